Source: an optimization exercise on an open RTL-to-GDS flow (aim: small area, a short achievable clock period and few clock cycles per item). Production flows keep margins and buffers that such runs may drop. At most, simulation tests tie the RTL to the original design; equivalence was not proved. Order is by start time. A run may have started before the one above it ended, and the first run may already hold edits. Not every run is shown, and edits may drop behaviour that the tests do not exercise. Function not checked in runs 2 to 4: the RTL went through the layout flow alone. Power is estimated from default activity; no workload was simulated.

==> design/flow/design.v <==
module sds_share #(
    parameter integer W = 7
) (
    input  wire signed [12:0] e,
    output wire signed [12:0] s
);
    wire        neg = e[12];
    wire [12:0] mag = neg ? -e : e;
    wire [15:0] prod = mag * W + 16'd8;
    wire [11:0] q = prod[15:4];
    assign s = neg ? -$signed({1'b0, q}) : $signed({1'b0, q});
endmodule
module sds_clamp_add (
    input  wire        [11:0] a,
    input  wire signed [12:0] s,
    output wire        [11:0] y
);
    wire signed [14:0] sum = $signed({3'b000, a}) + s;
    assign y = sum < 0           ? 12'd0    :
               sum > 15'sd4080   ? 12'd4080 : sum[11:0];
endmodule
module sds_nearest (
    input  wire        [11:0] vr,
    input  wire        [11:0] vg,
    input  wire        [11:0] vb,
    output reg         [2:0]  idx,
    output wire signed [12:0] er,
    output wire signed [12:0] eg,
    output wire signed [12:0] eb
);
    wire [23:0] pal [0:7];
    assign pal[0] = 24'h000000;   
    assign pal[1] = 24'hFFFFFF;   
    assign pal[2] = 24'h438A1C;   
    assign pal[3] = 24'h6440FF;   
    assign pal[4] = 24'hBF0000;   
    assign pal[5] = 24'hFFF338;   
    assign pal[6] = 24'hE87E00;   
    assign pal[7] = 24'hC2A4F4;   
    wire [25:0] dsq [0:7];
    genvar i;
    generate
        for (i = 0; i < 8; i = i + 1) begin : g_dist
            wire signed [12:0] dr = $signed({1'b0, vr}) - $signed({1'b0, pal[i][23:16], 4'b0});
            wire signed [12:0] dg = $signed({1'b0, vg}) - $signed({1'b0, pal[i][15:8], 4'b0});
            wire signed [12:0] db = $signed({1'b0, vb}) - $signed({1'b0, pal[i][7:0], 4'b0});
            wire [25:0] sr = dr * dr;
            wire [25:0] sg = dg * dg;
            wire [25:0] sb = db * db;
            assign dsq[i] = sr + sg + sb;
        end
    endgenerate
    integer j;
    reg [25:0] best;
    always @(*) begin
        idx  = 3'd0;
        best = dsq[0];
        for (j = 1; j < 8; j = j + 1) begin
            if (dsq[j] < best) begin
                idx  = j[2:0];
                best = dsq[j];
            end
        end
    end
    wire [23:0] pk = pal[idx];
    assign er = $signed({1'b0, vr}) - $signed({1'b0, pk[23:16], 4'b0});
    assign eg = $signed({1'b0, vg}) - $signed({1'b0, pk[15:8], 4'b0});
    assign eb = $signed({1'b0, vb}) - $signed({1'b0, pk[7:0], 4'b0});
endmodule
module sds_dither (
    input  wire        clk,
    input  wire        rst,
    input  wire        start,
    input  wire [6:0]  cfg_width,
    input  wire [8:0]  cfg_height,
    output wire        busy,
    output reg         geom_err,
    input  wire        in_valid,
    output wire        in_ready,
    input  wire [23:0] in_rgb,
    output reg         out_valid,
    input  wire        out_ready,
    output reg  [2:0]  out_idx
);
    localparam integer MAX_W = 64;
    localparam integer MAX_H = 480;
    reg        run;            
    reg [6:0]  w;              
    reg [8:0]  h;
    reg [5:0]  x;              
    reg [8:0]  y;
    assign busy     = run | out_valid;
    assign in_ready = run & (~out_valid | out_ready);
    wire fire     = in_valid & in_ready;
    wire last_col = ({1'b0, x} == w - 7'd1);
    wire last_row = (y == h - 9'd1);
    wire geom_ok  = (cfg_width  != 7'd0) && (cfg_width  <= MAX_W) &&
                    (cfg_height != 9'd0) && (cfg_height <= MAX_H);
    always @(posedge clk) begin
        if (rst) begin
            run      <= 1'b0;
            geom_err <= 1'b0;
            w        <= 7'd0;
            h        <= 9'd0;
            x        <= 6'd0;
            y        <= 9'd0;
        end else if (!busy) begin
            if (start) begin
                geom_err <= ~geom_ok;
                run      <= geom_ok;
                w        <= cfg_width;
                h        <= cfg_height;
                x        <= 6'd0;
                y        <= 9'd0;
            end
        end else if (fire) begin
            if (last_col) begin
                x <= 6'd0;
                y <= y + 9'd1;
                if (last_row)
                    run <= 1'b0;
            end else begin
                x <= x + 6'd1;
            end
        end
    end
    reg [38:0] ebuf [0:MAX_W-1];
    reg [38:0] up_left;
    reg [38:0] e_left;
    wire has_up    = (y != 9'd0);
    wire has_left  = (x != 6'd0);
    wire has_right = !last_col;
    wire [38:0] up_mid   = has_up ? ebuf[x] : 39'd0;
    wire [38:0] up_right = (has_up && has_right) ? ebuf[x + 6'd1] : 39'd0;
    wire [38:0] up_lft   = (has_up && has_left) ? up_left : 39'd0;
    wire [38:0] lft      = has_left ? e_left : 39'd0;
    wire [11:0] v [0:2];
    wire signed [12:0] e [0:2];
    wire [2:0] k;
    genvar c;
    generate
        for (c = 0; c < 3; c = c + 1) begin : g_ch
            localparam integer PB = 16 - 8 * c;
            localparam integer EB = 26 - 13 * c;
            wire [11:0] load = {in_rgb[PB +: 8], 4'b0000};
            wire signed [12:0] s1, s5, s3, s7;
            wire [11:0] a1, a2, a3;
            sds_share #(.W(1)) u_s1 (.e(up_lft[EB +: 13]),   .s(s1));
            sds_share #(.W(5)) u_s5 (.e(up_mid[EB +: 13]),   .s(s5));
            sds_share #(.W(3)) u_s3 (.e(up_right[EB +: 13]), .s(s3));
            sds_share #(.W(7)) u_s7 (.e(lft[EB +: 13]),      .s(s7));
            sds_clamp_add u_a1 (.a(load), .s(s1), .y(a1));
            sds_clamp_add u_a2 (.a(a1),   .s(s5), .y(a2));
            sds_clamp_add u_a3 (.a(a2),   .s(s3), .y(a3));
            sds_clamp_add u_a4 (.a(a3),   .s(s7), .y(v[c]));
        end
    endgenerate
    sds_nearest u_nearest (
        .vr(v[0]), .vg(v[1]), .vb(v[2]),
        .idx(k),
        .er(e[0]), .eg(e[1]), .eb(e[2])
    );
    wire [38:0] e_cur = {e[0], e[1], e[2]};
    always @(posedge clk) begin
        if (fire) begin
            ebuf[x] <= e_cur;
            up_left <= ebuf[x];
            e_left  <= e_cur;
        end
    end
    always @(posedge clk) begin
        if (rst) begin
            out_valid <= 1'b0;
            out_idx   <= 3'd0;
        end else if (fire) begin
            out_valid <= 1'b1;
            out_idx   <= k;
        end else if (out_ready) begin
            out_valid <= 1'b0;
        end
    end
endmodule
==> design/flow/run.sh <==
#!/bin/bash
# synth_recipe.tcl (not shown) runs the flow's synth.tcl, then flattens the netlist and writes it again
# the make line also repeats each setting of config.mk as NAME=value (left out here)
make -C /OpenROAD-flow-scripts/flow DESIGN_CONFIG=/design/flow/config.mk WORK_HOME=/design/flow/orfs CLKGATE_MAP_FILE= SYNTH_SCRIPT=/design/flow/synth_recipe.tcl finish
==> design/flow/config.mk <==
export PLATFORM = sky130hd
export DESIGN_NAME = sds_dither
export DESIGN_NICKNAME = sds_dither
export VERILOG_FILES = /design/flow/design.v
export SDC_FILE = /design/flow/constraint.sdc
export NUM_CORES = 4
export LEC_CHECK = 0
export CAP_MARGIN = 20
export CORE_MARGIN = 2
export CORE_UTILIZATION = 40
export SLEW_MARGIN = 20
==> design/flow/constraint.sdc <==
create_clock -name core_clock -period 70.0 [get_ports {clk}]
set_input_delay 14.0000 -clock core_clock [delete_from_list [all_inputs] [get_ports {clk}]]
set_output_delay 14.0000 -clock core_clock [all_outputs]
set_load 0.01 [all_outputs]
==> results of run 1 <==
-- through the flow --
stage | setup WS, ps | cell area [um2] | util [%]
floorplan | 10500 | 254000 | -
global placement | 4540 | 268000 | 42.3
detailed placement | 4320 | 268000 | 42.3
CTS | 5020 | 277000 | 43.8
global route | 1160 | 278000 | 43.8
finish | 4990 | 278000 | 43.8
-- sequential cells by signal (all words and copies together) (netlist names), named ones only --
signal     count
ebuf        2496
e_left        39
up_left       39
h              9
y              9
w              7
x              6
out_idx        3
geom_err       1
out_valid      1
run            1
-- cells by family (layout without fill, tap and decap cells) --
group	count (synthesis)	after routing	share of synthesized area, %
other	1	33	0.00147
and+or+nand+nor	3626	3626	6.33
muxes	1663	1663	14.4
adders and majority gates	4847	4847	33.1
DFF	2617	2617	30.7
xor gates and xnor gates	1079	1079	3.73
buffers and inverters	4661	5058	7.03
AOI/OAI and AO/OA	1858	1858	4.70
-- Yosys cell counts, types with 22 or more instances --
library cell | n | share of area (%)
nor3b_1 | 22 | 0.065
o21a_1 | 84 | 0.25
xnor2_1 | 788 | 2.7
fa_1 | 3131 | 25
nand4_1 | 67 | 0.16
and2_1 | 101 | 0.25
nor3_1 | 170 | 0.33
inv_1 | 3900 | 5.8
mux2i_1 | 35 | 0.14
clkbuf_1 | 427 | 0.63
a31oi_1 | 68 | 0.17
ha_1 | 1715 | 8.4
dfxtp_1 | 43 | 0.34
a211oi_1 | 55 | 0.16
nand2b_1 | 99 | 0.24
xor2_1 | 286 | 0.98
a21oi_1 | 626 | 1.2
a21o_1 | 178 | 0.53
nand3_1 | 159 | 0.31
o21ai_0 | 306 | 0.60
or4_1 | 29 | 0.086
buf_2 | 89 | 0.18
nor2_1 | 1243 | 1.8
o211ai_1 | 58 | 0.17
and3_1 | 68 | 0.17
mux4_2 | 1583 | 14
buf_4 | 31 | 0.091
clkinv_1 | 48 | 0.071
mux2_2 | 32 | 0.14
edfxtp_1 | 2574 | 30
or2_2 | 77 | 0.19
buf_1 | 135 | 0.20
nor2b_1 | 93 | 0.23
or3_1 | 70 | 0.17
o21bai_1 | 154 | 0.45
o31ai_1 | 50 | 0.15
nand2_1 | 1325 | 2.0
nor4_1 | 29 | 0.071
-- per-layer routing --
| metal | global-route usage, % | vias to the layer above | routed length (um) |
|---|---|---|---|
| met2 | 43.8 | 9880 | 410000 |
| met4 | 13.8 | 42 | 57000 |
| li1 | - | 69861 | - |
| met5 | 0 | - | 284 |
| met3 | 6.86 | 2016 | 104000 |
| met1 | 37.7 | 88899 | 347000 |
-- worst paths after layout --
check	start	endpoint	slack (ps)	cells past startpoint
worst max-delay path	in_rgb[16]	ebuf[0][11]$_DFFE_PP_	4990	215
worst min-delay path	h[8]$_SDFFE_PP0P_	h[8]$_SDFFE_PP0P_	470	2
worst max register to register	flop	ebuf[0][11]$_DFFE_PP_	12890	215
worst min register to register	h[8]$_SDFFE_PP0P_	h[8]$_SDFFE_PP0P_	470	2
-- critical path, delay by kind of cell --
family          cells  cell delay (ps)
buf+inv            29             5320
xor+xnor            8             2270
fa+ha+maj          32            12000
simple gates       46             8750
mux                 3              640
compound gates     97            22460
-- cell type report --
cell class	count	area, um2	share of cell area [%]
multi-input combinational	13075	160000	57.6
inverter	3960	14900	5.36
antenna	31	77.6	0.0279
timing repair buffer	586	4820	1.74
clock inverter	146	1430	0.516
sequential	2617	78200	28.2
clock buffer	366	7860	2.83
tap	8379	10500	3.78
==> flow_results.org, run 1 <==
** Clocking
- Counting the buffers created by CTS gives 290.
- Number of buffers between clock root and the deepest sink :: 4
- TritonCTS built the clock tree.
- Number of clock sinks seen by CTS :: 2617
- Htree depth :: 5
- Clock root cell :: clkbuf_16
- Post-CTS Setup Bufs :: 0
- Clock slew at reported path FFs :: around 60 ps
- After clock tree synthesis, the flow added hold-fix buffers numbering 0.
- Resized Gates After CTS :: 0
- The clock reaches the later pin of the worst-skew pair after 970 ps.

** Synth
- Flip-flop and latch count after synthesis :: 2617
- In the synthesized netlist the dominant register cell turns out to be edfxtp_1.
- The synthesized netlist contains 107 unique library cells.
- Post-synth design cell area :: about 0.25 mm2
- Sequential elements use 30.7% of the synthesized area.
- Count of synthesis-stage warnings from yosys :: 2
- After synthesis, the share of flip-flops with an asynchronous set or reset is 0%.
- Number of flops mapped to enable cells by yosys :: 2574
- Gate Count Post-Synth :: 20.4k
- Synthesized area divided by synthesized cell count :: 12.5 um2

** STA
- For the final routed database, the setup TNS stands at 0 ps.
- For the pin with the worst max-slew slack, the measured transition is ~1400 ps.
- The worst pin sits at a relative slew slack of 8.48%.
- For the finished layout, the period the worst path requires is 65010 ps.
- Setup violations remaining at the end of the flow were counted as 0.
- Minimum hold slack :: ~470 ps
- The total count of hold-check failures in the final report came to 0.
- For this run, the top clock speed supported by timing is 15.4 MHz.
- Worst clock skew on the final layout :: 113 ps
- In the finished design, the share of the clock period the worst path needs comes to 92.9%.
- The final-report max-slew violation count is 0.
- Setup repair after global routing left no endpoint under its margin.

** Floorplan
- The die covers ~0.64 mm2.
- For this design the top-level I/O count stands at 52.
- Placeable core area :: 0.633 mm2
- Num rows :: 292
- Die boundary height :: 802 um
- Effective utilization at floorplan :: between 40% and 50%
- From left edge to right edge, the die measures 802 um.

** Layout
- Number of fillers in the final layout :: 57.6k
- Commonest non-fill, non-tap cells in the layout :: 3888 x inv_1, 3131 x fa_1, 2574 x edfxtp_1
- Of the cells placed in the final design, the portion with a size suffix greater than 1 is between 10% and 20%.
- Most common library cell in the layout ignoring fill and taps :: inv_1
- Final layout net count :: about 25k
- Area added between synthesis and finish :: 9.08%
- After the flow finishes, the layout carries non-filler instances totaling 29.2k.

** Run status
- Result of the run :: finished clean

** Placement
- Routability-driven placement congestion ratio :: slightly above 1
- Number of buffer cells added on primary ports :: a little over 50
- Counting tap cells, the placed design contains a total of approximately 29k instances.
- Detailed-placement wirelength estimate :: 699000 um

** Detailed routing
- Summed over all layers, the routed wires come to slightly above 900000 um.
- After detailed routing, the number of remaining DRC violations is 0.
- Via count normalized by instance count :: 5.85
- The detail route stage leaves a number of antenna-violating nets equal to 0.
- For this run, the detailed router's first-pass iteration total came to 8.
- Starting DRT DRC Count :: 21.4k
- Summing over every cut layer, the via total after detailed routing is 171k.
- Average routed wire per standard cell :: 31.5 um

** Worst setup path
- Crit Path Max Fanout :: 65
- The worst setup path is launched from a primary input.
- Library cell contributing the largest single delay on the critical path :: and2_2
- Critical path start-end classification :: primary input to flop
- At the worst endpoint, the arrival time is 65630 ps.
- Type of destination of the critical path :: flop
- For the worst setup path, the data required time is 70620 ps.
- On the worst path, the slowest cell contributes a delay of 850 ps.

** Worst hold path
- Classification of the worst-slack hold path :: flop to flop

** Global route
- The first global-routing pass estimated 1300000 um of wire.
- Overflow left after global routing :: 0
- Across every metal layer, demand over resource in global routing totals around 28%.
- The initial antenna violation count came to 80.
- Vias in the first global route :: about 180k
- Pin count of the biggest net entering global routing :: 129

** Job
- Max-cap violations in this run came to 0.
Testbench counts, summed over its fixed seeds: cycles 60,768, pixels 60,672.
Power of run 1 is left out: the tool's default activity adds up to more than one toggle a clock period on the data nets, which glitch-free logic cannot reach.
==> inputs of run 2 (changes only) <==
==> design/flow/design.v (replaced) <==
module sds_share_add #(
    parameter integer W = 7
) (
    input  wire        [11:0] t,
    input  wire signed [12:0] e,
    output wire        [11:0] y
);
    wire neg = e[12];
    wire [15:0] x;                   
    generate
        if (W == 1) begin : g1
            assign x = {{3{e[12]}}, e};
        end else if (W == 3) begin : g3
            sds_rca #(16) u_x (.a({{2{e[12]}}, e, 1'b0}), .b({{3{e[12]}}, e}), .ci(1'b0), .s(x));
        end else if (W == 5) begin : g5
            sds_rca #(16) u_x (.a({e[12], e, 2'b00}), .b({{3{e[12]}}, e}), .ci(1'b0), .s(x));
        end else begin : g7
            sds_rca #(16) u_x (.a({e, 3'b000}), .b(~{{3{e[12]}}, e}), .ci(1'b1), .s(x));
        end
    endgenerate
    wire c4 = x[3] & (|x[2:0] | ~neg);
    wire [13:0] s;
    sds_rca #(14) u_s (.a({2'b00, t}), .b({{2{x[15]}}, x[15:4]}), .ci(c4), .s(s));
    sds_clamp u_c (.s(s), .y(y));
endmodule
module sds_rca #(
    parameter integer W = 8
) (
    input  wire [W-1:0] a,
    input  wire [W-1:0] b,
    input  wire         ci,
    output wire [W-1:0] s
);
    wire [W:0] c;
    assign c[0] = ci;
    genvar i;
    generate
        for (i = 0; i < W; i = i + 1) begin : g
            assign s[i]   = a[i] ^ b[i] ^ c[i];
            assign c[i+1] = (a[i] & b[i]) | (c[i] & (a[i] ^ b[i]));
        end
    endgenerate
endmodule
module sds_clamp (
    input  wire [13:0] s,
    output wire [11:0] y
);
    wire neg = s[13];
    wire ovf = ~s[13] & (s[12] | (&s[11:4] & |s[3:0]));
    assign y[11:4] = {8{~neg}} & ({8{ovf}} | s[11:4]);
    assign y[3:0]  = {4{~(neg | ovf)}} & s[3:0];
endmodule
module sds_nearest (
    input  wire        [11:0] vr,
    input  wire        [11:0] vg,
    input  wire        [11:0] vb,
    output wire        [2:0]  idx,
    output wire signed [12:0] er,
    output wire signed [12:0] eg,
    output wire signed [12:0] eb
);
    wire [19:0] r3, r67, r100, r191, r194, r232, r255;
    wire [19:0] g5, g9, g13, g126, g138, g164, g243, g255;
    wire [19:0] b3, b28, b244, b255;
    sds_rca #(20) a01 (.a({8'b0, vr}),            .b({7'b0, vr, 1'b0}),       .ci(1'b0), .s(r3));
    sds_rca #(20) a02 (.a({2'b0, vr, 6'b0}),      .b(r3),                     .ci(1'b0), .s(r67));
    sds_rca #(20) a03 (.a({r3[14:0], 5'b0}),      .b({6'b0, vr, 2'b0}),       .ci(1'b0), .s(r100));
    sds_rca #(20) a04 (.a({r3[13:0], 6'b0}),      .b(~{8'b0, vr}),            .ci(1'b1), .s(r191));
    sds_rca #(20) a05 (.a({r3[13:0], 6'b0}),      .b({7'b0, vr, 1'b0}),       .ci(1'b0), .s(r194));
    sds_rca #(20) a06 (.a({vr, 8'b0}),            .b(~{r3[16:0], 3'b0}),      .ci(1'b1), .s(r232));
    sds_rca #(20) a07 (.a({vr, 8'b0}),            .b(~{8'b0, vr}),            .ci(1'b1), .s(r255));
    sds_rca #(20) a08 (.a({6'b0, vg, 2'b0}),      .b({8'b0, vg}),             .ci(1'b0), .s(g5));
    sds_rca #(20) a09 (.a({5'b0, vg, 3'b0}),      .b({8'b0, vg}),             .ci(1'b0), .s(g9));
    sds_rca #(20) a10 (.a({vg, 8'b0}),            .b(~{8'b0, vg}),            .ci(1'b1), .s(g255));
    sds_rca #(20) a11 (.a({1'b0, vg, 7'b0}),      .b(~{7'b0, vg, 1'b0}),      .ci(1'b1), .s(g126));
    sds_rca #(20) a12 (.a({1'b0, vg, 7'b0}),      .b({g5[18:0], 1'b0}),       .ci(1'b0), .s(g138));
    sds_rca #(20) a13 (.a({1'b0, vg, 7'b0}),      .b({g9[17:0], 2'b0}),       .ci(1'b0), .s(g164));
    sds_rca #(20) a14 (.a({5'b0, vg, 3'b0}),      .b(g5),                     .ci(1'b0), .s(g13));
    sds_rca #(20) a15 (.a({vg, 8'b0}),            .b(~g13),                   .ci(1'b1), .s(g243));
    sds_rca #(20) a16 (.a({vb, 8'b0}),            .b(~{8'b0, vb}),            .ci(1'b1), .s(b255));
    sds_rca #(20) a17 (.a({3'b0, vb, 5'b0}),      .b(~{6'b0, vb, 2'b0}),      .ci(1'b1), .s(b28));
    sds_rca #(20) a18 (.a({8'b0, vb}),            .b({7'b0, vb, 1'b0}),       .ci(1'b0), .s(b3));
    sds_rca #(20) a19 (.a({vb, 8'b0}),            .b(~{b3[17:0], 2'b0}),      .ci(1'b1), .s(b244));
    localparam [23:0] K1 = 24'd8388608 - 24'd1560600;
    localparam [23:0] K2 = 24'd8388608 - 24'd194536;
    localparam [23:0] K3 = 24'd8388608 - 24'd632968;
    localparam [23:0] K4 = 24'd8388608 - 24'd291848;
    localparam [23:0] K5 = 24'd8388608 - 24'd1017680;
    localparam [23:0] K6 = 24'd8388608 - 24'd557600;
    localparam [23:0] K7 = 24'd8388608 - 24'd992544;
    wire [23:0] h0 = 24'd8388608;
    wire [23:0] h1, h2, h3, h4, h5, h6, h7, t1, t2, t3, t5, t7;
    sds_rca #(24) s1a (.a({4'b0, r255}), .b({4'b0, g255}),        .ci(1'b0), .s(t1));
    sds_rca #(24) s1b (.a(t1),           .b({4'b0, b255} + K1),   .ci(1'b0), .s(h1));
    sds_rca #(24) s2a (.a({4'b0, r67}),  .b({4'b0, g138}),        .ci(1'b0), .s(t2));
    sds_rca #(24) s2b (.a(t2),           .b({4'b0, b28} + K2),    .ci(1'b0), .s(h2));
    sds_rca #(24) s3a (.a({4'b0, r100}), .b({6'b0, vg, 6'b0}),    .ci(1'b0), .s(t3));
    sds_rca #(24) s3b (.a(t3),           .b({4'b0, b255} + K3),   .ci(1'b0), .s(h3));
    sds_rca #(24) s4  (.a({4'b0, r191}), .b(K4),                  .ci(1'b0), .s(h4));
    sds_rca #(24) s5a (.a({4'b0, r255}), .b({4'b0, g243}),        .ci(1'b0), .s(t5));
    sds_rca #(24) s5b (.a(t5),           .b({3'b0, b28, 1'b0} + K5), .ci(1'b0), .s(h5));
    sds_rca #(24) s6  (.a({4'b0, r232}), .b({4'b0, g126} + K6),   .ci(1'b0), .s(h6));
    sds_rca #(24) s7a (.a({4'b0, r194}), .b({4'b0, g164}),        .ci(1'b0), .s(t7));
    sds_rca #(24) s7b (.a(t7),           .b({4'b0, b244} + K7),   .ci(1'b0), .s(h7));
    wire ge02 = h0 >= h2, ge03 = h0 >= h3, ge04 = h0 >= h4;
    wire ge15 = h1 >= h5, ge17 = h1 >= h7;
    wire ge23 = h2 >= h3, ge24 = h2 >= h4, ge25 = h2 >= h5, ge26 = h2 >= h6, ge27 = h2 >= h7;
    wire ge34 = h3 >= h4, ge36 = h3 >= h6, ge37 = h3 >= h7;
    wire ge46 = h4 >= h6, ge47 = h4 >= h7;
    wire ge56 = h5 >= h6, ge57 = h5 >= h7;
    wire ge67 = h6 >= h7;
    wire w0 =  ge02 &  ge03 &  ge04;
    wire w1 =  ge15 &  ge17;
    wire w2 = ~ge02 &  ge23 &  ge24 &  ge25 &  ge26 & ge27;
    wire w3 = ~ge03 & ~ge23 &  ge34 &  ge36 &  ge37;
    wire w4 = ~ge04 & ~ge24 & ~ge34 &  ge46 &  ge47;
    wire w5 = ~ge15 & ~ge25 &  ge56 &  ge57;
    wire w6 = ~ge26 & ~ge36 & ~ge46 & ~ge56 &  ge67;
    wire w7 = ~ge17 & ~ge27 & ~ge37 & ~ge47 & ~ge57 & ~ge67;
    assign idx = {w4 | w5 | w6 | w7, w2 | w3 | w6 | w7, w1 | w3 | w5 | w7};
    wire [7:0] pr = ({8{w1}} & 8'd255) | ({8{w2}} & 8'd67)  | ({8{w3}} & 8'd100) | ({8{w4}} & 8'd191) |
                    ({8{w5}} & 8'd255) | ({8{w6}} & 8'd232) | ({8{w7}} & 8'd194);
    wire [7:0] pg = ({8{w1}} & 8'd255) | ({8{w2}} & 8'd138) | ({8{w3}} & 8'd64)  |
                    ({8{w5}} & 8'd243) | ({8{w6}} & 8'd126) | ({8{w7}} & 8'd164);
    wire [7:0] pb = ({8{w1}} & 8'd255) | ({8{w2}} & 8'd28)  | ({8{w3}} & 8'd255) |
                    ({8{w5}} & 8'd56)  | ({8{w7}} & 8'd244);
    wire [8:0] dr, dg, db;
    sds_rca #(9) u_er (.a({1'b0, vr[11:4]}), .b(~{1'b0, pr}), .ci(1'b1), .s(dr));
    sds_rca #(9) u_eg (.a({1'b0, vg[11:4]}), .b(~{1'b0, pg}), .ci(1'b1), .s(dg));
    sds_rca #(9) u_eb (.a({1'b0, vb[11:4]}), .b(~{1'b0, pb}), .ci(1'b1), .s(db));
    assign er = {dr, vr[3:0]};
    assign eg = {dg, vg[3:0]};
    assign eb = {db, vb[3:0]};
endmodule
module sds_dither (
    input  wire        clk,
    input  wire        rst,
    input  wire        start,
    input  wire [6:0]  cfg_width,
    input  wire [8:0]  cfg_height,
    output reg         busy,
    output reg         geom_err,
    input  wire        in_valid,
    output reg         in_ready,
    input  wire [23:0] in_rgb,
    output reg         out_valid,
    input  wire        out_ready,
    output reg  [2:0]  out_idx
);
    localparam integer MAX_W = 64;
    localparam integer MAX_H = 480;
    localparam integer CAP   = 5;       
    localparam integer EW    = 39;      
    reg        run;            
    reg [6:0]  w;              
    reg [8:0]  h;
    reg        vi;             
    reg [23:0] rgb_q;
    reg [5:0]  px;             
    reg [8:0]  py;
    reg        vb;             
    reg        xb0;            
    reg        ph1, ph2;       
    reg [2:0]  nfl;            
    reg        pop_q;
    wire geom_ok = (cfg_width  != 7'd0) && (cfg_width  <= MAX_W) &&
                   (cfg_height != 9'd0) && (cfg_height <= MAX_H);
    wire acc_start = start & ~busy & ~rst;
    wire take      = in_valid & in_ready;
    wire pop       = out_valid & out_ready;
    wire slow      = (w < 7'd3);                     
    wire px_last   = ({1'b0, px} == w - 7'd1);
    wire px_penult = ({1'b0, px} == w - 7'd2);
    wire py_last   = (py == h - 9'd1);
    wire py_penult = (py == h - 9'd2);
    wire last_in   = vi ? ((px_penult & py_last) | ((w == 7'd1) & py_penult))
                        : (px_last & py_last);
    wire run_nx    = acc_start ? geom_ok : (run & ~(take & last_in));
    wire [2:0] nf  = nfl + {2'b0, vi} - {2'b0, pop_q};
    wire room      = ({1'b0, nf} + {3'b0, in_ready} + 4'd1) <= CAP;
    wire last_out  = ~run & (nf == 3'd1);
    always @(posedge clk) begin
        rgb_q <= in_rgb;
        if (acc_start) begin
            w <= cfg_width;
            h <= cfg_height;
        end
        if (rst) begin
            run      <= 1'b0;
            busy     <= 1'b0;
            geom_err <= 1'b0;
            in_ready <= 1'b0;
            vi       <= 1'b0;
            vb       <= 1'b0;
            ph1      <= 1'b0;
            ph2      <= 1'b0;
            nfl      <= 3'd0;
            pop_q    <= 1'b0;
        end else begin
            run      <= run_nx;
            busy     <= busy ? ~(pop & last_out) : (start & geom_ok);
            if (acc_start)
                geom_err <= ~geom_ok;
            in_ready <= run_nx & (acc_start | (room & ~(slow & (take | vi))));
            vi       <= take;
            vb       <= vi;
            ph1      <= vi & slow & px_last;
            ph2      <= ph1 & (w == 7'd1);
            nfl      <= nf;
            pop_q    <= pop;
        end
        if (acc_start) begin
            px <= 6'd0;
            py <= 9'd0;
        end else if (vi) begin
            if (px_last) begin
                px <= 6'd0;
                py <= py + 9'd1;
            end else begin
                px <= px + 6'd1;
            end
        end
        xb0 <= (px == 6'd0);
    end
    wire shift = vi | ph1 | ph2;
    wire [EW-1:0] e_cur;             
    reg  [EW-1:0] sr0, sr1;          
    reg  [EW-1:0] t_u, t_ul;         
    reg  [30*EW-1:0] seg30;
    reg  [16*EW-1:0] seg16;
    reg  [8*EW-1:0]  seg8;
    reg  [4*EW-1:0]  seg4;
    reg  [2*EW-1:0]  seg2;
    reg  [EW-1:0]    seg1;
    wire [6:0] weff = slow ? 7'd3 : w;
    wire [5:0] m    = weff[5:0] - 6'd3;
    wire       u30  = (m >= 6'd30);
    wire [4:0] mr   = u30 ? (m - 6'd30) : m[4:0];
    wire [EW-1:0] o30 = u30   ? seg30[30*EW-1 -: EW] : sr1;
    wire [EW-1:0] o16 = mr[4] ? seg16[16*EW-1 -: EW] : o30;
    wire [EW-1:0] o8  = mr[3] ? seg8[8*EW-1 -: EW]   : o16;
    wire [EW-1:0] o4  = mr[2] ? seg4[4*EW-1 -: EW]   : o8;
    wire [EW-1:0] o2  = mr[1] ? seg2[2*EW-1 -: EW]   : o4;
    wire [EW-1:0] t_ur = mr[0] ? seg1 : o2;
    always @(posedge clk) begin
        if (shift | vb)
            sr0 <= e_cur;
        if (shift)
            sr1 <= vb ? e_cur : sr0;
        if (shift) begin
            seg30 <= {seg30[29*EW-1:0], sr1};
            seg16 <= {seg16[15*EW-1:0], o30};
            seg8  <= {seg8[7*EW-1:0],   o16};
            seg4  <= {seg4[3*EW-1:0],   o8};
            seg2  <= {seg2[EW-1:0],     o4};
            seg1  <= o2;
            t_u   <= t_ur;
            t_ul  <= t_u;
        end
    end
    wire up   = (py != 9'd0);
    wire m_ul = up & (px != 6'd0);
    wire m_u  = up;
    wire m_ur = up & ~px_last;
    wire [EW-1:0] e_ul = {EW{m_ul}} & t_ul;
    wire [EW-1:0] e_u  = {EW{m_u}}  & t_u;
    wire [EW-1:0] e_ur = {EW{m_ur}} & t_ur;
    reg  [35:0] a3_q;
    wire [35:0] a3;
    genvar c;
    generate
        for (c = 0; c < 3; c = c + 1) begin : g_a
            localparam integer PB = 16 - 8 * c;
            localparam integer EB = 26 - 13 * c;
            localparam integer VB = 24 - 12 * c;
            wire [11:0] t1, t2;
            sds_share_add #(.W(1)) u_s1 (.t({rgb_q[PB +: 8], 4'b0000}), .e(e_ul[EB +: 13]), .y(t1));
            sds_share_add #(.W(5)) u_s5 (.t(t1), .e(e_u[EB +: 13]),  .y(t2));
            sds_share_add #(.W(3)) u_s3 (.t(t2), .e(e_ur[EB +: 13]), .y(a3[VB +: 12]));
        end
    endgenerate
    always @(posedge clk)
        a3_q <= a3;
    wire [EW-1:0] e_l = {EW{~xb0}} & sr1;
    wire [35:0] v;
    generate
        for (c = 0; c < 3; c = c + 1) begin : g_b
            localparam integer EB = 26 - 13 * c;
            localparam integer VB = 24 - 12 * c;
            sds_share_add #(.W(7)) u_s7 (.t(a3_q[VB +: 12]), .e(e_l[EB +: 13]), .y(v[VB +: 12]));
        end
    endgenerate
    wire [2:0] k;
    wire signed [12:0] er, eg, eb;
    sds_nearest u_nearest (
        .vr(v[35:24]), .vg(v[23:12]), .vb(v[11:0]),
        .idx(k),
        .er(er), .eg(eg), .eb(eb)
    );
    assign e_cur = {er, eg, eb};
    reg [2:0] fq0, fq1, fq2, fq3;
    reg [1:0] wp, rp;
    reg [2:0] fc;
    wire      ofree = ~out_valid | out_ready;
    wire      fq_pop  = ofree & (fc != 3'd0);
    wire      bypass  = ofree & (fc == 3'd0);
    wire      fq_push = vb & ~bypass;
    wire [2:0] fq_head = rp[1] ? (rp[0] ? fq3 : fq2) : (rp[0] ? fq1 : fq0);
    always @(posedge clk) begin
        if (rst) begin
            out_valid <= 1'b0;
            wp <= 2'd0;
            rp <= 2'd0;
            fc <= 3'd0;
        end else begin
            if (ofree) begin
                out_valid <= fq_pop | vb;
                out_idx   <= fq_pop ? fq_head : k;
            end
            if (fq_push) begin
                case (wp)
                    2'd0: fq0 <= k;
                    2'd1: fq1 <= k;
                    2'd2: fq2 <= k;
                    default: fq3 <= k;
                endcase
                wp <= wp + 2'd1;
            end
            if (fq_pop)
                rp <= rp + 2'd1;
            fc <= fc + {2'b0, fq_push} - {2'b0, fq_pop};
        end
    end
endmodule
==> flow_results.org, run 2 <==
** Worst setup path
- The largest individual stage delay along the critical path comes from the cell nor4_1.
- Of all nets on the critical path, the largest fanout is 39.
- The kind of cell with the highest combined delay along the critical path is adder cells.
- STA classifies the critical path startpoint as a flop.
- In this design, the stage delay of the slowest critical-path cell is 980 ps.
- Reg-to-Reg Start :: xb0$_DFF_P_
- Data on the critical path is required at its endpoint by around 70000 ps.
- Critical Path Start :: xb0$_DFF_P_
- Type of destination of the critical path :: flop
- Buffers plus inverters on the worst setup path :: 16
- Data arrival, critical path :: 24180 ps
- The critical path in this run is classified as flop to flop.
- Among the stages of the critical path, the cell type that occurs most often is fa_1.

** Clocking
- TritonCTS built the clock tree.
- Clock root cell :: clkbuf_16
- Once the clock tree was built, the resizer swapped 0 gates to a different size.
- Post-CTS Setup Bufs :: 0
- Number of clock sinks seen by CTS :: 2662
- After clock tree synthesis, the clock-pin slew on the worst setup and hold paths is 60 ps.
- The number of hold buffers added after CTS was 0.
- Clock latency of the later-clocked register in the worst-skew pair :: 870 ps
- Htree depth :: 5
- The clock passes through at most 4 buffers.
- Number of buffers created by CTS :: approximately 280

** STA
- Minimum hold slack :: 359 ps
- Max-Slew Margin vs Limit :: approximately a fifth
- Worst clock skew on the final layout :: 86.9 ps
- The final-report max-slew violation count came to 0.
- Post-route setup TNS :: 0 ps
- Setup repair after global routing left no endpoint under its margin.
- Setup violations remaining at the end of the flow were counted as 0.
- Timing would allow up to 42.4 MHz.
- The total count of hold-check failures in the final report was 0.
- Worst setup margin :: 46430 ps
- Period utilization :: 33.7%
- Minimum clock period after layout :: 23570 ps
- For the pin with the worst max-slew slack, the measured transition is between 1000 and 1500 ps.

** Global route
- Pin count of the biggest net entering global routing :: between 200 and 250
- The first global-routing pass estimated 370000 um of wire.
- Overflow left after global routing :: 0
- Vias in the first global route :: 56.6k
- Global-route usage over all layers :: 17.1%
- The initial antenna violation count is 12.

** Detailed routing
- Wire segments on met3 add up to 14700 um in the final route.
- The highest layer touched by signal routing is met5.
- Starting DRT DRC Count :: roughly 5.2k
- The first detailed-routing pass ran for 6 iterations.
- In the routed design, unresolved DRC markers number 0.
- Length of routed wiring on met1 :: 116000 um
- Via Count :: around 56k
- Total Routed Length :: 250000 um
- Via count normalized by instance count :: 5.09
- After detailed routing, the average wire length per cell comes to 22.7 um.
- Met2 WL post-DR :: 113000 um
- Residual antenna-violating net count after detailed routing :: 0

** Synth
- Proportion of synthesized chip area in sequential cells :: between 60% and 70%
- The biggest area contributor in the post-synthesis netlist is edfxtp_1.
- Gate Count Post-Synth :: 6811
- Flip-flop and latch count after synthesis :: around 2.7k
- Dominant cells by area after synthesis :: edfxtp_1 67%, fa_1 10%, ha_1 6.2%
- The synthesized design devotes to its leading area cell type 67.3% of total area.
- The commonest cells after synthesis are 2566 x edfxtp_1, 782 x inv_1, 592 x fa_1, 570 x ha_1, 314 x nand2_1.
- Count of synthesis-stage warnings from yosys :: 1
- Each instance of the synthesized netlist takes up on average 16.8 um2.
- Post-synth design cell area :: between 0.1 and 0.15 mm2
- The synthesized design contains 2566 enable-type register cells.
- Among all cell types in the netlist, the one instantiated most often is edfxtp_1.
- Distinct cell type count of the synthesized netlist :: 95
- Prevailing post-synth register cell :: edfxtp_1
- For this run, asynchronously set or reset flops after synthesis account for 0%.

** Worst hold path
- Start point of the worst hold path :: seg30[550]$_DFFE_PP_
- In this run the worst hold path is classified as flop to flop.

** Layout
- Biggest registers after layout :: seg30: 1170 flops, seg16: 624 flops, seg8: 312 flops
- From synthesis to final layout, the design area changed by 12.0%.
- Final layout net count :: ~8.3k
- In the final layout, the share of cells above drive strength 1 is 8.60%.
- Commonest non-fill, non-tap cells in the layout :: 2566 x edfxtp_1, 782 x inv_1, 592 x fa_1
- Leaving out fill and tap cells, the most frequent cell in the layout is edfxtp_1.
- For this run, the number of standard cells in the final layout without fillers is 11.0k.
- The register with the most flip-flops in the final layout is seg30.
- The register with the most flip-flops in the layout has 1170 of them.

** Floorplan
- In this run the core area contains ~200 standard-cell rows.
- The floorplan step defined a core boundary enclosing between 0.2 and 0.3 mm2.
- 52 I/O pins were placed.
- For this configuration, the core starts out at a cell density of around two fifths.
- The die covers slightly below 0.3 mm2.
- The floorplan step set the die width to between 500 and 600 um.
- Measured along the y axis, the die boundary spans 539 um.

** Job
- The tool flagged a number of max-cap violations equal to 0.

** Placement
- Counting tap cells, the placed design contains a total of between 10k and 15k instances.
- During placement, the flow inserted port buffers numbering 51.
- Detailed-placement wirelength estimate :: 177000 um
- Before CTS, the worst setup slack after placement is 46510 ps.
- Routability-driven placement congestion ratio :: 0.949

** Run status
- The run finished with no timing, DRC or antenna violations.
## run 2: cell count changes in the layout (fill, tap and decap cells not counted), sizes merged, moves of 993 or more
| cell | change |
|---|---|
| nand2 | -1011 |
| inv | -3128 |
| nor2 | -993 |
| ha | -1145 |
| mux4 | -1593 |
| fa | -2539 |
## run 2: final timing paths
path,endpoint,slack (ps),depth (start not counted)
max,sr1[37]$_DFFE_PP_,46430,79
min,seg30[589]$_DFFE_PP_,360,0
max reg2reg,sr1[37]$_DFFE_PP_,46430,79
min reg2reg,seg30[589]$_DFFE_PP_,360,0
## run 2: cell type report
| type | count | area [um2] |
|---|---|---|
| inverter | 787 | 2960 |
| clock inverter | 119 | 938 |
| sequential | 2662 | 79000 |
| clock buffer | 351 | 7400 |
| fill | 24523 | 157000 |
| multi-input combinational | 3226 | 32100 |
| timing repair buffer | 136 | 1240 |
| tap | 3762 | 4710 |
| antenna | 1 | 2.50 |
## run 2: routing by layer
metal,global-route usage [%],up-vias
met1,25.0,28840
met2,25.9,1527
met3,3.05,392
met4,5.34,4
li1,-,25411
met5,0,-
## run 2: stage by stage
stage	utilization [%]	instance area [um2]
after floorplan	-	115000
after global placement	42.1	120000
after detailed placement	42.1	120000
after CTS	45.0	128000
after global routing	45.0	128000
final	45.0	128000
## run 2: logic make-up (layout without fill, tap and decap cells)
kind of cell / Yosys count / after routing / share of synthesized area, %
AOI/OAI and AO/OA: 827 / 827 / 5.21
xor gates and xnor gates: 133 / 133 / 1.02
adders and majority gates: 1163 / 1163 / 16.6
buffers and inverters: 923 / 1393 / 3.13
DFF: 2662 / 2662 / 68.9
muxes: 54 / 54 / 0.569
other: 0 / 1 / 0
and+or+nand+nor: 1049 / 1049 / 4.55
## run 2: worst register-to-register path: cells and delay by family (launching register included)
kind            cells  cell delay, ps
fa+ha+maj          51           17530
simple gates        8            2650
buf+inv            16            1630
xor+xnor            1             610
compound gates      2             390
flops               1             300
mux                 1             280
Power of run 2 is left out for the same reason.
==> inputs of run 3 (changes only) <==
==> design/flow/design.v (replaced) <==
module sds_sa1 (
    input  wire [11:0] t,
    input  wire [12:0] e,
    output wire [11:0] y
);
    wire [17:0] n1;
    ad_bk18 u_n1 (.a({2'b00, t, 4'b0111}), .b({{5{e[12]}}, e}), .ci(~e[12]), .s(n1));
    sds_clamp u_c (.s(n1[17:4]), .y(y));
endmodule
module sds_sa3 (
    input  wire [11:0] t,
    input  wire [12:0] e,
    output wire [11:0] y
);
    wire [17:0] n1 = {2'b00, t, 4'b0111} ^ {{4{e[12]}}, e, 1'b0} ^ {{5{e[12]}}, e};
    wire [17:0] n2 = {(({2'b00, t, 4'b0111} & {{4{e[12]}}, e, 1'b0}) | ({2'b00, t, 4'b0111} & {{5{e[12]}}, e}) | ({{4{e[12]}}, e, 1'b0} & {{5{e[12]}}, e}))} << 1;
    wire [17:0] n3;
    ad_bk18 u_n3 (.a(n1), .b(n2), .ci(~e[12]), .s(n3));
    sds_clamp u_c (.s(n3[17:4]), .y(y));
endmodule
module sds_sa5 (
    input  wire [11:0] t,
    input  wire [12:0] e,
    output wire [11:0] y
);
    wire [17:0] n1 = {2'b00, t, 4'b0111} ^ {{3{e[12]}}, e, 2'b00} ^ {{5{e[12]}}, e};
    wire [17:0] n2 = {(({2'b00, t, 4'b0111} & {{3{e[12]}}, e, 2'b00}) | ({2'b00, t, 4'b0111} & {{5{e[12]}}, e}) | ({{3{e[12]}}, e, 2'b00} & {{5{e[12]}}, e}))} << 1;
    wire [17:0] n3;
    ad_bk18 u_n3 (.a(n1), .b(n2), .ci(~e[12]), .s(n3));
    sds_clamp u_c (.s(n3[17:4]), .y(y));
endmodule
module sds_sa7 (
    input  wire [11:0] t,
    input  wire [12:0] e,
    output wire [11:0] y
);
    wire [17:0] n1 = {2'b00, t, 4'b1000} ^ {{2{e[12]}}, e, 3'b000} ^ ~{{5{e[12]}}, e};
    wire [17:0] n2 = {(({2'b00, t, 4'b1000} & {{2{e[12]}}, e, 3'b000}) | ({2'b00, t, 4'b1000} & ~{{5{e[12]}}, e}) | ({{2{e[12]}}, e, 3'b000} & ~{{5{e[12]}}, e}))} << 1;
    wire [17:0] n3;
    ad_sk18 u_n3 (.a(n1), .b(n2), .ci(~e[12]), .s(n3));
    sds_clamp u_c (.s(n3[17:4]), .y(y));
endmodule
module sds_clamp (
    input  wire [13:0] s,
    output wire [11:0] y
);
    wire neg = s[13];
    wire ovf = ~s[13] & (s[12] | (&s[11:4] & |s[3:0]));
    assign y[11:4] = {8{~neg}} & ({8{ovf}} | s[11:4]);
    assign y[3:0]  = {4{~(neg | ovf)}} & s[3:0];
endmodule
module ad_bk18 (input [17:0] a, input [17:0] b, input ci, output [17:0] s);
  wire [17:0] p0 = a ^ b;
  wire [17:0] g0 = a & b;
  wire g1_1 = g0[1] | (p0[1] & (g0[0] | (p0[0] & ci)));
  wire g1_3 = g0[3] | (p0[3] & g0[2]);
  wire p1_3 = p0[3] & p0[2];
  wire g1_5 = g0[5] | (p0[5] & g0[4]);
  wire p1_5 = p0[5] & p0[4];
  wire g1_7 = g0[7] | (p0[7] & g0[6]);
  wire p1_7 = p0[7] & p0[6];
  wire g1_9 = g0[9] | (p0[9] & g0[8]);
  wire p1_9 = p0[9] & p0[8];
  wire g1_11 = g0[11] | (p0[11] & g0[10]);
  wire p1_11 = p0[11] & p0[10];
  wire g1_13 = g0[13] | (p0[13] & g0[12]);
  wire p1_13 = p0[13] & p0[12];
  wire g1_15 = g0[15] | (p0[15] & g0[14]);
  wire p1_15 = p0[15] & p0[14];
  wire g1_17 = g0[17] | (p0[17] & g0[16]);
  wire p1_17 = p0[17] & p0[16];
  wire g2_3 = g1_3 | (p1_3 & g1_1);
  wire g2_7 = g1_7 | (p1_7 & g1_5);
  wire p2_7 = p1_7 & p1_5;
  wire g2_11 = g1_11 | (p1_11 & g1_9);
  wire p2_11 = p1_11 & p1_9;
  wire g2_15 = g1_15 | (p1_15 & g1_13);
  wire p2_15 = p1_15 & p1_13;
  wire g3_7 = g2_7 | (p2_7 & g2_3);
  wire g3_15 = g2_15 | (p2_15 & g2_11);
  wire p3_15 = p2_15 & p2_11;
  wire g4_15 = g3_15 | (p3_15 & g3_7);
  wire g5_11 = g2_11 | (p2_11 & g3_7);
  wire g6_5 = g1_5 | (p1_5 & g2_3);
  wire g6_9 = g1_9 | (p1_9 & g3_7);
  wire g6_13 = g1_13 | (p1_13 & g5_11);
  wire g6_17 = g1_17 | (p1_17 & g4_15);
  wire g7_2 = g0[2] | (p0[2] & g1_1);
  wire g7_4 = g0[4] | (p0[4] & g2_3);
  wire g7_6 = g0[6] | (p0[6] & g6_5);
  wire g7_8 = g0[8] | (p0[8] & g3_7);
  wire g7_10 = g0[10] | (p0[10] & g6_9);
  wire g7_12 = g0[12] | (p0[12] & g5_11);
  wire g7_14 = g0[14] | (p0[14] & g6_13);
  wire g7_16 = g0[16] | (p0[16] & g4_15);
  assign s[0] = p0[0] ^ ci;
  assign s[1] = p0[1] ^ (g0[0] | (p0[0] & ci));
  assign s[2] = p0[2] ^ g1_1;
  assign s[3] = p0[3] ^ g7_2;
  assign s[4] = p0[4] ^ g2_3;
  assign s[5] = p0[5] ^ g7_4;
  assign s[6] = p0[6] ^ g6_5;
  assign s[7] = p0[7] ^ g7_6;
  assign s[8] = p0[8] ^ g3_7;
  assign s[9] = p0[9] ^ g7_8;
  assign s[10] = p0[10] ^ g6_9;
  assign s[11] = p0[11] ^ g7_10;
  assign s[12] = p0[12] ^ g5_11;
  assign s[13] = p0[13] ^ g7_12;
  assign s[14] = p0[14] ^ g6_13;
  assign s[15] = p0[15] ^ g7_14;
  assign s[16] = p0[16] ^ g4_15;
  assign s[17] = p0[17] ^ g7_16;
endmodule
module ad_sk18 (input [17:0] a, input [17:0] b, input ci, output [17:0] s);
  wire [17:0] p0 = a ^ b;
  wire [17:0] g0 = a & b;
  wire g1_1 = g0[1] | (p0[1] & (g0[0] | (p0[0] & ci)));
  wire g1_3 = g0[3] | (p0[3] & g0[2]);
  wire p1_3 = p0[3] & p0[2];
  wire g1_5 = g0[5] | (p0[5] & g0[4]);
  wire p1_5 = p0[5] & p0[4];
  wire g1_7 = g0[7] | (p0[7] & g0[6]);
  wire p1_7 = p0[7] & p0[6];
  wire g1_9 = g0[9] | (p0[9] & g0[8]);
  wire p1_9 = p0[9] & p0[8];
  wire g1_11 = g0[11] | (p0[11] & g0[10]);
  wire p1_11 = p0[11] & p0[10];
  wire g1_13 = g0[13] | (p0[13] & g0[12]);
  wire p1_13 = p0[13] & p0[12];
  wire g1_15 = g0[15] | (p0[15] & g0[14]);
  wire p1_15 = p0[15] & p0[14];
  wire g1_17 = g0[17] | (p0[17] & g0[16]);
  wire p1_17 = p0[17] & p0[16];
  wire g2_2 = g0[2] | (p0[2] & g1_1);
  wire g2_3 = g1_3 | (p1_3 & g1_1);
  wire g2_6 = g0[6] | (p0[6] & g1_5);
  wire p2_6 = p0[6] & p1_5;
  wire g2_7 = g1_7 | (p1_7 & g1_5);
  wire p2_7 = p1_7 & p1_5;
  wire g2_10 = g0[10] | (p0[10] & g1_9);
  wire p2_10 = p0[10] & p1_9;
  wire g2_11 = g1_11 | (p1_11 & g1_9);
  wire p2_11 = p1_11 & p1_9;
  wire g2_14 = g0[14] | (p0[14] & g1_13);
  wire p2_14 = p0[14] & p1_13;
  wire g2_15 = g1_15 | (p1_15 & g1_13);
  wire p2_15 = p1_15 & p1_13;
  wire g3_4 = g0[4] | (p0[4] & g2_3);
  wire g3_5 = g1_5 | (p1_5 & g2_3);
  wire g3_6 = g2_6 | (p2_6 & g2_3);
  wire g3_7 = g2_7 | (p2_7 & g2_3);
  wire g3_12 = g0[12] | (p0[12] & g2_11);
  wire p3_12 = p0[12] & p2_11;
  wire g3_13 = g1_13 | (p1_13 & g2_11);
  wire p3_13 = p1_13 & p2_11;
  wire g3_14 = g2_14 | (p2_14 & g2_11);
  wire p3_14 = p2_14 & p2_11;
  wire g3_15 = g2_15 | (p2_15 & g2_11);
  wire p3_15 = p2_15 & p2_11;
  wire g4_8 = g0[8] | (p0[8] & g3_7);
  wire g4_9 = g1_9 | (p1_9 & g3_7);
  wire g4_10 = g2_10 | (p2_10 & g3_7);
  wire g4_11 = g2_11 | (p2_11 & g3_7);
  wire g4_12 = g3_12 | (p3_12 & g3_7);
  wire g4_13 = g3_13 | (p3_13 & g3_7);
  wire g4_14 = g3_14 | (p3_14 & g3_7);
  wire g4_15 = g3_15 | (p3_15 & g3_7);
  wire g5_16 = g0[16] | (p0[16] & g4_15);
  wire g5_17 = g1_17 | (p1_17 & g4_15);
  assign s[0] = p0[0] ^ ci;
  assign s[1] = p0[1] ^ (g0[0] | (p0[0] & ci));
  assign s[2] = p0[2] ^ g1_1;
  assign s[3] = p0[3] ^ g2_2;
  assign s[4] = p0[4] ^ g2_3;
  assign s[5] = p0[5] ^ g3_4;
  assign s[6] = p0[6] ^ g3_5;
  assign s[7] = p0[7] ^ g3_6;
  assign s[8] = p0[8] ^ g3_7;
  assign s[9] = p0[9] ^ g4_8;
  assign s[10] = p0[10] ^ g4_9;
  assign s[11] = p0[11] ^ g4_10;
  assign s[12] = p0[12] ^ g4_11;
  assign s[13] = p0[13] ^ g4_12;
  assign s[14] = p0[14] ^ g4_13;
  assign s[15] = p0[15] ^ g4_14;
  assign s[16] = p0[16] ^ g4_15;
  assign s[17] = p0[17] ^ g5_16;
endmodule
module ad_sk24 (input [23:0] a, input [23:0] b, input ci, output [23:0] s);
  wire [23:0] p0 = a ^ b;
  wire [23:0] g0 = a & b;
  wire g1_1 = g0[1] | (p0[1] & (g0[0] | (p0[0] & ci)));
  wire g1_3 = g0[3] | (p0[3] & g0[2]);
  wire p1_3 = p0[3] & p0[2];
  wire g1_5 = g0[5] | (p0[5] & g0[4]);
  wire p1_5 = p0[5] & p0[4];
  wire g1_7 = g0[7] | (p0[7] & g0[6]);
  wire p1_7 = p0[7] & p0[6];
  wire g1_9 = g0[9] | (p0[9] & g0[8]);
  wire p1_9 = p0[9] & p0[8];
  wire g1_11 = g0[11] | (p0[11] & g0[10]);
  wire p1_11 = p0[11] & p0[10];
  wire g1_13 = g0[13] | (p0[13] & g0[12]);
  wire p1_13 = p0[13] & p0[12];
  wire g1_15 = g0[15] | (p0[15] & g0[14]);
  wire p1_15 = p0[15] & p0[14];
  wire g1_17 = g0[17] | (p0[17] & g0[16]);
  wire p1_17 = p0[17] & p0[16];
  wire g1_19 = g0[19] | (p0[19] & g0[18]);
  wire p1_19 = p0[19] & p0[18];
  wire g1_21 = g0[21] | (p0[21] & g0[20]);
  wire p1_21 = p0[21] & p0[20];
  wire g1_23 = g0[23] | (p0[23] & g0[22]);
  wire p1_23 = p0[23] & p0[22];
  wire g2_2 = g0[2] | (p0[2] & g1_1);
  wire g2_3 = g1_3 | (p1_3 & g1_1);
  wire g2_6 = g0[6] | (p0[6] & g1_5);
  wire p2_6 = p0[6] & p1_5;
  wire g2_7 = g1_7 | (p1_7 & g1_5);
  wire p2_7 = p1_7 & p1_5;
  wire g2_10 = g0[10] | (p0[10] & g1_9);
  wire p2_10 = p0[10] & p1_9;
  wire g2_11 = g1_11 | (p1_11 & g1_9);
  wire p2_11 = p1_11 & p1_9;
  wire g2_14 = g0[14] | (p0[14] & g1_13);
  wire p2_14 = p0[14] & p1_13;
  wire g2_15 = g1_15 | (p1_15 & g1_13);
  wire p2_15 = p1_15 & p1_13;
  wire g2_18 = g0[18] | (p0[18] & g1_17);
  wire p2_18 = p0[18] & p1_17;
  wire g2_19 = g1_19 | (p1_19 & g1_17);
  wire p2_19 = p1_19 & p1_17;
  wire g2_22 = g0[22] | (p0[22] & g1_21);
  wire p2_22 = p0[22] & p1_21;
  wire g2_23 = g1_23 | (p1_23 & g1_21);
  wire p2_23 = p1_23 & p1_21;
  wire g3_4 = g0[4] | (p0[4] & g2_3);
  wire g3_5 = g1_5 | (p1_5 & g2_3);
  wire g3_6 = g2_6 | (p2_6 & g2_3);
  wire g3_7 = g2_7 | (p2_7 & g2_3);
  wire g3_12 = g0[12] | (p0[12] & g2_11);
  wire p3_12 = p0[12] & p2_11;
  wire g3_13 = g1_13 | (p1_13 & g2_11);
  wire p3_13 = p1_13 & p2_11;
  wire g3_14 = g2_14 | (p2_14 & g2_11);
  wire p3_14 = p2_14 & p2_11;
  wire g3_15 = g2_15 | (p2_15 & g2_11);
  wire p3_15 = p2_15 & p2_11;
  wire g3_20 = g0[20] | (p0[20] & g2_19);
  wire p3_20 = p0[20] & p2_19;
  wire g3_21 = g1_21 | (p1_21 & g2_19);
  wire p3_21 = p1_21 & p2_19;
  wire g3_22 = g2_22 | (p2_22 & g2_19);
  wire p3_22 = p2_22 & p2_19;
  wire g3_23 = g2_23 | (p2_23 & g2_19);
  wire p3_23 = p2_23 & p2_19;
  wire g4_8 = g0[8] | (p0[8] & g3_7);
  wire g4_9 = g1_9 | (p1_9 & g3_7);
  wire g4_10 = g2_10 | (p2_10 & g3_7);
  wire g4_11 = g2_11 | (p2_11 & g3_7);
  wire g4_12 = g3_12 | (p3_12 & g3_7);
  wire g4_13 = g3_13 | (p3_13 & g3_7);
  wire g4_14 = g3_14 | (p3_14 & g3_7);
  wire g4_15 = g3_15 | (p3_15 & g3_7);
  wire g5_16 = g0[16] | (p0[16] & g4_15);
  wire g5_17 = g1_17 | (p1_17 & g4_15);
  wire g5_18 = g2_18 | (p2_18 & g4_15);
  wire g5_19 = g2_19 | (p2_19 & g4_15);
  wire g5_20 = g3_20 | (p3_20 & g4_15);
  wire g5_21 = g3_21 | (p3_21 & g4_15);
  wire g5_22 = g3_22 | (p3_22 & g4_15);
  wire g5_23 = g3_23 | (p3_23 & g4_15);
  assign s[0] = p0[0] ^ ci;
  assign s[1] = p0[1] ^ (g0[0] | (p0[0] & ci));
  assign s[2] = p0[2] ^ g1_1;
  assign s[3] = p0[3] ^ g2_2;
  assign s[4] = p0[4] ^ g2_3;
  assign s[5] = p0[5] ^ g3_4;
  assign s[6] = p0[6] ^ g3_5;
  assign s[7] = p0[7] ^ g3_6;
  assign s[8] = p0[8] ^ g3_7;
  assign s[9] = p0[9] ^ g4_8;
  assign s[10] = p0[10] ^ g4_9;
  assign s[11] = p0[11] ^ g4_10;
  assign s[12] = p0[12] ^ g4_11;
  assign s[13] = p0[13] ^ g4_12;
  assign s[14] = p0[14] ^ g4_13;
  assign s[15] = p0[15] ^ g4_14;
  assign s[16] = p0[16] ^ g4_15;
  assign s[17] = p0[17] ^ g5_16;
  assign s[18] = p0[18] ^ g5_17;
  assign s[19] = p0[19] ^ g5_18;
  assign s[20] = p0[20] ^ g5_19;
  assign s[21] = p0[21] ^ g5_20;
  assign s[22] = p0[22] ^ g5_21;
  assign s[23] = p0[23] ^ g5_22;
endmodule
module ge_sk24 (input [23:0] a, input [23:0] b, output ge);
  wire [23:0] nb = ~b;
  wire t0_0g = (a[1] & nb[1]) | ((a[1] | nb[1]) & (a[0] | nb[0]));
  wire t0_2g = (a[3] & nb[3]) | ((a[3] | nb[3]) & (a[2] & nb[2]));
  wire t0_2p = (a[3] | nb[3]) & (a[2] | nb[2]);
  wire t0_4g = (a[5] & nb[5]) | ((a[5] | nb[5]) & (a[4] & nb[4]));
  wire t0_4p = (a[5] | nb[5]) & (a[4] | nb[4]);
  wire t0_6g = (a[7] & nb[7]) | ((a[7] | nb[7]) & (a[6] & nb[6]));
  wire t0_6p = (a[7] | nb[7]) & (a[6] | nb[6]);
  wire t0_8g = (a[9] & nb[9]) | ((a[9] | nb[9]) & (a[8] & nb[8]));
  wire t0_8p = (a[9] | nb[9]) & (a[8] | nb[8]);
  wire t0_10g = (a[11] & nb[11]) | ((a[11] | nb[11]) & (a[10] & nb[10]));
  wire t0_10p = (a[11] | nb[11]) & (a[10] | nb[10]);
  wire t0_12g = (a[13] & nb[13]) | ((a[13] | nb[13]) & (a[12] & nb[12]));
  wire t0_12p = (a[13] | nb[13]) & (a[12] | nb[12]);
  wire t0_14g = (a[15] & nb[15]) | ((a[15] | nb[15]) & (a[14] & nb[14]));
  wire t0_14p = (a[15] | nb[15]) & (a[14] | nb[14]);
  wire t0_16g = (a[17] & nb[17]) | ((a[17] | nb[17]) & (a[16] & nb[16]));
  wire t0_16p = (a[17] | nb[17]) & (a[16] | nb[16]);
  wire t0_18g = (a[19] & nb[19]) | ((a[19] | nb[19]) & (a[18] & nb[18]));
  wire t0_18p = (a[19] | nb[19]) & (a[18] | nb[18]);
  wire t0_20g = (a[21] & nb[21]) | ((a[21] | nb[21]) & (a[20] & nb[20]));
  wire t0_20p = (a[21] | nb[21]) & (a[20] | nb[20]);
  wire t0_22g = (a[23] & nb[23]) | ((a[23] | nb[23]) & (a[22] & nb[22]));
  wire t0_22p = (a[23] | nb[23]) & (a[22] | nb[22]);
  wire t1_0g = t0_2g | (t0_2p & t0_0g);
  wire t1_2g = t0_6g | (t0_6p & t0_4g);
  wire t1_2p = t0_6p & t0_4p;
  wire t1_4g = t0_10g | (t0_10p & t0_8g);
  wire t1_4p = t0_10p & t0_8p;
  wire t1_6g = t0_14g | (t0_14p & t0_12g);
  wire t1_6p = t0_14p & t0_12p;
  wire t1_8g = t0_18g | (t0_18p & t0_16g);
  wire t1_8p = t0_18p & t0_16p;
  wire t1_10g = t0_22g | (t0_22p & t0_20g);
  wire t1_10p = t0_22p & t0_20p;
  wire t2_0g = t1_2g | (t1_2p & t1_0g);
  wire t2_2g = t1_6g | (t1_6p & t1_4g);
  wire t2_2p = t1_6p & t1_4p;
  wire t2_4g = t1_10g | (t1_10p & t1_8g);
  wire t2_4p = t1_10p & t1_8p;
  wire t3_0g = t2_2g | (t2_2p & t2_0g);
  wire t4_0g = t2_4g | (t2_4p & t3_0g);
  assign ge = t4_0g;
endmodule
module ad_rc9 (input [8:0] a, input [8:0] b, input ci, output [8:0] s);
  wire [9:0] c; assign c[0] = ci;
  genvar i;
  generate for (i = 0; i < 9; i = i + 1) begin : g
    assign s[i] = a[i] ^ b[i] ^ c[i];
    assign c[i+1] = (a[i] & b[i]) | (c[i] & (a[i] ^ b[i]));
  end endgenerate
endmodule
module sds_nearest (
    input  wire [11:0] vr,
    input  wire [11:0] vg,
    input  wire [11:0] vb,
    output wire [2:0]  idx,
    output wire [12:0] er,
    output wire [12:0] eg,
    output wire [12:0] eb
);
    wire [23:0] n1 = ~{12'b0, vr} ^ {4'b0, vr, 8'b0} ^ ~{12'b0, vg};
    wire [23:0] n2 = {((~{12'b0, vr} & {4'b0, vr, 8'b0}) | (~{12'b0, vr} & ~{12'b0, vg}) | ({4'b0, vr, 8'b0} & ~{12'b0, vg}))} << 1;
    wire [23:0] n3 = {4'b0, vg, 8'b0} ^ ~{12'b0, vb} ^ {4'b0, vb, 8'b0};
    wire [23:0] n4 = {(({4'b0, vg, 8'b0} & ~{12'b0, vb}) | ({4'b0, vg, 8'b0} & {4'b0, vb, 8'b0}) | (~{12'b0, vb} & {4'b0, vb, 8'b0}))} << 1;
    wire [23:0] n5 = n1 ^ n2 ^ n3;
    wire [23:0] n6 = {((n1 & n2) | (n1 & n3) | (n2 & n3))} << 1;
    wire [23:0] n7 = n5 ^ n6 ^ n4;
    wire [23:0] n8 = {((n5 & n6) | (n5 & n4) | (n6 & n4))} << 1;
    wire [23:0] n9 = n7 ^ n8 ^ 24'd6828011;
    wire [23:0] n10 = {((n7 & n8) | (n7 & 24'd6828011) | (n8 & 24'd6828011))} << 1;
    wire [23:0] n11;
    ad_sk24 u_n11 (.a(n9), .b(n10), .ci(1'b0), .s(n11));
    wire [23:0] h1 = n11;
    wire [23:0] n12 = ~{12'b0, vr} ^ {10'b0, vr, 2'b0} ^ {6'b0, vr, 6'b0};
    wire [23:0] n13 = {((~{12'b0, vr} & {10'b0, vr, 2'b0}) | (~{12'b0, vr} & {6'b0, vr, 6'b0}) | ({10'b0, vr, 2'b0} & {6'b0, vr, 6'b0}))} << 1;
    wire [23:0] n14 = {11'b0, vg, 1'b0} ^ {9'b0, vg, 3'b0} ^ {5'b0, vg, 7'b0};
    wire [23:0] n15 = {(({11'b0, vg, 1'b0} & {9'b0, vg, 3'b0}) | ({11'b0, vg, 1'b0} & {5'b0, vg, 7'b0}) | ({9'b0, vg, 3'b0} & {5'b0, vg, 7'b0}))} << 1;
    wire [23:0] n16 = ~{10'b0, vb, 2'b0} ^ {7'b0, vb, 5'b0} ^ 24'd8194074;
    wire [23:0] n17 = {((~{10'b0, vb, 2'b0} & {7'b0, vb, 5'b0}) | (~{10'b0, vb, 2'b0} & 24'd8194074) | ({7'b0, vb, 5'b0} & 24'd8194074))} << 1;
    wire [23:0] n18 = n12 ^ n13 ^ n14;
    wire [23:0] n19 = {((n12 & n13) | (n12 & n14) | (n13 & n14))} << 1;
    wire [23:0] n20 = n15 ^ n16 ^ n17;
    wire [23:0] n21 = {((n15 & n16) | (n15 & n17) | (n16 & n17))} << 1;
    wire [23:0] n22 = n18 ^ n19 ^ n20;
    wire [23:0] n23 = {((n18 & n19) | (n18 & n20) | (n19 & n20))} << 1;
    wire [23:0] n24 = n22 ^ n23 ^ n21;
    wire [23:0] n25 = {((n22 & n23) | (n22 & n21) | (n23 & n21))} << 1;
    wire [23:0] n26;
    ad_sk24 u_n26 (.a(n24), .b(n25), .ci(1'b0), .s(n26));
    wire [23:0] h2 = n26;
    wire [23:0] n27 = {10'b0, vr, 2'b0} ^ ~{7'b0, vr, 5'b0} ^ {5'b0, vr, 7'b0};
    wire [23:0] n28 = {(({10'b0, vr, 2'b0} & ~{7'b0, vr, 5'b0}) | ({10'b0, vr, 2'b0} & {5'b0, vr, 7'b0}) | (~{7'b0, vr, 5'b0} & {5'b0, vr, 7'b0}))} << 1;
    wire [23:0] n29 = {6'b0, vg, 6'b0} ^ ~{12'b0, vb} ^ {4'b0, vb, 8'b0};
    wire [23:0] n30 = {(({6'b0, vg, 6'b0} & ~{12'b0, vb}) | ({6'b0, vg, 6'b0} & {4'b0, vb, 8'b0}) | (~{12'b0, vb} & {4'b0, vb, 8'b0}))} << 1;
    wire [23:0] n31 = n27 ^ n28 ^ n29;
    wire [23:0] n32 = {((n27 & n28) | (n27 & n29) | (n28 & n29))} << 1;
    wire [23:0] n33 = n31 ^ n32 ^ n30;
    wire [23:0] n34 = {((n31 & n32) | (n31 & n30) | (n32 & n30))} << 1;
    wire [23:0] n35 = n33 ^ n34 ^ 24'd7755642;
    wire [23:0] n36 = {((n33 & n34) | (n33 & 24'd7755642) | (n34 & 24'd7755642))} << 1;
    wire [23:0] n37;
    ad_sk24 u_n37 (.a(n35), .b(n36), .ci(1'b0), .s(n37));
    wire [23:0] h3 = n37;
    wire [23:0] n38 = ~{12'b0, vr} ^ ~{6'b0, vr, 6'b0} ^ {4'b0, vr, 8'b0};
    wire [23:0] n39 = {((~{12'b0, vr} & ~{6'b0, vr, 6'b0}) | (~{12'b0, vr} & {4'b0, vr, 8'b0}) | (~{6'b0, vr, 6'b0} & {4'b0, vr, 8'b0}))} << 1;
    wire [23:0] n40 = n38 ^ n39 ^ 24'd8096762;
    wire [23:0] n41 = {((n38 & n39) | (n38 & 24'd8096762) | (n39 & 24'd8096762))} << 1;
    wire [23:0] n42;
    ad_sk24 u_n42 (.a(n40), .b(n41), .ci(1'b0), .s(n42));
    wire [23:0] h4 = n42;
    wire [23:0] n43 = ~{12'b0, vr} ^ {4'b0, vr, 8'b0} ^ ~{12'b0, vg};
    wire [23:0] n44 = {((~{12'b0, vr} & {4'b0, vr, 8'b0}) | (~{12'b0, vr} & ~{12'b0, vg}) | ({4'b0, vr, 8'b0} & ~{12'b0, vg}))} << 1;
    wire [23:0] n45 = {10'b0, vg, 2'b0} ^ ~{8'b0, vg, 4'b0} ^ {4'b0, vg, 8'b0};
    wire [23:0] n46 = {(({10'b0, vg, 2'b0} & ~{8'b0, vg, 4'b0}) | ({10'b0, vg, 2'b0} & {4'b0, vg, 8'b0}) | (~{8'b0, vg, 4'b0} & {4'b0, vg, 8'b0}))} << 1;
    wire [23:0] n47 = ~{9'b0, vb, 3'b0} ^ {6'b0, vb, 6'b0} ^ 24'd7370932;
    wire [23:0] n48 = {((~{9'b0, vb, 3'b0} & {6'b0, vb, 6'b0}) | (~{9'b0, vb, 3'b0} & 24'd7370932) | ({6'b0, vb, 6'b0} & 24'd7370932))} << 1;
    wire [23:0] n49 = n43 ^ n44 ^ n45;
    wire [23:0] n50 = {((n43 & n44) | (n43 & n45) | (n44 & n45))} << 1;
    wire [23:0] n51 = n46 ^ n47 ^ n48;
    wire [23:0] n52 = {((n46 & n47) | (n46 & n48) | (n47 & n48))} << 1;
    wire [23:0] n53 = n49 ^ n50 ^ n51;
    wire [23:0] n54 = {((n49 & n50) | (n49 & n51) | (n50 & n51))} << 1;
    wire [23:0] n55 = n53 ^ n54 ^ n52;
    wire [23:0] n56 = {((n53 & n54) | (n53 & n52) | (n54 & n52))} << 1;
    wire [23:0] n57;
    ad_sk24 u_n57 (.a(n55), .b(n56), .ci(1'b0), .s(n57));
    wire [23:0] h5 = n57;
    wire [23:0] n58 = {9'b0, vr, 3'b0} ^ ~{7'b0, vr, 5'b0} ^ {4'b0, vr, 8'b0};
    wire [23:0] n59 = {(({9'b0, vr, 3'b0} & ~{7'b0, vr, 5'b0}) | ({9'b0, vr, 3'b0} & {4'b0, vr, 8'b0}) | (~{7'b0, vr, 5'b0} & {4'b0, vr, 8'b0}))} << 1;
    wire [23:0] n60 = ~{11'b0, vg, 1'b0} ^ {5'b0, vg, 7'b0} ^ 24'd7831010;
    wire [23:0] n61 = {((~{11'b0, vg, 1'b0} & {5'b0, vg, 7'b0}) | (~{11'b0, vg, 1'b0} & 24'd7831010) | ({5'b0, vg, 7'b0} & 24'd7831010))} << 1;
    wire [23:0] n62 = n58 ^ n59 ^ n60;
    wire [23:0] n63 = {((n58 & n59) | (n58 & n60) | (n59 & n60))} << 1;
    wire [23:0] n64 = n62 ^ n63 ^ n61;
    wire [23:0] n65 = {((n62 & n63) | (n62 & n61) | (n63 & n61))} << 1;
    wire [23:0] n66;
    ad_sk24 u_n66 (.a(n64), .b(n65), .ci(1'b0), .s(n66));
    wire [23:0] h6 = n66;
    wire [23:0] n67 = {11'b0, vr, 1'b0} ^ ~{6'b0, vr, 6'b0} ^ {4'b0, vr, 8'b0};
    wire [23:0] n68 = {(({11'b0, vr, 1'b0} & ~{6'b0, vr, 6'b0}) | ({11'b0, vr, 1'b0} & {4'b0, vr, 8'b0}) | (~{6'b0, vr, 6'b0} & {4'b0, vr, 8'b0}))} << 1;
    wire [23:0] n69 = {10'b0, vg, 2'b0} ^ {7'b0, vg, 5'b0} ^ {5'b0, vg, 7'b0};
    wire [23:0] n70 = {(({10'b0, vg, 2'b0} & {7'b0, vg, 5'b0}) | ({10'b0, vg, 2'b0} & {5'b0, vg, 7'b0}) | ({7'b0, vg, 5'b0} & {5'b0, vg, 7'b0}))} << 1;
    wire [23:0] n71 = {10'b0, vb, 2'b0} ^ ~{8'b0, vb, 4'b0} ^ {4'b0, vb, 8'b0};
    wire [23:0] n72 = {(({10'b0, vb, 2'b0} & ~{8'b0, vb, 4'b0}) | ({10'b0, vb, 2'b0} & {4'b0, vb, 8'b0}) | (~{8'b0, vb, 4'b0} & {4'b0, vb, 8'b0}))} << 1;
    wire [23:0] n73 = n67 ^ n68 ^ n69;
    wire [23:0] n74 = {((n67 & n68) | (n67 & n69) | (n68 & n69))} << 1;
    wire [23:0] n75 = n70 ^ n71 ^ n72;
    wire [23:0] n76 = {((n70 & n71) | (n70 & n72) | (n71 & n72))} << 1;
    wire [23:0] n77 = n73 ^ n74 ^ n75;
    wire [23:0] n78 = {((n73 & n74) | (n73 & n75) | (n74 & n75))} << 1;
    wire [23:0] n79 = n77 ^ n78 ^ n76;
    wire [23:0] n80 = {((n77 & n78) | (n77 & n76) | (n78 & n76))} << 1;
    wire [23:0] n81 = n79 ^ n80 ^ 24'd7396066;
    wire [23:0] n82 = {((n79 & n80) | (n79 & 24'd7396066) | (n80 & 24'd7396066))} << 1;
    wire [23:0] n83;
    ad_sk24 u_n83 (.a(n81), .b(n82), .ci(1'b0), .s(n83));
    wire [23:0] h7 = n83;
    wire [23:0] h0 = 24'd8388608;
    wire ge02;
    ge_sk24 u_ge02 (.a(h0), .b(h2), .ge(ge02));
    wire ge03;
    ge_sk24 u_ge03 (.a(h0), .b(h3), .ge(ge03));
    wire ge04;
    ge_sk24 u_ge04 (.a(h0), .b(h4), .ge(ge04));
    wire ge15;
    ge_sk24 u_ge15 (.a(h1), .b(h5), .ge(ge15));
    wire ge17;
    ge_sk24 u_ge17 (.a(h1), .b(h7), .ge(ge17));
    wire ge23;
    ge_sk24 u_ge23 (.a(h2), .b(h3), .ge(ge23));
    wire ge24;
    ge_sk24 u_ge24 (.a(h2), .b(h4), .ge(ge24));
    wire ge25;
    ge_sk24 u_ge25 (.a(h2), .b(h5), .ge(ge25));
    wire ge26;
    ge_sk24 u_ge26 (.a(h2), .b(h6), .ge(ge26));
    wire ge27;
    ge_sk24 u_ge27 (.a(h2), .b(h7), .ge(ge27));
    wire ge34;
    ge_sk24 u_ge34 (.a(h3), .b(h4), .ge(ge34));
    wire ge36;
    ge_sk24 u_ge36 (.a(h3), .b(h6), .ge(ge36));
    wire ge37;
    ge_sk24 u_ge37 (.a(h3), .b(h7), .ge(ge37));
    wire ge46;
    ge_sk24 u_ge46 (.a(h4), .b(h6), .ge(ge46));
    wire ge47;
    ge_sk24 u_ge47 (.a(h4), .b(h7), .ge(ge47));
    wire ge56;
    ge_sk24 u_ge56 (.a(h5), .b(h6), .ge(ge56));
    wire ge57;
    ge_sk24 u_ge57 (.a(h5), .b(h7), .ge(ge57));
    wire ge67;
    ge_sk24 u_ge67 (.a(h6), .b(h7), .ge(ge67));
    wire w0 = ge02 & ge03 & ge04;
    wire w1 = ge15 & ge17;
    wire w2 = ~ge02 & ge23 & ge24 & ge25 & ge26 & ge27;
    wire w3 = ~ge03 & ~ge23 & ge34 & ge36 & ge37;
    wire w4 = ~ge04 & ~ge24 & ~ge34 & ge46 & ge47;
    wire w5 = ~ge15 & ~ge25 & ge56 & ge57;
    wire w6 = ~ge26 & ~ge36 & ~ge46 & ~ge56 & ge67;
    wire w7 = ~ge17 & ~ge27 & ~ge37 & ~ge47 & ~ge57 & ~ge67;
    assign idx = {w4 | w5 | w6 | w7, w2 | w3 | w6 | w7, w1 | w3 | w5 | w7};
    wire [8:0] n84;
    ad_rc9 u_n84 (.a({1'b0, vr[11:4]}), .b(9'd445), .ci(1'b0), .s(n84));
    wire [8:0] n85;
    ad_rc9 u_n85 (.a({1'b0, vr[11:4]}), .b(9'd412), .ci(1'b0), .s(n85));
    wire [8:0] n86;
    ad_rc9 u_n86 (.a({1'b0, vr[11:4]}), .b(9'd321), .ci(1'b0), .s(n86));
    wire [8:0] n87;
    ad_rc9 u_n87 (.a({1'b0, vr[11:4]}), .b(9'd318), .ci(1'b0), .s(n87));
    wire [8:0] n88;
    ad_rc9 u_n88 (.a({1'b0, vr[11:4]}), .b(9'd280), .ci(1'b0), .s(n88));
    wire [8:0] n89;
    ad_rc9 u_n89 (.a({1'b0, vr[11:4]}), .b(9'd257), .ci(1'b0), .s(n89));
    assign er = {({9{w0}} & {1'b0, vr[11:4]}) | ({9{w2}} & n84) | ({9{w3}} & n85) | ({9{w4}} & n86) | ({9{w7}} & n87) | ({9{w6}} & n88) | ({9{w1 | w5}} & n89), vr[3:0]};
    wire [8:0] n90;
    ad_rc9 u_n90 (.a({1'b0, vg[11:4]}), .b(9'd448), .ci(1'b0), .s(n90));
    wire [8:0] n91;
    ad_rc9 u_n91 (.a({1'b0, vg[11:4]}), .b(9'd386), .ci(1'b0), .s(n91));
    wire [8:0] n92;
    ad_rc9 u_n92 (.a({1'b0, vg[11:4]}), .b(9'd374), .ci(1'b0), .s(n92));
    wire [8:0] n93;
    ad_rc9 u_n93 (.a({1'b0, vg[11:4]}), .b(9'd348), .ci(1'b0), .s(n93));
    wire [8:0] n94;
    ad_rc9 u_n94 (.a({1'b0, vg[11:4]}), .b(9'd269), .ci(1'b0), .s(n94));
    wire [8:0] n95;
    ad_rc9 u_n95 (.a({1'b0, vg[11:4]}), .b(9'd257), .ci(1'b0), .s(n95));
    assign eg = {({9{w0 | w4}} & {1'b0, vg[11:4]}) | ({9{w3}} & n90) | ({9{w6}} & n91) | ({9{w2}} & n92) | ({9{w7}} & n93) | ({9{w5}} & n94) | ({9{w1}} & n95), vg[3:0]};
    wire [8:0] n96;
    ad_rc9 u_n96 (.a({1'b0, vb[11:4]}), .b(9'd484), .ci(1'b0), .s(n96));
    wire [8:0] n97;
    ad_rc9 u_n97 (.a({1'b0, vb[11:4]}), .b(9'd456), .ci(1'b0), .s(n97));
    wire [8:0] n98;
    ad_rc9 u_n98 (.a({1'b0, vb[11:4]}), .b(9'd268), .ci(1'b0), .s(n98));
    wire [8:0] n99;
    ad_rc9 u_n99 (.a({1'b0, vb[11:4]}), .b(9'd257), .ci(1'b0), .s(n99));
    assign eb = {({9{w0 | w4 | w6}} & {1'b0, vb[11:4]}) | ({9{w2}} & n96) | ({9{w5}} & n97) | ({9{w7}} & n98) | ({9{w1 | w3}} & n99), vb[3:0]};
endmodule
module sds_dither (
    input  wire        clk,
    input  wire        rst,
    input  wire        start,
    input  wire [6:0]  cfg_width,
    input  wire [8:0]  cfg_height,
    output reg         busy,
    output reg         geom_err,
    input  wire        in_valid,
    output reg         in_ready,
    input  wire [23:0] in_rgb,
    output reg         out_valid,
    input  wire        out_ready,
    output reg  [2:0]  out_idx
);
    localparam integer MAX_W = 64;
    localparam integer MAX_H = 480;
    localparam integer CAP   = 5;       
    localparam integer EW    = 39;      
    reg        run;            
    reg [6:0]  w;              
    reg [8:0]  h;
    reg        vi;             
    reg [23:0] rgb_q;
    reg [5:0]  px;             
    reg [8:0]  py;
    reg        vb;             
    reg        xb0;            
    reg        ph1, ph2;       
    reg [2:0]  nfl;            
    reg        pop_q;
    wire geom_ok = (cfg_width  != 7'd0) && (cfg_width  <= MAX_W) &&
                   (cfg_height != 9'd0) && (cfg_height <= MAX_H);
    wire acc_start = start & ~busy & ~rst;
    wire take      = in_valid & in_ready;
    wire pop       = out_valid & out_ready;
    wire slow      = (w < 7'd3);                     
    wire px_last   = ({1'b0, px} == w - 7'd1);
    wire px_penult = ({1'b0, px} == w - 7'd2);
    wire py_last   = (py == h - 9'd1);
    wire py_penult = (py == h - 9'd2);
    wire last_in   = vi ? ((px_penult & py_last) | ((w == 7'd1) & py_penult))
                        : (px_last & py_last);
    wire run_nx    = acc_start ? geom_ok : (run & ~(take & last_in));
    wire [2:0] nf  = nfl + {2'b0, vi} - {2'b0, pop_q};
    wire room      = ({1'b0, nf} + {3'b0, in_ready} + 4'd1) <= CAP;
    wire last_out  = ~run & (nf == 3'd1);
    always @(posedge clk) begin
        rgb_q <= in_rgb;
        if (acc_start) begin
            w <= cfg_width;
            h <= cfg_height;
        end
        if (rst) begin
            run      <= 1'b0;
            busy     <= 1'b0;
            geom_err <= 1'b0;
            in_ready <= 1'b0;
            vi       <= 1'b0;
            vb       <= 1'b0;
            ph1      <= 1'b0;
            ph2      <= 1'b0;
            nfl      <= 3'd0;
            pop_q    <= 1'b0;
        end else begin
            run      <= run_nx;
            busy     <= busy ? ~(pop & last_out) : (start & geom_ok);
            if (acc_start)
                geom_err <= ~geom_ok;
            in_ready <= run_nx & (acc_start | (room & ~(slow & (take | vi))));
            vi       <= take;
            vb       <= vi;
            ph1      <= vi & slow & px_last;
            ph2      <= ph1 & (w == 7'd1);
            nfl      <= nf;
            pop_q    <= pop;
        end
        if (acc_start) begin
            px <= 6'd0;
            py <= 9'd0;
        end else if (vi) begin
            if (px_last) begin
                px <= 6'd0;
                py <= py + 9'd1;
            end else begin
                px <= px + 6'd1;
            end
        end
        xb0 <= (px == 6'd0);
    end
    wire shift = vi | ph1 | ph2;
    wire [EW-1:0] e_cur;             
    reg  [EW-1:0] sr0, sr1;          
    reg  [EW-1:0] t_u, t_ul;         
    reg  [30*EW-1:0] seg30;
    reg  [16*EW-1:0] seg16;
    reg  [8*EW-1:0]  seg8;
    reg  [4*EW-1:0]  seg4;
    reg  [2*EW-1:0]  seg2;
    reg  [EW-1:0]    seg1;
    wire [6:0] weff = slow ? 7'd3 : w;
    wire [5:0] m    = weff[5:0] - 6'd3;
    wire       u30  = (m >= 6'd30);
    wire [4:0] mr   = u30 ? (m - 6'd30) : m[4:0];
    wire [EW-1:0] o30 = u30   ? seg30[30*EW-1 -: EW] : sr1;
    wire [EW-1:0] o16 = mr[4] ? seg16[16*EW-1 -: EW] : o30;
    wire [EW-1:0] o8  = mr[3] ? seg8[8*EW-1 -: EW]   : o16;
    wire [EW-1:0] o4  = mr[2] ? seg4[4*EW-1 -: EW]   : o8;
    wire [EW-1:0] o2  = mr[1] ? seg2[2*EW-1 -: EW]   : o4;
    wire [EW-1:0] t_ur = mr[0] ? seg1 : o2;
    always @(posedge clk) begin
        if (shift | vb)
            sr0 <= e_cur;
        if (shift)
            sr1 <= vb ? e_cur : sr0;
        if (shift) begin
            seg30 <= {seg30[29*EW-1:0], sr1};
            seg16 <= {seg16[15*EW-1:0], o30};
            seg8  <= {seg8[7*EW-1:0],   o16};
            seg4  <= {seg4[3*EW-1:0],   o8};
            seg2  <= {seg2[EW-1:0],     o4};
            seg1  <= o2;
            t_u   <= t_ur;
            t_ul  <= t_u;
        end
    end
    wire up   = (py != 9'd0);
    wire m_ul = up & (px != 6'd0);
    wire m_u  = up;
    wire m_ur = up & ~px_last;
    wire [EW-1:0] e_ul = {EW{m_ul}} & t_ul;
    wire [EW-1:0] e_u  = {EW{m_u}}  & t_u;
    wire [EW-1:0] e_ur = {EW{m_ur}} & t_ur;
    reg  [35:0] a3_q;
    wire [35:0] a3;
    genvar c;
    generate
        for (c = 0; c < 3; c = c + 1) begin : g_a
            localparam integer PB = 16 - 8 * c;
            localparam integer EB = 26 - 13 * c;
            localparam integer VB = 24 - 12 * c;
            wire [11:0] t1, t2;
            sds_sa1 u_s1 (.t({rgb_q[PB +: 8], 4'b0000}), .e(e_ul[EB +: 13]), .y(t1));
            sds_sa5 u_s5 (.t(t1), .e(e_u[EB +: 13]),  .y(t2));
            sds_sa3 u_s3 (.t(t2), .e(e_ur[EB +: 13]), .y(a3[VB +: 12]));
        end
    endgenerate
    always @(posedge clk)
        a3_q <= a3;
    wire [EW-1:0] e_l = {EW{~xb0}} & sr1;
    wire [35:0] v;
    generate
        for (c = 0; c < 3; c = c + 1) begin : g_b
            localparam integer EB = 26 - 13 * c;
            localparam integer VB = 24 - 12 * c;
            sds_sa7 u_s7 (.t(a3_q[VB +: 12]), .e(e_l[EB +: 13]), .y(v[VB +: 12]));
        end
    endgenerate
    wire [2:0] k;
    wire signed [12:0] er, eg, eb;
    sds_nearest u_nearest (
        .vr(v[35:24]), .vg(v[23:12]), .vb(v[11:0]),
        .idx(k),
        .er(er), .eg(eg), .eb(eb)
    );
    assign e_cur = {er, eg, eb};
    reg [2:0] fq0, fq1, fq2, fq3;
    reg [1:0] wp, rp;
    reg [2:0] fc;
    wire      ofree = ~out_valid | out_ready;
    wire      fq_pop  = ofree & (fc != 3'd0);
    wire      bypass  = ofree & (fc == 3'd0);
    wire      fq_push = vb & ~bypass;
    wire [2:0] fq_head = rp[1] ? (rp[0] ? fq3 : fq2) : (rp[0] ? fq1 : fq0);
    always @(posedge clk) begin
        if (rst) begin
            out_valid <= 1'b0;
            wp <= 2'd0;
            rp <= 2'd0;
            fc <= 3'd0;
        end else begin
            if (ofree) begin
                out_valid <= fq_pop | vb;
                out_idx   <= fq_pop ? fq_head : k;
            end
            if (fq_push) begin
                case (wp)
                    2'd0: fq0 <= k;
                    2'd1: fq1 <= k;
                    2'd2: fq2 <= k;
                    default: fq3 <= k;
                endcase
                wp <= wp + 2'd1;
            end
            if (fq_pop)
                rp <= rp + 2'd1;
            fc <= fc + {2'b0, fq_push} - {2'b0, fq_pop};
        end
    end
endmodule
==> flow_results.org, run 3 <==
** Layout
- Cells with a size suffix above 1 make up 7.44% of the layout.
- Area of all placed cells without fillers :: 0.137 mm2
- The largest registers in the layout are seg30: 1170 flops, seg16: 624 flops, seg8: 312 flops.
- The library cells used most frequently in the layout, excluding fill and tap cells, are 2566 x edfxtp_1, 1265 x inv_1, 703 x ha_1.
- In the final design database the tool counted 9990 nets.
- seg30 holds more flip-flops than any other register.
- The library cell used most frequently in the layout, excluding fill and tap cells, is edfxtp_1.
- Number of flip-flops under the largest register name :: approximately 1.2k
- Compared with the post-synthesis result, the final layout area differs by 11.5%.

** Placement
- The HPWL after detailed placement is 195000 um.
- The count of buffers added on input and output ports is 51.
- Routability-driven placement congestion ratio :: 0.916
- In this run the cell area measured after placement is 0.129 mm2.

** STA
- Setup repair after global routing left no endpoint under its margin.
- Static timing analysis puts the maximum clock frequency at 63.2 MHz.
- Worst clock skew on the final layout :: 76.6 ps
- Max-Slew Margin vs Limit :: about a fifth
- After layout, the minimum clock period comes to ~16000 ps.
- Period utilization :: a little under a quarter
- Minimum hold slack :: 373 ps
- Setup violations remaining at the end of the flow were counted as 0.
- Number of pins exceeding their max-slew limit in the final report :: 0
- At the pin with the least slew margin, the transition time is 1210 ps.
- Final hold violation count :: 0
- Post-route setup TNS :: 0 ps

** Worst setup path
- CP Depth :: 1
- Buffers plus inverters on the worst setup path :: 1
- Critical Path Source Type :: flop
- Required @ worst endpoint :: 56000 ps
- Library cell contributing the largest single delay on the critical path :: clkdlybuf4s50_1
- The cell family contributing the most delay on the critical path is buffers and inverters.
- For this run, the slowest stage of the critical path takes approximately 560 ps.
- Reg-to-Reg Start :: xb0$_DFF_P_
- Worst-case reg-to-reg path depth :: 49
- Data arrival, critical path :: 1810 ps
- STA classifies the critical path endpoint as a primary output.
- In this run the critical register-to-register path is captured at out_idx[0]$_DFFE_PP_.
- In this run the register-to-register setup slack is 54650 ps.
- Crit Path Max Fanout :: 4
- Cell Chain, Critical Path :: clkdlybuf4s50_1
- The critical path in this run is classified as flop to primary output.

** Synth
- Post-synth design cell area :: between 0.1 and 0.15 mm2
- Mux contribution to synthesized area :: 1.27%
- The synthesized netlist devotes 6.89% of its cell area to compound gates.
- In the post-synthesis netlist, the cell with the most instances is edfxtp_1.
- In this run, distinct cell masters in the synthesized netlist total 118.
- Gate Count Post-Synth :: around 8.5k
- Count of synthesis-stage warnings from yosys :: 1
- Yosys mapped a number of flops with a built-in enable equal to 2566.
- By area, the combinational part of the netlist is dominated by adder cells.
- Top post-synthesis cells by count :: 2566 x edfxtp_1, 1265 x inv_1, 703 x ha_1, 497 x fa_1, 476 x nand2_1
- Post-synth top area share :: 62.5%
- Summing the areas of all xor and xnor instances in the mapped netlist gives under 10% of the synthesized area.
- Share of synthesized registers carrying an async set or reset :: 0%
- After Yosys synthesis, full adders, half adders and majority gates account for 15.7% of the synthesized area.
- Prevailing post-synth register cell :: edfxtp_1
- For this run, the register share of the synthesized area comes to around 64%.
- The synthesized design contains 2662 register bits.
- Cell accounting for the most synthesized area :: edfxtp_1
- Synthesized area divided by synthesized cell count :: 14.6 um2
- Sorting the synthesized cells by area gives the leading types as edfxtp_1 63%, fa_1 8.1%, ha_1 7.1%.
- Post-synthesis simple-gate area fraction :: 5.70%

** Detailed routing
- Average routed wire per standard cell :: roughly 21 um
- The pre-antenna-repair detailed-routing pass consisted of 6 iterations.
- Number of design rule violations left after detail routing :: 0
- Via Count :: between 60k and 70k
- The detail route stage leaves a number of antenna-violating nets equal to 0.
- Using the TritonRoute via totals, the vias-per-cell ratio works out to just over 5.
- Total Routed Length :: 278000 um
- The detailed router finished its first iteration with about 6.3k violations.

** Clocking
- Clock slew at reported path FFs :: 70 ps
- TritonCTS clock tree :: built
- Hold buffer count at cts :: 0
- Buffers inserted during clock tree synthesis total 246.
- Htree depth :: 4
- Clock latency of the later-clocked register in the worst-skew pair :: about 900 ps
- The clock drives 2662 sinks.
- The number of setup buffers added after CTS is 0.
- Clock root cell :: clkbuf_16
- The clock passes through at most 4 buffers.
- Post-CTS repair changed the size of 0 cells.

** Job
- Max-capacitance violation count :: 0

** Worst hold path
- The worst hold path was traced through 0 stages.
- In this run the most critical hold path is launched from seg4[104]$_DFFE_PP_.
- The path class of the tightest hold or removal check is flop to flop.
- The path with the worst hold slack has its endpoint at seg4[143]$_DFFE_PP_.

** Global route
- Global-route usage over all layers :: 17.5%
- Entering global routing, the biggest net connects 210 pins.
- The first global-routing pass estimated 420000 um of wire.
- Vias in the first global route :: 67.2k
- After global routing the overflow that remains totals 0.
- The initial antenna violation count was 15.

** Floorplan
- Placeable core area :: 0.306 mm2
- Num rows :: roughly 200
- Measured along the x axis, the die boundary spans 559 um.
- Ports :: 52
- Once the floorplan was initialized, standard cells occupied between 40% and 50% of the core.
- The floorplan step set the die height to approximately 560 um.
- The die covers 0.313 mm2.

** Run status
- Result of the run :: finished clean
run 3: cell count changes after synthesis, moves of 95 or more:
cell	before	now
xnor2_1	68	172
inv_1	782	1265
ha_1	570	703
nor2_1	249	361
a21oi_1	168	278
nand2_1	314	476
fa_1	592	497
run 3: routing by layer:
layer	wire length [um]	vias to the layer above	track usage, %	share of wire [%]
met1	133000	33995	26.4	48
met5	27	-	0	0.0097
met2	120000	1737	26.0	43
met3	15400	429	2.47	5.5
met4	9240	4	5.85	3.3
li1	-	30867	-	-
run 3: worst max-delay path by stage:
stage,startpoint,to
2_1_floorplan,vi$_SDFF_PP0_,sr0[0]$_DFFE_PP_
3_3_place_gp,out_ready,fc[2]$_SDFF_PP0_
3_5_place_dp,out_ready,fc[2]$_SDFF_PP0_
4_1_cts,in_ready$_SDFF_PP0_,in_ready
5_1_grt,xb0$_DFF_P_,out_idx[0]$_DFFE_PP_
6_report,in_ready$_SDFF_PP0_,in_ready
run 3: logic make-up after synthesis:
group	Yosys count
flops	2662
simple gates	1462
buf+inv	1431
fa+ha+maj	1264
compound gates	1232
xor+xnor	269
mux	146
run 3: through the flow:
step / util [%] / instances / setup WS (ps)
global route: 44.9 / 13037 / 54070
floorplan: - / 8466 / 12350
global placement: 42.3 / 12595 / 53500
CTS: 44.9 / 13034 / 54110
finish: 44.9 / 13041 / 54190
detailed placement: 42.3 / 12595 / 53500
run 3: layout make-up:
class,instances,area (um2)
Clock inverter,140,1350
Inverter,1266,4750
Clock buffer,299,6470
Sequential cell,2662,79000
Antenna cell,5,12.5
Tap cell,4100,5130
Timing Repair Buffer,196,1710
Fill cell,26897,169000
Multi-Input combinational cell,4373,39000
Power of run 3 is left out for the same reason.
==> inputs of run 4 (changes only) <==
--- a/design/flow/design.v
+++ b/design/flow/design.v
@@ -32,13 +32,23 @@
 module sds_sa7 (
     input  wire [11:0] t,
     input  wire [12:0] e,
+    input  wire        en,
     output wire [11:0] y
 );
     wire [17:0] n1 = {2'b00, t, 4'b1000} ^ {{2{e[12]}}, e, 3'b000} ^ ~{{5{e[12]}}, e};
     wire [17:0] n2 = {(({2'b00, t, 4'b1000} & {{2{e[12]}}, e, 3'b000}) | ({2'b00, t, 4'b1000} & ~{{5{e[12]}}, e}) | ({{2{e[12]}}, e, 3'b000} & ~{{5{e[12]}}, e}))} << 1;
     wire [17:0] n3;
     ad_sk18 u_n3 (.a(n1), .b(n2), .ci(~e[12]), .s(n3));
-    sds_clamp u_c (.s(n3[17:4]), .y(y));
+    wire [17:0] n4 = n1 ^ n2 ^ 18'd196848;
+    wire [17:0] n5 = {((n1 & n2) | (n1 & 18'd196848) | (n2 & 18'd196848))} << 1;
+    wire zc;
+    cy_sk17 u_zc (.a(n4[16:0]), .b(n5[16:0]), .ci(~e[12]), .co(zc));
+    wire ov = ~(n4[17] ^ n5[17] ^ zc);
+    wire ng = n3[17];
+    wire keep = ~en;
+    wire pass = en & ~ng & ~ov;
+    assign y[11:4] = ({8{keep}} & t[11:4]) | ({8{pass}} & n3[15:8]) | {8{en & ov}};
+    assign y[3:0]  = ({4{keep}} & t[3:0])  | ({4{pass}} & n3[7:4]);
 endmodule
 module sds_clamp (
     input  wire [13:0] s,
@@ -187,6 +197,36 @@
   assign s[16] = p0[16] ^ g4_15;
   assign s[17] = p0[17] ^ g5_16;
 endmodule
+module cy_sk17 (input [16:0] a, input [16:0] b, input ci, output co);
+  wire t0_0g = (a[1] & b[1]) | ((a[1] | b[1]) & ((a[0] & b[0]) | ((a[0] | b[0]) & ci)));
+  wire t0_2g = (a[3] & b[3]) | ((a[3] | b[3]) & (a[2] & b[2]));
+  wire t0_2p = (a[3] | b[3]) & (a[2] | b[2]);
+  wire t0_4g = (a[5] & b[5]) | ((a[5] | b[5]) & (a[4] & b[4]));
+  wire t0_4p = (a[5] | b[5]) & (a[4] | b[4]);
+  wire t0_6g = (a[7] & b[7]) | ((a[7] | b[7]) & (a[6] & b[6]));
+  wire t0_6p = (a[7] | b[7]) & (a[6] | b[6]);
+  wire t0_8g = (a[9] & b[9]) | ((a[9] | b[9]) & (a[8] & b[8]));
+  wire t0_8p = (a[9] | b[9]) & (a[8] | b[8]);
+  wire t0_10g = (a[11] & b[11]) | ((a[11] | b[11]) & (a[10] & b[10]));
+  wire t0_10p = (a[11] | b[11]) & (a[10] | b[10]);
+  wire t0_12g = (a[13] & b[13]) | ((a[13] | b[13]) & (a[12] & b[12]));
+  wire t0_12p = (a[13] | b[13]) & (a[12] | b[12]);
+  wire t0_14g = (a[15] & b[15]) | ((a[15] | b[15]) & (a[14] & b[14]));
+  wire t0_14p = (a[15] | b[15]) & (a[14] | b[14]);
+  wire t1_0g = t0_2g | (t0_2p & t0_0g);
+  wire t1_2g = t0_6g | (t0_6p & t0_4g);
+  wire t1_2p = t0_6p & t0_4p;
+  wire t1_4g = t0_10g | (t0_10p & t0_8g);
+  wire t1_4p = t0_10p & t0_8p;
+  wire t1_6g = t0_14g | (t0_14p & t0_12g);
+  wire t1_6p = t0_14p & t0_12p;
+  wire t2_0g = t1_2g | (t1_2p & t1_0g);
+  wire t2_2g = t1_6g | (t1_6p & t1_4g);
+  wire t2_2p = t1_6p & t1_4p;
+  wire t3_0g = t2_2g | (t2_2p & t2_0g);
+  wire t4_0g = (a[16] & b[16]) | ((a[16] | b[16]) & t3_0g);
+  assign co = t4_0g;
+endmodule
 module ad_sk24 (input [23:0] a, input [23:0] b, input ci, output [23:0] s);
   wire [23:0] p0 = a ^ b;
   wire [23:0] g0 = a & b;
@@ -570,9 +610,7 @@
     reg        pop_q;
     wire geom_ok = (cfg_width  != 7'd0) && (cfg_width  <= MAX_W) &&
                    (cfg_height != 9'd0) && (cfg_height <= MAX_H);
-    wire acc_start = start & ~busy & ~rst;
-    wire take      = in_valid & in_ready;
-    wire pop       = out_valid & out_ready;
+    wire go = start & geom_ok;                       
     wire slow      = (w < 7'd3);                     
     wire px_last   = ({1'b0, px} == w - 7'd1);
     wire px_penult = ({1'b0, px} == w - 7'd2);
@@ -580,13 +618,15 @@
     wire py_penult = (py == h - 9'd2);
     wire last_in   = vi ? ((px_penult & py_last) | ((w == 7'd1) & py_penult))
                         : (px_last & py_last);
-    wire run_nx    = acc_start ? geom_ok : (run & ~(take & last_in));
     wire [2:0] nf  = nfl + {2'b0, vi} - {2'b0, pop_q};
     wire room      = ({1'b0, nf} + {3'b0, in_ready} + 4'd1) <= CAP;
     wire last_out  = ~run & (nf == 3'd1);
+    wire rdy_v1    = run & ~(in_ready & last_in) & room & ~(slow & (in_ready | vi));
+    wire rdy_v0    = run & room & ~(slow & vi);
+    wire run_v1    = run & ~(in_ready & last_in);
     always @(posedge clk) begin
         rgb_q <= in_rgb;
-        if (acc_start) begin
+        if (~busy) begin                             
             w <= cfg_width;
             h <= cfg_height;
         end
@@ -602,19 +642,25 @@
             nfl      <= 3'd0;
             pop_q    <= 1'b0;
         end else begin
-            run      <= run_nx;
-            busy     <= busy ? ~(pop & last_out) : (start & geom_ok);
-            if (acc_start)
-                geom_err <= ~geom_ok;
-            in_ready <= run_nx & (acc_start | (room & ~(slow & (take | vi))));
-            vi       <= take;
+            if (busy) begin
+                run      <= in_valid ? run_v1 : run;
+                busy     <= ~(out_ready & out_valid & last_out);
+                in_ready <= in_valid ? rdy_v1 : rdy_v0;
+            end else begin
+                run      <= go;
+                busy     <= go;
+                in_ready <= go;
+                if (start)
+                    geom_err <= ~geom_ok;
+            end
+            vi       <= in_valid & in_ready;
             vb       <= vi;
             ph1      <= vi & slow & px_last;
             ph2      <= ph1 & (w == 7'd1);
             nfl      <= nf;
-            pop_q    <= pop;
+            pop_q    <= out_valid & out_ready;
         end
-        if (acc_start) begin
+        if (~busy) begin
             px <= 6'd0;
             py <= 9'd0;
         end else if (vi) begin
@@ -686,13 +732,12 @@
     endgenerate
     always @(posedge clk)
         a3_q <= a3;
-    wire [EW-1:0] e_l = {EW{~xb0}} & sr1;
     wire [35:0] v;
     generate
         for (c = 0; c < 3; c = c + 1) begin : g_b
             localparam integer EB = 26 - 13 * c;
             localparam integer VB = 24 - 12 * c;
-            sds_sa7 u_s7 (.t(a3_q[VB +: 12]), .e(e_l[EB +: 13]), .y(v[VB +: 12]));
+            sds_sa7 u_s7 (.t(a3_q[VB +: 12]), .e(sr1[EB +: 13]), .en(~xb0), .y(v[VB +: 12]));
         end
     endgenerate
     wire [2:0] k;
@@ -706,11 +751,14 @@
     reg [2:0] fq0, fq1, fq2, fq3;
     reg [1:0] wp, rp;
     reg [2:0] fc;
-    wire      ofree = ~out_valid | out_ready;
-    wire      fq_pop  = ofree & (fc != 3'd0);
-    wire      bypass  = ofree & (fc == 3'd0);
-    wire      fq_push = vb & ~bypass;
+    wire      fq_any  = (fc != 3'd0);
     wire [2:0] fq_head = rp[1] ? (rp[0] ? fq3 : fq2) : (rp[0] ? fq1 : fq0);
+    wire [2:0] fc_f1  = fq_any ? (fc - {2'b0, ~vb}) : fc;
+    wire [1:0] rp_f1  = rp + {1'b0, fq_any};
+    wire       psh_f1 = vb & fq_any;
+    wire [2:0] fc_f0  = fc + {2'b0, vb};
+    wire       ofree  = ~out_valid | out_ready;
+    wire       fq_push = ofree ? psh_f1 : vb;
     always @(posedge clk) begin
         if (rst) begin
             out_valid <= 1'b0;
@@ -719,8 +767,12 @@
             fc <= 3'd0;
         end else begin
             if (ofree) begin
-                out_valid <= fq_pop | vb;
-                out_idx   <= fq_pop ? fq_head : k;
+                out_valid <= fq_any | vb;
+                out_idx   <= fq_any ? fq_head : k;
+                fc        <= fc_f1;
+                rp        <= rp_f1;
+            end else begin
+                fc        <= fc_f0;
             end
             if (fq_push) begin
                 case (wp)
@@ -731,9 +783,6 @@
                 endcase
                 wp <= wp + 2'd1;
             end
-            if (fq_pop)
-                rp <= rp + 2'd1;
-            fc <= fc + {2'b0, fq_push} - {2'b0, fq_pop};
         end
     end
 endmodule
==> flow_results.org, run 4 <==
** Run status
- The run finished with no timing, DRC or antenna violations.

** STA
- The total count of hold-check failures in the final report came to 0.
- For the final database, setup skew stands at just under 100 ps.
- At the pin with the least slew margin, the transition time is 1170 ps.
- # setup viols final :: 0
- Period utilization :: 22.8%
- Minimum clock period after layout :: around 16000 ps
- The worst pin sits at a relative slew slack of roughly 22%.
- Based on the critical path, the design can be clocked at up to approximately 63 MHz.
- Post-route setup TNS :: 0 ps
- The final-report max-slew violation count was 0.
- Setup repair after global routing missed its margin :: false

** Detailed routing
- Dividing the detail-routed wire length by the instance count gives 21.3 um.
- Residual antenna-violating net count after detailed routing :: 0
- Number of design rule violations left after detail routing :: 0
- Via Count :: 67.4k
- Via count normalized by instance count :: about 5
- First drt pass iteration count :: 8
- Starting DRT DRC Count :: between 5k and 6k
- Total Routed Length :: between 200000 and 300000 um

** Global route
- The first global-routing pass estimated around 420000 um of wire.
- Global-route usage over all layers :: approximately 18%
- Vias in the first global route :: 67.2k
- Number of antenna violations at the first check in global routing :: 9
- Overflow left after global routing :: 0
- Pin count of the biggest net entering global routing :: between 200 and 250

** Placement
- Routability-driven placement finished with a final weighted congestion of 0.932.
- Placed insts :: 12.6k
- Number of buffer cells added on primary ports :: 51
- After legalization and detailed placement, the total HPWL measured 195000 um.
- DP Area :: 0.130 mm2

** Layout
- Area added between synthesis and finish :: 12.5%
- Ranked by flip-flop count, first place goes to seg30.
- The finished cells cover 0.139 mm2.
- Commonest non-fill, non-tap cells in the layout :: 2566 x edfxtp_1, 1220 x inv_1, 718 x ha_1
- Cells with a size suffix above 1 make up 8.55% of the layout.
- Biggest registers after layout :: seg30: 1170 flops, seg16: 624 flops, seg8: 312 flops
- Leaving out fill and tap cells, the most frequent cell in the layout is edfxtp_1.
- The finished layout holds 13.1k standard cells, fillers aside.
- Number of flip-flops under the largest register name :: 1170
- Final layout net count :: 10.1k

** Synth
- Synthesized area divided by synthesized cell count :: around 15 um2
- Synthesis inferred 2662 register bits.
- Of all cell types, the one taking the most synthesized area is edfxtp_1.
- Post-synth design cell area :: 0.123 mm2
- The synthesized design devotes to its leading area cell type 62.5% of total area.
- By area the synthesized netlist is led by edfxtp_1 63%, fa_1 8.1%, ha_1 7.3%.
- After synthesis, the largest family of logic cells by area is adder cells.
- For this run, the number of Yosys warnings is 1.
- The most common cell in the synthesized netlist is edfxtp_1.
- Gate Count Post-Synth :: between 8k and 9k
- Summing the areas of all xor and xnor instances in the mapped netlist gives 1.78% of the synthesized area.
- Proportion of synthesized chip area in sequential cells :: roughly 64%
- The synthesized netlist devotes 6.93% of its cell area to compound gates.
- Post-synthesis adder-cell area fraction :: 15.9%
- Top post-synthesis cells by count :: 2566 x edfxtp_1, 1222 x inv_1, 718 x ha_1, 553 x nand2_1, 497 x fa_1
- The synthesized netlist devotes 5.78% of its cell area to simple gates.
- Prevailing post-synth register cell :: edfxtp_1
- Yosys mapped a number of flops with a built-in enable equal to 2566.
- Share of synthesized registers carrying an async set or reset :: 0%
- Synthesis instantiated about 110 different standard cells from the library.
- Mux contribution to synthesized area :: 1.35%

** Clocking
- Post-CTS Setup Bufs :: 0
- Number of buffers between clock root and the deepest sink :: 4
- Post-CTS repair changed the size of 0 cells.
- TritonCTS created 272 clock buffers.
- After clock tree synthesis, the clock-pin slew on the worst setup and hold paths is roughly 70 ps.
- Htree depth :: 5
- TritonCTS built the clock tree.
- Clock root cell :: clkbuf_16
- Clock latency of the later-clocked register in the worst-skew pair :: 860 ps
- Hold buffer count at cts :: 0
- Number of clock sinks seen by CTS :: 2662

** Worst setup path
- For this run, the slowest stage of the critical path takes 620 ps.
- Critical Path Source Type :: flop
- For the worst setup path, the data required time is 56000 ps.
- STA puts the critical path data arrival time at between 1500 and 2000 ps.
- Crit Path Max Fanout :: 9
- Largest delay share family, worst path :: buffers and inverters
- Together, buffers and inverters on the worst path number 1.
- Cell Chain, Critical Path :: clkdlybuf4s50_1
- Critical path start-end classification :: flop to primary output
- Type of destination of the critical path :: primary output
- Library cell contributing the largest single delay on the critical path :: clkdlybuf4s50_1

** Power
- Combinational logic burns 45.2% of the power.
- Summed over all nets, the switching power comes to 2.38 mW.
- The internal power of the cells totals 3.49 mW.
- For this design the ratio of total power to cell area is roughly 42 mW/mm2.
- Clock power share :: 24.2%
- Flop pwr share :: a little under a third
- In this run the static leakage power is 52.7 nW.
- The design draws 5.87 mW.
- IR analysis of the VDD net gives a maximum drop of 0.100 mV.
- Switching share of total power :: 40.6%

** Floorplan
- Placeable core area :: 0.306 mm2
- The die is 559 um tall.
- Ports :: 52
- Num rows :: a little over 200
- Once the floorplan was initialized, standard cells occupied around two fifths of the core.
- Floorplan die width :: 559 um
- Die area :: around 0.31 mm2

** Job
- Max-capacitance violation count :: 0

** Worst hold path
- In this run the worst hold path is classified as flop to flop.
==> run 4: cell types whose count changed in the layout (fill, tap and decap cells not counted), sizes merged, moves of 19 or more <==
cell / delta
a22oi: +19
a31oi: -19
clkbuf: +35
inv: -49
mux2: +53
mux2i: -50
nand2: +77
nand2b: -46
nand3: -27
nor2: +46
o21ai: -56
==> run 4: power by group through the flow <==
stage          clock network, mW  registers, mW  logic (mW)
6_report                    1.42           1.80        2.65
5_1_grt                     1.53           1.80        2.83
4_1_cts                     1.47           1.80        2.59
3_5_place_dp                   0           1.83        2.57
3_3_place_gp                   0           1.83        2.55
2_1_floorplan                  0           1.88        1.64
==> run 4: final timing paths <==
path | startpoint | to | slack, ps | cells after the start
worst max-delay path | busy$_SDFF_PP0_ | busy | 54020 | 1
worst min-delay path | seg16[131]$_DFFE_PP_ | seg16[170]$_DFFE_PP_ | 350 | 0
worst max register to register | sr1[11]$_DFFE_PP_ | out_idx[2]$_DFFE_PP_ | 55810 | 39
worst min register to register | seg16[131]$_DFFE_PP_ | seg16[170]$_DFFE_PP_ | 350 | 0
==> run 4: kinds of logic (layout without fill, tap and decap cells) <==
kind of cell               count (synthesis)  count (layout)
AOI/OAI and AO/OA                       1222            1222
xor gates and xnor gates                 249             249
adders and majority gates               1277            1277
buffers and inverters                   1374            1910
DFF                                     2662            2662
muxes                                    149             149
other                                      0               7
and+or+nand+nor                         1528            1528
==> run 4: layout make-up <==
cell class	count	area (um2)
inverter	1225	4600
clock inverter	145	1530
multi-input combinational	4425	39300
antenna	7	17.5
fill	26929	167000
clock buffer	334	7230
sequential	2662	79000
timing repair buffer	206	1790
tap	4100	5130
==> run 4: stage by stage <==
step                hold slack (ps)  setup WS (ps)  utilization, %
floorplan                       400          12340               -
detailed placement              405          53550            42.4
global route                    359          53930            45.3
CTS                             349          53910            45.3
global placement                400          53530            42.4
finish                          352          54020            45.3
==> run 4: metal layers <==
layer | wire, um | vias up | track usage, %
met4 | 7950 | 0 | 5.39
met1 | 131000 | 34173 | 26.0
met3 | 14600 | 414 | 2.34
met2 | 125000 | 1791 | 26.7
met5 | 0 | - | 0
li1 | - | 31043 | -
==> inputs of run 5 (changes only) <==
--- a/design/flow/design.v
+++ b/design/flow/design.v
@@ -227,7 +227,7 @@
   wire t4_0g = (a[16] & b[16]) | ((a[16] | b[16]) & t3_0g);
   assign co = t4_0g;
 endmodule
-module ad_sk24 (input [23:0] a, input [23:0] b, input ci, output [23:0] s);
+module ad_bk24 (input [23:0] a, input [23:0] b, input ci, output [23:0] s);
   wire [23:0] p0 = a ^ b;
   wire [23:0] g0 = a & b;
   wire g1_1 = g0[1] | (p0[1] & (g0[0] | (p0[0] & ci)));
@@ -253,88 +253,66 @@
   wire p1_21 = p0[21] & p0[20];
   wire g1_23 = g0[23] | (p0[23] & g0[22]);
   wire p1_23 = p0[23] & p0[22];
-  wire g2_2 = g0[2] | (p0[2] & g1_1);
   wire g2_3 = g1_3 | (p1_3 & g1_1);
-  wire g2_6 = g0[6] | (p0[6] & g1_5);
-  wire p2_6 = p0[6] & p1_5;
   wire g2_7 = g1_7 | (p1_7 & g1_5);
   wire p2_7 = p1_7 & p1_5;
-  wire g2_10 = g0[10] | (p0[10] & g1_9);
-  wire p2_10 = p0[10] & p1_9;
   wire g2_11 = g1_11 | (p1_11 & g1_9);
   wire p2_11 = p1_11 & p1_9;
-  wire g2_14 = g0[14] | (p0[14] & g1_13);
-  wire p2_14 = p0[14] & p1_13;
   wire g2_15 = g1_15 | (p1_15 & g1_13);
   wire p2_15 = p1_15 & p1_13;
-  wire g2_18 = g0[18] | (p0[18] & g1_17);
-  wire p2_18 = p0[18] & p1_17;
   wire g2_19 = g1_19 | (p1_19 & g1_17);
   wire p2_19 = p1_19 & p1_17;
-  wire g2_22 = g0[22] | (p0[22] & g1_21);
-  wire p2_22 = p0[22] & p1_21;
   wire g2_23 = g1_23 | (p1_23 & g1_21);
   wire p2_23 = p1_23 & p1_21;
-  wire g3_4 = g0[4] | (p0[4] & g2_3);
-  wire g3_5 = g1_5 | (p1_5 & g2_3);
-  wire g3_6 = g2_6 | (p2_6 & g2_3);
   wire g3_7 = g2_7 | (p2_7 & g2_3);
-  wire g3_12 = g0[12] | (p0[12] & g2_11);
-  wire p3_12 = p0[12] & p2_11;
-  wire g3_13 = g1_13 | (p1_13 & g2_11);
-  wire p3_13 = p1_13 & p2_11;
-  wire g3_14 = g2_14 | (p2_14 & g2_11);
-  wire p3_14 = p2_14 & p2_11;
   wire g3_15 = g2_15 | (p2_15 & g2_11);
   wire p3_15 = p2_15 & p2_11;
-  wire g3_20 = g0[20] | (p0[20] & g2_19);
-  wire p3_20 = p0[20] & p2_19;
-  wire g3_21 = g1_21 | (p1_21 & g2_19);
-  wire p3_21 = p1_21 & p2_19;
-  wire g3_22 = g2_22 | (p2_22 & g2_19);
-  wire p3_22 = p2_22 & p2_19;
   wire g3_23 = g2_23 | (p2_23 & g2_19);
   wire p3_23 = p2_23 & p2_19;
-  wire g4_8 = g0[8] | (p0[8] & g3_7);
-  wire g4_9 = g1_9 | (p1_9 & g3_7);
-  wire g4_10 = g2_10 | (p2_10 & g3_7);
-  wire g4_11 = g2_11 | (p2_11 & g3_7);
-  wire g4_12 = g3_12 | (p3_12 & g3_7);
-  wire g4_13 = g3_13 | (p3_13 & g3_7);
-  wire g4_14 = g3_14 | (p3_14 & g3_7);
   wire g4_15 = g3_15 | (p3_15 & g3_7);
-  wire g5_16 = g0[16] | (p0[16] & g4_15);
-  wire g5_17 = g1_17 | (p1_17 & g4_15);
-  wire g5_18 = g2_18 | (p2_18 & g4_15);
-  wire g5_19 = g2_19 | (p2_19 & g4_15);
-  wire g5_20 = g3_20 | (p3_20 & g4_15);
-  wire g5_21 = g3_21 | (p3_21 & g4_15);
-  wire g5_22 = g3_22 | (p3_22 & g4_15);
   wire g5_23 = g3_23 | (p3_23 & g4_15);
+  wire g6_11 = g2_11 | (p2_11 & g3_7);
+  wire g6_19 = g2_19 | (p2_19 & g4_15);
+  wire g7_5 = g1_5 | (p1_5 & g2_3);
+  wire g7_9 = g1_9 | (p1_9 & g3_7);
+  wire g7_13 = g1_13 | (p1_13 & g6_11);
+  wire g7_17 = g1_17 | (p1_17 & g4_15);
+  wire g7_21 = g1_21 | (p1_21 & g6_19);
+  wire g8_2 = g0[2] | (p0[2] & g1_1);
+  wire g8_4 = g0[4] | (p0[4] & g2_3);
+  wire g8_6 = g0[6] | (p0[6] & g7_5);
+  wire g8_8 = g0[8] | (p0[8] & g3_7);
+  wire g8_10 = g0[10] | (p0[10] & g7_9);
+  wire g8_12 = g0[12] | (p0[12] & g6_11);
+  wire g8_14 = g0[14] | (p0[14] & g7_13);
+  wire g8_16 = g0[16] | (p0[16] & g4_15);
+  wire g8_18 = g0[18] | (p0[18] & g7_17);
+  wire g8_20 = g0[20] | (p0[20] & g6_19);
+  wire g8_22 = g0[22] | (p0[22] & g7_21);
   assign s[0] = p0[0] ^ ci;
   assign s[1] = p0[1] ^ (g0[0] | (p0[0] & ci));
   assign s[2] = p0[2] ^ g1_1;
-  assign s[3] = p0[3] ^ g2_2;
+  assign s[3] = p0[3] ^ g8_2;
   assign s[4] = p0[4] ^ g2_3;
-  assign s[5] = p0[5] ^ g3_4;
-  assign s[6] = p0[6] ^ g3_5;
-  assign s[7] = p0[7] ^ g3_6;
+  assign s[5] = p0[5] ^ g8_4;
+  assign s[6] = p0[6] ^ g7_5;
+  assign s[7] = p0[7] ^ g8_6;
   assign s[8] = p0[8] ^ g3_7;
-  assign s[9] = p0[9] ^ g4_8;
-  assign s[10] = p0[10] ^ g4_9;
-  assign s[11] = p0[11] ^ g4_10;
-  assign s[12] = p0[12] ^ g4_11;
-  assign s[13] = p0[13] ^ g4_12;
-  assign s[14] = p0[14] ^ g4_13;
-  assign s[15] = p0[15] ^ g4_14;
+  assign s[9] = p0[9] ^ g8_8;
+  assign s[10] = p0[10] ^ g7_9;
+  assign s[11] = p0[11] ^ g8_10;
+  assign s[12] = p0[12] ^ g6_11;
+  assign s[13] = p0[13] ^ g8_12;
+  assign s[14] = p0[14] ^ g7_13;
+  assign s[15] = p0[15] ^ g8_14;
   assign s[16] = p0[16] ^ g4_15;
-  assign s[17] = p0[17] ^ g5_16;
-  assign s[18] = p0[18] ^ g5_17;
-  assign s[19] = p0[19] ^ g5_18;
-  assign s[20] = p0[20] ^ g5_19;
-  assign s[21] = p0[21] ^ g5_20;
-  assign s[22] = p0[22] ^ g5_21;
-  assign s[23] = p0[23] ^ g5_22;
+  assign s[17] = p0[17] ^ g8_16;
+  assign s[18] = p0[18] ^ g7_17;
+  assign s[19] = p0[19] ^ g8_18;
+  assign s[20] = p0[20] ^ g6_19;
+  assign s[21] = p0[21] ^ g8_20;
+  assign s[22] = p0[22] ^ g7_21;
+  assign s[23] = p0[23] ^ g8_22;
 endmodule
 module ge_sk24 (input [23:0] a, input [23:0] b, output ge);
   wire [23:0] nb = ~b;
@@ -409,7 +387,7 @@
     wire [23:0] n9 = n7 ^ n8 ^ 24'd6828011;
     wire [23:0] n10 = {((n7 & n8) | (n7 & 24'd6828011) | (n8 & 24'd6828011))} << 1;
     wire [23:0] n11;
-    ad_sk24 u_n11 (.a(n9), .b(n10), .ci(1'b0), .s(n11));
+    ad_bk24 u_n11 (.a(n9), .b(n10), .ci(1'b0), .s(n11));
     wire [23:0] h1 = n11;
     wire [23:0] n12 = ~{12'b0, vr} ^ {10'b0, vr, 2'b0} ^ {6'b0, vr, 6'b0};
     wire [23:0] n13 = {((~{12'b0, vr} & {10'b0, vr, 2'b0}) | (~{12'b0, vr} & {6'b0, vr, 6'b0}) | ({10'b0, vr, 2'b0} & {6'b0, vr, 6'b0}))} << 1;
@@ -426,7 +404,7 @@
     wire [23:0] n24 = n22 ^ n23 ^ n21;
     wire [23:0] n25 = {((n22 & n23) | (n22 & n21) | (n23 & n21))} << 1;
     wire [23:0] n26;
-    ad_sk24 u_n26 (.a(n24), .b(n25), .ci(1'b0), .s(n26));
+    ad_bk24 u_n26 (.a(n24), .b(n25), .ci(1'b0), .s(n26));
     wire [23:0] h2 = n26;
     wire [23:0] n27 = {10'b0, vr, 2'b0} ^ ~{7'b0, vr, 5'b0} ^ {5'b0, vr, 7'b0};
     wire [23:0] n28 = {(({10'b0, vr, 2'b0} & ~{7'b0, vr, 5'b0}) | ({10'b0, vr, 2'b0} & {5'b0, vr, 7'b0}) | (~{7'b0, vr, 5'b0} & {5'b0, vr, 7'b0}))} << 1;
@@ -439,14 +417,14 @@
     wire [23:0] n35 = n33 ^ n34 ^ 24'd7755642;
     wire [23:0] n36 = {((n33 & n34) | (n33 & 24'd7755642) | (n34 & 24'd7755642))} << 1;
     wire [23:0] n37;
-    ad_sk24 u_n37 (.a(n35), .b(n36), .ci(1'b0), .s(n37));
+    ad_bk24 u_n37 (.a(n35), .b(n36), .ci(1'b0), .s(n37));
     wire [23:0] h3 = n37;
     wire [23:0] n38 = ~{12'b0, vr} ^ ~{6'b0, vr, 6'b0} ^ {4'b0, vr, 8'b0};
     wire [23:0] n39 = {((~{12'b0, vr} & ~{6'b0, vr, 6'b0}) | (~{12'b0, vr} & {4'b0, vr, 8'b0}) | (~{6'b0, vr, 6'b0} & {4'b0, vr, 8'b0}))} << 1;
     wire [23:0] n40 = n38 ^ n39 ^ 24'd8096762;
     wire [23:0] n41 = {((n38 & n39) | (n38 & 24'd8096762) | (n39 & 24'd8096762))} << 1;
     wire [23:0] n42;
-    ad_sk24 u_n42 (.a(n40), .b(n41), .ci(1'b0), .s(n42));
+    ad_bk24 u_n42 (.a(n40), .b(n41), .ci(1'b0), .s(n42));
     wire [23:0] h4 = n42;
     wire [23:0] n43 = ~{12'b0, vr} ^ {4'b0, vr, 8'b0} ^ ~{12'b0, vg};
     wire [23:0] n44 = {((~{12'b0, vr} & {4'b0, vr, 8'b0}) | (~{12'b0, vr} & ~{12'b0, vg}) | ({4'b0, vr, 8'b0} & ~{12'b0, vg}))} << 1;
@@ -463,7 +441,7 @@
     wire [23:0] n55 = n53 ^ n54 ^ n52;
     wire [23:0] n56 = {((n53 & n54) | (n53 & n52) | (n54 & n52))} << 1;
     wire [23:0] n57;
-    ad_sk24 u_n57 (.a(n55), .b(n56), .ci(1'b0), .s(n57));
+    ad_bk24 u_n57 (.a(n55), .b(n56), .ci(1'b0), .s(n57));
     wire [23:0] h5 = n57;
     wire [23:0] n58 = {9'b0, vr, 3'b0} ^ ~{7'b0, vr, 5'b0} ^ {4'b0, vr, 8'b0};
     wire [23:0] n59 = {(({9'b0, vr, 3'b0} & ~{7'b0, vr, 5'b0}) | ({9'b0, vr, 3'b0} & {4'b0, vr, 8'b0}) | (~{7'b0, vr, 5'b0} & {4'b0, vr, 8'b0}))} << 1;
@@ -474,7 +452,7 @@
     wire [23:0] n64 = n62 ^ n63 ^ n61;
     wire [23:0] n65 = {((n62 & n63) | (n62 & n61) | (n63 & n61))} << 1;
     wire [23:0] n66;
-    ad_sk24 u_n66 (.a(n64), .b(n65), .ci(1'b0), .s(n66));
+    ad_bk24 u_n66 (.a(n64), .b(n65), .ci(1'b0), .s(n66));
     wire [23:0] h6 = n66;
     wire [23:0] n67 = {11'b0, vr, 1'b0} ^ ~{6'b0, vr, 6'b0} ^ {4'b0, vr, 8'b0};
     wire [23:0] n68 = {(({11'b0, vr, 1'b0} & ~{6'b0, vr, 6'b0}) | ({11'b0, vr, 1'b0} & {4'b0, vr, 8'b0}) | (~{6'b0, vr, 6'b0} & {4'b0, vr, 8'b0}))} << 1;
@@ -493,7 +471,7 @@
     wire [23:0] n81 = n79 ^ n80 ^ 24'd7396066;
     wire [23:0] n82 = {((n79 & n80) | (n79 & 24'd7396066) | (n80 & 24'd7396066))} << 1;
     wire [23:0] n83;
-    ad_sk24 u_n83 (.a(n81), .b(n82), .ci(1'b0), .s(n83));
+    ad_bk24 u_n83 (.a(n81), .b(n82), .ci(1'b0), .s(n83));
     wire [23:0] h7 = n83;
     wire [23:0] h0 = 24'd8388608;
     wire ge02;
@@ -626,7 +604,7 @@
     wire run_v1    = run & ~(in_ready & last_in);
     always @(posedge clk) begin
         rgb_q <= in_rgb;
-        if (~busy) begin                             
+        if (~run & ~vi) begin                        
             w <= cfg_width;
             h <= cfg_height;
         end
@@ -660,7 +638,7 @@
             nfl      <= nf;
             pop_q    <= out_valid & out_ready;
         end
-        if (~busy) begin
+        if (~run & ~vi) begin
             px <= 6'd0;
             py <= 9'd0;
         end else if (vi) begin
==> flow_results.org, run 5 <==
** Floorplan
- The floorplan has 202 rows.
- Ports :: 52
- Die boundary height :: between 500 and 600 um
- The die covers 0.310 mm2.
- From left edge to right edge, the die measures 557 um.
- Effective utilization at floorplan :: 40.3%
- The core region is 0.303 mm2.

** Placement
- Routability-driven placement congestion ratio :: 0.914
- During placement, the flow inserted port buffers numbering 51.
- Including well taps, the total number of placed cells is ~12k.
- Summed over all nets, the half-perimeter wirelength after detailed placement is roughly 190000 um.
- Worst slack, placed :: 53840 ps
- DP Area :: about 0.13 mm2

** Synth
- In this run, distinct cell masters in the synthesized netlist total about 110.
- For this run, the number of Yosys warnings is 1.
- Top post-synthesis cells by count :: 2566 x edfxtp_1, 1271 x inv_1, 720 x ha_1, 538 x fa_1, 384 x nor2_1
- The synthesized design contains between 2k and 3k enable-type register cells.
- Of the synthesized area, sequential elements account for between 60% and 70%.
- Each instance of the synthesized netlist takes up on average 15.0 um2.
- Yosys attributes the largest share of cell area to edfxtp_1 63%, fa_1 8.8%, ha_1 7.4%.
- Gate Count Post-Synth :: 8155
- Flip-flop and latch count after synthesis :: between 2k and 3k
- By instance count, the leading cell after synthesis is edfxtp_1.
- Summing every instance area after synthesis gives roughly 0.12 mm2.
- For this run, the leading register cell type out of synthesis is edfxtp_1.
- Share of synthesized registers carrying an async set or reset :: 0%
- Post-synth top area share :: 63.1%
- Cell accounting for the most synthesized area :: edfxtp_1

** Detailed routing
- In this run, the number of DRC markers left after iteration 0 of detailed routing was 6114.
- Dividing the detail-routed via count by the number of cells gives approximately 5.
- First drt pass iteration count :: 7
- Via Count :: around 65k
- After detailed routing, the average wire length per cell comes to between 20 and 25 um.
- Residual antenna-violating net count after detailed routing :: 0
- Total Routed Length :: 271000 um
- In the routed design, unresolved DRC markers number 0.

** Worst setup path
- Critical Path Source Type :: flop
- Slowest Stage Delay on Critical Path :: 570 ps
- Among all stages on the critical path, the largest delay is contributed by clkdlybuf4s50_1.
- The endpoint identified for the worst register-to-register timing path is out_idx[0]$_DFFE_PP_.
- The critical path is of the flop to primary output type.
- Required @ worst endpoint :: 56000 ps
- The worst register-to-register path begins at sr1[24]$_DFFE_PP_.
- The signal on the critical path passes through clkdlybuf4s50_1.
- Flop2flop setup slack :: 55180 ps
- Data arrival, critical path :: ~1700 ps
- Buffers plus inverters on the worst setup path :: 1
- On the critical path the largest part of the delay comes from buffers and inverters.
- Along the worst path, the maximum fanout reaches 4.
- The worst setup path is captured at a primary output.
- Worst-case reg-to-reg path depth :: 47

** Layout
- The library cell used most frequently in the layout, excluding fill and tap cells, is edfxtp_1.
- Area added between synthesis and finish :: 12.0%
- Ranked by flip-flop count, first place goes to seg30.
- Area of all placed cells without fillers :: 0.137 mm2
- Fraction of final layout cells with drive strength greater than 1 :: under 10%
- For this run, the post-layout net count is 9764.
- Number of fillers in the final layout :: roughly 26k
- The register with the most flip-flops in the layout has 1170 of them.
- Commonest non-fill, non-tap cells in the layout :: 2566 x edfxtp_1, 1271 x inv_1, 720 x ha_1
- Biggest registers after layout :: seg30: 1170 flops, seg16: 624 flops, seg8: 312 flops
- Final non-filler cell total :: 12.6k

** Clocking
- Number of clock sinks seen by CTS :: 2662
- The number of hold buffers added after CTS was 0.
- Clock tree synthesis selected as its root buffer the cell clkbuf_16.
- Once the clock tree was built, the setup fixing pass inserted 0 buffers.
- Clock slew at reported path FFs :: 60 ps
- Htree depth :: 5
- The longest clock path from root to sink contains 4 buffers.
- Clock latency of the later-clocked register in the worst-skew pair :: 820 ps
- Counting the buffers created by CTS gives roughly 270.
- After clock tree synthesis, the repair step resized 0 gates.
- TritonCTS built the clock tree.

** Job
- Max-cap violations in this run came to 0.

** Global route
- Entering global routing, the biggest net connects ~220 pins.
- Global-route usage over all layers :: 17.3%
- The number of global-route vias before repair was roughly 65k.
- Number of antenna violations at the first check in global routing :: 9
- Overflow left after global routing :: 0
- Global-route wire length before repair :: 409000 um

** STA
- Setup repair after global routing left no endpoint under its margin.
- Max-Slew Margin vs Limit :: 18.4%
- Worst setup margin :: 54260 ps
- Period utilization :: roughly 22%
- Slew @ Worst Pin :: 1220 ps
- Setup violations remaining at the end of the flow were counted as 0.
- Timing would allow up to around 64 MHz.
- Worst clock skew on the final layout :: 40.0 ps
- For the finished layout, the period the worst path requires is 15740 ps.
- Number of pins exceeding their max-slew limit in the final report :: 0
- The total count of hold-check failures in the final report is 0.
- Post-route setup TNS :: 0 ps

** Worst hold path
- Along the worst hold path, the cell count comes to 0.
- The path with the worst hold slack has its endpoint at seg8[230]$_DFFE_PP_.
- Start point of the worst hold path :: seg8[191]$_DFFE_PP_
- Classification of the worst-slack hold path :: flop to flop

** Run status
- The flow ran to the end and the layout has no timing, DRC or antenna violations.
==> run 5: cell count changes in the layout (fill, tap and decap cells not counted), moves of 25 or more <==
cell and delta:
a211oi_1 -29, nand2_1 -200, a21oi_1 -53, fa_1 +41
o21ai_0 +34, buf_4 -25, inv_1 +51, xnor2_1 -28
==> run 5: stage by stage <==
| stage | hold slack, ps | utilization, % |
|---|---|---|
| after floorplan | 400 | - |
| after CTS | 391 | 45.1 |
| after global placement | 400 | 42.3 |
| after global routing | 400 | 45.1 |
| after detailed placement | 405 | 42.3 |
| final | 389 | 45.1 |
==> run 5: cells by family (layout without fill, tap and decap cells) <==
group	Yosys count	in the layout	synth area share, %
AOI/OAI and AO/OA	1093	1093	6.15
xor gates and xnor gates	233	233	1.67
adders and majority gates	1332	1332	16.8
buffers and inverters	1423	1929	4.41
DFF	2662	2662	64.6
muxes	167	167	1.51
other	0	4	0
and+or+nand+nor	1245	1245	4.84
==> run 5: cell type report <==
type | instances | area [um2] | area share (%)
Antenna cell | 4 | 10.0 | 0.00731
Clock buffer | 331 | 7200 | 5.26
Clock inverter | 142 | 1330 | 0.968
Inverter | 1272 | 4770 | 3.49
Multi-Input combinational cell | 4070 | 38000 | 27.8
Sequential cell | 2662 | 79000 | 57.7
Tap cell | 3978 | 4980 | 3.64
Timing Repair Buffer | 184 | 1610 | 1.18
==> run 5: worst max-delay path by stage <==
| stage | startpoint | end | slack, ps | cells after the start |
|---|---|---|---|---|
| after CTS | busy$_SDFF_PP0_ | busy | 54180 | 1 |
| after global placement | out_ready | fc[2]$_SDFFE_PP0P_ | 53720 | 9 |
| final | busy$_SDFF_PP0_ | busy | 54260 | 1 |
| after global routing | busy$_SDFF_PP0_ | busy | 54170 | 1 |
| after floorplan | vi$_SDFF_PP0_ | sr0[0]$_DFFE_PP_ | 12730 | 2 |
| after detailed placement | out_ready | fc[2]$_SDFFE_PP0P_ | 53840 | 9 |
==> run 5: metal layers <==
| metal | share of wire (%) | GRT usage, % |
|---|---|---|
| met1 | 47 | 25.7 |
| met2 | 45 | 26.5 |
| met3 | 4.9 | 2.37 |
| met4 | 2.9 | 5.25 |
| met5 | 0.0037 | 0 |
Testbench counts for the RTL of run 5, summed over its fixed seeds: cycles 60,864, pixels 60,672.
Power of run 5 is not shown: the default activity estimate is doubtful for this run.
==> inputs of run 6 (changes only) <==
==> design/flow/flow/run.sh (new file) <==
#!/bin/bash
# Layout flow: the standard ORFS layout (standard.sh), with two changes to
# how the layout is made:
#  - port buffers are buf_4 cells instead of the resizer's default pick;
#  - clock tree: larger sink clusters and no dummy loads.
# Each step's full output goes to orfs/logs as usual; standard.sh's own output
# goes to std.log in this folder.
set -euo pipefail
export BUFFER_PORTS_ARGS="-buffer_cell sky130_fd_sc_hd__buf_4"
export CTS_ARGS="-sink_clustering_enable -repair_clock_nets -dont_use_dummy_load -sink_clustering_size 24 -sink_clustering_max_diameter 100"
bash standard.sh > std.log 2>&1
==> design/flow/standard.sh (new file) <==
#!/bin/bash
# synth_recipe.tcl (not shown) runs the flow's synth.tcl, then flattens the netlist and writes it again
# the make line also repeats each setting of config.mk as NAME=value (left out here)
make -C /OpenROAD-flow-scripts/flow DESIGN_CONFIG=/design/flow/config.mk WORK_HOME=/design/flow/orfs CLKGATE_MAP_FILE= SYNTH_SCRIPT=/design/flow/synth_recipe.tcl "${@:-finish}"
removed: design/flow/run.sh
==> flow_results.org, run 6 <==
** Run status
- The run finished with no timing, DRC or antenna violations.

** Worst setup path
- The startpoint identified for the worst register-to-register timing path is sr1[17]$_DFFE_PP_.
- The largest individual stage delay along the critical path comes from the cell edfxtp_1.
- On the worst path, the slowest cell contributes a delay of 410 ps.
- Cell Chain, Critical Path :: buf_4
- Buffers plus inverters on the worst setup path :: 1
- Data on the critical path arrives at its endpoint at approximately 1400 ps.
- Critical Path Start :: out_idx[1]$_DFFE_PP_
- Largest delay share family, worst path :: flip-flops
- Critical Path Source Type :: flop
- Critical path start-end classification :: flop to primary output
- The worst setup path is captured at a primary output.
- Crit Path Max Fanout :: 1
- Required @ worst endpoint :: 56000 ps

** Synth
- Post-synth design cell area :: 0.122 mm2
- Gate Count Post-Synth :: 8155
- Sorting the synthesized cells by how often they occur yields 2566 x edfxtp_1, 1271 x inv_1, 720 x ha_1, 538 x fa_1, 384 x nor2_1.
- For this run, the register share of the synthesized area comes to 64.6%.
- Cell accounting for the most synthesized area :: edfxtp_1
- Number of flops mapped to enable cells by yosys :: about 2.6k
- Each instance of the synthesized netlist takes up on average 15.0 um2.
- Dominant cells by area after synthesis :: edfxtp_1 63%, fa_1 8.8%, ha_1 7.4%
- Distinct cell type count of the synthesized netlist :: between 100 and 150
- Post-synth top area share :: 63.1%
- Cell with the most instances after synthesis :: edfxtp_1
- The most used flip-flop cell after synthesis is edfxtp_1.
- Flip-flop and latch count after synthesis :: 2662
- Count of synthesis-stage warnings from yosys :: 1
- Of all flip-flops after synthesis, the portion carrying an async set or reset was 0%.

** Placement
- Routability-driven placement congestion ratio :: 0.901
- Detailed-placement wirelength estimate :: 189000 um
- Input and output buffers added on the ports amount to 51.

** Floorplan
- Placeable core area :: approximately 0.3 mm2
- Effective utilization at floorplan :: between 40 and 50%
- Num rows :: 202
- Ports :: 52
- Floorplan die width :: approximately 560 um
- The floorplan step defined a die boundary enclosing 0.310 mm2.
- Die boundary height :: 557 um

** Layout
- The register with the most flip-flops in the layout has 1170 of them.
- seg30 holds more flip-flops than any other register.
- The library cell used most frequently in the layout, excluding fill and tap cells, is edfxtp_1.
- At the end of the flow, the number of nets in the layout was 9636.
- Commonest non-fill, non-tap cells in the layout :: 2566 x edfxtp_1, 1270 x inv_1, 720 x ha_1
- The largest registers in the layout are seg30: 1170 flops, seg16: 624 flops, seg8: 312 flops.
- Cells with a size suffix above 1 make up 6.39% of the layout.
- Relative to the synthesized area, the layout overhead comes to 7.83%.

** Clocking
- The longest clock path from root to sink contains 4 buffers.
- Clock slew at reported path FFs :: 90 ps
- Number of clock sinks seen by CTS :: 2662
- TritonCTS clock tree :: built
- The clock reaches the later pin of the worst-skew pair after 840 ps.
- Hold buffer count at cts :: 0
- The H-tree was split into 4 levels.
- Post-CTS Setup Bufs :: 0
- Gates resized during post-CTS repair numbered 0.
- Number of buffers created by CTS :: between 100 and 150
- Clock root cell :: clkbuf_16

** STA
- Minimum clock period after layout :: 15370 ps
- Setup repair after global routing left no endpoint under its margin.
- Final hold violation count :: 0
- Post-route setup TNS :: 0 ps
- Headroom to the max-slew limit came out at 22.2%.
- Worst clock skew on the final layout :: 89.7 ps
- Slew @ Worst Pin :: 1160 ps
- Period utilization :: between 20% and 30%
- The final-report max-slew violation count was 0.
- # setup viols final :: 0
- Peak clock frequency supported by timing :: 65.1 MHz

** Detailed routing
- Number of design rule violations left after detail routing :: 0
- Residual antenna-violating net count after detailed routing :: 0
- The detailed router finished its first iteration with approximately 6.3k violations.
- The routed layout has 64.0k vias.
- Total Routed Length :: 269000 um
- Average routed wire per standard cell :: around 22 um
- First drt pass iteration count :: 7
- Dividing the detail-routed via count by the number of cells gives 5.20.

** Job
- Across the run, the number of max-cap violations was 0.

** Global route
- Overflow left after global routing :: 0
- Entering global routing, the biggest net connects 221 pins.
- Global-route wire length before repair :: slightly above 400000 um
- Number of antenna violations at the first check in global routing :: 14
- Global-route usage over all layers :: 17.2%
- The number of global-route vias before repair came to ~64k.

** Worst hold path
- The worst hold path begins at seg30[46]$_DFFE_PP_.
- Classification of the worst-slack hold path :: flop to flop
==> run 6: cell counts after synthesis <==
No cell type changed its count.
==> run 6: path summary, 6_finish.rpt <==
path	to	cells past startpoint	slack, ps
max reg2reg	out_idx[1]$_DFFE_PP_	42	54860
min	seg30[85]$_DFFE_PP_	0	380
max	out_idx[1]	1	54630
min reg2reg	seg30[85]$_DFFE_PP_	0	380
==> run 6: layout make-up <==
cell class | instances | area, um2
fill | 27057 | 172000
sequential | 2662 | 79000
multi-input combinational | 4070 | 38000
tap | 3978 | 4980
inverter | 1272 | 4770
clock buffer | 139 | 3480
timing repair buffer | 188 | 1510
antenna | 3 | 7.51
==> run 6: worst register-to-register path: cells and delay by family, from the launching register on <==
kind	cells	cell delay, ps
adders and majority gates	10	5340
and+or+nand+nor	10	3500
AOI/OAI and AO/OA	13	3130
buffers and inverters	8	1920
DFF	1	620
muxes	1	430
==> run 6: kinds of logic (layout without fill, tap and decap cells) <==
family	Yosys count	after routing	synth area share [%]
xor gates and xnor gates	233	233	1.67
and+or+nand+nor	1245	1245	4.84
buffers and inverters	1423	1599	4.41
adders and majority gates	1332	1332	16.8
other	0	3	0
DFF	2662	2662	64.6
AOI/OAI and AO/OA	1093	1093	6.15
muxes	167	167	1.51
==> run 6: metal layers <==
metal | track usage [%] | share of wire, %
met1 | 25.2 | 47
met2 | 26.5 | 45
met3 | 2.40 | 5.3
met4 | 5.23 | 3.2
met5 | 0 | 0.0052
==> run 6: stage by stage <==
| stage | util (%) | cells | hold slack (ps) | area, um2 | setup WS, ps |
|---|---|---|---|---|---|
| 4_1_cts | 43.4 | 12308 | 363 | 132000 | 54530 |
| 2_1_floorplan | - | 8155 | 400 | 122000 | 12730 |
| 5_1_grt | 43.4 | 12310 | 380 | 132000 | 54320 |
| 3_5_place_dp | 42.3 | 12169 | 405 | 128000 | 54190 |
| 6_report | 43.4 | 12312 | 377 | 132000 | 54630 |
| 3_3_place_gp | 42.3 | 12169 | 400 | 128000 | 54100 |
Power of run 6 is not shown: the default activity estimate is doubtful for this run.
==> inputs of run 7 (changes only) <==
--- a/design/flow/design.v
+++ b/design/flow/design.v
@@ -1,33 +1,51 @@
 module sds_sa1 (
     input  wire [11:0] t,
     input  wire [12:0] e,
+    input  wire        en,
     output wire [11:0] y
 );
     wire [17:0] n1;
     ad_bk18 u_n1 (.a({2'b00, t, 4'b0111}), .b({{5{e[12]}}, e}), .ci(~e[12]), .s(n1));
-    sds_clamp u_c (.s(n1[17:4]), .y(y));
+    wire ov = ~n1[17] & (n1[16] | (&n1[15:8] & |n1[7:4]));
+    wire ng = n1[17];
+    wire keep = ~en;
+    wire pass = en & ~ng & ~ov;
+    assign y[11:4] = ({8{keep}} & t[11:4]) | ({8{pass}} & n1[15:8]) | {8{en & ov}};
+    assign y[3:0]  = ({4{keep}} & t[3:0])  | ({4{pass}} & n1[7:4]);
 endmodule
 module sds_sa3 (
     input  wire [11:0] t,
     input  wire [12:0] e,
+    input  wire        en,
     output wire [11:0] y
 );
     wire [17:0] n1 = {2'b00, t, 4'b0111} ^ {{4{e[12]}}, e, 1'b0} ^ {{5{e[12]}}, e};
     wire [17:0] n2 = {(({2'b00, t, 4'b0111} & {{4{e[12]}}, e, 1'b0}) | ({2'b00, t, 4'b0111} & {{5{e[12]}}, e}) | ({{4{e[12]}}, e, 1'b0} & {{5{e[12]}}, e}))} << 1;
     wire [17:0] n3;
     ad_bk18 u_n3 (.a(n1), .b(n2), .ci(~e[12]), .s(n3));
-    sds_clamp u_c (.s(n3[17:4]), .y(y));
+    wire ov = ~n3[17] & (n3[16] | (&n3[15:8] & |n3[7:4]));
+    wire ng = n3[17];
+    wire keep = ~en;
+    wire pass = en & ~ng & ~ov;
+    assign y[11:4] = ({8{keep}} & t[11:4]) | ({8{pass}} & n3[15:8]) | {8{en & ov}};
+    assign y[3:0]  = ({4{keep}} & t[3:0])  | ({4{pass}} & n3[7:4]);
 endmodule
 module sds_sa5 (
     input  wire [11:0] t,
     input  wire [12:0] e,
+    input  wire        en,
     output wire [11:0] y
 );
     wire [17:0] n1 = {2'b00, t, 4'b0111} ^ {{3{e[12]}}, e, 2'b00} ^ {{5{e[12]}}, e};
     wire [17:0] n2 = {(({2'b00, t, 4'b0111} & {{3{e[12]}}, e, 2'b00}) | ({2'b00, t, 4'b0111} & {{5{e[12]}}, e}) | ({{3{e[12]}}, e, 2'b00} & {{5{e[12]}}, e}))} << 1;
     wire [17:0] n3;
     ad_bk18 u_n3 (.a(n1), .b(n2), .ci(~e[12]), .s(n3));
-    sds_clamp u_c (.s(n3[17:4]), .y(y));
+    wire ov = ~n3[17] & (n3[16] | (&n3[15:8] & |n3[7:4]));
+    wire ng = n3[17];
+    wire keep = ~en;
+    wire pass = en & ~ng & ~ov;
+    assign y[11:4] = ({8{keep}} & t[11:4]) | ({8{pass}} & n3[15:8]) | {8{en & ov}};
+    assign y[3:0]  = ({4{keep}} & t[3:0])  | ({4{pass}} & n3[7:4]);
 endmodule
 module sds_sa7 (
     input  wire [11:0] t,
@@ -50,15 +68,6 @@
     assign y[11:4] = ({8{keep}} & t[11:4]) | ({8{pass}} & n3[15:8]) | {8{en & ov}};
     assign y[3:0]  = ({4{keep}} & t[3:0])  | ({4{pass}} & n3[7:4]);
 endmodule
-module sds_clamp (
-    input  wire [13:0] s,
-    output wire [11:0] y
-);
-    wire neg = s[13];
-    wire ovf = ~s[13] & (s[12] | (&s[11:4] & |s[3:0]));
-    assign y[11:4] = {8{~neg}} & ({8{ovf}} | s[11:4]);
-    assign y[3:0]  = {4{~(neg | ovf)}} & s[3:0];
-endmodule
 module ad_bk18 (input [17:0] a, input [17:0] b, input ci, output [17:0] s);
   wire [17:0] p0 = a ^ b;
   wire [17:0] g0 = a & b;
@@ -376,104 +385,98 @@
     output wire [12:0] eg,
     output wire [12:0] eb
 );
-    wire [23:0] n1 = ~{12'b0, vr} ^ {4'b0, vr, 8'b0} ^ ~{12'b0, vg};
-    wire [23:0] n2 = {((~{12'b0, vr} & {4'b0, vr, 8'b0}) | (~{12'b0, vr} & ~{12'b0, vg}) | ({4'b0, vr, 8'b0} & ~{12'b0, vg}))} << 1;
-    wire [23:0] n3 = {4'b0, vg, 8'b0} ^ ~{12'b0, vb} ^ {4'b0, vb, 8'b0};
-    wire [23:0] n4 = {(({4'b0, vg, 8'b0} & ~{12'b0, vb}) | ({4'b0, vg, 8'b0} & {4'b0, vb, 8'b0}) | (~{12'b0, vb} & {4'b0, vb, 8'b0}))} << 1;
-    wire [23:0] n5 = n1 ^ n2 ^ n3;
-    wire [23:0] n6 = {((n1 & n2) | (n1 & n3) | (n2 & n3))} << 1;
-    wire [23:0] n7 = n5 ^ n6 ^ n4;
-    wire [23:0] n8 = {((n5 & n6) | (n5 & n4) | (n6 & n4))} << 1;
-    wire [23:0] n9 = n7 ^ n8 ^ 24'd6828011;
-    wire [23:0] n10 = {((n7 & n8) | (n7 & 24'd6828011) | (n8 & 24'd6828011))} << 1;
-    wire [23:0] n11;
-    ad_bk24 u_n11 (.a(n9), .b(n10), .ci(1'b0), .s(n11));
-    wire [23:0] h1 = n11;
-    wire [23:0] n12 = ~{12'b0, vr} ^ {10'b0, vr, 2'b0} ^ {6'b0, vr, 6'b0};
-    wire [23:0] n13 = {((~{12'b0, vr} & {10'b0, vr, 2'b0}) | (~{12'b0, vr} & {6'b0, vr, 6'b0}) | ({10'b0, vr, 2'b0} & {6'b0, vr, 6'b0}))} << 1;
-    wire [23:0] n14 = {11'b0, vg, 1'b0} ^ {9'b0, vg, 3'b0} ^ {5'b0, vg, 7'b0};
-    wire [23:0] n15 = {(({11'b0, vg, 1'b0} & {9'b0, vg, 3'b0}) | ({11'b0, vg, 1'b0} & {5'b0, vg, 7'b0}) | ({9'b0, vg, 3'b0} & {5'b0, vg, 7'b0}))} << 1;
-    wire [23:0] n16 = ~{10'b0, vb, 2'b0} ^ {7'b0, vb, 5'b0} ^ 24'd8194074;
-    wire [23:0] n17 = {((~{10'b0, vb, 2'b0} & {7'b0, vb, 5'b0}) | (~{10'b0, vb, 2'b0} & 24'd8194074) | ({7'b0, vb, 5'b0} & 24'd8194074))} << 1;
-    wire [23:0] n18 = n12 ^ n13 ^ n14;
-    wire [23:0] n19 = {((n12 & n13) | (n12 & n14) | (n13 & n14))} << 1;
-    wire [23:0] n20 = n15 ^ n16 ^ n17;
-    wire [23:0] n21 = {((n15 & n16) | (n15 & n17) | (n16 & n17))} << 1;
-    wire [23:0] n22 = n18 ^ n19 ^ n20;
-    wire [23:0] n23 = {((n18 & n19) | (n18 & n20) | (n19 & n20))} << 1;
-    wire [23:0] n24 = n22 ^ n23 ^ n21;
-    wire [23:0] n25 = {((n22 & n23) | (n22 & n21) | (n23 & n21))} << 1;
-    wire [23:0] n26;
-    ad_bk24 u_n26 (.a(n24), .b(n25), .ci(1'b0), .s(n26));
-    wire [23:0] h2 = n26;
-    wire [23:0] n27 = {10'b0, vr, 2'b0} ^ ~{7'b0, vr, 5'b0} ^ {5'b0, vr, 7'b0};
-    wire [23:0] n28 = {(({10'b0, vr, 2'b0} & ~{7'b0, vr, 5'b0}) | ({10'b0, vr, 2'b0} & {5'b0, vr, 7'b0}) | (~{7'b0, vr, 5'b0} & {5'b0, vr, 7'b0}))} << 1;
-    wire [23:0] n29 = {6'b0, vg, 6'b0} ^ ~{12'b0, vb} ^ {4'b0, vb, 8'b0};
-    wire [23:0] n30 = {(({6'b0, vg, 6'b0} & ~{12'b0, vb}) | ({6'b0, vg, 6'b0} & {4'b0, vb, 8'b0}) | (~{12'b0, vb} & {4'b0, vb, 8'b0}))} << 1;
-    wire [23:0] n31 = n27 ^ n28 ^ n29;
-    wire [23:0] n32 = {((n27 & n28) | (n27 & n29) | (n28 & n29))} << 1;
-    wire [23:0] n33 = n31 ^ n32 ^ n30;
-    wire [23:0] n34 = {((n31 & n32) | (n31 & n30) | (n32 & n30))} << 1;
-    wire [23:0] n35 = n33 ^ n34 ^ 24'd7755642;
-    wire [23:0] n36 = {((n33 & n34) | (n33 & 24'd7755642) | (n34 & 24'd7755642))} << 1;
-    wire [23:0] n37;
-    ad_bk24 u_n37 (.a(n35), .b(n36), .ci(1'b0), .s(n37));
-    wire [23:0] h3 = n37;
-    wire [23:0] n38 = ~{12'b0, vr} ^ ~{6'b0, vr, 6'b0} ^ {4'b0, vr, 8'b0};
-    wire [23:0] n39 = {((~{12'b0, vr} & ~{6'b0, vr, 6'b0}) | (~{12'b0, vr} & {4'b0, vr, 8'b0}) | (~{6'b0, vr, 6'b0} & {4'b0, vr, 8'b0}))} << 1;
-    wire [23:0] n40 = n38 ^ n39 ^ 24'd8096762;
-    wire [23:0] n41 = {((n38 & n39) | (n38 & 24'd8096762) | (n39 & 24'd8096762))} << 1;
-    wire [23:0] n42;
-    ad_bk24 u_n42 (.a(n40), .b(n41), .ci(1'b0), .s(n42));
-    wire [23:0] h4 = n42;
-    wire [23:0] n43 = ~{12'b0, vr} ^ {4'b0, vr, 8'b0} ^ ~{12'b0, vg};
-    wire [23:0] n44 = {((~{12'b0, vr} & {4'b0, vr, 8'b0}) | (~{12'b0, vr} & ~{12'b0, vg}) | ({4'b0, vr, 8'b0} & ~{12'b0, vg}))} << 1;
-    wire [23:0] n45 = {10'b0, vg, 2'b0} ^ ~{8'b0, vg, 4'b0} ^ {4'b0, vg, 8'b0};
-    wire [23:0] n46 = {(({10'b0, vg, 2'b0} & ~{8'b0, vg, 4'b0}) | ({10'b0, vg, 2'b0} & {4'b0, vg, 8'b0}) | (~{8'b0, vg, 4'b0} & {4'b0, vg, 8'b0}))} << 1;
-    wire [23:0] n47 = ~{9'b0, vb, 3'b0} ^ {6'b0, vb, 6'b0} ^ 24'd7370932;
-    wire [23:0] n48 = {((~{9'b0, vb, 3'b0} & {6'b0, vb, 6'b0}) | (~{9'b0, vb, 3'b0} & 24'd7370932) | ({6'b0, vb, 6'b0} & 24'd7370932))} << 1;
-    wire [23:0] n49 = n43 ^ n44 ^ n45;
-    wire [23:0] n50 = {((n43 & n44) | (n43 & n45) | (n44 & n45))} << 1;
-    wire [23:0] n51 = n46 ^ n47 ^ n48;
-    wire [23:0] n52 = {((n46 & n47) | (n46 & n48) | (n47 & n48))} << 1;
-    wire [23:0] n53 = n49 ^ n50 ^ n51;
-    wire [23:0] n54 = {((n49 & n50) | (n49 & n51) | (n50 & n51))} << 1;
-    wire [23:0] n55 = n53 ^ n54 ^ n52;
-    wire [23:0] n56 = {((n53 & n54) | (n53 & n52) | (n54 & n52))} << 1;
-    wire [23:0] n57;
-    ad_bk24 u_n57 (.a(n55), .b(n56), .ci(1'b0), .s(n57));
-    wire [23:0] h5 = n57;
-    wire [23:0] n58 = {9'b0, vr, 3'b0} ^ ~{7'b0, vr, 5'b0} ^ {4'b0, vr, 8'b0};
-    wire [23:0] n59 = {(({9'b0, vr, 3'b0} & ~{7'b0, vr, 5'b0}) | ({9'b0, vr, 3'b0} & {4'b0, vr, 8'b0}) | (~{7'b0, vr, 5'b0} & {4'b0, vr, 8'b0}))} << 1;
-    wire [23:0] n60 = ~{11'b0, vg, 1'b0} ^ {5'b0, vg, 7'b0} ^ 24'd7831010;
-    wire [23:0] n61 = {((~{11'b0, vg, 1'b0} & {5'b0, vg, 7'b0}) | (~{11'b0, vg, 1'b0} & 24'd7831010) | ({5'b0, vg, 7'b0} & 24'd7831010))} << 1;
-    wire [23:0] n62 = n58 ^ n59 ^ n60;
-    wire [23:0] n63 = {((n58 & n59) | (n58 & n60) | (n59 & n60))} << 1;
-    wire [23:0] n64 = n62 ^ n63 ^ n61;
-    wire [23:0] n65 = {((n62 & n63) | (n62 & n61) | (n63 & n61))} << 1;
-    wire [23:0] n66;
-    ad_bk24 u_n66 (.a(n64), .b(n65), .ci(1'b0), .s(n66));
-    wire [23:0] h6 = n66;
-    wire [23:0] n67 = {11'b0, vr, 1'b0} ^ ~{6'b0, vr, 6'b0} ^ {4'b0, vr, 8'b0};
-    wire [23:0] n68 = {(({11'b0, vr, 1'b0} & ~{6'b0, vr, 6'b0}) | ({11'b0, vr, 1'b0} & {4'b0, vr, 8'b0}) | (~{6'b0, vr, 6'b0} & {4'b0, vr, 8'b0}))} << 1;
-    wire [23:0] n69 = {10'b0, vg, 2'b0} ^ {7'b0, vg, 5'b0} ^ {5'b0, vg, 7'b0};
-    wire [23:0] n70 = {(({10'b0, vg, 2'b0} & {7'b0, vg, 5'b0}) | ({10'b0, vg, 2'b0} & {5'b0, vg, 7'b0}) | ({7'b0, vg, 5'b0} & {5'b0, vg, 7'b0}))} << 1;
-    wire [23:0] n71 = {10'b0, vb, 2'b0} ^ ~{8'b0, vb, 4'b0} ^ {4'b0, vb, 8'b0};
-    wire [23:0] n72 = {(({10'b0, vb, 2'b0} & ~{8'b0, vb, 4'b0}) | ({10'b0, vb, 2'b0} & {4'b0, vb, 8'b0}) | (~{8'b0, vb, 4'b0} & {4'b0, vb, 8'b0}))} << 1;
-    wire [23:0] n73 = n67 ^ n68 ^ n69;
-    wire [23:0] n74 = {((n67 & n68) | (n67 & n69) | (n68 & n69))} << 1;
-    wire [23:0] n75 = n70 ^ n71 ^ n72;
-    wire [23:0] n76 = {((n70 & n71) | (n70 & n72) | (n71 & n72))} << 1;
-    wire [23:0] n77 = n73 ^ n74 ^ n75;
-    wire [23:0] n78 = {((n73 & n74) | (n73 & n75) | (n74 & n75))} << 1;
-    wire [23:0] n79 = n77 ^ n78 ^ n76;
-    wire [23:0] n80 = {((n77 & n78) | (n77 & n76) | (n78 & n76))} << 1;
-    wire [23:0] n81 = n79 ^ n80 ^ 24'd7396066;
-    wire [23:0] n82 = {((n79 & n80) | (n79 & 24'd7396066) | (n80 & 24'd7396066))} << 1;
-    wire [23:0] n83;
-    ad_bk24 u_n83 (.a(n81), .b(n82), .ci(1'b0), .s(n83));
-    wire [23:0] h7 = n83;
-    wire [23:0] h0 = 24'd8388608;
+    wire [23:0] n1 = {12'b0, vr} ^ {6'b0, vr, 6'b0} ^ ~{4'b0, vr, 8'b0};
+    wire [23:0] n2 = {(({12'b0, vr} & {6'b0, vr, 6'b0}) | ({12'b0, vr} & ~{4'b0, vr, 8'b0}) | ({6'b0, vr, 6'b0} & ~{4'b0, vr, 8'b0}))} << 1;
+    wire [23:0] n3 = n1 ^ n2 ^ 24'd8388609;
+    wire [23:0] n4 = {((n1 & n2) | (n1 & 24'd8388609) | (n2 & 24'd8388609))} << 1;
+    wire [23:0] n5;
+    ad_bk24 u_n5 (.a(n3), .b(n4), .ci(1'b0), .s(n5));
+    wire [23:0] h0 = n5;
+    wire [23:0] n6 = {6'b0, vr, 6'b0} ^ ~{12'b0, vg} ^ {4'b0, vg, 8'b0};
+    wire [23:0] n7 = {(({6'b0, vr, 6'b0} & ~{12'b0, vg}) | ({6'b0, vr, 6'b0} & {4'b0, vg, 8'b0}) | (~{12'b0, vg} & {4'b0, vg, 8'b0}))} << 1;
+    wire [23:0] n8 = ~{12'b0, vb} ^ {4'b0, vb, 8'b0} ^ 24'd6828010;
+    wire [23:0] n9 = {((~{12'b0, vb} & {4'b0, vb, 8'b0}) | (~{12'b0, vb} & 24'd6828010) | ({4'b0, vb, 8'b0} & 24'd6828010))} << 1;
+    wire [23:0] n10 = n6 ^ n7 ^ n8;
+    wire [23:0] n11 = {((n6 & n7) | (n6 & n8) | (n7 & n8))} << 1;
+    wire [23:0] n12 = n10 ^ n11 ^ n9;
+    wire [23:0] n13 = {((n10 & n11) | (n10 & n9) | (n11 & n9))} << 1;
+    wire [23:0] n14;
+    ad_bk24 u_n14 (.a(n12), .b(n13), .ci(1'b0), .s(n14));
+    wire [23:0] h1 = n14;
+    wire [23:0] n15 = {10'b0, vr, 2'b0} ^ ~{5'b0, vr, 7'b0} ^ {11'b0, vg, 1'b0};
+    wire [23:0] n16 = {(({10'b0, vr, 2'b0} & ~{5'b0, vr, 7'b0}) | ({10'b0, vr, 2'b0} & {11'b0, vg, 1'b0}) | (~{5'b0, vr, 7'b0} & {11'b0, vg, 1'b0}))} << 1;
+    wire [23:0] n17 = {9'b0, vg, 3'b0} ^ {5'b0, vg, 7'b0} ^ ~{10'b0, vb, 2'b0};
+    wire [23:0] n18 = {(({9'b0, vg, 3'b0} & {5'b0, vg, 7'b0}) | ({9'b0, vg, 3'b0} & ~{10'b0, vb, 2'b0}) | ({5'b0, vg, 7'b0} & ~{10'b0, vb, 2'b0}))} << 1;
+    wire [23:0] n19 = n15 ^ n16 ^ n17;
+    wire [23:0] n20 = {((n15 & n16) | (n15 & n17) | (n16 & n17))} << 1;
+    wire [23:0] n21 = n18 ^ {7'b0, vb, 5'b0} ^ 24'd8194074;
+    wire [23:0] n22 = {((n18 & {7'b0, vb, 5'b0}) | (n18 & 24'd8194074) | ({7'b0, vb, 5'b0} & 24'd8194074))} << 1;
+    wire [23:0] n23 = n19 ^ n20 ^ n21;
+    wire [23:0] n24 = {((n19 & n20) | (n19 & n21) | (n20 & n21))} << 1;
+    wire [23:0] n25 = n23 ^ n24 ^ n22;
+    wire [23:0] n26 = {((n23 & n24) | (n23 & n22) | (n24 & n22))} << 1;
+    wire [23:0] n27;
+    ad_bk24 u_n27 (.a(n25), .b(n26), .ci(1'b0), .s(n27));
+    wire [23:0] h2 = n27;
+    wire [23:0] n28 = {12'b0, vr} ^ {10'b0, vr, 2'b0} ^ {7'b0, vr, 5'b0};
+    wire [23:0] n29 = {(({12'b0, vr} & {10'b0, vr, 2'b0}) | ({12'b0, vr} & {7'b0, vr, 5'b0}) | ({10'b0, vr, 2'b0} & {7'b0, vr, 5'b0}))} << 1;
+    wire [23:0] n30 = ~{5'b0, vr, 7'b0} ^ {6'b0, vg, 6'b0} ^ ~{12'b0, vb};
+    wire [23:0] n31 = {((~{5'b0, vr, 7'b0} & {6'b0, vg, 6'b0}) | (~{5'b0, vr, 7'b0} & ~{12'b0, vb}) | ({6'b0, vg, 6'b0} & ~{12'b0, vb}))} << 1;
+    wire [23:0] n32 = n28 ^ n29 ^ n30;
+    wire [23:0] n33 = {((n28 & n29) | (n28 & n30) | (n29 & n30))} << 1;
+    wire [23:0] n34 = n31 ^ {4'b0, vb, 8'b0} ^ 24'd7755642;
+    wire [23:0] n35 = {((n31 & {4'b0, vb, 8'b0}) | (n31 & 24'd7755642) | ({4'b0, vb, 8'b0} & 24'd7755642))} << 1;
+    wire [23:0] n36 = n32 ^ n33 ^ n34;
+    wire [23:0] n37 = {((n32 & n33) | (n32 & n34) | (n33 & n34))} << 1;
+    wire [23:0] n38 = n36 ^ n37 ^ n35;
+    wire [23:0] n39 = {((n36 & n37) | (n36 & n35) | (n37 & n35))} << 1;
+    wire [23:0] n40;
+    ad_bk24 u_n40 (.a(n38), .b(n39), .ci(1'b0), .s(n40));
+    wire [23:0] h3 = n40;
+    wire [23:0] h4 = 24'd8096760;
+    wire [23:0] n41 = {6'b0, vr, 6'b0} ^ ~{12'b0, vg} ^ {10'b0, vg, 2'b0};
+    wire [23:0] n42 = {(({6'b0, vr, 6'b0} & ~{12'b0, vg}) | ({6'b0, vr, 6'b0} & {10'b0, vg, 2'b0}) | (~{12'b0, vg} & {10'b0, vg, 2'b0}))} << 1;
+    wire [23:0] n43 = ~{8'b0, vg, 4'b0} ^ {4'b0, vg, 8'b0} ^ ~{9'b0, vb, 3'b0};
+    wire [23:0] n44 = {((~{8'b0, vg, 4'b0} & {4'b0, vg, 8'b0}) | (~{8'b0, vg, 4'b0} & ~{9'b0, vb, 3'b0}) | ({4'b0, vg, 8'b0} & ~{9'b0, vb, 3'b0}))} << 1;
+    wire [23:0] n45 = n41 ^ n42 ^ n43;
+    wire [23:0] n46 = {((n41 & n42) | (n41 & n43) | (n42 & n43))} << 1;
+    wire [23:0] n47 = n44 ^ {6'b0, vb, 6'b0} ^ 24'd7370931;
+    wire [23:0] n48 = {((n44 & {6'b0, vb, 6'b0}) | (n44 & 24'd7370931) | ({6'b0, vb, 6'b0} & 24'd7370931))} << 1;
+    wire [23:0] n49 = n45 ^ n46 ^ n47;
+    wire [23:0] n50 = {((n45 & n46) | (n45 & n47) | (n46 & n47))} << 1;
+    wire [23:0] n51 = n49 ^ n50 ^ n48;
+    wire [23:0] n52 = {((n49 & n50) | (n49 & n48) | (n50 & n48))} << 1;
+    wire [23:0] n53;
+    ad_bk24 u_n53 (.a(n51), .b(n52), .ci(1'b0), .s(n53));
+    wire [23:0] h5 = n53;
+    wire [23:0] n54 = {12'b0, vr} ^ {9'b0, vr, 3'b0} ^ {7'b0, vr, 5'b0};
+    wire [23:0] n55 = {(({12'b0, vr} & {9'b0, vr, 3'b0}) | ({12'b0, vr} & {7'b0, vr, 5'b0}) | ({9'b0, vr, 3'b0} & {7'b0, vr, 5'b0}))} << 1;
+    wire [23:0] n56 = ~{11'b0, vg, 1'b0} ^ {5'b0, vg, 7'b0} ^ 24'd7831009;
+    wire [23:0] n57 = {((~{11'b0, vg, 1'b0} & {5'b0, vg, 7'b0}) | (~{11'b0, vg, 1'b0} & 24'd7831009) | ({5'b0, vg, 7'b0} & 24'd7831009))} << 1;
+    wire [23:0] n58 = n54 ^ n55 ^ n56;
+    wire [23:0] n59 = {((n54 & n55) | (n54 & n56) | (n55 & n56))} << 1;
+    wire [23:0] n60 = n58 ^ n59 ^ n57;
+    wire [23:0] n61 = {((n58 & n59) | (n58 & n57) | (n59 & n57))} << 1;
+    wire [23:0] n62;
+    ad_bk24 u_n62 (.a(n60), .b(n61), .ci(1'b0), .s(n62));
+    wire [23:0] h6 = n62;
+    wire [23:0] n63 = ~{12'b0, vr} ^ {10'b0, vr, 2'b0} ^ {10'b0, vg, 2'b0};
+    wire [23:0] n64 = {((~{12'b0, vr} & {10'b0, vr, 2'b0}) | (~{12'b0, vr} & {10'b0, vg, 2'b0}) | ({10'b0, vr, 2'b0} & {10'b0, vg, 2'b0}))} << 1;
+    wire [23:0] n65 = {7'b0, vg, 5'b0} ^ {5'b0, vg, 7'b0} ^ {10'b0, vb, 2'b0};
+    wire [23:0] n66 = {(({7'b0, vg, 5'b0} & {5'b0, vg, 7'b0}) | ({7'b0, vg, 5'b0} & {10'b0, vb, 2'b0}) | ({5'b0, vg, 7'b0} & {10'b0, vb, 2'b0}))} << 1;
+    wire [23:0] n67 = ~{8'b0, vb, 4'b0} ^ {4'b0, vb, 8'b0} ^ 24'd7396066;
+    wire [23:0] n68 = {((~{8'b0, vb, 4'b0} & {4'b0, vb, 8'b0}) | (~{8'b0, vb, 4'b0} & 24'd7396066) | ({4'b0, vb, 8'b0} & 24'd7396066))} << 1;
+    wire [23:0] n69 = n63 ^ n64 ^ n65;
+    wire [23:0] n70 = {((n63 & n64) | (n63 & n65) | (n64 & n65))} << 1;
+    wire [23:0] n71 = n66 ^ n67 ^ n68;
+    wire [23:0] n72 = {((n66 & n67) | (n66 & n68) | (n67 & n68))} << 1;
+    wire [23:0] n73 = n69 ^ n70 ^ n71;
+    wire [23:0] n74 = {((n69 & n70) | (n69 & n71) | (n70 & n71))} << 1;
+    wire [23:0] n75 = n73 ^ n74 ^ n72;
+    wire [23:0] n76 = {((n73 & n74) | (n73 & n72) | (n74 & n72))} << 1;
+    wire [23:0] n77;
+    ad_bk24 u_n77 (.a(n75), .b(n76), .ci(1'b0), .s(n77));
+    wire [23:0] h7 = n77;
     wire ge02;
     ge_sk24 u_ge02 (.a(h0), .b(h2), .ge(ge02));
     wire ge03;
@@ -519,41 +522,41 @@
     wire w6 = ~ge26 & ~ge36 & ~ge46 & ~ge56 & ge67;
     wire w7 = ~ge17 & ~ge27 & ~ge37 & ~ge47 & ~ge57 & ~ge67;
     assign idx = {w4 | w5 | w6 | w7, w2 | w3 | w6 | w7, w1 | w3 | w5 | w7};
+    wire [8:0] n78;
+    ad_rc9 u_n78 (.a({1'b0, vr[11:4]}), .b(9'd445), .ci(1'b0), .s(n78));
+    wire [8:0] n79;
+    ad_rc9 u_n79 (.a({1'b0, vr[11:4]}), .b(9'd412), .ci(1'b0), .s(n79));
+    wire [8:0] n80;
+    ad_rc9 u_n80 (.a({1'b0, vr[11:4]}), .b(9'd321), .ci(1'b0), .s(n80));
+    wire [8:0] n81;
+    ad_rc9 u_n81 (.a({1'b0, vr[11:4]}), .b(9'd318), .ci(1'b0), .s(n81));
+    wire [8:0] n82;
+    ad_rc9 u_n82 (.a({1'b0, vr[11:4]}), .b(9'd280), .ci(1'b0), .s(n82));
+    wire [8:0] n83;
+    ad_rc9 u_n83 (.a({1'b0, vr[11:4]}), .b(9'd257), .ci(1'b0), .s(n83));
+    assign er = {({9{w0}} & {1'b0, vr[11:4]}) | ({9{w2}} & n78) | ({9{w3}} & n79) | ({9{w4}} & n80) | ({9{w7}} & n81) | ({9{w6}} & n82) | ({9{w1 | w5}} & n83), vr[3:0]};
     wire [8:0] n84;
-    ad_rc9 u_n84 (.a({1'b0, vr[11:4]}), .b(9'd445), .ci(1'b0), .s(n84));
+    ad_rc9 u_n84 (.a({1'b0, vg[11:4]}), .b(9'd448), .ci(1'b0), .s(n84));
     wire [8:0] n85;
-    ad_rc9 u_n85 (.a({1'b0, vr[11:4]}), .b(9'd412), .ci(1'b0), .s(n85));
+    ad_rc9 u_n85 (.a({1'b0, vg[11:4]}), .b(9'd386), .ci(1'b0), .s(n85));
     wire [8:0] n86;
-    ad_rc9 u_n86 (.a({1'b0, vr[11:4]}), .b(9'd321), .ci(1'b0), .s(n86));
+    ad_rc9 u_n86 (.a({1'b0, vg[11:4]}), .b(9'd374), .ci(1'b0), .s(n86));
     wire [8:0] n87;
-    ad_rc9 u_n87 (.a({1'b0, vr[11:4]}), .b(9'd318), .ci(1'b0), .s(n87));
+    ad_rc9 u_n87 (.a({1'b0, vg[11:4]}), .b(9'd348), .ci(1'b0), .s(n87));
     wire [8:0] n88;
-    ad_rc9 u_n88 (.a({1'b0, vr[11:4]}), .b(9'd280), .ci(1'b0), .s(n88));
+    ad_rc9 u_n88 (.a({1'b0, vg[11:4]}), .b(9'd269), .ci(1'b0), .s(n88));
     wire [8:0] n89;
-    ad_rc9 u_n89 (.a({1'b0, vr[11:4]}), .b(9'd257), .ci(1'b0), .s(n89));
-    assign er = {({9{w0}} & {1'b0, vr[11:4]}) | ({9{w2}} & n84) | ({9{w3}} & n85) | ({9{w4}} & n86) | ({9{w7}} & n87) | ({9{w6}} & n88) | ({9{w1 | w5}} & n89), vr[3:0]};
+    ad_rc9 u_n89 (.a({1'b0, vg[11:4]}), .b(9'd257), .ci(1'b0), .s(n89));
+    assign eg = {({9{w0 | w4}} & {1'b0, vg[11:4]}) | ({9{w3}} & n84) | ({9{w6}} & n85) | ({9{w2}} & n86) | ({9{w7}} & n87) | ({9{w5}} & n88) | ({9{w1}} & n89), vg[3:0]};
     wire [8:0] n90;
-    ad_rc9 u_n90 (.a({1'b0, vg[11:4]}), .b(9'd448), .ci(1'b0), .s(n90));
+    ad_rc9 u_n90 (.a({1'b0, vb[11:4]}), .b(9'd484), .ci(1'b0), .s(n90));
     wire [8:0] n91;
-    ad_rc9 u_n91 (.a({1'b0, vg[11:4]}), .b(9'd386), .ci(1'b0), .s(n91));
+    ad_rc9 u_n91 (.a({1'b0, vb[11:4]}), .b(9'd456), .ci(1'b0), .s(n91));
     wire [8:0] n92;
-    ad_rc9 u_n92 (.a({1'b0, vg[11:4]}), .b(9'd374), .ci(1'b0), .s(n92));
+    ad_rc9 u_n92 (.a({1'b0, vb[11:4]}), .b(9'd268), .ci(1'b0), .s(n92));
     wire [8:0] n93;
-    ad_rc9 u_n93 (.a({1'b0, vg[11:4]}), .b(9'd348), .ci(1'b0), .s(n93));
-    wire [8:0] n94;
-    ad_rc9 u_n94 (.a({1'b0, vg[11:4]}), .b(9'd269), .ci(1'b0), .s(n94));
-    wire [8:0] n95;
-    ad_rc9 u_n95 (.a({1'b0, vg[11:4]}), .b(9'd257), .ci(1'b0), .s(n95));
-    assign eg = {({9{w0 | w4}} & {1'b0, vg[11:4]}) | ({9{w3}} & n90) | ({9{w6}} & n91) | ({9{w2}} & n92) | ({9{w7}} & n93) | ({9{w5}} & n94) | ({9{w1}} & n95), vg[3:0]};
-    wire [8:0] n96;
-    ad_rc9 u_n96 (.a({1'b0, vb[11:4]}), .b(9'd484), .ci(1'b0), .s(n96));
-    wire [8:0] n97;
-    ad_rc9 u_n97 (.a({1'b0, vb[11:4]}), .b(9'd456), .ci(1'b0), .s(n97));
-    wire [8:0] n98;
-    ad_rc9 u_n98 (.a({1'b0, vb[11:4]}), .b(9'd268), .ci(1'b0), .s(n98));
-    wire [8:0] n99;
-    ad_rc9 u_n99 (.a({1'b0, vb[11:4]}), .b(9'd257), .ci(1'b0), .s(n99));
-    assign eb = {({9{w0 | w4 | w6}} & {1'b0, vb[11:4]}) | ({9{w2}} & n96) | ({9{w5}} & n97) | ({9{w7}} & n98) | ({9{w1 | w3}} & n99), vb[3:0]};
+    ad_rc9 u_n93 (.a({1'b0, vb[11:4]}), .b(9'd257), .ci(1'b0), .s(n93));
+    assign eb = {({9{w0 | w4 | w6}} & {1'b0, vb[11:4]}) | ({9{w2}} & n90) | ({9{w5}} & n91) | ({9{w7}} & n92) | ({9{w1 | w3}} & n93), vb[3:0]};
 endmodule
 module sds_dither (
     input  wire        clk,
@@ -572,7 +575,7 @@
 );
     localparam integer MAX_W = 64;
     localparam integer MAX_H = 480;
-    localparam integer CAP   = 5;       
+    localparam integer CAP   = 6;       
     localparam integer EW    = 39;      
     reg        run;            
     reg [6:0]  w;              
@@ -586,9 +589,13 @@
     reg        ph1, ph2;       
     reg [2:0]  nfl;            
     reg        pop_q;
-    wire geom_ok = (cfg_width  != 7'd0) && (cfg_width  <= MAX_W) &&
-                   (cfg_height != 9'd0) && (cfg_height <= MAX_H);
-    wire go = start & geom_ok;                       
+    reg        st;             
+    wire w_lo0   = ~|cfg_width[5:0];
+    wire w_ok    = cfg_width[6] ? w_lo0 : ~w_lo0;
+    wire h_ok    = (|cfg_height) & ~(&cfg_height[8:5] & |cfg_height[4:0]);
+    wire geom_ok = w_ok & h_ok;
+    wire go      = start & geom_ok;                  
+    wire idle_in = ~run & ~vi & ~st;                 
     wire slow      = (w < 7'd3);                     
     wire px_last   = ({1'b0, px} == w - 7'd1);
     wire px_penult = ({1'b0, px} == w - 7'd2);
@@ -604,7 +611,7 @@
     wire run_v1    = run & ~(in_ready & last_in);
     always @(posedge clk) begin
         rgb_q <= in_rgb;
-        if (~run & ~vi) begin                        
+        if (idle_in) begin                           
             w <= cfg_width;
             h <= cfg_height;
         end
@@ -619,15 +626,16 @@
             ph2      <= 1'b0;
             nfl      <= 3'd0;
             pop_q    <= 1'b0;
+            st       <= 1'b0;
         end else begin
             if (busy) begin
-                run      <= in_valid ? run_v1 : run;
+                run      <= st | (in_valid ? run_v1 : run);
                 busy     <= ~(out_ready & out_valid & last_out);
-                in_ready <= in_valid ? rdy_v1 : rdy_v0;
+                in_ready <= st | (in_valid ? rdy_v1 : rdy_v0);
+                st       <= 1'b0;
             end else begin
-                run      <= go;
                 busy     <= go;
-                in_ready <= go;
+                st       <= go;
                 if (start)
                     geom_err <= ~geom_ok;
             end
@@ -638,7 +646,7 @@
             nfl      <= nf;
             pop_q    <= out_valid & out_ready;
         end
-        if (~run & ~vi) begin
+        if (idle_in) begin
             px <= 6'd0;
             py <= 9'd0;
         end else if (vi) begin
@@ -691,9 +699,6 @@
     wire m_ul = up & (px != 6'd0);
     wire m_u  = up;
     wire m_ur = up & ~px_last;
-    wire [EW-1:0] e_ul = {EW{m_ul}} & t_ul;
-    wire [EW-1:0] e_u  = {EW{m_u}}  & t_u;
-    wire [EW-1:0] e_ur = {EW{m_ur}} & t_ur;
     reg  [35:0] a3_q;
     wire [35:0] a3;
     genvar c;
@@ -703,9 +708,9 @@
             localparam integer EB = 26 - 13 * c;
             localparam integer VB = 24 - 12 * c;
             wire [11:0] t1, t2;
-            sds_sa1 u_s1 (.t({rgb_q[PB +: 8], 4'b0000}), .e(e_ul[EB +: 13]), .y(t1));
-            sds_sa5 u_s5 (.t(t1), .e(e_u[EB +: 13]),  .y(t2));
-            sds_sa3 u_s3 (.t(t2), .e(e_ur[EB +: 13]), .y(a3[VB +: 12]));
+            sds_sa1 u_s1 (.t({rgb_q[PB +: 8], 4'b0000}), .e(t_ul[EB +: 13]), .en(m_ul), .y(t1));
+            sds_sa5 u_s5 (.t(t1), .e(t_u[EB +: 13]),  .en(m_u),  .y(t2));
+            sds_sa3 u_s3 (.t(t2), .e(t_ur[EB +: 13]), .en(m_ur), .y(a3[VB +: 12]));
         end
     endgenerate
     always @(posedge clk)
@@ -726,40 +731,41 @@
         .er(er), .eg(eg), .eb(eb)
     );
     assign e_cur = {er, eg, eb};
-    reg [2:0] fq0, fq1, fq2, fq3;
-    reg [1:0] wp, rp;
+    reg [2:0] fq0, fq1, fq2, fq3, fq4;
+    reg [2:0] wp, rp;
     reg [2:0] fc;
-    wire      fq_any  = (fc != 3'd0);
-    wire [2:0] fq_head = rp[1] ? (rp[0] ? fq3 : fq2) : (rp[0] ? fq1 : fq0);
-    wire [2:0] fc_f1  = fq_any ? (fc - {2'b0, ~vb}) : fc;
-    wire [1:0] rp_f1  = rp + {1'b0, fq_any};
-    wire       psh_f1 = vb & fq_any;
-    wire [2:0] fc_f0  = fc + {2'b0, vb};
-    wire       ofree  = ~out_valid | out_ready;
-    wire       fq_push = ofree ? psh_f1 : vb;
+    wire       fq_any  = (fc != 3'd0);
+    wire [2:0] fq_head = (rp == 3'd0) ? fq0 : (rp == 3'd1) ? fq1 : (rp == 3'd2) ? fq2 :
+                         (rp == 3'd3) ? fq3 : fq4;
+    wire [2:0] rp_nx   = (rp == 3'd4) ? 3'd0 : rp + 3'd1;
+    wire [2:0] wp_nx   = (wp == 3'd4) ? 3'd0 : wp + 3'd1;
+    wire       ofree   = ~out_valid | out_ready;
     always @(posedge clk) begin
+        if (vb) begin
+            case (wp)
+                3'd0: fq0 <= k;
+                3'd1: fq1 <= k;
+                3'd2: fq2 <= k;
+                3'd3: fq3 <= k;
+                default: fq4 <= k;
+            endcase
+        end
         if (rst) begin
             out_valid <= 1'b0;
-            wp <= 2'd0;
-            rp <= 2'd0;
+            wp <= 3'd0;
+            rp <= 3'd0;
             fc <= 3'd0;
         end else begin
+            if (vb)
+                wp <= wp_nx;
             if (ofree) begin
-                out_valid <= fq_any | vb;
-                out_idx   <= fq_any ? fq_head : k;
-                fc        <= fc_f1;
-                rp        <= rp_f1;
+                out_valid <= fq_any;
+                out_idx   <= fq_head;
+                if (fq_any)
+                    rp <= rp_nx;
+                fc <= fc + {2'b0, vb} - {2'b0, fq_any};
             end else begin
-                fc        <= fc_f0;
-            end
-            if (fq_push) begin
-                case (wp)
-                    2'd0: fq0 <= k;
-                    2'd1: fq1 <= k;
-                    2'd2: fq2 <= k;
-                    default: fq3 <= k;
-                endcase
-                wp <= wp + 2'd1;
+                fc <= fc + {2'b0, vb};
             end
         end
     end
==> flow_results.org, run 7 <==
** Run status
- The flow ran to the end and the layout has no timing, DRC or antenna violations.

** Clocking
- Clock-pin slew was measured on the worst setup and hold paths at 90 ps.
- Number of buffers created by CTS :: 143
- In this run the clock root is driven by a clkbuf_16.
- Clock latency of the later-clocked register in the worst-skew pair :: around 830 ps
- Post-CTS timing repair inserted 0 buffers for setup.
- Hold buffer count at cts :: 0
- Post-CTS repair changed the size of 0 cells.
- For this design, the sink count on the clock tree is 2668.
- CTS built an H-tree with a depth of 4.
- No sink is reached through more buffers than the 4 on the longest clock path.
- TritonCTS clock tree :: built

** Detailed routing
- In this run the remaining antenna-violating nets after routing total 0.
- Number of design rule violations left after detail routing :: 0
- Via count normalized by instance count :: 5.26
- The routed design has 280000 um of wire.
- The routed layout has 63.7k vias.
- First drt pass iteration count :: 6
- After detailed routing, the average wire length per cell comes to 23.1 um.
- The first routing iteration left 6111 violations.

** Worst setup path
- The signal on the critical path passes through buf_4.
- Crit Path Max Fanout :: 7
- Slowest Stage Delay on Critical Path :: 470 ps
- Required @ worst endpoint :: between 50000 and 60000 ps
- Library cell contributing the largest single delay on the critical path :: dfxtp_1
- The kind of cell with the highest combined delay along the critical path is flip-flops.
- Type of destination of the critical path :: primary output
- Together, buffers and inverters on the worst path number 1.
- Data arrival, critical path :: 1450 ps
- By startpoint and endpoint, the worst setup path is classified as flop to primary output.
- Critical Path Source Type :: flop

** Global route
- The number of global-route vias before repair came to about 63k.
- Global-route usage over all layers :: 18.0%
- For this run, global-route usage on met1 was measured as 25.9%.
- Met3 GRT Util :: 1.99%
- Pin count of the biggest net entering global routing :: 208
- The initial antenna violation count was 10.
- Overflow left after global routing :: 0
- In this run the most used layer during global routing was met2.
- GR Layer Usage met2 :: 28.3%
- The first global-routing pass estimated 413000 um of wire.

** Layout
- Number of fillers in the final layout :: 26.7k
- Fraction of final layout cells with drive strength greater than 1 :: 6.88%
- In the final layout, the registers with the most flip-flops are seg30: 1170 flops, seg16: 624 flops, seg8: 312 flops.
- Final non-filler cell total :: 12.1k
- Ranked by flip-flop count, first place goes to seg30.
- Number of flip-flops under the largest register name :: between 1k and 1.5k
- Most common library cell in the layout ignoring fill and taps :: edfxtp_1
- In the layout the commonest cells are 2569 x edfxtp_1, 1019 x inv_1, 679 x ha_1.
- Compared with the post-synthesis result, the final layout area differs by 8.05%.
- Final layout net count :: about 9.4k

** Floorplan
- The initialized floorplan defines between 200 and 250 standard-cell rows.
- In this run the horizontal extent of the chip is ~550 um.
- Placeable core area :: 0.300 mm2
- Effective utilization at floorplan :: 40.2%
- Die area :: about 0.3 mm2
- Ports :: 52
- Die boundary height :: 553 um

** STA
- Headroom to the max-slew limit came out at 24.5%.
- The total count of hold-check failures in the final report came to 0.
- Setup total negative slack on the finished layout was measured at 0 ps.
- On the final layout, the worst clock skew is approximately 100 ps.
- Derived from the worst setup path, the maximum achievable clock frequency is roughly 65 MHz.
- The final-report max-slew violation count is 0.
- Period utilization :: between 20% and 30%
- Setup repair after global routing missed its margin :: false
- Minimum clock period after layout :: 15450 ps
- # setup viols final :: 0
- Slew @ Worst Pin :: 1120 ps

** Synth
- Synthesized area divided by synthesized cell count :: approximately 15 um2
- Distinct cell type count of the synthesized netlist :: 100
- Among all flip-flop cells after synthesis, the most frequent one is edfxtp_1.
- Proportion of synthesized chip area in sequential cells :: 65.7%
- After synthesis the cells add up to 0.121 mm2.
- Top post-synthesis cells by count :: 2569 x edfxtp_1, 1019 x inv_1, 679 x ha_1, 505 x fa_1, 424 x nand2_1
- The synthesized design spends more area on one cell type than any other, namely edfxtp_1.
- Post-synth top area share :: 64.0%
- In the synthesized netlist, the number of instances is 7944.
- Dominant cells by area after synthesis :: edfxtp_1 64%, fa_1 8.4%, ha_1 7.0%
- edfxtp_1 is the most common cell in the netlist.
- Counting flops with an async set or reset pin after synthesis yields a share of 0%.
- Number of flops mapped to enable cells by yosys :: 2569
- For this run, the number of Yosys warnings is 1.
- Flip-flop and latch count after synthesis :: 2668

** Placement
- Detailed placement ended at an HPWL of 200000 um.
- The count of buffers added on input and output ports is 51.
- The congestion estimate from routability-driven global placement came to 0.922.
- The number of placed instances, taps included, is 11.9k.

** Job
- Max-capacitance violation count :: 0

** Power
- Power per cell area :: 35.1 mW/mm2
- Worst vdd rail ir drop :: around 0.053 mV
- The analysis attributes to cell leakage a power of around 48 nW.

** Worst hold path
- In this run the worst hold path is classified as flop to flop.
==> run 7: changes by cell type in the layout (fill, tap and decap cells not counted), moves of 18 or more <==
cell,before,now
o21ai_0,159,192
ha_1,720,679
nand2_1,353,423
fa_1,538,505
inv_1,1270,1019
nand2b_1,53,85
or2_2,15,49
mux2i_1,57,16
o21bai_1,44,21
a21o_1,100,82
a211oi_1,33,59
==> run 7: cell type report <==
type                       instances  area, um2  share of cell area [%]
sequential                      2668      79100                    60.8
inverter                        1025       3850                    2.96
multi-input combinational       4110      37200                    28.6
timing repair buffer             188       1490                    1.15
antenna                            3       7.51                 0.00577
clock buffer                     143       3580                    2.75
tap                             3958       4950                    3.80
==> run 7: metal layers <==
layer	wire length, um	up-vias
met5	13	-
met4	10800	2
met3	12400	427
met2	128000	1550
met1	128000	32786
li1	-	28894
==> run 7: worst register-to-register path, delay by kind of cell, from the launching register on <==
family | cells | cell delay, ps
AOI/OAI and AO/OA | 22 | 5290
xor gates and xnor gates | 1 | 150
DFF | 1 | 750
adders and majority gates | 9 | 3620
buffers and inverters | 7 | 1750
and+or+nand+nor | 9 | 3180
==> run 7: worst paths after layout <==
check	from	slack, ps	cells past startpoint	to
worst max-delay path	busy$_SDFF_PP0_	54550	1	busy
worst max register to register	sr1[38]$_DFFE_PP_	54970	48	sr1[9]$_DFFE_PP_
worst min-delay path	seg8[191]$_DFFE_PP_	330	0	seg8[230]$_DFFE_PP_
worst min register to register	seg8[191]$_DFFE_PP_	330	0	seg8[230]$_DFFE_PP_
==> run 7: cell families after synthesis <==
logic type                 after synthesis  synth area share [%]
xor gates and xnor gates               226                  1.64
and+or+nand+nor                       1378                  5.41
muxes                                  120                  1.11
DFF                                   2668                  65.7
adders and majority gates             1264                  16.1
buffers and inverters                 1166                  3.65
AOI/OAI and AO/OA                     1122                  6.43
==> run 7: power by group <==
group	internal (mW)	leakage, nW	switching [mW]
Clock	0.366	1.76	0.462
Combinational	0.663	22.0	1.31
Sequential	1.76	23.9	0.00785
Total	2.79	47.7	1.78
==> run 7: metrics by stage <==
stage / util [%] / setup WS (ps) / area, um2 / power [mW] / hold WS [ps]
floorplan: - / 12790 / 121000 / 2.99 / 400
global placement: 42.2 / 54540 / 127000 / 3.73 / 400
detailed placement: 42.2 / 54590 / 127000 / 3.74 / 405
CTS: 43.4 / 54470 / 130000 / 4.59 / 332
global route: 43.4 / 54270 / 130000 / 4.78 / 349
finish: 43.4 / 54550 / 130000 / 4.57 / 327
Testbench counts for the RTL of run 7, summed over its fixed seeds: cycles 60,960, pixels 60,672.
==> inputs of run 8 (changes only) <==
--- a/design/flow/config.mk
+++ b/design/flow/config.mk
@@ -5,6 +5,7 @@
 export SDC_FILE = /design/flow/constraint.sdc
 export NUM_CORES = 4
 export LEC_CHECK = 0
+export ABC_AREA = 1
 export CAP_MARGIN = 20
 export CORE_MARGIN = 2
 export CORE_UTILIZATION = 40
==> flow_results.org, run 8 <==
** Layout
- The filler cells instantiated in the layout total 26.7k.
- Number of flip-flops under the largest register name :: 1170
- Commonest non-fill, non-tap cells in the layout :: 2569 x edfxtp_1, 1413 x inv_1, 1153 x nand2_1
- Footprint of the multi-input gates :: 0.0352 mm2
- Final layout net count :: between 10k and 15k
- Counting flops per register, the top entry is seg30.
- Of the cells placed in the final design, the portion with a size suffix greater than 1 is 5.89%.
- Biggest registers after layout :: seg30: 1170 flops, seg16: 624 flops, seg8: 312 flops
- Sequential cell area :: 0.0791 mm2
- Relative to the synthesized area, the layout overhead comes to 7.86%.
- Leaving out fill and tap cells, the most frequent cell in the layout is edfxtp_1.

** Synth
- Post-synthesis adder-cell area fraction :: 15.5%
- Yosys mapped a number of flops with a built-in enable equal to 2569.
- Gate Count Post-Synth :: just under 9k
- Summed over its instances, the top area cell type makes up 64.2% of the synthesized netlist area.
- The synthesized netlist devotes 7.67% of its cell area to simple gates.
- Of all flip-flops after synthesis, the portion carrying an async set or reset was 0%.
- The most used flip-flop cell after synthesis is edfxtp_1.
- Post-synth design cell area :: 0.120 mm2
- The average instance in the mapped netlist occupies 13.9 um2.
- Dominant cells by area after synthesis :: edfxtp_1 64%, fa_1 8.4%, ha_1 7.1%
- Top post-synthesis cells by count :: 2569 x edfxtp_1, 1416 x inv_1, 1153 x nand2_1, 679 x ha_1, 505 x fa_1
- Synthesis inferred 2668 register bits.
- Compound-gate portion of the synthesized area :: roughly 4.8%
- Mux contribution to synthesized area :: 0.0354%
- For this run, the number of Yosys warnings is 1.
- Synthesized-area fraction occupied by xor and xnor cells :: around 1.2%
- Distinct cell type count of the synthesized netlist :: 81
- edfxtp_1 is the most common cell in the netlist.
- After synthesis, the largest family of logic cells by area is adder cells.
- Proportion of synthesized chip area in sequential cells :: between 60% and 70%
- Cell accounting for the most synthesized area :: edfxtp_1

** Global route
- Global routing used between 10% and 20% of the available tracks.
- Pin count of the biggest net entering global routing :: 218
- Number of antenna violations at the first check in global routing :: 12
- The number of global-route vias before repair was between 60k and 70k.
- Global-route wire length before repair :: 386000 um
- Global routing finished with a remaining overflow of 0.

** Power
- Switching share of total power :: 39.0%
- In this run the power density over the cells is 33.7 mW/mm2.
- Summing internal, switching and leakage power gives 4.36 mW.
- For this design the static power due to leakage is 50.0 nW.
- Clock power share :: 18.7%
- Internal cell power :: 2.66 mW
- Combinational logic is responsible for 40.8% of the overall power.
- VDD sags by at most 0.0334 mV.
- Flop pwr share :: 40.5%
- In this run the power spent charging and discharging nets is 1.70 mW.

** Worst setup path
- Together, buffers and inverters on the worst path number 1.
- Largest delay share family, worst path :: flip-flops
- At the worst endpoint, the required time is 56000 ps.
- The worst setup path is captured at a primary output.
- STA classifies the critical path startpoint as a flop.
- Crit Path Max Fanout :: 5
- Data arrives at the worst endpoint at 1360 ps.
- Flop2flop setup slack :: 57080 ps
- The largest single stage delay on the critical path is 400 ps.
- Library cell contributing the largest single delay on the critical path :: dfxtp_1
- Cell Chain, Critical Path :: buf_4
- Critical path start-end classification :: flop to primary output

** Detailed routing
- First drt pass iteration count :: 6
- Dividing the detail-routed wire length by the instance count gives 19.7 um.
- Via Count :: 64.1k
- The detail route stage leaves a number of antenna-violating nets equal to 0.
- After detailed routing, the number of vias per cell comes to between 4 and 5.
- Total Routed Length :: between 200000 and 300000 um
- After detailed routing, the number of remaining DRC violations is 0.
- Starting DRT DRC Count :: 5507

** Clocking
- The H-tree was split into 4 levels.
- For this design, the CTS-stage hold fixing added 0 buffers.
- TritonCTS created 141 clock buffers.
- Post-CTS repair changed the size of 0 cells.
- In this run the post-CTS setup repair buffer count came out at 0.
- Clock slew at reported path FFs :: 90 ps
- Clock latency of the later-clocked register in the worst-skew pair :: around 830 ps
- Number of clock sinks seen by CTS :: 2668
- Clock root cell :: clkbuf_16
- TritonCTS clock tree :: built
- In this run the deepest clock path goes through 4 buffers.

** STA
- Worst setup margin :: 54640 ps
- Post-route setup TNS :: 0 ps
- Minimum clock period after layout :: 15360 ps
- Worst clock skew on the final layout :: a little under 80 ps
- Setup violations remaining at the end of the flow were counted as 0.
- Peak clock frequency supported by timing :: 65.1 MHz
- Max-Slew Margin vs Limit :: 19.4%
- Hold is met by 357 ps.
- In the finished design, the share of the clock period the worst path needs comes to 21.9%.
- Number of pins exceeding their max-slew limit in the final report :: 0
- The total count of hold-check failures in the final report came to 0.
- Slew @ Worst Pin :: between 1000 and 1500 ps
- Setup repair after global routing left no endpoint under its margin.

** Job
- Max-capacitance violation count :: 0

** Floorplan
- Die area :: 0.305 mm2
- Floorplan die width :: 552 um
- Num rows :: 201
- Die boundary height :: 552 um
- 52 I/O pins were placed.
- Placeable core area :: 0.300 mm2
- Effective utilization at floorplan :: around 40%

** Worst hold path
- The worst hold path belongs to the class flop to flop.

** Placement
- At the end of routability-driven placement, the weighted congestion stood at roughly 0.86.
- Worst slack, placed :: 54490 ps
- Detailed-placement wirelength estimate :: 178000 um
- Number of buffer cells added on primary ports :: 51

** Run status
- Result of the run :: finished clean
-- run 8: cell count changes after synthesis, sizes merged, moves of 60 or more --
| cell | change |
|---|---|
| nand2 | +774 |
| inv | +449 |
| nand3 | +209 |
| mux2 | -101 |
| nand2b | -87 |
| maj3 | -79 |
| clkbuf | -71 |
| a21o | -62 |
| nor2 | +61 |
| nor2b | -60 |
-- run 8: through the flow --
stage / util, % / instances / area [um2]
after floorplan: - / 8654 / 120000
after global placement: 42.1 / 12672 / 126000
after detailed placement: 42.1 / 12672 / 126000
after CTS: 43.2 / 12813 / 130000
after global routing: 43.3 / 12818 / 130000
final: 43.3 / 12821 / 130000
-- run 8: power by group through the flow --
stage | Combinational [mW] | Sequential, mW | Clock, mW
after floorplan | 1.12 | 1.82 | 0
after global placement | 1.73 | 1.80 | 0
after detailed placement | 1.75 | 1.80 | 0
after CTS | 1.76 | 1.77 | 0.855
after global routing | 1.96 | 1.77 | 0.906
final | 1.78 | 1.77 | 0.817
-- run 8: final timing paths --
path,endpoint,start,cells after the start
worst max-delay path,busy,busy$_SDFF_PP0_,1
worst min-delay path,seg16[327]$_DFFE_PP_,seg16[288]$_DFFE_PP_,0
worst max register to register,fq1[2]$_DFFE_PP_,sr1[36]$_DFFE_PP_,47
worst min register to register,seg16[327]$_DFFE_PP_,seg16[288]$_DFFE_PP_,0
-- run 8: cell type report --
| cell class | instances | area share [%] |
|---|---|---|
| sequential | 2668 | 61.0 |
| multi-input combinational | 4423 | 27.2 |
| inverter | 1474 | 4.27 |
| tap | 3958 | 3.82 |
| clock buffer | 141 | 2.72 |
| timing repair buffer | 153 | 0.996 |
| antenna | 4 | 0.00772 |
-- run 8: per-layer routing --
metal  track usage (%)  vias up  wire [um]
met5                 0        -         13
met4              3.86        2       5550
met3              1.80      286      12300
met2              25.7     1447     115000
met1              24.3    32320     120000
li1                  -    30030          -
-- run 8: cell families (layout without fill, tap and decap cells) --
logic type | after synthesis | count (layout)
compound gates | 923 | 923
xor+xnor | 169 | 169
mux | 4 | 4
other cells | 0 | 4
flops | 2668 | 2668
buf+inv | 1563 | 1768
fa+ha+maj | 1185 | 1185
simple gates | 2142 | 2142
==> inputs of run 9 (changes only) <==
--- a/design/flow/design.v
+++ b/design/flow/design.v
@@ -236,9 +236,9 @@
   wire t4_0g = (a[16] & b[16]) | ((a[16] | b[16]) & t3_0g);
   assign co = t4_0g;
 endmodule
-module ad_bk24 (input [23:0] a, input [23:0] b, input ci, output [23:0] s);
-  wire [23:0] p0 = a ^ b;
-  wire [23:0] g0 = a & b;
+module ad_sk22 (input [21:0] a, input [21:0] b, input ci, output [21:0] s);
+  wire [21:0] p0 = a ^ b;
+  wire [21:0] g0 = a & b;
   wire g1_1 = g0[1] | (p0[1] & (g0[0] | (p0[0] & ci)));
   wire g1_3 = g0[3] | (p0[3] & g0[2]);
   wire p1_3 = p0[3] & p0[2];
@@ -260,121 +260,115 @@
   wire p1_19 = p0[19] & p0[18];
   wire g1_21 = g0[21] | (p0[21] & g0[20]);
   wire p1_21 = p0[21] & p0[20];
-  wire g1_23 = g0[23] | (p0[23] & g0[22]);
-  wire p1_23 = p0[23] & p0[22];
+  wire g2_2 = g0[2] | (p0[2] & g1_1);
   wire g2_3 = g1_3 | (p1_3 & g1_1);
+  wire g2_6 = g0[6] | (p0[6] & g1_5);
+  wire p2_6 = p0[6] & p1_5;
   wire g2_7 = g1_7 | (p1_7 & g1_5);
   wire p2_7 = p1_7 & p1_5;
+  wire g2_10 = g0[10] | (p0[10] & g1_9);
+  wire p2_10 = p0[10] & p1_9;
   wire g2_11 = g1_11 | (p1_11 & g1_9);
   wire p2_11 = p1_11 & p1_9;
+  wire g2_14 = g0[14] | (p0[14] & g1_13);
+  wire p2_14 = p0[14] & p1_13;
   wire g2_15 = g1_15 | (p1_15 & g1_13);
   wire p2_15 = p1_15 & p1_13;
+  wire g2_18 = g0[18] | (p0[18] & g1_17);
+  wire p2_18 = p0[18] & p1_17;
   wire g2_19 = g1_19 | (p1_19 & g1_17);
   wire p2_19 = p1_19 & p1_17;
-  wire g2_23 = g1_23 | (p1_23 & g1_21);
-  wire p2_23 = p1_23 & p1_21;
+  wire g3_4 = g0[4] | (p0[4] & g2_3);
+  wire g3_5 = g1_5 | (p1_5 & g2_3);
+  wire g3_6 = g2_6 | (p2_6 & g2_3);
   wire g3_7 = g2_7 | (p2_7 & g2_3);
+  wire g3_12 = g0[12] | (p0[12] & g2_11);
+  wire p3_12 = p0[12] & p2_11;
+  wire g3_13 = g1_13 | (p1_13 & g2_11);
+  wire p3_13 = p1_13 & p2_11;
+  wire g3_14 = g2_14 | (p2_14 & g2_11);
+  wire p3_14 = p2_14 & p2_11;
   wire g3_15 = g2_15 | (p2_15 & g2_11);
   wire p3_15 = p2_15 & p2_11;
-  wire g3_23 = g2_23 | (p2_23 & g2_19);
-  wire p3_23 = p2_23 & p2_19;
+  wire g3_20 = g0[20] | (p0[20] & g2_19);
+  wire p3_20 = p0[20] & p2_19;
+  wire g3_21 = g1_21 | (p1_21 & g2_19);
+  wire p3_21 = p1_21 & p2_19;
+  wire g4_8 = g0[8] | (p0[8] & g3_7);
+  wire g4_9 = g1_9 | (p1_9 & g3_7);
+  wire g4_10 = g2_10 | (p2_10 & g3_7);
+  wire g4_11 = g2_11 | (p2_11 & g3_7);
+  wire g4_12 = g3_12 | (p3_12 & g3_7);
+  wire g4_13 = g3_13 | (p3_13 & g3_7);
+  wire g4_14 = g3_14 | (p3_14 & g3_7);
   wire g4_15 = g3_15 | (p3_15 & g3_7);
-  wire g5_23 = g3_23 | (p3_23 & g4_15);
-  wire g6_11 = g2_11 | (p2_11 & g3_7);
-  wire g6_19 = g2_19 | (p2_19 & g4_15);
-  wire g7_5 = g1_5 | (p1_5 & g2_3);
-  wire g7_9 = g1_9 | (p1_9 & g3_7);
-  wire g7_13 = g1_13 | (p1_13 & g6_11);
-  wire g7_17 = g1_17 | (p1_17 & g4_15);
-  wire g7_21 = g1_21 | (p1_21 & g6_19);
-  wire g8_2 = g0[2] | (p0[2] & g1_1);
-  wire g8_4 = g0[4] | (p0[4] & g2_3);
-  wire g8_6 = g0[6] | (p0[6] & g7_5);
-  wire g8_8 = g0[8] | (p0[8] & g3_7);
-  wire g8_10 = g0[10] | (p0[10] & g7_9);
-  wire g8_12 = g0[12] | (p0[12] & g6_11);
-  wire g8_14 = g0[14] | (p0[14] & g7_13);
-  wire g8_16 = g0[16] | (p0[16] & g4_15);
-  wire g8_18 = g0[18] | (p0[18] & g7_17);
-  wire g8_20 = g0[20] | (p0[20] & g6_19);
-  wire g8_22 = g0[22] | (p0[22] & g7_21);
+  wire g5_16 = g0[16] | (p0[16] & g4_15);
+  wire g5_17 = g1_17 | (p1_17 & g4_15);
+  wire g5_18 = g2_18 | (p2_18 & g4_15);
+  wire g5_19 = g2_19 | (p2_19 & g4_15);
+  wire g5_20 = g3_20 | (p3_20 & g4_15);
+  wire g5_21 = g3_21 | (p3_21 & g4_15);
   assign s[0] = p0[0] ^ ci;
   assign s[1] = p0[1] ^ (g0[0] | (p0[0] & ci));
   assign s[2] = p0[2] ^ g1_1;
-  assign s[3] = p0[3] ^ g8_2;
+  assign s[3] = p0[3] ^ g2_2;
   assign s[4] = p0[4] ^ g2_3;
-  assign s[5] = p0[5] ^ g8_4;
-  assign s[6] = p0[6] ^ g7_5;
-  assign s[7] = p0[7] ^ g8_6;
+  assign s[5] = p0[5] ^ g3_4;
+  assign s[6] = p0[6] ^ g3_5;
+  assign s[7] = p0[7] ^ g3_6;
   assign s[8] = p0[8] ^ g3_7;
-  assign s[9] = p0[9] ^ g8_8;
-  assign s[10] = p0[10] ^ g7_9;
-  assign s[11] = p0[11] ^ g8_10;
-  assign s[12] = p0[12] ^ g6_11;
-  assign s[13] = p0[13] ^ g8_12;
-  assign s[14] = p0[14] ^ g7_13;
-  assign s[15] = p0[15] ^ g8_14;
+  assign s[9] = p0[9] ^ g4_8;
+  assign s[10] = p0[10] ^ g4_9;
+  assign s[11] = p0[11] ^ g4_10;
+  assign s[12] = p0[12] ^ g4_11;
+  assign s[13] = p0[13] ^ g4_12;
+  assign s[14] = p0[14] ^ g4_13;
+  assign s[15] = p0[15] ^ g4_14;
   assign s[16] = p0[16] ^ g4_15;
-  assign s[17] = p0[17] ^ g8_16;
-  assign s[18] = p0[18] ^ g7_17;
-  assign s[19] = p0[19] ^ g8_18;
-  assign s[20] = p0[20] ^ g6_19;
-  assign s[21] = p0[21] ^ g8_20;
-  assign s[22] = p0[22] ^ g7_21;
-  assign s[23] = p0[23] ^ g8_22;
+  assign s[17] = p0[17] ^ g5_16;
+  assign s[18] = p0[18] ^ g5_17;
+  assign s[19] = p0[19] ^ g5_18;
+  assign s[20] = p0[20] ^ g5_19;
+  assign s[21] = p0[21] ^ g5_20;
 endmodule
-module ge_sk24 (input [23:0] a, input [23:0] b, output ge);
-  wire [23:0] nb = ~b;
-  wire t0_0g = (a[1] & nb[1]) | ((a[1] | nb[1]) & (a[0] | nb[0]));
-  wire t0_2g = (a[3] & nb[3]) | ((a[3] | nb[3]) & (a[2] & nb[2]));
-  wire t0_2p = (a[3] | nb[3]) & (a[2] | nb[2]);
-  wire t0_4g = (a[5] & nb[5]) | ((a[5] | nb[5]) & (a[4] & nb[4]));
-  wire t0_4p = (a[5] | nb[5]) & (a[4] | nb[4]);
-  wire t0_6g = (a[7] & nb[7]) | ((a[7] | nb[7]) & (a[6] & nb[6]));
-  wire t0_6p = (a[7] | nb[7]) & (a[6] | nb[6]);
-  wire t0_8g = (a[9] & nb[9]) | ((a[9] | nb[9]) & (a[8] & nb[8]));
-  wire t0_8p = (a[9] | nb[9]) & (a[8] | nb[8]);
-  wire t0_10g = (a[11] & nb[11]) | ((a[11] | nb[11]) & (a[10] & nb[10]));
-  wire t0_10p = (a[11] | nb[11]) & (a[10] | nb[10]);
-  wire t0_12g = (a[13] & nb[13]) | ((a[13] | nb[13]) & (a[12] & nb[12]));
-  wire t0_12p = (a[13] | nb[13]) & (a[12] | nb[12]);
-  wire t0_14g = (a[15] & nb[15]) | ((a[15] | nb[15]) & (a[14] & nb[14]));
-  wire t0_14p = (a[15] | nb[15]) & (a[14] | nb[14]);
-  wire t0_16g = (a[17] & nb[17]) | ((a[17] | nb[17]) & (a[16] & nb[16]));
-  wire t0_16p = (a[17] | nb[17]) & (a[16] | nb[16]);
-  wire t0_18g = (a[19] & nb[19]) | ((a[19] | nb[19]) & (a[18] & nb[18]));
-  wire t0_18p = (a[19] | nb[19]) & (a[18] | nb[18]);
-  wire t0_20g = (a[21] & nb[21]) | ((a[21] | nb[21]) & (a[20] & nb[20]));
-  wire t0_20p = (a[21] | nb[21]) & (a[20] | nb[20]);
-  wire t0_22g = (a[23] & nb[23]) | ((a[23] | nb[23]) & (a[22] & nb[22]));
-  wire t0_22p = (a[23] | nb[23]) & (a[22] | nb[22]);
-  wire t1_0g = t0_2g | (t0_2p & t0_0g);
-  wire t1_2g = t0_6g | (t0_6p & t0_4g);
-  wire t1_2p = t0_6p & t0_4p;
-  wire t1_4g = t0_10g | (t0_10p & t0_8g);
-  wire t1_4p = t0_10p & t0_8p;
-  wire t1_6g = t0_14g | (t0_14p & t0_12g);
-  wire t1_6p = t0_14p & t0_12p;
-  wire t1_8g = t0_18g | (t0_18p & t0_16g);
-  wire t1_8p = t0_18p & t0_16p;
-  wire t1_10g = t0_22g | (t0_22p & t0_20g);
-  wire t1_10p = t0_22p & t0_20p;
-  wire t2_0g = t1_2g | (t1_2p & t1_0g);
-  wire t2_2g = t1_6g | (t1_6p & t1_4g);
-  wire t2_2p = t1_6p & t1_4p;
-  wire t2_4g = t1_10g | (t1_10p & t1_8g);
-  wire t2_4p = t1_10p & t1_8p;
-  wire t3_0g = t2_2g | (t2_2p & t2_0g);
-  wire t4_0g = t2_4g | (t2_4p & t3_0g);
-  assign ge = t4_0g;
-endmodule
-module ad_rc9 (input [8:0] a, input [8:0] b, input ci, output [8:0] s);
-  wire [9:0] c; assign c[0] = ci;
+module ge_rc22 (input [21:0] a, input [21:0] b, output ge);
+  wire [22:0] c; assign c[0] = 1'b1;
   genvar i;
-  generate for (i = 0; i < 9; i = i + 1) begin : g
-    assign s[i] = a[i] ^ b[i] ^ c[i];
-    assign c[i+1] = (a[i] & b[i]) | (c[i] & (a[i] ^ b[i]));
+  generate for (i = 0; i < 22; i = i + 1) begin : g
+    assign c[i+1] = (a[i] & ~b[i]) | (c[i] & (a[i] | ~b[i]));
   end endgenerate
+  assign ge = c[22];
+endmodule
+module ad_sk9 (input [8:0] a, input [8:0] b, input ci, output [8:0] s);
+  wire [8:0] p0 = a ^ b;
+  wire [8:0] g0 = a & b;
+  wire g1_1 = g0[1] | (p0[1] & (g0[0] | (p0[0] & ci)));
+  wire g1_3 = g0[3] | (p0[3] & g0[2]);
+  wire p1_3 = p0[3] & p0[2];
+  wire g1_5 = g0[5] | (p0[5] & g0[4]);
+  wire p1_5 = p0[5] & p0[4];
+  wire g1_7 = g0[7] | (p0[7] & g0[6]);
+  wire p1_7 = p0[7] & p0[6];
+  wire g2_2 = g0[2] | (p0[2] & g1_1);
+  wire g2_3 = g1_3 | (p1_3 & g1_1);
+  wire g2_6 = g0[6] | (p0[6] & g1_5);
+  wire p2_6 = p0[6] & p1_5;
+  wire g2_7 = g1_7 | (p1_7 & g1_5);
+  wire p2_7 = p1_7 & p1_5;
+  wire g3_4 = g0[4] | (p0[4] & g2_3);
+  wire g3_5 = g1_5 | (p1_5 & g2_3);
+  wire g3_6 = g2_6 | (p2_6 & g2_3);
+  wire g3_7 = g2_7 | (p2_7 & g2_3);
+  wire g4_8 = g0[8] | (p0[8] & g3_7);
+  assign s[0] = p0[0] ^ ci;
+  assign s[1] = p0[1] ^ (g0[0] | (p0[0] & ci));
+  assign s[2] = p0[2] ^ g1_1;
+  assign s[3] = p0[3] ^ g2_2;
+  assign s[4] = p0[4] ^ g2_3;
+  assign s[5] = p0[5] ^ g3_4;
+  assign s[6] = p0[6] ^ g3_5;
+  assign s[7] = p0[7] ^ g3_6;
+  assign s[8] = p0[8] ^ g3_7;
 endmodule
 module sds_nearest (
     input  wire [11:0] vr,
@@ -385,134 +379,134 @@
     output wire [12:0] eg,
     output wire [12:0] eb
 );
-    wire [23:0] n1 = {12'b0, vr} ^ {6'b0, vr, 6'b0} ^ ~{4'b0, vr, 8'b0};
-    wire [23:0] n2 = {(({12'b0, vr} & {6'b0, vr, 6'b0}) | ({12'b0, vr} & ~{4'b0, vr, 8'b0}) | ({6'b0, vr, 6'b0} & ~{4'b0, vr, 8'b0}))} << 1;
-    wire [23:0] n3 = n1 ^ n2 ^ 24'd8388609;
-    wire [23:0] n4 = {((n1 & n2) | (n1 & 24'd8388609) | (n2 & 24'd8388609))} << 1;
-    wire [23:0] n5;
-    ad_bk24 u_n5 (.a(n3), .b(n4), .ci(1'b0), .s(n5));
-    wire [23:0] h0 = n5;
-    wire [23:0] n6 = {6'b0, vr, 6'b0} ^ ~{12'b0, vg} ^ {4'b0, vg, 8'b0};
-    wire [23:0] n7 = {(({6'b0, vr, 6'b0} & ~{12'b0, vg}) | ({6'b0, vr, 6'b0} & {4'b0, vg, 8'b0}) | (~{12'b0, vg} & {4'b0, vg, 8'b0}))} << 1;
-    wire [23:0] n8 = ~{12'b0, vb} ^ {4'b0, vb, 8'b0} ^ 24'd6828010;
-    wire [23:0] n9 = {((~{12'b0, vb} & {4'b0, vb, 8'b0}) | (~{12'b0, vb} & 24'd6828010) | ({4'b0, vb, 8'b0} & 24'd6828010))} << 1;
-    wire [23:0] n10 = n6 ^ n7 ^ n8;
-    wire [23:0] n11 = {((n6 & n7) | (n6 & n8) | (n7 & n8))} << 1;
-    wire [23:0] n12 = n10 ^ n11 ^ n9;
-    wire [23:0] n13 = {((n10 & n11) | (n10 & n9) | (n11 & n9))} << 1;
-    wire [23:0] n14;
-    ad_bk24 u_n14 (.a(n12), .b(n13), .ci(1'b0), .s(n14));
-    wire [23:0] h1 = n14;
-    wire [23:0] n15 = {10'b0, vr, 2'b0} ^ ~{5'b0, vr, 7'b0} ^ {11'b0, vg, 1'b0};
-    wire [23:0] n16 = {(({10'b0, vr, 2'b0} & ~{5'b0, vr, 7'b0}) | ({10'b0, vr, 2'b0} & {11'b0, vg, 1'b0}) | (~{5'b0, vr, 7'b0} & {11'b0, vg, 1'b0}))} << 1;
-    wire [23:0] n17 = {9'b0, vg, 3'b0} ^ {5'b0, vg, 7'b0} ^ ~{10'b0, vb, 2'b0};
-    wire [23:0] n18 = {(({9'b0, vg, 3'b0} & {5'b0, vg, 7'b0}) | ({9'b0, vg, 3'b0} & ~{10'b0, vb, 2'b0}) | ({5'b0, vg, 7'b0} & ~{10'b0, vb, 2'b0}))} << 1;
-    wire [23:0] n19 = n15 ^ n16 ^ n17;
-    wire [23:0] n20 = {((n15 & n16) | (n15 & n17) | (n16 & n17))} << 1;
-    wire [23:0] n21 = n18 ^ {7'b0, vb, 5'b0} ^ 24'd8194074;
-    wire [23:0] n22 = {((n18 & {7'b0, vb, 5'b0}) | (n18 & 24'd8194074) | ({7'b0, vb, 5'b0} & 24'd8194074))} << 1;
-    wire [23:0] n23 = n19 ^ n20 ^ n21;
-    wire [23:0] n24 = {((n19 & n20) | (n19 & n21) | (n20 & n21))} << 1;
-    wire [23:0] n25 = n23 ^ n24 ^ n22;
-    wire [23:0] n26 = {((n23 & n24) | (n23 & n22) | (n24 & n22))} << 1;
-    wire [23:0] n27;
-    ad_bk24 u_n27 (.a(n25), .b(n26), .ci(1'b0), .s(n27));
-    wire [23:0] h2 = n27;
-    wire [23:0] n28 = {12'b0, vr} ^ {10'b0, vr, 2'b0} ^ {7'b0, vr, 5'b0};
-    wire [23:0] n29 = {(({12'b0, vr} & {10'b0, vr, 2'b0}) | ({12'b0, vr} & {7'b0, vr, 5'b0}) | ({10'b0, vr, 2'b0} & {7'b0, vr, 5'b0}))} << 1;
-    wire [23:0] n30 = ~{5'b0, vr, 7'b0} ^ {6'b0, vg, 6'b0} ^ ~{12'b0, vb};
-    wire [23:0] n31 = {((~{5'b0, vr, 7'b0} & {6'b0, vg, 6'b0}) | (~{5'b0, vr, 7'b0} & ~{12'b0, vb}) | ({6'b0, vg, 6'b0} & ~{12'b0, vb}))} << 1;
-    wire [23:0] n32 = n28 ^ n29 ^ n30;
-    wire [23:0] n33 = {((n28 & n29) | (n28 & n30) | (n29 & n30))} << 1;
-    wire [23:0] n34 = n31 ^ {4'b0, vb, 8'b0} ^ 24'd7755642;
-    wire [23:0] n35 = {((n31 & {4'b0, vb, 8'b0}) | (n31 & 24'd7755642) | ({4'b0, vb, 8'b0} & 24'd7755642))} << 1;
-    wire [23:0] n36 = n32 ^ n33 ^ n34;
-    wire [23:0] n37 = {((n32 & n33) | (n32 & n34) | (n33 & n34))} << 1;
-    wire [23:0] n38 = n36 ^ n37 ^ n35;
-    wire [23:0] n39 = {((n36 & n37) | (n36 & n35) | (n37 & n35))} << 1;
-    wire [23:0] n40;
-    ad_bk24 u_n40 (.a(n38), .b(n39), .ci(1'b0), .s(n40));
-    wire [23:0] h3 = n40;
-    wire [23:0] h4 = 24'd8096760;
-    wire [23:0] n41 = {6'b0, vr, 6'b0} ^ ~{12'b0, vg} ^ {10'b0, vg, 2'b0};
-    wire [23:0] n42 = {(({6'b0, vr, 6'b0} & ~{12'b0, vg}) | ({6'b0, vr, 6'b0} & {10'b0, vg, 2'b0}) | (~{12'b0, vg} & {10'b0, vg, 2'b0}))} << 1;
-    wire [23:0] n43 = ~{8'b0, vg, 4'b0} ^ {4'b0, vg, 8'b0} ^ ~{9'b0, vb, 3'b0};
-    wire [23:0] n44 = {((~{8'b0, vg, 4'b0} & {4'b0, vg, 8'b0}) | (~{8'b0, vg, 4'b0} & ~{9'b0, vb, 3'b0}) | ({4'b0, vg, 8'b0} & ~{9'b0, vb, 3'b0}))} << 1;
-    wire [23:0] n45 = n41 ^ n42 ^ n43;
-    wire [23:0] n46 = {((n41 & n42) | (n41 & n43) | (n42 & n43))} << 1;
-    wire [23:0] n47 = n44 ^ {6'b0, vb, 6'b0} ^ 24'd7370931;
-    wire [23:0] n48 = {((n44 & {6'b0, vb, 6'b0}) | (n44 & 24'd7370931) | ({6'b0, vb, 6'b0} & 24'd7370931))} << 1;
-    wire [23:0] n49 = n45 ^ n46 ^ n47;
-    wire [23:0] n50 = {((n45 & n46) | (n45 & n47) | (n46 & n47))} << 1;
-    wire [23:0] n51 = n49 ^ n50 ^ n48;
-    wire [23:0] n52 = {((n49 & n50) | (n49 & n48) | (n50 & n48))} << 1;
-    wire [23:0] n53;
-    ad_bk24 u_n53 (.a(n51), .b(n52), .ci(1'b0), .s(n53));
-    wire [23:0] h5 = n53;
-    wire [23:0] n54 = {12'b0, vr} ^ {9'b0, vr, 3'b0} ^ {7'b0, vr, 5'b0};
-    wire [23:0] n55 = {(({12'b0, vr} & {9'b0, vr, 3'b0}) | ({12'b0, vr} & {7'b0, vr, 5'b0}) | ({9'b0, vr, 3'b0} & {7'b0, vr, 5'b0}))} << 1;
-    wire [23:0] n56 = ~{11'b0, vg, 1'b0} ^ {5'b0, vg, 7'b0} ^ 24'd7831009;
-    wire [23:0] n57 = {((~{11'b0, vg, 1'b0} & {5'b0, vg, 7'b0}) | (~{11'b0, vg, 1'b0} & 24'd7831009) | ({5'b0, vg, 7'b0} & 24'd7831009))} << 1;
-    wire [23:0] n58 = n54 ^ n55 ^ n56;
-    wire [23:0] n59 = {((n54 & n55) | (n54 & n56) | (n55 & n56))} << 1;
-    wire [23:0] n60 = n58 ^ n59 ^ n57;
-    wire [23:0] n61 = {((n58 & n59) | (n58 & n57) | (n59 & n57))} << 1;
-    wire [23:0] n62;
-    ad_bk24 u_n62 (.a(n60), .b(n61), .ci(1'b0), .s(n62));
-    wire [23:0] h6 = n62;
-    wire [23:0] n63 = ~{12'b0, vr} ^ {10'b0, vr, 2'b0} ^ {10'b0, vg, 2'b0};
-    wire [23:0] n64 = {((~{12'b0, vr} & {10'b0, vr, 2'b0}) | (~{12'b0, vr} & {10'b0, vg, 2'b0}) | ({10'b0, vr, 2'b0} & {10'b0, vg, 2'b0}))} << 1;
-    wire [23:0] n65 = {7'b0, vg, 5'b0} ^ {5'b0, vg, 7'b0} ^ {10'b0, vb, 2'b0};
-    wire [23:0] n66 = {(({7'b0, vg, 5'b0} & {5'b0, vg, 7'b0}) | ({7'b0, vg, 5'b0} & {10'b0, vb, 2'b0}) | ({5'b0, vg, 7'b0} & {10'b0, vb, 2'b0}))} << 1;
-    wire [23:0] n67 = ~{8'b0, vb, 4'b0} ^ {4'b0, vb, 8'b0} ^ 24'd7396066;
-    wire [23:0] n68 = {((~{8'b0, vb, 4'b0} & {4'b0, vb, 8'b0}) | (~{8'b0, vb, 4'b0} & 24'd7396066) | ({4'b0, vb, 8'b0} & 24'd7396066))} << 1;
-    wire [23:0] n69 = n63 ^ n64 ^ n65;
-    wire [23:0] n70 = {((n63 & n64) | (n63 & n65) | (n64 & n65))} << 1;
-    wire [23:0] n71 = n66 ^ n67 ^ n68;
-    wire [23:0] n72 = {((n66 & n67) | (n66 & n68) | (n67 & n68))} << 1;
-    wire [23:0] n73 = n69 ^ n70 ^ n71;
-    wire [23:0] n74 = {((n69 & n70) | (n69 & n71) | (n70 & n71))} << 1;
-    wire [23:0] n75 = n73 ^ n74 ^ n72;
-    wire [23:0] n76 = {((n73 & n74) | (n73 & n72) | (n74 & n72))} << 1;
-    wire [23:0] n77;
-    ad_bk24 u_n77 (.a(n75), .b(n76), .ci(1'b0), .s(n77));
-    wire [23:0] h7 = n77;
+    wire [21:0] n1 = {10'b0, vr} ^ {4'b0, vr, 6'b0} ^ {2'b0, ~vr, 8'b0};
+    wire [21:0] n2 = {(({10'b0, vr} & {4'b0, vr, 6'b0}) | ({10'b0, vr} & {2'b0, ~vr, 8'b0}) | ({4'b0, vr, 6'b0} & {2'b0, ~vr, 8'b0}))} << 1;
+    wire [21:0] n3 = n1 ^ n2 ^ 22'd512280;
+    wire [21:0] n4 = {((n1 & n2) | (n1 & 22'd512280) | (n2 & 22'd512280))} << 1;
+    wire [21:0] n5;
+    ad_sk22 u_n5 (.a(n3), .b(n4), .ci(1'b0), .s(n5));
+    wire [21:0] h0 = n5;
+    wire [21:0] n6 = {4'b0, vr, 6'b0} ^ {10'b0, ~vg} ^ {2'b0, vg, 8'b0};
+    wire [21:0] n7 = {(({4'b0, vr, 6'b0} & {10'b0, ~vg}) | ({4'b0, vr, 6'b0} & {2'b0, vg, 8'b0}) | ({10'b0, ~vg} & {2'b0, vg, 8'b0}))} << 1;
+    wire [21:0] n8 = {10'b0, ~vb} ^ {2'b0, vb, 8'b0} ^ 22'd4186114;
+    wire [21:0] n9 = {(({10'b0, ~vb} & {2'b0, vb, 8'b0}) | ({10'b0, ~vb} & 22'd4186114) | ({2'b0, vb, 8'b0} & 22'd4186114))} << 1;
+    wire [21:0] n10 = n6 ^ n7 ^ n8;
+    wire [21:0] n11 = {((n6 & n7) | (n6 & n8) | (n7 & n8))} << 1;
+    wire [21:0] n12 = n10 ^ n11 ^ n9;
+    wire [21:0] n13 = {((n10 & n11) | (n10 & n9) | (n11 & n9))} << 1;
+    wire [21:0] n14;
+    ad_sk22 u_n14 (.a(n12), .b(n13), .ci(1'b0), .s(n14));
+    wire [21:0] h1 = n14;
+    wire [21:0] n15 = {8'b0, vr, 2'b0} ^ {3'b0, ~vr, 7'b0} ^ {9'b0, vg, 1'b0};
+    wire [21:0] n16 = {(({8'b0, vr, 2'b0} & {3'b0, ~vr, 7'b0}) | ({8'b0, vr, 2'b0} & {9'b0, vg, 1'b0}) | ({3'b0, ~vr, 7'b0} & {9'b0, vg, 1'b0}))} << 1;
+    wire [21:0] n17 = {7'b0, vg, 3'b0} ^ {3'b0, vg, 7'b0} ^ {8'b0, ~vb, 2'b0};
+    wire [21:0] n18 = {(({7'b0, vg, 3'b0} & {3'b0, vg, 7'b0}) | ({7'b0, vg, 3'b0} & {8'b0, ~vb, 2'b0}) | ({3'b0, vg, 7'b0} & {8'b0, ~vb, 2'b0}))} << 1;
+    wire [21:0] n19 = n15 ^ n16 ^ n17;
+    wire [21:0] n20 = {((n15 & n16) | (n15 & n17) | (n16 & n17))} << 1;
+    wire [21:0] n21 = n18 ^ {5'b0, vb, 5'b0} ^ 22'd825524;
+    wire [21:0] n22 = {((n18 & {5'b0, vb, 5'b0}) | (n18 & 22'd825524) | ({5'b0, vb, 5'b0} & 22'd825524))} << 1;
+    wire [21:0] n23 = n19 ^ n20 ^ n21;
+    wire [21:0] n24 = {((n19 & n20) | (n19 & n21) | (n20 & n21))} << 1;
+    wire [21:0] n25 = n23 ^ n24 ^ n22;
+    wire [21:0] n26 = {((n23 & n24) | (n23 & n22) | (n24 & n22))} << 1;
+    wire [21:0] n27;
+    ad_sk22 u_n27 (.a(n25), .b(n26), .ci(1'b0), .s(n27));
+    wire [21:0] h2 = n27;
+    wire [21:0] n28 = {10'b0, vr} ^ {8'b0, vr, 2'b0} ^ {5'b0, vr, 5'b0};
+    wire [21:0] n29 = {(({10'b0, vr} & {8'b0, vr, 2'b0}) | ({10'b0, vr} & {5'b0, vr, 5'b0}) | ({8'b0, vr, 2'b0} & {5'b0, vr, 5'b0}))} << 1;
+    wire [21:0] n30 = {3'b0, ~vr, 7'b0} ^ {4'b0, vg, 6'b0} ^ {10'b0, ~vb};
+    wire [21:0] n31 = {(({3'b0, ~vr, 7'b0} & {4'b0, vg, 6'b0}) | ({3'b0, ~vr, 7'b0} & {10'b0, ~vb}) | ({4'b0, vg, 6'b0} & {10'b0, ~vb}))} << 1;
+    wire [21:0] n32 = n28 ^ n29 ^ n30;
+    wire [21:0] n33 = {((n28 & n29) | (n28 & n30) | (n29 & n30))} << 1;
+    wire [21:0] n34 = n31 ^ {2'b0, vb, 8'b0} ^ 22'd399377;
+    wire [21:0] n35 = {((n31 & {2'b0, vb, 8'b0}) | (n31 & 22'd399377) | ({2'b0, vb, 8'b0} & 22'd399377))} << 1;
+    wire [21:0] n36 = n32 ^ n33 ^ n34;
+    wire [21:0] n37 = {((n32 & n33) | (n32 & n34) | (n33 & n34))} << 1;
+    wire [21:0] n38 = n36 ^ n37 ^ n35;
+    wire [21:0] n39 = {((n36 & n37) | (n36 & n35) | (n37 & n35))} << 1;
+    wire [21:0] n40;
+    ad_sk22 u_n40 (.a(n38), .b(n39), .ci(1'b0), .s(n40));
+    wire [21:0] h3 = n40;
+    wire [21:0] h4 = 22'd1268752;
+    wire [21:0] n41 = {4'b0, vr, 6'b0} ^ {10'b0, ~vg} ^ {8'b0, vg, 2'b0};
+    wire [21:0] n42 = {(({4'b0, vr, 6'b0} & {10'b0, ~vg}) | ({4'b0, vr, 6'b0} & {8'b0, vg, 2'b0}) | ({10'b0, ~vg} & {8'b0, vg, 2'b0}))} << 1;
+    wire [21:0] n43 = {6'b0, ~vg, 4'b0} ^ {2'b0, vg, 8'b0} ^ {7'b0, ~vb, 3'b0};
+    wire [21:0] n44 = {(({6'b0, ~vg, 4'b0} & {2'b0, vg, 8'b0}) | ({6'b0, ~vg, 4'b0} & {7'b0, ~vb, 3'b0}) | ({2'b0, vg, 8'b0} & {7'b0, ~vb, 3'b0}))} << 1;
+    wire [21:0] n45 = n41 ^ n42 ^ n43;
+    wire [21:0] n46 = {((n41 & n42) | (n41 & n43) | (n42 & n43))} << 1;
+    wire [21:0] n47 = n44 ^ {4'b0, vb, 6'b0} ^ 22'd440545;
+    wire [21:0] n48 = {((n44 & {4'b0, vb, 6'b0}) | (n44 & 22'd440545) | ({4'b0, vb, 6'b0} & 22'd440545))} << 1;
+    wire [21:0] n49 = n45 ^ n46 ^ n47;
+    wire [21:0] n50 = {((n45 & n46) | (n45 & n47) | (n46 & n47))} << 1;
+    wire [21:0] n51 = n49 ^ n50 ^ n48;
+    wire [21:0] n52 = {((n49 & n50) | (n49 & n48) | (n50 & n48))} << 1;
+    wire [21:0] n53;
+    ad_sk22 u_n53 (.a(n51), .b(n52), .ci(1'b0), .s(n53));
+    wire [21:0] h5 = n53;
+    wire [21:0] n54 = {10'b0, vr} ^ {7'b0, vr, 3'b0} ^ {5'b0, vr, 5'b0};
+    wire [21:0] n55 = {(({10'b0, vr} & {7'b0, vr, 3'b0}) | ({10'b0, vr} & {5'b0, vr, 5'b0}) | ({7'b0, vr, 3'b0} & {5'b0, vr, 5'b0}))} << 1;
+    wire [21:0] n56 = {9'b0, ~vg, 1'b0} ^ {3'b0, vg, 7'b0} ^ 22'd994810;
+    wire [21:0] n57 = {(({9'b0, ~vg, 1'b0} & {3'b0, vg, 7'b0}) | ({9'b0, ~vg, 1'b0} & 22'd994810) | ({3'b0, vg, 7'b0} & 22'd994810))} << 1;
+    wire [21:0] n58 = n54 ^ n55 ^ n56;
+    wire [21:0] n59 = {((n54 & n55) | (n54 & n56) | (n55 & n56))} << 1;
+    wire [21:0] n60 = n58 ^ n59 ^ n57;
+    wire [21:0] n61 = {((n58 & n59) | (n58 & n57) | (n59 & n57))} << 1;
+    wire [21:0] n62;
+    ad_sk22 u_n62 (.a(n60), .b(n61), .ci(1'b0), .s(n62));
+    wire [21:0] h6 = n62;
+    wire [21:0] n63 = {10'b0, ~vr} ^ {8'b0, vr, 2'b0} ^ {8'b0, vg, 2'b0};
+    wire [21:0] n64 = {(({10'b0, ~vr} & {8'b0, vr, 2'b0}) | ({10'b0, ~vr} & {8'b0, vg, 2'b0}) | ({8'b0, vr, 2'b0} & {8'b0, vg, 2'b0}))} << 1;
+    wire [21:0] n65 = {5'b0, vg, 5'b0} ^ {3'b0, vg, 7'b0} ^ {8'b0, vb, 2'b0};
+    wire [21:0] n66 = {(({5'b0, vg, 5'b0} & {3'b0, vg, 7'b0}) | ({5'b0, vg, 5'b0} & {8'b0, vb, 2'b0}) | ({3'b0, vg, 7'b0} & {8'b0, vb, 2'b0}))} << 1;
+    wire [21:0] n67 = {6'b0, ~vb, 4'b0} ^ {2'b0, vb, 8'b0} ^ 22'd498441;
+    wire [21:0] n68 = {(({6'b0, ~vb, 4'b0} & {2'b0, vb, 8'b0}) | ({6'b0, ~vb, 4'b0} & 22'd498441) | ({2'b0, vb, 8'b0} & 22'd498441))} << 1;
+    wire [21:0] n69 = n63 ^ n64 ^ n65;
+    wire [21:0] n70 = {((n63 & n64) | (n63 & n65) | (n64 & n65))} << 1;
+    wire [21:0] n71 = n66 ^ n67 ^ n68;
+    wire [21:0] n72 = {((n66 & n67) | (n66 & n68) | (n67 & n68))} << 1;
+    wire [21:0] n73 = n69 ^ n70 ^ n71;
+    wire [21:0] n74 = {((n69 & n70) | (n69 & n71) | (n70 & n71))} << 1;
+    wire [21:0] n75 = n73 ^ n74 ^ n72;
+    wire [21:0] n76 = {((n73 & n74) | (n73 & n72) | (n74 & n72))} << 1;
+    wire [21:0] n77;
+    ad_sk22 u_n77 (.a(n75), .b(n76), .ci(1'b0), .s(n77));
+    wire [21:0] h7 = n77;
     wire ge02;
-    ge_sk24 u_ge02 (.a(h0), .b(h2), .ge(ge02));
+    ge_rc22 u_ge02 (.a(h0), .b(h2), .ge(ge02));
     wire ge03;
-    ge_sk24 u_ge03 (.a(h0), .b(h3), .ge(ge03));
+    ge_rc22 u_ge03 (.a(h0), .b(h3), .ge(ge03));
     wire ge04;
-    ge_sk24 u_ge04 (.a(h0), .b(h4), .ge(ge04));
+    ge_rc22 u_ge04 (.a(h0), .b(h4), .ge(ge04));
     wire ge15;
-    ge_sk24 u_ge15 (.a(h1), .b(h5), .ge(ge15));
+    ge_rc22 u_ge15 (.a(h1), .b(h5), .ge(ge15));
     wire ge17;
-    ge_sk24 u_ge17 (.a(h1), .b(h7), .ge(ge17));
+    ge_rc22 u_ge17 (.a(h1), .b(h7), .ge(ge17));
     wire ge23;
-    ge_sk24 u_ge23 (.a(h2), .b(h3), .ge(ge23));
+    ge_rc22 u_ge23 (.a(h2), .b(h3), .ge(ge23));
     wire ge24;
-    ge_sk24 u_ge24 (.a(h2), .b(h4), .ge(ge24));
+    ge_rc22 u_ge24 (.a(h2), .b(h4), .ge(ge24));
     wire ge25;
-    ge_sk24 u_ge25 (.a(h2), .b(h5), .ge(ge25));
+    ge_rc22 u_ge25 (.a(h2), .b(h5), .ge(ge25));
     wire ge26;
-    ge_sk24 u_ge26 (.a(h2), .b(h6), .ge(ge26));
+    ge_rc22 u_ge26 (.a(h2), .b(h6), .ge(ge26));
     wire ge27;
-    ge_sk24 u_ge27 (.a(h2), .b(h7), .ge(ge27));
+    ge_rc22 u_ge27 (.a(h2), .b(h7), .ge(ge27));
     wire ge34;
-    ge_sk24 u_ge34 (.a(h3), .b(h4), .ge(ge34));
+    ge_rc22 u_ge34 (.a(h3), .b(h4), .ge(ge34));
     wire ge36;
-    ge_sk24 u_ge36 (.a(h3), .b(h6), .ge(ge36));
+    ge_rc22 u_ge36 (.a(h3), .b(h6), .ge(ge36));
     wire ge37;
-    ge_sk24 u_ge37 (.a(h3), .b(h7), .ge(ge37));
+    ge_rc22 u_ge37 (.a(h3), .b(h7), .ge(ge37));
     wire ge46;
-    ge_sk24 u_ge46 (.a(h4), .b(h6), .ge(ge46));
+    ge_rc22 u_ge46 (.a(h4), .b(h6), .ge(ge46));
     wire ge47;
-    ge_sk24 u_ge47 (.a(h4), .b(h7), .ge(ge47));
+    ge_rc22 u_ge47 (.a(h4), .b(h7), .ge(ge47));
     wire ge56;
-    ge_sk24 u_ge56 (.a(h5), .b(h6), .ge(ge56));
+    ge_rc22 u_ge56 (.a(h5), .b(h6), .ge(ge56));
     wire ge57;
-    ge_sk24 u_ge57 (.a(h5), .b(h7), .ge(ge57));
+    ge_rc22 u_ge57 (.a(h5), .b(h7), .ge(ge57));
     wire ge67;
-    ge_sk24 u_ge67 (.a(h6), .b(h7), .ge(ge67));
+    ge_rc22 u_ge67 (.a(h6), .b(h7), .ge(ge67));
     wire w0 = ge02 & ge03 & ge04;
     wire w1 = ge15 & ge17;
     wire w2 = ~ge02 & ge23 & ge24 & ge25 & ge26 & ge27;
@@ -522,41 +516,18 @@
     wire w6 = ~ge26 & ~ge36 & ~ge46 & ~ge56 & ge67;
     wire w7 = ~ge17 & ~ge27 & ~ge37 & ~ge47 & ~ge57 & ~ge67;
     assign idx = {w4 | w5 | w6 | w7, w2 | w3 | w6 | w7, w1 | w3 | w5 | w7};
+    wire [7:0] pr = ({8{w1}} & 8'd255) | ({8{w2}} & 8'd67) | ({8{w3}} & 8'd100) | ({8{w4}} & 8'd191) | ({8{w5}} & 8'd255) | ({8{w6}} & 8'd232) | ({8{w7}} & 8'd194);
     wire [8:0] n78;
-    ad_rc9 u_n78 (.a({1'b0, vr[11:4]}), .b(9'd445), .ci(1'b0), .s(n78));
+    ad_sk9 u_n78 (.a({1'b0, vr[11:4]}), .b(~{1'b0, pr}), .ci(1'b1), .s(n78));
+    assign er = {n78, vr[3:0]};
+    wire [7:0] pg = ({8{w1}} & 8'd255) | ({8{w2}} & 8'd138) | ({8{w3}} & 8'd64) | ({8{w5}} & 8'd243) | ({8{w6}} & 8'd126) | ({8{w7}} & 8'd164);
     wire [8:0] n79;
-    ad_rc9 u_n79 (.a({1'b0, vr[11:4]}), .b(9'd412), .ci(1'b0), .s(n79));
+    ad_sk9 u_n79 (.a({1'b0, vg[11:4]}), .b(~{1'b0, pg}), .ci(1'b1), .s(n79));
+    assign eg = {n79, vg[3:0]};
+    wire [7:0] pb = ({8{w1}} & 8'd255) | ({8{w2}} & 8'd28) | ({8{w3}} & 8'd255) | ({8{w5}} & 8'd56) | ({8{w7}} & 8'd244);
     wire [8:0] n80;
-    ad_rc9 u_n80 (.a({1'b0, vr[11:4]}), .b(9'd321), .ci(1'b0), .s(n80));
-    wire [8:0] n81;
-    ad_rc9 u_n81 (.a({1'b0, vr[11:4]}), .b(9'd318), .ci(1'b0), .s(n81));
-    wire [8:0] n82;
-    ad_rc9 u_n82 (.a({1'b0, vr[11:4]}), .b(9'd280), .ci(1'b0), .s(n82));
-    wire [8:0] n83;
-    ad_rc9 u_n83 (.a({1'b0, vr[11:4]}), .b(9'd257), .ci(1'b0), .s(n83));
-    assign er = {({9{w0}} & {1'b0, vr[11:4]}) | ({9{w2}} & n78) | ({9{w3}} & n79) | ({9{w4}} & n80) | ({9{w7}} & n81) | ({9{w6}} & n82) | ({9{w1 | w5}} & n83), vr[3:0]};
-    wire [8:0] n84;
-    ad_rc9 u_n84 (.a({1'b0, vg[11:4]}), .b(9'd448), .ci(1'b0), .s(n84));
-    wire [8:0] n85;
-    ad_rc9 u_n85 (.a({1'b0, vg[11:4]}), .b(9'd386), .ci(1'b0), .s(n85));
-    wire [8:0] n86;
-    ad_rc9 u_n86 (.a({1'b0, vg[11:4]}), .b(9'd374), .ci(1'b0), .s(n86));
-    wire [8:0] n87;
-    ad_rc9 u_n87 (.a({1'b0, vg[11:4]}), .b(9'd348), .ci(1'b0), .s(n87));
-    wire [8:0] n88;
-    ad_rc9 u_n88 (.a({1'b0, vg[11:4]}), .b(9'd269), .ci(1'b0), .s(n88));
-    wire [8:0] n89;
-    ad_rc9 u_n89 (.a({1'b0, vg[11:4]}), .b(9'd257), .ci(1'b0), .s(n89));
-    assign eg = {({9{w0 | w4}} & {1'b0, vg[11:4]}) | ({9{w3}} & n84) | ({9{w6}} & n85) | ({9{w2}} & n86) | ({9{w7}} & n87) | ({9{w5}} & n88) | ({9{w1}} & n89), vg[3:0]};
-    wire [8:0] n90;
-    ad_rc9 u_n90 (.a({1'b0, vb[11:4]}), .b(9'd484), .ci(1'b0), .s(n90));
-    wire [8:0] n91;
-    ad_rc9 u_n91 (.a({1'b0, vb[11:4]}), .b(9'd456), .ci(1'b0), .s(n91));
-    wire [8:0] n92;
-    ad_rc9 u_n92 (.a({1'b0, vb[11:4]}), .b(9'd268), .ci(1'b0), .s(n92));
-    wire [8:0] n93;
-    ad_rc9 u_n93 (.a({1'b0, vb[11:4]}), .b(9'd257), .ci(1'b0), .s(n93));
-    assign eb = {({9{w0 | w4 | w6}} & {1'b0, vb[11:4]}) | ({9{w2}} & n90) | ({9{w5}} & n91) | ({9{w7}} & n92) | ({9{w1 | w3}} & n93), vb[3:0]};
+    ad_sk9 u_n80 (.a({1'b0, vb[11:4]}), .b(~{1'b0, pb}), .ci(1'b1), .s(n80));
+    assign eb = {n80, vb[3:0]};
 endmodule
 module sds_dither (
     input  wire        clk,
--- a/design/flow/flow/run.sh
+++ b/design/flow/flow/run.sh
@@ -7,5 +7,5 @@
 # goes to std.log in this folder.
 set -euo pipefail
 export BUFFER_PORTS_ARGS="-buffer_cell sky130_fd_sc_hd__buf_4"
-export CTS_ARGS="-sink_clustering_enable -repair_clock_nets -dont_use_dummy_load -sink_clustering_size 24 -sink_clustering_max_diameter 100"
+export CTS_ARGS="-sink_clustering_enable -repair_clock_nets -dont_use_dummy_load -sink_clustering_size 26 -sink_clustering_max_diameter 150"
 bash standard.sh > std.log 2>&1
==> flow_results.org, run 9 <==
** Run status
- Result of the run :: finished clean

** Detailed routing
- Summed over all layers, the routed wires come to 224000 um.
- In the routed layout, each cell is associated on average with a via count of 4.86.
- Average routed wire per standard cell :: 18.8 um
- Starting DRT DRC Count :: ~4.6k
- Once detail routing completed, the nets flagged for antenna violations numbered 0.
- Number of design rule violations left after detail routing :: 0
- For this run, the detailed router's first-pass iteration total came to 5.
- Via Count :: 57.9k

** STA
- In the final timing run, aggregate negative setup slack is 0 ps.
- Peak clock frequency supported by timing :: between 60 and 70 MHz
- The final-report max-slew violation count was 0.
- The worst pin sits at a relative slew slack of about a quarter.
- Worst setup margin :: 54720 ps
- The total count of hold-check failures in the final report came to 0.
- Across the routed clock network, the largest skew measured is 149 ps.
- Setup violations remaining at the end of the flow were counted as 0.
- Setup repair after global routing missed its margin :: false
- Slew @ Worst Pin :: 1120 ps
- Minimum clock period after layout :: 15280 ps
- The final critical path takes up 21.8% of the cycle.

** Synth
- Post-synthesis adder-cell area fraction :: roughly 14%
- Synthesis handed over a netlist of about 7.9k instances.
- Mux contribution to synthesized area :: 0.730%
- For this run, the number of Yosys warnings is 1.
- Counting flops and latches in the post-synthesis netlist gives approximately 2.7k.
- Prevailing post-synth register cell :: edfxtp_1
- The most common cell in the synthesized netlist is edfxtp_1.
- Proportion of synthesized chip area in sequential cells :: between 60% and 70%
- Yosys mapped a number of flops with a built-in enable equal to 2569.
- The synthesized design devotes to its leading area cell type about two thirds of total area.
- Counting instances in the post-synthesis netlist gives the leading cell types as 2569 x edfxtp_1, 1335 x inv_1, 1175 x nand2_1, 598 x ha_1, 448 x fa_1.
- Compound-gate portion of the synthesized area :: 3.95%
- Of all cell types, the one taking the most synthesized area is edfxtp_1.
- The cell area that synthesis handed to floorplanning was 0.116 mm2.
- Distinct cell type count of the synthesized netlist :: 68
- Dominant cells by area after synthesis :: edfxtp_1 67%, fa_1 7.8%, ha_1 6.5%
- The synthesized netlist devotes 1.32% of its cell area to XOR and XNOR gates.
- In the synthesized netlist the async set-or-reset flop fraction comes to 0%.
- Largest family of logic cells by synthesized area :: adder cells
- Post-synthesis simple-gate area fraction :: 6.63%
- Synthesized area divided by synthesized cell count :: between 10 and 15 um2

** Worst setup path
- Library cell contributing the largest single delay on the critical path :: dfxtp_1
- Among cell families on the critical path, the largest total delay comes from flip-flops.
- At the worst endpoint, the arrival time is 1280 ps.
- STA classifies the critical path startpoint as a flop.
- Critical path start-end classification :: flop to primary output
- Slowest Stage Delay on Critical Path :: 420 ps
- Worst-case reg-to-reg path depth :: 69
- The number of buffers and inverters on the critical path is 1.
- Cell Chain, Critical Path :: buf_4
- Required @ worst endpoint :: 56000 ps
- Crit Path Max Fanout :: 5
- In this run the number of cells on the critical path is 1.
- STA classifies the critical path endpoint as a primary output.

** Power
- Worst vdd rail ir drop :: roughly 0.029 mV
- The analysis attributes to cell leakage a power of 47.4 nW.
- Overall power consumption :: around 4 mW
- For this design the ratio of total power to cell area is 31.9 mW/mm2.

** Clocking
- CTS built an H-tree with a depth of 3.
- Clock-pin slew was measured on the worst setup and hold paths at 100 ps.
- Once the clock tree was built, the resizer swapped 0 gates to a different size.
- Number of buffers between clock root and the deepest sink :: 3
- Number of buffers created by CTS :: 113
- Clock latency of the later-clocked register in the worst-skew pair :: 810 ps
- Hold buffer count at cts :: 0
- TritonCTS built the clock tree.
- The number of setup buffers added after CTS is 0.
- For this design, the sink count on the clock tree is 2668.
- The root buffer cell chosen for the clock tree is clkbuf_16.

** Floorplan
- The total area inside the core boundary comes to between 0.2 and 0.3 mm2.
- From bottom edge to top edge, the die measures 541 um.
- Ports :: 52
- The die is 541 um wide.
- Num rows :: 197
- Die area :: 0.293 mm2
- The initial utilization of the core area, before any placement, comes to 40.2%.

** Layout
- The register with the most flip-flops in the final layout is seg30.
- Commonest non-fill, non-tap cells in the layout :: 2569 x edfxtp_1, 1335 x inv_1, 1175 x nand2_1
- The register with the most flip-flops in the layout has 1170 of them.
- In the final design database the tool counted ~9.2k nets.
- Most common library cell in the layout ignoring fill and taps :: edfxtp_1
- The area growth from synthesis to layout is 7.32%.
- The post-route netlist has 6.06% of its cells at a drive strength greater than 1.
- In the final layout, the registers with the most flip-flops are seg30: 1170 flops, seg16: 624 flops, seg8: 312 flops.

** Global route
- The number of global-route vias before repair came to 57.5k.
- Number of antenna violations at the first check in global routing :: 6
- Global routing consumed, over all layers together, 15.1% of the routing resources.
- Global routing finished with a remaining overflow of 0.
- Global-route wire length before repair :: between 300000 and 400000 um
- Entering global routing, the biggest net connects 209 pins.

** Worst hold path
- The worst hold path was traced through 0 stages.
- Classification of the worst-slack hold path :: flop to flop

** Placement
- In this run the tool buffered the top-level ports with between 50 and 60 buffer cells.
- Routability-driven placement finished with a final weighted congestion of between 0.8 and 0.9.
- Prior to clock tree synthesis, the placed netlist has a worst setup slack of 54420 ps.
- The wire-length estimate of the detail-placed layout is 155000 um.

** Job
- Max-capacitance violation count :: 0
## run 9: cell count changes after synthesis, sizes merged, moves of 57 or more
cell / change
nor2: -223
inv: -123
ha: -81
a21oi: -76
mux2: +70
fa: -57
## run 9: cell type report
cell class,count,area (um2)
Antenna cell,3,7.51
Tap cell,3781,4730
Inverter,1347,5070
Timing Repair Buffer,143,1120
Clock buffer,113,2830
Fill cell,25662,164000
Sequential cell,2668,79100
Multi-Input combinational cell,3849,31100
## run 9: routing by layer
layer / wire [um] / share of wire [%] / up-vias / track usage [%]
li1: - / - / 27520 / -
met2: 102000 / 46 / 1019 / 23.7
met5: 13 / 0.0058 / - / 0
met1: 107000 / 48 / 29089 / 22.3
met3: 9570 / 4.3 / 239 / 1.90
met4: 4870 / 2.2 / 2 / 3.47
## run 9: kinds of logic (layout without fill, tap and decap cells)
family	Yosys count	after routing
AO/OA/AOI/OAI	729	729
XOR/XNOR	174	174
adder cells (fa/ha/maj)	1046	1046
buffers and inverters	1419	1603
flip-flops	2668	2668
multiplexers	73	73
other	0	3
AND/OR/NAND/NOR	1827	1827
## run 9: report_power, final
part | switching [mW] | internal [mW] | total, mW
logic | 0.960 | 0.485 | 1.45
registers | 0.00577 | 1.78 | 1.78
clock network | 0.436 | 0.288 | 0.724
## run 9: worst paths after layout
check                     start                 end  slack (ps)
min reg2reg  seg8[46]$_DFFE_PP_  seg8[85]$_DFFE_PP_         330
max reg2reg   sr1[12]$_DFFE_PP_   sr1[38]$_DFFE_PP_       56530
max             busy$_SDFF_PP0_                busy       54720
min          seg8[46]$_DFFE_PP_  seg8[85]$_DFFE_PP_         330
## run 9: stage by stage
step                      util [%]  cell area (um2)  hold WS, ps  cells
after floorplan                  -           116000          400   7936
after global placement        42.1           121000          400  11788
after detailed placement      42.1           121000          405  11788
after CTS                     43.1           124000          318  11901
after global routing          43.1           124000          336  11902
final                         43.1           124000          331  11904
Testbench counts for the RTL of run 9, summed over its fixed seeds: cycles 60,960, pixels 60,672.
==> inputs of run 10 (changes only) <==
--- a/design/flow/design.v
+++ b/design/flow/design.v
@@ -379,98 +379,744 @@
     output wire [12:0] eg,
     output wire [12:0] eb
 );
-    wire [21:0] n1 = {10'b0, vr} ^ {4'b0, vr, 6'b0} ^ {2'b0, ~vr, 8'b0};
-    wire [21:0] n2 = {(({10'b0, vr} & {4'b0, vr, 6'b0}) | ({10'b0, vr} & {2'b0, ~vr, 8'b0}) | ({4'b0, vr, 6'b0} & {2'b0, ~vr, 8'b0}))} << 1;
-    wire [21:0] n3 = n1 ^ n2 ^ 22'd512280;
-    wire [21:0] n4 = {((n1 & n2) | (n1 & 22'd512280) | (n2 & 22'd512280))} << 1;
-    wire [21:0] n5;
-    ad_sk22 u_n5 (.a(n3), .b(n4), .ci(1'b0), .s(n5));
-    wire [21:0] h0 = n5;
-    wire [21:0] n6 = {4'b0, vr, 6'b0} ^ {10'b0, ~vg} ^ {2'b0, vg, 8'b0};
-    wire [21:0] n7 = {(({4'b0, vr, 6'b0} & {10'b0, ~vg}) | ({4'b0, vr, 6'b0} & {2'b0, vg, 8'b0}) | ({10'b0, ~vg} & {2'b0, vg, 8'b0}))} << 1;
-    wire [21:0] n8 = {10'b0, ~vb} ^ {2'b0, vb, 8'b0} ^ 22'd4186114;
-    wire [21:0] n9 = {(({10'b0, ~vb} & {2'b0, vb, 8'b0}) | ({10'b0, ~vb} & 22'd4186114) | ({2'b0, vb, 8'b0} & 22'd4186114))} << 1;
-    wire [21:0] n10 = n6 ^ n7 ^ n8;
-    wire [21:0] n11 = {((n6 & n7) | (n6 & n8) | (n7 & n8))} << 1;
-    wire [21:0] n12 = n10 ^ n11 ^ n9;
-    wire [21:0] n13 = {((n10 & n11) | (n10 & n9) | (n11 & n9))} << 1;
-    wire [21:0] n14;
-    ad_sk22 u_n14 (.a(n12), .b(n13), .ci(1'b0), .s(n14));
-    wire [21:0] h1 = n14;
-    wire [21:0] n15 = {8'b0, vr, 2'b0} ^ {3'b0, ~vr, 7'b0} ^ {9'b0, vg, 1'b0};
-    wire [21:0] n16 = {(({8'b0, vr, 2'b0} & {3'b0, ~vr, 7'b0}) | ({8'b0, vr, 2'b0} & {9'b0, vg, 1'b0}) | ({3'b0, ~vr, 7'b0} & {9'b0, vg, 1'b0}))} << 1;
-    wire [21:0] n17 = {7'b0, vg, 3'b0} ^ {3'b0, vg, 7'b0} ^ {8'b0, ~vb, 2'b0};
-    wire [21:0] n18 = {(({7'b0, vg, 3'b0} & {3'b0, vg, 7'b0}) | ({7'b0, vg, 3'b0} & {8'b0, ~vb, 2'b0}) | ({3'b0, vg, 7'b0} & {8'b0, ~vb, 2'b0}))} << 1;
-    wire [21:0] n19 = n15 ^ n16 ^ n17;
-    wire [21:0] n20 = {((n15 & n16) | (n15 & n17) | (n16 & n17))} << 1;
-    wire [21:0] n21 = n18 ^ {5'b0, vb, 5'b0} ^ 22'd825524;
-    wire [21:0] n22 = {((n18 & {5'b0, vb, 5'b0}) | (n18 & 22'd825524) | ({5'b0, vb, 5'b0} & 22'd825524))} << 1;
-    wire [21:0] n23 = n19 ^ n20 ^ n21;
-    wire [21:0] n24 = {((n19 & n20) | (n19 & n21) | (n20 & n21))} << 1;
-    wire [21:0] n25 = n23 ^ n24 ^ n22;
-    wire [21:0] n26 = {((n23 & n24) | (n23 & n22) | (n24 & n22))} << 1;
-    wire [21:0] n27;
-    ad_sk22 u_n27 (.a(n25), .b(n26), .ci(1'b0), .s(n27));
-    wire [21:0] h2 = n27;
-    wire [21:0] n28 = {10'b0, vr} ^ {8'b0, vr, 2'b0} ^ {5'b0, vr, 5'b0};
-    wire [21:0] n29 = {(({10'b0, vr} & {8'b0, vr, 2'b0}) | ({10'b0, vr} & {5'b0, vr, 5'b0}) | ({8'b0, vr, 2'b0} & {5'b0, vr, 5'b0}))} << 1;
-    wire [21:0] n30 = {3'b0, ~vr, 7'b0} ^ {4'b0, vg, 6'b0} ^ {10'b0, ~vb};
-    wire [21:0] n31 = {(({3'b0, ~vr, 7'b0} & {4'b0, vg, 6'b0}) | ({3'b0, ~vr, 7'b0} & {10'b0, ~vb}) | ({4'b0, vg, 6'b0} & {10'b0, ~vb}))} << 1;
-    wire [21:0] n32 = n28 ^ n29 ^ n30;
-    wire [21:0] n33 = {((n28 & n29) | (n28 & n30) | (n29 & n30))} << 1;
-    wire [21:0] n34 = n31 ^ {2'b0, vb, 8'b0} ^ 22'd399377;
-    wire [21:0] n35 = {((n31 & {2'b0, vb, 8'b0}) | (n31 & 22'd399377) | ({2'b0, vb, 8'b0} & 22'd399377))} << 1;
-    wire [21:0] n36 = n32 ^ n33 ^ n34;
-    wire [21:0] n37 = {((n32 & n33) | (n32 & n34) | (n33 & n34))} << 1;
-    wire [21:0] n38 = n36 ^ n37 ^ n35;
-    wire [21:0] n39 = {((n36 & n37) | (n36 & n35) | (n37 & n35))} << 1;
-    wire [21:0] n40;
-    ad_sk22 u_n40 (.a(n38), .b(n39), .ci(1'b0), .s(n40));
-    wire [21:0] h3 = n40;
-    wire [21:0] h4 = 22'd1268752;
-    wire [21:0] n41 = {4'b0, vr, 6'b0} ^ {10'b0, ~vg} ^ {8'b0, vg, 2'b0};
-    wire [21:0] n42 = {(({4'b0, vr, 6'b0} & {10'b0, ~vg}) | ({4'b0, vr, 6'b0} & {8'b0, vg, 2'b0}) | ({10'b0, ~vg} & {8'b0, vg, 2'b0}))} << 1;
-    wire [21:0] n43 = {6'b0, ~vg, 4'b0} ^ {2'b0, vg, 8'b0} ^ {7'b0, ~vb, 3'b0};
-    wire [21:0] n44 = {(({6'b0, ~vg, 4'b0} & {2'b0, vg, 8'b0}) | ({6'b0, ~vg, 4'b0} & {7'b0, ~vb, 3'b0}) | ({2'b0, vg, 8'b0} & {7'b0, ~vb, 3'b0}))} << 1;
-    wire [21:0] n45 = n41 ^ n42 ^ n43;
-    wire [21:0] n46 = {((n41 & n42) | (n41 & n43) | (n42 & n43))} << 1;
-    wire [21:0] n47 = n44 ^ {4'b0, vb, 6'b0} ^ 22'd440545;
-    wire [21:0] n48 = {((n44 & {4'b0, vb, 6'b0}) | (n44 & 22'd440545) | ({4'b0, vb, 6'b0} & 22'd440545))} << 1;
-    wire [21:0] n49 = n45 ^ n46 ^ n47;
-    wire [21:0] n50 = {((n45 & n46) | (n45 & n47) | (n46 & n47))} << 1;
-    wire [21:0] n51 = n49 ^ n50 ^ n48;
-    wire [21:0] n52 = {((n49 & n50) | (n49 & n48) | (n50 & n48))} << 1;
-    wire [21:0] n53;
-    ad_sk22 u_n53 (.a(n51), .b(n52), .ci(1'b0), .s(n53));
-    wire [21:0] h5 = n53;
-    wire [21:0] n54 = {10'b0, vr} ^ {7'b0, vr, 3'b0} ^ {5'b0, vr, 5'b0};
-    wire [21:0] n55 = {(({10'b0, vr} & {7'b0, vr, 3'b0}) | ({10'b0, vr} & {5'b0, vr, 5'b0}) | ({7'b0, vr, 3'b0} & {5'b0, vr, 5'b0}))} << 1;
-    wire [21:0] n56 = {9'b0, ~vg, 1'b0} ^ {3'b0, vg, 7'b0} ^ 22'd994810;
-    wire [21:0] n57 = {(({9'b0, ~vg, 1'b0} & {3'b0, vg, 7'b0}) | ({9'b0, ~vg, 1'b0} & 22'd994810) | ({3'b0, vg, 7'b0} & 22'd994810))} << 1;
-    wire [21:0] n58 = n54 ^ n55 ^ n56;
-    wire [21:0] n59 = {((n54 & n55) | (n54 & n56) | (n55 & n56))} << 1;
-    wire [21:0] n60 = n58 ^ n59 ^ n57;
-    wire [21:0] n61 = {((n58 & n59) | (n58 & n57) | (n59 & n57))} << 1;
+    wire d1s = vr[2] ^ ~vr[0];
+    wire d1c = vr[2] & ~vr[0];
+    wire d2s = vr[3] ^ ~vr[1];
+    wire d2c = vr[3] & ~vr[1];
+    wire d3s = vr[4] ^ ~vr[2];
+    wire d3c = vr[4] & ~vr[2];
+    wire d4s = vr[5] ^ ~vr[3];
+    wire d4c = vr[5] & ~vr[3];
+    wire d5s = vr[6] ^ ~vr[4] ^ 1'b1;
+    wire d5c = (vr[6] & ~vr[4]) | (vr[6] & 1'b1) | (~vr[4] & 1'b1);
+    wire d6s = vr[7] ^ ~vr[5];
+    wire d6c = vr[7] & ~vr[5];
+    wire d7s = vr[8] ^ ~vr[6] ^ 1'b1;
+    wire d7c = (vr[8] & ~vr[6]) | (vr[8] & 1'b1) | (~vr[6] & 1'b1);
+    wire d8s = vr[9] ^ ~vr[7] ^ 1'b1;
+    wire d8c = (vr[9] & ~vr[7]) | (vr[9] & 1'b1) | (~vr[7] & 1'b1);
+    wire d9s = vr[10] ^ ~vr[8] ^ 1'b1;
+    wire d9c = (vr[10] & ~vr[8]) | (vr[10] & 1'b1) | (~vr[8] & 1'b1);
+    wire d10s = vr[11] ^ ~vr[9] ^ 1'b1;
+    wire d10c = (vr[11] & ~vr[9]) | (vr[11] & 1'b1) | (~vr[9] & 1'b1);
+    wire d11s = ~vr[10] ^ 1'b1;
+    wire d11c = ~vr[10] & 1'b1;
+    wire [21:0] n12;
+    ad_sk22 u_n12 (.a({1'b0, 1'b0, ~vr[11], d10c, d9c, d8c, d7c, d6c, d5c, d4c, d3c, d2c, d1c, 1'b1, vr[1], vr[0], 1'b0, 1'b1, 1'b1, 1'b0, 1'b0, 1'b0}), .b({1'b0, 1'b0, d11c, d11s, d10s, d9s, d8s, d7s, d6s, d5s, d4s, d3s, d2s, d1s, 1'b0, 1'b0, 1'b0, 1'b0, 1'b0, 1'b0, 1'b0, 1'b0}), .ci(1'b0), .s(n12));
+    wire [21:0] h0 = n12;
+    wire d13s = ~vr[8] ^ vr[2] ^ ~vg[8];
+    wire d13c = (~vr[8] & vr[2]) | (~vr[8] & ~vg[8]) | (vr[2] & ~vg[8]);
+    wire d14s = ~vr[9] ^ vr[3] ^ ~vg[9];
+    wire d14c = (~vr[9] & vr[3]) | (~vr[9] & ~vg[9]) | (vr[3] & ~vg[9]);
+    wire d15s = vg[1] ^ ~vb[9];
+    wire d15c = vg[1] & ~vb[9];
+    wire d16s = ~vr[10] ^ vr[4] ^ ~vg[10];
+    wire d16c = (~vr[10] & vr[4]) | (~vr[10] & ~vg[10]) | (vr[4] & ~vg[10]);
+    wire d17s = vg[2] ^ ~vb[10] ^ vb[2];
+    wire d17c = (vg[2] & ~vb[10]) | (vg[2] & vb[2]) | (~vb[10] & vb[2]);
+    wire d18s = ~vr[11] ^ vr[5] ^ ~vg[11];
+    wire d18c = (~vr[11] & vr[5]) | (~vr[11] & ~vg[11]) | (vr[5] & ~vg[11]);
+    wire d19s = vg[3] ^ ~vb[11] ^ vb[3];
+    wire d19c = (vg[3] & ~vb[11]) | (vg[3] & vb[3]) | (~vb[11] & vb[3]);
+    wire d20s = vr[6] ^ vg[4] ^ vb[4];
+    wire d20c = (vr[6] & vg[4]) | (vr[6] & vb[4]) | (vg[4] & vb[4]);
+    wire d21s = ~vr[0] ^ ~vg[0];
+    wire d21c = ~vr[0] & ~vg[0];
+    wire d22s = ~vr[1] ^ ~vg[1] ^ ~vb[1];
+    wire d22c = (~vr[1] & ~vg[1]) | (~vr[1] & ~vb[1]) | (~vg[1] & ~vb[1]);
+    wire d23s = ~vr[2] ^ ~vg[2];
+    wire d23c = ~vr[2] & ~vg[2];
+    wire d24s = ~vr[3] ^ ~vg[3];
+    wire d24c = ~vr[3] & ~vg[3];
+    wire d25s = ~vr[4] ^ ~vg[4];
+    wire d25c = ~vr[4] & ~vg[4];
+    wire d26s = ~vr[5] ^ ~vg[5];
+    wire d26c = ~vr[5] & ~vg[5];
+    wire d27s = ~vr[6] ^ vr[0] ^ ~vg[6];
+    wire d27c = (~vr[6] & vr[0]) | (~vr[6] & ~vg[6]) | (vr[0] & ~vg[6]);
+    wire d28s = ~vr[7] ^ vr[1] ^ ~vg[7];
+    wire d28c = (~vr[7] & vr[1]) | (~vr[7] & ~vg[7]) | (vr[1] & ~vg[7]);
+    wire d29s = vg[0] ^ ~vb[8] ^ vb[0];
+    wire d29c = (vg[0] & ~vb[8]) | (vg[0] & vb[0]) | (~vb[8] & vb[0]);
+    wire d30s = vb[1] ^ d13c ^ d14s;
+    wire d30c = (vb[1] & d13c) | (vb[1] & d14s) | (d13c & d14s);
+    wire d31s = d14c ^ d15c ^ d16s;
+    wire d31c = (d14c & d15c) | (d14c & d16s) | (d15c & d16s);
+    wire d32s = d16c ^ d17c ^ d18s;
+    wire d32c = (d16c & d17c) | (d16c & d18s) | (d17c & d18s);
+    wire d33s = 1'b1 ^ d18c ^ d19c;
+    wire d33c = (1'b1 & d18c) | (1'b1 & d19c) | (d18c & d19c);
+    wire d34s = vr[7] ^ vg[5] ^ vb[5];
+    wire d34c = (vr[7] & vg[5]) | (vr[7] & vb[5]) | (vg[5] & vb[5]);
+    wire d35s = vr[8] ^ vg[6] ^ vb[6];
+    wire d35c = (vr[8] & vg[6]) | (vr[8] & vb[6]) | (vg[6] & vb[6]);
+    wire d36s = vr[9] ^ vg[7] ^ vb[7];
+    wire d36c = (vr[9] & vg[7]) | (vr[9] & vb[7]) | (vg[7] & vb[7]);
+    wire d37s = vr[10] ^ vg[8] ^ vb[8];
+    wire d37c = (vr[10] & vg[8]) | (vr[10] & vb[8]) | (vg[8] & vb[8]);
+    wire d38s = vr[11] ^ vg[9] ^ vb[9];
+    wire d38c = (vr[11] & vg[9]) | (vr[11] & vb[9]) | (vg[9] & vb[9]);
+    wire d39s = vg[10] ^ vb[10];
+    wire d39c = vg[10] & vb[10];
+    wire d40s = vg[11] ^ vb[11];
+    wire d40c = vg[11] & vb[11];
+    wire d41s = ~vb[0] ^ 1'b1;
+    wire d41c = ~vb[0] & 1'b1;
+    wire d42s = 1'b1 ^ d21c ^ d22s;
+    wire d42c = (1'b1 & d21c) | (1'b1 & d22s) | (d21c & d22s);
+    wire d43s = ~vb[2] ^ d22c ^ d23s;
+    wire d43c = (~vb[2] & d22c) | (~vb[2] & d23s) | (d22c & d23s);
+    wire d44s = ~vb[3] ^ d23c ^ d24s;
+    wire d44c = (~vb[3] & d23c) | (~vb[3] & d24s) | (d23c & d24s);
+    wire d45s = ~vb[4] ^ d24c ^ d25s;
+    wire d45c = (~vb[4] & d24c) | (~vb[4] & d25s) | (d24c & d25s);
+    wire d46s = ~vb[5] ^ d25c ^ d26s;
+    wire d46c = (~vb[5] & d25c) | (~vb[5] & d26s) | (d25c & d26s);
+    wire d47s = ~vb[6] ^ d26c ^ d27s;
+    wire d47c = (~vb[6] & d26c) | (~vb[6] & d27s) | (d26c & d27s);
+    wire d48s = ~vb[7] ^ d27c ^ d28s;
+    wire d48c = (~vb[7] & d27c) | (~vb[7] & d28s) | (d27c & d28s);
+    wire d49s = d13s ^ d28c ^ d29s;
+    wire d49c = (d13s & d28c) | (d13s & d29s) | (d28c & d29s);
+    wire d50s = d15s ^ d29c ^ d30s;
+    wire d50c = (d15s & d29c) | (d15s & d30s) | (d29c & d30s);
+    wire d51s = d17s ^ d30c ^ d31s;
+    wire d51c = (d17s & d30c) | (d17s & d31s) | (d30c & d31s);
+    wire d52s = d19s ^ d31c ^ d32s;
+    wire d52c = (d19s & d31c) | (d19s & d32s) | (d31c & d32s);
+    wire d53s = d20s ^ d32c ^ d33s;
+    wire d53c = (d20s & d32c) | (d20s & d33s) | (d32c & d33s);
+    wire d54s = d20c ^ d33c ^ d34s;
+    wire d54c = (d20c & d33c) | (d20c & d34s) | (d33c & d34s);
+    wire d55s = 1'b1 ^ d34c ^ d35s;
+    wire d55c = (1'b1 & d34c) | (1'b1 & d35s) | (d34c & d35s);
+    wire d56s = 1'b1 ^ d35c ^ d36s;
+    wire d56c = (1'b1 & d35c) | (1'b1 & d36s) | (d35c & d36s);
+    wire d57s = 1'b1 ^ d36c ^ d37s;
+    wire d57c = (1'b1 & d36c) | (1'b1 & d37s) | (d36c & d37s);
+    wire d58s = 1'b1 ^ d37c ^ d38s;
+    wire d58c = (1'b1 & d37c) | (1'b1 & d38s) | (d37c & d38s);
+    wire d59s = 1'b1 ^ d38c ^ d39s;
+    wire d59c = (1'b1 & d38c) | (1'b1 & d39s) | (d38c & d39s);
+    wire d60s = 1'b1 ^ d39c ^ d40s;
+    wire d60c = (1'b1 & d39c) | (1'b1 & d40s) | (d39c & d40s);
+    wire d61s = 1'b1 ^ d40c;
+    wire d61c = 1'b1 & d40c;
     wire [21:0] n62;
-    ad_sk22 u_n62 (.a(n60), .b(n61), .ci(1'b0), .s(n62));
-    wire [21:0] h6 = n62;
-    wire [21:0] n63 = {10'b0, ~vr} ^ {8'b0, vr, 2'b0} ^ {8'b0, vg, 2'b0};
-    wire [21:0] n64 = {(({10'b0, ~vr} & {8'b0, vr, 2'b0}) | ({10'b0, ~vr} & {8'b0, vg, 2'b0}) | ({8'b0, vr, 2'b0} & {8'b0, vg, 2'b0}))} << 1;
-    wire [21:0] n65 = {5'b0, vg, 5'b0} ^ {3'b0, vg, 7'b0} ^ {8'b0, vb, 2'b0};
-    wire [21:0] n66 = {(({5'b0, vg, 5'b0} & {3'b0, vg, 7'b0}) | ({5'b0, vg, 5'b0} & {8'b0, vb, 2'b0}) | ({3'b0, vg, 7'b0} & {8'b0, vb, 2'b0}))} << 1;
-    wire [21:0] n67 = {6'b0, ~vb, 4'b0} ^ {2'b0, vb, 8'b0} ^ 22'd498441;
-    wire [21:0] n68 = {(({6'b0, ~vb, 4'b0} & {2'b0, vb, 8'b0}) | ({6'b0, ~vb, 4'b0} & 22'd498441) | ({2'b0, vb, 8'b0} & 22'd498441))} << 1;
-    wire [21:0] n69 = n63 ^ n64 ^ n65;
-    wire [21:0] n70 = {((n63 & n64) | (n63 & n65) | (n64 & n65))} << 1;
-    wire [21:0] n71 = n66 ^ n67 ^ n68;
-    wire [21:0] n72 = {((n66 & n67) | (n66 & n68) | (n67 & n68))} << 1;
-    wire [21:0] n73 = n69 ^ n70 ^ n71;
-    wire [21:0] n74 = {((n69 & n70) | (n69 & n71) | (n70 & n71))} << 1;
-    wire [21:0] n75 = n73 ^ n74 ^ n72;
-    wire [21:0] n76 = {((n73 & n74) | (n73 & n72) | (n74 & n72))} << 1;
-    wire [21:0] n77;
-    ad_sk22 u_n77 (.a(n75), .b(n76), .ci(1'b0), .s(n77));
-    wire [21:0] h7 = n77;
+    ad_sk22 u_n62 (.a({1'b1, d60c, d59c, d58c, d57c, d56c, d55c, d54c, d53c, d52c, d51c, d50c, d49c, d48c, d47c, d46c, d45c, d44c, d43c, d42c, d41c, d21s}), .b({d61c, d61s, d60s, d59s, d58s, d57s, d56s, d55s, d54s, d53s, d52s, d51s, d50s, d49s, d48s, d47s, d46s, d45s, d44s, d43s, d42s, d41s}), .ci(1'b0), .s(n62));
+    wire [21:0] h1 = n62;
+    wire d63s = ~vr[5] ^ vr[3];
+    wire d63c = ~vr[5] & vr[3];
+    wire d64s = ~vr[6] ^ vr[4];
+    wire d64c = ~vr[6] & vr[4];
+    wire d65s = ~vr[7] ^ vr[5] ^ ~vr[0];
+    wire d65c = (~vr[7] & vr[5]) | (~vr[7] & ~vr[0]) | (vr[5] & ~vr[0]);
+    wire d66s = vg[6] ^ vg[4] ^ vg[0];
+    wire d66c = (vg[6] & vg[4]) | (vg[6] & vg[0]) | (vg[4] & vg[0]);
+    wire d67s = ~vr[8] ^ vr[6] ^ ~vr[1];
+    wire d67c = (~vr[8] & vr[6]) | (~vr[8] & ~vr[1]) | (vr[6] & ~vr[1]);
+    wire d68s = vg[7] ^ vg[5] ^ vg[1];
+    wire d68c = (vg[7] & vg[5]) | (vg[7] & vg[1]) | (vg[5] & vg[1]);
+    wire d69s = ~vr[9] ^ vr[7] ^ ~vr[2];
+    wire d69c = (~vr[9] & vr[7]) | (~vr[9] & ~vr[2]) | (vr[7] & ~vr[2]);
+    wire d70s = vg[8] ^ vg[6] ^ vg[2];
+    wire d70c = (vg[8] & vg[6]) | (vg[8] & vg[2]) | (vg[6] & vg[2]);
+    wire d71s = ~vr[10] ^ vr[8] ^ ~vr[3];
+    wire d71c = (~vr[10] & vr[8]) | (~vr[10] & ~vr[3]) | (vr[8] & ~vr[3]);
+    wire d72s = vg[9] ^ vg[7] ^ vg[3];
+    wire d72c = (vg[9] & vg[7]) | (vg[9] & vg[3]) | (vg[7] & vg[3]);
+    wire d73s = ~vr[11] ^ vr[9] ^ ~vr[4];
+    wire d73c = (~vr[11] & vr[9]) | (~vr[11] & ~vr[4]) | (vr[9] & ~vr[4]);
+    wire d74s = vg[10] ^ vg[8] ^ vg[4];
+    wire d74c = (vg[10] & vg[8]) | (vg[10] & vg[4]) | (vg[8] & vg[4]);
+    wire d75s = ~vb[9] ^ vb[6];
+    wire d75c = ~vb[9] & vb[6];
+    wire d76s = vr[10] ^ ~vr[5] ^ vg[11];
+    wire d76c = (vr[10] & ~vr[5]) | (vr[10] & vg[11]) | (~vr[5] & vg[11]);
+    wire d77s = vg[9] ^ vg[5] ^ ~vb[10];
+    wire d77c = (vg[9] & vg[5]) | (vg[9] & ~vb[10]) | (vg[5] & ~vb[10]);
+    wire d78s = vr[11] ^ ~vr[6] ^ vg[10];
+    wire d78c = (vr[11] & ~vr[6]) | (vr[11] & vg[10]) | (~vr[6] & vg[10]);
+    wire d79s = ~vr[2] ^ vr[0];
+    wire d79c = ~vr[2] & vr[0];
+    wire d80s = ~vr[3] ^ vr[1] ^ vg[2];
+    wire d80c = (~vr[3] & vr[1]) | (~vr[3] & vg[2]) | (vr[1] & vg[2]);
+    wire d81s = ~vr[4] ^ vr[2] ^ vg[3];
+    wire d81c = (~vr[4] & vr[2]) | (~vr[4] & vg[3]) | (vr[2] & vg[3]);
+    wire d82s = vg[1] ^ ~vb[2];
+    wire d82c = vg[1] & ~vb[2];
+    wire d83s = vg[4] ^ vg[2] ^ ~vb[3];
+    wire d83c = (vg[4] & vg[2]) | (vg[4] & ~vb[3]) | (vg[2] & ~vb[3]);
+    wire d84s = vb[0] ^ 1'b1 ^ d63s;
+    wire d84c = (vb[0] & 1'b1) | (vb[0] & d63s) | (1'b1 & d63s);
+    wire d85s = vg[5] ^ vg[3] ^ ~vb[4];
+    wire d85c = (vg[5] & vg[3]) | (vg[5] & ~vb[4]) | (vg[3] & ~vb[4]);
+    wire d86s = vb[1] ^ d63c ^ d64s;
+    wire d86c = (vb[1] & d63c) | (vb[1] & d64s) | (d63c & d64s);
+    wire d87s = ~vb[5] ^ vb[2] ^ 1'b1;
+    wire d87c = (~vb[5] & vb[2]) | (~vb[5] & 1'b1) | (vb[2] & 1'b1);
+    wire d88s = d64c ^ d65s ^ d66s;
+    wire d88c = (d64c & d65s) | (d64c & d66s) | (d65s & d66s);
+    wire d89s = ~vb[6] ^ vb[3] ^ d65c;
+    wire d89c = (~vb[6] & vb[3]) | (~vb[6] & d65c) | (vb[3] & d65c);
+    wire d90s = d66c ^ d67s ^ d68s;
+    wire d90c = (d66c & d67s) | (d66c & d68s) | (d67s & d68s);
+    wire d91s = ~vb[7] ^ vb[4] ^ d67c;
+    wire d91c = (~vb[7] & vb[4]) | (~vb[7] & d67c) | (vb[4] & d67c);
+    wire d92s = d68c ^ d69s ^ d70s;
+    wire d92c = (d68c & d69s) | (d68c & d70s) | (d69s & d70s);
+    wire d93s = ~vb[8] ^ vb[5] ^ d69c;
+    wire d93c = (~vb[8] & vb[5]) | (~vb[8] & d69c) | (vb[5] & d69c);
+    wire d94s = d70c ^ d71s ^ d72s;
+    wire d94c = (d70c & d71s) | (d70c & d72s) | (d71s & d72s);
+    wire d95s = 1'b1 ^ d71c ^ d72c;
+    wire d95c = (1'b1 & d71c) | (1'b1 & d72c) | (d71c & d72c);
+    wire d96s = d73s ^ d74s ^ d75s;
+    wire d96c = (d73s & d74s) | (d73s & d75s) | (d74s & d75s);
+    wire d97s = vb[7] ^ d73c ^ d74c;
+    wire d97c = (vb[7] & d73c) | (vb[7] & d74c) | (d73c & d74c);
+    wire d98s = d75c ^ d76s ^ d77s;
+    wire d98c = (d75c & d76s) | (d75c & d77s) | (d76s & d77s);
+    wire d99s = vg[6] ^ ~vb[11] ^ vb[8];
+    wire d99c = (vg[6] & ~vb[11]) | (vg[6] & vb[8]) | (~vb[11] & vb[8]);
+    wire d100s = d76c ^ d77c ^ d78s;
+    wire d100c = (d76c & d77c) | (d76c & d78s) | (d77c & d78s);
+    wire d101s = ~vr[7] ^ vg[11] ^ vg[7];
+    wire d101c = (~vr[7] & vg[11]) | (~vr[7] & vg[7]) | (vg[11] & vg[7]);
+    wire d102s = vb[9] ^ d78c;
+    wire d102c = vb[9] & d78c;
+    wire d103s = ~vr[8] ^ vg[8] ^ vb[10];
+    wire d103c = (~vr[8] & vg[8]) | (~vr[8] & vb[10]) | (vg[8] & vb[10]);
+    wire d104s = vg[1] ^ ~vb[0];
+    wire d104c = vg[1] & ~vb[0];
+    wire d105s = vg[0] ^ ~vb[1] ^ d79c;
+    wire d105c = (vg[0] & ~vb[1]) | (vg[0] & d79c) | (~vb[1] & d79c);
+    wire d106s = 1'b1 ^ d80c ^ d81s;
+    wire d106c = (1'b1 & d80c) | (1'b1 & d81s) | (d80c & d81s);
+    wire d107s = d81c ^ d82c ^ d83s;
+    wire d107c = (d81c & d82c) | (d81c & d83s) | (d82c & d83s);
+    wire d108s = d83c ^ d84c ^ d85s;
+    wire d108c = (d83c & d84c) | (d83c & d85s) | (d84c & d85s);
+    wire d109s = d85c ^ d86c ^ d87s;
+    wire d109c = (d85c & d86c) | (d85c & d87s) | (d86c & d87s);
+    wire d110s = d87c ^ d88c ^ d89s;
+    wire d110c = (d87c & d88c) | (d87c & d89s) | (d88c & d89s);
+    wire d111s = d89c ^ d90c ^ d91s;
+    wire d111c = (d89c & d90c) | (d89c & d91s) | (d90c & d91s);
+    wire d112s = d91c ^ d92c ^ d93s;
+    wire d112c = (d91c & d92c) | (d91c & d93s) | (d92c & d93s);
+    wire d113s = d93c ^ d94c ^ d95s;
+    wire d113c = (d93c & d94c) | (d93c & d95s) | (d94c & d95s);
+    wire d114s = d95c ^ d96c ^ d97s;
+    wire d114c = (d95c & d96c) | (d95c & d97s) | (d96c & d97s);
+    wire d115s = d97c ^ d98c ^ d99s;
+    wire d115c = (d97c & d98c) | (d97c & d99s) | (d98c & d99s);
+    wire d116s = d99c ^ d100c ^ d101s;
+    wire d116c = (d99c & d100c) | (d99c & d101s) | (d100c & d101s);
+    wire d117s = 1'b1 ^ d101c ^ d102c;
+    wire d117c = (1'b1 & d101c) | (1'b1 & d102c) | (d101c & d102c);
+    wire d118s = ~vr[9] ^ vg[9] ^ vb[11];
+    wire d118c = (~vr[9] & vg[9]) | (~vr[9] & vb[11]) | (vg[9] & vb[11]);
+    wire d119s = 1'b1 ^ d79s;
+    wire d119c = 1'b1 & d79s;
+    wire d120s = d80s ^ d104c ^ d105s;
+    wire d120c = (d80s & d104c) | (d80s & d105s) | (d104c & d105s);
+    wire d121s = d82s ^ d105c ^ d106s;
+    wire d121c = (d82s & d105c) | (d82s & d106s) | (d105c & d106s);
+    wire d122s = d84s ^ d106c ^ d107s;
+    wire d122c = (d84s & d106c) | (d84s & d107s) | (d106c & d107s);
+    wire d123s = d86s ^ d107c ^ d108s;
+    wire d123c = (d86s & d107c) | (d86s & d108s) | (d107c & d108s);
+    wire d124s = d88s ^ d108c ^ d109s;
+    wire d124c = (d88s & d108c) | (d88s & d109s) | (d108c & d109s);
+    wire d125s = d90s ^ d109c ^ d110s;
+    wire d125c = (d90s & d109c) | (d90s & d110s) | (d109c & d110s);
+    wire d126s = d92s ^ d110c ^ d111s;
+    wire d126c = (d92s & d110c) | (d92s & d111s) | (d110c & d111s);
+    wire d127s = d94s ^ d111c ^ d112s;
+    wire d127c = (d94s & d111c) | (d94s & d112s) | (d111c & d112s);
+    wire d128s = d96s ^ d112c ^ d113s;
+    wire d128c = (d96s & d112c) | (d96s & d113s) | (d112c & d113s);
+    wire d129s = d98s ^ d113c ^ d114s;
+    wire d129c = (d98s & d113c) | (d98s & d114s) | (d113c & d114s);
+    wire d130s = d100s ^ d114c ^ d115s;
+    wire d130c = (d100s & d114c) | (d100s & d115s) | (d114c & d115s);
+    wire d131s = d102s ^ d115c ^ d116s;
+    wire d131c = (d102s & d115c) | (d102s & d116s) | (d115c & d116s);
+    wire d132s = d103s ^ d116c ^ d117s;
+    wire d132c = (d103s & d116c) | (d103s & d117s) | (d116c & d117s);
+    wire d133s = d103c ^ d117c ^ d118s;
+    wire d133c = (d103c & d117c) | (d103c & d118s) | (d117c & d118s);
+    wire d134s = ~vr[10] ^ vg[10] ^ d118c;
+    wire d134c = (~vr[10] & vg[10]) | (~vr[10] & d118c) | (vg[10] & d118c);
+    wire d135s = ~vr[11] ^ vg[11] ^ 1'b1;
+    wire d135c = (~vr[11] & vg[11]) | (~vr[11] & 1'b1) | (vg[11] & 1'b1);
+    wire [21:0] n136;
+    ad_sk22 u_n136 (.a({1'b0, 1'b0, 1'b1, d134c, d133c, d132c, d131c, d130c, d129c, d128c, d127c, d126c, d125c, d124c, d123c, d122c, d121c, d120c, d119c, d104s, ~vr[1], ~vr[0]}), .b({1'b0, 1'b0, d135c, d135s, d134s, d133s, d132s, d131s, d130s, d129s, d128s, d127s, d126s, d125s, d124s, d123s, d122s, d121s, d120s, d119s, vg[0], 1'b1}), .ci(1'b0), .s(n136));
+    wire [21:0] h2 = n136;
+    wire d137s = vr[9] ^ vr[6];
+    wire d137c = vr[9] & vr[6];
+    wire d138s = vr[10] ^ vr[7];
+    wire d138c = vr[10] & vr[7];
+    wire d139s = vr[5] ^ vr[2];
+    wire d139c = vr[5] & vr[2];
+    wire d140s = vr[6] ^ vr[3] ^ ~vr[1];
+    wire d140c = (vr[6] & vr[3]) | (vr[6] & ~vr[1]) | (vr[3] & ~vr[1]);
+    wire d141s = vg[2] ^ ~vb[8];
+    wire d141c = vg[2] & ~vb[8];
+    wire d142s = vr[7] ^ vr[4] ^ ~vr[2];
+    wire d142c = (vr[7] & vr[4]) | (vr[7] & ~vr[2]) | (vr[4] & ~vr[2]);
+    wire d143s = vg[3] ^ ~vb[9] ^ vb[1];
+    wire d143c = (vg[3] & ~vb[9]) | (vg[3] & vb[1]) | (~vb[9] & vb[1]);
+    wire d144s = vr[8] ^ vr[5] ^ ~vr[3];
+    wire d144c = (vr[8] & vr[5]) | (vr[8] & ~vr[3]) | (vr[5] & ~vr[3]);
+    wire d145s = vg[4] ^ ~vb[10] ^ vb[2];
+    wire d145c = (vg[4] & ~vb[10]) | (vg[4] & vb[2]) | (~vb[10] & vb[2]);
+    wire d146s = ~vr[4] ^ vg[5] ^ ~vb[11];
+    wire d146c = (~vr[4] & vg[5]) | (~vr[4] & ~vb[11]) | (vg[5] & ~vb[11]);
+    wire d147s = vb[3] ^ 1'b1 ^ d137s;
+    wire d147c = (vb[3] & 1'b1) | (vb[3] & d137s) | (1'b1 & d137s);
+    wire d148s = ~vr[5] ^ vg[6] ^ vb[4];
+    wire d148c = (~vr[5] & vg[6]) | (~vr[5] & vb[4]) | (vg[6] & vb[4]);
+    wire d149s = 1'b1 ^ d137c ^ d138s;
+    wire d149c = (1'b1 & d137c) | (1'b1 & d138s) | (d137c & d138s);
+    wire d150s = vr[11] ^ vr[8] ^ ~vr[6];
+    wire d150c = (vr[11] & vr[8]) | (vr[11] & ~vr[6]) | (vr[8] & ~vr[6]);
+    wire d151s = vg[7] ^ vb[5] ^ d138c;
+    wire d151c = (vg[7] & vb[5]) | (vg[7] & d138c) | (vb[5] & d138c);
+    wire d152s = vr[9] ^ ~vr[7] ^ vg[8];
+    wire d152c = (vr[9] & ~vr[7]) | (vr[9] & vg[8]) | (~vr[7] & vg[8]);
+    wire d153s = vr[10] ^ ~vr[8];
+    wire d153c = vr[10] & ~vr[8];
+    wire d154s = vr[11] ^ ~vr[9];
+    wire d154c = vr[11] & ~vr[9];
+    wire d155s = ~vr[10] ^ vg[11];
+    wire d155c = ~vr[10] & vg[11];
+    wire d156s = vr[4] ^ vr[1];
+    wire d156c = vr[4] & vr[1];
+    wire d157s = ~vr[0] ^ vg[1] ^ ~vb[7];
+    wire d157c = (~vr[0] & vg[1]) | (~vr[0] & ~vb[7]) | (vg[1] & ~vb[7]);
+    wire d158s = vb[0] ^ d139c ^ d140s;
+    wire d158c = (vb[0] & d139c) | (vb[0] & d140s) | (d139c & d140s);
+    wire d159s = d140c ^ d141c ^ d142s;
+    wire d159c = (d140c & d141c) | (d140c & d142s) | (d141c & d142s);
+    wire d160s = d142c ^ d143c ^ d144s;
+    wire d160c = (d142c & d143c) | (d142c & d144s) | (d143c & d144s);
+    wire d161s = d144c ^ d145c ^ d146s;
+    wire d161c = (d144c & d145c) | (d144c & d146s) | (d145c & d146s);
+    wire d162s = d146c ^ d147c ^ d148s;
+    wire d162c = (d146c & d147c) | (d146c & d148s) | (d147c & d148s);
+    wire d163s = d148c ^ d149c ^ d150s;
+    wire d163c = (d148c & d149c) | (d148c & d150s) | (d149c & d150s);
+    wire d164s = vb[6] ^ d150c ^ d151c;
+    wire d164c = (vb[6] & d150c) | (vb[6] & d151c) | (d150c & d151c);
+    wire d165s = vg[9] ^ vb[7] ^ d152c;
+    wire d165c = (vg[9] & vb[7]) | (vg[9] & d152c) | (vb[7] & d152c);
+    wire d166s = vg[10] ^ vb[8] ^ d153c;
+    wire d166c = (vg[10] & vb[8]) | (vg[10] & d153c) | (vb[8] & d153c);
+    wire d167s = vb[9] ^ 1'b1 ^ d154c;
+    wire d167c = (vb[9] & 1'b1) | (vb[9] & d154c) | (1'b1 & d154c);
+    wire d168s = ~vr[11] ^ vb[10] ^ 1'b1;
+    wire d168c = (~vr[11] & vb[10]) | (~vr[11] & 1'b1) | (vb[10] & 1'b1);
+    wire d169s = vr[2] ^ ~vb[4];
+    wire d169c = vr[2] & ~vb[4];
+    wire d170s = vr[3] ^ vr[0] ^ ~vb[5];
+    wire d170c = (vr[3] & vr[0]) | (vr[3] & ~vb[5]) | (vr[0] & ~vb[5]);
+    wire d171s = vg[0] ^ ~vb[6] ^ d156s;
+    wire d171c = (vg[0] & ~vb[6]) | (vg[0] & d156s) | (~vb[6] & d156s);
+    wire d172s = d139s ^ d156c ^ d157s;
+    wire d172c = (d139s & d156c) | (d139s & d157s) | (d156c & d157s);
+    wire d173s = d141s ^ d157c ^ d158s;
+    wire d173c = (d141s & d157c) | (d141s & d158s) | (d157c & d158s);
+    wire d174s = d143s ^ d158c ^ d159s;
+    wire d174c = (d143s & d158c) | (d143s & d159s) | (d158c & d159s);
+    wire d175s = d145s ^ d159c ^ d160s;
+    wire d175c = (d145s & d159c) | (d145s & d160s) | (d159c & d160s);
+    wire d176s = d147s ^ d160c ^ d161s;
+    wire d176c = (d147s & d160c) | (d147s & d161s) | (d160c & d161s);
+    wire d177s = d149s ^ d161c ^ d162s;
+    wire d177c = (d149s & d161c) | (d149s & d162s) | (d161c & d162s);
+    wire d178s = d151s ^ d162c ^ d163s;
+    wire d178c = (d151s & d162c) | (d151s & d163s) | (d162c & d163s);
+    wire d179s = d152s ^ d163c ^ d164s;
+    wire d179c = (d152s & d163c) | (d152s & d164s) | (d163c & d164s);
+    wire d180s = d153s ^ d164c ^ d165s;
+    wire d180c = (d153s & d164c) | (d153s & d165s) | (d164c & d165s);
+    wire d181s = d154s ^ d165c ^ d166s;
+    wire d181c = (d154s & d165c) | (d154s & d166s) | (d165c & d166s);
+    wire d182s = d155s ^ d166c ^ d167s;
+    wire d182c = (d155s & d166c) | (d155s & d167s) | (d166c & d167s);
+    wire d183s = d155c ^ d167c ^ d168s;
+    wire d183c = (d155c & d167c) | (d155c & d168s) | (d167c & d168s);
+    wire d184s = vb[11] ^ d168c;
+    wire d184c = vb[11] & d168c;
+    wire [21:0] n185;
+    ad_sk22 u_n185 (.a({1'b0, d184c, d183c, d182c, d181c, d180c, d179c, d178c, d177c, d176c, d175c, d174c, d173c, d172c, d171c, d170c, d169c, 1'b1, vr[1], vr[0], ~vb[1], ~vb[0]}), .b({1'b0, 1'b0, d184s, d183s, d182s, d181s, d180s, d179s, d178s, d177s, d176s, d175s, d174s, d173s, d172s, d171s, d170s, d169s, ~vb[3], ~vb[2], 1'b0, 1'b1}), .ci(1'b0), .s(n185));
+    wire [21:0] h3 = n185;
+    wire [21:0] n186;
+    ad_sk22 u_n186 (.a({1'b0, 1'b1, 1'b0, 1'b0, 1'b1, 1'b1, 1'b0, 1'b1, 1'b0, 1'b0, ~vr[11], ~vr[10], ~vr[9], ~vr[8], ~vr[7], ~vr[6], ~vr[5], ~vr[4], ~vr[3], ~vr[2], ~vr[1], ~vr[0]}), .b({1'b0, 1'b0, 1'b0, 1'b0, 1'b0, 1'b0, 1'b0, 1'b0, 1'b0, 1'b0, 1'b1, 1'b1, 1'b0, 1'b0, 1'b0, 1'b0, 1'b0, 1'b1, 1'b0, 1'b0, 1'b0, 1'b1}), .ci(1'b0), .s(n186));
+    wire [21:0] h4 = n186;
+    wire d187s = ~vr[6] ^ vr[0] ^ ~vg[6];
+    wire d187c = (~vr[6] & vr[0]) | (~vr[6] & ~vg[6]) | (vr[0] & ~vg[6]);
+    wire d188s = ~vr[7] ^ vr[1] ^ ~vg[7];
+    wire d188c = (~vr[7] & vr[1]) | (~vr[7] & ~vg[7]) | (vr[1] & ~vg[7]);
+    wire d189s = vg[5] ^ ~vg[3];
+    wire d189c = vg[5] & ~vg[3];
+    wire d190s = ~vr[8] ^ vr[2] ^ ~vg[8];
+    wire d190c = (~vr[8] & vr[2]) | (~vr[8] & ~vg[8]) | (vr[2] & ~vg[8]);
+    wire d191s = vg[6] ^ ~vg[4] ^ vg[0];
+    wire d191c = (vg[6] & ~vg[4]) | (vg[6] & vg[0]) | (~vg[4] & vg[0]);
+    wire d192s = ~vr[9] ^ vr[3] ^ ~vg[9];
+    wire d192c = (~vr[9] & vr[3]) | (~vr[9] & ~vg[9]) | (vr[3] & ~vg[9]);
+    wire d193s = vg[7] ^ ~vg[5] ^ vg[1];
+    wire d193c = (vg[7] & ~vg[5]) | (vg[7] & vg[1]) | (~vg[5] & vg[1]);
+    wire d194s = ~vr[10] ^ vr[4] ^ ~vg[10];
+    wire d194c = (~vr[10] & vr[4]) | (~vr[10] & ~vg[10]) | (vr[4] & ~vg[10]);
+    wire d195s = vg[8] ^ ~vg[6] ^ vg[2];
+    wire d195c = (vg[8] & ~vg[6]) | (vg[8] & vg[2]) | (~vg[6] & vg[2]);
+    wire d196s = ~vr[11] ^ vr[5] ^ ~vg[11];
+    wire d196c = (~vr[11] & vr[5]) | (~vr[11] & ~vg[11]) | (vr[5] & ~vg[11]);
+    wire d197s = vg[9] ^ ~vg[7] ^ vg[3];
+    wire d197c = (vg[9] & ~vg[7]) | (vg[9] & vg[3]) | (~vg[7] & vg[3]);
+    wire d198s = ~vb[8] ^ vb[5];
+    wire d198c = ~vb[8] & vb[5];
+    wire d199s = vr[6] ^ vg[10] ^ ~vg[8];
+    wire d199c = (vr[6] & vg[10]) | (vr[6] & ~vg[8]) | (vg[10] & ~vg[8]);
+    wire d200s = vg[4] ^ ~vb[9];
+    wire d200c = vg[4] & ~vb[9];
+    wire d201s = vr[7] ^ vg[11] ^ ~vg[9];
+    wire d201c = (vr[7] & vg[11]) | (vr[7] & ~vg[9]) | (vg[11] & ~vg[9]);
+    wire d202s = vg[5] ^ ~vb[10];
+    wire d202c = vg[5] & ~vb[10];
+    wire d203s = vr[8] ^ ~vg[10];
+    wire d203c = vr[8] & ~vg[10];
+    wire d204s = ~vr[4] ^ ~vg[4];
+    wire d204c = ~vr[4] & ~vg[4];
+    wire d205s = ~vr[5] ^ ~vg[5] ^ vg[3];
+    wire d205c = (~vr[5] & ~vg[5]) | (~vr[5] & vg[3]) | (~vg[5] & vg[3]);
+    wire d206s = ~vg[1] ^ ~vb[2];
+    wire d206c = ~vg[1] & ~vb[2];
+    wire d207s = vg[4] ^ ~vg[2] ^ ~vb[3];
+    wire d207c = (vg[4] & ~vg[2]) | (vg[4] & ~vb[3]) | (~vg[2] & ~vb[3]);
+    wire d208s = vb[0] ^ 1'b1 ^ d187s;
+    wire d208c = (vb[0] & 1'b1) | (vb[0] & d187s) | (1'b1 & d187s);
+    wire d209s = ~vb[4] ^ vb[1] ^ 1'b1;
+    wire d209c = (~vb[4] & vb[1]) | (~vb[4] & 1'b1) | (vb[1] & 1'b1);
+    wire d210s = d187c ^ d188s ^ d189s;
+    wire d210c = (d187c & d188s) | (d187c & d189s) | (d188s & d189s);
+    wire d211s = ~vb[5] ^ vb[2] ^ d188c;
+    wire d211c = (~vb[5] & vb[2]) | (~vb[5] & d188c) | (vb[2] & d188c);
+    wire d212s = d189c ^ d190s ^ d191s;
+    wire d212c = (d189c & d190s) | (d189c & d191s) | (d190s & d191s);
+    wire d213s = ~vb[6] ^ vb[3] ^ d190c;
+    wire d213c = (~vb[6] & vb[3]) | (~vb[6] & d190c) | (vb[3] & d190c);
+    wire d214s = d191c ^ d192s ^ d193s;
+    wire d214c = (d191c & d192s) | (d191c & d193s) | (d192s & d193s);
+    wire d215s = ~vb[7] ^ vb[4] ^ d192c;
+    wire d215c = (~vb[7] & vb[4]) | (~vb[7] & d192c) | (vb[4] & d192c);
+    wire d216s = d193c ^ d194s ^ d195s;
+    wire d216c = (d193c & d194s) | (d193c & d195s) | (d194s & d195s);
+    wire d217s = 1'b1 ^ d194c ^ d195c;
+    wire d217c = (1'b1 & d194c) | (1'b1 & d195c) | (d194c & d195c);
+    wire d218s = d196s ^ d197s ^ d198s;
+    wire d218c = (d196s & d197s) | (d196s & d198s) | (d197s & d198s);
+    wire d219s = vb[6] ^ d196c ^ d197c;
+    wire d219c = (vb[6] & d196c) | (vb[6] & d197c) | (d196c & d197c);
+    wire d220s = d198c ^ d199s ^ d200s;
+    wire d220c = (d198c & d199s) | (d198c & d200s) | (d199s & d200s);
+    wire d221s = vb[7] ^ 1'b1 ^ d199c;
+    wire d221c = (vb[7] & 1'b1) | (vb[7] & d199c) | (1'b1 & d199c);
+    wire d222s = d200c ^ d201s ^ d202s;
+    wire d222c = (d200c & d201s) | (d200c & d202s) | (d201s & d202s);
+    wire d223s = vg[6] ^ ~vb[11] ^ vb[8];
+    wire d223c = (vg[6] & ~vb[11]) | (vg[6] & vb[8]) | (~vb[11] & vb[8]);
+    wire d224s = d201c ^ d202c ^ d203s;
+    wire d224c = (d201c & d202c) | (d201c & d203s) | (d202c & d203s);
+    wire d225s = vr[9] ^ ~vg[11] ^ vg[7];
+    wire d225c = (vr[9] & ~vg[11]) | (vr[9] & vg[7]) | (~vg[11] & vg[7]);
+    wire d226s = vb[9] ^ 1'b1 ^ d203c;
+    wire d226c = (vb[9] & 1'b1) | (vb[9] & d203c) | (1'b1 & d203c);
+    wire d227s = vr[10] ^ vg[8];
+    wire d227c = vr[10] & vg[8];
+    wire d228s = vr[11] ^ vg[9];
+    wire d228c = vr[11] & vg[9];
+    wire d229s = ~vr[3] ^ ~vg[3];
+    wire d229c = ~vr[3] & ~vg[3];
+    wire d230s = vg[2] ^ ~vg[0] ^ ~vb[1];
+    wire d230c = (vg[2] & ~vg[0]) | (vg[2] & ~vb[1]) | (~vg[0] & ~vb[1]);
+    wire d231s = 1'b1 ^ d204c ^ d205s;
+    wire d231c = (1'b1 & d204c) | (1'b1 & d205s) | (d204c & d205s);
+    wire d232s = d205c ^ d206c ^ d207s;
+    wire d232c = (d205c & d206c) | (d205c & d207s) | (d206c & d207s);
+    wire d233s = d207c ^ d208c ^ d209s;
+    wire d233c = (d207c & d208c) | (d207c & d209s) | (d208c & d209s);
+    wire d234s = d209c ^ d210c ^ d211s;
+    wire d234c = (d209c & d210c) | (d209c & d211s) | (d210c & d211s);
+    wire d235s = d211c ^ d212c ^ d213s;
+    wire d235c = (d211c & d212c) | (d211c & d213s) | (d212c & d213s);
+    wire d236s = d213c ^ d214c ^ d215s;
+    wire d236c = (d213c & d214c) | (d213c & d215s) | (d214c & d215s);
+    wire d237s = d215c ^ d216c ^ d217s;
+    wire d237c = (d215c & d216c) | (d215c & d217s) | (d216c & d217s);
+    wire d238s = d217c ^ d218c ^ d219s;
+    wire d238c = (d217c & d218c) | (d217c & d219s) | (d218c & d219s);
+    wire d239s = d219c ^ d220c ^ d221s;
+    wire d239c = (d219c & d220c) | (d219c & d221s) | (d220c & d221s);
+    wire d240s = d221c ^ d222c ^ d223s;
+    wire d240c = (d221c & d222c) | (d221c & d223s) | (d222c & d223s);
+    wire d241s = d223c ^ d224c ^ d225s;
+    wire d241c = (d223c & d224c) | (d223c & d225s) | (d224c & d225s);
+    wire d242s = vb[10] ^ d225c ^ d226c;
+    wire d242c = (vb[10] & d225c) | (vb[10] & d226c) | (d225c & d226c);
+    wire d243s = vb[11] ^ 1'b1 ^ d227c;
+    wire d243c = (vb[11] & 1'b1) | (vb[11] & d227c) | (1'b1 & d227c);
+    wire d244s = vg[10] ^ 1'b1;
+    wire d244c = vg[10] & 1'b1;
+    wire d245s = ~vr[1] ^ ~vg[1];
+    wire d245c = ~vr[1] & ~vg[1];
+    wire d246s = ~vr[2] ^ ~vg[2] ^ vg[0];
+    wire d246c = (~vr[2] & ~vg[2]) | (~vr[2] & vg[0]) | (~vg[2] & vg[0]);
+    wire d247s = vg[1] ^ ~vb[0] ^ d229s;
+    wire d247c = (vg[1] & ~vb[0]) | (vg[1] & d229s) | (~vb[0] & d229s);
+    wire d248s = d204s ^ d229c ^ d230s;
+    wire d248c = (d204s & d229c) | (d204s & d230s) | (d229c & d230s);
+    wire d249s = d206s ^ d230c ^ d231s;
+    wire d249c = (d206s & d230c) | (d206s & d231s) | (d230c & d231s);
+    wire d250s = d208s ^ d231c ^ d232s;
+    wire d250c = (d208s & d231c) | (d208s & d232s) | (d231c & d232s);
+    wire d251s = d210s ^ d232c ^ d233s;
+    wire d251c = (d210s & d232c) | (d210s & d233s) | (d232c & d233s);
+    wire d252s = d212s ^ d233c ^ d234s;
+    wire d252c = (d212s & d233c) | (d212s & d234s) | (d233c & d234s);
+    wire d253s = d214s ^ d234c ^ d235s;
+    wire d253c = (d214s & d234c) | (d214s & d235s) | (d234c & d235s);
+    wire d254s = d216s ^ d235c ^ d236s;
+    wire d254c = (d216s & d235c) | (d216s & d236s) | (d235c & d236s);
+    wire d255s = d218s ^ d236c ^ d237s;
+    wire d255c = (d218s & d236c) | (d218s & d237s) | (d236c & d237s);
+    wire d256s = d220s ^ d237c ^ d238s;
+    wire d256c = (d220s & d237c) | (d220s & d238s) | (d237c & d238s);
+    wire d257s = d222s ^ d238c ^ d239s;
+    wire d257c = (d222s & d238c) | (d222s & d239s) | (d238c & d239s);
+    wire d258s = d224s ^ d239c ^ d240s;
+    wire d258c = (d224s & d239c) | (d224s & d240s) | (d239c & d240s);
+    wire d259s = d226s ^ d240c ^ d241s;
+    wire d259c = (d226s & d240c) | (d226s & d241s) | (d240c & d241s);
+    wire d260s = d227s ^ d241c ^ d242s;
+    wire d260c = (d227s & d241c) | (d227s & d242s) | (d241c & d242s);
+    wire d261s = d228s ^ d242c ^ d243s;
+    wire d261c = (d228s & d242c) | (d228s & d243s) | (d242c & d243s);
+    wire d262s = d228c ^ d243c ^ d244s;
+    wire d262c = (d228c & d243c) | (d228c & d244s) | (d243c & d244s);
+    wire d263s = vg[11] ^ d244c;
+    wire d263c = vg[11] & d244c;
+    wire [21:0] n264;
+    ad_sk22 u_n264 (.a({1'b0, d263c, d262c, d261c, d260c, d259c, d258c, d257c, d256c, d255c, d254c, d253c, d252c, d251c, d250c, d249c, d248c, d247c, d246c, d245c, 1'b1, ~vr[0]}), .b({1'b0, 1'b0, d263s, d262s, d261s, d260s, d259s, d258s, d257s, d256s, d255s, d254s, d253s, d252s, d251s, d250s, d249s, d248s, d247s, d246s, d245s, ~vg[0]}), .ci(1'b0), .s(n264));
+    wire [21:0] h5 = n264;
+    wire d265s = vr[4] ^ vr[2];
+    wire d265c = vr[4] & vr[2];
+    wire d266s = vr[5] ^ vr[3] ^ ~vg[7];
+    wire d266c = (vr[5] & vr[3]) | (vr[5] & ~vg[7]) | (vr[3] & ~vg[7]);
+    wire d267s = vr[6] ^ vr[4];
+    wire d267c = vr[6] & vr[4];
+    wire d268s = vr[7] ^ vr[5] ^ ~vg[9];
+    wire d268c = (vr[7] & vr[5]) | (vr[7] & ~vg[9]) | (vr[5] & ~vg[9]);
+    wire d269s = vr[8] ^ vr[6] ^ ~vg[10];
+    wire d269c = (vr[8] & vr[6]) | (vr[8] & ~vg[10]) | (vr[6] & ~vg[10]);
+    wire d270s = vr[9] ^ vr[7];
+    wire d270c = vr[9] & vr[7];
+    wire d271s = vr[10] ^ vr[8];
+    wire d271c = vr[10] & vr[8];
+    wire d272s = vr[2] ^ vr[0];
+    wire d272c = vr[2] & vr[0];
+    wire d273s = vr[3] ^ vr[1] ^ ~vg[5];
+    wire d273c = (vr[3] & vr[1]) | (vr[3] & ~vg[5]) | (vr[1] & ~vg[5]);
+    wire d274s = ~vg[6] ^ vg[0] ^ 1'b1;
+    wire d274c = (~vg[6] & vg[0]) | (~vg[6] & 1'b1) | (vg[0] & 1'b1);
+    wire d275s = vg[1] ^ 1'b1 ^ d265c;
+    wire d275c = (vg[1] & 1'b1) | (vg[1] & d265c) | (1'b1 & d265c);
+    wire d276s = ~vg[8] ^ vg[2] ^ d266c;
+    wire d276c = (~vg[8] & vg[2]) | (~vg[8] & d266c) | (vg[2] & d266c);
+    wire d277s = vg[3] ^ 1'b1 ^ d267c;
+    wire d277c = (vg[3] & 1'b1) | (vg[3] & d267c) | (1'b1 & d267c);
+    wire d278s = vg[4] ^ 1'b1 ^ d268c;
+    wire d278c = (vg[4] & 1'b1) | (vg[4] & d268c) | (1'b1 & d268c);
+    wire d279s = ~vg[11] ^ vg[5] ^ d269c;
+    wire d279c = (~vg[11] & vg[5]) | (~vg[11] & d269c) | (vg[5] & d269c);
+    wire d280s = vg[6] ^ 1'b1 ^ d270c;
+    wire d280c = (vg[6] & 1'b1) | (vg[6] & d270c) | (1'b1 & d270c);
+    wire d281s = vr[11] ^ vr[9] ^ vg[7];
+    wire d281c = (vr[11] & vr[9]) | (vr[11] & vg[7]) | (vr[9] & vg[7]);
+    wire d282s = vr[0] ^ ~vg[2];
+    wire d282c = vr[0] & ~vg[2];
+    wire d283s = vr[1] ^ ~vg[3] ^ 1'b1;
+    wire d283c = (vr[1] & ~vg[3]) | (vr[1] & 1'b1) | (~vg[3] & 1'b1);
+    wire d284s = ~vg[4] ^ 1'b1 ^ d272s;
+    wire d284c = (~vg[4] & 1'b1) | (~vg[4] & d272s) | (1'b1 & d272s);
+    wire d285s = 1'b1 ^ d272c ^ d273s;
+    wire d285c = (1'b1 & d272c) | (1'b1 & d273s) | (d272c & d273s);
+    wire d286s = d265s ^ d273c ^ d274s;
+    wire d286c = (d265s & d273c) | (d265s & d274s) | (d273c & d274s);
+    wire d287s = d266s ^ d274c ^ d275s;
+    wire d287c = (d266s & d274c) | (d266s & d275s) | (d274c & d275s);
+    wire d288s = d267s ^ d275c ^ d276s;
+    wire d288c = (d267s & d275c) | (d267s & d276s) | (d275c & d276s);
+    wire d289s = d268s ^ d276c ^ d277s;
+    wire d289c = (d268s & d276c) | (d268s & d277s) | (d276c & d277s);
+    wire d290s = d269s ^ d277c ^ d278s;
+    wire d290c = (d269s & d277c) | (d269s & d278s) | (d277c & d278s);
+    wire d291s = d270s ^ d278c ^ d279s;
+    wire d291c = (d270s & d278c) | (d270s & d279s) | (d278c & d279s);
+    wire d292s = d271s ^ d279c ^ d280s;
+    wire d292c = (d271s & d279c) | (d271s & d280s) | (d279c & d280s);
+    wire d293s = d271c ^ d280c ^ d281s;
+    wire d293c = (d271c & d280c) | (d271c & d281s) | (d280c & d281s);
+    wire d294s = vr[10] ^ vg[8] ^ d281c;
+    wire d294c = (vr[10] & vg[8]) | (vr[10] & d281c) | (vg[8] & d281c);
+    wire d295s = vr[11] ^ vg[9] ^ 1'b1;
+    wire d295c = (vr[11] & vg[9]) | (vr[11] & 1'b1) | (vg[9] & 1'b1);
+    wire d296s = vg[10] ^ 1'b1;
+    wire d296c = vg[10] & 1'b1;
+    wire d297s = vg[11] ^ 1'b1;
+    wire d297c = vg[11] & 1'b1;
+    wire [21:0] n298;
+    ad_sk22 u_n298 (.a({1'b0, 1'b0, 1'b1, d296c, d295c, d294c, d293c, d292c, d291c, d290c, d289c, d288c, d287c, d286c, d285c, d284c, d283c, d282c, 1'b1, ~vg[1], ~vg[0], 1'b0}), .b({1'b0, 1'b0, d297c, d297s, d296s, d295s, d294s, d293s, d292s, d291s, d290s, d289s, d288s, d287s, d286s, d285s, d284s, d283s, d282s, 1'b0, 1'b1, 1'b0}), .ci(1'b0), .s(n298));
+    wire [21:0] h6 = n298;
+    wire d299s = vr[7] ^ vg[6] ^ vg[3];
+    wire d299c = (vr[7] & vg[6]) | (vr[7] & vg[3]) | (vg[6] & vg[3]);
+    wire d300s = vr[8] ^ vg[7] ^ vg[4];
+    wire d300c = (vr[8] & vg[7]) | (vr[8] & vg[4]) | (vg[7] & vg[4]);
+    wire d301s = vg[2] ^ vb[7];
+    wire d301c = vg[2] & vb[7];
+    wire d302s = vr[9] ^ vg[8] ^ vg[5];
+    wire d302c = (vr[9] & vg[8]) | (vr[9] & vg[5]) | (vg[8] & vg[5]);
+    wire d303s = vg[3] ^ vb[8];
+    wire d303c = vg[3] & vb[8];
+    wire d304s = vr[10] ^ vg[9] ^ vg[6];
+    wire d304c = (vr[10] & vg[9]) | (vr[10] & vg[6]) | (vg[9] & vg[6]);
+    wire d305s = vg[4] ^ vb[9] ^ ~vb[7];
+    wire d305c = (vg[4] & vb[9]) | (vg[4] & ~vb[7]) | (vb[9] & ~vb[7]);
+    wire d306s = vr[11] ^ vg[10] ^ vg[7];
+    wire d306c = (vr[11] & vg[10]) | (vr[11] & vg[7]) | (vg[10] & vg[7]);
+    wire d307s = vg[5] ^ vb[10];
+    wire d307c = vg[5] & vb[10];
+    wire d308s = vg[11] ^ vg[8] ^ vg[6];
+    wire d308c = (vg[11] & vg[8]) | (vg[11] & vg[6]) | (vg[8] & vg[6]);
+    wire d309s = vb[11] ^ ~vb[9];
+    wire d309c = vb[11] & ~vb[9];
+    wire d310s = vr[4] ^ vg[3];
+    wire d310c = vr[4] & vg[3];
+    wire d311s = vr[5] ^ vg[4] ^ vg[1];
+    wire d311c = (vr[5] & vg[4]) | (vr[5] & vg[1]) | (vg[4] & vg[1]);
+    wire d312s = vr[6] ^ vg[5] ^ vg[2];
+    wire d312c = (vr[6] & vg[5]) | (vr[6] & vg[2]) | (vg[5] & vg[2]);
+    wire d313s = vg[0] ^ vb[5];
+    wire d313c = vg[0] & vb[5];
+    wire d314s = vg[1] ^ vb[6] ^ ~vb[4];
+    wire d314c = (vg[1] & vb[6]) | (vg[1] & ~vb[4]) | (vb[6] & ~vb[4]);
+    wire d315s = vb[0] ^ 1'b1 ^ d299s;
+    wire d315c = (vb[0] & 1'b1) | (vb[0] & d299s) | (1'b1 & d299s);
+    wire d316s = ~vb[5] ^ vb[1] ^ 1'b1;
+    wire d316c = (~vb[5] & vb[1]) | (~vb[5] & 1'b1) | (vb[1] & 1'b1);
+    wire d317s = d299c ^ d300s ^ d301s;
+    wire d317c = (d299c & d300s) | (d299c & d301s) | (d300s & d301s);
+    wire d318s = ~vb[6] ^ vb[2] ^ d300c;
+    wire d318c = (~vb[6] & vb[2]) | (~vb[6] & d300c) | (vb[2] & d300c);
+    wire d319s = d301c ^ d302s ^ d303s;
+    wire d319c = (d301c & d302s) | (d301c & d303s) | (d302s & d303s);
+    wire d320s = vb[3] ^ 1'b1 ^ d302c;
+    wire d320c = (vb[3] & 1'b1) | (vb[3] & d302c) | (1'b1 & d302c);
+    wire d321s = d303c ^ d304s ^ d305s;
+    wire d321c = (d303c & d304s) | (d303c & d305s) | (d304s & d305s);
+    wire d322s = ~vb[8] ^ vb[4] ^ d304c;
+    wire d322c = (~vb[8] & vb[4]) | (~vb[8] & d304c) | (vb[4] & d304c);
+    wire d323s = d305c ^ d306s ^ d307s;
+    wire d323c = (d305c & d306s) | (d305c & d307s) | (d306s & d307s);
+    wire d324s = vb[5] ^ 1'b1 ^ d306c;
+    wire d324c = (vb[5] & 1'b1) | (vb[5] & d306c) | (1'b1 & d306c);
+    wire d325s = d307c ^ d308s ^ d309s;
+    wire d325c = (d307c & d308s) | (d307c & d309s) | (d308s & d309s);
+    wire d326s = vg[9] ^ vg[7] ^ ~vb[10];
+    wire d326c = (vg[9] & vg[7]) | (vg[9] & ~vb[10]) | (vg[7] & ~vb[10]);
+    wire d327s = vb[6] ^ d308c ^ d309c;
+    wire d327c = (vb[6] & d308c) | (vb[6] & d309c) | (d308c & d309c);
+    wire d328s = vg[10] ^ vg[8] ^ ~vb[11];
+    wire d328c = (vg[10] & vg[8]) | (vg[10] & ~vb[11]) | (vg[8] & ~vb[11]);
+    wire d329s = vb[7] ^ 1'b1;
+    wire d329c = vb[7] & 1'b1;
+    wire d330s = vg[11] ^ vg[9] ^ vb[8];
+    wire d330c = (vg[11] & vg[9]) | (vg[11] & vb[8]) | (vg[9] & vb[8]);
+    wire d331s = vr[2] ^ vg[1];
+    wire d331c = vr[2] & vg[1];
+    wire d332s = vr[3] ^ vg[2] ^ vb[2];
+    wire d332c = (vr[3] & vg[2]) | (vr[3] & vb[2]) | (vg[2] & vb[2]);
+    wire d333s = vg[0] ^ vb[3] ^ ~vb[1];
+    wire d333c = (vg[0] & vb[3]) | (vg[0] & ~vb[1]) | (vb[3] & ~vb[1]);
+    wire d334s = vb[4] ^ ~vb[2] ^ d310c;
+    wire d334c = (vb[4] & ~vb[2]) | (vb[4] & d310c) | (~vb[2] & d310c);
+    wire d335s = ~vb[3] ^ d311c ^ d312s;
+    wire d335c = (~vb[3] & d311c) | (~vb[3] & d312s) | (d311c & d312s);
+    wire d336s = d312c ^ d313c ^ d314s;
+    wire d336c = (d312c & d313c) | (d312c & d314s) | (d313c & d314s);
+    wire d337s = d314c ^ d315c ^ d316s;
+    wire d337c = (d314c & d315c) | (d314c & d316s) | (d315c & d316s);
+    wire d338s = d316c ^ d317c ^ d318s;
+    wire d338c = (d316c & d317c) | (d316c & d318s) | (d317c & d318s);
+    wire d339s = d318c ^ d319c ^ d320s;
+    wire d339c = (d318c & d319c) | (d318c & d320s) | (d319c & d320s);
+    wire d340s = d320c ^ d321c ^ d322s;
+    wire d340c = (d320c & d321c) | (d320c & d322s) | (d321c & d322s);
+    wire d341s = d322c ^ d323c ^ d324s;
+    wire d341c = (d322c & d323c) | (d322c & d324s) | (d323c & d324s);
+    wire d342s = d324c ^ d325c ^ d326s;
+    wire d342c = (d324c & d325c) | (d324c & d326s) | (d325c & d326s);
+    wire d343s = d326c ^ d327c ^ d328s;
+    wire d343c = (d326c & d327c) | (d326c & d328s) | (d327c & d328s);
+    wire d344s = 1'b1 ^ d328c ^ d329c;
+    wire d344c = (1'b1 & d328c) | (1'b1 & d329c) | (d328c & d329c);
+    wire d345s = vg[10] ^ vb[9] ^ 1'b1;
+    wire d345c = (vg[10] & vb[9]) | (vg[10] & 1'b1) | (vb[9] & 1'b1);
+    wire d346s = vg[11] ^ vb[10];
+    wire d346c = vg[11] & vb[10];
+    wire d347s = vr[1] ^ vg[0];
+    wire d347c = vr[1] & vg[0];
+    wire d348s = vb[1] ^ 1'b1 ^ d331s;
+    wire d348c = (vb[1] & 1'b1) | (vb[1] & d331s) | (1'b1 & d331s);
+    wire d349s = ~vb[0] ^ d331c ^ d332s;
+    wire d349c = (~vb[0] & d331c) | (~vb[0] & d332s) | (d331c & d332s);
+    wire d350s = d310s ^ d332c ^ d333s;
+    wire d350c = (d310s & d332c) | (d310s & d333s) | (d332c & d333s);
+    wire d351s = d311s ^ d333c ^ d334s;
+    wire d351c = (d311s & d333c) | (d311s & d334s) | (d333c & d334s);
+    wire d352s = d313s ^ d334c ^ d335s;
+    wire d352c = (d313s & d334c) | (d313s & d335s) | (d334c & d335s);
+    wire d353s = d315s ^ d335c ^ d336s;
+    wire d353c = (d315s & d335c) | (d315s & d336s) | (d335c & d336s);
+    wire d354s = d317s ^ d336c ^ d337s;
+    wire d354c = (d317s & d336c) | (d317s & d337s) | (d336c & d337s);
+    wire d355s = d319s ^ d337c ^ d338s;
+    wire d355c = (d319s & d337c) | (d319s & d338s) | (d337c & d338s);
+    wire d356s = d321s ^ d338c ^ d339s;
+    wire d356c = (d321s & d338c) | (d321s & d339s) | (d338c & d339s);
+    wire d357s = d323s ^ d339c ^ d340s;
+    wire d357c = (d323s & d339c) | (d323s & d340s) | (d339c & d340s);
+    wire d358s = d325s ^ d340c ^ d341s;
+    wire d358c = (d325s & d340c) | (d325s & d341s) | (d340c & d341s);
+    wire d359s = d327s ^ d341c ^ d342s;
+    wire d359c = (d327s & d341c) | (d327s & d342s) | (d341c & d342s);
+    wire d360s = d329s ^ d342c ^ d343s;
+    wire d360c = (d329s & d342c) | (d329s & d343s) | (d342c & d343s);
+    wire d361s = d330s ^ d343c ^ d344s;
+    wire d361c = (d330s & d343c) | (d330s & d344s) | (d343c & d344s);
+    wire d362s = d330c ^ d344c ^ d345s;
+    wire d362c = (d330c & d344c) | (d330c & d345s) | (d344c & d345s);
+    wire d363s = 1'b1 ^ d345c ^ d346s;
+    wire d363c = (1'b1 & d345c) | (1'b1 & d346s) | (d345c & d346s);
+    wire d364s = vb[11] ^ d346c;
+    wire d364c = vb[11] & d346c;
+    wire [21:0] n365;
+    ad_sk22 u_n365 (.a({1'b0, d364c, d363c, d362c, d361c, d360c, d359c, d358c, d357c, d356c, d355c, d354c, d353c, d352c, d351c, d350c, d349c, d348c, d347c, vb[0], vr[0], 1'b0}), .b({1'b0, 1'b0, d364s, d363s, d362s, d361s, d360s, d359s, d358s, d357s, d356s, d355s, d354s, d353s, d352s, d351s, d350s, d349s, d348s, d347s, 1'b0, 1'b0}), .ci(1'b0), .s(n365));
+    wire [21:0] h7 = n365;
     wire ge02;
     ge_rc22 u_ge02 (.a(h0), .b(h2), .ge(ge02));
     wire ge03;
@@ -517,17 +1163,17 @@
     wire w7 = ~ge17 & ~ge27 & ~ge37 & ~ge47 & ~ge57 & ~ge67;
     assign idx = {w4 | w5 | w6 | w7, w2 | w3 | w6 | w7, w1 | w3 | w5 | w7};
     wire [7:0] pr = ({8{w1}} & 8'd255) | ({8{w2}} & 8'd67) | ({8{w3}} & 8'd100) | ({8{w4}} & 8'd191) | ({8{w5}} & 8'd255) | ({8{w6}} & 8'd232) | ({8{w7}} & 8'd194);
-    wire [8:0] n78;
-    ad_sk9 u_n78 (.a({1'b0, vr[11:4]}), .b(~{1'b0, pr}), .ci(1'b1), .s(n78));
-    assign er = {n78, vr[3:0]};
+    wire [8:0] n366;
+    ad_sk9 u_n366 (.a({1'b0, vr[11:4]}), .b(~{1'b0, pr}), .ci(1'b1), .s(n366));
+    assign er = {n366, vr[3:0]};
     wire [7:0] pg = ({8{w1}} & 8'd255) | ({8{w2}} & 8'd138) | ({8{w3}} & 8'd64) | ({8{w5}} & 8'd243) | ({8{w6}} & 8'd126) | ({8{w7}} & 8'd164);
-    wire [8:0] n79;
-    ad_sk9 u_n79 (.a({1'b0, vg[11:4]}), .b(~{1'b0, pg}), .ci(1'b1), .s(n79));
-    assign eg = {n79, vg[3:0]};
+    wire [8:0] n367;
+    ad_sk9 u_n367 (.a({1'b0, vg[11:4]}), .b(~{1'b0, pg}), .ci(1'b1), .s(n367));
+    assign eg = {n367, vg[3:0]};
     wire [7:0] pb = ({8{w1}} & 8'd255) | ({8{w2}} & 8'd28) | ({8{w3}} & 8'd255) | ({8{w5}} & 8'd56) | ({8{w7}} & 8'd244);
-    wire [8:0] n80;
-    ad_sk9 u_n80 (.a({1'b0, vb[11:4]}), .b(~{1'b0, pb}), .ci(1'b1), .s(n80));
-    assign eb = {n80, vb[3:0]};
+    wire [8:0] n368;
+    ad_sk9 u_n368 (.a({1'b0, vb[11:4]}), .b(~{1'b0, pb}), .ci(1'b1), .s(n368));
+    assign eb = {n368, vb[3:0]};
 endmodule
 module sds_dither (
     input  wire        clk,
==> flow_results.org, run 10 <==
** Synth
- Post-synthesis simple-gate area fraction :: around 7.3%
- Distinct cell type count of the synthesized netlist :: 70
- For this run, the number of Yosys warnings is 1.
- The commonest cells after synthesis are 2569 x edfxtp_1, 1346 x nand2_1, 1330 x inv_1, 497 x ha_1, 419 x fa_1.
- In this run the mean area of a mapped cell was 14.2 um2.
- Prevailing post-synth register cell :: edfxtp_1
- Dominant cells by area after synthesis :: edfxtp_1 67%, fa_1 7.3%, ha_1 5.4%
- Post-synth design cell area :: 0.115 mm2
- Of all flip-flops after synthesis, the portion carrying an async set or reset was 0%.
- Counting flops with a built-in enable in the synthesized netlist gives ~2.6k.
- Post-synthesis adder-cell area fraction :: 12.8%
- After Yosys synthesis, XOR and XNOR cells account for about 1.3% of the synthesized area.
- The portion of synthesized area spent on multiplexers is 0.627%.
- By instance count, the leading cell after synthesis is edfxtp_1.
- Compound-gate portion of the synthesized area :: 4.25%
- Summed over its instances, the top area cell type makes up 67.3% of the synthesized netlist area.
- Gate Count Post-Synth :: around 8k
- Largest family of logic cells by synthesized area :: adder cells
- For this run, the register share of the synthesized area comes to about 69%.
- edfxtp_1 takes more of the synthesized area than any other cell.
- Flip-flop and latch count after synthesis :: 2668

** Placement
- Detailed-placement wirelength estimate :: 158000 um
- Worst slack, placed :: 54780 ps
- Routability-driven placement finished with a final weighted congestion of 0.875.
- Number of buffer cells added on primary ports :: 51
- DP Area :: 0.120 mm2
- Placed insts :: ~12k

** Detailed routing
- The first TritonRoute pass finished after 8 iterations.
- Number of design rule violations left after detail routing :: 0
- Via Count :: roughly 59k
- The count of nets left with antenna violations once routing finished came out at 0.
- In the routed layout, each cell is associated on average with a via count of 4.89.
- After detailed routing, the total wire length is 227000 um.
- After detailed routing, the average wire length per cell comes to 18.9 um.
- After the first detailed-routing iteration, the DRC count stood at 5431.

** Clocking
- Clock latency of the later-clocked register in the worst-skew pair :: a little under 900 ps
- After clock tree synthesis, the clock-pin slew on the worst setup and hold paths is approximately 100 ps.
- Post-CTS Setup Bufs :: 0
- Clock root cell :: clkbuf_16
- Number of buffers created by CTS :: 113
- Counting along the longest clock path gives a buffer depth of 3.
- Hold buffer count at cts :: 0
- The clock net in this run drives a total of 2668 sinks.
- TritonCTS clock tree :: built
- Once the clock tree was built, the resizer swapped 0 gates to a different size.
- Htree depth :: 3

** STA
- Worst setup margin :: 54660 ps
- Post-route setup TNS :: 0 ps
- Max-Slew Margin vs Limit :: 25.4%
- At the pin with the least slew margin, the transition time is 1120 ps.
- # setup viols final :: 0
- The clock period could shrink to about 15000 ps.
- The total count of hold-check failures in the final report is 0.
- Static timing analysis puts the maximum clock frequency at 65.2 MHz.
- The final-report max-slew violation count was 0.
- Setup repair after global routing left no endpoint under its margin.
- Period utilization :: 21.9%
- Between clock sinks in the finished design, the worst skew comes to approximately 170 ps.

** Worst setup path
- Data arrival, critical path :: roughly 1300 ps
- Buffers plus inverters on the worst setup path :: 1
- The number of cells on the worst reg-to-reg path is 60.
- Type of destination of the critical path :: primary output
- Data on the critical path is required at its endpoint by 56000 ps.
- Critical path start-end classification :: flop to primary output
- Traced cell by cell, the critical path runs through buf_4.
- Library cell contributing the largest single delay on the critical path :: dfxtp_1
- Largest delay share family, worst path :: flip-flops
- In this run the number of cells on the critical path is 1.
- Critical Path Source Type :: flop
- Of all nets on the critical path, the largest fanout is 5.
- The largest single stage delay on the critical path is around 400 ps.

** Floorplan
- The region available for standard cell placement spans around 0.29 mm2.
- The die covers 0.291 mm2.
- Floorplan die width :: ~540 um
- In this run the core area contains 196 standard-cell rows.
- 52 I/O pins were placed.
- In this run the vertical extent of the chip is 539 um.
- Once the floorplan was initialized, standard cells occupied 40.2% of the core.

** Layout
- Leaving out fill and tap cells, the most frequent cell in the layout is edfxtp_1.
- Relative to the synthesized area, the layout overhead comes to 7.34%.
- Area of all placed cells without fillers :: roughly 0.12 mm2
- Footprint of the multi-input gates :: 0.0302 mm2
- For this run, the post-layout net count is ~9.2k.
- The finished layout holds 12.0k standard cells, fillers aside.
- Number of flip-flops under the largest register name :: ~1.2k
- Number of fillers in the final layout :: 25.5k
- Register containing the most flip-flops in the final layout :: seg30
- Cells with a size suffix above 1 make up between 5 and 6% of the layout.
- The largest registers in the layout are seg30: 1170 flops, seg16: 624 flops, seg8: 312 flops.
- In the layout the commonest cells are 2569 x edfxtp_1, 1345 x nand2_1, 1330 x inv_1.
- In the final layout, flip-flops and latches occupy 0.0791 mm2.

** Global route
- The total overflow left after global routing is 0.
- Global-route usage over all layers :: 15.4%
- Vias in the first global route :: 57.7k
- Entering global routing, the biggest net connects 202 pins.
- The first global-routing pass estimated ~350000 um of wire.
- Number of antenna violations at the first check in global routing :: 5

** Worst hold path
- The worst hold path was traced through 0 stages.
- The worst hold path belongs to the class flop to flop.

** Power
- Overall power consumption :: 4.07 mW
- The analysis attributes to cell leakage a power of 47.1 nW.
- Power spread over the standard cell area amounts to 33.1 mW/mm2.
- IR analysis of the VDD net gives a maximum drop of around 0.034 mV.

** Run status
- Result of the run :: finished clean

** Job
- The tool flagged a number of max-cap violations equal to 0.
==> run 10: cell types whose count changed after synthesis, sizes merged, moves of 9 or more <==
| cell | before | now |
|---|---|---|
| buf | 16 | 25 |
| ha | 598 | 497 |
| or2 | 68 | 57 |
| a21oi | 160 | 181 |
| nand2 | 1200 | 1370 |
| nand3 | 212 | 237 |
| nor2 | 241 | 269 |
| fa | 448 | 419 |
| clkbuf | 56 | 46 |
| a22oi | 51 | 65 |
| mux2 | 72 | 62 |
| o21ai | 237 | 267 |
==> run 10: kinds of logic after synthesis <==
group           after synthesis
flops                      2668
mux                          64
xor+xnor                    174
fa+ha+maj                   917
buf+inv                    1417
compound gates              786
simple gates               2026
==> run 10: final timing paths <==
check                        start                    to  slack [ps]
max          in_ready$_SDFFE_PP0P_              in_ready       54660
min           seg30[448]$_DFFE_PP_  seg30[487]$_DFFE_PP_         250
max reg2reg       sr1[6]$_DFFE_PP_     sr1[11]$_DFFE_PP_       57500
min reg2reg   seg30[448]$_DFFE_PP_  seg30[487]$_DFFE_PP_         250
==> run 10: per-layer routing <==
metal | wire [um] | GRT usage [%]
met4 | 4130 | 3.09
met3 | 9260 | 1.87
met2 | 104000 | 24.3
met5 | 0 | 0
met1 | 109000 | 22.9
==> run 10: where the power goes <==
| part | switching [mW] | leakage (nW) | total (mW) | internal (mW) |
|---|---|---|---|---|
| Clock | 0.439 | 1.39 | 0.727 | 0.288 |
| Sequential | 0.0133 | 24.0 | 1.82 | 1.81 |
| Combinational | 1.03 | 21.7 | 1.52 | 0.491 |
==> run 10: layout make-up <==
| type | count | share of cell area [%] |
|---|---|---|
| Sequential cell | 2668 | 64.3 |
| Multi-Input combinational cell | 3967 | 24.6 |
| Inverter | 1346 | 4.11 |
| Timing Repair Buffer | 135 | 0.890 |
| Tap cell | 3762 | 3.83 |
| Antenna cell | 3 | 0.00610 |
| Clock buffer | 113 | 2.30 |
==> run 10: stage by stage <==
step	hold WS [ps]	utilization (%)
finish	253	43.1
global placement	400	42.1
CTS	240	43.1
floorplan	400	-
global route	254	43.1
detailed placement	405	42.1
Testbench counts for the RTL of run 10, summed over its fixed seeds: cycles 60,960, pixels 60,672.
==> inputs of run 11 (changes only) <==
--- a/design/flow/design.v
+++ b/design/flow/design.v
@@ -57,11 +57,7 @@
     wire [17:0] n2 = {(({2'b00, t, 4'b1000} & {{2{e[12]}}, e, 3'b000}) | ({2'b00, t, 4'b1000} & ~{{5{e[12]}}, e}) | ({{2{e[12]}}, e, 3'b000} & ~{{5{e[12]}}, e}))} << 1;
     wire [17:0] n3;
     ad_sk18 u_n3 (.a(n1), .b(n2), .ci(~e[12]), .s(n3));
-    wire [17:0] n4 = n1 ^ n2 ^ 18'd196848;
-    wire [17:0] n5 = {((n1 & n2) | (n1 & 18'd196848) | (n2 & 18'd196848))} << 1;
-    wire zc;
-    cy_sk17 u_zc (.a(n4[16:0]), .b(n5[16:0]), .ci(~e[12]), .co(zc));
-    wire ov = ~(n4[17] ^ n5[17] ^ zc);
+    wire ov = ~n3[17] & (n3[16] | (&n3[15:8] & |n3[7:4]));
     wire ng = n3[17];
     wire keep = ~en;
     wire pass = en & ~ng & ~ov;
@@ -206,36 +202,6 @@
   assign s[16] = p0[16] ^ g4_15;
   assign s[17] = p0[17] ^ g5_16;
 endmodule
-module cy_sk17 (input [16:0] a, input [16:0] b, input ci, output co);
-  wire t0_0g = (a[1] & b[1]) | ((a[1] | b[1]) & ((a[0] & b[0]) | ((a[0] | b[0]) & ci)));
-  wire t0_2g = (a[3] & b[3]) | ((a[3] | b[3]) & (a[2] & b[2]));
-  wire t0_2p = (a[3] | b[3]) & (a[2] | b[2]);
-  wire t0_4g = (a[5] & b[5]) | ((a[5] | b[5]) & (a[4] & b[4]));
-  wire t0_4p = (a[5] | b[5]) & (a[4] | b[4]);
-  wire t0_6g = (a[7] & b[7]) | ((a[7] | b[7]) & (a[6] & b[6]));
-  wire t0_6p = (a[7] | b[7]) & (a[6] | b[6]);
-  wire t0_8g = (a[9] & b[9]) | ((a[9] | b[9]) & (a[8] & b[8]));
-  wire t0_8p = (a[9] | b[9]) & (a[8] | b[8]);
-  wire t0_10g = (a[11] & b[11]) | ((a[11] | b[11]) & (a[10] & b[10]));
-  wire t0_10p = (a[11] | b[11]) & (a[10] | b[10]);
-  wire t0_12g = (a[13] & b[13]) | ((a[13] | b[13]) & (a[12] & b[12]));
-  wire t0_12p = (a[13] | b[13]) & (a[12] | b[12]);
-  wire t0_14g = (a[15] & b[15]) | ((a[15] | b[15]) & (a[14] & b[14]));
-  wire t0_14p = (a[15] | b[15]) & (a[14] | b[14]);
-  wire t1_0g = t0_2g | (t0_2p & t0_0g);
-  wire t1_2g = t0_6g | (t0_6p & t0_4g);
-  wire t1_2p = t0_6p & t0_4p;
-  wire t1_4g = t0_10g | (t0_10p & t0_8g);
-  wire t1_4p = t0_10p & t0_8p;
-  wire t1_6g = t0_14g | (t0_14p & t0_12g);
-  wire t1_6p = t0_14p & t0_12p;
-  wire t2_0g = t1_2g | (t1_2p & t1_0g);
-  wire t2_2g = t1_6g | (t1_6p & t1_4g);
-  wire t2_2p = t1_6p & t1_4p;
-  wire t3_0g = t2_2g | (t2_2p & t2_0g);
-  wire t4_0g = (a[16] & b[16]) | ((a[16] | b[16]) & t3_0g);
-  assign co = t4_0g;
-endmodule
 module ad_sk22 (input [21:0] a, input [21:0] b, input ci, output [21:0] s);
   wire [21:0] p0 = a ^ b;
   wire [21:0] g0 = a & b;
==> flow_results.org, run 11 <==
** Worst setup path
- Required @ worst endpoint :: 56000 ps
- Library cell contributing the largest single delay on the critical path :: edfxtp_1
- Critical path start-end classification :: flop to primary output
- The most critical setup path has its startpoint at out_idx[2]$_DFFE_PP_.
- Data on the critical path arrives at its endpoint at 1320 ps.
- Flop2flop setup slack :: between 50000 and 60000 ps
- Cell Chain, Critical Path :: buf_4
- Slowest Stage Delay on Critical Path :: 420 ps
- CP Depth :: 1
- The kind of cell with the highest combined delay along the critical path is flip-flops.
- STA classifies the critical path startpoint as a flop.
- In this run the critical register-to-register path is launched from sr1[2]$_DFFE_PP_.
- In this run the worst setup path terminates at out_idx[2].
- Together, buffers and inverters on the worst path number 1.
- The endpoint identified for the worst register-to-register timing path is sr1[11]$_DFFE_PP_.
- In this run the worst path has a maximum fanout of 1.
- The worst setup path is captured at a primary output.
- Worst-case reg-to-reg path depth :: 71

** Clocking
- Number of clock sinks seen by CTS :: 2668
- Number of buffers between clock root and the deepest sink :: 3
- Clock root cell :: clkbuf_16
- Hold buffer count at cts :: 0
- The clock tree synthesis step divided the H-tree into 3 levels.
- Post-CTS timing repair inserted 0 buffers for setup.
- The clock reaches the later pin of the worst-skew pair after ~840 ps.
- Counting the buffers created by CTS gives 113.
- Clock-pin slew was measured on the worst setup and hold paths at 90 ps.
- Resized Gates After CTS :: 0
- TritonCTS clock tree :: built

** Placement
- At the end of routability-driven placement, the weighted congestion stood at 0.889.
- Number of buffer cells added on primary ports :: 51
- Summed over all nets, the half-perimeter wirelength after detailed placement is ~160000 um.

** Synth
- Flip-flop and latch count after synthesis :: ~2.7k
- Yosys attributes the largest share of cell area to edfxtp_1 68%, fa_1 7.3%, ha_1 5.3%.
- Gate Count Post-Synth :: around 8k
- For this run, asynchronously set or reset flops after synthesis account for 0%.
- Prevailing post-synth register cell :: edfxtp_1
- Count of synthesis-stage warnings from yosys :: 1
- The cell area that synthesis handed to floorplanning was 0.114 mm2.
- Yosys mapped the design onto 77 distinct sky130hd cell types.
- Cell with the most instances after synthesis :: edfxtp_1
- After synthesis, the most frequently instantiated cells are 2569 x edfxtp_1, 1266 x inv_1, 1245 x nand2_1, 488 x ha_1, 419 x fa_1.
- Yosys mapped a number of flops with a built-in enable equal to approximately 2.6k.
- Summed over its instances, the top area cell type makes up 67.5% of the synthesized netlist area.
- Proportion of synthesized chip area in sequential cells :: between 60% and 70%
- After synthesis, the mean cell area works out to roughly 14 um2.
- Of all cell types, the one taking the most synthesized area is edfxtp_1.

** STA
- Dividing the final minimum period by the clock period gives 21.9%.
- Minimum clock period after layout :: 15320 ps
- Setup violations remaining at the end of the flow were counted as 0.
- The total count of hold-check failures in the final report is 0.
- Max-Slew Margin vs Limit :: 22.2%
- Post-route setup TNS :: 0 ps
- Hold is met by 331 ps.
- At the pin with the least slew margin, the transition time is approximately 1200 ps.
- Number of pins exceeding their max-slew limit in the final report :: 0
- Clock skew on the completed layout was measured at 158 ps.
- Based on the critical path, the design can be clocked at up to 65.3 MHz.
- Setup repair after global routing left no endpoint under its margin.

** Worst hold path
- Classification of the worst-slack hold path :: flop to flop

** Detailed routing
- First drt pass iteration count :: 6
- Dividing the detail-routed wire length by the instance count gives 19.2 um.
- Total Routed Length :: 227000 um
- After detailed routing, the number of remaining DRC violations is 0.
- For this block, the initial DRC count from the detailed router was 5312.
- The routed layout has 57.8k vias.
- Via count normalized by instance count :: a little under 5
- The count of nets left with antenna violations once routing finished came out at 0.

** Floorplan
- Placeable core area :: 0.285 mm2
- Floorplan die width :: 538 um
- Die boundary height :: 538 um
- Effective utilization at floorplan :: 40.1%
- Num rows :: 196
- Ports :: 52
- Die area :: 0.290 mm2

** Layout
- Most common library cell in the layout ignoring fill and taps :: edfxtp_1
- The area growth from synthesis to layout is 7.44%.
- Commonest non-fill, non-tap cells in the layout :: 2569 x edfxtp_1, 1265 x inv_1, 1245 x nand2_1
- The register with the most flip-flops in the layout has between 1k and 1.5k of them.
- The net count of the finished layout is approximately 9k.
- seg30 holds more flip-flops than any other register.
- The largest registers in the layout are seg30: 1170 flops, seg16: 624 flops, seg8: 312 flops.
- Of the cells placed in the final design, the portion with a size suffix greater than 1 is 6.67%.

** Power
- Worst vdd rail ir drop :: 0.0266 mV
- In this run the power density over the cells is slightly above 30 mW/mm2.
- Summed over all cells, the static leakage comes to 46.6 nW.

** Global route
- For this run, the total global-route usage over all layers was measured as 15.4%.
- The first global-routing pass estimated 345000 um of wire.
- Entering global routing, the biggest net connects 220 pins.
- Vias in the first global route :: about 57k
- For this run the aggregate overflow at the end of global routing stands at 0.
- The initial antenna violation count is 9.

** Run status
- The run finished with no timing, DRC or antenna violations.

** Job
- Across the run, the number of max-cap violations was 0.
run 11: report_power, final:
part	switching (mW)	internal, mW
sequential	0.00737	1.77
combinational	0.808	0.408
clock	0.441	0.288
run 11: layout make-up:
cell class | count | area [um2]
fillers | 25348 | 162000
clock buffers | 113 | 2830
multi-input cells | 3851 | 30000
inverters | 1294 | 4870
flip-flops and latches | 2668 | 79100
well taps | 3762 | 4710
repair buffers | 146 | 1210
diodes | 1 | 2.50
run 11: routing by layer:
| layer | vias to the layer above | global-route usage, % | wire length, um |
|---|---|---|---|
| met5 | - | 0 | 7 |
| met4 | 2 | 4.59 | 7210 |
| met3 | 265 | 2.04 | 9970 |
| met2 | 1143 | 23.4 | 101000 |
| met1 | 28951 | 23.2 | 110000 |
| li1 | 27393 | - | - |
run 11: how the worst min path moves through the flow:
| stage | startpoint | end | slack (ps) | cells past startpoint |
|---|---|---|---|---|
| floorplan | seg16[61]$_DFFE_PP_ | seg16[100]$_DFFE_PP_ | 400 | 0 |
| global placement | seg30[424]$_DFFE_PP_ | seg30[463]$_DFFE_PP_ | 400 | 0 |
| detailed placement | seg16[71]$_DFFE_PP_ | seg16[110]$_DFFE_PP_ | 400 | 0 |
| CTS | seg30[489]$_DFFE_PP_ | seg30[528]$_DFFE_PP_ | 340 | 0 |
| global route | seg30[1069]$_DFFE_PP_ | seg30[1108]$_DFFE_PP_ | 330 | 0 |
| finish | seg30[413]$_DFFE_PP_ | seg30[452]$_DFFE_PP_ | 330 | 0 |
run 11: logic make-up (layout without fill, tap and decap cells):
kind of cell	Yosys count	count (layout)	share of synthesized area, %
AOI/OAI and AO/OA	751	751	4.14
xor gates and xnor gates	185	185	1.46
adders and majority gates	907	907	12.7
buffers and inverters	1362	1553	4.55
DFF	2668	2668	69.3
muxes	62	62	0.618
other	0	1	0
and+or+nand+nor	1946	1946	7.26
run 11: metrics by stage:
step | worst slack, ps | cell area [um2] | total power [mW] | util (%) | instances
after floorplan | 23850 | 114000 | 2.68 | - | 7881
after global placement | 53570 | 120000 | 2.99 | 42.1 | 11719
after detailed placement | 53900 | 120000 | 3.02 | 42.1 | 11719
after CTS | 54580 | 123000 | 3.76 | 43.1 | 11832
after global routing | 54570 | 123000 | 3.96 | 43.1 | 11834
final | 54680 | 123000 | 3.72 | 43.1 | 11835
Testbench counts for the RTL of run 11, summed over its fixed seeds: cycles 60,960, pixels 60,672.
==> inputs of run 12 (changes only) <==
--- a/design/flow/design.v
+++ b/design/flow/design.v
@@ -1173,6 +1173,7 @@
     reg [2:0]  nfl;            
     reg        pop_q;
     reg        st;             
+    reg        bsy;            
     wire w_lo0   = ~|cfg_width[5:0];
     wire w_ok    = cfg_width[6] ? w_lo0 : ~w_lo0;
     wire h_ok    = (|cfg_height) & ~(&cfg_height[8:5] & |cfg_height[4:0]);
@@ -1201,6 +1202,7 @@
         if (rst) begin
             run      <= 1'b0;
             busy     <= 1'b0;
+            bsy      <= 1'b0;
             geom_err <= 1'b0;
             in_ready <= 1'b0;
             vi       <= 1'b0;
@@ -1211,17 +1213,18 @@
             pop_q    <= 1'b0;
             st       <= 1'b0;
         end else begin
-            if (busy) begin
+            if (bsy) begin
                 run      <= st | (in_valid ? run_v1 : run);
-                busy     <= ~(out_ready & out_valid & last_out);
+                bsy      <= ~(out_ready & out_valid & last_out);
                 in_ready <= st | (in_valid ? rdy_v1 : rdy_v0);
                 st       <= 1'b0;
             end else begin
-                busy     <= go;
+                bsy      <= go;
                 st       <= go;
                 if (start)
                     geom_err <= ~geom_ok;
             end
+            busy     <= busy ? ~(out_ready & out_valid & last_out) : go;
             vi       <= in_valid & in_ready;
             vb       <= vi;
             ph1      <= vi & slow & px_last;
==> flow_results.org, run 12 <==
** STA
- Across the routed clock network, the largest skew measured is 140 ps.
- The final-report max-slew violation count is 0.
- Minimum clock period after layout :: roughly 15000 ps
- For the pin with the worst max-slew slack, the measured transition is 1140 ps.
- Setup violations remaining at the end of the flow were counted as 0.
- After layout, the worst path uses 21.8% of the clock period.
- Final hold violation count :: 0
- The tightest hold path in the finished design has a slack of 328 ps.
- Peak clock frequency supported by timing :: between 60 and 70 MHz
- Setup repair after global routing missed its margin :: false
- Measured against its own limit, the worst slew margin works out to 24.2%.
- Post-route setup TNS :: 0 ps

** Job
- Across the run, the number of max-cap violations was 0.

** Layout
- The library cells used most frequently in the layout, excluding fill and tap cells, are 2569 x edfxtp_1, 1285 x nand2_1, 1280 x inv_1.
- The largest registers in the layout are seg30: 1170 flops, seg16: 624 flops, seg8: 312 flops.
- The register with the most flip-flops in the layout has 1170 of them.
- The register with the most flip-flops in the final layout is seg30.
- Fraction of final layout cells with drive strength greater than 1 :: 5.87%
- Compared with the post-synthesis result, the final layout area differs by 7.37%.
- Most common library cell in the layout ignoring fill and taps :: edfxtp_1
- In the final design database the tool counted ~9k nets.

** Detailed routing
- First drt pass iteration count :: 6
- Via Count :: between 50k and 60k
- Total Routed Length :: 224000 um
- In this run the remaining antenna-violating nets after routing total 0.
- After detailed routing, the average wire length per cell comes to about 19 um.
- In the routed layout, each cell is associated on average with a via count of 4.87.
- After detailed routing, the number of remaining DRC violations is 0.
- Starting DRT DRC Count :: slightly above 5k

** Clocking
- Buffers added to address setup during post-CTS repair amount to 0.
- Clock tree synthesis found a total of 2669 sinks.
- Htree depth :: 3
- Clock latency of the later-clocked register in the worst-skew pair :: around 850 ps
- The clock passes through at most 3 buffers.
- Counting the buffers created by CTS gives around 110.
- After clock tree synthesis, the clock-pin slew on the worst setup and hold paths is 110 ps.
- The tree is rooted in a clkbuf_16.
- In this run, post-CTS hold repair placed 0 buffers.
- TritonCTS clock tree :: built
- Resized Gates After CTS :: 0

** Synth
- Post-synth design cell area :: ~0.11 mm2
- Number of flops mapped to enable cells by yosys :: 2569
- Prevailing post-synth register cell :: edfxtp_1
- The average instance in the mapped netlist occupies about 14 um2.
- Counting distinct cell types in the post-synthesis netlist gives a little under 70.
- Count of synthesis-stage warnings from yosys :: 1
- Flip-flop and latch count after synthesis :: between 2k and 3k
- Cell with the most instances after synthesis :: edfxtp_1
- Ranked by total cell area, the synthesized netlist is headed by edfxtp_1 68%, fa_1 7.4%, ha_1 5.4%.
- The cell count after synthesis came out at between 7k and 8k.
- For this run, asynchronously set or reset flops after synthesis account for 0%.
- Cell accounting for the most synthesized area :: edfxtp_1
- Post-synth top area share :: 67.7%
- Top post-synthesis cells by count :: 2569 x edfxtp_1, 1286 x nand2_1, 1281 x inv_1, 488 x ha_1, 419 x fa_1
- Proportion of synthesized chip area in sequential cells :: 69.5%

** Global route
- The initial antenna violation count was 17.
- Entering global routing, the biggest net connects 198 pins.
- Global-route usage over all layers :: 15.4%
- The number of global-route vias before repair came to 56.9k.
- Overflow left after global routing :: 0
- Global-route wire length before repair :: 341000 um

** Worst setup path
- The slowest stage of the critical path is the dfxtp_1 cell.
- Along the worst path, the maximum fanout reaches 4.
- Slowest Stage Delay on Critical Path :: 390 ps
- Buffers plus inverters on the worst setup path :: 1
- The critical path goes through buf_4.
- The worst setup path is of the flop to primary output kind.
- The kind of cell with the highest combined delay along the critical path is flip-flops.
- Data on the critical path arrives at its endpoint at 1280 ps.
- Type of destination of the critical path :: primary output
- Required @ worst endpoint :: between 50000 and 60000 ps
- STA classifies the critical path startpoint as a flop.

** Run status
- Result of the run :: finished clean

** Floorplan
- Placeable core area :: 0.283 mm2
- The initialized floorplan defines 195 standard-cell rows.
- The floorplan step set the die width to 538 um.
- In this run the vertical extent of the chip is 538 um.
- Die area :: 0.289 mm2
- Ports :: 52
- Effective utilization at floorplan :: 40.3%

** Power
- In this run the power density over the cells is approximately 31 mW/mm2.
- The worst-case IR drop observed on VDD is between 0.02 and 0.03 mV.
- Lkg Pwr :: 46.5 nW

** Worst hold path
- Classification of the worst-slack hold path :: flop to flop

** Placement
- Detailed-placement wirelength estimate :: 157000 um
- During placement, the flow inserted port buffers numbering 51.
- At the end of routability-driven placement, the weighted congestion stood at 0.861.
run 12: through the flow:
stage               area, um2  setup WS (ps)  instances  total power, mW  utilization [%]
floorplan              114000          23950       7905             2.67                -
global placement       119000          54320      11716             3.04             42.3
detailed placement     119000          54390      11716             3.05             42.3
CTS                    122000          54630      11829             3.79             43.3
global route           122000          54640      11830             3.99             43.3
finish                 122000          54720      11835             3.75             43.3
run 12: cells by family after synthesis:
logic type | Yosys count | synth area share (%)
compound gates | 791 | 4.29
xor+xnor | 179 | 1.39
fa+ha+maj | 907 | 12.7
buf+inv | 1380 | 4.59
flops | 2669 | 69.5
mux | 60 | 0.593
simple gates | 1919 | 6.96
run 12: area by class of cell:
| class | instances | area (um2) |
|---|---|---|
| fillers | 25056 | 160000 |
| inverters | 1309 | 4910 |
| well taps | 3743 | 4680 |
| flip-flops and latches | 2669 | 79100 |
| diodes | 6 | 15.0 |
| clock buffers | 113 | 2830 |
| multi-input cells | 3856 | 29700 |
| repair buffers | 139 | 1090 |
run 12: path summary, 6_finish.rpt:
| path | slack [ps] | cells past startpoint | start | end |
|---|---|---|---|---|
| worst max register to register | 57280 | 56 | sr1[5]$_DFFE_PP_ | sr1[11]$_DFFE_PP_ |
| worst max-delay path | 54720 | 1 | in_ready$_SDFFE_PP0P_ | in_ready |
| worst min-delay path | 330 | 0 | seg30[1005]$_DFFE_PP_ | seg30[1044]$_DFFE_PP_ |
| worst min register to register | 330 | 0 | seg30[1005]$_DFFE_PP_ | seg30[1044]$_DFFE_PP_ |
run 12: worst reg2reg max path, delay by kind of cell, from the launching register on:
kind / cells / cell delay [ps]
and+or+nand+nor: 25 / 2760
AOI/OAI and AO/OA: 13 / 3080
DFF: 1 / 590
adders and majority gates: 9 / 3800
buffers and inverters: 6 / 1260
xor gates and xnor gates: 3 / 1020
run 12: power breakdown:
part,internal (mW),switching [mW]
logic,0.407,0.843
registers,1.77,0.00586
clock network,0.288,0.436
run 12: routing by layer:
layer / share of wire [%] / routed length (um) / GRT usage [%]
met1: 48 / 107000 / 22.7
met5: 0.0058 / 13 / 0
met3: 4.7 / 10500 / 2.15
met4: 2.8 / 6290 / 4.46
met2: 45 / 100000 / 23.7
Testbench counts for the RTL of run 12, summed over its fixed seeds: cycles 60,960, pixels 60,672.
==> inputs of run 13 (changes only) <==
--- a/design/flow/config.mk
+++ b/design/flow/config.mk
@@ -8,5 +8,6 @@
 export ABC_AREA = 1
 export CAP_MARGIN = 20
 export CORE_MARGIN = 2
-export CORE_UTILIZATION = 40
+export CORE_UTILIZATION = 55
+export PLACE_DENSITY = 0.65
 export SLEW_MARGIN = 20
==> flow_results.org, run 13 <==
** STA
- The clock period could shrink to roughly 15000 ps.
- In the finished design, the share of the clock period the worst path needs comes to a little over a fifth.
- Post-route setup TNS :: 0 ps
- Peak clock frequency supported by timing :: 65.4 MHz
- The worst pin sits at a relative slew slack of 29.8%.
- Number of pins exceeding their max-slew limit in the final report :: 0
- Slew @ Worst Pin :: around 1100 ps
- Worst clock skew on the final layout :: 110 ps
- The total count of hold-check failures in the final report was 0.
- Setup repair after global routing left no endpoint under its margin.
- # setup viols final :: 0

** Floorplan
- The die covers 0.211 mm2.
- The core region is 0.206 mm2.
- Die boundary height :: 459 um
- In this run the core area contains 167 standard-cell rows.
- Measured along the x axis, the die boundary spans 459 um.
- Once the floorplan was initialized, standard cells occupied about 55% of the core.
- 52 I/O pins were placed.

** Global route
- Global-route wire length before repair :: 330000 um
- Entering global routing, the biggest net connects around 220 pins.
- Global routing finished with a remaining overflow of 0.
- The number of global-route vias before repair came to 56.7k.
- In the global route stage, overall resource usage came out at roughly a fifth.
- The initial antenna violation count is 10.

** Layout
- In the layout the commonest cells are 2569 x edfxtp_1, 1285 x nand2_1, 1280 x inv_1.
- After the last flow step, the layout net total stands at around 9.0k.
- The area growth from synthesis to layout is 6.21%.
- In the final layout, the registers with the most flip-flops are seg30: 1170 flops, seg16: 624 flops, seg8: 312 flops.
- Area of all placed cells without fillers :: 0.121 mm2
- seg30 holds more flip-flops than any other register.
- Most common library cell in the layout ignoring fill and taps :: edfxtp_1
- Fraction of final layout cells with drive strength greater than 1 :: ~5.8%
- Number of flip-flops under the largest register name :: 1170

** Synth
- Share of synthesized registers carrying an async set or reset :: 0%
- Gate Count Post-Synth :: slightly below 8k
- In this run, synthesis produced a sequential element count of 2669.
- Proportion of synthesized chip area in sequential cells :: 69.5%
- Count of synthesis-stage warnings from yosys :: 1
- Dominant cells by area after synthesis :: edfxtp_1 68%, fa_1 7.4%, ha_1 5.4%
- The most common cell in the synthesized netlist is edfxtp_1.
- Summed over all instances, the cell type with the most area after synthesis is edfxtp_1.
- In this run, distinct cell masters in the synthesized netlist total 69.
- Summing every instance area after synthesis gives around 0.11 mm2.
- Synthesized area divided by synthesized cell count :: 14.4 um2
- Number of flops mapped to enable cells by yosys :: 2569
- Top post-synthesis cells by count :: 2569 x edfxtp_1, 1286 x nand2_1, 1281 x inv_1, 488 x ha_1, 419 x fa_1
- In the synthesized netlist the dominant register cell turns out to be edfxtp_1.
- Post-synth top area share :: 67.7%

** Placement
- DP Area :: approximately 0.12 mm2
- Detailed-placement wirelength estimate :: 149000 um
- Number of buffer cells added on primary ports :: 51
- Routability-driven placement finished with a final weighted congestion of between 0.8 and 0.9.

** Detailed routing
- For this block, the initial DRC count from the detailed router was 5256.
- Average routed wire per standard cell :: ~20 um
- Number of design rule violations left after detail routing :: 0
- Via Count :: 58.1k
- First drt pass iteration count :: 5
- The routed design has 216000 um of wire.
- Via count normalized by instance count :: 5.38
- Residual antenna-violating net count after detailed routing :: 0

** Worst setup path
- Buffers plus inverters on the worst setup path :: 1
- The worst setup path is captured at a primary output.
- Data arrival, critical path :: 1280 ps
- Cell Chain, Critical Path :: buf_4
- Of all nets on the critical path, the largest fanout is 1.
- Critical path start-end classification :: flop to primary output
- For this design, the slowest cell found on the critical path is edfxtp_1.
- Critical Path Source Type :: flop
- The cell family contributing the most delay on the critical path is flip-flops.
- Required @ worst endpoint :: 56000 ps
- For this run, the slowest stage of the critical path takes 380 ps.

** Run status
- Result of the run :: finished clean

** Power
- In this run the power density over the cells is 30.7 mW/mm2.
- Lkg Pwr :: 46.4 nW
- The worst-case IR drop observed on VDD is approximately 0.023 mV.

** Clocking
- Hold buffer count at cts :: 0
- TritonCTS clock tree :: built
- Counting along the longest clock path gives a buffer depth of 3.
- Once the clock tree was built, the setup fixing pass inserted 0 buffers.
- In this run, post-CTS repair resized a total of 0 instances.
- Clock latency on the worst-skew pair, taken at its later pin, is 800 ps.
- Htree depth :: 3
- Number of clock sinks seen by CTS :: ~2.7k
- Clock root cell :: clkbuf_16
- Number of buffers created by CTS :: 112
- After clock tree synthesis, the clock-pin slew on the worst setup and hold paths is 100 ps.

** Job
- The tool flagged a number of max-cap violations equal to 0.

** Worst hold path
- Classification of the worst-slack hold path :: flop to flop
-- run 13: cell count changes in the layout (fill, tap and decap cells not counted), sizes merged --
cell    delta
buf        -2
clkbuf     -1
diode      -2
-- run 13: report_power, final --
group	switching, mW	total, mW	internal, mW
combinational	0.821	1.23	0.406
clock	0.431	0.717	0.285
sequential	0.00552	1.77	1.77
-- run 13: through the flow --
step | utilization (%) | setup slack (ps) | cells | hold slack [ps] | total power, mW
finish | 58.6 | 54720 | 10791 | 330 | 3.72
global route | 58.6 | 54630 | 10788 | 334 | 3.96
CTS | 58.6 | 54620 | 10786 | 319 | 3.74
detailed placement | 57.2 | 54420 | 10674 | 405 | 3.02
global placement | 57.2 | 54300 | 10674 | 400 | 3.00
floorplan | - | 23950 | 7905 | 400 | 2.67
-- run 13: area by class of cell --
type / instances / area [um2]
diodes: 4 / 10.0
clock buffers: 112 / 2800
fillers: 15908 / 85400
inverters: 1309 / 4910
multi-input cells: 3856 / 29700
flip-flops and latches: 2669 / 79100
well taps: 2704 / 3380
repair buffers: 137 / 1100
-- run 13: cell families after synthesis --
| group | count (synthesis) | synth area share, % |
|---|---|---|
| AOI/OAI and AO/OA | 791 | 4.29 |
| xor gates and xnor gates | 179 | 1.39 |
| adders and majority gates | 907 | 12.7 |
| buffers and inverters | 1380 | 4.59 |
| DFF | 2669 | 69.5 |
| muxes | 60 | 0.593 |
| and+or+nand+nor | 1919 | 6.96 |
-- run 13: metal layers --
layer  wire [um]  GRT usage (%)  vias to the layer above
met1      105000           31.9                    29248
met5           0              0                        -
met4        5040           5.05                        0
met2       96100           31.0                     1189
li1            -              -                    27400
met3       10100           2.34                      247
-- run 13: path summary, 6_finish.rpt --
path                        start                   end  slack (ps)  depth (start not counted)
max          out_idx[2]$_DFFE_PP_            out_idx[2]       54720                          1
min          seg16[273]$_DFFE_PP_  seg16[312]$_DFFE_PP_         330                          0
max reg2reg      sr1[6]$_DFFE_PP_     sr1[11]$_DFFE_PP_       57220                         67
min reg2reg  seg16[273]$_DFFE_PP_  seg16[312]$_DFFE_PP_         330                          0
==> inputs of run 14 (changes only) <==
==> design/flow/flow/run.sh (replaced) <==
#!/bin/bash
# Layout flow: the standard ORFS layout (standard.sh), with three changes
# to how the layout is made:
#  - port buffers are buf_4 cells instead of the resizer's default pick;
#  - clock tree: larger sink clusters and no dummy loads;
#  - the control and handshake pins are placed next to each other, so the
#    little logic between them stays short.
# Each step's full output goes to orfs/logs as usual; standard.sh's own output
# goes to std.log in this folder.
set -euo pipefail
export BUFFER_PORTS_ARGS="-buffer_cell sky130_fd_sc_hd__buf_4"
export CTS_ARGS="-sink_clustering_enable -repair_clock_nets -dont_use_dummy_load -sink_clustering_size 26 -sink_clustering_max_diameter 150"
export PLACE_PINS_ARGS="-group_pins {start rst busy geom_err in_valid in_ready out_valid out_ready out_idx[0] out_idx[1] out_idx[2] cfg_width[0] cfg_width[1] cfg_width[2] cfg_width[3] cfg_width[4] cfg_width[5] cfg_width[6] cfg_height[0] cfg_height[1] cfg_height[2] cfg_height[3] cfg_height[4] cfg_height[5] cfg_height[6] cfg_height[7] cfg_height[8]}"
bash standard.sh > std.log 2>&1
--- a/design/flow/config.mk
+++ b/design/flow/config.mk
@@ -8,6 +8,5 @@
 export ABC_AREA = 1
 export CAP_MARGIN = 20
 export CORE_MARGIN = 2
-export CORE_UTILIZATION = 55
-export PLACE_DENSITY = 0.65
+export CORE_UTILIZATION = 40
 export SLEW_MARGIN = 20
==> flow_results.org, run 14 <==
** Synth
- Cell with the most instances after synthesis :: edfxtp_1
- In the synthesized netlist, the number of instances is 7905.
- Count of synthesis-stage warnings from yosys :: 1
- Number of flops mapped to enable cells by yosys :: 2569
- For this run, asynchronously set or reset flops after synthesis account for 0%.
- Top post-synthesis cells by count :: 2569 x edfxtp_1, 1286 x nand2_1, 1281 x inv_1, 488 x ha_1, 419 x fa_1
- The average instance in the mapped netlist occupies 14.4 um2.
- Proportion of synthesized chip area in sequential cells :: just under 70%
- Distinct cell type count of the synthesized netlist :: 69
- Post-synth top area share :: 67.7%
- Prevailing post-synth register cell :: edfxtp_1
- Dominant cells by area after synthesis :: edfxtp_1 68%, fa_1 7.4%, ha_1 5.4%
- Synthesis inferred 2669 register bits.
- Post-synth design cell area :: 0.114 mm2
- Cell accounting for the most synthesized area :: edfxtp_1

** STA
- Slew @ Worst Pin :: 1110 ps
- # setup viols final :: 0
- Final hold violation count :: 0
- Max-Slew Margin vs Limit :: 26.1%
- Setup repair after global routing left no endpoint under its margin.
- For this run, the top clock speed supported by timing is 65.6 MHz.
- Of the available clock period, the critical path in the final layout requires 21.8%.
- Worst clock skew on the final layout :: between 150 and 200 ps
- Minimum clock period after layout :: 15250 ps
- Post-route setup TNS :: 0 ps
- Hold timing on the final database bottoms out at a slack of 340 ps.
- The final-report max-slew violation count is 0.

** Worst setup path
- Worst-case reg-to-reg path depth :: 63
- Required @ worst endpoint :: roughly 56000 ps
- In this run the worst path has a maximum fanout of 1.
- In this run the number of cells on the critical path is 1.
- Type of destination of the critical path :: primary output
- Largest delay share family, worst path :: flip-flops
- Critical path start-end classification :: flop to primary output
- Library cell contributing the largest single delay on the critical path :: edfxtp_1
- Data on the critical path arrives at its endpoint at 1250 ps.
- STA classifies the critical path startpoint as a flop.
- In this design, the stage delay of the slowest critical-path cell is 390 ps.
- Cell Chain, Critical Path :: buf_4
- The number of buffers and inverters on the critical path is 1.

** Global route
- Global routing used 15.5% of the available tracks.
- Global routing finished with a remaining overflow of 0.
- Number of antenna violations at the first check in global routing :: 16
- Pin count of the biggest net entering global routing :: 215
- The first global-routing pass estimated 346000 um of wire.
- The number of global-route vias before repair was 57.6k.

** Layout
- Compared with the post-synthesis result, the final layout area differs by 7.48%.
- Post-route core utilization :: around 43%
- Leaving out fill and tap cells, the most frequent cell in the layout is edfxtp_1.
- Area of all placed cells without fillers :: 0.122 mm2
- Fill cells in the final layout number 25.2k.
- Counting flops per register, the top entry is seg30.
- In the layout the commonest cells are 2569 x edfxtp_1, 1285 x nand2_1, 1280 x inv_1.
- In the final layout, the share of cells above drive strength 1 is 5.93%.
- Final layout net count :: 9046
- Number of flip-flops under the largest register name :: 1170
- Biggest registers after layout :: seg30: 1170 flops, seg16: 624 flops, seg8: 312 flops

** Power
- Clock power share :: 19.4%
- The analysis attributes to net switching a power of around 1.3 mW.
- Lkg Pwr :: 46.5 nW
- Flop pwr share :: 47.2%
- Switching share of total power :: 34.4%
- Power per cell area :: 30.7 mW/mm2
- Internal cell power :: 2.47 mW
- The share of total power dissipated in combinational logic is 33.4%.
- VDD sags by at most 0.0237 mV.

** Detailed routing
- The routed layout has 57.9k vias.
- Via count normalized by instance count :: 4.89
- The first routing iteration left 5388 violations.
- Total Routed Length :: 226000 um
- After detailed routing, the number of remaining DRC violations is 0.
- The pre-antenna-repair detailed-routing pass consisted of 6 iterations.
- The detail route stage leaves a number of antenna-violating nets equal to 0.
- Dividing the detail-routed wire length by the instance count gives around 19 um.

** Job
- Max-capacitance violation count :: 0

** Placement
- DP Area :: 0.120 mm2
- The congestion estimate from routability-driven global placement came to 0.886.
- Number of buffer cells added on primary ports :: between 50 and 60
- Detailed-placement wirelength estimate :: around 160000 um

** Floorplan
- Ports :: 52
- The region available for standard cell placement spans approximately 0.28 mm2.
- Die area :: 0.289 mm2
- For this configuration, the core starts out at a cell density of 40.3%.
- After floorplanning, the core was divided into between 150 and 200 placement rows.
- Floorplan die width :: around 540 um
- The floorplan step set the die height to 538 um.

** Clocking
- Counting the buffers created by CTS gives 114.
- Number of clock sinks seen by CTS :: about 2.7k
- Clock latency of the later-clocked register in the worst-skew pair :: ~790 ps
- Post-CTS timing repair inserted 0 buffers for setup.
- The clock passes through at most 3 buffers.
- Clock root cell :: clkbuf_16
- TritonCTS built the clock tree.
- The H-tree was split into 3 levels.
- Hold buffer count at cts :: 0
- Resized Gates After CTS :: 0
- Clock slew at reported path FFs :: 100 ps

** Worst hold path
- Classification of the worst-slack hold path :: flop to flop
- The worst hold path passes through 0 cells.

** Run status
- The run finished with no timing, DRC or antenna violations.
[run 14: cell families (layout without fill, tap and decap cells)]
kind of cell               after synthesis  count (layout)  synth area share, %
adders and majority gates              907             907                 12.7
buffers and inverters                 1380            1567                 4.59
xor gates and xnor gates               179             179                 1.39
and+or+nand+nor                       1919            1919                 6.96
muxes                                   60              60                0.593
other                                    0               6                    0
AOI/OAI and AO/OA                      791             791                 4.29
DFF                                   2669            2669                 69.5
[run 14: through the flow]
step / setup slack, ps / power (mW) / instances
finish: 54750 / 3.76 / 11841
global route: 54660 / 4.00 / 11836
CTS: 54670 / 3.79 / 11833
detailed placement: 54540 / 3.06 / 11719
global placement: 54460 / 3.04 / 11719
floorplan: 23950 / 2.67 / 7905
[run 14: path summary, 6_finish.rpt]
path / endpoint / slack (ps) / from
max: out_idx[2] / 54750 / out_idx[2]$_DFFE_PP_
min: seg16[316]$_DFFE_PP_ / 340 / seg16[277]$_DFFE_PP_
max reg2reg: sr1[11]$_DFFE_PP_ / 57350 / sr1[16]$_DFFE_PP_
min reg2reg: seg16[316]$_DFFE_PP_ / 340 / seg16[277]$_DFFE_PP_
[run 14: power groups by stage]
stage | sequential (mW) | combinational, mW | clock, mW
3_5_place_dp | 1.81 | 1.25 | 0
2_1_floorplan | 1.82 | 0.847 | 0
6_report | 1.77 | 1.25 | 0.729
3_3_place_gp | 1.81 | 1.23 | 0
4_1_cts | 1.77 | 1.25 | 0.764
5_1_grt | 1.78 | 1.41 | 0.814
[run 14: per-layer routing]
metal	up-vias	global-route usage [%]	wire [um]
met5	-	0	24
met4	4	2.98	3860
met3	214	1.65	9530
met2	1033	24.7	104000
met1	29239	23.2	108000
li1	27413	-	-
[run 14: layout make-up]
type	count	area (um2)	area share [%]
Sequential cell	2669	79100	64.6
Tap cell	3743	4680	3.82
Inverter	1309	4910	4.01
Antenna cell	6	15.0	0.0123
Multi-Input combinational cell	3856	29700	24.2
Clock buffer	114	2850	2.33
Timing Repair Buffer	144	1190	0.969

[static timing again, ports no longer ideal]
Ports are ideal in the flow. The routed layouts listed here were re-timed in OpenROAD. Step 1 sets driving cells, clkbuf_16 on the clock port and buf_2 on the other inputs (assumed; they add their load-dependent delay and slew). Step 2 moves the port delays by t, midway between the first and last clock arrival at a register: inputs arrive t later, outputs are due t later. That takes back most of the time a late clock gives input paths. Slacks: ideal ports / drivers / drivers and shift; pairs: ideal ports / drivers.
| run | t (ns) | setup slack, ns | worst setup path at the end | worst slew at a driven data input, ns |
|---|---|---|---|---|
| run 1 | 1.004 | 4.987 / 5.053 / 4.049 | input to register | 0.26 |
| run 2 | 0.915 | 46.428 / 46.428 / 46.428 | register to register | 0.10 |
| run 3 | 0.954 | 54.185 / 54.091 / 53.510 | input to register | 0.05 |
| run 4 | 0.904 | 54.023 / 53.929 / 53.568 | input to register | 0.04 |
| run 5 | 0.891 | 54.257 / 54.167 / 53.773 | input to register | 0.04 |
| run 6 | 0.883 | 54.632 / 54.539 / 54.182 | input to register | 0.05 |
| run 7 | 0.891 | 54.554 / 54.447 / 54.609 | input to register | 0.05 |
| run 8 | 0.879 | 54.640 / 54.553 / 54.496 | input to register | 0.19 |
| run 9 | 0.844 | 54.719 / 54.613 / 54.408 | input to register | 0.04 |
| run 10 | 0.879 | 54.663 / 54.567 / 54.774 | input to register | 0.04 |
| run 11 | 0.854 | 54.681 / 54.586 / 53.927 | input to register | 0.07 |
| run 12 | 0.861 | 54.722 / 54.627 / 54.387 | input to register | 0.04 |
| run 13 | 0.834 | 54.717 / 54.631 / 54.431 | input to register | 0.04 |
| run 14 | 0.811 | 54.748 / 54.648 / 54.521 | input to register | 0.04 |
After both steps every run listed still meets setup and hold. For run 1, which loses most, drivers alone change the setup slack by +0.066 ns; drivers and shift together by -0.938 ns.
